Context: an optimization exercise on an open-source flow, tuned for small area, a short achievable clock period and few clock cycles. The choices shown serve that exercise and are no tape-out recipe.
Where RTL was checked, it was by simulation tests only, not by an equivalence proof against the original.
Order is by start time. A run may have started before the one above it ended, and the first run may already hold edits.
Not every run is shown, and edits may drop behaviour that the tests do not exercise.
No functional check of the RTL was part of runs 2 to 4, 6, 7 and 9.

==> design/flow/design.v <==
module jtlvi_core (
  input             clk,
  input             rst,         
  input             bus_valid,
  input             bus_we,
  input      [7:0]  bus_addr,
  input      [31:0] bus_wdata,
  output reg        rsp_valid,
  output reg [31:0] rsp_rdata,
  output reg        rsp_err,
  output            irq
);
  localparam [31:0] ID_VALUE  = 32'hD40E0100;
  localparam [4:0]  MEM_LOG2  = 5'd8;
  localparam [36:0] MEM_BYTES = 37'd256;
  localparam [5:0] R_ID = 6'h00, R_PARAM = 6'h01, R_CTRL = 6'h02, R_STATUS = 6'h03,
                   R_CMD = 6'h04, R_ERRCODE = 6'h05, R_ERRINFO0 = 6'h06,
                   R_ERRINFO1 = 6'h07, R_ERRINFO2 = 6'h08, R_ACC = 6'h09,
                   R_CKFEED = 6'h0A, R_MEMADDR = 6'h0B, R_MEMDATA8 = 6'h0C,
                   R_MEMDATA32 = 6'h0D, R_ARG0 = 6'h10, R_ARG6 = 6'h16,
                   R_RESULT0 = 6'h18, R_RESULT1 = 6'h19, R_RESULT2 = 6'h1A;
  localparam [7:0] E_BAD_COMMAND = 8'h01, E_BOUNDS = 8'h02, E_OVERLAP = 8'h03,
                   E_TAG_RANGE = 8'h10, E_TAG_RESERVED = 8'h11, E_VALUE_LENGTH = 8'h12,
                   E_VALUE_BOUNDS = 8'h13, E_VALUE_OVERLAP = 8'h14, E_OVERFLOW = 8'h15,
                   E_DEC_SHORT = 8'h20, E_DEC_MAGIC = 8'h21, E_DEC_CHECKSUM = 8'h22,
                   E_DEC_TRUNC_HEADER = 8'h23, E_DEC_TRUNC_VALUE = 8'h24,
                   E_DEC_CAPACITY = 8'h25;
  localparam [4:0] S_IDLE      = 5'd0,
                   S_DISPATCH  = 5'd1,
                   S_CSUM      = 5'd2,
                   S_DEC_CK    = 5'd3,
                   S_DEC_CHK   = 5'd4,
                   S_DEC_REC   = 5'd5,
                   S_DEC_HDR   = 5'd6,
                   S_DEC_RCHK  = 5'd7,
                   S_DEC_WDESC = 5'd8,
                   S_ENC_VAL   = 5'd9,
                   S_ENC_VCHK  = 5'd10,
                   S_ENC_SIZE  = 5'd11,
                   S_ENC_HDR   = 5'd12,
                   S_ENC_NEXT  = 5'd13,
                   S_ENC_SEL   = 5'd14,
                   S_ENC_RDESC = 5'd15,
                   S_ENC_RHDR  = 5'd16,
                   S_ENC_COPY  = 5'd17,
                   S_ENC_TRL   = 5'd18,
                   S_ENC_PAD   = 5'd19,
                   S_ENC_CKW   = 5'd20,
                   S_ENC_PICK  = 5'd21,
                   S_ENC_RSET  = 5'd22,
                   S_ENC_RLD   = 5'd23;
  function [15:0] ck_step(input [15:0] a, input [7:0] b);
    ck_step = {a[0], a[15:1]} + {8'd0, b};
  endfunction
  function in_bounds(input [31:0] b, input [35:0] l);
    in_bounds = (l == 36'd0) || (({5'd0, b} + {1'b0, l}) <= MEM_BYTES);
  endfunction
  function overlap(input [31:0] b1, input [35:0] l1, input [31:0] b2, input [35:0] l2);
    overlap = (l1 != 36'd0) && (l2 != 36'd0) &&
              ({5'd0, b1} < ({5'd0, b2} + {1'b0, l2})) &&
              ({5'd0, b2} < ({5'd0, b1} + {1'b0, l1}));
  endfunction
  function [35:0] times12(input [31:0] k);
    times12 = {1'b0, k, 3'b000} + {2'b00, k, 2'b00};
  endfunction
  function [31:0] sat32(input [35:0] v);
    sat32 = (v[35:32] != 4'd0) ? 32'hFFFFFFFF : v[31:0];
  endfunction
  reg        ctrl_ie;
  reg        st_busy, st_done, st_busyacc, st_rangeacc;
  reg [31:0] cmd_r;
  reg [7:0]  errcode;
  reg [31:0] errinfo0, errinfo1, errinfo2;
  reg [15:0] acc;
  reg [31:0] mem_addr;
  reg [31:0] arg [0:6];
  reg [31:0] result0, result1, result2;
  reg [7:0]  mem0 [0:63];
  reg [7:0]  mem1 [0:63];
  reg [7:0]  mem2 [0:63];
  reg [7:0]  mem3 [0:63];
  assign irq = ctrl_ie & st_done;
  reg [4:0]  state;
  reg [7:0]  raddr;         
  reg [7:0]  waddr;         
  reg [15:0] ck;            
  reg [8:0]  cnt;           
  reg [3:0]  bc;            
  reg [95:0] sbuf;          
  reg [8:0]  off;           
  reg [15:0] magic_seen, ck_stored;
  reg [31:0] nrec;          
  reg [31:0] jrec;          
  reg        dpass;         
  reg        sent;
  reg [8:0]  off_end;
  reg [15:0] rtag, rlen;
  reg [4:0]  eidx;          
  reg [31:0] elen;          
  reg        etrl;          
  reg [31:0] epad;          
  reg [31:0] etot;          
  reg [4:0]  ecount;        
  reg [4:0]  esel;          
  reg        efound;
  reg [20:0] ebest;         
  reg [20:0] elast;         
  reg [8:0]  ecopy;         
  reg [31:0] epi;           
  wire [31:0] a0 = arg[0], a1 = arg[1], a2 = arg[2], a3 = arg[3];
  wire [31:0] a4 = arg[4], a5 = arg[5], a6 = arg[6];
  wire [7:0]  opc    = cmd_r[7:0];
  wire        f0     = cmd_r[8];
  wire        f1     = cmd_r[9];
  wire        rsv_ok = (cmd_r[31:10] == 22'd0);
  wire [7:0]  pa    = st_busy ? raddr : mem_addr[7:0];
  wire [5:0]  pw    = pa[7:2];
  wire [5:0]  pw1   = pa[7:2] + 6'd1;
  wire [7:0]  ld0   = mem0[(pa[1:0] <= 2'd0) ? pw : pw1];
  wire [7:0]  ld1   = mem1[(pa[1:0] <= 2'd1) ? pw : pw1];
  wire [7:0]  ld2   = mem2[(pa[1:0] <= 2'd2) ? pw : pw1];
  wire [7:0]  ld3   = mem3[pw];
  reg  [31:0] rwin;
  always @* begin
    case (pa[1:0])
      2'd0: rwin = {ld0, ld1, ld2, ld3};
      2'd1: rwin = {ld1, ld2, ld3, ld0};
      2'd2: rwin = {ld2, ld3, ld0, ld1};
      default: rwin = {ld3, ld0, ld1, ld2};
    endcase
  end
  wire [7:0]  rb0 = rwin[31:24], rb1 = rwin[23:16], rb2 = rwin[15:8], rb3 = rwin[7:0];
  wire [7:0]  rbyte = rb0;
  wire [35:0] jrec12 = times12(jrec);
  reg        e_we;
  reg [7:0]  e_wd;
  wire [5:0] widx    = bus_addr[7:2];
  wire       aligned = (bus_addr[1:0] == 2'b00);
  reg        mapped;
  always @* begin
    mapped = 1'b0;
    if (widx <= R_MEMDATA32) mapped = 1'b1;
    if (widx >= R_ARG0 && widx <= R_ARG6) mapped = 1'b1;
    if (widx >= R_RESULT0 && widx <= R_RESULT2) mapped = 1'b1;
  end
  wire h_ok  = bus_valid && aligned && mapped && !rst;
  wire h_wr  = h_ok && bus_we;
  wire h_rd  = h_ok && !bus_we;
  wire m8_inr  = ({1'b0, mem_addr} + 33'd1) <= 33'd256;
  wire m32_inr = ({1'b0, mem_addr} + 33'd4) <= 33'd256;
  wire [7:0] ma  = mem_addr[7:0];
  wire [31:0] mword = rwin;
  wire h_m8w  = h_wr && (widx == R_MEMDATA8)  && !st_busy && m8_inr;
  wire h_m32w = h_wr && (widx == R_MEMDATA32) && !st_busy && m32_inr;
  wire srst = h_wr && (widx == R_CTRL) && bus_wdata[1];
  reg [31:0] rdata;
  always @* begin
    rdata = 32'd0;
    case (widx)
      R_ID:        rdata = ID_VALUE;
      R_PARAM:     rdata = {27'd0, MEM_LOG2};
      R_CTRL:      rdata = {31'd0, ctrl_ie};
      R_STATUS:    rdata = {27'd0, st_rangeacc, st_busyacc, (errcode != 8'd0), st_done, st_busy};
      R_CMD:       rdata = cmd_r;
      R_ERRCODE:   rdata = {24'd0, errcode};
      R_ERRINFO0:  rdata = errinfo0;
      R_ERRINFO1:  rdata = errinfo1;
      R_ERRINFO2:  rdata = errinfo2;
      R_ACC:       rdata = {16'd0, acc};
      R_MEMADDR:   rdata = mem_addr;
      R_MEMDATA8:  rdata = (!st_busy && m8_inr)  ? {24'd0, rb0} : 32'd0;
      R_MEMDATA32: rdata = (!st_busy && m32_inr) ? mword : 32'd0;
      R_RESULT0:   rdata = result0;
      R_RESULT1:   rdata = result1;
      R_RESULT2:   rdata = result2;
      default:     if (widx >= R_ARG0 && widx <= R_ARG6) rdata = arg[widx[2:0]];
    endcase
  end
  always @(posedge clk) begin
    if (rst) begin
      rsp_valid <= 1'b0;
      rsp_rdata <= 32'd0;
      rsp_err   <= 1'b0;
    end else begin
      rsp_valid <= bus_valid;
      rsp_err   <= bus_valid && !(aligned && mapped);
      rsp_rdata <= h_rd ? rdata : 32'd0;
    end
  end
  reg        lwe [0:3];
  reg [5:0]  lwa [0:3];
  reg [7:0]  lwd [0:3];
  integer L;
  always @* begin
    for (L = 0; L < 4; L = L + 1) begin
      lwe[L] = 1'b0;
      lwa[L] = 6'd0;
      lwd[L] = 8'd0;
      if (h_m32w) begin
        lwe[L] = 1'b1;
        lwa[L] = (L[1:0] >= ma[1:0]) ? ma[7:2] : ma[7:2] + 6'd1;
        case (L[1:0] - ma[1:0])
          2'd0: lwd[L] = bus_wdata[31:24];
          2'd1: lwd[L] = bus_wdata[23:16];
          2'd2: lwd[L] = bus_wdata[15:8];
          default: lwd[L] = bus_wdata[7:0];
        endcase
      end else if (h_m8w) begin
        lwe[L] = (L[1:0] == ma[1:0]);
        lwa[L] = ma[7:2];
        lwd[L] = bus_wdata[7:0];
      end else if (e_we && !rst && !srst) begin
        lwe[L] = (L[1:0] == waddr[1:0]);
        lwa[L] = waddr[7:2];
        lwd[L] = e_wd;
      end
    end
  end
  always @(posedge clk) begin
    if (lwe[0]) mem0[lwa[0]] <= lwd[0];
    if (lwe[1]) mem1[lwa[1]] <= lwd[1];
    if (lwe[2]) mem2[lwa[2]] <= lwd[2];
    if (lwe[3]) mem3[lwa[3]] <= lwd[3];
  end
  wire        enc_t   = f1 || ((a4 != 32'd0) && (elen < a4));
  wire [31:0] enc_m   = elen + (enc_t ? 32'd4 : 32'd0);
  wire [31:0] enc_p   = ((a4 != 32'd0) && (enc_m < a4)) ? (a4 - enc_m) : 32'd0;
  wire [31:0] enc_tot = enc_m + enc_p;
  wire [31:0] d_tag   = sbuf[95:64];
  wire [31:0] d_vlen  = sbuf[63:32];
  wire [31:0] d_vaddr = sbuf[31:0];
  always @* begin
    e_we = 1'b0;
    e_wd = 8'd0;
    case (state)
      S_DEC_WDESC: begin e_we = 1'b1; e_wd = sbuf[95:88]; end
      S_ENC_HDR: begin
        e_we = 1'b1;
        case (bc[1:0])
          2'd0: e_wd = 8'hD4;
          2'd1: e_wd = 8'h0E;
          default: e_wd = 8'h00;
        endcase
      end
      S_ENC_RHDR: begin
        e_we = 1'b1;
        case (bc[1:0])
          2'd0: e_wd = rtag[15:8];
          2'd1: e_wd = rtag[7:0];
          2'd2: e_wd = rlen[15:8];
          default: e_wd = rlen[7:0];
        endcase
      end
      S_ENC_COPY: begin e_we = (ecopy != 9'd0); e_wd = rbyte; end
      S_ENC_TRL:  begin e_we = 1'b1; e_wd = bc[1] ? 8'h00 : 8'hFF; end
      S_ENC_PAD:  begin e_we = (cnt != 9'd0); e_wd = (a6 == 32'd0) ? 8'h00 : rbyte; end
      S_ENC_CKW:  begin e_we = 1'b1; e_wd = bc[0] ? ck[7:0] : ck[15:8]; end
      default: ;
    endcase
  end
  integer i;
  always @(posedge clk) begin
    if (rst || srst) begin
      ctrl_ie     <= 1'b0;
      st_busy     <= 1'b0;
      st_done     <= 1'b0;
      st_busyacc  <= 1'b0;
      st_rangeacc <= 1'b0;
      cmd_r       <= 32'd0;
      errcode     <= 8'd0;
      errinfo0    <= 32'd0;
      errinfo1    <= 32'd0;
      errinfo2    <= 32'd0;
      acc         <= 16'd0;
      mem_addr    <= 32'd0;
      for (i = 0; i < 7; i = i + 1) arg[i] <= 32'd0;
      result0     <= 32'd0;
      result1     <= 32'd0;
      result2     <= 32'd0;
      state       <= S_IDLE;
    end else begin
      if (h_wr) begin
        case (widx)
          R_CTRL:   ctrl_ie <= bus_wdata[0];
          R_STATUS: begin
            if (bus_wdata[1]) st_done     <= 1'b0;
            if (bus_wdata[3]) st_busyacc  <= 1'b0;
            if (bus_wdata[4]) st_rangeacc <= 1'b0;
          end
          R_CMD, R_ACC, R_CKFEED, R_MEMADDR, R_MEMDATA8, R_MEMDATA32,
          6'h10, 6'h11, 6'h12, 6'h13, 6'h14, 6'h15, 6'h16: begin
            if (st_busy) begin
              st_busyacc <= 1'b1;
            end else begin
              case (widx)
                R_CMD: begin
                  cmd_r    <= bus_wdata;
                  st_done  <= 1'b0;
                  errcode  <= 8'd0;
                  errinfo0 <= 32'd0;
                  errinfo1 <= 32'd0;
                  errinfo2 <= 32'd0;
                  result0  <= 32'd0;
                  result1  <= 32'd0;
                  result2  <= 32'd0;
                  st_busy  <= 1'b1;
                  state    <= S_DISPATCH;
                end
                R_ACC:     acc <= bus_wdata[15:0];
                R_CKFEED:  acc <= ck_step(acc, bus_wdata[7:0]);
                R_MEMADDR: mem_addr <= bus_wdata;
                R_MEMDATA8: begin
                  if (m8_inr) mem_addr <= mem_addr + 32'd1;
                  else        st_rangeacc <= 1'b1;
                end
                R_MEMDATA32: begin
                  if (m32_inr) mem_addr <= mem_addr + 32'd4;
                  else         st_rangeacc <= 1'b1;
                end
                default: arg[widx[2:0]] <= bus_wdata;
              endcase
            end
          end
          default: ;
        endcase
      end
      if (h_rd && (widx == R_MEMDATA8 || widx == R_MEMDATA32)) begin
        if (st_busy)
          st_busyacc <= 1'b1;
        else if (widx == R_MEMDATA8) begin
          if (m8_inr) mem_addr <= mem_addr + 32'd1;
          else        st_rangeacc <= 1'b1;
        end else begin
          if (m32_inr) mem_addr <= mem_addr + 32'd4;
          else         st_rangeacc <= 1'b1;
        end
      end
      case (state)
        S_IDLE: ;
        S_DISPATCH: begin
          if (opc == 8'h01 && rsv_ok && !f1) begin
            if (!in_bounds(a0, {4'd0, a1}))
              fail(E_BOUNDS, 32'd1, a0, a1);
            else begin
              ck    <= f0 ? acc : 16'd0;
              raddr <= a0[7:0];
              cnt   <= a1[8:0];
              state <= S_CSUM;
            end
          end else if (opc == 8'h02 && rsv_ok) begin
            if (!in_bounds(a0, times12(a1)))
              fail(E_BOUNDS, 32'd2, a0, sat32(times12(a1)));
            else if (!in_bounds(a2, {4'd0, a3}))
              fail(E_BOUNDS, 32'd3, a2, a3);
            else if (!in_bounds(a5, {4'd0, a6}))
              fail(E_BOUNDS, 32'd4, a5, a6);
            else if (overlap(a0, times12(a1), a2, {4'd0, a3}))
              fail(E_OVERLAP, 32'd2, 32'd3, 32'd0);
            else if (overlap(a5, {4'd0, a6}, a2, {4'd0, a3}))
              fail(E_OVERLAP, 32'd4, 32'd3, 32'd0);
            else begin
              eidx  <= 5'd0;
              elen  <= 32'd4;
              raddr <= a0[7:0];
              bc    <= 4'd0;
              state <= (a1 == 32'd0) ? S_ENC_SIZE : S_ENC_VAL;
            end
          end else if (opc == 8'h03 && rsv_ok && !f0 && !f1) begin
            if (!in_bounds(a0, {4'd0, a1}))
              fail(E_BOUNDS, 32'd6, a0, a1);
            else if (!in_bounds(a2, times12(a3)))
              fail(E_BOUNDS, 32'd7, a2, sat32(times12(a3)));
            else if (overlap(a0, {4'd0, a1}, a2, times12(a3)))
              fail(E_OVERLAP, 32'd6, 32'd7, 32'd0);
            else if (a1 < 32'd4)
              fail(E_DEC_SHORT, a1, 32'd0, 32'd0);
            else begin
              ck    <= 16'd0;
              raddr <= a0[7:0];
              cnt   <= 9'd0;
              state <= S_DEC_CK;
            end
          end else begin
            fail(E_BAD_COMMAND, cmd_r, 32'd0, 32'd0);
          end
        end
        S_CSUM: begin
          if (cnt == 9'd0) begin
            acc     <= ck;
            result0 <= {16'd0, ck};
            result1 <= a1;
            result2 <= 32'd0;
            finish_ok();
          end else begin
            ck    <= ck_step(ck, rbyte);
            raddr <= raddr + 8'd1;
            cnt   <= cnt - 9'd1;
          end
        end
        S_DEC_CK: begin
          ck <= ck_step(ck, (cnt == 9'd2 || cnt == 9'd3) ? 8'd0 : rbyte);
          case (cnt)
            9'd0: magic_seen[15:8] <= rbyte;
            9'd1: magic_seen[7:0]  <= rbyte;
            9'd2: ck_stored[15:8]  <= rbyte;
            9'd3: ck_stored[7:0]   <= rbyte;
            default: ;
          endcase
          raddr <= raddr + 8'd1;
          cnt   <= cnt + 9'd1;
          if ({23'd0, cnt} == a1 - 32'd1)
            state <= S_DEC_CHK;
        end
        S_DEC_CHK: begin
          if (magic_seen != 16'hD40E)
            fail(E_DEC_MAGIC, 32'd0, {16'd0, magic_seen}, 32'h0000D40E);
          else if (ck != ck_stored)
            fail(E_DEC_CHECKSUM, 32'd0, {16'd0, ck}, {16'd0, ck_stored});
          else begin
            off   <= 9'd4;
            nrec  <= 32'd0;
            jrec  <= 32'd0;
            dpass <= 1'b0;
            sent  <= 1'b0;
            state <= S_DEC_REC;
          end
        end
        S_DEC_REC: begin
          if (dpass) begin
            if (jrec == nrec)
              finish_decode();
            else begin
              raddr <= a0[7:0] + off[7:0];
              bc    <= 4'd0;
              state <= S_DEC_HDR;
            end
          end else if ({23'd0, off} >= a1) begin
            end_pass0(1'b0);
          end else if (a1 - {23'd0, off} < 32'd4) begin
            fail(E_DEC_TRUNC_HEADER, {23'd0, off}, a1 - {23'd0, off}, 32'd0);
          end else begin
            raddr <= a0[7:0] + off[7:0];
            bc    <= 4'd0;
            state <= S_DEC_HDR;
          end
        end
        S_DEC_HDR: begin
          raddr <= raddr + 8'd1;
          bc    <= bc + 4'd1;
          case (bc[1:0])
            2'd0: rtag[15:8] <= rbyte;
            2'd1: begin
              rtag[7:0] <= rbyte;
              if (!dpass && rtag[15:8] == 8'hFF && rbyte == 8'hFF)
                end_pass0(1'b1);
            end
            2'd2: rlen[15:8] <= rbyte;
            default: begin
              rlen[7:0] <= rbyte;
              state     <= S_DEC_RCHK;
            end
          endcase
        end
        S_DEC_RCHK: begin
          if (!dpass) begin
            if (a1 - {23'd0, off} - 32'd4 < {16'd0, rlen})
              fail(E_DEC_TRUNC_VALUE, {23'd0, off}, {16'd0, rtag}, {16'd0, rlen});
            else if (nrec == a3)
              fail(E_DEC_CAPACITY, {23'd0, off}, a3, 32'd0);
            else begin
              nrec  <= nrec + 32'd1;
              off   <= off + 9'd4 + rlen[8:0];
              state <= S_DEC_REC;
            end
          end else begin
            sbuf  <= {16'd0, rtag, 16'd0, rlen, a0 + {23'd0, off} + 32'd4};
            waddr <= a2[7:0] + jrec12[7:0];
            bc    <= 4'd0;
            state <= S_DEC_WDESC;
          end
        end
        S_DEC_WDESC: begin
          sbuf  <= {sbuf[87:0], 8'd0};
          waddr <= waddr + 8'd1;
          bc    <= bc + 4'd1;
          if (bc == 4'd11) begin
            jrec  <= jrec + 32'd1;
            off   <= off + 9'd4 + rlen[8:0];
            state <= S_DEC_REC;
          end
        end
        S_ENC_VAL: begin
          sbuf  <= {sbuf[87:0], rbyte};
          raddr <= raddr + 8'd1;
          bc    <= bc + 4'd1;
          if (bc == 4'd11) state <= S_ENC_VCHK;
        end
        S_ENC_VCHK: begin
          if (d_tag > 32'd65535)
            fail(E_TAG_RANGE, {27'd0, eidx}, d_tag, 32'd0);
          else if (d_tag == 32'd65535)
            fail(E_TAG_RESERVED, {27'd0, eidx}, d_tag, 32'd0);
          else if (d_vlen > 32'd65535)
            fail(E_VALUE_LENGTH, {27'd0, eidx}, d_tag, d_vlen);
          else if (!in_bounds(d_vaddr, {4'd0, d_vlen}))
            fail(E_VALUE_BOUNDS, {27'd0, eidx}, d_tag, d_vaddr);
          else if (overlap(d_vaddr, {4'd0, d_vlen}, a2, {4'd0, a3}))
            fail(E_VALUE_OVERLAP, {27'd0, eidx}, d_tag, d_vaddr);
          else begin
            elen <= elen + 32'd4 + d_vlen;
            eidx <= eidx + 5'd1;
            bc   <= 4'd0;
            state <= ({27'd0, eidx} + 32'd1 == a1) ? S_ENC_SIZE : S_ENC_VAL;
          end
        end
        S_ENC_SIZE: begin
          if (enc_tot > a3)
            fail(E_OVERFLOW, 32'd0, enc_tot, a3);
          else begin
            etrl   <= enc_t;
            epad   <= enc_p;
            etot   <= enc_tot;
            ck     <= 16'd0;
            waddr  <= a2[7:0];
            bc     <= 4'd0;
            ecount <= 5'd0;
            state  <= S_ENC_HDR;
          end
        end
        S_ENC_HDR: begin
          ck    <= ck_step(ck, e_wd);
          waddr <= waddr + 8'd1;
          bc    <= bc + 4'd1;
          if (bc == 4'd3) state <= S_ENC_NEXT;
        end
        S_ENC_NEXT: begin
          bc <= 4'd0;
          if ({27'd0, ecount} == a1) begin
            state <= etrl ? S_ENC_TRL : S_ENC_PAD;
            epi   <= 32'd0;
            cnt   <= epad[8:0];
            raddr <= a5[7:0];
          end else if (f0) begin
            eidx   <= 5'd0;
            efound <= 1'b0;
            raddr  <= a0[7:0] + 8'd2;
            state  <= S_ENC_SEL;
          end else begin
            esel  <= ecount;
            state <= S_ENC_RSET;
          end
        end
        S_ENC_SEL: begin
          bc <= bc + 4'd1;
          if (bc[0] == 1'b0) begin
            rtag[15:8] <= rbyte;
            raddr      <= raddr + 8'd1;
          end else begin
            if ((ecount == 5'd0 || {rtag[15:8], rbyte, eidx} > elast) &&
                (!efound || {rtag[15:8], rbyte, eidx} < ebest)) begin
              efound <= 1'b1;
              ebest  <= {rtag[15:8], rbyte, eidx};
            end
            eidx  <= eidx + 5'd1;
            raddr <= raddr + 8'd11;
            if ({27'd0, eidx} + 32'd1 == a1)
              state <= S_ENC_PICK;
          end
        end
        S_ENC_PICK: begin
          esel  <= ebest[4:0];
          state <= S_ENC_RSET;
        end
        S_ENC_RSET: begin
          raddr <= a0[7:0] + {esel, 3'b000} + {1'b0, esel, 2'b00};
          bc    <= 4'd0;
          state <= S_ENC_RDESC;
        end
        S_ENC_RDESC: begin
          sbuf  <= {sbuf[87:0], rbyte};
          raddr <= raddr + 8'd1;
          bc    <= bc + 4'd1;
          if (bc == 4'd11) state <= S_ENC_RLD;
        end
        S_ENC_RLD: begin
          rtag  <= d_tag[15:0];
          rlen  <= d_vlen[15:0];
          raddr <= d_vaddr[7:0];
          ecopy <= d_vlen[8:0];
          bc    <= 4'd0;
          state <= S_ENC_RHDR;
        end
        S_ENC_RHDR: begin
          ck    <= ck_step(ck, e_wd);
          waddr <= waddr + 8'd1;
          bc    <= bc + 4'd1;
          if (bc == 4'd3) state <= S_ENC_COPY;
        end
        S_ENC_COPY: begin
          if (ecopy == 9'd0) begin
            elast  <= {rtag, esel};
            ecount <= ecount + 5'd1;
            state  <= S_ENC_NEXT;
          end else begin
            ck    <= ck_step(ck, e_wd);
            raddr <= raddr + 8'd1;
            waddr <= waddr + 8'd1;
            ecopy <= ecopy - 9'd1;
          end
        end
        S_ENC_TRL: begin
          ck    <= ck_step(ck, e_wd);
          waddr <= waddr + 8'd1;
          bc    <= bc + 4'd1;
          if (bc == 4'd3) state <= S_ENC_PAD;
        end
        S_ENC_PAD: begin
          if (cnt == 9'd0) begin
            waddr <= a2[7:0] + 8'd2;
            bc    <= 4'd0;
            state <= S_ENC_CKW;
          end else begin
            ck    <= ck_step(ck, e_wd);
            waddr <= waddr + 8'd1;
            cnt   <= cnt - 9'd1;
            if (epi + 32'd1 == a6) begin
              epi   <= 32'd0;
              raddr <= a5[7:0];
            end else begin
              epi   <= epi + 32'd1;
              raddr <= raddr + 8'd1;
            end
          end
        end
        S_ENC_CKW: begin
          waddr <= waddr + 8'd1;
          bc    <= bc + 4'd1;
          if (bc == 4'd1) begin
            acc     <= ck;
            result0 <= etot;
            result1 <= epad;
            result2 <= {30'd0, etrl & !f1, etrl};
            finish_ok();
          end
        end
        default: state <= S_IDLE;
      endcase
    end
  end
  task fail(input [7:0] code, input [31:0] i0, input [31:0] i1, input [31:0] i2);
    begin
      errcode  <= code;
      errinfo0 <= i0;
      errinfo1 <= i1;
      errinfo2 <= i2;
      st_busy  <= 1'b0;
      st_done  <= 1'b1;
      state    <= S_IDLE;
    end
  endtask
  task finish_ok;
    begin
      st_busy <= 1'b0;
      st_done <= 1'b1;
      state   <= S_IDLE;
    end
  endtask
  task finish_decode;
    begin
      acc     <= ck;
      result0 <= nrec;
      result1 <= {23'd0, off_end};
      result2 <= {31'd0, sent};
      finish_ok();
    end
  endtask
  task end_pass0(input s);
    begin
      sent    <= s;
      off_end <= off;
      dpass   <= 1'b1;
      off     <= 9'd4;
      jrec    <= 32'd0;
      state   <= S_DEC_REC;
    end
  endtask
endmodule
==> design/flow/run.sh <==
#!/bin/bash
# synth_recipe.tcl (not shown) runs the flow's synth.tcl, then flattens the netlist and writes it again
# the make line also repeats each setting of config.mk as NAME=value (left out here)
make -C /OpenROAD-flow-scripts/flow DESIGN_CONFIG=/design/flow/config.mk WORK_HOME=/design/flow/orfs CLKGATE_MAP_FILE= SYNTH_SCRIPT=/design/flow/synth_recipe.tcl finish
==> design/flow/config.mk <==
export PLATFORM = sky130hd
export DESIGN_NAME = jtlvi_core
export DESIGN_NICKNAME = jtlvi_core
export VERILOG_FILES = /design/flow/design.v
export SDC_FILE = /design/flow/constraint.sdc
export NUM_CORES = 8
export LEC_CHECK = 0
export CAP_MARGIN = 20
export CORE_MARGIN = 2
export CORE_UTILIZATION = 28
export PLACE_DENSITY = 0.45
export SLEW_MARGIN = 20
==> design/flow/constraint.sdc <==
create_clock -name core_clock -period 14.0 [get_ports {clk}]
set_input_delay 2.8000 -clock core_clock [delete_from_list [all_inputs] [get_ports {clk}]]
set_output_delay 2.8000 -clock core_clock [all_outputs]
set_load 0.01 [all_outputs]
==> impl_metrics.yaml, run 1 <==
timing:
  fin_skew_ps: 177
  worst_hold_slack_ps: 452
  fmax_ghz: 0.0738
  hold_violations: 0
  report.final.slew_viol_count: 0
  worst_pin_slew_ps: 1360
  slew_headroom: 0.0892
  fin_crit_sh: 0.968
  min_period_ps: 13550
  setup_slack_ps: 449
  setup_violations: 0
setup_path:
  slowest_delay_ps: 430
  rr_startpoint: "elen[1]"
  crit_required_ps: 14960
  setup.worst_path.end_class: "register"
  crit_path_start: "elen[1]"
  arrival_ps: 14510
  r2r_slack_ps: 450
  critical_path.slowest_cell: "o41a_1"
  rr_worst_depth: 70
  cp-start-kind: "register"
  crit_fanout: 5
  cp_common_cell: "o21a_1"
  crit_type: "register to register"
cells_and_area:
  fin_nets: 18582
  fill_cells: 66159
  syn_to_final_growth_pct: 15.9
  multi_input_area_um2: 86500
  stdcell_area_um2: 210000
  final_util: 0.326
  seq_area_um2: 89900
  layout_common_cells: "edfxtp_1, nand2_1, nor2_1"
  drive_gt1_frac: 0.127
  final_common_cell: "edfxtp_1"
grt:
  grt_overflow: 0
  grt_max_degree: 124
  busiest_layer: "met2"
  grt_use_total: 0.308
  grt_pass1_vias: 147451
  met2_usage: 0.433
  gr-usage-met1: 0.404
  antenna_found_initial: 205
  grt_pass1_wl_mm: 1380
  grtUsageMet3: 0.0877
placement:
  portBuffers: 78
  place_congestion: 1.08
  pre_cts_ws_ps: -486
  hpwlAfterDp_mm: 772
  place_area_um2: 197000
worst_hold_path:
  min_path_cells: 2
  worstHoldStart: "epad[14]"
  hold_class: "register to register"
route:
  post_drt_wl_per_cell_um: 39.5
  routed_wl_mm: 1050
  ant_nets: 0
  vias_per_cell: 6.07
  dr_total_vias: 162025
  drtIter0Drc: 24519
  first_pass_iters: 10
  drc: 0
die:
  dieWidth_um: 808
  std_cell_rows: 295
  core_area_um2: 645000
  dieArea_um2: 654000
  start_util: 0.281
  ios: 79
  dieHeight_um: 808
logic_synthesis:
  async_reset_ff_frac: 0
  yosys-top-cells-area: "edfxtp_1, ha_1, nand2_1, dfxtp_1, mux4_2"
  yosys_warnings: 4
  synth_edf_count: 2757
  ys_ff_latch: 3113
  seq_area_frac_synth: 0.496
  yosys.area.top_type: "edfxtp_1"
  synth_cells: 17199
  synthesis.area_um2: 181000
  synthFlopType: "edfxtp_1"
  yosysTopAreaCellShare: 0.457
  synth_cell_types: 126
  syn_area_per_cell_um2: 10.5
clock_tree:
  numCtsBuffers: 371
  clockBufferDepth: 4
  h-tree-depth: 5
  clk_pin_slew_ps: 60
  clk_latency_ps: 1080
  clk_root_buffer_cell: "clkbuf_16"
  cts.sinks: 3113
  cts_tree: "done"
run:
  cap_violations: 0
run_status:
  outcome: "no timing/DRC/antenna violations"
cell usage after synthesis (113+ instances only):
cell / n
o211ai_1: 173
inv_1: 485
a31oi_1: 242
nor4_1: 125
a221oi_1: 153
mux2i_1: 215
a211oi_1: 236
a22oi_1: 155
nor3_1: 249
and3_1: 299
and2_1: 219
buf_2: 189
xor2_1: 281
a311oi_1: 168
dfxtp_1: 356
o221ai_1: 158
buf_1: 113
nor2_1: 1366
mux4_2: 247
nand2_1: 2133
nand3_1: 652
xnor2_1: 416
nand4_1: 231
o21ai_0: 792
a222oi_1: 116
ha_1: 905
clkbuf_1: 733
edfxtp_1: 2757
a21oi_1: 965
a21o_1: 298
worst max-delay path, delay by kind of cell, from the launching register on:
| kind | cells | cell delay (ps) |
|---|---|---|
| AO/OA/AOI/OAI | 36 | 6700 |
| AND/OR/NAND/NOR | 15 | 2630 |
| buffers and inverters | 11 | 1650 |
| adder cells (fa/ha/maj) | 6 | 1640 |
| flip-flops | 1 | 390 |
| multiplexers | 1 | 240 |
| XOR/XNOR | 1 | 210 |
layer usage:
layer,vias to the layer above,part of all wire
met5,-,0.00036
met4,52,0.085
met3,2533,0.10
met2,10310,0.41
met1,82419,0.40
li1,66711,-
final timing paths:
| kind | end |
|---|---|
| worst min register to register | result1[14] |
| worst max register to register | errinfo2[9] |
| worst min-delay path | result1[14] |
| worst max-delay path | errinfo2[9] |
registers in the layout, summed over array words and instances, names as in the netlist, 96 cells and up:
name,count
mem2,512
arg,256
mem3,512
mem1,512
mem0,512
sbuf,96
metrics by stage:
step                std cells  TNS (ps)
floorplan               17230         0
global placement        25831    -33460
detailed placement      25831    -34070
CTS                     26511         0
global route            26605      -197
finish                  26709         0
final cells by class:
cell class,count,share of cell area
Sequential cell,3113,0.428
Multi-Input combinational cell,12542,0.412
Tap cell,8613,0.0513
Antenna cell,188,0.00224
Timing Repair Buffer,1083,0.0410
Clock buffer,469,0.0472
Inverter,491,0.00882
Clock inverter,210,0.00973
cells by family (layout without fill, tap and decap cells):
group,count (synthesis),in the layout,share of synthesized area
DFF,3113,3113,0.496
other,1,220,0.0000207
buffers and inverters,1575,2253,0.0351
AOI/OAI and AO/OA,4499,4499,0.171
xor gates and xnor gates,701,701,0.0341
and+or+nand+nor,5847,5847,0.151
muxes,527,527,0.0467
adders and majority gates,936,936,0.0659
repair_timing:
| action | 4_1_cts | 5_1_grt |
|---|---|---|
| pin swaps | 1 | 18 |
| resized for setup | 11 | 41 |
| setup endpoints to repair | 131 | 206 |
| hold buffers | 0 | 0 |
| setup buffers | 1 | 2 |
Testbench counts, summed over its fixed seeds: cycles 107,709.
Power of run 1 is not shown: the default activity estimate is doubtful for this run.
==> run 2, diff against run 1 <==
==> design/flow/design.v (replaced) <==
module jtlvi_core (
  input             clk,
  input             rst,         
  input             bus_valid,
  input             bus_we,
  input      [7:0]  bus_addr,
  input      [31:0] bus_wdata,
  output reg        rsp_valid,
  output reg [31:0] rsp_rdata,
  output reg        rsp_err,
  output            irq
);
  localparam [31:0] ID_VALUE  = 32'hD40E0100;
  localparam [5:0] R_ID = 6'h00, R_PARAM = 6'h01, R_CTRL = 6'h02, R_STATUS = 6'h03,
                   R_CMD = 6'h04, R_ERRCODE = 6'h05, R_ERRINFO0 = 6'h06,
                   R_ERRINFO1 = 6'h07, R_ERRINFO2 = 6'h08, R_ACC = 6'h09,
                   R_CKFEED = 6'h0A, R_MEMADDR = 6'h0B, R_MEMDATA8 = 6'h0C,
                   R_MEMDATA32 = 6'h0D, R_RESULT0 = 6'h18, R_RESULT1 = 6'h19,
                   R_RESULT2 = 6'h1A;
  localparam [5:0] E_BAD_COMMAND = 6'h01, E_BOUNDS = 6'h02, E_OVERLAP = 6'h03,
                   E_TAG_RANGE = 6'h10, E_TAG_RESERVED = 6'h11, E_VALUE_LENGTH = 6'h12,
                   E_VALUE_BOUNDS = 6'h13, E_VALUE_OVERLAP = 6'h14, E_OVERFLOW = 6'h15,
                   E_DEC_SHORT = 6'h20, E_DEC_MAGIC = 6'h21, E_DEC_CHECKSUM = 6'h22,
                   E_DEC_TRUNC_HEADER = 6'h23, E_DEC_TRUNC_VALUE = 6'h24,
                   E_DEC_CAPACITY = 6'h25;
  localparam [3:0] S_IDLE = 4'd0, S_DISP = 4'd1, S_CS = 4'd2, S_DCK = 4'd3,
                   S_DCHK = 4'd4, S_DP0 = 4'd5, S_DP0W = 4'd6, S_DP1W = 4'd7,
                   S_DW0 = 4'd8, S_DW1 = 4'd9, S_DW2 = 4'd10, S_EV = 4'd11,
                   S_ESZ = 4'd12, S_EM = 4'd13;
  localparam [3:0] I_HDR = 4'd0, I_D0 = 4'd1, I_D1 = 4'd2, I_D2 = 4'd3, I_V0 = 4'd4,
                   I_V = 4'd5, I_SCAN = 4'd6, I_SNOP = 4'd7, I_SD0 = 4'd8,
                   I_SD1 = 4'd9, I_SV0 = 4'd10, I_SV1 = 4'd11, I_TAIL = 4'd12,
                   I_NX = 4'd13, I_STOP = 4'd14;
  localparam [3:0] K_NONE = 4'd0, K_HDR = 4'd1, K_VADDR = 4'd2, K_VLEN = 4'd3,
                   K_TAG = 4'd4, K_VAL = 4'd5, K_SCAN = 4'd6, K_TRL = 4'd7,
                   K_PAT = 4'd8, K_ZPAD = 4'd9, K_CKW = 4'd10;
  function [15:0] cstep(input [15:0] a, input [7:0] b);
    cstep = {a[0], a[15:1]} + {8'd0, b};
  endfunction
  reg        ctrl_ie;
  reg        st_busy, st_done, st_busyacc, st_rangeacc;
  reg [31:0] cmd_r;
  reg [5:0]  errcode;
  reg [31:0] x0, x1, x2;
  reg [15:0] acc;
  reg [31:0] mem_addr;
  reg [31:0] a0, a1, a2, a3, a4, a5, a6;
  assign irq = ctrl_ie & st_done;
  wire [7:0] opc = cmd_r[7:0];
  wire       f0  = cmd_r[8];
  wire       f1  = cmd_r[9];
  wire       rsv_ok = (cmd_r[31:10] == 22'd0);
  reg        pf_v;
  reg [7:0]  pf_b;
  wire [15:0] acc_eff = pf_v ? cstep(acc, pf_b) : acc;
  reg        hw_v, hw_4;
  reg [7:0]  hw_a;
  reg [31:0] hw_d;
  reg [7:0] mem0 [0:63];
  reg [7:0] mem1 [0:63];
  reg [7:0] mem2 [0:63];
  reg [7:0] mem3 [0:63];
  reg  [3:0]  state;
  reg  [7:0]  ra;           
  reg  [31:0] rd;           
  wire [7:0]  pa  = st_busy ? ra : mem_addr[7:0];
  wire [5:0]  pw  = pa[7:2];
  wire [5:0]  pw1 = pa[7:2] + 6'd1;
  wire [5:0]  ix0 = (pa[1:0] == 2'd0) ? pw : pw1;
  wire [5:0]  ix1 = (pa[1:0] <= 2'd1) ? pw : pw1;
  wire [5:0]  ix2 = (pa[1:0] <= 2'd2) ? pw : pw1;
  reg  [7:0]  ld0, ld1, ld2, ld3;
  integer e;
  always @* begin
    ld0 = 8'd0; ld1 = 8'd0; ld2 = 8'd0; ld3 = 8'd0;
    for (e = 0; e < 64; e = e + 1) begin
      if (ix0 == e) ld0 = ld0 | mem0[e];
      if (ix1 == e) ld1 = ld1 | mem1[e];
      if (ix2 == e) ld2 = ld2 | mem2[e];
      if (pw  == e) ld3 = ld3 | mem3[e];
    end
  end
  reg [31:0] win;
  always @* begin
    case (pa[1:0])
      2'd0: win = {ld0, ld1, ld2, ld3};
      2'd1: win = {ld1, ld2, ld3, ld0};
      2'd2: win = {ld2, ld3, ld0, ld1};
      default: win = {ld3, ld0, ld1, ld2};
    endcase
  end
  reg  [7:0]  wp_a;
  reg  [31:0] wp_d;
  reg  [2:0]  wp_n;
  wire [5:0]  ww  = wp_a[7:2];
  wire [5:0]  ww1 = wp_a[7:2] + 6'd1;
  reg  [7:0]  lwd [0:3];
  reg  [3:0]  lwe;
  reg  [5:0]  lwa [0:3];
  integer L;
  reg [1:0] bi;
  always @* begin
    for (L = 0; L < 4; L = L + 1) begin
      bi = L[1:0] - wp_a[1:0];            
      lwe[L] = ({1'b0, bi} < wp_n);
      lwa[L] = (L[1:0] < wp_a[1:0]) ? ww1 : ww;
      case (bi)
        2'd0: lwd[L] = wp_d[31:24];
        2'd1: lwd[L] = wp_d[23:16];
        2'd2: lwd[L] = wp_d[15:8];
        default: lwd[L] = wp_d[7:0];
      endcase
    end
  end
  always @(posedge clk) begin
    if (lwe[0]) mem0[lwa[0]] <= lwd[0];
    if (lwe[1]) mem1[lwa[1]] <= lwd[1];
    if (lwe[2]) mem2[lwa[2]] <= lwd[2];
    if (lwe[3]) mem3[lwa[3]] <= lwd[3];
  end
  wire [5:0] widx    = bus_addr[7:2];
  wire       aligned = (bus_addr[1:0] == 2'b00);
  wire       mapped  = (widx <= R_MEMDATA32) || (widx >= 6'h10 && widx <= 6'h16) ||
                       (widx >= R_RESULT0 && widx <= R_RESULT2);
  wire h_ok = bus_valid && aligned && mapped && !rst;
  wire h_wr = h_ok && bus_we;
  wire h_rd = h_ok && !bus_we;
  wire ma_hi0  = (mem_addr[31:8] == 24'd0);
  wire m8_inr  = ma_hi0;
  wire m32_inr = ma_hi0 && !(mem_addr[7:2] == 6'h3F && mem_addr[1:0] != 2'd0);
  wire srst = h_wr && (widx == R_CTRL) && bus_wdata[1];
  wire errz = (errcode == 6'd0);
  reg [31:0] rdata;
  always @* begin
    rdata = 32'd0;
    case (widx)
      R_ID:        rdata = ID_VALUE;
      R_PARAM:     rdata = 32'd8;
      R_CTRL:      rdata = {31'd0, ctrl_ie};
      R_STATUS:    rdata = {27'd0, st_rangeacc, st_busyacc, !errz, st_done, st_busy};
      R_CMD:       rdata = cmd_r;
      R_ERRCODE:   rdata = {26'd0, errcode};
      R_ERRINFO0:  rdata = errz ? 32'd0 : x0;
      R_ERRINFO1:  rdata = errz ? 32'd0 : x1;
      R_ERRINFO2:  rdata = errz ? 32'd0 : x2;
      R_ACC:       rdata = {16'd0, acc_eff};
      R_MEMADDR:   rdata = mem_addr;
      R_MEMDATA8:  rdata = (!st_busy && m8_inr)  ? {24'd0, win[31:24]} : 32'd0;
      R_MEMDATA32: rdata = (!st_busy && m32_inr) ? win : 32'd0;
      6'h10:       rdata = a0;
      6'h11:       rdata = a1;
      6'h12:       rdata = a2;
      6'h13:       rdata = a3;
      6'h14:       rdata = a4;
      6'h15:       rdata = a5;
      6'h16:       rdata = a6;
      R_RESULT0:   rdata = (errz && !st_busy) ? x0 : 32'd0;
      R_RESULT1:   rdata = (errz && !st_busy) ? x1 : 32'd0;
      R_RESULT2:   rdata = (errz && !st_busy) ? x2 : 32'd0;
      default:     rdata = 32'd0;
    endcase
  end
  always @(posedge clk) begin
    if (rst) begin
      rsp_valid <= 1'b0;
      rsp_rdata <= 32'd0;
      rsp_err   <= 1'b0;
    end else begin
      rsp_valid <= bus_valid;
      rsp_err   <= bus_valid && !(aligned && mapped);
      rsp_rdata <= h_rd ? rdata : 32'd0;
    end
  end
  function le256(input [31:0] v);
    le256 = (v[31:9] == 23'd0) && !(v[8] && (v[7:0] != 8'd0));
  endfunction
  function inb(input [31:0] b, input lz, input lle, input [8:0] l9);
    inb = lz || (le256(b) && lle && ({1'b0, b[8:0]} + {1'b0, l9} <= 10'd256));
  endfunction
  function ovl(input [8:0] b1, input lz1, input [8:0] l1, input [8:0] b2, input lz2, input [8:0] l2);
    ovl = !lz1 && !lz2 && ({1'b0, b1} < {1'b0, b2} + {1'b0, l2}) &&
          ({1'b0, b2} < {1'b0, b1} + {1'b0, l1});
  endfunction
  wire a1z = (a1 == 32'd0), a3z = (a3 == 32'd0), a6z = (a6 == 32'd0);
  wire a1t_le = (a1[31:5] == 27'd0) && (a1[4:0] <= 5'd21);
  wire a3t_le = (a3[31:5] == 27'd0) && (a3[4:0] <= 5'd21);
  wire [8:0] a1t = {a1[4:0], 3'b000} + {1'b0, a1[4:0], 2'b00};
  wire [8:0] a3t = {a3[4:0], 3'b000} + {1'b0, a3[4:0], 2'b00};
  wire inb_a0a1  = inb(a0, a1z, le256(a1), a1[8:0]);
  wire inb_a0t1  = inb(a0, a1z, a1t_le, a1t);
  wire inb_a2a3  = inb(a2, a3z, le256(a3), a3[8:0]);
  wire inb_a2t3  = inb(a2, a3z, a3t_le, a3t);
  wire inb_a5a6  = inb(a5, a6z, le256(a6), a6[8:0]);
  wire ovl_e1    = ovl(a0[8:0], a1z, a1t, a2[8:0], a3z, a3[8:0]);
  wire ovl_e2    = ovl(a5[8:0], a6z, a6[8:0], a2[8:0], a3z, a3[8:0]);
  wire ovl_d     = ovl(a0[8:0], a1z, a1[8:0], a2[8:0], a3z, a3t);
  wire [31:0] tx = (opc == 8'h02) ? a1 : a3;
  wire [32:0] t12s = {1'b0, tx[28:0], 3'b000} + {1'b0, tx[29:0], 2'b00};
  wire [31:0] t12 = ((tx[31:29] != 3'd0) || t12s[32]) ? 32'hFFFFFFFF : t12s[31:0];
  reg [15:0] ck;
  reg [8:0]  cnt;           
  reg        first;         
  reg [15:0] magic;
  reg [8:0]  off;           
  reg [8:0]  hp;            
  reg [5:0]  jrec;
  reg [8:0]  hlen;
  reg [4:0]  eidx;
  reg [1:0]  wc;
  reg [12:0] elen;
  reg        vlz, vlle;
  reg [8:0]  vl9;
  reg [3:0]  iph;
  reg [3:0]  rk, rkd;       
  reg [2:0]  rkn, rknd;     
  reg [7:0]  wa;
  reg [7:0]  dp;            
  reg [4:0]  rcnt;          
  reg [7:0]  va;            
  reg [7:0]  iva;           
  reg [8:0]  ivr;           
  reg [8:0]  vl;            
  reg [8:0]  crem;          
  reg [8:0]  prem;          
  reg [8:0]  epi;           
  reg        tflag;         
  reg [4:0]  si;
  reg [7:0]  sa;
  reg [4:0]  cs_idx;
  reg [7:0]  cs_d;
  reg        found, have_last;
  reg [20:0] best, last;
  reg [7:0]  bd;
  reg  [31:0] ck_d;
  reg  [2:0]  ck_n;
  wire [15:0] cs1 = cstep(ck,  ck_d[31:24]);
  wire [15:0] cs2 = cstep(cs1, ck_d[23:16]);
  wire [15:0] cs3 = cstep(cs2, ck_d[15:8]);
  wire [15:0] cs4 = cstep(cs3, ck_d[7:0]);
  wire [15:0] ck_nx = (ck_n == 3'd0) ? ck : (ck_n == 3'd1) ? cs1 :
                      (ck_n == 3'd2) ? cs2 : (ck_n == 3'd3) ? cs3 : cs4;
  wire [2:0]  sn = (cnt >= 9'd4) ? 3'd4 : cnt[2:0];
  wire        slast = (cnt <= 9'd4);
  wire [2:0]  vn = (crem >= 9'd4) ? 3'd4 : crem[2:0];
  wire [15:0] rtag = rd[15:0];
  wire [20:0] skey = {rd[15:0], cs_idx};
  wire        scond = (!have_last || skey > last) && (!found || skey < best);
  wire [20:0] best_nx = scond ? skey : best;
  wire [7:0]  bd_nx   = scond ? cs_d : bd;
  reg  [31:0] em_d;
  reg  [2:0]  em_n;
  always @* begin
    em_d = 32'd0;
    em_n = 3'd0;
    case (rkd)
      K_HDR:  begin em_d = 32'hD40E0000; em_n = 3'd4; end
      K_TAG:  begin em_d = {rtag, 7'd0, vl}; em_n = 3'd4; end
      K_VLEN: if (f0) begin em_d = {best[20:5], 7'd0, rd[8:0]}; em_n = 3'd4; end
      K_VAL:  begin em_d = rd; em_n = vn; end
      K_TRL:  begin em_d = 32'hFFFF0000; em_n = 3'd4; end
      K_PAT:  begin
        em_n = rknd;
        if (a6[8:0] == 9'd1)      em_d = {4{rd[31:24]}};
        else if (a6[8:0] == 9'd2) em_d = {2{rd[31:16]}};
        else                      em_d = rd;
      end
      K_ZPAD: begin em_d = 32'd0; em_n = rknd; end
      default: ;
    endcase
  end
  wire [8:0] a6m = a6[8:0] - epi;
  wire [2:0] pcap = (a6z || a6[8:0] == 9'd1 || a6[8:0] == 9'd2 || a6[8:0] == 9'd4) ? 3'd4 :
                    (a6[8:0] == 9'd3) ? 3'd3 :
                    (a6m >= 9'd4) ? 3'd4 : a6m[2:0];
  wire [2:0] pn = (prem < {6'd0, pcap}) ? prem[2:0] : pcap;
  always @* begin
    wp_a = wa;
    wp_d = 32'd0;
    wp_n = 3'd0;
    ck_d = 32'd0;
    ck_n = 3'd0;
    if (hw_v) begin
      wp_a = hw_a;
      wp_d = hw_4 ? hw_d : {hw_d[7:0], 24'd0};
      wp_n = hw_4 ? 3'd4 : 3'd1;
    end else if (!rst && !srst) begin
      case (state)
        S_DW0: begin wp_d = {16'd0, rd[31:16]}; wp_n = 3'd4; end
        S_DW1: begin wp_d = {23'd0, hlen}; wp_n = 3'd4; end
        S_DW2: begin wp_d = {23'd0, hp}; wp_n = 3'd4; end
        S_EM: begin
          if (rkd == K_CKW) begin
            wp_a = a2[7:0] + 8'd2;
            wp_d = {ck, 16'd0};
            wp_n = 3'd2;
          end else begin
            wp_d = em_d;
            wp_n = em_n;
          end
        end
        default: ;
      endcase
    end
    case (state)
      S_CS:  begin ck_d = rd; ck_n = sn; end
      S_DCK: begin ck_d = first ? {rd[31:16], 16'd0} : rd; ck_n = sn; end
      S_EM:  begin ck_d = em_d; ck_n = (rkd == K_CKW) ? 3'd0 : em_n; end
      default: ;
    endcase
  end
  wire        a4nz  = (a4 != 32'd0);
  wire        a4big = (a4[31:13] != 19'd0);
  wire        lt1   = a4big || (elen < a4[12:0]);
  wire        enc_t = f1 || (a4nz && lt1);
  wire [12:0] enc_m = elen + (enc_t ? 13'd4 : 13'd0);
  wire        usep  = a4nz && (a4big || (enc_m < a4[12:0]));
  wire [31:0] enc_tot = usep ? a4 : {19'd0, enc_m};
  wire [8:0]  enc_p = usep ? (a4[8:0] - enc_m[8:0]) : 9'd0;
  wire [8:0]  drem  = a1[8:0] - off;             
  wire        d_end = ({23'd0, off} >= a1);
  wire        d_th  = (drem < 9'd4);
  wire [15:0] d_tag = rd[31:16];
  wire [15:0] d_len = rd[15:0];
  wire [8:0]  drem4 = drem - 9'd4;
  wire        d_tv  = ({7'd0, drem4} < d_len);
  wire        d_cap = (a3 == {26'd0, x0[5:0]});
  wire        v_lz   = (rd == 32'd0);
  wire        v_lle  = le256(rd);
  always @(posedge clk) begin
    hw_v <= 1'b0;
    if (rst || srst) begin
      ctrl_ie     <= 1'b0;
      st_busy     <= 1'b0;
      st_done     <= 1'b0;
      st_busyacc  <= 1'b0;
      st_rangeacc <= 1'b0;
      cmd_r       <= 32'd0;
      errcode     <= 6'd0;
      x0 <= 32'd0; x1 <= 32'd0; x2 <= 32'd0;
      acc         <= 16'd0;
      pf_v        <= 1'b0;
      mem_addr    <= 32'd0;
      a0 <= 32'd0; a1 <= 32'd0; a2 <= 32'd0; a3 <= 32'd0;
      a4 <= 32'd0; a5 <= 32'd0; a6 <= 32'd0;
      state       <= S_IDLE;
    end else begin
      if (pf_v) acc <= cstep(acc, pf_b);
      pf_v <= 1'b0;
      if (h_wr) begin
        case (widx)
          R_CTRL:   ctrl_ie <= bus_wdata[0];
          R_STATUS: begin
            if (bus_wdata[1]) st_done     <= 1'b0;
            if (bus_wdata[3]) st_busyacc  <= 1'b0;
            if (bus_wdata[4]) st_rangeacc <= 1'b0;
          end
          R_CMD, R_ACC, R_CKFEED, R_MEMADDR, R_MEMDATA8, R_MEMDATA32,
          6'h10, 6'h11, 6'h12, 6'h13, 6'h14, 6'h15, 6'h16: begin
            if (st_busy) begin
              st_busyacc <= 1'b1;
            end else begin
              case (widx)
                R_CMD: begin
                  cmd_r   <= bus_wdata;
                  st_done <= 1'b0;
                  errcode <= 6'd0;
                  x0 <= 32'd0; x1 <= 32'd0; x2 <= 32'd0;
                  st_busy <= 1'b1;
                  state   <= S_DISP;
                  ra      <= a0[7:0];
                end
                R_ACC:     acc <= bus_wdata[15:0];
                R_CKFEED:  begin pf_v <= 1'b1; pf_b <= bus_wdata[7:0]; end
                R_MEMADDR: mem_addr <= bus_wdata;
                R_MEMDATA8: begin
                  if (m8_inr) begin
                    mem_addr <= {23'd0, mem_addr[8:0] + 9'd1};
                    hw_v <= 1'b1; hw_4 <= 1'b0; hw_a <= mem_addr[7:0]; hw_d <= bus_wdata;
                  end else st_rangeacc <= 1'b1;
                end
                R_MEMDATA32: begin
                  if (m32_inr) begin
                    mem_addr <= {23'd0, mem_addr[8:0] + 9'd4};
                    hw_v <= 1'b1; hw_4 <= 1'b1; hw_a <= mem_addr[7:0]; hw_d <= bus_wdata;
                  end else st_rangeacc <= 1'b1;
                end
                6'h10: a0 <= bus_wdata;
                6'h11: a1 <= bus_wdata;
                6'h12: a2 <= bus_wdata;
                6'h13: a3 <= bus_wdata;
                6'h14: a4 <= bus_wdata;
                6'h15: a5 <= bus_wdata;
                default: a6 <= bus_wdata;
              endcase
            end
          end
          default: ;
        endcase
      end
      if (h_rd && (widx == R_MEMDATA8 || widx == R_MEMDATA32)) begin
        if (st_busy)
          st_busyacc <= 1'b1;
        else if (widx == R_MEMDATA8) begin
          if (m8_inr) mem_addr <= {23'd0, mem_addr[8:0] + 9'd1};
          else        st_rangeacc <= 1'b1;
        end else begin
          if (m32_inr) mem_addr <= {23'd0, mem_addr[8:0] + 9'd4};
          else         st_rangeacc <= 1'b1;
        end
      end
      rd  <= win;
      rkd <= rk;
      rknd <= rkn;
      ck  <= ck_nx;
      wa  <= wa + {5'd0, wp_n};
      case (state)
        S_IDLE: ;
        S_DISP: begin
          if (opc == 8'h01 && rsv_ok && !f1) begin
            if (!inb_a0a1)
              fail(E_BOUNDS, 32'd1, a0, a1);
            else begin
              ck    <= f0 ? acc : 16'd0;
              cnt   <= a1[8:0];
              ra    <= ra + 8'd4;
              if (a1z) begin
                acc <= f0 ? acc : 16'd0;
                x0  <= f0 ? {16'd0, acc} : 32'd0;
                finish();
              end else
                state <= S_CS;
            end
          end else if (opc == 8'h02 && rsv_ok) begin
            if (!inb_a0t1)
              fail(E_BOUNDS, 32'd2, a0, t12);
            else if (!inb_a2a3)
              fail(E_BOUNDS, 32'd3, a2, a3);
            else if (!inb_a5a6)
              fail(E_BOUNDS, 32'd4, a5, a6);
            else if (ovl_e1)
              fail(E_OVERLAP, 32'd2, 32'd3, 32'd0);
            else if (ovl_e2)
              fail(E_OVERLAP, 32'd4, 32'd3, 32'd0);
            else begin
              eidx  <= 5'd0;
              wc    <= 2'd0;
              elen  <= 13'd4;
              ra    <= ra + 8'd4;
              state <= a1z ? S_ESZ : S_EV;
            end
          end else if (opc == 8'h03 && rsv_ok && !f0 && !f1) begin
            if (!inb_a0a1)
              fail(E_BOUNDS, 32'd6, a0, a1);
            else if (!inb_a2t3)
              fail(E_BOUNDS, 32'd7, a2, t12);
            else if (ovl_d)
              fail(E_OVERLAP, 32'd6, 32'd7, 32'd0);
            else if (a1 < 32'd4)
              fail(E_DEC_SHORT, a1, 32'd0, 32'd0);
            else begin
              ck    <= 16'd0;
              cnt   <= a1[8:0];
              first <= 1'b1;
              ra    <= ra + 8'd4;
              state <= S_DCK;
            end
          end else begin
            fail(E_BAD_COMMAND, cmd_r, 32'd0, 32'd0);
          end
        end
        S_CS: begin
          cnt <= cnt - {6'd0, sn};
          ra  <= ra + 8'd4;
          if (slast) begin
            acc <= ck_nx;
            x0  <= {16'd0, ck_nx};
            x1  <= a1;
            finish();
          end
        end
        S_DCK: begin
          first <= 1'b0;
          if (first) begin
            magic <= rd[31:16];
            x2    <= {16'd0, rd[15:0]};           
          end
          cnt <= cnt - {6'd0, sn};
          if (slast) begin
            ra    <= a0[7:0] + 8'd4;
            state <= S_DCHK;
          end else
            ra <= ra + 8'd4;
        end
        S_DCHK: begin
          if (magic != 16'hD40E)
            fail(E_DEC_MAGIC, 32'd0, {16'd0, magic}, 32'h0000D40E);
          else if (ck != x2[15:0])
            fail(E_DEC_CHECKSUM, 32'd0, {16'd0, ck}, x2);
          else begin
            off   <= 9'd4;
            hp    <= a0[8:0] + 9'd8;
            x0    <= 32'd0;                       
            state <= S_DP0;
          end
        end
        S_DP0: begin
          if (d_end)
            end_pass0(1'b0);
          else if (d_th)
            fail(E_DEC_TRUNC_HEADER, {23'd0, off}, {23'd0, drem}, 32'd0);
          else if (d_tag == 16'hFFFF)
            end_pass0(1'b1);
          else if (d_tv)
            fail(E_DEC_TRUNC_VALUE, {23'd0, off}, {16'd0, d_tag}, {16'd0, d_len});
          else if (d_cap)
            fail(E_DEC_CAPACITY, {23'd0, off}, a3, 32'd0);
          else begin
            x0    <= x0 + 32'd1;
            off   <= off + 9'd4 + d_len[8:0];
            ra    <= hp[7:0] + d_len[7:0];
            hp    <= hp + 9'd4 + d_len[8:0];
            state <= S_DP0W;
          end
        end
        S_DP0W: state <= S_DP0;
        S_DP1W: state <= S_DW0;
        S_DW0: begin
          hlen  <= d_len[8:0];
          ra    <= hp[7:0] + d_len[7:0];
          state <= S_DW1;
        end
        S_DW1: state <= S_DW2;
        S_DW2: begin
          hp   <= hp + 9'd4 + hlen;
          jrec <= jrec + 6'd1;
          if (jrec + 6'd1 == x0[5:0]) begin
            acc <= ck;
            finish();
          end
          else
            state <= S_DW0;
        end
        S_EV: begin
          ra <= ra + 8'd4;
          wc <= (wc == 2'd2) ? 2'd0 : wc + 2'd1;
          case (wc)
            2'd0: begin
              if (rd[31:16] != 16'd0)
                fail(E_TAG_RANGE, {27'd0, eidx}, rd, 32'd0);
              else if (rd[15:0] == 16'hFFFF)
                fail(E_TAG_RESERVED, {27'd0, eidx}, rd, 32'd0);
              else
                x1 <= rd;
            end
            2'd1: begin
              if (rd[31:16] != 16'd0)
                fail(E_VALUE_LENGTH, {27'd0, eidx}, x1, rd);
              else begin
                vlz  <= v_lz;
                vlle <= v_lle;
                vl9  <= rd[8:0];
              end
            end
            default: begin
              if (!inb(rd, vlz, vlle, vl9))
                fail(E_VALUE_BOUNDS, {27'd0, eidx}, x1, rd);
              else if (ovl(rd[8:0], vlz, vl9, a2[8:0], a3z, a3[8:0]))
                fail(E_VALUE_OVERLAP, {27'd0, eidx}, x1, rd);
              else begin
                elen <= elen + 13'd4 + {4'd0, vl9};
                eidx <= eidx + 5'd1;
                if ({27'd0, eidx} + 32'd1 == a1) state <= S_ESZ;
              end
            end
          endcase
        end
        S_ESZ: begin
          if (enc_tot > a3)
            fail(E_OVERFLOW, 32'd0, enc_tot, a3);
          else begin
            x0    <= enc_tot;
            x1    <= {23'd0, enc_p};
            x2    <= {30'd0, enc_t & !f1, enc_t};
            ck    <= 16'd0;
            wa    <= a2[7:0];
            iph   <= I_HDR;
            rk    <= K_NONE;
            rkd   <= K_NONE;
            rcnt  <= 5'd0;
            dp    <= a0[7:0];
            have_last <= 1'b0;
            tflag <= enc_t;
            si    <= 5'd0;
            sa    <= a0[7:0];
            prem  <= enc_p;
            epi   <= 9'd0;
            state <= S_EM;
          end
        end
        S_EM: begin
          case (rkd)
            K_VADDR: va <= rd[7:0];
            K_VLEN: begin
              vl <= rd[8:0];
              if (f0) crem <= rd[8:0];
            end
            K_TAG:  crem <= vl;
            K_VAL:  crem <= crem - {6'd0, vn};
            K_SCAN: begin
              if (scond) begin
                best  <= skey;
                bd    <= cs_d;
                found <= 1'b1;
              end
            end
            K_CKW: begin
              acc <= ck;
              finish();
            end
            default: ;
          endcase
          if (rkd == K_SCAN) begin
            cs_idx <= cs_idx + 5'd1;
            cs_d   <= cs_d + 8'd12;
          end else begin
            cs_idx <= 5'd0;
            cs_d   <= a0[7:0];
            found  <= 1'b0;
          end
          rk  <= K_NONE;
          rkn <= 3'd0;
          case (iph)
            I_HDR: begin
              rk  <= K_HDR;
              iph <= a1z ? I_TAIL : f0 ? I_SCAN : I_D0;
            end
            I_D0: begin ra <= dp + 8'd8; rk <= K_VADDR; iph <= I_D1; end
            I_D1: begin ra <= dp + 8'd4; rk <= K_VLEN;  iph <= I_D2; end
            I_D2: begin ra <= dp;        rk <= K_TAG;   iph <= I_V0; end
            I_V0: begin
              if (rd[8:0] != 9'd0) begin
                ra  <= va;
                rk  <= K_VAL;
                iva <= va + 8'd4;
                ivr <= rd[8:0] - 9'd4;
                iph <= (rd[8:0] > 9'd4) ? I_V : I_NX;
              end else
                start_next();
            end
            I_V: begin
              ra  <= iva;
              rk  <= K_VAL;
              iva <= iva + 8'd4;
              ivr <= ivr - 9'd4;
              if (ivr <= 9'd4) iph <= I_NX;
            end
            I_NX: start_next();
            I_SCAN: begin
              ra <= sa;
              rk <= K_SCAN;
              sa <= sa + 8'd12;
              si <= si + 5'd1;
              if ({27'd0, si} + 32'd1 == a1) iph <= I_SNOP;
            end
            I_SNOP: iph <= I_SD0;
            I_SD0: begin
              ra <= bd_nx + 8'd8;
              rk <= K_VADDR;
              last <= best_nx;
              have_last <= 1'b1;
              iph <= I_SD1;
            end
            I_SD1: begin ra <= bd + 8'd4; rk <= K_VLEN; iph <= I_SV0; end
            I_SV0: begin
              ra  <= rd[7:0];
              rk  <= K_VAL;
              iva <= rd[7:0] + 8'd4;
              iph <= I_SV1;
            end
            I_SV1: begin
              if (rd[8:0] > 9'd4) begin
                ra  <= iva;
                rk  <= K_VAL;
                iva <= iva + 8'd4;
                ivr <= rd[8:0] - 9'd8;
                iph <= (rd[8:0] > 9'd8) ? I_V : I_NX;
              end else
                start_next();
            end
            I_TAIL: tail_issue();
            default: ;
          endcase
        end
        default: state <= S_IDLE;
      endcase
    end
  end
  task fail(input [5:0] code, input [31:0] i0, input [31:0] i1, input [31:0] i2);
    begin
      errcode <= code;
      x0      <= i0;
      x1      <= i1;
      x2      <= i2;
      st_busy <= 1'b0;
      st_done <= 1'b1;
      state   <= S_IDLE;
    end
  endtask
  task finish;
    begin
      st_busy <= 1'b0;
      st_done <= 1'b1;
      state   <= S_IDLE;
    end
  endtask
  task end_pass0(input s);
    begin
      x1 <= {23'd0, off};
      x2 <= {31'd0, s};
      if (x0[5:0] == 6'd0) begin
        acc <= ck;
        finish();
      end else begin
        hp    <= a0[8:0] + 9'd8;
        ra    <= a0[7:0] + 8'd4;
        jrec  <= 6'd0;
        wa    <= a2[7:0];
        state <= S_DP1W;
      end
    end
  endtask
  task start_next;
    begin
      if ({27'd0, rcnt} + 32'd1 == a1) begin
        iph <= I_TAIL;
        tail_issue();
      end else begin
        rcnt <= rcnt + 5'd1;
        if (f0) begin
          ra  <= a0[7:0];
          rk  <= K_SCAN;
          sa  <= a0[7:0] + 8'd12;
          si  <= 5'd1;
          iph <= I_SCAN;
        end else begin
          ra  <= dp + 8'd20;
          rk  <= K_VADDR;
          dp  <= dp + 8'd12;
          iph <= I_D1;
        end
      end
    end
  endtask
  task tail_issue;
    begin
      if (tflag) begin
        rk    <= K_TRL;
        tflag <= 1'b0;
      end else if (prem == 9'd0) begin
        rk  <= K_CKW;
        iph <= I_STOP;
      end else begin
        rk   <= a6z ? K_ZPAD : K_PAT;
        ra   <= a5[7:0] + epi[7:0];
        rkn  <= pn;
        prem <= prem - {6'd0, pn};
        if (a6[8:0] > 9'd4)
          epi <= (epi + {6'd0, pn} == a6[8:0]) ? 9'd0 : epi + {6'd0, pn};
      end
    end
  endtask
endmodule
==> impl_metrics.yaml, run 2 <==
cells_and_area:
  drive_gt1_frac: 0.114
  final_common_cell: "edfxtp_1"
  fill_cells: 54910
  layout_common_cells: "edfxtp_1, nand2_1, a21oi_1"
  stdcell_area_um2: 176000
  fin_nets: 15163
  seq_area_um2: 81800
  syn_to_final_growth_pct: 15.9
  multi_input_area_um2: 66500
setup_path:
  crit_buf_inv: 2
  cp_top_family: "compound AO/OA/AOI/OAI gates"
  r2r_slack_ps: 3830
  slowest_delay_ps: 810
  crit_type: "register to register"
  setup.worst_path.end_class: "register"
  crit_path_start: "a4[13]"
  rr_worst_depth: 34
  rr_startpoint: "a4[13]"
  reg2reg_to: "tflag"
  cp_num_cells: 34
  crit_fanout: 38
  cp-start-kind: "register"
  arrival_ps: 10850
  endpoint: "tflag"
  critical_path.slowest_cell: "a21oi_1"
  crit_required_ps: 14680
timing:
  slew_headroom: 0.0724
  setup-tns-final_ps: 0
  hold_violations: 0
  worst_pin_slew_ps: 1390
  rsz0062_at_grt: "false"
  fmax_ghz: 0.0983
  min_period_ps: 10170
  setup_violations: 0
  setup_slack_ps: 3830
  report.final.slew_viol_count: 0
  fin_skew_ps: 105
  fin_crit_sh: 0.727
placement:
  place_congestion: 1.09
  hpwlAfterDp_mm: 664
  portBuffers: 78
  pre_cts_ws_ps: 3620
  place_area_um2: 165000
worst_hold_path:
  worstHoldStart: "rkn[2]"
  hold_class: "register to register"
logic_synthesis:
  seq_area_frac_synth: 0.538
  synth_simple_gate_area_frac: 0.134
  yosys_warnings: 3
  synth_commonest_cells: "edfxtp_1, nand2_1, a21oi_1, nor2_1, clkbuf_1"
  synth.most_common_cell: "edfxtp_1"
  syn_area_per_cell_um2: 10.4
  synth-compound-area-share: 0.207
  synth_adder_area_share: 0.0412
  synth_cell_types: 113
  yosys-top-cells-area: "edfxtp_1, dfxtp_1, nand2_1, a21oi_1, ha_1"
  yosys.area_share.xor_xnor: 0.0215
  synth_cells: 14546
  synth_comb_area_leader: "compound AO/OA/AOI/OAI gates"
  yosysTopAreaCellShare: 0.479
  synth_mux_area_frac: 0.0223
  async_reset_ff_frac: 0
  synthesis.area_um2: 152000
  synth_edf_count: 2422
  yosys.area.top_type: "edfxtp_1"
  ys_ff_latch: 2873
  synthFlopType: "edfxtp_1"
clock_tree:
  clockBufferDepth: 4
  cts_tree: "done"
  cts.sinks: 2873
  cts_hold_buf: 0
  clk_root_buffer_cell: "clkbuf_16"
  cts_resized: 0
  h-tree-depth: 5
  clk_pin_slew_ps: 70
  post_cts_buffers: 0
  clk_latency_ps: 1090
  numCtsBuffers: 330
grt:
  antenna_found_initial: 163
  grt_pass1_vias: 127805
  grt_overflow: 0
  grt_pass1_wl_mm: 1220
  grt_max_degree: 154
  grt_use_total: 0.325
route:
  post_drt_wl_per_cell_um: 42.0
  ant_nets: 0
  drc: 0
  drtIter0Drc: 25681
  dr_total_vias: 141747
  first_pass_iters: 15
  routed_wl_mm: 934
  vias_per_cell: 6.37
die:
  core_area_um2: 541000
  start_util: 0.281
  dieWidth_um: 740
  std_cell_rows: 270
  dieArea_um2: 548000
  dieHeight_um: 740
  ios: 79
run:
  cap_violations: 0
run_status:
  outcome: "no timing/DRC/antenna violations"
run 2: cell count changes after synthesis, moves of 157 or more:
cell | before | now
edfxtp_1 | 2757 | 2422
ha_1 | 905 | 450
nand3_1 | 652 | 458
xnor2_1 | 416 | 233
clkbuf_1 | 733 | 902
mux4_2 | 247 | 1
a21o_1 | 298 | 123
a22oi_1 | 155 | 513
a21oi_1 | 965 | 1204
nand2_1 | 2133 | 1669
and3_1 | 299 | 142
nor2_1 | 1366 | 1134
inv_1 | 485 | 305
run 2: final cells by class:
class,count,share of cell area
Antenna cell,133,0.00189
Multi-Input combinational cell,10285,0.378
Timing Repair Buffer,837,0.0376
Sequential cell,2873,0.464
Inverter,311,0.00666
Clock buffer,413,0.0501
Tap cell,7208,0.0512
Clock inverter,179,0.0105
run 2: cells by family (layout without fill, tap and decap cells):
logic type                 count (synthesis)  in the layout
muxes                                    325            325
buffers and inverters                   1389           1740
DFF                                     2873           2873
xor gates and xnor gates                 367            367
other                                      1            135
adders and majority gates                482            482
AOI/OAI and AO/OA                       4637           4637
and+or+nand+nor                         4472           4472
run 2: how the worst min path moves through the flow:
| stage | endpoint | cells past startpoint |
|---|---|---|
| floorplan | rknd[0] | 0 |
| global placement | rknd[0] | 0 |
| detailed placement | rknd[0] | 0 |
| CTS | rknd[0] | 0 |
| global route | rknd[2] | 0 |
| finish | rknd[2] | 0 |
run 2: per-layer routing:
metal / vias to the layer above / routed length [um] / track usage
met2: 11422 / 377000 / 0.454
li1: 56417 / - / -
met3: 2679 / 125000 / 0.130
met1: 71133 / 361000 / 0.416
met4: 96 / 69900 / 0.206
met5: - / 737 / 0.000961
run 2: stage by stage:
stage	hold slack [ps]	instances	util
final	419	22239	0.326
after global routing	445	22151	0.325
after CTS	419	22093	0.325
after detailed placement	405	21501	0.305
after global placement	413	21492	0.304
after floorplan	400	14547	-
Power of run 2 is not shown: the default activity estimate is doubtful for this run.
==> run 3, diff against run 2 <==
--- a/design/flow/design.v
+++ b/design/flow/design.v
@@ -27,5 +27,5 @@
                    S_DCHK = 4'd4, S_DP0 = 4'd5, S_DP0W = 4'd6, S_DP1W = 4'd7,
                    S_DW0 = 4'd8, S_DW1 = 4'd9, S_DW2 = 4'd10, S_EV = 4'd11,
-                   S_ESZ = 4'd12, S_EM = 4'd13;
+                   S_ESZ1 = 4'd12, S_ESZ2 = 4'd13, S_EM = 4'd14, S_CSF = 4'd15;
   localparam [3:0] I_HDR = 4'd0, I_D0 = 4'd1, I_D1 = 4'd2, I_D2 = 4'd3, I_V0 = 4'd4,
                    I_V = 4'd5, I_SCAN = 4'd6, I_SNOP = 4'd7, I_SD0 = 4'd8,
@@ -53,5 +53,6 @@
   reg        pf_v;
   reg [7:0]  pf_b;
-  wire [15:0] acc_eff = pf_v ? cstep(acc, pf_b) : acc;
+  wire [15:0] acc_fed = cstep(acc, pf_b);
+  wire [15:0] acc_eff = pf_v ? acc_fed : acc;
   reg        hw_v, hw_4;
   reg [7:0]  hw_a;
@@ -62,9 +63,8 @@
   reg [7:0] mem3 [0:63];
   reg  [3:0]  state;
-  reg  [7:0]  ra;           
-  reg  [31:0] rd;           
-  wire [7:0]  pa  = st_busy ? ra : mem_addr[7:0];
+  reg  [7:0]  pa;
+  reg  [5:0]  pw1;           
+  reg  [31:0] rd;            
   wire [5:0]  pw  = pa[7:2];
-  wire [5:0]  pw1 = pa[7:2] + 6'd1;
   wire [5:0]  ix0 = (pa[1:0] == 2'd0) ? pw : pw1;
   wire [5:0]  ix1 = (pa[1:0] <= 2'd1) ? pw : pw1;
@@ -187,13 +187,17 @@
   wire [8:0] a1t = {a1[4:0], 3'b000} + {1'b0, a1[4:0], 2'b00};
   wire [8:0] a3t = {a3[4:0], 3'b000} + {1'b0, a3[4:0], 2'b00};
-  wire inb_a0a1  = inb(a0, a1z, le256(a1), a1[8:0]);
-  wire inb_a0t1  = inb(a0, a1z, a1t_le, a1t);
-  wire inb_a2a3  = inb(a2, a3z, le256(a3), a3[8:0]);
-  wire inb_a2t3  = inb(a2, a3z, a3t_le, a3t);
-  wire inb_a5a6  = inb(a5, a6z, le256(a6), a6[8:0]);
-  wire ovl_e1    = ovl(a0[8:0], a1z, a1t, a2[8:0], a3z, a3[8:0]);
-  wire ovl_e2    = ovl(a5[8:0], a6z, a6[8:0], a2[8:0], a3z, a3[8:0]);
-  wire ovl_d     = ovl(a0[8:0], a1z, a1[8:0], a2[8:0], a3z, a3t);
-  wire [31:0] tx = (opc == 8'h02) ? a1 : a3;
+  reg c_a0a1, c_a0t1, c_a2a3, c_a2t3, c_a5a6, c_oe1, c_oe2, c_od, c_lt4;
+  always @(posedge clk) begin
+    c_a0a1 <= !inb(a0, a1z, le256(a1), a1[8:0]);
+    c_a0t1 <= !inb(a0, a1z, a1t_le, a1t);
+    c_a2a3 <= !inb(a2, a3z, le256(a3), a3[8:0]);
+    c_a2t3 <= !inb(a2, a3z, a3t_le, a3t);
+    c_a5a6 <= !inb(a5, a6z, le256(a6), a6[8:0]);
+    c_oe1  <= ovl(a0[8:0], a1z, a1t, a2[8:0], a3z, a3[8:0]);
+    c_oe2  <= ovl(a5[8:0], a6z, a6[8:0], a2[8:0], a3z, a3[8:0]);
+    c_od   <= ovl(a0[8:0], a1z, a1[8:0], a2[8:0], a3z, a3t);
+    c_lt4  <= (a1 < 32'd4);
+  end
+  wire [31:0] tx = opc[0] ? a3 : a1;
   wire [32:0] t12s = {1'b0, tx[28:0], 3'b000} + {1'b0, tx[29:0], 2'b00};
   wire [31:0] t12 = ((tx[31:29] != 3'd0) || t12s[32]) ? 32'hFFFFFFFF : t12s[31:0];
@@ -201,14 +205,14 @@
   reg [8:0]  cnt;           
   reg        first;         
-  reg [15:0] magic;
   reg [8:0]  off;           
   reg [8:0]  hp;            
   reg [5:0]  jrec;
   reg [8:0]  hlen;
-  reg [4:0]  eidx;
   reg [1:0]  wc;
   reg [12:0] elen;
   reg        vlz, vlle;
   reg [8:0]  vl9;
+  reg        et;            
+  reg [12:0] em;            
   reg [3:0]  iph;
   reg [3:0]  rk, rkd;       
@@ -225,4 +229,7 @@
   reg [8:0]  epi;           
   reg        tflag;         
+  reg [31:0] ew_d;          
+  reg [2:0]  ew_n;
+  reg        ew_ckw;
   reg [4:0]  si;
   reg [7:0]  sa;
@@ -243,5 +250,4 @@
   wire        slast = (cnt <= 9'd4);
   wire [2:0]  vn = (crem >= 9'd4) ? 3'd4 : crem[2:0];
-  wire [15:0] rtag = rd[15:0];
   wire [20:0] skey = {rd[15:0], cs_idx};
   wire        scond = (!have_last || skey > last) && (!found || skey < best);
@@ -255,5 +261,5 @@
     case (rkd)
       K_HDR:  begin em_d = 32'hD40E0000; em_n = 3'd4; end
-      K_TAG:  begin em_d = {rtag, 7'd0, vl}; em_n = 3'd4; end
+      K_TAG:  begin em_d = {rd[15:0], 7'd0, vl}; em_n = 3'd4; end
       K_VLEN: if (f0) begin em_d = {best[20:5], 7'd0, rd[8:0]}; em_n = 3'd4; end
       K_VAL:  begin em_d = rd; em_n = vn; end
@@ -284,5 +290,5 @@
       wp_d = hw_4 ? hw_d : {hw_d[7:0], 24'd0};
       wp_n = hw_4 ? 3'd4 : 3'd1;
-    end else if (!rst && !srst) begin
+    end else begin
       case (state)
         S_DW0: begin wp_d = {16'd0, rd[31:16]}; wp_n = 3'd4; end
@@ -290,11 +296,11 @@
         S_DW2: begin wp_d = {23'd0, hp}; wp_n = 3'd4; end
         S_EM: begin
-          if (rkd == K_CKW) begin
+          if (ew_ckw) begin
             wp_a = a2[7:0] + 8'd2;
             wp_d = {ck, 16'd0};
             wp_n = 3'd2;
           end else begin
-            wp_d = em_d;
-            wp_n = em_n;
+            wp_d = ew_d;
+            wp_n = ew_n;
           end
         end
@@ -305,5 +311,5 @@
       S_CS:  begin ck_d = rd; ck_n = sn; end
       S_DCK: begin ck_d = first ? {rd[31:16], 16'd0} : rd; ck_n = sn; end
-      S_EM:  begin ck_d = em_d; ck_n = (rkd == K_CKW) ? 3'd0 : em_n; end
+      S_EM:  begin ck_d = ew_d; ck_n = ew_ckw ? 3'd0 : ew_n; end
       default: ;
     endcase
@@ -311,12 +317,11 @@
   wire        a4nz  = (a4 != 32'd0);
   wire        a4big = (a4[31:13] != 19'd0);
-  wire        lt1   = a4big || (elen < a4[12:0]);
-  wire        enc_t = f1 || (a4nz && lt1);
-  wire [12:0] enc_m = elen + (enc_t ? 13'd4 : 13'd0);
-  wire        usep  = a4nz && (a4big || (enc_m < a4[12:0]));
-  wire [31:0] enc_tot = usep ? a4 : {19'd0, enc_m};
-  wire [8:0]  enc_p = usep ? (a4[8:0] - enc_m[8:0]) : 9'd0;
+  wire        enc_t = f1 || (a4nz && (a4big || (elen < a4[12:0])));
+  wire        usep  = a4nz && (a4big || (em < a4[12:0]));
+  wire [31:0] enc_tot = usep ? a4 : {19'd0, em};
+  wire        enc_ovf = usep ? (a4 > a3) : ({19'd0, em} > a3);
+  wire [8:0]  enc_p = usep ? (a4[8:0] - em[8:0]) : 9'd0;
   wire [8:0]  drem  = a1[8:0] - off;             
-  wire        d_end = ({23'd0, off} >= a1);
+  wire        d_end = (off >= a1[8:0]);          
   wire        d_th  = (drem < 9'd4);
   wire [15:0] d_tag = rd[31:16];
@@ -327,5 +332,7 @@
   wire        v_lz   = (rd == 32'd0);
   wire        v_lle  = le256(rd);
+  reg [7:0] pa_n;           
   always @(posedge clk) begin
+    pa_n = pa;
     hw_v <= 1'b0;
     if (rst || srst) begin
@@ -344,6 +351,7 @@
       a4 <= 32'd0; a5 <= 32'd0; a6 <= 32'd0;
       state       <= S_IDLE;
+      pa_n        = 8'd0;
     end else begin
-      if (pf_v) acc <= cstep(acc, pf_b);
+      if (pf_v) acc <= acc_fed;
       pf_v <= 1'b0;
       if (h_wr) begin
@@ -368,12 +376,16 @@
                   st_busy <= 1'b1;
                   state   <= S_DISP;
-                  ra      <= a0[7:0];
+                  pa_n    = a0[7:0];
                 end
                 R_ACC:     acc <= bus_wdata[15:0];
                 R_CKFEED:  begin pf_v <= 1'b1; pf_b <= bus_wdata[7:0]; end
-                R_MEMADDR: mem_addr <= bus_wdata;
+                R_MEMADDR: begin
+                  mem_addr <= bus_wdata;
+                  pa_n = bus_wdata[7:0];
+                end
                 R_MEMDATA8: begin
                   if (m8_inr) begin
                     mem_addr <= {23'd0, mem_addr[8:0] + 9'd1};
+                    pa_n = mem_addr[7:0] + 8'd1;
                     hw_v <= 1'b1; hw_4 <= 1'b0; hw_a <= mem_addr[7:0]; hw_d <= bus_wdata;
                   end else st_rangeacc <= 1'b1;
@@ -382,4 +394,5 @@
                   if (m32_inr) begin
                     mem_addr <= {23'd0, mem_addr[8:0] + 9'd4};
+                    pa_n = mem_addr[7:0] + 8'd4;
                     hw_v <= 1'b1; hw_4 <= 1'b1; hw_a <= mem_addr[7:0]; hw_d <= bus_wdata;
                   end else st_rangeacc <= 1'b1;
@@ -402,26 +415,30 @@
           st_busyacc <= 1'b1;
         else if (widx == R_MEMDATA8) begin
-          if (m8_inr) mem_addr <= {23'd0, mem_addr[8:0] + 9'd1};
-          else        st_rangeacc <= 1'b1;
+          if (m8_inr) begin
+            mem_addr <= {23'd0, mem_addr[8:0] + 9'd1};
+            pa_n = mem_addr[7:0] + 8'd1;
+          end else st_rangeacc <= 1'b1;
         end else begin
-          if (m32_inr) mem_addr <= {23'd0, mem_addr[8:0] + 9'd4};
-          else         st_rangeacc <= 1'b1;
+          if (m32_inr) begin
+            mem_addr <= {23'd0, mem_addr[8:0] + 9'd4};
+            pa_n = mem_addr[7:0] + 8'd4;
+          end else st_rangeacc <= 1'b1;
         end
       end
-      rd  <= win;
-      rkd <= rk;
+      rd   <= win;
+      rkd  <= rk;
       rknd <= rkn;
-      ck  <= ck_nx;
-      wa  <= wa + {5'd0, wp_n};
+      ck   <= ck_nx;
+      wa   <= wa + {5'd0, wp_n};
       case (state)
         S_IDLE: ;
         S_DISP: begin
+          pa_n = pa + 8'd4;
           if (opc == 8'h01 && rsv_ok && !f1) begin
-            if (!inb_a0a1)
+            if (c_a0a1)
               fail(E_BOUNDS, 32'd1, a0, a1);
             else begin
-              ck    <= f0 ? acc : 16'd0;
-              cnt   <= a1[8:0];
-              ra    <= ra + 8'd4;
+              ck  <= f0 ? acc : 16'd0;
+              cnt <= a1[8:0];
               if (a1z) begin
                 acc <= f0 ? acc : 16'd0;
@@ -432,29 +449,27 @@
             end
           end else if (opc == 8'h02 && rsv_ok) begin
-            if (!inb_a0t1)
+            if (c_a0t1)
               fail(E_BOUNDS, 32'd2, a0, t12);
-            else if (!inb_a2a3)
+            else if (c_a2a3)
               fail(E_BOUNDS, 32'd3, a2, a3);
-            else if (!inb_a5a6)
+            else if (c_a5a6)
               fail(E_BOUNDS, 32'd4, a5, a6);
-            else if (ovl_e1)
+            else if (c_oe1)
               fail(E_OVERLAP, 32'd2, 32'd3, 32'd0);
-            else if (ovl_e2)
+            else if (c_oe2)
               fail(E_OVERLAP, 32'd4, 32'd3, 32'd0);
             else begin
-              eidx  <= 5'd0;
               wc    <= 2'd0;
               elen  <= 13'd4;
-              ra    <= ra + 8'd4;
-              state <= a1z ? S_ESZ : S_EV;
+              state <= a1z ? S_ESZ1 : S_EV;
             end
           end else if (opc == 8'h03 && rsv_ok && !f0 && !f1) begin
-            if (!inb_a0a1)
+            if (c_a0a1)
               fail(E_BOUNDS, 32'd6, a0, a1);
-            else if (!inb_a2t3)
+            else if (c_a2t3)
               fail(E_BOUNDS, 32'd7, a2, t12);
-            else if (ovl_d)
+            else if (c_od)
               fail(E_OVERLAP, 32'd6, 32'd7, 32'd0);
-            else if (a1 < 32'd4)
+            else if (c_lt4)
               fail(E_DEC_SHORT, a1, 32'd0, 32'd0);
             else begin
@@ -462,5 +477,4 @@
               cnt   <= a1[8:0];
               first <= 1'b1;
-              ra    <= ra + 8'd4;
               state <= S_DCK;
             end
@@ -470,29 +484,30 @@
         end
         S_CS: begin
-          cnt <= cnt - {6'd0, sn};
-          ra  <= ra + 8'd4;
-          if (slast) begin
-            acc <= ck_nx;
-            x0  <= {16'd0, ck_nx};
-            x1  <= a1;
-            finish();
-          end
+          cnt  <= cnt - {6'd0, sn};
+          pa_n = pa + 8'd4;
+          if (slast) state <= S_CSF;
+        end
+        S_CSF: begin
+          acc <= ck;
+          x0  <= {16'd0, ck};
+          x1  <= a1;
+          finish();
         end
         S_DCK: begin
           first <= 1'b0;
           if (first) begin
-            magic <= rd[31:16];
-            x2    <= {16'd0, rd[15:0]};           
+            x1 <= {16'd0, rd[31:16]};           
+            x2 <= {16'd0, rd[15:0]};            
           end
           cnt <= cnt - {6'd0, sn};
           if (slast) begin
-            ra    <= a0[7:0] + 8'd4;
+            pa_n = a0[7:0] + 8'd4;
             state <= S_DCHK;
           end else
-            ra <= ra + 8'd4;
+            pa_n = pa + 8'd4;
         end
         S_DCHK: begin
-          if (magic != 16'hD40E)
-            fail(E_DEC_MAGIC, 32'd0, {16'd0, magic}, 32'h0000D40E);
+          if (x1[15:0] != 16'hD40E)
+            fail(E_DEC_MAGIC, 32'd0, x1, 32'h0000D40E);
           else if (ck != x2[15:0])
             fail(E_DEC_CHECKSUM, 32'd0, {16'd0, ck}, x2);
@@ -518,5 +533,5 @@
             x0    <= x0 + 32'd1;
             off   <= off + 9'd4 + d_len[8:0];
-            ra    <= hp[7:0] + d_len[7:0];
+            pa_n  = hp[7:0] + d_len[7:0];
             hp    <= hp + 9'd4 + d_len[8:0];
             state <= S_DP0W;
@@ -527,5 +542,5 @@
         S_DW0: begin
           hlen  <= d_len[8:0];
-          ra    <= hp[7:0] + d_len[7:0];
+          pa_n  = hp[7:0] + d_len[7:0];
           state <= S_DW1;
         end
@@ -537,49 +552,50 @@
             acc <= ck;
             finish();
-          end
-          else
+          end else
             state <= S_DW0;
         end
         S_EV: begin
-          ra <= ra + 8'd4;
+          pa_n = pa + 8'd4;
           wc <= (wc == 2'd2) ? 2'd0 : wc + 2'd1;
           case (wc)
             2'd0: begin
+              x1 <= rd;
               if (rd[31:16] != 16'd0)
-                fail(E_TAG_RANGE, {27'd0, eidx}, rd, 32'd0);
+                fail(E_TAG_RANGE, x0, rd, 32'd0);
               else if (rd[15:0] == 16'hFFFF)
-                fail(E_TAG_RESERVED, {27'd0, eidx}, rd, 32'd0);
-              else
-                x1 <= rd;
+                fail(E_TAG_RESERVED, x0, rd, 32'd0);
             end
             2'd1: begin
+              vlz  <= v_lz;
+              vlle <= v_lle;
+              vl9  <= rd[8:0];
               if (rd[31:16] != 16'd0)
-                fail(E_VALUE_LENGTH, {27'd0, eidx}, x1, rd);
-              else begin
-                vlz  <= v_lz;
-                vlle <= v_lle;
-                vl9  <= rd[8:0];
-              end
+                fail(E_VALUE_LENGTH, x0, x1, rd);
             end
             default: begin
               if (!inb(rd, vlz, vlle, vl9))
-                fail(E_VALUE_BOUNDS, {27'd0, eidx}, x1, rd);
+                fail(E_VALUE_BOUNDS, x0, x1, rd);
               else if (ovl(rd[8:0], vlz, vl9, a2[8:0], a3z, a3[8:0]))
-                fail(E_VALUE_OVERLAP, {27'd0, eidx}, x1, rd);
+                fail(E_VALUE_OVERLAP, x0, x1, rd);
               else begin
                 elen <= elen + 13'd4 + {4'd0, vl9};
-                eidx <= eidx + 5'd1;
-                if ({27'd0, eidx} + 32'd1 == a1) state <= S_ESZ;
+                x0   <= x0 + 32'd1;
+                if (x0[4:0] + 5'd1 == a1[4:0]) state <= S_ESZ1;
               end
             end
           endcase
         end
-        S_ESZ: begin
-          if (enc_tot > a3)
+        S_ESZ1: begin
+          et    <= enc_t;
+          em    <= elen + (enc_t ? 13'd4 : 13'd0);
+          state <= S_ESZ2;
+        end
+        S_ESZ2: begin
+          if (enc_ovf)
             fail(E_OVERFLOW, 32'd0, enc_tot, a3);
           else begin
             x0    <= enc_tot;
             x1    <= {23'd0, enc_p};
-            x2    <= {30'd0, enc_t & !f1, enc_t};
+            x2    <= {30'd0, et & !f1, et};
             ck    <= 16'd0;
             wa    <= a2[7:0];
@@ -587,12 +603,14 @@
             rk    <= K_NONE;
             rkd   <= K_NONE;
+            ew_n  <= 3'd0;
+            ew_ckw <= 1'b0;
             rcnt  <= 5'd0;
             dp    <= a0[7:0];
             have_last <= 1'b0;
-            tflag <= enc_t;
-            si    <= 5'd0;
-            sa    <= a0[7:0];
+            tflag <= et;
             prem  <= enc_p;
             epi   <= 9'd0;
+            si    <= 5'd0;
+            sa    <= a0[7:0];
             state <= S_EM;
           end
@@ -614,10 +632,13 @@
               end
             end
-            K_CKW: begin
-              acc <= ck;
-              finish();
-            end
             default: ;
           endcase
+          ew_d   <= em_d;
+          ew_n   <= em_n;
+          ew_ckw <= (rkd == K_CKW);
+          if (ew_ckw) begin
+            acc <= ck;
+            finish();
+          end
           if (rkd == K_SCAN) begin
             cs_idx <= cs_idx + 5'd1;
@@ -635,10 +656,10 @@
               iph <= a1z ? I_TAIL : f0 ? I_SCAN : I_D0;
             end
-            I_D0: begin ra <= dp + 8'd8; rk <= K_VADDR; iph <= I_D1; end
-            I_D1: begin ra <= dp + 8'd4; rk <= K_VLEN;  iph <= I_D2; end
-            I_D2: begin ra <= dp;        rk <= K_TAG;   iph <= I_V0; end
+            I_D0: begin pa_n = dp + 8'd8; rk <= K_VADDR; iph <= I_D1; end
+            I_D1: begin pa_n = dp + 8'd4; rk <= K_VLEN;  iph <= I_D2; end
+            I_D2: begin pa_n = dp;        rk <= K_TAG;   iph <= I_V0; end
             I_V0: begin
               if (rd[8:0] != 9'd0) begin
-                ra  <= va;
+                pa_n = va;
                 rk  <= K_VAL;
                 iva <= va + 8'd4;
@@ -649,5 +670,5 @@
             end
             I_V: begin
-              ra  <= iva;
+              pa_n = iva;
               rk  <= K_VAL;
               iva <= iva + 8'd4;
@@ -657,13 +678,13 @@
             I_NX: start_next();
             I_SCAN: begin
-              ra <= sa;
+              pa_n = sa;
               rk <= K_SCAN;
               sa <= sa + 8'd12;
               si <= si + 5'd1;
-              if ({27'd0, si} + 32'd1 == a1) iph <= I_SNOP;
+              if (si + 5'd1 == a1[4:0]) iph <= I_SNOP;
             end
             I_SNOP: iph <= I_SD0;
             I_SD0: begin
-              ra <= bd_nx + 8'd8;
+              pa_n = bd_nx + 8'd8;
               rk <= K_VADDR;
               last <= best_nx;
@@ -671,7 +692,7 @@
               iph <= I_SD1;
             end
-            I_SD1: begin ra <= bd + 8'd4; rk <= K_VLEN; iph <= I_SV0; end
+            I_SD1: begin pa_n = bd + 8'd4; rk <= K_VLEN; iph <= I_SV0; end
             I_SV0: begin
-              ra  <= rd[7:0];
+              pa_n = rd[7:0];
               rk  <= K_VAL;
               iva <= rd[7:0] + 8'd4;
@@ -680,5 +701,5 @@
             I_SV1: begin
               if (rd[8:0] > 9'd4) begin
-                ra  <= iva;
+                pa_n = iva;
                 rk  <= K_VAL;
                 iva <= iva + 8'd4;
@@ -695,4 +716,6 @@
       endcase
     end
+    pa  <= pa_n;
+    pw1 <= pa_n[7:2] + 6'd1;
   end
   task fail(input [5:0] code, input [31:0] i0, input [31:0] i1, input [31:0] i2);
@@ -702,7 +725,5 @@
       x1      <= i1;
       x2      <= i2;
-      st_busy <= 1'b0;
-      st_done <= 1'b1;
-      state   <= S_IDLE;
+      finish();
     end
   endtask
@@ -712,4 +733,5 @@
       st_done <= 1'b1;
       state   <= S_IDLE;
+      pa_n    = mem_addr[7:0];
     end
   endtask
@@ -723,5 +745,5 @@
       end else begin
         hp    <= a0[8:0] + 9'd8;
-        ra    <= a0[7:0] + 8'd4;
+        pa_n  = a0[7:0] + 8'd4;
         jrec  <= 6'd0;
         wa    <= a2[7:0];
@@ -732,5 +754,5 @@
   task start_next;
     begin
-      if ({27'd0, rcnt} + 32'd1 == a1) begin
+      if (rcnt + 5'd1 == a1[4:0]) begin
         iph <= I_TAIL;
         tail_issue();
@@ -738,5 +760,5 @@
         rcnt <= rcnt + 5'd1;
         if (f0) begin
-          ra  <= a0[7:0];
+          pa_n = a0[7:0];
           rk  <= K_SCAN;
           sa  <= a0[7:0] + 8'd12;
@@ -744,5 +766,5 @@
           iph <= I_SCAN;
         end else begin
-          ra  <= dp + 8'd20;
+          pa_n = dp + 8'd20;
           rk  <= K_VADDR;
           dp  <= dp + 8'd12;
@@ -762,5 +784,5 @@
       end else begin
         rk   <= a6z ? K_ZPAD : K_PAT;
-        ra   <= a5[7:0] + epi[7:0];
+        pa_n = a5[7:0] + epi[7:0];
         rkn  <= pn;
         prem <= prem - {6'd0, pn};
==> design/flow/flow/run.sh (new file) <==
#!/bin/bash
set -euo pipefail
bash standard.sh SETUP_SLACK_MARGIN=9 ABC_CLOCK_PERIOD_IN_PS=4500 finish > standard_flow.log 2>&1
==> design/flow/standard.sh (new file) <==
#!/bin/bash
# synth_recipe.tcl (not shown) runs the flow's synth.tcl, then flattens the netlist and writes it again
# the make line also repeats each setting of config.mk as NAME=value (left out here)
make -C /OpenROAD-flow-scripts/flow DESIGN_CONFIG=/design/flow/config.mk WORK_HOME=/design/flow/orfs CLKGATE_MAP_FILE= SYNTH_SCRIPT=/design/flow/synth_recipe.tcl "${@:-finish}"
removed: design/flow/run.sh
==> impl_metrics.yaml, run 3 <==
run_status:
  outcome: "no timing/DRC/antenna violations"
cells_and_area:
  layout_common_cells: "edfxtp_1, nand2_1, buf_4"
  final_common_cell: "edfxtp_1"
  syn_to_final_growth_pct: 25.1
  drive_gt1_frac: 0.211
  final_util: 0.351
  fin_nets: 15569
  instances_no_fill: 22579
grt:
  grt_pass1_wl_mm: 1190
  grt_use_total: 0.314
  antenna_found_initial: 97
  grt_max_degree: 77
  grt_pass1_vias: 129157
  grt_overflow: 0
route:
  drtIter0Drc: 23808
  drc: 0
  ant_nets: 0
  wl_met2_mm: 371
  post_drt_wl_per_cell_um: 40.0
  routed_wl_mm: 904
  first_pass_iters: 15
  met1_length_mm: 349
  met3_wirelength_mm: 114
  vias_per_cell: 6.31
  maxUsedRoutingLayer: "met5"
  dr_total_vias: 142487
setup_path:
  cp_common_cell: "ha_4"
  arrival_ps: 6730
  cp-start-kind: "register"
  crit_type: "register to register"
  crit_path_start: "rd[18]"
  slowest_delay_ps: 760
  rr_worst_depth: 21
  crit_fanout: 6
  r2r_slack_ps: 7980
  setup.worst_path.end_class: "register"
  critical_path.slowest_cell: "edfxtp_1"
  rr_startpoint: "rd[18]"
  crit_required_ps: 14710
  reg2reg_to: "ck[15]"
  crit_chain: "buf_4 -> inv_1 -> o21ai_1 -> ha_4 -> nor2b_2 -> o31a_1 -> o31a_1 -> a21oi_2 -> ha_4 -> a21o_1 -> o21ai_2 -> nand2b_1 -> a21o_4 -> xnor2_4 -> ha_4 -> buf_4 -> a21oi_4 -> buf_12 -> nor4_4 -> xnor2_2 -> a21boi_1"
timing:
  fmax_ghz: 0.166
  worst_pin_slew_ps: 1350
  setup-tns-final_ps: 0
  rsz0062_at_grt: "true"
  hold_violations: 0
  fin_crit_sh: 0.430
  fin_skew_ps: 107
  min_period_ps: 6020
  slew_headroom: 0.0959
  setup_violations: 0
  report.final.slew_viol_count: 0
logic_synthesis:
  syn_area_per_cell_um2: 10.7
  synthesis.area_um2: 152000
  synthFlopType: "edfxtp_1"
  synth_cells: 14215
  yosysTopAreaCellShare: 0.484
  yosys_warnings: 3
  ys_ff_latch: 2917
  synth_cell_types: 108
  seq_area_frac_synth: 0.547
  synth_edf_count: 2443
  yosys.area.top_type: "edfxtp_1"
  yosys-top-cells-area: "edfxtp_1, dfxtp_1, nand2_1, ha_1, a21oi_1"
  synth_commonest_cells: "edfxtp_1, nand2_1, nor2_1, a21oi_1, clkbuf_1"
  synth.most_common_cell: "edfxtp_1"
  async_reset_ff_frac: 0
run:
  cap_violations: 0
clock_tree:
  clockBufferDepth: 4
  numCtsBuffers: 338
  h-tree-depth: 5
  clk_latency_ps: 1060
  cts.sinks: 2917
  clk_pin_slew_ps: 60
  clk_root_buffer_cell: "clkbuf_16"
  cts_tree: "done"
  cts_hold_buf: 0
die:
  core_area_um2: 540000
  ios: 79
  dieWidth_um: 740
  start_util: 0.281
  dieHeight_um: 740
  std_cell_rows: 270
  dieArea_um2: 547000
placement:
  hpwlAfterDp_mm: 617
  portBuffers: 78
  place_congestion: 1.02
  placed_cells: 21373
worst_hold_path:
  hold_class: "register to register"
  worstHoldStart: "rkn[1]"
  hold-path-endpoint: "rknd[1]"
  min_path_cells: 0
run 3: cell type report:
cell class                 count  area, um2
tap                         7208       9020
clock inverter               165       1820
timing repair inverter         4       31.3
timing repair buffer        1425      13600
fill                       53920     350000
antenna                       72        180
clock buffer                 434       9090
multi-input combinational  10031      71700
sequential                  2917      82900
inverter                     323       1290
run 3: what timing repair did:
action                     4_1_cts  5_1_grt
setup endpoints to repair     4980     2030
cloned                          28        3
setup buffers                  365      138
pin swaps                      290      274
resized for setup             1020      445
run 3: per-layer routing:
metal	track usage	vias to the layer above
met5	0.00358	-
met4	0.193	46
met3	0.101	2608
met2	0.452	10901
met1	0.408	71940
li1	-	56992
run 3: worst max-delay path: cells and delay by family (launching register included):
| kind | cells | cell delay (ps) |
|---|---|---|
| adders and majority gates | 3 | 850 |
| buffers and inverters | 4 | 1160 |
| DFF | 1 | 760 |
| and+or+nand+nor | 3 | 570 |
| AOI/OAI and AO/OA | 9 | 2080 |
| xor gates and xnor gates | 2 | 320 |
run 3: worst max path at each step:
stage / end / slack (ps) / depth (start not counted)
2_1_floorplan: ck[8] / 8270 / 28
3_5_place_dp: pw1[5] / 5730 / 13
3_3_place_gp: pw1[5] / 5870 / 13
6_report: ck[15] / 7980 / 21
5_1_grt: epi[3] / 7940 / 30
4_1_cts: ck[8] / 8240 / 29
run 3: cells by family (layout without fill, tap and decap cells):
kind of cell,Yosys count,in the layout,share of synthesized area
AND/OR/NAND/NOR,4332,4338,0.131
buffers and inverters,1276,2351,0.0322
adder cells (fa/ha/maj),487,487,0.0417
multiplexers,314,315,0.0221
other,2,75,0.0000496
flip-flops,2917,2917,0.547
AO/OA/AOI/OAI,4513,4514,0.205
XOR/XNOR,374,374,0.0218
run 3: through the flow:
stage               cell area [um2]  hold slack [ps]  worst slack (ps)
floorplan                    153000              400              8270
global placement             166000              407              5870
detailed placement           167000              405              5730
CTS                          186000              426              8240
global route                 189000              428              7940
finish                       190000              426              7980
Power of run 3 is not shown: the default activity estimate is doubtful for this run.
==> run 4, diff against run 3 <==
--- a/design/flow/design.v
+++ b/design/flow/design.v
@@ -9,5 +9,5 @@
   output reg [31:0] rsp_rdata,
   output reg        rsp_err,
-  output            irq
+  output reg        irq
 );
   localparam [31:0] ID_VALUE  = 32'hD40E0100;
@@ -24,8 +24,9 @@
                    E_DEC_TRUNC_HEADER = 6'h23, E_DEC_TRUNC_VALUE = 6'h24,
                    E_DEC_CAPACITY = 6'h25;
-  localparam [3:0] S_IDLE = 4'd0, S_DISP = 4'd1, S_CS = 4'd2, S_DCK = 4'd3,
-                   S_DCHK = 4'd4, S_DP0 = 4'd5, S_DP0W = 4'd6, S_DP1W = 4'd7,
-                   S_DW0 = 4'd8, S_DW1 = 4'd9, S_DW2 = 4'd10, S_EV = 4'd11,
-                   S_ESZ1 = 4'd12, S_ESZ2 = 4'd13, S_EM = 4'd14, S_CSF = 4'd15;
+  localparam [4:0] S_IDLE = 5'd0, S_DISP = 5'd1, S_CS = 5'd2, S_CSW = 5'd3,
+                   S_CSF = 5'd4, S_DCK = 5'd5, S_DCKW = 5'd6, S_DCHK = 5'd7,
+                   S_DP0 = 5'd8, S_DP0W = 5'd9, S_DP1W = 5'd10, S_DW0 = 5'd11,
+                   S_DW1 = 5'd12, S_DW2 = 5'd13, S_DFIN = 5'd14, S_EV = 5'd15,
+                   S_ESZ1 = 5'd16, S_ESZ2 = 5'd17, S_EM = 5'd18;
   localparam [3:0] I_HDR = 4'd0, I_D0 = 4'd1, I_D1 = 4'd2, I_D2 = 4'd3, I_V0 = 4'd4,
                    I_V = 4'd5, I_SCAN = 4'd6, I_SNOP = 4'd7, I_SD0 = 4'd8,
@@ -35,4 +36,14 @@
                    K_TAG = 4'd4, K_VAL = 4'd5, K_SCAN = 4'd6, K_TRL = 4'd7,
                    K_PAT = 4'd8, K_ZPAD = 4'd9, K_CKW = 4'd10;
+  localparam [3:0] X_HOLD = 4'd0, X_ZERO = 4'd1,
+                   X0_CMD = 4'd2, X0_K = 4'd3, X0_A1 = 4'd4, X0_CK = 4'd5, X0_INC = 4'd6,
+                   X0_OFF = 4'd7, X0_TOT = 4'd8, X0_EIDX = 4'd9,
+                   X1_A0 = 4'd2, X1_A2 = 4'd3, X1_A5 = 4'd4, X1_K = 4'd5, X1_A1 = 4'd6,
+                   X1_RDH = 4'd7, X1_CK = 4'd8, X1_DREM = 4'd9, X1_A3 = 4'd10, X1_OFF = 4'd11,
+                   X1_RD = 4'd12, X1_TOT = 4'd13, X1_P = 4'd14, X1_WT = 4'd15,
+                   X2_A1 = 4'd2, X2_T12 = 4'd3, X2_A3 = 4'd4, X2_A6 = 4'd5, X2_RDL = 4'd6,
+                   X2_D40E = 4'd7, X2_S = 4'd8, X2_RD = 4'd9, X2_FLAGS = 4'd10, X2_WL = 4'd11;
+  localparam [2:0] W_NONE = 3'd0, W_END0 = 3'd1, W_END1 = 3'd2, W_TH = 3'd3, W_TV = 3'd4,
+                   W_CAP = 3'd5;
   function [15:0] cstep(input [15:0] a, input [7:0] b);
     cstep = {a[0], a[15:1]} + {8'd0, b};
@@ -46,5 +57,4 @@
   reg [31:0] mem_addr;
   reg [31:0] a0, a1, a2, a3, a4, a5, a6;
-  assign irq = ctrl_ie & st_done;
   wire [7:0] opc = cmd_r[7:0];
   wire       f0  = cmd_r[8];
@@ -58,9 +68,16 @@
   reg [7:0]  hw_a;
   reg [31:0] hw_d;
+  reg [7:0]  ew_a;
+  reg [31:0] ew_d;
+  reg [2:0]  ew_n;
+  reg        ew_wr;         
+  reg        ew_ck;         
+  reg        ew_ckw;        
+  reg        ew_full;       
   reg [7:0] mem0 [0:63];
   reg [7:0] mem1 [0:63];
   reg [7:0] mem2 [0:63];
   reg [7:0] mem3 [0:63];
-  reg  [3:0]  state;
+  reg  [4:0]  state;
   reg  [7:0]  pa;
   reg  [5:0]  pw1;           
@@ -90,7 +107,8 @@
     endcase
   end
-  reg  [7:0]  wp_a;
-  reg  [31:0] wp_d;
-  reg  [2:0]  wp_n;
+  wire [7:0]  wp_a = hw_v ? hw_a : ew_a;
+  wire [31:0] wp_d = hw_v ? (hw_4 ? hw_d : {hw_d[7:0], 24'd0}) :
+                     ew_ckw ? {ck, 16'd0} : ew_d;
+  wire [2:0]  wp_n = hw_v ? (hw_4 ? 3'd4 : 3'd1) : ew_wr ? ew_n : 3'd0;
   wire [5:0]  ww  = wp_a[7:2];
   wire [5:0]  ww1 = wp_a[7:2] + 6'd1;
@@ -146,6 +164,4 @@
       R_ACC:       rdata = {16'd0, acc_eff};
       R_MEMADDR:   rdata = mem_addr;
-      R_MEMDATA8:  rdata = (!st_busy && m8_inr)  ? {24'd0, win[31:24]} : 32'd0;
-      R_MEMDATA32: rdata = (!st_busy && m32_inr) ? win : 32'd0;
       6'h10:       rdata = a0;
       6'h11:       rdata = a1;
@@ -161,4 +177,8 @@
     endcase
   end
+  wire m8_ok  = !st_busy && m8_inr;
+  wire m32_ok = !st_busy && m32_inr;
+  wire [31:0] mdata8  = {24'd0, win[31:24] & {8{m8_ok}}};
+  wire [31:0] mdata32 = win & {32{m32_ok}};
   always @(posedge clk) begin
     if (rst) begin
@@ -169,5 +189,6 @@
       rsp_valid <= bus_valid;
       rsp_err   <= bus_valid && !(aligned && mapped);
-      rsp_rdata <= h_rd ? rdata : 32'd0;
+      rsp_rdata <= !h_rd ? 32'd0 : (widx == R_MEMDATA32) ? mdata32 :
+                   (widx == R_MEMDATA8) ? mdata8 : rdata;
     end
   end
@@ -206,8 +227,16 @@
   reg        first;         
   reg [8:0]  off;           
+  reg [8:0]  rem;           
+  reg [8:0]  sbase;         
+  reg [23:0] prv;           
+  reg        wk_act;        
+  reg [2:0]  wk_ev;         
+  reg [31:0] wtl;           
   reg [8:0]  hp;            
   reg [5:0]  jrec;
   reg [8:0]  hlen;
   reg [1:0]  wc;
+  reg [4:0]  eidx;
+  reg [5:0]  ev_err;        
   reg [12:0] elen;
   reg        vlz, vlle;
@@ -218,5 +247,5 @@
   reg [3:0]  rk, rkd;       
   reg [2:0]  rkn, rknd;     
-  reg [7:0]  wa;
+  reg [7:0]  wa;            
   reg [7:0]  dp;            
   reg [4:0]  rcnt;          
@@ -227,9 +256,8 @@
   reg [8:0]  crem;          
   reg [8:0]  prem;          
-  reg [8:0]  epi;           
+  reg [8:0]  pwr;           
+  reg [7:0]  pra;           
+  reg        a6s;           
   reg        tflag;         
-  reg [31:0] ew_d;          
-  reg [2:0]  ew_n;
-  reg        ew_ckw;
   reg [4:0]  si;
   reg [7:0]  sa;
@@ -239,12 +267,10 @@
   reg [20:0] best, last;
   reg [7:0]  bd;
-  reg  [31:0] ck_d;
-  reg  [2:0]  ck_n;
-  wire [15:0] cs1 = cstep(ck,  ck_d[31:24]);
-  wire [15:0] cs2 = cstep(cs1, ck_d[23:16]);
-  wire [15:0] cs3 = cstep(cs2, ck_d[15:8]);
-  wire [15:0] cs4 = cstep(cs3, ck_d[7:0]);
-  wire [15:0] ck_nx = (ck_n == 3'd0) ? ck : (ck_n == 3'd1) ? cs1 :
-                      (ck_n == 3'd2) ? cs2 : (ck_n == 3'd3) ? cs3 : cs4;
+  wire [15:0] cs1 = cstep(ck,  ew_d[31:24]);
+  wire [15:0] cs2 = cstep(cs1, ew_d[23:16]);
+  wire [15:0] cs3 = cstep(cs2, ew_d[15:8]);
+  wire [15:0] cs4 = cstep(cs3, ew_d[7:0]);
+  wire [15:0] ck_nx = ew_full ? cs4 : (ew_n == 3'd1) ? cs1 : (ew_n == 3'd2) ? cs2 :
+                      (ew_n == 3'd3) ? cs3 : ck;
   wire [2:0]  sn = (cnt >= 9'd4) ? 3'd4 : cnt[2:0];
   wire        slast = (cnt <= 9'd4);
@@ -253,5 +279,4 @@
   wire        scond = (!have_last || skey > last) && (!found || skey < best);
   wire [20:0] best_nx = scond ? skey : best;
-  wire [7:0]  bd_nx   = scond ? cs_d : bd;
   reg  [31:0] em_d;
   reg  [2:0]  em_n;
@@ -275,44 +300,8 @@
     endcase
   end
-  wire [8:0] a6m = a6[8:0] - epi;
-  wire [2:0] pcap = (a6z || a6[8:0] == 9'd1 || a6[8:0] == 9'd2 || a6[8:0] == 9'd4) ? 3'd4 :
-                    (a6[8:0] == 9'd3) ? 3'd3 :
-                    (a6m >= 9'd4) ? 3'd4 : a6m[2:0];
-  wire [2:0] pn = (prem < {6'd0, pcap}) ? prem[2:0] : pcap;
-  always @* begin
-    wp_a = wa;
-    wp_d = 32'd0;
-    wp_n = 3'd0;
-    ck_d = 32'd0;
-    ck_n = 3'd0;
-    if (hw_v) begin
-      wp_a = hw_a;
-      wp_d = hw_4 ? hw_d : {hw_d[7:0], 24'd0};
-      wp_n = hw_4 ? 3'd4 : 3'd1;
-    end else begin
-      case (state)
-        S_DW0: begin wp_d = {16'd0, rd[31:16]}; wp_n = 3'd4; end
-        S_DW1: begin wp_d = {23'd0, hlen}; wp_n = 3'd4; end
-        S_DW2: begin wp_d = {23'd0, hp}; wp_n = 3'd4; end
-        S_EM: begin
-          if (ew_ckw) begin
-            wp_a = a2[7:0] + 8'd2;
-            wp_d = {ck, 16'd0};
-            wp_n = 3'd2;
-          end else begin
-            wp_d = ew_d;
-            wp_n = ew_n;
-          end
-        end
-        default: ;
-      endcase
-    end
-    case (state)
-      S_CS:  begin ck_d = rd; ck_n = sn; end
-      S_DCK: begin ck_d = first ? {rd[31:16], 16'd0} : rd; ck_n = sn; end
-      S_EM:  begin ck_d = ew_d; ck_n = ew_ckw ? 3'd0 : ew_n; end
-      default: ;
-    endcase
-  end
+  wire [2:0] prem4 = (prem >= 9'd4) ? 3'd4 : prem[2:0];
+  wire [2:0] pwr4  = (pwr >= 9'd4) ? 3'd4 : pwr[2:0];
+  wire [2:0] pcap  = a6s ? ((a6[1:0] == 2'd3) ? 3'd3 : 3'd4) : pwr4;
+  wire [2:0] pn    = (prem4 < pcap) ? prem4 : pcap;
   wire        a4nz  = (a4 != 32'd0);
   wire        a4big = (a4[31:13] != 19'd0);
@@ -322,27 +311,57 @@
   wire        enc_ovf = usep ? (a4 > a3) : ({19'd0, em} > a3);
   wire [8:0]  enc_p = usep ? (a4[8:0] - em[8:0]) : 9'd0;
-  wire [8:0]  drem  = a1[8:0] - off;             
-  wire        d_end = (off >= a1[8:0]);          
-  wire        d_th  = (drem < 9'd4);
-  wire [15:0] d_tag = rd[31:16];
+  wire [8:0]  drem  = rem;                       
+  wire        d_end = (rem == 9'd0);
+  wire        d_th  = (rem < 9'd4);
   wire [15:0] d_len = rd[15:0];
   wire [8:0]  drem4 = drem - 9'd4;
-  wire        d_tv  = ({7'd0, drem4} < d_len);
+  wire [55:0] wwin = {prv, rd};
+  reg  [31:0] hdr;
+  always @*
+    case (off[1:0])
+      2'd1: hdr = wwin[55:24];
+      2'd2: hdr = wwin[47:16];
+      2'd3: hdr = wwin[39:8];
+      default: hdr = wwin[31:0];
+    endcase
+  wire        h_due = wk_act && (off <= sbase);
+  wire        h_tv  = ({7'd0, drem4} < hdr[15:0]);
   wire        d_cap = (a3 == {26'd0, x0[5:0]});
   wire        v_lz   = (rd == 32'd0);
   wire        v_lle  = le256(rd);
-  reg [7:0] pa_n;           
+  wire [5:0]  v_err0 = (rd[31:16] != 16'd0) ? E_TAG_RANGE :
+                       (rd[15:0] == 16'hFFFF) ? E_TAG_RESERVED : 6'd0;
+  wire [5:0]  v_err1 = (rd[31:16] != 16'd0) ? E_VALUE_LENGTH : 6'd0;
+  wire [5:0]  v_err2 = !inb(rd, vlz, vlle, vl9) ? E_VALUE_BOUNDS :
+                       ovl(rd[8:0], vlz, vl9, a2[8:0], a3z, a3[8:0]) ? E_VALUE_OVERLAP : 6'd0;
+  reg        ie_n, done_n;  
+  reg [7:0]  pa_n;          
+  reg [5:0]  pw1_n;         
+  reg        pw1_s;
+  reg [3:0]  xs0, xs1, xs2;  
+  reg [2:0]  kv0;           
+  reg        kv1;           
+  reg        sb;            
+  reg [31:0] st_d;          
+  reg [2:0]  st_n;
+  reg        st_wr, st_ck, st_ckw;
+  reg [7:0]  st_a;
   always @(posedge clk) begin
+    ie_n = ctrl_ie; done_n = st_done;
     pa_n = pa;
+    pw1_n = 6'd0; pw1_s = 1'b0;
+    xs0 = X_HOLD; xs1 = X_HOLD; xs2 = X_HOLD;
+    kv0 = 3'd0; kv1 = 1'b0; sb = 1'b0;
+    st_d = 32'd0; st_n = 3'd0; st_wr = 1'b0; st_ck = 1'b0; st_ckw = 1'b0; st_a = wa;
     hw_v <= 1'b0;
     if (rst || srst) begin
-      ctrl_ie     <= 1'b0;
+      ie_n        = 1'b0;
       st_busy     <= 1'b0;
-      st_done     <= 1'b0;
+      done_n      = 1'b0;
       st_busyacc  <= 1'b0;
       st_rangeacc <= 1'b0;
       cmd_r       <= 32'd0;
       errcode     <= 6'd0;
-      x0 <= 32'd0; x1 <= 32'd0; x2 <= 32'd0;
+      xs0 = X_ZERO; xs1 = X_ZERO; xs2 = X_ZERO;
       acc         <= 16'd0;
       pf_v        <= 1'b0;
@@ -357,7 +376,7 @@
       if (h_wr) begin
         case (widx)
-          R_CTRL:   ctrl_ie <= bus_wdata[0];
+          R_CTRL:   ie_n = bus_wdata[0];
           R_STATUS: begin
-            if (bus_wdata[1]) st_done     <= 1'b0;
+            if (bus_wdata[1]) done_n = 1'b0;
             if (bus_wdata[3]) st_busyacc  <= 1'b0;
             if (bus_wdata[4]) st_rangeacc <= 1'b0;
@@ -371,7 +390,6 @@
                 R_CMD: begin
                   cmd_r   <= bus_wdata;
-                  st_done <= 1'b0;
+                  done_n = 1'b0;
                   errcode <= 6'd0;
-                  x0 <= 32'd0; x1 <= 32'd0; x2 <= 32'd0;
                   st_busy <= 1'b1;
                   state   <= S_DISP;
@@ -429,56 +447,55 @@
       rkd  <= rk;
       rknd <= rkn;
-      ck   <= ck_nx;
-      wa   <= wa + {5'd0, wp_n};
       case (state)
         S_IDLE: ;
         S_DISP: begin
+          xs0 = X_ZERO; xs1 = X_ZERO; xs2 = X_ZERO;
           pa_n = pa + 8'd4;
           if (opc == 8'h01 && rsv_ok && !f1) begin
-            if (c_a0a1)
-              fail(E_BOUNDS, 32'd1, a0, a1);
-            else begin
-              ck  <= f0 ? acc : 16'd0;
-              cnt <= a1[8:0];
-              if (a1z) begin
-                acc <= f0 ? acc : 16'd0;
-                x0  <= f0 ? {16'd0, acc} : 32'd0;
-                finish();
-              end else
-                state <= S_CS;
+            if (c_a0a1) begin
+              kv0 = 3'd1; fail(E_BOUNDS, X0_K, X1_A0, X2_A1);
+            end else begin
+              cnt   <= a1[8:0];
+              state <= a1z ? S_CSF : S_CS;
             end
           end else if (opc == 8'h02 && rsv_ok) begin
-            if (c_a0t1)
-              fail(E_BOUNDS, 32'd2, a0, t12);
-            else if (c_a2a3)
-              fail(E_BOUNDS, 32'd3, a2, a3);
-            else if (c_a5a6)
-              fail(E_BOUNDS, 32'd4, a5, a6);
-            else if (c_oe1)
-              fail(E_OVERLAP, 32'd2, 32'd3, 32'd0);
-            else if (c_oe2)
-              fail(E_OVERLAP, 32'd4, 32'd3, 32'd0);
-            else begin
-              wc    <= 2'd0;
-              elen  <= 13'd4;
-              state <= a1z ? S_ESZ1 : S_EV;
+            if (c_a0t1) begin
+              kv0 = 3'd2; fail(E_BOUNDS, X0_K, X1_A0, X2_T12);
+            end else if (c_a2a3) begin
+              kv0 = 3'd3; fail(E_BOUNDS, X0_K, X1_A2, X2_A3);
+            end else if (c_a5a6) begin
+              kv0 = 3'd4; fail(E_BOUNDS, X0_K, X1_A5, X2_A6);
+            end else if (c_oe1) begin
+              kv0 = 3'd2; fail(E_OVERLAP, X0_K, X1_K, X_ZERO);
+            end else if (c_oe2) begin
+              kv0 = 3'd4; fail(E_OVERLAP, X0_K, X1_K, X_ZERO);
+            end else begin
+              wc     <= 2'd0;
+              eidx   <= 5'd0;
+              ev_err <= 6'd0;
+              elen   <= 13'd4;
+              state  <= a1z ? S_ESZ1 : S_EV;
             end
           end else if (opc == 8'h03 && rsv_ok && !f0 && !f1) begin
-            if (c_a0a1)
-              fail(E_BOUNDS, 32'd6, a0, a1);
-            else if (c_a2t3)
-              fail(E_BOUNDS, 32'd7, a2, t12);
-            else if (c_od)
-              fail(E_OVERLAP, 32'd6, 32'd7, 32'd0);
-            else if (c_lt4)
-              fail(E_DEC_SHORT, a1, 32'd0, 32'd0);
+            if (c_a0a1) begin
+              kv0 = 3'd6; fail(E_BOUNDS, X0_K, X1_A0, X2_A1);
+            end else if (c_a2t3) begin
+              kv0 = 3'd7; fail(E_BOUNDS, X0_K, X1_A2, X2_T12);
+            end else if (c_od) begin
+              kv0 = 3'd6; kv1 = 1'b1; fail(E_OVERLAP, X0_K, X1_K, X_ZERO);
+            end else if (c_lt4)
+              fail(E_DEC_SHORT, X0_A1, X_ZERO, X_ZERO);
             else begin
-              ck    <= 16'd0;
               cnt   <= a1[8:0];
               first <= 1'b1;
+              off   <= 9'd4;
+              rem   <= a1[8:0] - 9'd4;
+              sbase <= 9'd0;
+              wk_act <= 1'b1;
+              wk_ev <= W_NONE;
               state <= S_DCK;
             end
           end else begin
-            fail(E_BAD_COMMAND, cmd_r, 32'd0, 32'd0);
+            fail(E_BAD_COMMAND, X0_CMD, X_ZERO, X_ZERO);
           end
         end
@@ -486,10 +503,11 @@
           cnt  <= cnt - {6'd0, sn};
           pa_n = pa + 8'd4;
-          if (slast) state <= S_CSF;
+          st_d = rd; st_n = sn; st_ck = 1'b1;
+          if (slast) state <= S_CSW;
         end
+        S_CSW: state <= S_CSF;
         S_CSF: begin
           acc <= ck;
-          x0  <= {16'd0, ck};
-          x1  <= a1;
+          xs0 = X0_CK; xs1 = X1_A1;
           finish();
         end
@@ -497,112 +515,116 @@
           first <= 1'b0;
           if (first) begin
-            x1 <= {16'd0, rd[31:16]};           
-            x2 <= {16'd0, rd[15:0]};            
+            xs1 = X1_RDH;                        
+            xs2 = X2_RDL;                        
           end
           cnt <= cnt - {6'd0, sn};
+          st_d = first ? {rd[31:16], 16'd0} : rd; st_n = sn; st_ck = 1'b1;
+          sbase <= sbase + 9'd4;
+          prv   <= rd[23:0];
+          if (h_due) begin
+            if (d_end) begin
+              wk_act <= 1'b0; wk_ev <= W_END0;
+            end else if (d_th) begin
+              wk_act <= 1'b0; wk_ev <= W_TH;
+            end else if (hdr[31:16] == 16'hFFFF) begin
+              wk_act <= 1'b0; wk_ev <= W_END1;
+            end else if (h_tv) begin
+              wk_act <= 1'b0; wk_ev <= W_TV; wtl <= hdr;
+            end else if (d_cap) begin
+              wk_act <= 1'b0; wk_ev <= W_CAP;
+            end else begin
+              xs0 = X0_INC;
+              off <= off + 9'd4 + hdr[8:0];
+              rem <= rem - 9'd4 - hdr[8:0];
+            end
+          end
           if (slast) begin
             pa_n = a0[7:0] + 8'd4;
-            state <= S_DCHK;
+            state <= S_DCKW;
           end else
             pa_n = pa + 8'd4;
         end
+        S_DCKW: state <= S_DCHK;
         S_DCHK: begin
           if (x1[15:0] != 16'hD40E)
-            fail(E_DEC_MAGIC, 32'd0, x1, 32'h0000D40E);
+            fail(E_DEC_MAGIC, X_ZERO, X_HOLD, X2_D40E);
           else if (ck != x2[15:0])
-            fail(E_DEC_CHECKSUM, 32'd0, {16'd0, ck}, x2);
-          else begin
-            off   <= 9'd4;
-            hp    <= a0[8:0] + 9'd8;
-            x0    <= 32'd0;                       
-            state <= S_DP0;
-          end
-        end
-        S_DP0: begin
-          if (d_end)
-            end_pass0(1'b0);
-          else if (d_th)
-            fail(E_DEC_TRUNC_HEADER, {23'd0, off}, {23'd0, drem}, 32'd0);
-          else if (d_tag == 16'hFFFF)
-            end_pass0(1'b1);
-          else if (d_tv)
-            fail(E_DEC_TRUNC_VALUE, {23'd0, off}, {16'd0, d_tag}, {16'd0, d_len});
-          else if (d_cap)
-            fail(E_DEC_CAPACITY, {23'd0, off}, a3, 32'd0);
-          else begin
-            x0    <= x0 + 32'd1;
-            off   <= off + 9'd4 + d_len[8:0];
-            pa_n  = hp[7:0] + d_len[7:0];
-            hp    <= hp + 9'd4 + d_len[8:0];
-            state <= S_DP0W;
-          end
+            fail(E_DEC_CHECKSUM, X_ZERO, X1_CK, X_HOLD);
+          else if (wk_act ? !d_end : (wk_ev == W_TH))
+            fail(E_DEC_TRUNC_HEADER, X0_OFF, X1_DREM, X_ZERO);
+          else if (!wk_act && wk_ev == W_TV)
+            fail(E_DEC_TRUNC_VALUE, X0_OFF, X1_WT, X2_WL);
+          else if (!wk_act && wk_ev == W_CAP)
+            fail(E_DEC_CAPACITY, X0_OFF, X1_A3, X_ZERO);
+          else
+            end_pass0(!wk_act && wk_ev == W_END1);
         end
-        S_DP0W: state <= S_DP0;
-        S_DP1W: state <= S_DW0;
         S_DW0: begin
+          st_d = {16'd0, rd[31:16]}; st_n = 3'd4; st_wr = 1'b1;
           hlen  <= d_len[8:0];
           pa_n  = hp[7:0] + d_len[7:0];
+          pw1_n = (hp[7:0] + 8'd4 + d_len[7:0]) >> 2; pw1_s = 1'b1;
           state <= S_DW1;
         end
-        S_DW1: state <= S_DW2;
+        S_DW1: begin
+          st_d = {23'd0, hlen}; st_n = 3'd4; st_wr = 1'b1;
+          state <= S_DW2;
+        end
         S_DW2: begin
+          st_d = {23'd0, hp}; st_n = 3'd4; st_wr = 1'b1;
           hp   <= hp + 9'd4 + hlen;
           jrec <= jrec + 6'd1;
-          if (jrec + 6'd1 == x0[5:0]) begin
-            acc <= ck;
-            finish();
-          end else
-            state <= S_DW0;
+          state <= (jrec + 6'd1 == x0[5:0]) ? S_DFIN : S_DW0;
+        end
+        S_DFIN: begin
+          acc <= ck;
+          finish();
         end
         S_EV: begin
-          pa_n = pa + 8'd4;
-          wc <= (wc == 2'd2) ? 2'd0 : wc + 2'd1;
-          case (wc)
-            2'd0: begin
-              x1 <= rd;
-              if (rd[31:16] != 16'd0)
-                fail(E_TAG_RANGE, x0, rd, 32'd0);
-              else if (rd[15:0] == 16'hFFFF)
-                fail(E_TAG_RESERVED, x0, rd, 32'd0);
-            end
-            2'd1: begin
-              vlz  <= v_lz;
-              vlle <= v_lle;
-              vl9  <= rd[8:0];
-              if (rd[31:16] != 16'd0)
-                fail(E_VALUE_LENGTH, x0, x1, rd);
-            end
-            default: begin
-              if (!inb(rd, vlz, vlle, vl9))
-                fail(E_VALUE_BOUNDS, x0, x1, rd);
-              else if (ovl(rd[8:0], vlz, vl9, a2[8:0], a3z, a3[8:0]))
-                fail(E_VALUE_OVERLAP, x0, x1, rd);
-              else begin
+          if (ev_err != 6'd0)
+            fail(ev_err, X_HOLD, X_HOLD, X_HOLD);
+          else begin
+            pa_n = pa + 8'd4;
+            wc <= (wc == 2'd2) ? 2'd0 : wc + 2'd1;
+            case (wc)
+              2'd0: begin
+                xs0 = X0_EIDX; xs1 = X1_RD; xs2 = X_ZERO;
+                ev_err <= v_err0;
+              end
+              2'd1: begin
+                xs2 = X2_RD;
+                vlz  <= v_lz;
+                vlle <= v_lle;
+                vl9  <= rd[8:0];
+                ev_err <= v_err1;
+              end
+              default: begin
+                xs2 = X2_RD;
+                ev_err <= v_err2;
                 elen <= elen + 13'd4 + {4'd0, vl9};
-                x0   <= x0 + 32'd1;
-                if (x0[4:0] + 5'd1 == a1[4:0]) state <= S_ESZ1;
+                eidx <= eidx + 5'd1;
+                if (eidx + 5'd1 == a1[4:0]) state <= S_ESZ1;
               end
-            end
-          endcase
+            endcase
+          end
         end
         S_ESZ1: begin
-          et    <= enc_t;
-          em    <= elen + (enc_t ? 13'd4 : 13'd0);
-          state <= S_ESZ2;
+          if (ev_err != 6'd0)
+            fail(ev_err, X_HOLD, X_HOLD, X_HOLD);
+          else begin
+            et    <= enc_t;
+            em    <= elen + (enc_t ? 13'd4 : 13'd0);
+            state <= S_ESZ2;
+          end
         end
         S_ESZ2: begin
           if (enc_ovf)
-            fail(E_OVERFLOW, 32'd0, enc_tot, a3);
+            fail(E_OVERFLOW, X_ZERO, X1_TOT, X2_A3);
           else begin
-            x0    <= enc_tot;
-            x1    <= {23'd0, enc_p};
-            x2    <= {30'd0, et & !f1, et};
-            ck    <= 16'd0;
+            xs0 = X0_TOT; xs1 = X1_P; xs2 = X2_FLAGS;
             wa    <= a2[7:0];
             iph   <= I_HDR;
             rk    <= K_NONE;
             rkd   <= K_NONE;
-            ew_n  <= 3'd0;
-            ew_ckw <= 1'b0;
             rcnt  <= 5'd0;
             dp    <= a0[7:0];
@@ -610,5 +632,7 @@
             tflag <= et;
             prem  <= enc_p;
-            epi   <= 9'd0;
+            pwr   <= a6[8:0];
+            pra   <= a5[7:0];
+            a6s   <= (a6[8:0] <= 9'd4);
             si    <= 5'd0;
             sa    <= a0[7:0];
@@ -634,11 +658,4 @@
             default: ;
           endcase
-          ew_d   <= em_d;
-          ew_n   <= em_n;
-          ew_ckw <= (rkd == K_CKW);
-          if (ew_ckw) begin
-            acc <= ck;
-            finish();
-          end
           if (rkd == K_SCAN) begin
             cs_idx <= cs_idx + 5'd1;
@@ -649,4 +666,13 @@
             found  <= 1'b0;
           end
+          if (rkd == K_CKW) begin
+            st_a = a2[7:0] + 8'd2; st_n = 3'd2; st_wr = 1'b1; st_ckw = 1'b1;
+          end else begin
+            st_d = em_d; st_n = em_n; st_wr = 1'b1; st_ck = 1'b1;
+          end
+          if (ew_ckw) begin
+            acc <= ck;
+            finish();
+          end
           rk  <= K_NONE;
           rkn <= 3'd0;
@@ -686,5 +712,6 @@
             I_SNOP: iph <= I_SD0;
             I_SD0: begin
-              pa_n = bd_nx + 8'd8;
+              pa_n  = scond ? (cs_d + 8'd8) : (bd + 8'd8);
+              pw1_n = scond ? ((cs_d + 8'd12) >> 2) : ((bd + 8'd12) >> 2); pw1_s = 1'b1;
               rk <= K_VADDR;
               last <= best_nx;
@@ -716,13 +743,71 @@
       endcase
     end
+    ctrl_ie <= ie_n;
+    st_done <= done_n;
+    irq     <= ie_n & done_n;
     pa  <= pa_n;
-    pw1 <= pa_n[7:2] + 6'd1;
+    pw1 <= pw1_s ? pw1_n : pa_n[7:2] + 6'd1;
+    ew_a   <= st_a;
+    ew_d   <= st_d;
+    ew_n   <= st_n;
+    ew_wr  <= st_wr;
+    ew_ck  <= st_ck;
+    ew_ckw <= st_ckw;
+    ew_full <= (st_n == 3'd4);
+    if (st_wr) wa <= wa + {5'd0, st_n};
+    if (ew_ck) ck <= ck_nx;
+    if (!rst && !srst && state == S_DISP) ck <= (opc == 8'h01 && f0) ? acc : 16'd0;
+    if (!rst && !srst && state == S_ESZ2) ck <= 16'd0;
+    case (xs0)
+      X_ZERO:  x0 <= 32'd0;
+      X0_CMD:  x0 <= cmd_r;
+      X0_K:    x0 <= {29'd0, kv0};
+      X0_A1:   x0 <= a1;
+      X0_CK:   x0 <= {16'd0, ck};
+      X0_INC:  x0 <= x0 + 32'd1;
+      X0_OFF:  x0 <= {23'd0, off};
+      X0_TOT:  x0 <= enc_tot;
+      X0_EIDX: x0 <= {27'd0, eidx};
+      default: ;
+    endcase
+    case (xs1)
+      X_ZERO:  x1 <= 32'd0;
+      X1_A0:   x1 <= a0;
+      X1_A2:   x1 <= a2;
+      X1_A5:   x1 <= a5;
+      X1_K:    x1 <= kv1 ? 32'd7 : 32'd3;
+      X1_A1:   x1 <= a1;
+      X1_RDH:  x1 <= {16'd0, rd[31:16]};
+      X1_CK:   x1 <= {16'd0, ck};
+      X1_DREM: x1 <= {23'd0, drem};
+      X1_A3:   x1 <= a3;
+      X1_OFF:  x1 <= {23'd0, off};
+      X1_RD:   x1 <= rd;
+      X1_TOT:  x1 <= enc_tot;
+      X1_P:    x1 <= {23'd0, enc_p};
+      X1_WT:   x1 <= {16'd0, wtl[31:16]};
+      default: ;
+    endcase
+    case (xs2)
+      X_ZERO:   x2 <= 32'd0;
+      X2_A1:    x2 <= a1;
+      X2_T12:   x2 <= t12;
+      X2_A3:    x2 <= a3;
+      X2_A6:    x2 <= a6;
+      X2_RDL:   x2 <= {16'd0, rd[15:0]};
+      X2_D40E:  x2 <= 32'h0000D40E;
+      X2_S:     x2 <= {31'd0, sb};
+      X2_RD:    x2 <= rd;
+      X2_FLAGS: x2 <= {30'd0, et & !f1, et};
+      X2_WL:    x2 <= {16'd0, wtl[15:0]};
+      default: ;
+    endcase
   end
-  task fail(input [5:0] code, input [31:0] i0, input [31:0] i1, input [31:0] i2);
+  task fail(input [5:0] code, input [3:0] s0, input [3:0] s1, input [3:0] s2);
     begin
       errcode <= code;
-      x0      <= i0;
-      x1      <= i1;
-      x2      <= i2;
+      xs0     = s0;
+      xs1     = s1;
+      xs2     = s2;
       finish();
     end
@@ -731,5 +816,5 @@
     begin
       st_busy <= 1'b0;
-      st_done <= 1'b1;
+      done_n  = 1'b1;
       state   <= S_IDLE;
       pa_n    = mem_addr[7:0];
@@ -738,6 +823,7 @@
   task end_pass0(input s);
     begin
-      x1 <= {23'd0, off};
-      x2 <= {31'd0, s};
+      xs1 = X1_OFF;
+      xs2 = X2_S;
+      sb  = s;
       if (x0[5:0] == 6'd0) begin
         acc <= ck;
@@ -745,8 +831,7 @@
       end else begin
         hp    <= a0[8:0] + 9'd8;
-        pa_n  = a0[7:0] + 8'd4;
         jrec  <= 6'd0;
         wa    <= a2[7:0];
-        state <= S_DP1W;
+        state <= S_DW0;
       end
     end
@@ -784,9 +869,16 @@
       end else begin
         rk   <= a6z ? K_ZPAD : K_PAT;
-        pa_n = a5[7:0] + epi[7:0];
+        pa_n = pra;
         rkn  <= pn;
         prem <= prem - {6'd0, pn};
-        if (a6[8:0] > 9'd4)
-          epi <= (epi + {6'd0, pn} == a6[8:0]) ? 9'd0 : epi + {6'd0, pn};
+        if (!a6s) begin
+          if (pwr == {6'd0, pn}) begin
+            pwr <= a6[8:0];
+            pra <= a5[7:0];
+          end else begin
+            pwr <= pwr - {6'd0, pn};
+            pra <= pra + {5'd0, pn};
+          end
+        end
       end
     end
==> design/flow/flow/run.sh (replaced) <==
#!/bin/bash
set -euo pipefail
bash standard.sh SETUP_SLACK_MARGIN=9.4 ABC_CLOCK_PERIOD_IN_PS=4500 finish > standard_flow.log 2>&1
--- a/design/flow/config.mk
+++ b/design/flow/config.mk
@@ -9,4 +9,5 @@
 export CORE_MARGIN = 2
 export CORE_UTILIZATION = 28
+export CTS_CLUSTER_SIZE = 30
 export PLACE_DENSITY = 0.45
 export SLEW_MARGIN = 20
==> impl_metrics.yaml, run 4 <==
run_status:
  outcome: "no timing/DRC/antenna violations"
timing:
  fin_skew_ps: 153
  setup_violations: 0
  min_period_ps: 5240
  slew_headroom: 0.163
  fin_crit_sh: 0.374
  setup-tns-final_ps: 0
  hold_violations: 0
  rsz0062_at_grt: "true"
  fmax_ghz: 0.191
  worst_pin_slew_ps: 1250
  report.final.slew_viol_count: 0
route:
  first_pass_iters: 13
  routed_wl_mm: 821
  vias_per_cell: 6.07
  drtIter0Drc: 20401
  ant_nets: 0
  post_drt_wl_per_cell_um: 38.8
  drc: 0
  dr_total_vias: 128465
die:
  start_util: 0.281
  core_area_um2: 524000
  dieHeight_um: 729
  std_cell_rows: 266
  ios: 79
  dieArea_um2: 532000
  dieWidth_um: 729
logic_synthesis:
  synth_cell_types: 116
  seq_area_frac_synth: 0.587
  yosys-top-cells-area: "edfxtp_1, dfxtp_1, ha_1, a22oi_1, nand2_1"
  synth_commonest_cells: "edfxtp_1, nand2_1, nor2_1, a21oi_1, a22oi_1"
  synthesis.area_um2: 147000
  yosys_warnings: 3
  syn_area_per_cell_um2: 11.5
  yosys.area.top_type: "edfxtp_1"
  synthFlopType: "edfxtp_1"
  ys_ff_latch: 3024
  yosysTopAreaCellShare: 0.526
  synth_cells: 12780
  synth.most_common_cell: "edfxtp_1"
  synth_edf_count: 2581
  async_reset_ff_frac: 0
placement:
  hpwlAfterDp_mm: 549
  place_congestion: 0.992
  portBuffers: 78
clock_tree:
  clockBufferDepth: 4
  cts_tree: "done"
  h-tree-depth: 5
  cts.sinks: 3024
  clk_root_buffer_cell: "clkbuf_16"
  clk_pin_slew_ps: 60
  cts_hold_buf: 0
  numCtsBuffers: 348
  clk_latency_ps: 1090
grt:
  grt_max_degree: 77
  antenna_found_initial: 79
  grt_pass1_vias: 117612
  grt_use_total: 0.295
  grt_pass1_wl_mm: 1080
  grt_overflow: 0
setup_path:
  crit_fanout: 4
  cp-start-kind: "register"
  crit_required_ps: 14910
  crit_type: "register to register"
  crit_path_start: "ew_d[24]"
  setup.worst_path.end_class: "register"
  slowest_delay_ps: 380
  arrival_ps: 6150
  rr_startpoint: "ew_d[24]"
  critical_path.slowest_cell: "fa_2"
cells_and_area:
  layout_common_cells: "edfxtp_1, nand2_1, buf_4"
  syn_to_final_growth_pct: 27.3
  fin_nets: 14439
  drive_gt1_frac: 0.232
  final_util: 0.358
  fill_cells: 51732
  final_common_cell: "edfxtp_1"
worst_hold_path:
  worstHoldStart: "rkn[0]"
  hold_class: "register to register"
run:
  cap_violations: 0
## run 4: cell count changes in the layout (fill, tap and decap cells not counted), moves of 51 or more
| cell | before | now |
|---|---|---|
| a31oi_1 | 107 | 56 |
| edfxtp_1 | 2443 | 2581 |
| o21ai_1 | 119 | 64 |
| buf_4 | 1083 | 999 |
| a21oi_1 | 949 | 718 |
| buf_6 | 92 | 202 |
| nor2_1 | 920 | 806 |
| o22ai_1 | 112 | 43 |
| nor2_4 | 176 | 99 |
| nand2_1 | 1425 | 1316 |
| o21ai_0 | 601 | 386 |
| a221oi_1 | 248 | 114 |
| a22oi_2 | 19 | 85 |
## run 4: final timing paths
kind	to	depth (start not counted)	slack, ps
max	ck[13]	25	8760
min	rknd[0]	0	450
max reg2reg	ck[13]	25	8760
min reg2reg	rknd[0]	0	450
## run 4: cell type report
cell class / count / area (um2) / area share
Multi-Input combinational cell: 8712 / 64500 / 0.344
Timing Repair inverter: 2 / 32.5 / 0.000174
Clock inverter: 172 / 1750 / 0.00934
Tap cell: 6968 / 8720 / 0.0465
Clock buffer: 452 / 9470 / 0.0505
Timing Repair Buffer: 1497 / 15200 / 0.0809
Sequential cell: 3024 / 86500 / 0.461
Inverter: 317 / 1240 / 0.00659
Antenna cell: 36 / 90.1 / 0.000481
## run 4: critical path: cells and delay by family, from the launching register on
kind            cells  cell delay, ps
simple gates        6             810
flops               1             360
compound gates     11            2130
xor+xnor            2             360
buf+inv             1              70
fa+ha+maj           5            1430
## run 4: metal layers
metal / wire length [um] / global-route usage / vias up
li1: - / - / 51968
met1: 317000 / 0.381 / 65369
met2: 353000 / 0.447 / 8766
met3: 89600 / 0.0764 / 2310
met4: 61000 / 0.172 / 52
met5: 651 / 0.00218 / -
## run 4: per-stage QoR
step	hold slack, ps	area (um2)	cells	setup slack (ps)
finish	447	187000	21180	8760
global route	454	187000	21151	8550
CTS	449	182000	20885	8620
detailed placement	424	161000	19815	5530
global placement	423	161000	19807	5640
floorplan	400	149000	12781	8310
## run 4: what timing repair did
action	in CTS	in global routing
endpoints found under the setup margin	2364	998
resized for setup	1221	654
cloned	49	15
setup buffers	397	244
pin swaps	320	334
## run 4: cell families after synthesis
logic type | Yosys count | synth area share
AO/OA/AOI/OAI | 3520 | 0.167
XOR/XNOR | 391 | 0.0234
AND/OR/NAND/NOR | 3963 | 0.125
adder cells (fa/ha/maj) | 493 | 0.0437
flip-flops | 3024 | 0.587
buffers and inverters | 1059 | 0.0278
other | 1 | 0.0000255
multiplexers | 329 | 0.0263
Power of run 4 is not shown: the default activity estimate is doubtful for this run.
==> run 5, diff against run 4 <==
--- a/design/flow/design.v
+++ b/design/flow/design.v
@@ -75,4 +75,7 @@
   reg        ew_ckw;        
   reg        ew_full;       
+  reg [10:0] ew_p2;
+  reg [11:0] ew_p3;
+  reg [12:0] ew_p4;
   reg [7:0] mem0 [0:63];
   reg [7:0] mem1 [0:63];
@@ -267,8 +270,20 @@
   reg [20:0] best, last;
   reg [7:0]  bd;
-  wire [15:0] cs1 = cstep(ck,  ew_d[31:24]);
-  wire [15:0] cs2 = cstep(cs1, ew_d[23:16]);
-  wire [15:0] cs3 = cstep(cs2, ew_d[15:8]);
-  wire [15:0] cs4 = cstep(cs3, ew_d[7:0]);
+  wire [16:0] y1 = {1'b0, ck} + {8'd0, ew_d[31:24], 1'b0};
+  wire [16:0] y2 = {1'b0, ck} + {6'd0, ew_p2};
+  wire [16:0] y3 = {1'b0, ck} + {5'd0, ew_p3};
+  wire [16:0] y4 = {1'b0, ck} + {4'd0, ew_p4};
+  wire        c1 = ck[0];
+  wire        c2 = y1[1] ^ (y1[16] & c1);
+  wire        c3 = y2[2] ^ (y2[16] & c1 & c2);
+  wire        c4 = y3[3] ^ (y3[16] & c1 & c2 & c3);
+  wire        t1 = y1[16] ^ c1;
+  wire [1:0]  t2 = {1'b0, y2[16]} + {c2, c1};
+  wire [2:0]  t3 = {2'b0, y3[16]} + {c3, c2, c1};
+  wire [3:0]  t4 = {3'b0, y4[16]} + {c4, c3, c2, c1};
+  wire [15:0] cs1 = {t1, y1[15:1]};
+  wire [15:0] cs2 = {t2, y2[15:2]};
+  wire [15:0] cs3 = {t3, y3[15:3]};
+  wire [15:0] cs4 = {t4, y4[15:4]};
   wire [15:0] ck_nx = ew_full ? cs4 : (ew_n == 3'd1) ? cs1 : (ew_n == 3'd2) ? cs2 :
                       (ew_n == 3'd3) ? cs3 : ck;
@@ -347,4 +362,7 @@
   reg        st_wr, st_ck, st_ckw;
   reg [7:0]  st_a;
+  reg [10:0] sp2;
+  reg [11:0] sp3;
+  reg [12:0] sp4, sp34;
   always @(posedge clk) begin
     ie_n = ctrl_ie; done_n = st_done;
@@ -457,5 +475,5 @@
             end else begin
               cnt   <= a1[8:0];
-              state <= a1z ? S_CSF : S_CS;
+              state <= a1z ? S_CSW : S_CS;
             end
           end else if (opc == 8'h02 && rsv_ok) begin
@@ -506,7 +524,6 @@
           if (slast) state <= S_CSW;
         end
-        S_CSW: state <= S_CSF;
-        S_CSF: begin
-          acc <= ck;
+        S_CSW: begin
+          acc <= ck_nx;
           xs0 = X0_CK; xs1 = X1_A1;
           finish();
@@ -541,13 +558,12 @@
           if (slast) begin
             pa_n = a0[7:0] + 8'd4;
-            state <= S_DCKW;
+            state <= S_DCHK;
           end else
             pa_n = pa + 8'd4;
         end
-        S_DCKW: state <= S_DCHK;
         S_DCHK: begin
           if (x1[15:0] != 16'hD40E)
             fail(E_DEC_MAGIC, X_ZERO, X_HOLD, X2_D40E);
-          else if (ck != x2[15:0])
+          else if (ck_nx != x2[15:0])
             fail(E_DEC_CHECKSUM, X_ZERO, X1_CK, X_HOLD);
           else if (wk_act ? !d_end : (wk_ev == W_TH))
@@ -755,4 +771,11 @@
     ew_ckw <= st_ckw;
     ew_full <= (st_n == 3'd4);
+    sp2  = {2'b00, st_d[31:24], 1'b0} + {1'b0, st_d[23:16], 2'b00};
+    sp34 = {1'b0, st_d[15:8], 3'b000} + {st_d[7:0], 4'b0000};
+    sp3  = {1'b0, sp2} + {1'b0, st_d[15:8], 3'b000};
+    sp4  = {2'b00, sp2} + sp34;
+    ew_p2 <= sp2;
+    ew_p3 <= sp3;
+    ew_p4 <= sp4;
     if (st_wr) wa <= wa + {5'd0, st_n};
     if (ew_ck) ck <= ck_nx;
@@ -764,5 +787,5 @@
       X0_K:    x0 <= {29'd0, kv0};
       X0_A1:   x0 <= a1;
-      X0_CK:   x0 <= {16'd0, ck};
+      X0_CK:   x0 <= {16'd0, ck_nx};
       X0_INC:  x0 <= x0 + 32'd1;
       X0_OFF:  x0 <= {23'd0, off};
@@ -779,5 +802,5 @@
       X1_A1:   x1 <= a1;
       X1_RDH:  x1 <= {16'd0, rd[31:16]};
-      X1_CK:   x1 <= {16'd0, ck};
+      X1_CK:   x1 <= {16'd0, ck_nx};
       X1_DREM: x1 <= {23'd0, drem};
       X1_A3:   x1 <= a3;
@@ -827,5 +850,5 @@
       sb  = s;
       if (x0[5:0] == 6'd0) begin
-        acc <= ck;
+        acc <= ck_nx;
         finish();
       end else begin
--- a/design/flow/config.mk
+++ b/design/flow/config.mk
@@ -6,8 +6,8 @@
 export NUM_CORES = 8
 export LEC_CHECK = 0
-export CAP_MARGIN = 20
+export CAP_MARGIN = 30
 export CORE_MARGIN = 2
 export CORE_UTILIZATION = 28
 export CTS_CLUSTER_SIZE = 30
 export PLACE_DENSITY = 0.45
-export SLEW_MARGIN = 20
+export SLEW_MARGIN = 30
==> impl_metrics.yaml, run 5 <==
run_status:
  outcome: "no timing/DRC/antenna violations"
die:
  start_util: 0.281
  dieWidth_um: 736
  dieArea_um2: 542000
  core_area_um2: 533000
  dieHeight_um: 736
  ios: 79
  std_cell_rows: 268
run:
  cap_violations: 0
grt:
  grt_max_degree: 101
  grt_pass1_vias: 121118
  grt_overflow: 0
  grt_pass1_wl_mm: 1090
  antenna_found_initial: 55
  grt_use_total: 0.291
timing:
  setup_violations: 0
  fmax_ghz: 0.154
  worst_hold_slack_ps: 425
  slew_headroom: 0.203
  min_period_ps: 6500
  fin_crit_sh: 0.464
  worst_pin_slew_ps: 1200
  report.final.slew_viol_count: 0
  hold_violations: 0
  fin_skew_ps: 72.8
  setup-tns-final_ps: 0
  rsz0062_at_grt: "true"
  setup_slack_ps: 7500
clock_tree:
  cts_tree: "done"
  cts_hold_buf: 0
  clk_latency_ps: 1060
  clk_pin_slew_ps: 60
  numCtsBuffers: 354
  h-tree-depth: 5
  cts.sinks: 3051
  clk_root_buffer_cell: "clkbuf_16"
  clockBufferDepth: 4
setup_path:
  crit_fanout: 7
  slowest_delay_ps: 500
  crit_type: "input port to register"
  cp-start-kind: "input port"
  setup.worst_path.end_class: "register"
  r2r_slack_ps: 7820
  cp_top_family: "adder cells"
  arrival_ps: 7380
  crit_buf_inv: 6
  rr_startpoint: "state[3]"
  critical_path.slowest_cell: "fa_1"
  crit_path_start: "bus_addr[7]"
  crit_required_ps: 14880
logic_synthesis:
  ys_ff_latch: 3051
  seq_area_frac_synth: 0.579
  yosys.area.top_type: "edfxtp_1"
  synthFlopType: "edfxtp_1"
  synthesis.area_um2: 150000
  async_reset_ff_frac: 0
  yosysTopAreaCellShare: 0.516
  yosys-top-cells-area: "edfxtp_1, dfxtp_1, ha_1, nand2_1, nor2_1"
  yosys_warnings: 3
  synth_cells: 13233
  synth.most_common_cell: "edfxtp_1"
  synth_edf_count: 2581
  syn_area_per_cell_um2: 11.3
  synth_commonest_cells: "edfxtp_1, nand2_1, nor2_1, a21oi_1, clkbuf_1"
  synth_cell_types: 108
route:
  post_drt_wl_per_cell_um: 38.5
  ant_nets: 0
  drtIter0Drc: 18947
  dr_total_vias: 131240
  routed_wl_mm: 833
  first_pass_iters: 10
  vias_per_cell: 6.06
  drc: 0
worst_hold_path:
  hold_class: "register to register"
  worstHoldStart: "rkn[0]"
cells_and_area:
  drive_gt1_frac: 0.230
  syn_to_final_growth_pct: 27.5
  fill_cells: 52491
  layout_common_cells: "edfxtp_1, nand2_1, buf_4"
  stdcell_area_um2: 191000
  seq_area_um2: 87100
  fin_nets: 14876
  final_common_cell: "edfxtp_1"
  multi_input_area_um2: 67000
placement:
  place_area_um2: 165000
  pre_cts_ws_ps: 3780
  place_congestion: 1.00
  hpwlAfterDp_mm: 560
  portBuffers: 78
==> run 5: cell types whose count changed in the layout (fill, tap and decap cells not counted), moves of 40 or more <==
cell | previous run | this run
nor2_1 | 806 | 919
a221oi_1 | 114 | 261
nor3_1 | 176 | 136
a32oi_1 | 106 | 30
o21ai_0 | 386 | 439
nand2_1 | 1316 | 1198
buf_4 | 999 | 922
a22oi_1 | 660 | 391
nand4_1 | 251 | 659
a22o_1 | 183 | 303
==> run 5: cell families after synthesis <==
logic type | share of synthesized area
flip-flops | 0.579
AO/OA/AOI/OAI | 0.160
buffers and inverters | 0.0288
XOR/XNOR | 0.0224
multiplexers | 0.0239
adder cells (fa/ha/maj) | 0.0468
AND/OR/NAND/NOR | 0.139
other | 0.0000250
==> run 5: area by class of cell <==
class	instances	area share
tap	7020	0.0459
clock inverter	201	0.00919
antenna	37	0.000484
timing repair inverter	2	0.000124
sequential	3051	0.455
multi-input combinational	9064	0.350
timing repair buffer	1461	0.0820
inverter	363	0.00747
clock buffer	445	0.0497
==> run 5: worst paths after layout <==
check,endpoint,cells after the start
worst max-delay path,ew_p4[12],27
worst min-delay path,rknd[0],0
worst max register to register,ew_p4[12],25
worst min register to register,rknd[0],0
==> run 5: metrics by stage <==
step,utilization,instances
3_5_place_dp,0.309,20285
2_1_floorplan,-,13234
5_1_grt,0.359,21610
3_3_place_gp,0.308,20268
6_report,0.359,21644
4_1_cts,0.349,21374
==> run 5: timing repair <==
action / CTS / global route
endpoints found under the setup margin: 1733 / 1285
gates resized for setup: 1264 / 621
endpoints found under the hold margin: 0 / 0
setup buffers: 373 / 198
pin swaps: 344 / 312
gates cloned: 70 / 29
==> run 5: worst reg2reg max path, delay by kind of cell (launching register included) <==
kind	cells	cell delay (ps)
AOI/OAI and AO/OA	13	2560
DFF	1	470
and+or+nand+nor	3	1330
adders and majority gates	3	1010
buffers and inverters	5	510
xor gates and xnor gates	1	160
==> run 5: metal layers <==
metal  global-route usage  wire [um]
met2                0.435     354000
met5             0.000794        100
met4                0.171      61400
met3               0.0740      89800
met1                0.381     327000
Testbench counts for the RTL of run 5, summed over its fixed seeds: cycles 38,579.
Power of run 5 is not shown: the default activity estimate is doubtful for this run.
==> run 6, diff against run 5 <==
==> design/flow/design.v (replaced) <==
module jtlvi_core (
  input             clk,
  input             rst,         
  input             bus_valid,
  input             bus_we,
  input      [7:0]  bus_addr,
  input      [31:0] bus_wdata,
  output reg        rsp_valid,
  output reg [31:0] rsp_rdata,
  output reg        rsp_err,
  output reg        irq
);
  localparam [31:0] ID_VALUE  = 32'hD40E0100;
  localparam [5:0] R_ID = 6'h00, R_PARAM = 6'h01, R_CTRL = 6'h02, R_STATUS = 6'h03,
                   R_CMD = 6'h04, R_ERRCODE = 6'h05, R_ERRINFO0 = 6'h06,
                   R_ERRINFO1 = 6'h07, R_ERRINFO2 = 6'h08, R_ACC = 6'h09,
                   R_CKFEED = 6'h0A, R_MEMADDR = 6'h0B, R_MEMDATA8 = 6'h0C,
                   R_MEMDATA32 = 6'h0D, R_RESULT0 = 6'h18, R_RESULT1 = 6'h19,
                   R_RESULT2 = 6'h1A;
  localparam [5:0] E_BAD_COMMAND = 6'h01, E_BOUNDS = 6'h02, E_OVERLAP = 6'h03,
                   E_TAG_RANGE = 6'h10, E_TAG_RESERVED = 6'h11, E_VALUE_LENGTH = 6'h12,
                   E_VALUE_BOUNDS = 6'h13, E_VALUE_OVERLAP = 6'h14, E_OVERFLOW = 6'h15,
                   E_DEC_SHORT = 6'h20, E_DEC_MAGIC = 6'h21, E_DEC_CHECKSUM = 6'h22,
                   E_DEC_TRUNC_HEADER = 6'h23, E_DEC_TRUNC_VALUE = 6'h24,
                   E_DEC_CAPACITY = 6'h25;
  localparam [3:0] S_IDLE = 4'd0, S_DISP = 4'd1, S_CS = 4'd2, S_CSW = 4'd3,
                   S_DCK = 4'd4, S_DCHK = 4'd5, S_DW0 = 4'd6, S_DW1 = 4'd7,
                   S_DFIN = 4'd8, S_EV = 4'd9, S_ESZ1 = 4'd10, S_ESZ2 = 4'd11,
                   S_EM = 4'd12, S_CSW1 = 4'd13, S_DCKW = 4'd14, S_CSW2 = 4'd15;
  localparam [3:0] I_HDR = 4'd0, I_D0 = 4'd1, I_D1 = 4'd2, I_V0 = 4'd3, I_V1 = 4'd4,
                   I_V = 4'd5, I_SCAN = 4'd6, I_SNOP = 4'd7, I_SD0 = 4'd8,
                   I_SNOP2 = 4'd9, I_SV0 = 4'd10, I_TAIL = 4'd11, I_NX = 4'd12,
                   I_STOP = 4'd13;
  localparam [3:0] K_NONE = 4'd0, K_HDR = 4'd1, K_VADDR = 4'd2, K_TV = 4'd3,
                   K_VLVA = 4'd4, K_VAL = 4'd5, K_SCAN = 4'd6, K_TRL = 4'd7,
                   K_PAT = 4'd8, K_ZPAD = 4'd9, K_CKW = 4'd10;
  localparam [3:0] X_HOLD = 4'd0, X_ZERO = 4'd1,
                   X0_CMD = 4'd2, X0_K = 4'd3, X0_A1 = 4'd4, X0_CK = 4'd5, X0_INC = 4'd6,
                   X0_OFF = 4'd7, X0_TOT = 4'd8, X0_EIDX = 4'd9,
                   X2_A1 = 4'd2, X2_T12 = 4'd3, X2_A3 = 4'd4, X2_A6 = 4'd5, X2_RDL = 4'd6,
                   X2_D40E = 4'd7, X2_S = 4'd8, X2_RDA = 4'd9, X2_FLAGS = 4'd10, X2_WL = 4'd11,
                   X2_RDB = 4'd12;
  localparam [4:0] Y_HOLD = 5'd0, Y_ZERO = 5'd1,
                   X1_A0 = 5'd2, X1_A2 = 5'd3, X1_A5 = 5'd4, X1_K = 5'd5, X1_A1 = 5'd6,
                   X1_RDH = 5'd7, X1_CK = 5'd8, X1_DREM = 5'd9, X1_A3 = 5'd10, X1_OFF = 5'd11,
                   X1_RDA = 5'd12, X1_TOT = 5'd13, X1_P = 5'd14, X1_WT = 5'd15, X1_RDB = 5'd16;
  localparam [2:0] W_NONE = 3'd0, W_END0 = 3'd1, W_END1 = 3'd2, W_TH = 3'd3, W_TV = 3'd4,
                   W_CAP = 3'd5;
  reg        ctrl_ie;
  reg        st_busy, st_done, st_busyacc, st_rangeacc;
  reg [31:0] cmd_r;
  reg [5:0]  errcode;
  reg [31:0] x0, x1, x2;
  reg [15:0] acc;
  reg [31:0] mem_addr;
  reg [31:0] a0, a1, a2, a3, a4, a5, a6;
  wire [7:0] opc = cmd_r[7:0];
  reg        op_cs, op_en, op_de;   
  wire       f0  = cmd_r[8];
  wire       f1  = cmd_r[9];
  wire       rsv_ok = (cmd_r[31:10] == 22'd0);
  function [15:0] cstep(input [15:0] a, input [7:0] b);
    cstep = {a[0], a[15:1]} + {8'd0, b};
  endfunction
  reg        pf_v;
  reg [7:0]  pf_b;
  wire [15:0] acc_fed = cstep(acc, pf_b);
  wire [15:0] acc_eff = pf_v ? acc_fed : acc;
  reg        hw_v, hw_4;
  reg [7:0]  hw_a;
  reg [31:0] hw_d;
  reg [7:0]  ew_a;
  reg [63:0] ew_d;
  reg [3:0]  ew_n;
  reg        ew_wr;         
  reg        ew_ck;         
  reg        ew_ckw;        
  reg [7:0]  cs_b1;
  reg [10:0] cs_p2;
  reg [11:0] cs_p3;
  reg [12:0] cs_p4;
  reg [13:0] cs_p5;
  reg [14:0] cs_p6;
  reg [15:0] cs_p7;
  reg [16:0] cs_p8;
  reg [8:0]  cs_sel;        
  reg        cs_ck;         
  reg        cs_ckw;        
  reg [7:0] m0 [0:31];
  reg [7:0] m1 [0:31];
  reg [7:0] m2 [0:31];
  reg [7:0] m3 [0:31];
  reg [7:0] m4 [0:31];
  reg [7:0] m5 [0:31];
  reg [7:0] m6 [0:31];
  reg [7:0] m7 [0:31];
  reg  [3:0]  state;
  reg  [7:0]  pa;
  reg  [4:0]  pw1;           
  reg  [63:0] rd;            
  wire [4:0]  pw  = pa[7:3];
  wire [2:0]  pl  = pa[2:0];
  wire [4:0]  ix0 = (pl > 3'd0) ? pw1 : pw;
  wire [4:0]  ix1 = (pl > 3'd1) ? pw1 : pw;
  wire [4:0]  ix2 = (pl > 3'd2) ? pw1 : pw;
  wire [4:0]  ix3 = (pl > 3'd3) ? pw1 : pw;
  wire [4:0]  ix4 = (pl > 3'd4) ? pw1 : pw;
  wire [4:0]  ix5 = (pl > 3'd5) ? pw1 : pw;
  wire [4:0]  ix6 = (pl > 3'd6) ? pw1 : pw;
  wire [4:0]  ix7 = pw;
  reg  [7:0]  ld0, ld1, ld2, ld3, ld4, ld5, ld6, ld7;
  integer e;
  always @* begin
    ld0 = 8'd0; ld1 = 8'd0; ld2 = 8'd0; ld3 = 8'd0;
    ld4 = 8'd0; ld5 = 8'd0; ld6 = 8'd0; ld7 = 8'd0;
    for (e = 0; e < 32; e = e + 1) begin
      if (ix0 == e) ld0 = ld0 | m0[e];
      if (ix1 == e) ld1 = ld1 | m1[e];
      if (ix2 == e) ld2 = ld2 | m2[e];
      if (ix3 == e) ld3 = ld3 | m3[e];
      if (ix4 == e) ld4 = ld4 | m4[e];
      if (ix5 == e) ld5 = ld5 | m5[e];
      if (ix6 == e) ld6 = ld6 | m6[e];
      if (ix7 == e) ld7 = ld7 | m7[e];
    end
  end
  wire [63:0] lanes = {ld0, ld1, ld2, ld3, ld4, ld5, ld6, ld7};
  wire [127:0] lanes2 = {lanes, lanes};
  wire [63:0] win = lanes2[127 - 8 * pl -: 64];
  wire [7:0]  wp_a = hw_v ? hw_a : cs_ckw ? a2[7:0] + 8'd2 : ew_a;
  wire [63:0] wp_d = hw_v ? (hw_4 ? {hw_d, 32'd0} : {hw_d[7:0], 56'd0}) :
                     cs_ckw ? {ck, 48'd0} : ew_d;
  wire [3:0]  wp_n = hw_v ? (hw_4 ? 4'd4 : 4'd1) : cs_ckw ? 4'd2 : ew_wr ? ew_n : 4'd0;
  wire [4:0]  ww  = wp_a[7:3];
  wire [4:0]  ww1 = wp_a[7:3] + 5'd1;
  wire [127:0] wd2 = {wp_d, wp_d};
  wire [63:0] wrot = wd2[63 + 8 * wp_a[2:0] -: 64];    
  reg  [7:0]  lwe;
  integer L;
  reg [2:0] bi;
  always @* begin
    for (L = 0; L < 8; L = L + 1) begin
      bi = L[2:0] - wp_a[2:0];
      lwe[L] = ({1'b0, bi} < wp_n);
    end
  end
  wire [4:0] wa0 = (wp_a[2:0] > 3'd0) ? ww1 : ww;
  wire [4:0] wa1 = (wp_a[2:0] > 3'd1) ? ww1 : ww;
  wire [4:0] wa2 = (wp_a[2:0] > 3'd2) ? ww1 : ww;
  wire [4:0] wa3 = (wp_a[2:0] > 3'd3) ? ww1 : ww;
  wire [4:0] wa4 = (wp_a[2:0] > 3'd4) ? ww1 : ww;
  wire [4:0] wa5 = (wp_a[2:0] > 3'd5) ? ww1 : ww;
  wire [4:0] wa6 = (wp_a[2:0] > 3'd6) ? ww1 : ww;
  wire [4:0] wa7 = ww;
  always @(posedge clk) begin
    if (lwe[0]) m0[wa0] <= wrot[63:56];
    if (lwe[1]) m1[wa1] <= wrot[55:48];
    if (lwe[2]) m2[wa2] <= wrot[47:40];
    if (lwe[3]) m3[wa3] <= wrot[39:32];
    if (lwe[4]) m4[wa4] <= wrot[31:24];
    if (lwe[5]) m5[wa5] <= wrot[23:16];
    if (lwe[6]) m6[wa6] <= wrot[15:8];
    if (lwe[7]) m7[wa7] <= wrot[7:0];
  end
  wire [5:0] widx    = bus_addr[7:2];
  wire       aligned = (bus_addr[1:0] == 2'b00);
  wire       mapped  = (widx <= R_MEMDATA32) || (widx >= 6'h10 && widx <= 6'h16) ||
                       (widx >= R_RESULT0 && widx <= R_RESULT2);
  wire bw = bus_valid && bus_we && !rst;
  wire br = bus_valid && !bus_we && !rst;
  wire wr_ctrl    = bw && (bus_addr == 8'h08);
  wire wr_status  = bw && (bus_addr == 8'h0C);
  wire wr_cmd     = bw && (bus_addr == 8'h10);
  wire wr_acc     = bw && (bus_addr == 8'h24);
  wire wr_ckfeed  = bw && (bus_addr == 8'h28);
  wire wr_memaddr = bw && (bus_addr == 8'h2C);
  wire wr_md8     = bw && (bus_addr == 8'h30);
  wire wr_md32    = bw && (bus_addr == 8'h34);
  wire rd_md8     = br && (bus_addr == 8'h30);
  wire rd_md32    = br && (bus_addr == 8'h34);
  wire [6:0] wr_arg;
  assign wr_arg[0] = bw && (bus_addr == 8'h40);
  assign wr_arg[1] = bw && (bus_addr == 8'h44);
  assign wr_arg[2] = bw && (bus_addr == 8'h48);
  assign wr_arg[3] = bw && (bus_addr == 8'h4C);
  assign wr_arg[4] = bw && (bus_addr == 8'h50);
  assign wr_arg[5] = bw && (bus_addr == 8'h54);
  assign wr_arg[6] = bw && (bus_addr == 8'h58);
  wire wr_gated = wr_cmd || wr_acc || wr_ckfeed || wr_memaddr || wr_md8 || wr_md32 ||
                  (wr_arg != 7'd0);
  wire ma_hi0  = (mem_addr[31:8] == 24'd0);
  wire m8_inr  = ma_hi0;
  wire m32_inr = ma_hi0 && !(mem_addr[7:2] == 6'h3F && mem_addr[1:0] != 2'd0);
  wire srst = wr_ctrl && bus_wdata[1];
  wire errz = (errcode == 6'd0);
  wire m8_ok  = !st_busy && m8_inr;
  wire m32_ok = !st_busy && m32_inr;
  wire [31:0] mdata8  = {24'd0, win[63:56] & {8{m8_ok}}};
  wire [31:0] mdata32 = win[63:32] & {32{m32_ok}};
  wire xres = errz && !st_busy;
  reg [31:0] rg0, rg1, rg2, rg3, rg4, rg5, rg6, rdata;
  always @* begin
    case (bus_addr[3:2])
      2'd0: rg0 = ID_VALUE;
      2'd1: rg0 = 32'd8;
      2'd2: rg0 = {31'd0, ctrl_ie};
      default: rg0 = {27'd0, st_rangeacc, st_busyacc, !errz, st_done, st_busy};
    endcase
    case (bus_addr[3:2])
      2'd0: rg1 = cmd_r;
      2'd1: rg1 = {26'd0, errcode};
      2'd2: rg1 = errz ? 32'd0 : x0;
      default: rg1 = errz ? 32'd0 : x1;
    endcase
    case (bus_addr[3:2])
      2'd0: rg2 = errz ? 32'd0 : x2;
      2'd1: rg2 = {16'd0, acc_eff};
      2'd2: rg2 = 32'd0;
      default: rg2 = mem_addr;
    endcase
    case (bus_addr[3:2])
      2'd0: rg3 = mdata8;
      2'd1: rg3 = mdata32;
      default: rg3 = 32'd0;
    endcase
    case (bus_addr[3:2])
      2'd0: rg4 = a0;
      2'd1: rg4 = a1;
      2'd2: rg4 = a2;
      default: rg4 = a3;
    endcase
    case (bus_addr[3:2])
      2'd0: rg5 = a4;
      2'd1: rg5 = a5;
      2'd2: rg5 = a6;
      default: rg5 = 32'd0;
    endcase
    case (bus_addr[3:2])
      2'd0: rg6 = xres ? x0 : 32'd0;
      2'd1: rg6 = xres ? x1 : 32'd0;
      2'd2: rg6 = xres ? x2 : 32'd0;
      default: rg6 = 32'd0;
    endcase
    case (bus_addr[7:4])
      4'h0: rdata = rg0;
      4'h1: rdata = rg1;
      4'h2: rdata = rg2;
      4'h3: rdata = rg3;
      4'h4: rdata = rg4;
      4'h5: rdata = rg5;
      4'h6: rdata = rg6;
      default: rdata = 32'd0;
    endcase
  end
  always @(posedge clk) begin
    if (rst) begin
      rsp_valid <= 1'b0;
      rsp_rdata <= 32'd0;
      rsp_err   <= 1'b0;
    end else begin
      rsp_valid <= bus_valid;
      rsp_err   <= bus_valid && !(aligned && mapped);
      rsp_rdata <= (br && aligned) ? rdata : 32'd0;
    end
  end
  function le256(input [31:0] v);
    le256 = (v[31:9] == 23'd0) && !(v[8] && (v[7:0] != 8'd0));
  endfunction
  function inb(input [31:0] b, input lz, input lle, input [8:0] l9);
    inb = lz || (le256(b) && lle && ({1'b0, b[8:0]} + {1'b0, l9} <= 10'd256));
  endfunction
  function ovl(input [8:0] b1, input lz1, input [8:0] l1, input [8:0] b2, input lz2, input [8:0] l2);
    ovl = !lz1 && !lz2 && ({1'b0, b1} < {1'b0, b2} + {1'b0, l2}) &&
          ({1'b0, b2} < {1'b0, b1} + {1'b0, l1});
  endfunction
  wire a1z = (a1 == 32'd0), a3z = (a3 == 32'd0), a6z = (a6 == 32'd0);
  wire a1t_le = (a1[31:5] == 27'd0) && (a1[4:0] <= 5'd21);
  wire a3t_le = (a3[31:5] == 27'd0) && (a3[4:0] <= 5'd21);
  wire [8:0] a1t = {a1[4:0], 3'b000} + {1'b0, a1[4:0], 2'b00};
  wire [8:0] a3t = {a3[4:0], 3'b000} + {1'b0, a3[4:0], 2'b00};
  reg c_a0a1, c_a0t1, c_a2a3, c_a2t3, c_a5a6, c_oe1, c_oe2, c_od, c_lt4;
  always @(posedge clk) begin
    c_a0a1 <= !inb(a0, a1z, le256(a1), a1[8:0]);
    c_a0t1 <= !inb(a0, a1z, a1t_le, a1t);
    c_a2a3 <= !inb(a2, a3z, le256(a3), a3[8:0]);
    c_a2t3 <= !inb(a2, a3z, a3t_le, a3t);
    c_a5a6 <= !inb(a5, a6z, le256(a6), a6[8:0]);
    c_oe1  <= ovl(a0[8:0], a1z, a1t, a2[8:0], a3z, a3[8:0]);
    c_oe2  <= ovl(a5[8:0], a6z, a6[8:0], a2[8:0], a3z, a3[8:0]);
    c_od   <= ovl(a0[8:0], a1z, a1[8:0], a2[8:0], a3z, a3t);
    c_lt4  <= (a1 < 32'd4);
  end
  wire [31:0] tx = opc[0] ? a3 : a1;
  wire [32:0] t12s = {1'b0, tx[28:0], 3'b000} + {1'b0, tx[29:0], 2'b00};
  wire [31:0] t12 = ((tx[31:29] != 3'd0) || t12s[32]) ? 32'hFFFFFFFF : t12s[31:0];
  reg [15:0] ck;
  reg [8:0]  cnt;           
  reg        first;         
  reg [8:0]  off;           
  reg [8:0]  rem;           
  reg [8:0]  sbase;         
  reg [23:0] prv;           
  reg        wk_act;        
  reg [2:0]  wk_ev;         
  reg [31:0] wtl;           
  reg [8:0]  hp;            
  reg [5:0]  jrec;
  reg [8:0]  hlen;
  reg [1:0]  wc;            
  reg [4:0]  eidx;          
  reg [5:0]  wrem;          
  reg [5:0]  ev_err;        
  reg [12:0] elen;
  reg        vlz, vlle;
  reg [8:0]  vl9;
  reg        et;            
  reg [12:0] em;            
  reg [3:0]  iph;
  reg [3:0]  rk, rkd;       
  reg [3:0]  rkn, rknd;     
  reg [7:0]  wa;            
  reg [7:0]  dp;            
  reg [4:0]  rcnt;          
  reg [7:0]  iva;           
  reg [8:0]  ivr;           
  reg [8:0]  crem;          
  reg [8:0]  prem;          
  reg [8:0]  pwr;           
  reg [7:0]  pra;           
  reg        a6r;           
  reg        tflag;         
  reg [4:0]  si;
  reg [7:0]  sa;
  reg [4:0]  cs_idx;
  reg [7:0]  cs_d;
  reg        found, have_last;
  reg [20:0] best, last;
  reg [7:0]  bd;
  wire [16:0] y1 = {1'b0, ck} + {8'd0, cs_b1, 1'b0};
  wire [16:0] y2 = {1'b0, ck} + {6'd0, cs_p2};
  wire [16:0] y3 = {1'b0, ck} + {5'd0, cs_p3};
  wire [16:0] y4 = {1'b0, ck} + {4'd0, cs_p4};
  wire [16:0] y5 = {1'b0, ck} + {3'd0, cs_p5};
  wire [16:0] y6 = {1'b0, ck} + {2'd0, cs_p6};
  wire [16:0] y7 = {1'b0, ck} + {1'd0, cs_p7};
  wire [17:0] y8 = {2'b0, ck} + {1'b0, cs_p8};
  wire g1 = y1[1] ^ y1[16], g2 = y2[2] ^ y2[16], g3 = y3[3] ^ y3[16], g4 = y4[4] ^ y4[16];
  wire g5 = y5[5] ^ y5[16], g6 = y6[6] ^ y6[16];
  wire c1 = ck[0];
  wire k1 = c1;                         
  wire k2 = c1 & g1;
  wire k3 = c1 & g1 & g2;
  wire k4 = c1 & g1 & g2 & g3;
  wire k5 = c1 & g1 & g2 & g3 & g4;
  wire k6 = c1 & g1 & g2 & g3 & g4 & g5;
  wire k7 = c1 & g1 & g2 & g3 & g4 & g5 & g6;
  wire c2 = y1[1] ^ (y1[16] & k1);
  wire c3 = y2[2] ^ (y2[16] & k2);
  wire c4 = y3[3] ^ (y3[16] & k3);
  wire c5 = y4[4] ^ (y4[16] & k4);
  wire c6 = y5[5] ^ (y5[16] & k5);
  wire c7 = y6[6] ^ (y6[16] & k6);
  wire c8 = y7[7] ^ (y7[16] & k7);
  wire       t1 = y1[16] ^ c1;
  wire [1:0] t2 = {1'b0, y2[16]} + {c2, c1};
  wire [2:0] t3 = {2'b0, y3[16]} + {c3, c2, c1};
  wire [3:0] t4 = {3'b0, y4[16]} + {c4, c3, c2, c1};
  wire [4:0] t5 = {4'b0, y5[16]} + {c5, c4, c3, c2, c1};
  wire [5:0] t6 = {5'b0, y6[16]} + {c6, c5, c4, c3, c2, c1};
  wire [6:0] t7 = {6'b0, y7[16]} + {c7, c6, c5, c4, c3, c2, c1};
  wire [7:0] t8 = {6'b0, y8[17:16]} + {c8, c7, c6, c5, c4, c3, c2, c1};
  reg  [15:0] ck_nx;
  always @*
    ck_nx = ({16{cs_sel[1]}} & {t1, y1[15:1]}) | ({16{cs_sel[2]}} & {t2, y2[15:2]}) |
            ({16{cs_sel[3]}} & {t3, y3[15:3]}) | ({16{cs_sel[4]}} & {t4, y4[15:4]}) |
            ({16{cs_sel[5]}} & {t5, y5[15:5]}) | ({16{cs_sel[6]}} & {t6, y6[15:6]}) |
            ({16{cs_sel[7]}} & {t7, y7[15:7]}) | ({16{cs_sel[8]}} & {t8, y8[15:8]}) |
            ({16{cs_sel[0]}} & ck);
  wire [3:0]  sn8 = (cnt >= 9'd8) ? 4'd8 : {1'b0, cnt[2:0]};
  wire [3:0]  sn4 = (cnt >= 9'd4) ? 4'd4 : {1'b0, cnt[2:0]};
  wire        slast8 = (cnt <= 9'd8);
  wire        slast4 = (cnt <= 9'd4);
  wire [3:0]  vn = (crem >= 9'd8) ? 4'd8 : {1'b0, crem[2:0]};
  wire [20:0] skey = {rd[47:32], cs_idx};
  wire        scond = (!have_last || skey > last) && (!found || skey < best);
  wire [20:0] best_nx = scond ? skey : best;
  reg  [63:0] em_d;
  reg  [3:0]  em_n;
  always @* begin
    em_d = 64'd0;
    em_n = 4'd0;
    case (rkd)
      K_HDR:  begin em_d = {32'hD40E0000, 32'd0}; em_n = 4'd4; end
      K_TV:   begin em_d = {rd[47:32], rd[15:0], 32'd0}; em_n = 4'd4; end
      K_VLVA: begin em_d = {best[20:5], rd[47:32], 32'd0}; em_n = 4'd4; end
      K_VAL:  begin em_d = rd; em_n = vn; end
      K_TRL:  begin em_d = {32'hFFFF0000, 32'd0}; em_n = 4'd4; end
      K_PAT:  begin
        em_n = rknd;
        if (a6[8:0] == 9'd1)      em_d = {8{rd[63:56]}};
        else if (a6[8:0] == 9'd2) em_d = {4{rd[63:48]}};
        else if (a6[8:0] == 9'd4) em_d = {2{rd[63:32]}};
        else                      em_d = rd;
      end
      K_ZPAD: begin em_d = 64'd0; em_n = rknd; end
      default: ;
    endcase
  end
  wire [3:0] prem8 = (prem >= 9'd8) ? 4'd8 : {1'b0, prem[2:0]};
  wire [3:0] pwr8  = (pwr >= 9'd8) ? 4'd8 : {1'b0, pwr[2:0]};
  wire [3:0] pcap  = a6r ? 4'd8 : pwr8;
  wire [3:0] pn    = (prem8 < pcap) ? prem8 : pcap;
  wire        a4nz  = (a4 != 32'd0);
  wire        a4big = (a4[31:13] != 19'd0);
  wire        enc_t = f1 || (a4nz && (a4big || (elen < a4[12:0])));
  wire        usep  = a4nz && (a4big || (em < a4[12:0]));
  wire [31:0] enc_tot = usep ? a4 : {19'd0, em};
  wire        enc_ovf = usep ? (a4 > a3) : ({19'd0, em} > a3);
  wire [8:0]  enc_p = usep ? (a4[8:0] - em[8:0]) : 9'd0;
  wire [8:0]  drem  = rem;                       
  wire        d_end = (rem == 9'd0);
  wire        d_th  = (rem < 9'd4);
  wire [8:0]  drem4 = drem - 9'd4;
  wire        d_cap = (a3 == {26'd0, x0[5:0]});
  wire [55:0] wwin = {prv, rd[63:32]};
  reg  [31:0] hdr;
  always @*
    case (off[1:0])
      2'd1: hdr = wwin[55:24];
      2'd2: hdr = wwin[47:16];
      2'd3: hdr = wwin[39:8];
      default: hdr = wwin[31:0];
    endcase
  wire        h_due = wk_act && (off <= sbase);
  wire        h_tv  = ({7'd0, drem4} < hdr[15:0]);
  wire [31:0] wA = rd[63:32], wB = rd[31:0];
  wire        bval = (wrem >= 6'd2);
  wire [5:0]  tag_err_A = (wA[31:16] != 16'd0) ? E_TAG_RANGE :
                          (wA[15:0] == 16'hFFFF) ? E_TAG_RESERVED : 6'd0;
  wire [5:0]  tag_err_B = (wB[31:16] != 16'd0) ? E_TAG_RANGE :
                          (wB[15:0] == 16'hFFFF) ? E_TAG_RESERVED : 6'd0;
  wire [5:0]  len_err_A = (wA[31:16] != 16'd0) ? E_VALUE_LENGTH : 6'd0;
  wire [5:0]  len_err_B = (wB[31:16] != 16'd0) ? E_VALUE_LENGTH : 6'd0;
  wire        lzA = (wA == 32'd0), lleA = le256(wA);
  wire [5:0]  adr_err_A = !inb(wA, vlz, vlle, vl9) ? E_VALUE_BOUNDS :
                          ovl(wA[8:0], vlz, vl9, a2[8:0], a3z, a3[8:0]) ? E_VALUE_OVERLAP : 6'd0;
  wire [5:0]  adr_err_B = !inb(wB, lzA, lleA, wA[8:0]) ? E_VALUE_BOUNDS :
                          ovl(wB[8:0], lzA, wA[8:0], a2[8:0], a3z, a3[8:0]) ? E_VALUE_OVERLAP : 6'd0;
  wire [5:0]  errA = (wc == 2'd0) ? tag_err_A : (wc == 2'd1) ? len_err_A : adr_err_A;
  wire [5:0]  errB = !bval ? 6'd0 : (wc == 2'd0) ? len_err_B : (wc == 2'd1) ? adr_err_B : tag_err_B;
  reg        ie_n, done_n;  
  reg [7:0]  pa_n;          
  reg [4:0]  pw1_n;         
  reg [3:0]  xs0, xs2;      
  reg [4:0]  xs1;           
  reg [2:0]  kv0;           
  reg        kv1;           
  reg        sb;            
  reg [4:0]  xe;            
  reg [63:0] st_d;          
  reg [3:0]  st_n;
  reg        st_wr, st_ck, st_ckw;
  reg [7:0]  st_a;
  reg [10:0] sp2;
  reg [11:0] sp3;
  reg [12:0] sp4, sq34;
  reg [13:0] sp5;
  reg [14:0] sp6, sq56;
  reg [15:0] sp7;
  reg [16:0] sp8, sq78;
  always @(posedge clk) begin
    ie_n = ctrl_ie; done_n = st_done;
    pa_n = pa;
    pw1_n = pw1;
    xs0 = X_HOLD; xs1 = X_HOLD; xs2 = X_HOLD;
    kv0 = 3'd0; kv1 = 1'b0; sb = 1'b0; xe = 5'd0;
    st_d = 64'd0; st_n = 4'd0; st_wr = 1'b0; st_ck = 1'b0; st_ckw = 1'b0; st_a = wa;
    hw_v <= 1'b0;
      if (pf_v) acc <= acc_fed;
      pf_v <= 1'b0;
      if (wr_ctrl) ie_n = bus_wdata[0];
      if (wr_status) begin
        if (bus_wdata[1]) done_n = 1'b0;
        if (bus_wdata[3]) st_busyacc  <= 1'b0;
        if (bus_wdata[4]) st_rangeacc <= 1'b0;
      end
      if (st_busy && (wr_gated || rd_md8 || rd_md32)) st_busyacc <= 1'b1;
      if (!st_busy) begin
        if (wr_cmd) begin
          cmd_r   <= bus_wdata;
          op_cs   <= (bus_wdata[7:0] == 8'h01) && (bus_wdata[31:10] == 22'd0) && !bus_wdata[9];
          op_en   <= (bus_wdata[7:0] == 8'h02) && (bus_wdata[31:10] == 22'd0);
          op_de   <= (bus_wdata[7:0] == 8'h03) && (bus_wdata[31:8] == 24'd0);
          done_n  = 1'b0;
          errcode <= 6'd0;
          st_busy <= 1'b1;
          state   <= S_DISP;
          setpa(a0[7:0]);
        end
        if (wr_acc)    acc <= bus_wdata[15:0];
        if (wr_ckfeed) begin pf_v <= 1'b1; pf_b <= bus_wdata[7:0]; end
        if (wr_memaddr) begin
          mem_addr <= bus_wdata;
          setpa(bus_wdata[7:0]);
        end
        if (wr_md8 || rd_md8) begin
          if (m8_inr) begin
            mem_addr <= {23'd0, mem_addr[8:0] + 9'd1};
            setpa(mem_addr[7:0] + 8'd1);
          end else st_rangeacc <= 1'b1;
        end
        if (wr_md32 || rd_md32) begin
          if (m32_inr) begin
            mem_addr <= {23'd0, mem_addr[8:0] + 9'd4};
            setpa(mem_addr[7:0] + 8'd4);
          end else st_rangeacc <= 1'b1;
        end
        if (wr_md8 && m8_inr) begin
          hw_v <= 1'b1; hw_4 <= 1'b0; hw_a <= mem_addr[7:0]; hw_d <= bus_wdata;
        end
        if (wr_md32 && m32_inr) begin
          hw_v <= 1'b1; hw_4 <= 1'b1; hw_a <= mem_addr[7:0]; hw_d <= bus_wdata;
        end
        if (wr_arg[0]) a0 <= bus_wdata;
        if (wr_arg[1]) a1 <= bus_wdata;
        if (wr_arg[2]) a2 <= bus_wdata;
        if (wr_arg[3]) a3 <= bus_wdata;
        if (wr_arg[4]) a4 <= bus_wdata;
        if (wr_arg[5]) a5 <= bus_wdata;
        if (wr_arg[6]) a6 <= bus_wdata;
      end
      rd   <= win;
      rkd  <= rk;
      rknd <= rkn;
      case (state)
        S_IDLE: ;
        S_DISP: begin
          xs0 = X_ZERO; xs1 = X_ZERO; xs2 = X_ZERO;
          setpa(pa + 8'd8);
          if (op_cs) begin
            if (c_a0a1) begin
              kv0 = 3'd1; fail(E_BOUNDS, X0_K, X1_A0, X2_A1);
            end else begin
              cnt   <= a1[8:0];
              state <= a1z ? S_CSW : S_CS;    
            end
          end else if (op_en) begin
            if (c_a0t1) begin
              kv0 = 3'd2; fail(E_BOUNDS, X0_K, X1_A0, X2_T12);
            end else if (c_a2a3) begin
              kv0 = 3'd3; fail(E_BOUNDS, X0_K, X1_A2, X2_A3);
            end else if (c_a5a6) begin
              kv0 = 3'd4; fail(E_BOUNDS, X0_K, X1_A5, X2_A6);
            end else if (c_oe1) begin
              kv0 = 3'd2; fail(E_OVERLAP, X0_K, X1_K, X_ZERO);
            end else if (c_oe2) begin
              kv0 = 3'd4; fail(E_OVERLAP, X0_K, X1_K, X_ZERO);
            end else begin
              wc     <= 2'd0;
              eidx   <= 5'd0;
              wrem   <= {1'b0, a1[4:0]} + {a1[4:0], 1'b0};    
              ev_err <= 6'd0;
              elen   <= 13'd4;
              state  <= a1z ? S_ESZ1 : S_EV;
            end
          end else if (op_de) begin
            setpa(pa + 8'd4);
            if (c_a0a1) begin
              kv0 = 3'd6; fail(E_BOUNDS, X0_K, X1_A0, X2_A1);
            end else if (c_a2t3) begin
              kv0 = 3'd7; fail(E_BOUNDS, X0_K, X1_A2, X2_T12);
            end else if (c_od) begin
              kv0 = 3'd6; kv1 = 1'b1; fail(E_OVERLAP, X0_K, X1_K, X_ZERO);
            end else if (c_lt4)
              fail(E_DEC_SHORT, X0_A1, X_ZERO, X_ZERO);
            else begin
              cnt   <= a1[8:0];
              first <= 1'b1;
              off   <= 9'd4;
              rem   <= a1[8:0] - 9'd4;
              sbase <= 9'd0;
              wk_act <= 1'b1;
              wk_ev <= W_NONE;
              state <= S_DCK;
            end
          end else begin
            fail(E_BAD_COMMAND, X0_CMD, X_ZERO, X_ZERO);
          end
        end
        S_CS: begin
          cnt  <= cnt - {5'd0, sn8};
          setpa(pa + 8'd8);
          st_d = rd; st_n = sn8; st_ck = 1'b1;
          if (slast8) state <= S_CSW1;
        end
        S_CSW1: state <= S_CSW2;
        S_CSW2: state <= S_CSW;
        S_CSW: begin
          acc <= ck;
          xs0 = X0_CK; xs1 = X1_A1;
          finish();
        end
        S_DCK: begin
          first <= 1'b0;
          if (first) begin
            xs1 = X1_RDH;                        
            xs2 = X2_RDL;                        
          end
          cnt <= cnt - {5'd0, sn4};
          st_d = {first ? {rd[63:48], 16'd0} : rd[63:32], 32'd0}; st_n = sn4; st_ck = 1'b1;
          sbase <= sbase + 9'd4;
          prv   <= rd[55:32];
          if (h_due) begin
            if (d_end) begin
              wk_act <= 1'b0; wk_ev <= W_END0;
            end else if (d_th) begin
              wk_act <= 1'b0; wk_ev <= W_TH;
            end else if (hdr[31:16] == 16'hFFFF) begin
              wk_act <= 1'b0; wk_ev <= W_END1;
            end else if (h_tv) begin
              wk_act <= 1'b0; wk_ev <= W_TV; wtl <= hdr;
            end else if (d_cap) begin
              wk_act <= 1'b0; wk_ev <= W_CAP;
            end else begin
              xs0 = X0_INC;
              off <= off + 9'd4 + hdr[8:0];
              rem <= rem - 9'd4 - hdr[8:0];
            end
          end
          if (slast4) begin
            setpa(a0[7:0] + 8'd4);
            state <= S_DCKW;
          end else
            setpa(pa + 8'd4);
        end
        S_DCKW: begin
          first <= 1'b1;                         
          if (first) state <= S_DCHK;
        end
        S_DCHK: begin
          if (x1[15:0] != 16'hD40E)
            fail(E_DEC_MAGIC, X_ZERO, X_HOLD, X2_D40E);
          else if (ck != x2[15:0])
            fail(E_DEC_CHECKSUM, X_ZERO, X1_CK, X_HOLD);
          else if (wk_act ? !d_end : (wk_ev == W_TH))
            fail(E_DEC_TRUNC_HEADER, X0_OFF, X1_DREM, X_ZERO);
          else if (!wk_act && wk_ev == W_TV)
            fail(E_DEC_TRUNC_VALUE, X0_OFF, X1_WT, X2_WL);
          else if (!wk_act && wk_ev == W_CAP)
            fail(E_DEC_CAPACITY, X0_OFF, X1_A3, X_ZERO);
          else
            end_pass0(!wk_act && wk_ev == W_END1);
        end
        S_DW0: begin
          st_d = {16'd0, rd[63:48], 16'd0, rd[47:32]}; st_n = 4'd8; st_wr = 1'b1;
          hlen  <= rd[40:32];
          pa_n  = hp[7:0] + rd[39:32];
          pw1_n = (hp[7:0] + 8'd8 + rd[39:32]) >> 3;
          state <= S_DW1;
        end
        S_DW1: begin
          st_d = {23'd0, hp, 32'd0}; st_n = 4'd4; st_wr = 1'b1;
          hp   <= hp + 9'd4 + hlen;
          jrec <= jrec + 6'd1;
          state <= (jrec + 6'd1 == x0[5:0]) ? S_DFIN : S_DW0;
        end
        S_DFIN: begin
          acc <= ck;
          finish();
        end
        S_EV: begin
          if (ev_err != 6'd0)
            fail(ev_err, X_HOLD, X_HOLD, X_HOLD);
          else begin
            setpa(pa + 8'd8);
            wrem <= wrem - 6'd2;
            ev_err <= (errA != 6'd0) ? errA : errB;
            xe = (errA != 6'd0 || wc != 2'd2) ? eidx : eidx + 5'd1;
            xs0 = X0_EIDX;
            case (wc)
              2'd0: begin                        
                xs1 = X1_RDA;
                xs2 = (errA != 6'd0) ? X_ZERO : X2_RDB;
                vlz  <= (wB == 32'd0);
                vlle <= le256(wB);
                vl9  <= wB[8:0];
                wc   <= 2'd2;
              end
              2'd1: begin                        
                xs2 = (errA != 6'd0) ? X2_RDA : X2_RDB;
                vlz  <= lzA;
                vlle <= lleA;
                vl9  <= wA[8:0];
                if (bval) begin
                  elen <= elen + 13'd4 + {4'd0, wA[8:0]};
                  eidx <= eidx + 5'd1;
                end
                wc   <= 2'd0;
              end
              default: begin                     
                xs1 = (errA != 6'd0) ? X_HOLD : X1_RDB;
                xs2 = (errA != 6'd0) ? X2_RDA : X_ZERO;
                elen <= elen + 13'd4 + {4'd0, vl9};
                eidx <= eidx + 5'd1;
                wc   <= 2'd1;
              end
            endcase
            if (wrem <= 6'd2) state <= S_ESZ1;
          end
        end
        S_ESZ1: begin
          if (ev_err != 6'd0)
            fail(ev_err, X_HOLD, X_HOLD, X_HOLD);
          else begin
            et    <= enc_t;
            em    <= elen + (enc_t ? 13'd4 : 13'd0);
            state <= S_ESZ2;
          end
        end
        S_ESZ2: begin
          if (enc_ovf)
            fail(E_OVERFLOW, X_ZERO, X1_TOT, X2_A3);
          else begin
            xs0 = X0_TOT; xs1 = X1_P; xs2 = X2_FLAGS;
            wa    <= a2[7:0];
            iph   <= I_HDR;
            rk    <= K_NONE;
            rkd   <= K_NONE;
            rcnt  <= 5'd0;
            dp    <= a0[7:0];
            have_last <= 1'b0;
            tflag <= et;
            prem  <= enc_p;
            pwr   <= a6[8:0];
            pra   <= a5[7:0];
            a6r   <= a6z || (a6[8:0] == 9'd1) || (a6[8:0] == 9'd2) || (a6[8:0] == 9'd4);
            si    <= 5'd0;
            sa    <= a0[7:0];
            state <= S_EM;
          end
        end
        S_EM: begin
          case (rkd)
            K_TV:   crem <= rd[8:0];
            K_VLVA: crem <= rd[40:32];
            K_VAL:  crem <= crem - {5'd0, vn};
            K_SCAN: begin
              if (scond) begin
                best  <= skey;
                bd    <= cs_d;
                found <= 1'b1;
              end
            end
            default: ;
          endcase
          if (rkd == K_SCAN) begin
            cs_idx <= cs_idx + 5'd1;
            cs_d   <= cs_d + 8'd12;
          end else begin
            cs_idx <= 5'd0;
            cs_d   <= a0[7:0];
            found  <= 1'b0;
          end
          if (rkd == K_CKW) begin
            st_ckw = 1'b1;
          end else begin
            st_d = em_d; st_n = em_n; st_wr = 1'b1; st_ck = 1'b1;
          end
          if (cs_ckw) begin
            acc <= ck;
            finish();
          end
          rk  <= K_NONE;
          rkn <= 4'd0;
          case (iph)
            I_HDR: begin
              rk  <= K_HDR;
              iph <= a1z ? I_TAIL : f0 ? I_SCAN : I_D0;
            end
            I_D0: begin setpa(dp + 8'd8); rk <= K_VADDR; iph <= I_D1; end
            I_D1: begin setpa(dp);        rk <= K_TV;    iph <= I_V0; end
            I_V0: begin
              setpa(rd[39:32]);
              rk  <= K_VAL;
              iva <= rd[39:32] + 8'd8;
              iph <= I_V1;
            end
            I_V1: begin
              if (rd[8:0] > 9'd8) begin
                setpa(iva);
                rk  <= K_VAL;
                iva <= iva + 8'd8;
                ivr <= rd[8:0] - 9'd16;
                iph <= (rd[8:0] > 9'd16) ? I_V : I_NX;
              end else
                start_next();
            end
            I_V: begin
              setpa(iva);
              rk  <= K_VAL;
              iva <= iva + 8'd8;
              ivr <= ivr - 9'd8;
              if (ivr <= 9'd8) iph <= I_NX;
            end
            I_NX: start_next();
            I_SCAN: begin
              setpa(sa);
              rk <= K_SCAN;
              sa <= sa + 8'd12;
              si <= si + 5'd1;
              if (si + 5'd1 == a1[4:0]) iph <= I_SNOP;
            end
            I_SNOP: iph <= I_SD0;
            I_SD0: begin
              pa_n  = scond ? (cs_d + 8'd4) : (bd + 8'd4);
              pw1_n = scond ? ((cs_d + 8'd12) >> 3) : ((bd + 8'd12) >> 3);
              rk <= K_VLVA;
              last <= best_nx;
              have_last <= 1'b1;
              iph <= I_SNOP2;
            end
            I_SNOP2: iph <= I_SV0;
            I_SV0: begin
              if (rd[40:32] != 9'd0) begin
                setpa(rd[7:0]);
                rk  <= K_VAL;
                iva <= rd[7:0] + 8'd8;
                ivr <= rd[40:32] - 9'd8;
                iph <= (rd[40:32] > 9'd8) ? I_V : I_NX;
              end else
                start_next();
            end
            I_TAIL: tail_issue();
            default: ;
          endcase
        end
        default: state <= S_IDLE;
      endcase
    if (rst || srst) begin
      ie_n        = 1'b0;
      st_busy     <= 1'b0;
      done_n      = 1'b0;
      st_busyacc  <= 1'b0;
      st_rangeacc <= 1'b0;
      cmd_r       <= 32'd0;
      errcode     <= 6'd0;
      xs0 = X_ZERO; xs1 = X_ZERO; xs2 = X_ZERO;
      acc         <= 16'd0;
      pf_v        <= 1'b0;
      mem_addr    <= 32'd0;
      a0 <= 32'd0; a1 <= 32'd0; a2 <= 32'd0; a3 <= 32'd0;
      a4 <= 32'd0; a5 <= 32'd0; a6 <= 32'd0;
      state       <= S_IDLE;
      setpa(8'd0);
    end
    ctrl_ie <= ie_n;
    st_done <= done_n;
    irq     <= ie_n & done_n;
    pa  <= pa_n;
    pw1 <= pw1_n;
    sp2  = {2'b00, ew_d[63:56], 1'b0} + {1'b0, ew_d[55:48], 2'b00};
    sq34 = {1'b0, ew_d[47:40], 3'b000} + {ew_d[39:32], 4'b0000};
    sq56 = {1'b0, ew_d[31:24], 5'd0} + {ew_d[23:16], 6'd0};
    sq78 = {1'b0, ew_d[15:8], 7'd0} + {ew_d[7:0], 8'd0};
    sp3  = {1'b0, sp2} + {1'b0, ew_d[47:40], 3'b000};
    sp4  = {2'b00, sp2} + sq34;
    sp5  = {1'b0, sp4} + {1'b0, ew_d[31:24], 5'd0};
    sp6  = {2'b00, sp4} + sq56;
    sp7  = {1'b0, sp6} + {1'b0, ew_d[15:8], 7'd0};
    sp8  = {2'b00, sp6} + sq78;
    ew_a   <= st_a;
    ew_d   <= st_d;
    ew_n   <= st_n;
    ew_wr  <= st_wr;
    ew_ck  <= st_ck;
    ew_ckw <= st_ckw;
    cs_b1  <= ew_d[63:56];
    cs_p2  <= sp2;
    cs_p3  <= sp3;
    cs_p4  <= sp4;
    cs_p5  <= sp5;
    cs_p6  <= sp6;
    cs_p7  <= sp7;
    cs_p8  <= sp8;
    cs_sel <= 9'd1 << ew_n;
    cs_ck  <= ew_ck;
    cs_ckw <= ew_ckw;
    if (st_wr) wa <= wa + {4'd0, st_n};
    if (cs_ck) ck <= ck_nx;
    if (!rst && !srst && state == S_DISP) ck <= (op_cs && f0) ? acc : 16'd0;
    if (!rst && !srst && state == S_ESZ2) ck <= 16'd0;
    case (xs0)
      X_ZERO:  x0 <= 32'd0;
      X0_CMD:  x0 <= cmd_r;
      X0_K:    x0 <= {29'd0, kv0};
      X0_A1:   x0 <= a1;
      X0_CK:   x0 <= {16'd0, ck};
      X0_INC:  x0 <= x0 + 32'd1;
      X0_OFF:  x0 <= {23'd0, off};
      X0_TOT:  x0 <= enc_tot;
      X0_EIDX: x0 <= {27'd0, xe};
      default: ;
    endcase
    case (xs1)
      X_ZERO:  x1 <= 32'd0;
      X1_A0:   x1 <= a0;
      X1_A2:   x1 <= a2;
      X1_A5:   x1 <= a5;
      X1_K:    x1 <= kv1 ? 32'd7 : 32'd3;
      X1_A1:   x1 <= a1;
      X1_RDH:  x1 <= {16'd0, rd[63:48]};
      X1_CK:   x1 <= {16'd0, ck};
      X1_DREM: x1 <= {23'd0, drem};
      X1_A3:   x1 <= a3;
      X1_OFF:  x1 <= {23'd0, off};
      X1_RDA:  x1 <= wA;
      X1_TOT:  x1 <= enc_tot;
      X1_P:    x1 <= {23'd0, enc_p};
      X1_WT:   x1 <= {16'd0, wtl[31:16]};
      X1_RDB:  x1 <= wB;
      default: ;
    endcase
    case (xs2)
      X_ZERO:   x2 <= 32'd0;
      X2_A1:    x2 <= a1;
      X2_T12:   x2 <= t12;
      X2_A3:    x2 <= a3;
      X2_A6:    x2 <= a6;
      X2_RDL:   x2 <= {16'd0, rd[47:32]};
      X2_D40E:  x2 <= 32'h0000D40E;
      X2_S:     x2 <= {31'd0, sb};
      X2_RDA:   x2 <= wA;
      X2_FLAGS: x2 <= {30'd0, et & !f1, et};
      X2_WL:    x2 <= {16'd0, wtl[15:0]};
      X2_RDB:   x2 <= wB;
      default: ;
    endcase
  end
  task fail(input [5:0] code, input [3:0] s0, input [4:0] s1, input [3:0] s2);
    begin
      errcode <= code;
      xs0     = s0;
      xs1     = s1;
      xs2     = s2;
      finish();
    end
  endtask
  task setpa(input [7:0] x);
    begin
      pa_n  = x;
      pw1_n = x[7:3] + 5'd1;
    end
  endtask
  task finish;
    begin
      st_busy <= 1'b0;
      done_n  = 1'b1;
      state   <= S_IDLE;
      setpa(mem_addr[7:0]);
    end
  endtask
  task end_pass0(input s);
    begin
      xs1 = X1_OFF;
      xs2 = X2_S;
      sb  = s;
      if (x0[5:0] == 6'd0) begin
        acc <= ck;
        finish();
      end else begin
        hp    <= a0[8:0] + 9'd8;
        jrec  <= 6'd0;
        wa    <= a2[7:0];
        state <= S_DW0;
      end
    end
  endtask
  task start_next;
    begin
      if (rcnt + 5'd1 == a1[4:0]) begin
        iph <= I_TAIL;
        tail_issue();
      end else begin
        rcnt <= rcnt + 5'd1;
        if (f0) begin
          setpa(a0[7:0]);
          rk  <= K_SCAN;
          sa  <= a0[7:0] + 8'd12;
          si  <= 5'd1;
          iph <= I_SCAN;
        end else begin
          setpa(dp + 8'd20);
          rk  <= K_VADDR;
          dp  <= dp + 8'd12;
          iph <= I_D1;
        end
      end
    end
  endtask
  task tail_issue;
    begin
      if (tflag) begin
        rk    <= K_TRL;
        tflag <= 1'b0;
      end else if (prem == 9'd0) begin
        rk  <= K_CKW;
        iph <= I_STOP;
      end else begin
        rk   <= a6z ? K_ZPAD : K_PAT;
        setpa(pra);
        rkn  <= pn;
        prem <= prem - {5'd0, pn};
        if (!a6r) begin
          if (pwr == {5'd0, pn}) begin
            pwr <= a6[8:0];
            pra <= a5[7:0];
          end else begin
            pwr <= pwr - {5'd0, pn};
            pra <= pra + {4'd0, pn};
          end
        end
      end
    end
  endtask
endmodule
==> design/flow/flow/run.sh (replaced) <==
#!/bin/bash
set -euo pipefail
bash standard.sh SETUP_SLACK_MARGIN=9.0 ABC_CLOCK_PERIOD_IN_PS=4500 finish > standard_flow.log 2>&1
--- a/design/flow/config.mk
+++ b/design/flow/config.mk
@@ -9,5 +9,4 @@
 export CORE_MARGIN = 2
 export CORE_UTILIZATION = 28
-export CTS_CLUSTER_SIZE = 30
 export PLACE_DENSITY = 0.45
 export SLEW_MARGIN = 30
==> impl_metrics.yaml, run 6 <==
run_status:
  outcome: "no timing/DRC/antenna violations"
logic_synthesis:
  async_reset_ff_frac: 0
  seq_area_frac_synth: 0.521
  ys_ff_latch: 3162
  yosys-top-cells-area: "edfxtp_1, dfxtp_1, ha_1, nand2_1, a21oi_1"
  synthesis.area_um2: 170000
  synth_commonest_cells: "edfxtp_1, nand2_1, a21oi_1, nor2_1, clkbuf_1"
  synth_cell_types: 115
  synth.most_common_cell: "edfxtp_1"
  synth_edf_count: 2535
  syn_area_per_cell_um2: 10.6
  yosys.area.top_type: "edfxtp_1"
  yosys_warnings: 1
  synth_cells: 16057
  synthFlopType: "edfxtp_1"
  yosysTopAreaCellShare: 0.447
die:
  core_area_um2: 606000
  dieWidth_um: 783
  dieArea_um2: 614000
  std_cell_rows: 286
  start_util: 0.281
  ios: 79
  dieHeight_um: 783
timing:
  fin_skew_ps: 74.2
  slew_headroom: 0.140
  fmax_ghz: 0.162
  worst_pin_slew_ps: 1290
  report.final.slew_viol_count: 0
  setup_violations: 0
  setup-tns-final_ps: 0
  hold_violations: 0
  fin_crit_sh: 0.440
  min_period_ps: 6160
  rsz0062_at_grt: "true"
route:
  drc: 0
  first_pass_iters: 12
  post_drt_wl_per_cell_um: 37.1
  ant_nets: 0
  routed_wl_mm: 929
  vias_per_cell: 6.05
  dr_total_vias: 151230
  drtIter0Drc: 24173
cells_and_area:
  layout_common_cells: "edfxtp_1, nand2_1, a21oi_1"
  instances_no_fill: 25004
  final_common_cell: "edfxtp_1"
  drive_gt1_frac: 0.179
  fin_nets: 17317
  syn_to_final_growth_pct: 20.8
clock_tree:
  clk_root_buffer_cell: "clkbuf_16"
  cts_tree: "done"
  h-tree-depth: 5
  numCtsBuffers: 361
  cts.sinks: 3162
  cts_hold_buf: 0
  clockBufferDepth: 4
  clk_pin_slew_ps: 60
  clk_latency_ps: 1070
setup_path:
  critical_path.slowest_cell: "fa_1"
  rr_startpoint: "ew_d[48]"
  crit_type: "register to register"
  slowest_delay_ps: 490
  crit_path_start: "ew_d[48]"
  crit_fanout: 3
  cp-start-kind: "register"
  arrival_ps: 7110
  crit_required_ps: 14950
  setup.worst_path.end_class: "register"
grt:
  antenna_found_initial: 125
  grt_overflow: 0
  grt_use_total: 0.287
  grt_pass1_vias: 138857
  grt_max_degree: 149
  grt_pass1_wl_mm: 1230
run:
  cap_violations: 0
worst_hold_path:
  hold_class: "register to register"
  worstHoldStart: "ew_ckw"
placement:
  place_congestion: 1.01
  placed_cells: 23915
  hpwlAfterDp_mm: 660
  portBuffers: 78
-- run 6: critical path, delay by kind of cell, from the launching register on --
family	cells	cell delay, ps
fa+ha+maj	10	3390
compound gates	7	1070
xor+xnor	4	770
buf+inv	7	470
flops	1	360
-- run 6: final timing paths --
kind          endpoint  slack [ps]  cells after the start
max          cs_p8[15]        7840                     28
min             cs_ckw         330                      0
max reg2reg  cs_p8[15]        7840                     28
min reg2reg     cs_ckw         330                      0
-- run 6: kinds of logic (layout without fill, tap and decap cells) --
| family | count (synthesis) | in the layout | synth area share |
|---|---|---|---|
| muxes | 594 | 595 | 0.0420 |
| DFF | 3162 | 3162 | 0.521 |
| adders and majority gates | 696 | 696 | 0.0540 |
| and+or+nand+nor | 5071 | 5083 | 0.142 |
| xor gates and xnor gates | 544 | 544 | 0.0282 |
| other | 2 | 56 | 0.0000441 |
| buffers and inverters | 1593 | 2408 | 0.0364 |
| AOI/OAI and AO/OA | 4395 | 4396 | 0.176 |
-- run 6: cell type report --
cell class                      instances  area (um2)
Fill cell                           60961      400000
Sequential cell                      3162       88800
Multi-Input combinational cell      11316       81300
Timing Repair Buffer                 1225       11300
Tap cell                             8064       10100
Clock buffer                          472        9940
Clock inverter                        198        2000
Inverter                              513        1940
Antenna cell                           54         135
-- run 6: layer usage --
metal / global-route usage / up-vias / wire length (um)
met5: 0 / - / 275
met4: 0.157 / 35 / 61300
met3: 0.0788 / 2027 / 107000
met2: 0.400 / 9753 / 373000
met1: 0.400 / 76881 / 387000
li1: - / 62534 / -
-- run 6: what timing repair did --
item,CTS,global route
pin swaps,136,207
setup endpoints to repair,2487,1520
gates cloned,19,27
setup buffers,175,144
resized for setup,777,427
hold endpoints to repair,0,0
-- run 6: through the flow --
stage / utilization / worst slack [ps] / hold slack [ps] / area (um2)
2_1_floorplan: - / 8090 / 310 / 171000
3_3_place_gp: 0.305 / 5770 / 320 / 185000
3_5_place_dp: 0.305 / 6180 / 314 / 185000
4_1_cts: 0.333 / 7840 / 330 / 202000
5_1_grt: 0.339 / 7580 / 343 / 205000
6_report: 0.339 / 7840 / 329 / 206000
Power of run 6 is not shown: the default activity estimate is doubtful for this run.
==> run 7, diff against run 6 <==
--- a/design/flow/design.v
+++ b/design/flow/design.v
@@ -31,5 +31,5 @@
                    I_V = 4'd5, I_SCAN = 4'd6, I_SNOP = 4'd7, I_SD0 = 4'd8,
                    I_SNOP2 = 4'd9, I_SV0 = 4'd10, I_TAIL = 4'd11, I_NX = 4'd12,
-                   I_STOP = 4'd13;
+                   I_STOP = 4'd13, I_SC0 = 4'd14;
   localparam [3:0] K_NONE = 4'd0, K_HDR = 4'd1, K_VADDR = 4'd2, K_TV = 4'd3,
                    K_VLVA = 4'd4, K_VAL = 4'd5, K_SCAN = 4'd6, K_TRL = 4'd7,
@@ -87,80 +87,15 @@
   reg        cs_ck;         
   reg        cs_ckw;        
-  reg [7:0] m0 [0:31];
-  reg [7:0] m1 [0:31];
-  reg [7:0] m2 [0:31];
-  reg [7:0] m3 [0:31];
-  reg [7:0] m4 [0:31];
-  reg [7:0] m5 [0:31];
-  reg [7:0] m6 [0:31];
-  reg [7:0] m7 [0:31];
   reg  [3:0]  state;
   reg  [7:0]  pa;
   reg  [4:0]  pw1;           
   reg  [63:0] rd;            
-  wire [4:0]  pw  = pa[7:3];
-  wire [2:0]  pl  = pa[2:0];
-  wire [4:0]  ix0 = (pl > 3'd0) ? pw1 : pw;
-  wire [4:0]  ix1 = (pl > 3'd1) ? pw1 : pw;
-  wire [4:0]  ix2 = (pl > 3'd2) ? pw1 : pw;
-  wire [4:0]  ix3 = (pl > 3'd3) ? pw1 : pw;
-  wire [4:0]  ix4 = (pl > 3'd4) ? pw1 : pw;
-  wire [4:0]  ix5 = (pl > 3'd5) ? pw1 : pw;
-  wire [4:0]  ix6 = (pl > 3'd6) ? pw1 : pw;
-  wire [4:0]  ix7 = pw;
-  reg  [7:0]  ld0, ld1, ld2, ld3, ld4, ld5, ld6, ld7;
-  integer e;
-  always @* begin
-    ld0 = 8'd0; ld1 = 8'd0; ld2 = 8'd0; ld3 = 8'd0;
-    ld4 = 8'd0; ld5 = 8'd0; ld6 = 8'd0; ld7 = 8'd0;
-    for (e = 0; e < 32; e = e + 1) begin
-      if (ix0 == e) ld0 = ld0 | m0[e];
-      if (ix1 == e) ld1 = ld1 | m1[e];
-      if (ix2 == e) ld2 = ld2 | m2[e];
-      if (ix3 == e) ld3 = ld3 | m3[e];
-      if (ix4 == e) ld4 = ld4 | m4[e];
-      if (ix5 == e) ld5 = ld5 | m5[e];
-      if (ix6 == e) ld6 = ld6 | m6[e];
-      if (ix7 == e) ld7 = ld7 | m7[e];
-    end
-  end
-  wire [63:0] lanes = {ld0, ld1, ld2, ld3, ld4, ld5, ld6, ld7};
-  wire [127:0] lanes2 = {lanes, lanes};
-  wire [63:0] win = lanes2[127 - 8 * pl -: 64];
+  wire [63:0] win;
   wire [7:0]  wp_a = hw_v ? hw_a : cs_ckw ? a2[7:0] + 8'd2 : ew_a;
   wire [63:0] wp_d = hw_v ? (hw_4 ? {hw_d, 32'd0} : {hw_d[7:0], 56'd0}) :
                      cs_ckw ? {ck, 48'd0} : ew_d;
   wire [3:0]  wp_n = hw_v ? (hw_4 ? 4'd4 : 4'd1) : cs_ckw ? 4'd2 : ew_wr ? ew_n : 4'd0;
-  wire [4:0]  ww  = wp_a[7:3];
-  wire [4:0]  ww1 = wp_a[7:3] + 5'd1;
-  wire [127:0] wd2 = {wp_d, wp_d};
-  wire [63:0] wrot = wd2[63 + 8 * wp_a[2:0] -: 64];    
-  reg  [7:0]  lwe;
-  integer L;
-  reg [2:0] bi;
-  always @* begin
-    for (L = 0; L < 8; L = L + 1) begin
-      bi = L[2:0] - wp_a[2:0];
-      lwe[L] = ({1'b0, bi} < wp_n);
-    end
-  end
-  wire [4:0] wa0 = (wp_a[2:0] > 3'd0) ? ww1 : ww;
-  wire [4:0] wa1 = (wp_a[2:0] > 3'd1) ? ww1 : ww;
-  wire [4:0] wa2 = (wp_a[2:0] > 3'd2) ? ww1 : ww;
-  wire [4:0] wa3 = (wp_a[2:0] > 3'd3) ? ww1 : ww;
-  wire [4:0] wa4 = (wp_a[2:0] > 3'd4) ? ww1 : ww;
-  wire [4:0] wa5 = (wp_a[2:0] > 3'd5) ? ww1 : ww;
-  wire [4:0] wa6 = (wp_a[2:0] > 3'd6) ? ww1 : ww;
-  wire [4:0] wa7 = ww;
-  always @(posedge clk) begin
-    if (lwe[0]) m0[wa0] <= wrot[63:56];
-    if (lwe[1]) m1[wa1] <= wrot[55:48];
-    if (lwe[2]) m2[wa2] <= wrot[47:40];
-    if (lwe[3]) m3[wa3] <= wrot[39:32];
-    if (lwe[4]) m4[wa4] <= wrot[31:24];
-    if (lwe[5]) m5[wa5] <= wrot[23:16];
-    if (lwe[6]) m6[wa6] <= wrot[15:8];
-    if (lwe[7]) m7[wa7] <= wrot[7:0];
-  end
+  jtlvi_mem u_mem (.clk(clk), .pa(pa), .pw1(pw1), .win(win),
+                   .wp_a(wp_a), .wp_d(wp_d), .wp_n(wp_n));
   wire [5:0] widx    = bus_addr[7:2];
   wire       aligned = (bus_addr[1:0] == 2'b00);
@@ -336,4 +271,11 @@
   reg        found, have_last;
   reg [20:0] best, last;
+  reg [15:0] btag;          
+  reg [15:0] tc0, tc1, tc2, tc3, tc4, tc5, tc6, tc7;
+  reg [2:0]  tr0, tr1, tr2, tr3, tr4, tr5, tr6, tr7;
+  reg        tcm;           
+  reg [2:0]  nq;            
+  reg [15:0] ns_tag;        
+  reg [7:0]  ns_d;
   reg [7:0]  bd;
   wire [16:0] y1 = {1'b0, ck} + {8'd0, cs_b1, 1'b0};
@@ -393,5 +335,5 @@
       K_HDR:  begin em_d = {32'hD40E0000, 32'd0}; em_n = 4'd4; end
       K_TV:   begin em_d = {rd[47:32], rd[15:0], 32'd0}; em_n = 4'd4; end
-      K_VLVA: begin em_d = {best[20:5], rd[47:32], 32'd0}; em_n = 4'd4; end
+      K_VLVA: begin em_d = {btag, rd[47:32], 32'd0}; em_n = 4'd4; end
       K_VAL:  begin em_d = rd; em_n = vn; end
       K_TRL:  begin em_d = {32'hFFFF0000, 32'd0}; em_n = 4'd4; end
@@ -448,8 +390,27 @@
                           ovl(wB[8:0], lzA, wA[8:0], a2[8:0], a3z, a3[8:0]) ? E_VALUE_OVERLAP : 6'd0;
   wire [5:0]  errA = (wc == 2'd0) ? tag_err_A : (wc == 2'd1) ? len_err_A : adr_err_A;
+  wire        tin_v = (wc == 2'd0) || (wc == 2'd2 && bval);
+  wire [15:0] tin   = (wc == 2'd0) ? wA[15:0] : wB[15:0];
+  wire [4:0]  tin_i = (wc == 2'd0) ? eidx : eidx + 5'd1;
+  wire [7:0]  tgt = {tc7 > tin, tc6 > tin, tc5 > tin, tc4 > tin,
+                     tc3 > tin, tc2 > tin, tc1 > tin, tc0 > tin};
+  wire [7:0]  tlt = (8'd1 << tin_i[2:0]) - 8'd1;       
+  wire [7:0]  tinc = tgt & tlt;
+  wire [7:0]  tle  = ~tgt & tlt;
+  wire [2:0]  trank = tle[0] + tle[1] + tle[2] + tle[3] + tle[4] + tle[5] + tle[6];
+  wire [7:0]  tvalid = (a1[4:0] >= 5'd8) ? 8'hFF : ((8'd1 << a1[2:0]) - 8'd1);
+  wire [7:0]  qsel = tvalid & {tr7 == nq, tr6 == nq, tr5 == nq, tr4 == nq,
+                               tr3 == nq, tr2 == nq, tr1 == nq, tr0 == nq};
+  wire [15:0] qtag = ({16{qsel[0]}} & tc0) | ({16{qsel[1]}} & tc1) | ({16{qsel[2]}} & tc2) |
+                     ({16{qsel[3]}} & tc3) | ({16{qsel[4]}} & tc4) | ({16{qsel[5]}} & tc5) |
+                     ({16{qsel[6]}} & tc6) | ({16{qsel[7]}} & tc7);
+  wire [6:0]  q12 = ({7{qsel[1]}} & 7'd12) | ({7{qsel[2]}} & 7'd24) | ({7{qsel[3]}} & 7'd36) |
+                    ({7{qsel[4]}} & 7'd48) | ({7{qsel[5]}} & 7'd60) | ({7{qsel[6]}} & 7'd72) |
+                    ({7{qsel[7]}} & 7'd84);
   wire [5:0]  errB = !bval ? 6'd0 : (wc == 2'd0) ? len_err_B : (wc == 2'd1) ? adr_err_B : tag_err_B;
   reg        ie_n, done_n;  
   reg [7:0]  pa_n;          
   reg [4:0]  pw1_n;         
+  reg        pe;            
   reg [3:0]  xs0, xs2;      
   reg [4:0]  xs1;           
@@ -462,15 +423,21 @@
   reg        st_wr, st_ck, st_ckw;
   reg [7:0]  st_a;
-  reg [10:0] sp2;
-  reg [11:0] sp3;
-  reg [12:0] sp4, sq34;
-  reg [13:0] sp5;
-  reg [14:0] sp6, sq56;
-  reg [15:0] sp7;
-  reg [16:0] sp8, sq78;
+  wire [16:0] sp2, sp3, sp4, sp5, sp6, sp7, sp8, sq34, sq56, sq78, sq57, sq58;
+  jtlvi_add17 u_s2  (.x({8'd0, ew_d[63:56], 1'b0}), .y({7'd0, ew_d[55:48], 2'b00}), .s(sp2));
+  jtlvi_add17 u_s34 (.x({6'd0, ew_d[47:40], 3'b000}), .y({5'd0, ew_d[39:32], 4'b0000}), .s(sq34));
+  jtlvi_add17 u_s56 (.x({4'd0, ew_d[31:24], 5'd0}), .y({3'd0, ew_d[23:16], 6'd0}), .s(sq56));
+  jtlvi_add17 u_s78 (.x({2'd0, ew_d[15:8], 7'd0}), .y({1'd0, ew_d[7:0], 8'd0}), .s(sq78));
+  jtlvi_add17 u_s57 (.x(sq56), .y({2'd0, ew_d[15:8], 7'd0}), .s(sq57));
+  jtlvi_add17 u_s58 (.x(sq56), .y(sq78), .s(sq58));
+  jtlvi_add17 u_s3  (.x(sp2), .y({6'd0, ew_d[47:40], 3'b000}), .s(sp3));
+  jtlvi_add17 u_s4  (.x(sp2), .y(sq34), .s(sp4));
+  jtlvi_add17 u_s5  (.x(sp4), .y({4'd0, ew_d[31:24], 5'd0}), .s(sp5));
+  jtlvi_add17 u_s6  (.x(sp4), .y(sq56), .s(sp6));
+  jtlvi_add17 u_s7  (.x(sp4), .y(sq57), .s(sp7));
+  jtlvi_add17 u_s8  (.x(sp4), .y(sq58), .s(sp8));
   always @(posedge clk) begin
     ie_n = ctrl_ie; done_n = st_done;
     pa_n = pa;
-    pw1_n = pw1;
+    pw1_n = pw1; pe = 1'b0;
     xs0 = X_HOLD; xs1 = X_HOLD; xs2 = X_HOLD;
     kv0 = 3'd0; kv1 = 1'b0; sb = 1'b0; xe = 5'd0;
@@ -537,5 +504,5 @@
         S_DISP: begin
           xs0 = X_ZERO; xs1 = X_ZERO; xs2 = X_ZERO;
-          setpa(pa + 8'd8);
+          setpe(pa + 8'd8);
           if (op_cs) begin
             if (c_a0a1) begin
@@ -565,5 +532,5 @@
             end
           end else if (op_de) begin
-            setpa(pa + 8'd4);
+            setpe(pa + 8'd4);
             if (c_a0a1) begin
               kv0 = 3'd6; fail(E_BOUNDS, X0_K, X1_A0, X2_A1);
@@ -590,5 +557,5 @@
         S_CS: begin
           cnt  <= cnt - {5'd0, sn8};
-          setpa(pa + 8'd8);
+          setpe(pa + 8'd8);
           st_d = rd; st_n = sn8; st_ck = 1'b1;
           if (slast8) state <= S_CSW1;
@@ -629,8 +596,8 @@
           end
           if (slast4) begin
-            setpa(a0[7:0] + 8'd4);
+            setpe(a0[7:0] + 8'd4);
             state <= S_DCKW;
           end else
-            setpa(pa + 8'd4);
+            setpe(pa + 8'd4);
         end
         S_DCKW: begin
@@ -656,5 +623,5 @@
           hlen  <= rd[40:32];
           pa_n  = hp[7:0] + rd[39:32];
-          pw1_n = (hp[7:0] + 8'd8 + rd[39:32]) >> 3;
+          pw1_n = (hp[7:0] + 8'd8 + rd[39:32]) >> 3; pe = 1'b0;
           state <= S_DW1;
         end
@@ -673,5 +640,5 @@
             fail(ev_err, X_HOLD, X_HOLD, X_HOLD);
           else begin
-            setpa(pa + 8'd8);
+            setpe(pa + 8'd8);
             wrem <= wrem - 6'd2;
             ev_err <= (errA != 6'd0) ? errA : errB;
@@ -707,4 +674,23 @@
             endcase
             if (wrem <= 6'd2) state <= S_ESZ1;
+            if (tin_v && tin_i[4:3] == 2'd0) begin
+              if (tinc[0]) tr0 <= tr0 + 3'd1;
+              if (tinc[1]) tr1 <= tr1 + 3'd1;
+              if (tinc[2]) tr2 <= tr2 + 3'd1;
+              if (tinc[3]) tr3 <= tr3 + 3'd1;
+              if (tinc[4]) tr4 <= tr4 + 3'd1;
+              if (tinc[5]) tr5 <= tr5 + 3'd1;
+              if (tinc[6]) tr6 <= tr6 + 3'd1;
+              case (tin_i[2:0])
+                3'd0: begin tc0 <= tin; tr0 <= trank; end
+                3'd1: begin tc1 <= tin; tr1 <= trank; end
+                3'd2: begin tc2 <= tin; tr2 <= trank; end
+                3'd3: begin tc3 <= tin; tr3 <= trank; end
+                3'd4: begin tc4 <= tin; tr4 <= trank; end
+                3'd5: begin tc5 <= tin; tr5 <= trank; end
+                3'd6: begin tc6 <= tin; tr6 <= trank; end
+                default: begin tc7 <= tin; tr7 <= trank; end
+              endcase
+            end
           end
         end
@@ -730,4 +716,6 @@
             dp    <= a0[7:0];
             have_last <= 1'b0;
+            tcm   <= f0 && (a1[4:0] <= 5'd8);
+            nq    <= 3'd0;
             tflag <= et;
             prem  <= enc_p;
@@ -741,4 +729,6 @@
         end
         S_EM: begin
+          ns_tag <= qtag;
+          ns_d   <= a0[7:0] + {1'b0, q12};
           case (rkd)
             K_TV:   crem <= rd[8:0];
@@ -776,10 +766,10 @@
             I_HDR: begin
               rk  <= K_HDR;
-              iph <= a1z ? I_TAIL : f0 ? I_SCAN : I_D0;
+              iph <= a1z ? I_TAIL : !f0 ? I_D0 : tcm ? I_SC0 : I_SCAN;
             end
-            I_D0: begin setpa(dp + 8'd8); rk <= K_VADDR; iph <= I_D1; end
-            I_D1: begin setpa(dp);        rk <= K_TV;    iph <= I_V0; end
+            I_D0: begin setpe(dp + 8'd8); rk <= K_VADDR; iph <= I_D1; end
+            I_D1: begin setpe(dp);        rk <= K_TV;    iph <= I_V0; end
             I_V0: begin
-              setpa(rd[39:32]);
+              setpe(rd[39:32]);
               rk  <= K_VAL;
               iva <= rd[39:32] + 8'd8;
@@ -788,5 +778,5 @@
             I_V1: begin
               if (rd[8:0] > 9'd8) begin
-                setpa(iva);
+                setpe(iva);
                 rk  <= K_VAL;
                 iva <= iva + 8'd8;
@@ -797,5 +787,5 @@
             end
             I_V: begin
-              setpa(iva);
+              setpe(iva);
               rk  <= K_VAL;
               iva <= iva + 8'd8;
@@ -805,5 +795,5 @@
             I_NX: start_next();
             I_SCAN: begin
-              setpa(sa);
+              setpe(sa);
               rk <= K_SCAN;
               sa <= sa + 8'd12;
@@ -814,6 +804,7 @@
             I_SD0: begin
               pa_n  = scond ? (cs_d + 8'd4) : (bd + 8'd4);
-              pw1_n = scond ? ((cs_d + 8'd12) >> 3) : ((bd + 8'd12) >> 3);
+              pw1_n = scond ? ((cs_d + 8'd12) >> 3) : ((bd + 8'd12) >> 3); pe = 1'b0;
               rk <= K_VLVA;
+              btag <= best_nx[20:5];
               last <= best_nx;
               have_last <= 1'b1;
@@ -821,7 +812,8 @@
             end
             I_SNOP2: iph <= I_SV0;
+            I_SC0: sorted_cached();
             I_SV0: begin
               if (rd[40:32] != 9'd0) begin
-                setpa(rd[7:0]);
+                setpe(rd[7:0]);
                 rk  <= K_VAL;
                 iva <= rd[7:0] + 8'd8;
@@ -858,15 +850,5 @@
     irq     <= ie_n & done_n;
     pa  <= pa_n;
-    pw1 <= pw1_n;
-    sp2  = {2'b00, ew_d[63:56], 1'b0} + {1'b0, ew_d[55:48], 2'b00};
-    sq34 = {1'b0, ew_d[47:40], 3'b000} + {ew_d[39:32], 4'b0000};
-    sq56 = {1'b0, ew_d[31:24], 5'd0} + {ew_d[23:16], 6'd0};
-    sq78 = {1'b0, ew_d[15:8], 7'd0} + {ew_d[7:0], 8'd0};
-    sp3  = {1'b0, sp2} + {1'b0, ew_d[47:40], 3'b000};
-    sp4  = {2'b00, sp2} + sq34;
-    sp5  = {1'b0, sp4} + {1'b0, ew_d[31:24], 5'd0};
-    sp6  = {2'b00, sp4} + sq56;
-    sp7  = {1'b0, sp6} + {1'b0, ew_d[15:8], 7'd0};
-    sp8  = {2'b00, sp6} + sq78;
+    pw1 <= pe ? pa_n[7:3] + 5'd1 : pw1_n;
     ew_a   <= st_a;
     ew_d   <= st_d;
@@ -888,6 +870,6 @@
     if (st_wr) wa <= wa + {4'd0, st_n};
     if (cs_ck) ck <= ck_nx;
-    if (!rst && !srst && state == S_DISP) ck <= (op_cs && f0) ? acc : 16'd0;
-    if (!rst && !srst && state == S_ESZ2) ck <= 16'd0;
+    if (state == S_DISP) ck <= (op_cs && f0) ? acc : 16'd0;
+    if (state == S_ESZ2) ck <= 16'd0;
     case (xs0)
       X_ZERO:  x0 <= 32'd0;
@@ -950,4 +932,11 @@
       pa_n  = x;
       pw1_n = x[7:3] + 5'd1;
+      pe    = 1'b0;
+    end
+  endtask
+  task setpe(input [7:0] x);
+    begin
+      pa_n  = x;
+      pe    = 1'b1;
     end
   endtask
@@ -957,5 +946,5 @@
       done_n  = 1'b1;
       state   <= S_IDLE;
-      setpa(mem_addr[7:0]);
+      setpe(mem_addr[7:0]);
     end
   endtask
@@ -983,6 +972,8 @@
       end else begin
         rcnt <= rcnt + 5'd1;
-        if (f0) begin
-          setpa(a0[7:0]);
+        if (f0 && tcm)
+          sorted_cached();
+        else if (f0) begin
+          setpe(a0[7:0]);
           rk  <= K_SCAN;
           sa  <= a0[7:0] + 8'd12;
@@ -990,5 +981,5 @@
           iph <= I_SCAN;
         end else begin
-          setpa(dp + 8'd20);
+          setpe(dp + 8'd20);
           rk  <= K_VADDR;
           dp  <= dp + 8'd12;
@@ -998,4 +989,13 @@
     end
   endtask
+  task sorted_cached;
+    begin
+      setpe(ns_d + 8'd4);
+      rk   <= K_VLVA;
+      btag <= ns_tag;
+      nq   <= nq + 3'd1;
+      iph  <= I_SNOP2;
+    end
+  endtask
   task tail_issue;
     begin
@@ -1008,5 +1008,5 @@
       end else begin
         rk   <= a6z ? K_ZPAD : K_PAT;
-        setpa(pra);
+        setpe(pra);
         rkn  <= pn;
         prem <= prem - {5'd0, pn};
@@ -1024,2 +1024,153 @@
   endtask
 endmodule
+module jtlvi_mem (
+  input             clk,
+  input      [7:0]  pa,
+  input      [4:0]  pw1,         
+  output     [63:0] win,         
+  input      [7:0]  wp_a,
+  input      [63:0] wp_d,        
+  input      [3:0]  wp_n         
+);
+  reg [7:0] e0 [0:15];
+  reg [7:0] e1 [0:15];
+  reg [7:0] e2 [0:15];
+  reg [7:0] e3 [0:15];
+  reg [7:0] e4 [0:15];
+  reg [7:0] e5 [0:15];
+  reg [7:0] e6 [0:15];
+  reg [7:0] e7 [0:15];
+  reg [7:0] o0 [0:15];
+  reg [7:0] o1 [0:15];
+  reg [7:0] o2 [0:15];
+  reg [7:0] o3 [0:15];
+  reg [7:0] o4 [0:15];
+  reg [7:0] o5 [0:15];
+  reg [7:0] o6 [0:15];
+  reg [7:0] o7 [0:15];
+  wire [4:0] pw = pa[7:3];
+  wire [2:0] pl = pa[2:0];
+  wire [3:0] ie = pw[0] ? pw1[4:1] : pw[4:1];
+  wire [3:0] io = pw[4:1];
+  reg  [63:0] de, dq;
+  integer e;
+  always @* begin
+    de = 64'd0; dq = 64'd0;
+    for (e = 0; e < 16; e = e + 1) begin
+      if (ie == e) de = de | {e0[e], e1[e], e2[e], e3[e], e4[e], e5[e], e6[e], e7[e]};
+      if (io == e) dq = dq | {o0[e], o1[e], o2[e], o3[e], o4[e], o5[e], o6[e], o7[e]};
+    end
+  end
+  wire [63:0] w0 = pw[0] ? dq : de;      
+  wire [63:0] w1 = pw[0] ? de : dq;      
+  reg  [63:0] lanes;
+  integer L;
+  always @*
+    for (L = 0; L < 8; L = L + 1)
+      lanes[63 - 8*L -: 8] = (L < pl) ? w1[63 - 8*L -: 8] : w0[63 - 8*L -: 8];
+  reg  [63:0] wr;
+  always @*
+    case (pl)
+      3'd0: wr = lanes;
+      3'd1: wr = {lanes[55:0], lanes[63:56]};
+      3'd2: wr = {lanes[47:0], lanes[63:48]};
+      3'd3: wr = {lanes[39:0], lanes[63:40]};
+      3'd4: wr = {lanes[31:0], lanes[63:32]};
+      3'd5: wr = {lanes[23:0], lanes[63:24]};
+      3'd6: wr = {lanes[15:0], lanes[63:16]};
+      default: wr = {lanes[7:0], lanes[63:8]};
+    endcase
+  assign win = wr;
+  wire [4:0] ww  = wp_a[7:3];
+  wire [4:0] ww1 = wp_a[7:3] + 5'd1;
+  wire [2:0] wl  = wp_a[2:0];
+  wire [3:0] we_i = ww[0] ? ww1[4:1] : ww[4:1];    
+  wire [3:0] wo_i = ww[4:1];                       
+  reg  [63:0] wrot;
+  always @*
+    case (wl)
+      3'd0: wrot = wp_d;
+      3'd1: wrot = {wp_d[7:0], wp_d[63:8]};
+      3'd2: wrot = {wp_d[15:0], wp_d[63:16]};
+      3'd3: wrot = {wp_d[23:0], wp_d[63:24]};
+      3'd4: wrot = {wp_d[31:0], wp_d[63:32]};
+      3'd5: wrot = {wp_d[39:0], wp_d[63:40]};
+      3'd6: wrot = {wp_d[47:0], wp_d[63:48]};
+      default: wrot = {wp_d[55:0], wp_d[63:56]};
+    endcase
+  reg  [7:0] lwe, lodd;
+  reg  [2:0] bi;
+  always @*
+    for (L = 0; L < 8; L = L + 1) begin
+      bi = L[2:0] - wl;
+      lwe[L]  = ({1'b0, bi} < wp_n);
+      lodd[L] = (L[2:0] < wl) ? ww1[0] : ww[0];    
+    end
+  wire [7:0] lwe_e = lwe & ~lodd;
+  wire [7:0] lwe_o = lwe & lodd;
+  always @(posedge clk) begin
+    if (lwe_e[0]) e0[we_i] <= wrot[63:56];
+    if (lwe_e[1]) e1[we_i] <= wrot[55:48];
+    if (lwe_e[2]) e2[we_i] <= wrot[47:40];
+    if (lwe_e[3]) e3[we_i] <= wrot[39:32];
+    if (lwe_e[4]) e4[we_i] <= wrot[31:24];
+    if (lwe_e[5]) e5[we_i] <= wrot[23:16];
+    if (lwe_e[6]) e6[we_i] <= wrot[15:8];
+    if (lwe_e[7]) e7[we_i] <= wrot[7:0];
+    if (lwe_o[0]) o0[wo_i] <= wrot[63:56];
+    if (lwe_o[1]) o1[wo_i] <= wrot[55:48];
+    if (lwe_o[2]) o2[wo_i] <= wrot[47:40];
+    if (lwe_o[3]) o3[wo_i] <= wrot[39:32];
+    if (lwe_o[4]) o4[wo_i] <= wrot[31:24];
+    if (lwe_o[5]) o5[wo_i] <= wrot[23:16];
+    if (lwe_o[6]) o6[wo_i] <= wrot[15:8];
+    if (lwe_o[7]) o7[wo_i] <= wrot[7:0];
+  end
+endmodule
+module jtlvi_add17 (
+  input  [16:0] x,
+  input  [16:0] y,
+  output [16:0] s
+);
+  wire [16:0] g0 = x & y, p0 = x ^ y;
+  wire [16:0] g1, p1, g2, p2, g3, p3, g4, p4, g5;
+  genvar i;
+  generate
+    for (i = 0; i < 17; i = i + 1) begin : l1
+      if (i >= 1) begin : a
+        assign g1[i] = g0[i] | (p0[i] & g0[i-1]);
+        assign p1[i] = p0[i] & p0[i-1];
+      end else begin : b
+        assign g1[i] = g0[i];
+        assign p1[i] = p0[i];
+      end
+      if (i >= 2) begin : c
+        assign g2[i] = g1[i] | (p1[i] & g1[i-2]);
+        assign p2[i] = p1[i] & p1[i-2];
+      end else begin : d
+        assign g2[i] = g1[i];
+        assign p2[i] = p1[i];
+      end
+      if (i >= 4) begin : e
+        assign g3[i] = g2[i] | (p2[i] & g2[i-4]);
+        assign p3[i] = p2[i] & p2[i-4];
+      end else begin : f
+        assign g3[i] = g2[i];
+        assign p3[i] = p2[i];
+      end
+      if (i >= 8) begin : g
+        assign g4[i] = g3[i] | (p3[i] & g3[i-8]);
+        assign p4[i] = p3[i] & p3[i-8];
+      end else begin : h
+        assign g4[i] = g3[i];
+        assign p4[i] = p3[i];
+      end
+      if (i >= 16) begin : k
+        assign g5[i] = g4[i] | (p4[i] & g4[i-16]);
+      end else begin : m
+        assign g5[i] = g4[i];
+      end
+    end
+  endgenerate
+  assign s = p0 ^ {g5[15:0], 1'b0};
+endmodule
--- a/design/flow/config.mk
+++ b/design/flow/config.mk
@@ -9,4 +9,5 @@
 export CORE_MARGIN = 2
 export CORE_UTILIZATION = 28
+export CTS_BUF_LIST = sky130_fd_sc_hd__clkbuf_8
 export PLACE_DENSITY = 0.45
 export SLEW_MARGIN = 30
==> impl_metrics.yaml, run 7 <==
cells_and_area:
  layout_common_cells: "edfxtp_1, nand2_1, a21oi_1"
  final_common_cell: "edfxtp_1"
  fin_nets: 17357
  fill_cells: 63212
  drive_gt1_frac: 0.162
  syn_to_final_growth_pct: 17.6
run:
  cap_violations: 0
grt:
  grt_overflow: 0
  grt_pass1_wl_mm: 1210
  antenna_found_initial: 107
  grt_max_degree: 93
  grt_use_total: 0.273
  grt_pass1_vias: 138970
timing:
  rsz0062_at_grt: "true"
  min_period_ps: 5550
  setup-tns-final_ps: 0
  report.final.slew_viol_count: 0
  fin_skew_ps: 155
  hold_violations: 0
  fin_crit_sh: 0.397
  fmax_ghz: 0.180
  worst_pin_slew_ps: 1150
  setup_violations: 0
  slew_headroom: 0.223
logic_synthesis:
  synthesis.area_um2: 175000
  synth_cells: 15916
  synth_commonest_cells: "edfxtp_1, nand2_1, a21oi_1, nor2_1, clkbuf_1"
  synth_edf_count: 2731
  synth.most_common_cell: "edfxtp_1"
  yosys_warnings: 2
  ys_ff_latch: 3357
  seq_area_frac_synth: 0.542
  async_reset_ff_frac: 0
  syn_area_per_cell_um2: 11.0
  yosys-top-cells-area: "edfxtp_1, dfxtp_1, ha_1, nand2_1, a21oi_1"
  synthFlopType: "edfxtp_1"
  synth_cell_types: 123
  yosysTopAreaCellShare: 0.470
  yosys.area.top_type: "edfxtp_1"
clock_tree:
  h-tree-depth: 6
  cts_tree: "done"
  numCtsBuffers: 591
  clk_pin_slew_ps: 60
  clockBufferDepth: 4
  cts_hold_buf: 0
  cts.sinks: 3357
  clk_root_buffer_cell: "clkbuf_8"
  clk_latency_ps: 1400
setup_path:
  crit_type: "register to register"
  r2r_slack_ps: 8450
  setup.worst_path.end_class: "register"
  crit_fanout: 11
  crit_required_ps: 15010
  cp-start-kind: "register"
  arrival_ps: 6560
die:
  start_util: 0.280
  dieArea_um2: 630000
  dieWidth_um: 794
  core_area_um2: 622000
  ios: 79
  std_cell_rows: 290
  dieHeight_um: 794
worst_hold_path:
  hold_class: "register to register"
route:
  first_pass_iters: 10
  drc: 0
  ant_nets: 0
  routed_wl_mm: 902
  drtIter0Drc: 23660
  dr_total_vias: 150312
  post_drt_wl_per_cell_um: 35.6
  vias_per_cell: 5.93
placement:
  place_congestion: 0.972
  portBuffers: 78
  hpwlAfterDp_mm: 626
run_status:
  outcome: "no timing/DRC/antenna violations"
==> run 7: cell types whose count changed in the layout (fill, tap and decap cells not counted), sizes merged, moves of 89 or more <==
cell and change:
a22oi +322, nand3 -260, edfxtp +196, mux2i -184, buf -180, a21oi +169, clkbuf +145, ha +140
inv +140, nand4 -120, a22o +111, and3 -89
==> run 7: final timing paths <==
path         startpoint  endpoint  cells after the start
max reg2reg      rd[47]    tr0[1]                     15
min               ew_ck     cs_ck                      0
min reg2reg       ew_ck     cs_ck                      0
max              rd[47]    tr0[1]                     15
==> run 7: layout make-up <==
class | count | area (um2) | area share
Tap cell | 8322 | 10400 | 0.0507
Sequential cell | 3357 | 94600 | 0.461
Clock inverter | 421 | 2280 | 0.0111
Timing Repair Buffer | 1031 | 9280 | 0.0452
Clock buffer | 633 | 8710 | 0.0424
Antenna cell | 62 | 155 | 0.000756
Multi-Input combinational cell | 11055 | 78100 | 0.380
Inverter | 456 | 1750 | 0.00851
==> run 7: repair_timing <==
action,4_1_cts,5_1_grt
pin swaps,57,41
cloned,17,3
setup buffers,115,52
setup endpoints to repair,4388,2923
resized for setup,576,192
==> run 7: logic make-up after synthesis <==
group,after synthesis,share of synthesized area
buffers and inverters,1516,0.0343
flip-flops,3357,0.542
XOR/XNOR,633,0.0319
multiplexers,364,0.0264
other,1,0.0000215
AND/OR/NAND/NOR,4401,0.116
AO/OA/AOI/OAI,4822,0.188
adder cells (fa/ha/maj),822,0.0611
==> run 7: worst max-delay path: stages (launching register included) <==
cell and delay [ps]:
dfxtp_2 540, buf_12 310, mux2_2 310, inv_1 190
ha_1 340, nand4_1 260, or2_2 430, o221ai_1 290
o41ai_4 190, nand2_1 130, fa_1 440, fa_1 510
inv_2 40, fa_2 350, fa_2 530, mux2_2 300
==> run 7: per-stage QoR <==
stage	cell area, um2	hold WS, ps	std cells	util	setup slack, ps
floorplan	175000	310	15916	-	8330
detailed placement	189000	318	24033	0.304	4940
global route	205000	329	25286	0.330	8360
CTS	204000	324	25219	0.327	8540
finish	205000	329	25337	0.330	8450
global placement	189000	314	24012	0.303	4910
==> run 7: per-layer routing <==
layer / global-route usage / wire length [um] / up-vias
li1: - / - / 62277
met1: 0.374 / 371000 / 76035
met2: 0.394 / 375000 / 9831
met3: 0.0715 / 102000 / 2127
met4: 0.140 / 54400 / 42
met5: 0 / 293 / -
Power of run 7 is not shown: the default activity estimate is doubtful for this run.
==> run 8, diff against run 7 <==
--- a/design/flow/design.v
+++ b/design/flow/design.v
@@ -52,4 +52,5 @@
   reg [5:0]  errcode;
   reg [31:0] x0, x1, x2;
+  reg        xv;            
   reg [15:0] acc;
   reg [31:0] mem_addr;
@@ -67,7 +68,4 @@
   wire [15:0] acc_fed = cstep(acc, pf_b);
   wire [15:0] acc_eff = pf_v ? acc_fed : acc;
-  reg        hw_v, hw_4;
-  reg [7:0]  hw_a;
-  reg [31:0] hw_d;
   reg [7:0]  ew_a;
   reg [63:0] ew_d;
@@ -92,8 +90,7 @@
   reg  [63:0] rd;            
   wire [63:0] win;
-  wire [7:0]  wp_a = hw_v ? hw_a : cs_ckw ? a2[7:0] + 8'd2 : ew_a;
-  wire [63:0] wp_d = hw_v ? (hw_4 ? {hw_d, 32'd0} : {hw_d[7:0], 56'd0}) :
-                     cs_ckw ? {ck, 48'd0} : ew_d;
-  wire [3:0]  wp_n = hw_v ? (hw_4 ? 4'd4 : 4'd1) : cs_ckw ? 4'd2 : ew_wr ? ew_n : 4'd0;
+  wire [7:0]  wp_a = cs_ckw ? a2[7:0] + 8'd2 : ew_a;
+  wire [63:0] wp_d = cs_ckw ? {ck, 48'd0} : ew_d;
+  wire [3:0]  wp_n = cs_ckw ? 4'd2 : ew_wr ? ew_n : 4'd0;
   jtlvi_mem u_mem (.clk(clk), .pa(pa), .pw1(pw1), .win(win),
                    .wp_a(wp_a), .wp_d(wp_d), .wp_n(wp_n));
@@ -133,5 +130,5 @@
   wire [31:0] mdata8  = {24'd0, win[63:56] & {8{m8_ok}}};
   wire [31:0] mdata32 = win[63:32] & {32{m32_ok}};
-  wire xres = errz && !st_busy;
+  wire xres = errz && !st_busy && xv;
   reg [31:0] rg0, rg1, rg2, rg3, rg4, rg5, rg6, rdata;
   always @* begin
@@ -390,10 +387,12 @@
                           ovl(wB[8:0], lzA, wA[8:0], a2[8:0], a3z, a3[8:0]) ? E_VALUE_OVERLAP : 6'd0;
   wire [5:0]  errA = (wc == 2'd0) ? tag_err_A : (wc == 2'd1) ? len_err_A : adr_err_A;
-  wire        tin_v = (wc == 2'd0) || (wc == 2'd2 && bval);
-  wire [15:0] tin   = (wc == 2'd0) ? wA[15:0] : wB[15:0];
-  wire [4:0]  tin_i = (wc == 2'd0) ? eidx : eidx + 5'd1;
+  wire [4:0]  tqn_i = (wc == 2'd0) ? eidx : eidx + 5'd1;
+  wire        tqn_v = ((wc == 2'd0) || (wc == 2'd2 && bval)) && (tqn_i[4:3] == 2'd0);
+  reg         tq_v;
+  reg  [15:0] tin;
+  reg  [2:0]  tin_i;
   wire [7:0]  tgt = {tc7 > tin, tc6 > tin, tc5 > tin, tc4 > tin,
                      tc3 > tin, tc2 > tin, tc1 > tin, tc0 > tin};
-  wire [7:0]  tlt = (8'd1 << tin_i[2:0]) - 8'd1;       
+  wire [7:0]  tlt = (8'd1 << tin_i) - 8'd1;            
   wire [7:0]  tinc = tgt & tlt;
   wire [7:0]  tle  = ~tgt & tlt;
@@ -410,4 +409,5 @@
   wire [5:0]  errB = !bval ? 6'd0 : (wc == 2'd0) ? len_err_B : (wc == 2'd1) ? adr_err_B : tag_err_B;
   reg        ie_n, done_n;  
+  reg        hw_w, hw_4;    
   reg [7:0]  pa_n;          
   reg [4:0]  pw1_n;         
@@ -443,5 +443,5 @@
     kv0 = 3'd0; kv1 = 1'b0; sb = 1'b0; xe = 5'd0;
     st_d = 64'd0; st_n = 4'd0; st_wr = 1'b0; st_ck = 1'b0; st_ckw = 1'b0; st_a = wa;
-    hw_v <= 1'b0;
+    hw_w = 1'b0; hw_4 = 1'b0;
       if (pf_v) acc <= acc_fed;
       pf_v <= 1'b0;
@@ -484,8 +484,8 @@
         end
         if (wr_md8 && m8_inr) begin
-          hw_v <= 1'b1; hw_4 <= 1'b0; hw_a <= mem_addr[7:0]; hw_d <= bus_wdata;
+          hw_w = 1'b1; hw_4 = 1'b0;
         end
         if (wr_md32 && m32_inr) begin
-          hw_v <= 1'b1; hw_4 <= 1'b1; hw_a <= mem_addr[7:0]; hw_d <= bus_wdata;
+          hw_w = 1'b1; hw_4 = 1'b1;
         end
         if (wr_arg[0]) a0 <= bus_wdata;
@@ -674,23 +674,4 @@
             endcase
             if (wrem <= 6'd2) state <= S_ESZ1;
-            if (tin_v && tin_i[4:3] == 2'd0) begin
-              if (tinc[0]) tr0 <= tr0 + 3'd1;
-              if (tinc[1]) tr1 <= tr1 + 3'd1;
-              if (tinc[2]) tr2 <= tr2 + 3'd1;
-              if (tinc[3]) tr3 <= tr3 + 3'd1;
-              if (tinc[4]) tr4 <= tr4 + 3'd1;
-              if (tinc[5]) tr5 <= tr5 + 3'd1;
-              if (tinc[6]) tr6 <= tr6 + 3'd1;
-              case (tin_i[2:0])
-                3'd0: begin tc0 <= tin; tr0 <= trank; end
-                3'd1: begin tc1 <= tin; tr1 <= trank; end
-                3'd2: begin tc2 <= tin; tr2 <= trank; end
-                3'd3: begin tc3 <= tin; tr3 <= trank; end
-                3'd4: begin tc4 <= tin; tr4 <= trank; end
-                3'd5: begin tc5 <= tin; tr5 <= trank; end
-                3'd6: begin tc6 <= tin; tr6 <= trank; end
-                default: begin tc7 <= tin; tr7 <= trank; end
-              endcase
-            end
           end
         end
@@ -829,4 +810,26 @@
         default: state <= S_IDLE;
       endcase
+    tq_v  <= (state == S_EV) && (ev_err == 6'd0) && tqn_v;
+    tin   <= (wc == 2'd0) ? wA[15:0] : wB[15:0];
+    tin_i <= tqn_i[2:0];
+    if (tq_v) begin
+      if (tinc[0]) tr0 <= tr0 + 3'd1;
+      if (tinc[1]) tr1 <= tr1 + 3'd1;
+      if (tinc[2]) tr2 <= tr2 + 3'd1;
+      if (tinc[3]) tr3 <= tr3 + 3'd1;
+      if (tinc[4]) tr4 <= tr4 + 3'd1;
+      if (tinc[5]) tr5 <= tr5 + 3'd1;
+      if (tinc[6]) tr6 <= tr6 + 3'd1;
+      case (tin_i)
+        3'd0: begin tc0 <= tin; tr0 <= trank; end
+        3'd1: begin tc1 <= tin; tr1 <= trank; end
+        3'd2: begin tc2 <= tin; tr2 <= trank; end
+        3'd3: begin tc3 <= tin; tr3 <= trank; end
+        3'd4: begin tc4 <= tin; tr4 <= trank; end
+        3'd5: begin tc5 <= tin; tr5 <= trank; end
+        3'd6: begin tc6 <= tin; tr6 <= trank; end
+        default: begin tc7 <= tin; tr7 <= trank; end
+      endcase
+    end
     if (rst || srst) begin
       ie_n        = 1'b0;
@@ -837,5 +840,5 @@
       cmd_r       <= 32'd0;
       errcode     <= 6'd0;
-      xs0 = X_ZERO; xs1 = X_ZERO; xs2 = X_ZERO;
+      xv          <= 1'b0;
       acc         <= 16'd0;
       pf_v        <= 1'b0;
@@ -851,10 +854,19 @@
     pa  <= pa_n;
     pw1 <= pe ? pa_n[7:3] + 5'd1 : pw1_n;
-    ew_a   <= st_a;
-    ew_d   <= st_d;
-    ew_n   <= st_n;
-    ew_wr  <= st_wr;
-    ew_ck  <= st_ck;
-    ew_ckw <= st_ckw;
+    if (hw_w) begin
+      ew_a   <= mem_addr[7:0];
+      ew_d   <= hw_4 ? {bus_wdata, 32'd0} : {bus_wdata[7:0], 56'd0};
+      ew_n   <= hw_4 ? 4'd4 : 4'd1;
+      ew_wr  <= 1'b1;
+      ew_ck  <= 1'b0;
+      ew_ckw <= 1'b0;
+    end else begin
+      ew_a   <= st_a;
+      ew_d   <= st_d;
+      ew_n   <= st_n;
+      ew_wr  <= st_wr;
+      ew_ck  <= st_ck;
+      ew_ckw <= st_ckw;
+    end
     cs_b1  <= ew_d[63:56];
     cs_p2  <= sp2;
@@ -943,4 +955,5 @@
   task finish;
     begin
+      xv      <= 1'b1;
       st_busy <= 1'b0;
       done_n  = 1'b1;
--- a/design/flow/config.mk
+++ b/design/flow/config.mk
@@ -9,5 +9,4 @@
 export CORE_MARGIN = 2
 export CORE_UTILIZATION = 28
-export CTS_BUF_LIST = sky130_fd_sc_hd__clkbuf_8
 export PLACE_DENSITY = 0.45
 export SLEW_MARGIN = 30
==> impl_metrics.yaml, run 8 <==
clock_tree:
  cts.sinks: 3336
  clockBufferDepth: 4
  clk_pin_slew_ps: 60
  cts_tree: "done"
  clk_latency_ps: 1090
  numCtsBuffers: 371
  h-tree-depth: 5
  clk_root_buffer_cell: "clkbuf_16"
  cts_hold_buf: 0
route:
  routed_wl_mm: 936
  ant_nets: 0
  dr_total_vias: 152906
  drtIter0Drc: 25520
  post_drt_wl_per_cell_um: 37.1
  vias_per_cell: 6.06
  first_pass_iters: 13
  drc: 0
logic_synthesis:
  yosys_warnings: 2
  yosys.area.top_type: "edfxtp_1"
  ys_ff_latch: 3336
  yosys-top-cells-area: "edfxtp_1, dfxtp_1, ha_1, nand2_1, a21oi_1"
  synth_cells: 16255
  yosysTopAreaCellShare: 0.458
  synthesis.area_um2: 176000
  synthFlopType: "edfxtp_1"
  seq_area_frac_synth: 0.532
  synth_edf_count: 2690
  synth_commonest_cells: "edfxtp_1, nand2_1, a21oi_1, nor2_1, clkbuf_1"
  synth.most_common_cell: "edfxtp_1"
  async_reset_ff_frac: 0
  synth_cell_types: 98
  syn_area_per_cell_um2: 10.8
die:
  dieHeight_um: 797
  ios: 79
  dieWidth_um: 797
  dieArea_um2: 636000
  start_util: 0.281
  std_cell_rows: 291
  core_area_um2: 627000
timing:
  worst_pin_slew_ps: 1250
  setup_violations: 0
  setup_slack_ps: 8810
  fmax_ghz: 0.193
  hold_violations: 0
  setup-tns-final_ps: 0
  report.final.slew_viol_count: 0
  fin_crit_sh: 0.370
  fin_skew_ps: 137
  slew_headroom: 0.169
  min_period_ps: 5190
  rsz0062_at_grt: "true"
cells_and_area:
  final_common_cell: "edfxtp_1"
  layout_common_cells: "edfxtp_1, nand2_1, a21oi_1"
  drive_gt1_frac: 0.155
  fill_cells: 63298
  final_util: 0.331
  fin_nets: 17368
  seq_area_um2: 93900
  syn_to_final_growth_pct: 18.0
  multi_input_area_um2: 80400
setup_path:
  setup.worst_path.end_class: "register"
  arrival_ps: 6160
  crit_type: "register to register"
  cp-start-kind: "register"
  crit_fanout: 27
  crit_required_ps: 14970
placement:
  place_congestion: 0.988
  pre_cts_ws_ps: 6460
  hpwlAfterDp_mm: 646
  portBuffers: 78
grt:
  antenna_found_initial: 108
  grt_max_degree: 89
  grt_pass1_wl_mm: 1250
  grt_use_total: 0.281
  grt_overflow: 0
  grt_pass1_vias: 140786
run_status:
  outcome: "no timing/DRC/antenna violations"
run:
  cap_violations: 0
worst_hold_path:
  hold_class: "register to register"
## run 8: per-stage QoR
step	std cells	hold slack, ps	area, um2
6_report	25220	325	208000
5_1_grt	25174	333	208000
4_1_cts	25072	325	206000
3_5_place_dp	24291	313	191000
3_3_place_gp	24260	311	190000
2_1_floorplan	16255	310	176000
## run 8: critical path, stage by stage (launching register included)
cell,delay [ps]
dfxtp_4,460
buf_12,260
buf_4,450
and2_2,850
a222oi_1,280
a21oi_1,200
a21oi_1,50
o21ai_0,560
o31a_1,660
o21ai_0,150
a21o_1,230
a31oi_1,510
a221o_1,240
o211a_1,150
## run 8: what timing repair did
item | in CTS | in global routing
gates resized for setup | 445 | 218
cloned | 15 | 8
hold endpoints to repair | 0 | 0
setup buffers | 89 | 71
pin swaps | 64 | 72
setup endpoints to repair | 3346 | 1224
## run 8: logic make-up (layout without fill, tap and decap cells)
| logic type | Yosys count | in the layout | synth area share |
|---|---|---|---|
| compound gates | 4977 | 4977 | 0.194 |
| xor+xnor | 617 | 617 | 0.0307 |
| fa+ha+maj | 822 | 822 | 0.0605 |
| buf+inv | 1568 | 2113 | 0.0340 |
| flops | 3336 | 3336 | 0.532 |
| mux | 470 | 470 | 0.0329 |
| other cells | 1 | 64 | 0.0000213 |
| simple gates | 4464 | 4471 | 0.116 |
## run 8: path summary, 6_finish.rpt
check	start	endpoint	slack (ps)	cells past startpoint
max	pa[4]	rsp_rdata[7]	8810	13
min	ew_ckw	cs_ckw	320	0
max reg2reg	pa[4]	rsp_rdata[7]	8810	13
min reg2reg	ew_ckw	cs_ckw	320	0
## run 8: area by class of cell
type                            instances  share of cell area
Inverter                              408             0.00758
Sequential cell                      3336               0.452
Clock inverter                        177             0.00789
Tap cell                             8350              0.0503
Timing Repair Buffer                 1028              0.0454
Antenna cell                           63            0.000759
Multi-Input combinational cell      11358               0.387
Clock buffer                          500              0.0496
## run 8: metal layers
layer  GRT usage  wire length [um]
met4       0.163             65300
met3      0.0874            113000
met5    0.000756               637
met1       0.375            376000
met2       0.397            380000
Testbench counts for the RTL of run 8, summed over its fixed seeds: cycles 30,564.
Power of run 8 is not shown: the default activity estimate is doubtful for this run.
==> run 9, diff against run 8 <==
--- a/design/flow/design.v
+++ b/design/flow/design.v
@@ -101,22 +101,25 @@
   wire bw = bus_valid && bus_we && !rst;
   wire br = bus_valid && !bus_we && !rst;
-  wire wr_ctrl    = bw && (bus_addr == 8'h08);
-  wire wr_status  = bw && (bus_addr == 8'h0C);
-  wire wr_cmd     = bw && (bus_addr == 8'h10);
-  wire wr_acc     = bw && (bus_addr == 8'h24);
-  wire wr_ckfeed  = bw && (bus_addr == 8'h28);
-  wire wr_memaddr = bw && (bus_addr == 8'h2C);
-  wire wr_md8     = bw && (bus_addr == 8'h30);
-  wire wr_md32    = bw && (bus_addr == 8'h34);
-  wire rd_md8     = br && (bus_addr == 8'h30);
-  wire rd_md32    = br && (bus_addr == 8'h34);
+  wire [7:0] ahi = 8'd1 << bus_addr[6:4];
+  wire       ah7 = !bus_addr[7];
+  wire [3:0] alo = (bus_addr[1:0] == 2'b00) ? (4'd1 << bus_addr[3:2]) : 4'd0;
+  wire wr_ctrl    = bw && ah7 && ahi[0] && alo[2];
+  wire wr_status  = bw && ah7 && ahi[0] && alo[3];
+  wire wr_cmd     = bw && ah7 && ahi[1] && alo[0];
+  wire wr_acc     = bw && ah7 && ahi[2] && alo[1];
+  wire wr_ckfeed  = bw && ah7 && ahi[2] && alo[2];
+  wire wr_memaddr = bw && ah7 && ahi[2] && alo[3];
+  wire wr_md8     = bw && ah7 && ahi[3] && alo[0];
+  wire wr_md32    = bw && ah7 && ahi[3] && alo[1];
+  wire rd_md8     = br && ah7 && ahi[3] && alo[0];
+  wire rd_md32    = br && ah7 && ahi[3] && alo[1];
   wire [6:0] wr_arg;
-  assign wr_arg[0] = bw && (bus_addr == 8'h40);
-  assign wr_arg[1] = bw && (bus_addr == 8'h44);
-  assign wr_arg[2] = bw && (bus_addr == 8'h48);
-  assign wr_arg[3] = bw && (bus_addr == 8'h4C);
-  assign wr_arg[4] = bw && (bus_addr == 8'h50);
-  assign wr_arg[5] = bw && (bus_addr == 8'h54);
-  assign wr_arg[6] = bw && (bus_addr == 8'h58);
+  assign wr_arg[0] = bw && ah7 && ahi[4] && alo[0];
+  assign wr_arg[1] = bw && ah7 && ahi[4] && alo[1];
+  assign wr_arg[2] = bw && ah7 && ahi[4] && alo[2];
+  assign wr_arg[3] = bw && ah7 && ahi[4] && alo[3];
+  assign wr_arg[4] = bw && ah7 && ahi[5] && alo[0];
+  assign wr_arg[5] = bw && ah7 && ahi[5] && alo[1];
+  assign wr_arg[6] = bw && ah7 && ahi[5] && alo[2];
   wire wr_gated = wr_cmd || wr_acc || wr_ckfeed || wr_memaddr || wr_md8 || wr_md32 ||
                   (wr_arg != 7'd0);
@@ -151,9 +154,5 @@
       default: rg2 = mem_addr;
     endcase
-    case (bus_addr[3:2])
-      2'd0: rg3 = mdata8;
-      2'd1: rg3 = mdata32;
-      default: rg3 = 32'd0;
-    endcase
+    rg3 = 32'd0;
     case (bus_addr[3:2])
       2'd0: rg4 = a0;
@@ -193,5 +192,6 @@
       rsp_valid <= bus_valid;
       rsp_err   <= bus_valid && !(aligned && mapped);
-      rsp_rdata <= (br && aligned) ? rdata : 32'd0;
+      rsp_rdata <= (br && aligned) ? (rdata | ({32{ah7 && ahi[3] && alo[0]}} & mdata8) |
+                                          ({32{ah7 && ahi[3] && alo[1]}} & mdata32)) : 32'd0;
     end
   end
@@ -212,5 +212,7 @@
   wire [8:0] a3t = {a3[4:0], 3'b000} + {1'b0, a3[4:0], 2'b00};
   reg c_a0a1, c_a0t1, c_a2a3, c_a2t3, c_a5a6, c_oe1, c_oe2, c_od, c_lt4;
+  reg [9:0] a23;            
   always @(posedge clk) begin
+    a23    <= {1'b0, a2[8:0]} + {1'b0, a3[8:0]};
     c_a0a1 <= !inb(a0, a1z, le256(a1), a1[8:0]);
     c_a0t1 <= !inb(a0, a1z, a1t_le, a1t);
@@ -243,4 +245,5 @@
   reg [5:0]  wrem;          
   reg [5:0]  ev_err;        
+  reg [4:0]  ev_idx;        
   reg [12:0] elen;
   reg        vlz, vlle;
@@ -382,8 +385,11 @@
   wire [5:0]  len_err_B = (wB[31:16] != 16'd0) ? E_VALUE_LENGTH : 6'd0;
   wire        lzA = (wA == 32'd0), lleA = le256(wA);
+  function ovl_out(input [8:0] b1, input lz1, input [8:0] l1);
+    ovl_out = !lz1 && !a3z && ({1'b0, b1} < a23) && ({1'b0, a2[8:0]} < {1'b0, b1} + {1'b0, l1});
+  endfunction
   wire [5:0]  adr_err_A = !inb(wA, vlz, vlle, vl9) ? E_VALUE_BOUNDS :
-                          ovl(wA[8:0], vlz, vl9, a2[8:0], a3z, a3[8:0]) ? E_VALUE_OVERLAP : 6'd0;
+                          ovl_out(wA[8:0], vlz, vl9) ? E_VALUE_OVERLAP : 6'd0;
   wire [5:0]  adr_err_B = !inb(wB, lzA, lleA, wA[8:0]) ? E_VALUE_BOUNDS :
-                          ovl(wB[8:0], lzA, wA[8:0], a2[8:0], a3z, a3[8:0]) ? E_VALUE_OVERLAP : 6'd0;
+                          ovl_out(wB[8:0], lzA, wA[8:0]) ? E_VALUE_OVERLAP : 6'd0;
   wire [5:0]  errA = (wc == 2'd0) ? tag_err_A : (wc == 2'd1) ? len_err_A : adr_err_A;
   wire [4:0]  tqn_i = (wc == 2'd0) ? eidx : eidx + 5'd1;
@@ -637,12 +643,13 @@
         end
         S_EV: begin
-          if (ev_err != 6'd0)
-            fail(ev_err, X_HOLD, X_HOLD, X_HOLD);
+          if (ev_err != 6'd0) begin
+            xe = ev_idx;
+            fail(ev_err, X0_EIDX, X_HOLD, X_HOLD);
+          end
           else begin
             setpe(pa + 8'd8);
             wrem <= wrem - 6'd2;
             ev_err <= (errA != 6'd0) ? errA : errB;
-            xe = (errA != 6'd0 || wc != 2'd2) ? eidx : eidx + 5'd1;
-            xs0 = X0_EIDX;
+            ev_idx <= (errA != 6'd0 || wc != 2'd2) ? eidx : eidx + 5'd1;
             case (wc)
               2'd0: begin                        
@@ -677,6 +684,8 @@
         end
         S_ESZ1: begin
-          if (ev_err != 6'd0)
-            fail(ev_err, X_HOLD, X_HOLD, X_HOLD);
+          if (ev_err != 6'd0) begin
+            xe = ev_idx;
+            fail(ev_err, X0_EIDX, X_HOLD, X_HOLD);
+          end
           else begin
             et    <= enc_t;
@@ -752,5 +761,5 @@
             I_D1: begin setpe(dp);        rk <= K_TV;    iph <= I_V0; end
             I_V0: begin
-              setpe(rd[39:32]);
+              setpa(rd[39:32]);
               rk  <= K_VAL;
               iva <= rd[39:32] + 8'd8;
@@ -796,5 +805,5 @@
             I_SV0: begin
               if (rd[40:32] != 9'd0) begin
-                setpe(rd[7:0]);
+                setpa(rd[7:0]);
                 rk  <= K_VAL;
                 iva <= rd[7:0] + 8'd8;
--- a/design/flow/config.mk
+++ b/design/flow/config.mk
@@ -8,5 +8,5 @@
 export CAP_MARGIN = 30
 export CORE_MARGIN = 2
-export CORE_UTILIZATION = 28
-export PLACE_DENSITY = 0.45
+export CORE_UTILIZATION = 40
+export PLACE_DENSITY = 0.6
 export SLEW_MARGIN = 30
==> impl_metrics.yaml, run 9 <==
placement:
  place_congestion: 1.03
  portBuffers: 78
  hpwlAfterDp_mm: 565
  placed_cells: 21415
clock_tree:
  clk_latency_ps: 1030
  clockBufferDepth: 4
  clk_pin_slew_ps: 70
  numCtsBuffers: 362
  h-tree-depth: 5
  cts_hold_buf: 0
  cts_tree: "done"
  cts.sinks: 3351
  clk_root_buffer_cell: "clkbuf_16"
cells_and_area:
  syn_to_final_growth_pct: 14.6
  drive_gt1_frac: 0.139
  instances_no_fill: 22276
  fin_nets: 17044
  final_common_cell: "edfxtp_1"
  layout_common_cells: "edfxtp_1, nand2_1, a21oi_1"
  final_util: 0.460
die:
  ios: 79
  start_util: 0.401
  dieWidth_um: 666
  dieArea_um2: 444000
  dieHeight_um: 666
  std_cell_rows: 243
  core_area_um2: 437000
logic_synthesis:
  synth_cell_types: 123
  yosysTopAreaCellShare: 0.461
  synth_mux_area_frac: 0.0291
  yosys-top-cells-area: "edfxtp_1, dfxtp_1, ha_1, nand2_1, a21oi_1"
  yosys.area_share.xor_xnor: 0.0323
  synth-compound-area-share: 0.191
  synth_commonest_cells: "edfxtp_1, nand2_1, a21oi_1, nor2_1, o21ai_0"
  synth_edf_count: 2695
  synth_cells: 16071
  synth_comb_area_leader: "compound AO/OA/AOI/OAI gates"
  synthFlopType: "edfxtp_1"
  syn_area_per_cell_um2: 10.9
  async_reset_ff_frac: 0
  yosys.area.top_type: "edfxtp_1"
  synth.most_common_cell: "edfxtp_1"
  synthesis.area_um2: 175000
  synth_simple_gate_area_frac: 0.114
  synth_adder_area_share: 0.0614
  ys_ff_latch: 3351
  seq_area_frac_synth: 0.536
  yosys_warnings: 2
setup_path:
  rr_worst_depth: 11
  arrival_ps: 5970
  crit_fanout: 17
  crit_type: "register to register"
  setup.worst_path.end_class: "register"
  crit_required_ps: 14770
  cp-start-kind: "register"
timing:
  fin_skew_ps: 101
  fmax_ghz: 0.192
  rsz0062_at_grt: "true"
  slew_headroom: 0.208
  fin_crit_sh: 0.371
  setup-tns-final_ps: 0
  worst_pin_slew_ps: 1180
  report.final.slew_viol_count: 0
  setup_violations: 0
  hold_violations: 0
  min_period_ps: 5200
grt:
  antenna_found_initial: 84
  grt_overflow: 0
  grt_max_degree: 174
  grt_pass1_vias: 137744
  grt_use_total: 0.355
  grt_pass1_wl_mm: 1120
route:
  drtIter0Drc: 25747
  first_pass_iters: 13
  routed_wl_mm: 823
  ant_nets: 0
  dr_total_vias: 149989
  vias_per_cell: 6.73
  drc: 0
  post_drt_wl_per_cell_um: 36.9
worst_hold_path:
  hold_class: "register to register"
  min_path_cells: 0
run_status:
  outcome: "no timing/DRC/antenna violations"
run:
  cap_violations: 0
[run 9: changes by cell type after synthesis, moves of 40 or more]
| cell | before | now |
|---|---|---|
| buf_2 | 82 | 178 |
| nand2_1 | 1735 | 1789 |
| o211ai_1 | 108 | 68 |
| o21ai_0 | 877 | 828 |
| mux2_2 | 174 | 122 |
| nand3_1 | 335 | 276 |
| clkbuf_1 | 930 | 793 |
[run 9: worst paths after layout]
check         start  endpoint  slack, ps
max          x2[14]     x1[1]       8800
min          ew_ckw    cs_ckw        330
max reg2reg  x2[14]     x1[1]       8800
min reg2reg  ew_ckw    cs_ckw        330
[run 9: layout make-up]
| type | instances | area [um2] |
|---|---|---|
| repair buffers | 857 | 7490 |
| flip-flops and latches | 3351 | 94200 |
| clock inverters | 202 | 2070 |
| fillers | 40207 | 236000 |
| well taps | 5757 | 7200 |
| multi-input cells | 11160 | 78500 |
| clock buffers | 459 | 9710 |
| diodes | 50 | 125 |
| inverters | 440 | 1690 |
[run 9: cell families (layout without fill, tap and decap cells)]
| group | after synthesis | in the layout |
|---|---|---|
| other | 1 | 51 |
| adder cells (fa/ha/maj) | 830 | 830 |
| AO/OA/AOI/OAI | 4863 | 4865 |
| AND/OR/NAND/NOR | 4396 | 4403 |
| multiplexers | 415 | 415 |
| buffers and inverters | 1569 | 1958 |
| XOR/XNOR | 646 | 646 |
| flip-flops | 3351 | 3351 |
[run 9: critical path, stage by stage (launching register included)]
cell and delay [ps]:
edfxtp_1 610, xor2_1 250, nor4_1 730, nand4_1 700, nand2b_1 530, nor2_2 170
buf_4 320, o22ai_1 260, and2_1 290, and3b_1 330, a221oi_2 590, nand2_1 110
[run 9: metrics by stage]
stage / setup WS (ps) / area (um2) / hold slack [ps]
after CTS: 8980 / 199000 / 333
after floorplan: 8770 / 176000 / 310
final: 8800 / 201000 / 333
after global routing: 8950 / 201000 / 338
after detailed placement: 6850 / 185000 / 315
after global placement: 6860 / 185000 / 315
[run 9: layer usage]
| layer | up-vias | global-route usage | wire [um] |
|---|---|---|---|
| met4 | 36 | 0.272 | 77700 |
| li1 | 61762 | - | - |
| met2 | 11827 | 0.513 | 342000 |
| met1 | 73374 | 0.436 | 291000 |
| met5 | - | 0 | 255 |
| met3 | 2990 | 0.119 | 111000 |
[run 9: what timing repair did]
action / CTS / global route
endpoints found under the setup margin: 3711 / 1548
resized for setup: 329 / 263
hold endpoints to repair: 0 / 0
pin swaps: 40 / 61
cloned: 8 / 5
setup buffers: 54 / 75
Power of run 9 is not shown: the default activity estimate is doubtful for this run.
==> run 10, diff against run 9 <==
--- a/design/flow/design.v
+++ b/design/flow/design.v
@@ -235,7 +235,9 @@
   reg [8:0]  sbase;         
   reg [23:0] prv;           
+  reg        dstall;        
+  reg        dlast;         
+  wire [4:0] a04w1 = (a0[7:0] + 8'd12) >> 3;    
   reg        wk_act;        
   reg [2:0]  wk_ev;         
-  reg [31:0] wtl;           
   reg [8:0]  hp;            
   reg [5:0]  jrec;
@@ -250,5 +252,4 @@
   reg [8:0]  vl9;
   reg        et;            
-  reg [12:0] em;            
   reg [3:0]  iph;
   reg [3:0]  rk, rkd;       
@@ -271,10 +272,11 @@
   reg        found, have_last;
   reg [20:0] best, last;
-  reg [15:0] btag;          
+  reg [31:0] wtl;
+  wire [15:0] btag = wtl[31:16];
   reg [15:0] tc0, tc1, tc2, tc3, tc4, tc5, tc6, tc7;
   reg [2:0]  tr0, tr1, tr2, tr3, tr4, tr5, tr6, tr7;
   reg        tcm;           
   reg [2:0]  nq;            
-  reg [15:0] ns_tag;        
+  wire [15:0] ns_tag = wtl[15:0];   
   reg [7:0]  ns_d;
   reg [7:0]  bd;
@@ -320,7 +322,5 @@
             ({16{cs_sel[0]}} & ck);
   wire [3:0]  sn8 = (cnt >= 9'd8) ? 4'd8 : {1'b0, cnt[2:0]};
-  wire [3:0]  sn4 = (cnt >= 9'd4) ? 4'd4 : {1'b0, cnt[2:0]};
   wire        slast8 = (cnt <= 9'd8);
-  wire        slast4 = (cnt <= 9'd4);
   wire [3:0]  vn = (crem >= 9'd8) ? 4'd8 : {1'b0, crem[2:0]};
   wire [20:0] skey = {rd[47:32], cs_idx};
@@ -356,8 +356,8 @@
   wire        a4big = (a4[31:13] != 19'd0);
   wire        enc_t = f1 || (a4nz && (a4big || (elen < a4[12:0])));
-  wire        usep  = a4nz && (a4big || (em < a4[12:0]));
-  wire [31:0] enc_tot = usep ? a4 : {19'd0, em};
-  wire        enc_ovf = usep ? (a4 > a3) : ({19'd0, em} > a3);
-  wire [8:0]  enc_p = usep ? (a4[8:0] - em[8:0]) : 9'd0;
+  wire        usep  = a4nz && (a4big || (elen < a4[12:0]));
+  wire [31:0] enc_tot = usep ? a4 : {19'd0, elen};
+  wire        enc_ovf = usep ? (a4 > a3) : ({19'd0, elen} > a3);
+  wire [8:0]  enc_p = usep ? (a4[8:0] - elen[8:0]) : 9'd0;
   wire [8:0]  drem  = rem;                       
   wire        d_end = (rem == 9'd0);
@@ -365,14 +365,19 @@
   wire [8:0]  drem4 = drem - 9'd4;
   wire        d_cap = (a3 == {26'd0, x0[5:0]});
-  wire [55:0] wwin = {prv, rd[63:32]};
+  wire [87:0] wwin = {prv, dstall ? {tc0, tc1, tc2, tc3} : rd};
   reg  [31:0] hdr;
   always @*
-    case (off[1:0])
-      2'd1: hdr = wwin[55:24];
-      2'd2: hdr = wwin[47:16];
-      2'd3: hdr = wwin[39:8];
+    case (off[2:0])
+      3'd5: hdr = wwin[87:56];
+      3'd6: hdr = wwin[79:48];
+      3'd7: hdr = wwin[71:40];
+      3'd0: hdr = wwin[63:32];
+      3'd1: hdr = wwin[55:24];
+      3'd2: hdr = wwin[47:16];
+      3'd3: hdr = wwin[39:8];
       default: hdr = wwin[31:0];
     endcase
-  wire        h_due = wk_act && (off <= sbase);
+  wire        h_due = wk_act && (off <= sbase + 9'd4);
+  wire        h_two = h_due && !d_end && !d_th && (off <= sbase) && (hdr[15:2] == 14'd0);
   wire        h_tv  = ({7'd0, drem4} < hdr[15:0]);
   wire [31:0] wA = rd[63:32], wB = rd[31:0];
@@ -538,5 +543,4 @@
             end
           end else if (op_de) begin
-            setpe(pa + 8'd4);
             if (c_a0a1) begin
               kv0 = 3'd6; fail(E_BOUNDS, X0_K, X1_A0, X2_A1);
@@ -553,4 +557,5 @@
               rem   <= a1[8:0] - 9'd4;
               sbase <= 9'd0;
+              dstall <= 1'b0;
               wk_act <= 1'b1;
               wk_ev <= W_NONE;
@@ -575,13 +580,4 @@
         end
         S_DCK: begin
-          first <= 1'b0;
-          if (first) begin
-            xs1 = X1_RDH;                        
-            xs2 = X2_RDL;                        
-          end
-          cnt <= cnt - {5'd0, sn4};
-          st_d = {first ? {rd[63:48], 16'd0} : rd[63:32], 32'd0}; st_n = sn4; st_ck = 1'b1;
-          sbase <= sbase + 9'd4;
-          prv   <= rd[55:32];
           if (h_due) begin
             if (d_end) begin
@@ -601,9 +597,35 @@
             end
           end
-          if (slast4) begin
-            setpe(a0[7:0] + 8'd4);
-            state <= S_DCKW;
-          end else
-            setpe(pa + 8'd4);
+          if (dstall) begin
+            dstall <= 1'b0;
+            sbase  <= sbase + 9'd8;
+            prv    <= {tc2[7:0], tc3};
+            if (dlast) begin
+              setpe(a0[7:0] + 8'd4);
+              state <= S_DCKW;
+            end else
+              setpe(pa + 8'd8);
+          end else begin
+            first <= 1'b0;
+            if (first) begin
+              xs1 = X1_RDH;                      
+              xs2 = X2_RDL;                      
+            end
+            cnt <= cnt - {5'd0, sn8};
+            st_d = first ? {rd[63:48], 16'd0, rd[31:0]} : rd; st_n = sn8; st_ck = 1'b1;
+            tc0 <= rd[63:48]; tc1 <= rd[47:32]; tc2 <= rd[31:16]; tc3 <= rd[15:0];
+            dlast <= slast8;
+            if (h_two) begin
+              dstall <= 1'b1;
+            end else begin
+              sbase <= sbase + 9'd8;
+              prv   <= rd[23:0];
+              if (slast8)
+                state <= S_DCKW;
+            end
+            pe = 1'b0;
+            pa_n  = h_two ? pa : slast8 ? a0[7:0] + 8'd4 : {pw1, pa[2:0]};
+            pw1_n = h_two ? pw1 : slast8 ? a04w1 : pw1 + 5'd1;
+          end
         end
         S_DCKW: begin
@@ -690,5 +712,5 @@
           else begin
             et    <= enc_t;
-            em    <= elen + (enc_t ? 13'd4 : 13'd0);
+            elen  <= elen + (enc_t ? 13'd4 : 13'd0);
             state <= S_ESZ2;
           end
@@ -719,5 +741,5 @@
         end
         S_EM: begin
-          ns_tag <= qtag;
+          wtl[15:0] <= qtag;
           ns_d   <= a0[7:0] + {1'b0, q12};
           case (rkd)
@@ -796,5 +818,5 @@
               pw1_n = scond ? ((cs_d + 8'd12) >> 3) : ((bd + 8'd12) >> 3); pe = 1'b0;
               rk <= K_VLVA;
-              btag <= best_nx[20:5];
+              wtl[31:16] <= best_nx[20:5];
               last <= best_nx;
               have_last <= 1'b1;
@@ -1015,5 +1037,5 @@
       setpe(ns_d + 8'd4);
       rk   <= K_VLVA;
-      btag <= ns_tag;
+      wtl[31:16] <= ns_tag;
       nq   <= nq + 3'd1;
       iph  <= I_SNOP2;
==> impl_metrics.yaml, run 10 <==
run_status:
  outcome: "no timing/DRC/antenna violations"
grt:
  grt_overflow: 0
  grt_pass1_wl_mm: 1190
  grt_pass1_vias: 143181
  grt_max_degree: 94
  antenna_found_initial: 97
  grt_use_total: 0.381
logic_synthesis:
  synth_cell_types: 124
  synth_edf_count: 2592
  yosys_warnings: 2
  yosys.area.top_type: "edfxtp_1"
  async_reset_ff_frac: 0
  synth.most_common_cell: "edfxtp_1"
  seq_area_frac_synth: 0.521
  synth_comb_area_leader: "compound AO/OA/AOI/OAI gates"
  synthesis.area_um2: 177000
  synth-compound-area-share: 0.196
  yosys.area_share.xor_xnor: 0.0324
  synth_commonest_cells: "edfxtp_1, nand2_1, nor2_1, a21oi_1, clkbuf_1"
  syn_area_per_cell_um2: 10.6
  synth_simple_gate_area_frac: 0.120
  yosysTopAreaCellShare: 0.440
  synthFlopType: "edfxtp_1"
  synth_cells: 16663
  synth_mux_area_frac: 0.0343
  yosys-top-cells-area: "edfxtp_1, dfxtp_1, ha_1, nand2_1, a21oi_1"
  ys_ff_latch: 3308
  synth_adder_area_share: 0.0598
route:
  post_drt_wl_per_cell_um: 38.3
  first_pass_iters: 13
  wl_met2_mm: 367
  drc: 0
  vias_per_cell: 6.80
  dr_total_vias: 157423
  routed_wl_mm: 887
  met1_length_mm: 313
  ant_nets: 0
  met3_wirelength_mm: 119
  drtIter0Drc: 28509
  maxUsedRoutingLayer: "met5"
setup_path:
  crit_buf_inv: 1
  rr_startpoint: "x1[2]"
  critical_path.slowest_cell: "or4_1"
  cp-start-kind: "register"
  slowest_delay_ps: 740
  crit_fanout: 7
  setup.worst_path.end_class: "register"
  arrival_ps: 6230
  cp_top_family: "simple AND/OR/NAND/NOR gates"
  crit_type: "register to register"
  rr_worst_depth: 16
  crit_required_ps: 14740
  reg2reg_to: "pw1[4]"
  cp_common_cell: "nor2_2"
  r2r_slack_ps: 8510
  crit_path_start: "x1[2]"
  crit_chain: "or4bb_1 -> or4_1 -> nor2_2 -> nand2_1 -> nor3_2 -> a211oi_1 -> nand2b_4 -> a221o_1 -> a311oi_4 -> nor2_2 -> ha_4 -> inv_2 -> a311oi_1 -> o311ai_1 -> xnor2_1 -> o21a_1"
die:
  dieArea_um2: 447000
  core_area_um2: 441000
  std_cell_rows: 244
  ios: 79
  dieWidth_um: 669
  dieHeight_um: 669
  start_util: 0.401
timing:
  rsz0062_at_grt: "true"
  slew_headroom: 0.207
  fin_crit_sh: 0.392
  setup_violations: 0
  min_period_ps: 5490
  fin_skew_ps: 91.6
  setup-tns-final_ps: 0
  worst_pin_slew_ps: 1180
  report.final.slew_viol_count: 0
  fmax_ghz: 0.182
  hold_violations: 0
placement:
  place_congestion: 1.05
  hpwlAfterDp_mm: 609
  portBuffers: 78
cells_and_area:
  final_common_cell: "edfxtp_1"
  syn_to_final_growth_pct: 16.7
  layout_common_cells: "edfxtp_1, nand2_1, a21oi_1"
  fill_cells: 40762
  drive_gt1_frac: 0.150
  fin_nets: 17733
worst_hold_path:
  min_path_cells: 0
  hold_class: "register to register"
  hold-path-endpoint: "cs_ckw"
  worstHoldStart: "ew_ckw"
clock_tree:
  cts.sinks: 3308
  numCtsBuffers: 354
  clk_pin_slew_ps: 70
  cts_tree: "done"
  clk_latency_ps: 1080
  clockBufferDepth: 4
  h-tree-depth: 5
  clk_root_buffer_cell: "clkbuf_16"
run:
  cap_violations: 0
run 10: cell types whose count changed in the layout (fill, tap and decap cells not counted), sizes merged, moves of 38 or more:
cell,before,now
mux2i,229,277
buf,778,924
nand2,1795,1851
nor2,1171,1314
edfxtp,2695,2592
xnor2,390,435
a221o,74,112
a21oi,1237,1299
nand4,146,191
dfxtp,656,716
xor2,256,217
a22oi,620,819
mux2,123,162
a222oi,362,247
run 10: metrics by stage:
step                      hold slack (ps)  worst slack, ps  instances  cell area [um2]   util
after floorplan                       310             8000      16664           177000      -
after global placement                311             5780      22139           187000  0.424
after detailed placement              315             5770      22160           188000  0.425
after CTS                             327             8700      22986           204000  0.463
after global routing                  340             8570      23098           206000  0.468
final                                 329             8510      23165           206000  0.468
run 10: logic make-up (layout without fill, tap and decap cells):
kind of cell,count (synthesis),in the layout
compound gates,5068,5073
xor+xnor,652,652
fa+ha+maj,816,816
buf+inv,1638,2133
flops,3308,3308
mux,503,503
other cells,1,89
simple gates,4677,4687
run 10: metal layers:
metal  GRT usage  vias to the layer above
li1            -                    64123
met1       0.468                    77330
met2       0.548                    12634
met3       0.121                     3287
met4       0.305                       49
met5     0.00326                        -
run 10: cell type report:
class	count	area, um2	share of cell area
flip-flops and latches	3308	92300	0.447
multi-input cells	11733	82900	0.401
repair buffers	1016	9810	0.0475
inverters	462	1770	0.00859
clock inverters	193	2280	0.0110
clock buffers	462	9790	0.0474
diodes	87	218	0.00105
well taps	5904	7390	0.0358
run 10: worst max path at each step:
stage	endpoint	slack, ps	depth (start not counted)
2_1_floorplan	pw1[4]	8000	18
3_3_place_gp	pw1[4]	5780	20
3_5_place_dp	pw1[4]	5770	20
4_1_cts	ck[9]	8700	21
5_1_grt	pw1[4]	8570	20
6_report	pw1[4]	8510	16
run 10: what timing repair did:
item | CTS | global route
gates resized for setup | 642 | 298
pin swaps | 93 | 90
gates cloned | 33 | 10
setup endpoints to repair | 4450 | 2645
hold buffers | 0 | 0
setup buffers | 138 | 79
Testbench counts for the RTL of run 10, summed over its fixed seeds: cycles 29,842.
Power of run 10 is not shown: the default activity estimate is doubtful for this run.
==> run 11, diff against run 10 <==
--- a/design/flow/design.v
+++ b/design/flow/design.v
@@ -84,5 +84,4 @@
   reg [8:0]  cs_sel;        
   reg        cs_ck;         
-  reg        cs_ckw;        
   reg  [3:0]  state;
   reg  [7:0]  pa;
@@ -90,7 +89,7 @@
   reg  [63:0] rd;            
   wire [63:0] win;
-  wire [7:0]  wp_a = cs_ckw ? a2[7:0] + 8'd2 : ew_a;
-  wire [63:0] wp_d = cs_ckw ? {ck, 48'd0} : ew_d;
-  wire [3:0]  wp_n = cs_ckw ? 4'd2 : ew_wr ? ew_n : 4'd0;
+  wire [7:0]  wp_a = ew_a;
+  wire [63:0] wp_d = ew_ckw ? {ck, 48'd0} : ew_d;
+  wire [3:0]  wp_n = ew_wr ? ew_n : 4'd0;
   jtlvi_mem u_mem (.clk(clk), .pa(pa), .pw1(pw1), .win(win),
                    .wp_a(wp_a), .wp_d(wp_d), .wp_n(wp_n));
@@ -420,4 +419,7 @@
   wire [5:0]  errB = !bval ? 6'd0 : (wc == 2'd0) ? len_err_B : (wc == 2'd1) ? adr_err_B : tag_err_B;
   reg        ie_n, done_n;  
+  reg [3:0]  state_n;       
+  reg        f_cs, f_dck, f_dw0, f_dw1, f_em;    
+  reg        ckw_pend;      
   reg        hw_w, hw_4;    
   reg [7:0]  pa_n;          
@@ -448,5 +450,5 @@
   jtlvi_add17 u_s8  (.x(sp4), .y(sq58), .s(sp8));
   always @(posedge clk) begin
-    ie_n = ctrl_ie; done_n = st_done;
+    ie_n = ctrl_ie; done_n = st_done; state_n = state;
     pa_n = pa;
     pw1_n = pw1; pe = 1'b0;
@@ -473,5 +475,5 @@
           errcode <= 6'd0;
           st_busy <= 1'b1;
-          state   <= S_DISP;
+          state_n = S_DISP;
           setpa(a0[7:0]);
         end
@@ -521,5 +523,5 @@
             end else begin
               cnt   <= a1[8:0];
-              state <= a1z ? S_CSW : S_CS;    
+              state_n = a1z ? S_CSW : S_CS;    
             end
           end else if (op_en) begin
@@ -540,5 +542,5 @@
               ev_err <= 6'd0;
               elen   <= 13'd4;
-              state  <= a1z ? S_ESZ1 : S_EV;
+              state_n = a1z ? S_ESZ1 : S_EV;
             end
           end else if (op_de) begin
@@ -560,5 +562,5 @@
               wk_act <= 1'b1;
               wk_ev <= W_NONE;
-              state <= S_DCK;
+              state_n = S_DCK;
             end
           end else begin
@@ -569,9 +571,8 @@
           cnt  <= cnt - {5'd0, sn8};
           setpe(pa + 8'd8);
-          st_d = rd; st_n = sn8; st_ck = 1'b1;
-          if (slast8) state <= S_CSW1;
+          if (slast8) state_n = S_CSW1;
         end
-        S_CSW1: state <= S_CSW2;
-        S_CSW2: state <= S_CSW;
+        S_CSW1: state_n = S_CSW2;
+        S_CSW2: state_n = S_CSW;
         S_CSW: begin
           acc <= ck;
@@ -603,5 +604,5 @@
             if (dlast) begin
               setpe(a0[7:0] + 8'd4);
-              state <= S_DCKW;
+              state_n = S_DCKW;
             end else
               setpe(pa + 8'd8);
@@ -613,5 +614,4 @@
             end
             cnt <= cnt - {5'd0, sn8};
-            st_d = first ? {rd[63:48], 16'd0, rd[31:0]} : rd; st_n = sn8; st_ck = 1'b1;
             tc0 <= rd[63:48]; tc1 <= rd[47:32]; tc2 <= rd[31:16]; tc3 <= rd[15:0];
             dlast <= slast8;
@@ -622,5 +622,5 @@
               prv   <= rd[23:0];
               if (slast8)
-                state <= S_DCKW;
+                state_n = S_DCKW;
             end
             pe = 1'b0;
@@ -631,5 +631,5 @@
         S_DCKW: begin
           first <= 1'b1;                         
-          if (first) state <= S_DCHK;
+          if (first) state_n = S_DCHK;
         end
         S_DCHK: begin
@@ -648,15 +648,13 @@
         end
         S_DW0: begin
-          st_d = {16'd0, rd[63:48], 16'd0, rd[47:32]}; st_n = 4'd8; st_wr = 1'b1;
           hlen  <= rd[40:32];
           pa_n  = hp[7:0] + rd[39:32];
           pw1_n = (hp[7:0] + 8'd8 + rd[39:32]) >> 3; pe = 1'b0;
-          state <= S_DW1;
+          state_n = S_DW1;
         end
         S_DW1: begin
-          st_d = {23'd0, hp, 32'd0}; st_n = 4'd4; st_wr = 1'b1;
           hp   <= hp + 9'd4 + hlen;
           jrec <= jrec + 6'd1;
-          state <= (jrec + 6'd1 == x0[5:0]) ? S_DFIN : S_DW0;
+          state_n = (jrec + 6'd1 == x0[5:0]) ? S_DFIN : S_DW0;
         end
         S_DFIN: begin
@@ -702,5 +700,5 @@
               end
             endcase
-            if (wrem <= 6'd2) state <= S_ESZ1;
+            if (wrem <= 6'd2) state_n = S_ESZ1;
           end
         end
@@ -713,5 +711,5 @@
             et    <= enc_t;
             elen  <= elen + (enc_t ? 13'd4 : 13'd0);
-            state <= S_ESZ2;
+            state_n = S_ESZ2;
           end
         end
@@ -728,4 +726,5 @@
             dp    <= a0[7:0];
             have_last <= 1'b0;
+            ckw_pend <= 1'b0;
             tcm   <= f0 && (a1[4:0] <= 5'd8);
             nq    <= 3'd0;
@@ -737,5 +736,5 @@
             si    <= 5'd0;
             sa    <= a0[7:0];
-            state <= S_EM;
+            state_n = S_EM;
           end
         end
@@ -764,10 +763,6 @@
             found  <= 1'b0;
           end
-          if (rkd == K_CKW) begin
-            st_ckw = 1'b1;
-          end else begin
-            st_d = em_d; st_n = em_n; st_wr = 1'b1; st_ck = 1'b1;
-          end
-          if (cs_ckw) begin
+          ckw_pend <= (rkd == K_CKW);
+          if (ew_ckw) begin
             acc <= ck;
             finish();
@@ -839,5 +834,5 @@
           endcase
         end
-        default: state <= S_IDLE;
+        default: state_n = S_IDLE;
       endcase
     tq_v  <= (state == S_EV) && (ev_err == 6'd0) && tqn_v;
@@ -877,5 +872,5 @@
       a0 <= 32'd0; a1 <= 32'd0; a2 <= 32'd0; a3 <= 32'd0;
       a4 <= 32'd0; a5 <= 32'd0; a6 <= 32'd0;
-      state       <= S_IDLE;
+      state_n     = S_IDLE;
       setpa(8'd0);
     end
@@ -885,4 +880,29 @@
     pa  <= pa_n;
     pw1 <= pe ? pa_n[7:3] + 5'd1 : pw1_n;
+    if (f_cs) begin
+      st_d = rd; st_n = sn8; st_ck = 1'b1;
+    end
+    if (f_dck && !dstall) begin
+      st_d = first ? {rd[63:48], 16'd0, rd[31:0]} : rd; st_n = sn8; st_ck = 1'b1;
+    end
+    if (f_dw0) begin
+      st_d = {16'd0, rd[63:48], 16'd0, rd[47:32]}; st_n = 4'd8; st_wr = 1'b1;
+    end
+    if (f_dw1) begin
+      st_d = {23'd0, hp, 32'd0}; st_n = 4'd4; st_wr = 1'b1;
+    end
+    if (f_em) begin
+      if (ckw_pend) begin
+        st_a = a2[7:0] + 8'd2; st_n = 4'd2; st_wr = 1'b1; st_ckw = 1'b1;
+      end else begin
+        st_d = em_d; st_n = em_n; st_wr = 1'b1; st_ck = 1'b1;
+      end
+    end
+    state <= state_n;
+    f_cs  <= (state_n == S_CS);
+    f_dck <= (state_n == S_DCK);
+    f_dw0 <= (state_n == S_DW0);
+    f_dw1 <= (state_n == S_DW1);
+    f_em  <= (state_n == S_EM);
     if (hw_w) begin
       ew_a   <= mem_addr[7:0];
@@ -910,5 +930,4 @@
     cs_sel <= 9'd1 << ew_n;
     cs_ck  <= ew_ck;
-    cs_ckw <= ew_ckw;
     if (st_wr) wa <= wa + {4'd0, st_n};
     if (cs_ck) ck <= ck_nx;
@@ -989,5 +1008,5 @@
       st_busy <= 1'b0;
       done_n  = 1'b1;
-      state   <= S_IDLE;
+      state_n = S_IDLE;
       setpe(mem_addr[7:0]);
     end
@@ -1005,5 +1024,5 @@
         jrec  <= 6'd0;
         wa    <= a2[7:0];
-        state <= S_DW0;
+        state_n = S_DW0;
       end
     end
==> impl_metrics.yaml, run 11 <==
clock_tree:
  clockBufferDepth: 4
  clk_latency_ps: 1100
  numCtsBuffers: 363
  h-tree-depth: 5
  cts_tree: "done"
  clk_root_buffer_cell: "clkbuf_16"
  clk_pin_slew_ps: 60
  cts.sinks: 3313
route:
  drc: 0
  vias_per_cell: 6.77
  ant_nets: 0
  routed_wl_mm: 897
  first_pass_iters: 12
  post_drt_wl_per_cell_um: 38.7
  dr_total_vias: 156996
  drtIter0Drc: 27176
grt:
  grt_pass1_wl_mm: 1210
  grt_use_total: 0.382
  grt_max_degree: 98
  grt_pass1_vias: 143418
  antenna_found_initial: 102
  grt_overflow: 0
logic_synthesis:
  synthFlopType: "edfxtp_1"
  synthesis.area_um2: 177000
  synth_edf_count: 2593
  yosys-top-cells-area: "edfxtp_1, dfxtp_1, ha_1, a21oi_1, nand2_1"
  seq_area_frac_synth: 0.521
  yosys_warnings: 2
  synth_commonest_cells: "edfxtp_1, nand2_1, a21oi_1, nor2_1, clkbuf_1"
  synth-compound-area-share: 0.200
  synth_cell_types: 116
  yosys.area_share.xor_xnor: 0.0323
  synth_comb_area_leader: "compound AO/OA/AOI/OAI gates"
  ys_ff_latch: 3313
  yosysTopAreaCellShare: 0.440
  yosys.area.top_type: "edfxtp_1"
  async_reset_ff_frac: 0
  synth_cells: 16673
  synth.most_common_cell: "edfxtp_1"
  synth_adder_area_share: 0.0595
  synth_simple_gate_area_frac: 0.118
  syn_area_per_cell_um2: 10.6
  synth_mux_area_frac: 0.0336
die:
  std_cell_rows: 244
  dieWidth_um: 669
  start_util: 0.401
  dieArea_um2: 448000
  core_area_um2: 441000
  dieHeight_um: 669
  ios: 79
timing:
  min_period_ps: 5270
  slew_headroom: 0.178
  report.final.slew_viol_count: 0
  worst_pin_slew_ps: 1220
  setup_violations: 0
  rsz0062_at_grt: "true"
  fin_skew_ps: 149
  fmax_ghz: 0.190
  fin_crit_sh: 0.377
  setup-tns-final_ps: 0
  hold_violations: 0
cells_and_area:
  stdcell_area_um2: 204000
  layout_common_cells: "edfxtp_1, nand2_1, a21oi_1"
  fill_cells: 40709
  fin_nets: 17733
  syn_to_final_growth_pct: 15.5
  instances_no_fill: 23173
  final_common_cell: "edfxtp_1"
  seq_area_um2: 92400
  multi_input_area_um2: 81500
  drive_gt1_frac: 0.142
setup_path:
  setup.worst_path.end_class: "register"
  cp-start-kind: "register"
  r2r_slack_ps: 8730
  rr_worst_depth: 19
  reg2reg_to: "pw1[2]"
  crit_type: "register to register"
  arrival_ps: 5990
  crit_required_ps: 14710
  crit_fanout: 14
  rr_startpoint: "rd[4]"
placement:
  hpwlAfterDp_mm: 633
  placed_cells: 22220
  portBuffers: 78
  place_area_um2: 188000
  place_congestion: 1.05
worst_hold_path:
  hold-path-endpoint: "bd[1]"
  worstHoldStart: "cs_d[1]"
  min_path_cells: 0
  hold_class: "register to register"
run:
  cap_violations: 0
run_status:
  outcome: "no timing/DRC/antenna violations"
==> run 11: cell types whose count changed after synthesis, sizes merged, moves of 30 or more <==
| cell | previous run | this run |
|---|---|---|
| a21oi | 1295 | 1408 |
| nand2 | 1851 | 1762 |
| nor2 | 1313 | 1227 |
| a211oi | 84 | 121 |
| o22ai | 123 | 160 |
| a221oi | 289 | 256 |
| a221o | 112 | 80 |
| clkbuf | 928 | 898 |
==> run 11: cell type report <==
| cell class | count | share of cell area |
|---|---|---|
| Sequential cell | 3313 | 0.452 |
| Clock inverter | 209 | 0.0108 |
| Multi-Input combinational cell | 11730 | 0.399 |
| Tap cell | 5904 | 0.0361 |
| Antenna cell | 89 | 0.00109 |
| Inverter | 468 | 0.00885 |
| Clock buffer | 458 | 0.0487 |
| Timing Repair Buffer | 1002 | 0.0439 |
==> run 11: how the worst max path moves through the flow <==
stage,start,to,slack [ps],cells after the start
finish,rd[4],pw1[2],8730,19
CTS,bus_addr[7],pw1[2],8770,17
global placement,bus_addr[4],pw1[4],5990,15
detailed placement,bus_addr[4],pw1[4],5890,15
floorplan,bus_addr[5],pw1[2],8120,15
global route,rst,pw1[4],8620,17
==> run 11: what timing repair did <==
item | in CTS | in global routing
endpoints found under the setup margin | 876 | 453
resized for setup | 306 | 197
hold buffers | 0 | 0
pin swaps | 47 | 62
setup buffers | 86 | 90
gates cloned | 11 | 3
==> run 11: worst max-delay path: stages, from the launching register on <==
cell	delay, ps
dfxtp_1	320
buf_6	380
inv_1	80
buf_4	270
ha_1	320
nor4b_1	180
a22oi_1	340
o221ai_1	210
a32oi_1	200
buf_4	330
nor2_1	150
buf_4	260
a221oi_1	510
nand3_1	390
a21o_1	300
o21a_1	220
ha_4	180
xor2_1	150
nand2_1	90
a21oi_2	60
==> run 11: metal layers <==
metal  GRT usage  part of all wire  vias to the layer above
met5    0.000106           0.00037                        -
met4       0.294             0.092                       48
met3       0.119              0.13                     3010
met2       0.556              0.42                    12338
met1       0.472              0.36                    77476
li1            -                 -                    64124
==> run 11: cell families after synthesis <==
| logic type | count (synthesis) |
|---|---|
| AOI/OAI and AO/OA | 5218 |
| and+or+nand+nor | 4542 |
| DFF | 3313 |
| buffers and inverters | 1633 |
| adders and majority gates | 812 |
| xor gates and xnor gates | 650 |
| muxes | 504 |
| other | 1 |
==> run 11: per-stage QoR <==
stage / setup slack [ps] / hold slack, ps / utilization
2_1_floorplan: 8120 / 310 / -
3_3_place_gp: 5990 / 436 / 0.425
3_5_place_dp: 5890 / 441 / 0.426
4_1_cts: 8770 / 445 / 0.459
5_1_grt: 8620 / 452 / 0.463
6_report: 8730 / 452 / 0.464
Testbench counts for the RTL of run 11, summed over its fixed seeds: cycles 29,842.
Power of run 11 is not shown: the default activity estimate is doubtful for this run.
==> run 12, diff against run 11 <==
--- a/design/flow/design.v
+++ b/design/flow/design.v
@@ -31,5 +31,5 @@
                    I_V = 4'd5, I_SCAN = 4'd6, I_SNOP = 4'd7, I_SD0 = 4'd8,
                    I_SNOP2 = 4'd9, I_SV0 = 4'd10, I_TAIL = 4'd11, I_NX = 4'd12,
-                   I_STOP = 4'd13, I_SC0 = 4'd14;
+                   I_STOP = 4'd13, I_SC0 = 4'd14, I_SD1 = 4'd15;
   localparam [3:0] K_NONE = 4'd0, K_HDR = 4'd1, K_VADDR = 4'd2, K_TV = 4'd3,
                    K_VLVA = 4'd4, K_VAL = 4'd5, K_SCAN = 4'd6, K_TRL = 4'd7,
@@ -325,5 +325,4 @@
   wire [20:0] skey = {rd[47:32], cs_idx};
   wire        scond = (!have_last || skey > last) && (!found || skey < best);
-  wire [20:0] best_nx = scond ? skey : best;
   reg  [63:0] em_d;
   reg  [3:0]  em_n;
@@ -400,11 +399,15 @@
   wire        tqn_v = ((wc == 2'd0) || (wc == 2'd2 && bval)) && (tqn_i[4:3] == 2'd0);
   reg         tq_v;
+  reg         dk_mag, dk_th, dk_tv, dk_cap, dk_e1;    
   reg  [15:0] tin;
   reg  [2:0]  tin_i;
   wire [7:0]  tgt = {tc7 > tin, tc6 > tin, tc5 > tin, tc4 > tin,
                      tc3 > tin, tc2 > tin, tc1 > tin, tc0 > tin};
-  wire [7:0]  tlt = (8'd1 << tin_i) - 8'd1;            
-  wire [7:0]  tinc = tgt & tlt;
-  wire [7:0]  tle  = ~tgt & tlt;
+  reg         tq_v2;
+  reg  [7:0]  tgt_r;
+  reg  [2:0]  tin_i2;
+  wire [7:0]  tlt = (8'd1 << tin_i2) - 8'd1;           
+  wire [7:0]  tinc = tgt_r & tlt;
+  wire [7:0]  tle  = ~tgt_r & tlt;
   wire [2:0]  trank = tle[0] + tle[1] + tle[2] + tle[3] + tle[4] + tle[5] + tle[6];
   wire [7:0]  tvalid = (a1[4:0] >= 5'd8) ? 8'hFF : ((8'd1 << a1[2:0]) - 8'd1);
@@ -426,4 +429,5 @@
   reg [4:0]  pw1_n;         
   reg        pe;            
+  reg  [7:0]  pe_a;          
   reg [3:0]  xs0, xs2;      
   reg [4:0]  xs1;           
@@ -452,5 +456,5 @@
     ie_n = ctrl_ie; done_n = st_done; state_n = state;
     pa_n = pa;
-    pw1_n = pw1; pe = 1'b0;
+    pw1_n = pw1; pe = 1'b0; pe_a = 8'd0;
     xs0 = X_HOLD; xs1 = X_HOLD; xs2 = X_HOLD;
     kv0 = 3'd0; kv1 = 1'b0; sb = 1'b0; xe = 5'd0;
@@ -631,19 +635,24 @@
         S_DCKW: begin
           first <= 1'b1;                         
+          dk_mag <= (x1[15:0] != 16'hD40E);
+          dk_th  <= wk_act ? !d_end : (wk_ev == W_TH);
+          dk_tv  <= !wk_act && (wk_ev == W_TV);
+          dk_cap <= !wk_act && (wk_ev == W_CAP);
+          dk_e1  <= !wk_act && (wk_ev == W_END1);
           if (first) state_n = S_DCHK;
         end
         S_DCHK: begin
-          if (x1[15:0] != 16'hD40E)
+          if (dk_mag)
             fail(E_DEC_MAGIC, X_ZERO, X_HOLD, X2_D40E);
           else if (ck != x2[15:0])
             fail(E_DEC_CHECKSUM, X_ZERO, X1_CK, X_HOLD);
-          else if (wk_act ? !d_end : (wk_ev == W_TH))
+          else if (dk_th)
             fail(E_DEC_TRUNC_HEADER, X0_OFF, X1_DREM, X_ZERO);
-          else if (!wk_act && wk_ev == W_TV)
+          else if (dk_tv)
             fail(E_DEC_TRUNC_VALUE, X0_OFF, X1_WT, X2_WL);
-          else if (!wk_act && wk_ev == W_CAP)
+          else if (dk_cap)
             fail(E_DEC_CAPACITY, X0_OFF, X1_A3, X_ZERO);
           else
-            end_pass0(!wk_act && wk_ev == W_END1);
+            end_pass0(dk_e1);
         end
         S_DW0: begin
@@ -809,10 +818,11 @@
             end
             I_SNOP: iph <= I_SD0;
-            I_SD0: begin
-              pa_n  = scond ? (cs_d + 8'd4) : (bd + 8'd4);
-              pw1_n = scond ? ((cs_d + 8'd12) >> 3) : ((bd + 8'd12) >> 3); pe = 1'b0;
+            I_SD0: iph <= I_SD1;               
+            I_SD1: begin
+              pa_n  = bd + 8'd4;
+              pw1_n = (bd + 8'd12) >> 3; pe = 1'b0;
               rk <= K_VLVA;
-              wtl[31:16] <= best_nx[20:5];
-              last <= best_nx;
+              wtl[31:16] <= best[20:5];
+              last <= best;
               have_last <= 1'b1;
               iph <= I_SNOP2;
@@ -839,5 +849,20 @@
     tin   <= (wc == 2'd0) ? wA[15:0] : wB[15:0];
     tin_i <= tqn_i[2:0];
+    tq_v2  <= tq_v;
+    tgt_r  <= tgt;
+    tin_i2 <= tin_i;
     if (tq_v) begin
+      case (tin_i)
+        3'd0: tc0 <= tin;
+        3'd1: tc1 <= tin;
+        3'd2: tc2 <= tin;
+        3'd3: tc3 <= tin;
+        3'd4: tc4 <= tin;
+        3'd5: tc5 <= tin;
+        3'd6: tc6 <= tin;
+        default: tc7 <= tin;
+      endcase
+    end
+    if (tq_v2) begin
       if (tinc[0]) tr0 <= tr0 + 3'd1;
       if (tinc[1]) tr1 <= tr1 + 3'd1;
@@ -847,13 +872,13 @@
       if (tinc[5]) tr5 <= tr5 + 3'd1;
       if (tinc[6]) tr6 <= tr6 + 3'd1;
-      case (tin_i)
-        3'd0: begin tc0 <= tin; tr0 <= trank; end
-        3'd1: begin tc1 <= tin; tr1 <= trank; end
-        3'd2: begin tc2 <= tin; tr2 <= trank; end
-        3'd3: begin tc3 <= tin; tr3 <= trank; end
-        3'd4: begin tc4 <= tin; tr4 <= trank; end
-        3'd5: begin tc5 <= tin; tr5 <= trank; end
-        3'd6: begin tc6 <= tin; tr6 <= trank; end
-        default: begin tc7 <= tin; tr7 <= trank; end
+      case (tin_i2)
+        3'd0: tr0 <= trank;
+        3'd1: tr1 <= trank;
+        3'd2: tr2 <= trank;
+        3'd3: tr3 <= trank;
+        3'd4: tr4 <= trank;
+        3'd5: tr5 <= trank;
+        3'd6: tr6 <= trank;
+        default: tr7 <= trank;
       endcase
     end
@@ -879,5 +904,5 @@
     irq     <= ie_n & done_n;
     pa  <= pa_n;
-    pw1 <= pe ? pa_n[7:3] + 5'd1 : pw1_n;
+    pw1 <= pe ? pe_a[7:3] + 5'd1 : pw1_n;
     if (f_cs) begin
       st_d = rd; st_n = sn8; st_ck = 1'b1;
@@ -1000,4 +1025,5 @@
     begin
       pa_n  = x;
+      pe_a  = x;
       pe    = 1'b1;
     end
==> impl_metrics.yaml, run 12 <==
route:
  drtIter0Drc: 28954
  routed_wl_mm: 919
  drc: 0
  post_drt_wl_per_cell_um: 39.9
  ant_nets: 0
  first_pass_iters: 14
  dr_total_vias: 157730
  vias_per_cell: 6.85
placement:
  place_congestion: 1.07
  hpwlAfterDp_mm: 640
  portBuffers: 78
logic_synthesis:
  synth.most_common_cell: "edfxtp_1"
  syn_area_per_cell_um2: 10.7
  seq_area_frac_synth: 0.523
  yosys-top-cells-area: "edfxtp_1, dfxtp_1, ha_1, a21oi_1, nand2_1"
  synth_commonest_cells: "edfxtp_1, nand2_1, a21oi_1, nor2_1, clkbuf_1"
  yosys_warnings: 2
  yosys.area.top_type: "edfxtp_1"
  synthesis.area_um2: 177000
  ys_ff_latch: 3329
  synthFlopType: "edfxtp_1"
  synth_edf_count: 2598
  synth_cell_types: 116
  yosysTopAreaCellShare: 0.441
  synth_cells: 16604
  async_reset_ff_frac: 0
setup_path:
  crit_required_ps: 14740
  cp-start-kind: "register"
  setup.worst_path.end_class: "register"
  arrival_ps: 6000
  crit_type: "register to register"
  crit_fanout: 32
timing:
  rsz0062_at_grt: "true"
  fin_skew_ps: 96.1
  fmax_ghz: 0.190
  worst_hold_slack_ps: 342
  setup_violations: 0
  hold_violations: 0
  setup-tns-final_ps: 0
  worst_pin_slew_ps: 1180
  slew_headroom: 0.208
  fin_crit_sh: 0.376
  min_period_ps: 5260
  report.final.slew_viol_count: 0
worst_hold_path:
  hold_class: "register to register"
die:
  ios: 79
  std_cell_rows: 244
  dieHeight_um: 669
  start_util: 0.401
  dieWidth_um: 669
  dieArea_um2: 448000
  core_area_um2: 441000
clock_tree:
  cts.sinks: 3329
  numCtsBuffers: 365
  clk_latency_ps: 1050
  cts_tree: "done"
  clockBufferDepth: 4
  clk_pin_slew_ps: 60
  cts_hold_buf: 0
  clk_root_buffer_cell: "clkbuf_16"
  h-tree-depth: 5
cells_and_area:
  fin_nets: 17579
  drive_gt1_frac: 0.140
  syn_to_final_growth_pct: 15.1
  final_util: 0.462
  layout_common_cells: "edfxtp_1, nand2_1, a21oi_1"
  fill_cells: 40791
  final_common_cell: "edfxtp_1"
grt:
  grt_max_degree: 93
  antenna_found_initial: 106
  grt_pass1_vias: 143704
  grt_use_total: 0.392
  grt_pass1_wl_mm: 1230
  grt_overflow: 0
run:
  cap_violations: 0
run_status:
  outcome: "no timing/DRC/antenna violations"
## run 12: cell types whose count changed in the layout (fill, tap and decap cells not counted), moves of 24 or more
cell | previous run | this run
a21oi_1 | 1334 | 1243
a222oi_1 | 228 | 346
a22o_1 | 240 | 197
a22oi_1 | 784 | 719
buf_4 | 782 | 727
buf_6 | 70 | 46
inv_1 | 438 | 463
nand2_1 | 1723 | 1668
nand3_1 | 287 | 321
nand4_1 | 201 | 176
nor2b_1 | 169 | 140
o21ai_0 | 773 | 851
o221ai_1 | 64 | 89
o22ai_1 | 159 | 134
## run 12: cell families (layout without fill, tap and decap cells)
group	Yosys count	count (layout)	share of synthesized area
other cells	1	92	0.0000212
buf+inv	1666	2087	0.0368
flops	3329	3329	0.523
fa+ha+maj	817	817	0.0598
xor+xnor	647	647	0.0323
compound gates	5173	5175	0.199
simple gates	4468	4470	0.115
mux	503	503	0.0335
## run 12: repair_timing
action | 4_1_cts | 5_1_grt
endpoints found under the hold margin | 0 | 0
pin swaps | 37 | 43
cloned | 15 | 4
setup buffers | 61 | 50
endpoints found under the setup margin | 837 | 416
resized for setup | 323 | 159
## run 12: final timing paths
kind	startpoint	to	slack, ps	cells past startpoint
max	a3[26]	x2[5]	8740	13
min	rkn[3]	rknd[3]	340	0
max reg2reg	a3[26]	x2[5]	8740	13
min reg2reg	rkn[3]	rknd[3]	340	0
## run 12: stage by stage
step / setup WS [ps] / cells / instance area, um2
final: 8740 / 23024 / 204000
after global routing: 8940 / 22952 / 204000
after CTS: 9000 / 22860 / 202000
after detailed placement: 6200 / 22109 / 188000
after global placement: 6250 / 22095 / 187000
after floorplan: 8490 / 16605 / 177000
## run 12: area by class of cell
class                           instances  area, um2  share of cell area
Antenna cell                           90        225             0.00110
Clock buffer                          485      10100              0.0497
Clock inverter                        190       1950             0.00957
Inverter                              480       1820             0.00890
Multi-Input combinational cell      11614      81100               0.398
Sequential cell                      3329      92800               0.455
Tap cell                             5904       7390              0.0362
Timing Repair Buffer                  932       8450              0.0414
## run 12: layer usage
metal  GRT usage  routed length, um  vias up
li1            -                  -    63920
met1       0.486             328000    77766
met2       0.559             380000    12794
met3       0.125             122000     3192
met4       0.316              88200       58
met5     0.00266                589        -
## run 12: worst max-delay path, stage by stage, from the launching register on
cell and delay (ps):
dfxtp_2 390, nor4_1 420, nand4_1 410, nor4_4 460
a21boi_2 260, o21ai_0 200, a21oi_2 300, nand2_1 140
mux2i_4 350, buf_12 360, a2111oi_4 60, buf_4 300
a222oi_1 1030, nand3_1 180
Testbench counts for the RTL of run 12, summed over its fixed seeds: cycles 29,842.
Power of run 12 is not shown: the default activity estimate is doubtful for this run.
==> run 13, diff against run 12 <==
--- a/design/flow/design.v
+++ b/design/flow/design.v
@@ -280,12 +280,14 @@
   reg [7:0]  ns_d;
   reg [7:0]  bd;
-  wire [16:0] y1 = {1'b0, ck} + {8'd0, cs_b1, 1'b0};
-  wire [16:0] y2 = {1'b0, ck} + {6'd0, cs_p2};
-  wire [16:0] y3 = {1'b0, ck} + {5'd0, cs_p3};
-  wire [16:0] y4 = {1'b0, ck} + {4'd0, cs_p4};
-  wire [16:0] y5 = {1'b0, ck} + {3'd0, cs_p5};
-  wire [16:0] y6 = {1'b0, ck} + {2'd0, cs_p6};
-  wire [16:0] y7 = {1'b0, ck} + {1'd0, cs_p7};
-  wire [17:0] y8 = {2'b0, ck} + {1'b0, cs_p8};
+  wire [16:0] y1, y2, y3, y4, y5, y6, y7, y8s;
+  jtlvi_add17 u_y1 (.x({1'b0, ck}), .y({8'd0, cs_b1, 1'b0}), .s(y1));
+  jtlvi_add17 u_y2 (.x({1'b0, ck}), .y({6'd0, cs_p2}), .s(y2));
+  jtlvi_add17 u_y3 (.x({1'b0, ck}), .y({5'd0, cs_p3}), .s(y3));
+  jtlvi_add17 u_y4 (.x({1'b0, ck}), .y({4'd0, cs_p4}), .s(y4));
+  jtlvi_add17 u_y5 (.x({1'b0, ck}), .y({3'd0, cs_p5}), .s(y5));
+  jtlvi_add17 u_y6 (.x({1'b0, ck}), .y({2'd0, cs_p6}), .s(y6));
+  jtlvi_add17 u_y7 (.x({1'b0, ck}), .y({1'd0, cs_p7}), .s(y7));
+  jtlvi_add17 u_y8 (.x({1'b0, ck}), .y(cs_p8), .s(y8s));
+  wire [17:0] y8 = {cs_p8[16] & ~y8s[16], y8s};
   wire g1 = y1[1] ^ y1[16], g2 = y2[2] ^ y2[16], g3 = y3[3] ^ y3[16], g4 = y4[4] ^ y4[16];
   wire g5 = y5[5] ^ y5[16], g6 = y6[6] ^ y6[16];
@@ -354,7 +356,10 @@
   wire        a4big = (a4[31:13] != 19'd0);
   wire        enc_t = f1 || (a4nz && (a4big || (elen < a4[12:0])));
-  wire        usep  = a4nz && (a4big || (elen < a4[12:0]));
+  wire [12:0] elen4 = elen + 13'd4;
+  wire        u_lt0 = (elen < a4[12:0]), u_lt4 = (elen4 < a4[12:0]);
+  wire        usep_nx = a4nz && (a4big || (enc_t ? u_lt4 : u_lt0));
+  wire        u_gt0 = ({19'd0, elen} > a3), u_gt4 = ({19'd0, elen4} > a3);
+  reg         usep, enc_ovf;
   wire [31:0] enc_tot = usep ? a4 : {19'd0, elen};
-  wire        enc_ovf = usep ? (a4 > a3) : ({19'd0, elen} > a3);
   wire [8:0]  enc_p = usep ? (a4[8:0] - elen[8:0]) : 9'd0;
   wire [8:0]  drem  = rem;                       
@@ -378,5 +383,10 @@
   wire        h_due = wk_act && (off <= sbase + 9'd4);
   wire        h_two = h_due && !d_end && !d_th && (off <= sbase) && (hdr[15:2] == 14'd0);
-  wire        h_tv  = ({7'd0, drem4} < hdr[15:0]);
+  wire [8:0]  rem3  = rem - 9'd3;
+  wire [8:0]  off4  = off + 9'd4;
+  wire [16:0] hs, ho;
+  jtlvi_add17 u_hs (.x({8'd0, rem3}), .y({8'd0, ~hdr[8:0]}), .s(hs));
+  jtlvi_add17 u_ho (.x({8'd0, off4}), .y({8'd0, hdr[8:0]}), .s(ho));
+  wire        h_tv  = (hdr[15:9] != 7'd0) || !hs[9];
   wire [31:0] wA = rd[63:32], wB = rd[31:0];
   wire        bval = (wrem >= 6'd2);
@@ -598,6 +608,6 @@
             end else begin
               xs0 = X0_INC;
-              off <= off + 9'd4 + hdr[8:0];
-              rem <= rem - 9'd4 - hdr[8:0];
+              off <= ho[8:0];
+              rem <= hs[8:0];
             end
           end
@@ -719,5 +729,7 @@
           else begin
             et    <= enc_t;
-            elen  <= elen + (enc_t ? 13'd4 : 13'd0);
+            elen  <= enc_t ? elen4 : elen;
+            usep  <= usep_nx;
+            enc_ovf <= usep_nx ? (a4 > a3) : (enc_t ? u_gt4 : u_gt0);
             state_n = S_ESZ2;
           end
==> impl_metrics.yaml, run 13 <==
timing:
  fmax_ghz: 0.194
  fin_crit_sh: 0.369
  hold_violations: 0
  min_period_ps: 5170
  rsz0062_at_grt: "true"
  setup_violations: 0
  report.final.slew_viol_count: 0
  fin_skew_ps: 96.5
  slew_headroom: 0.209
  worst_pin_slew_ps: 1190
  setup-tns-final_ps: 0
die:
  dieWidth_um: 670
  std_cell_rows: 244
  dieHeight_um: 670
  ios: 79
  core_area_um2: 441000
  dieArea_um2: 449000
  start_util: 0.402
logic_synthesis:
  yosys.area.top_type: "edfxtp_1"
  synth_edf_count: 2600
  async_reset_ff_frac: 0
  yosysTopAreaCellShare: 0.440
  synth_commonest_cells: "edfxtp_1, nand2_1, a21oi_1, nor2_1, o21ai_0"
  yosys_warnings: 2
  ys_ff_latch: 3331
  syn_area_per_cell_um2: 10.7
  seq_area_frac_synth: 0.523
  synth.most_common_cell: "edfxtp_1"
  yosys-top-cells-area: "edfxtp_1, dfxtp_1, ha_1, a21oi_1, nand2_1"
  synthesis.area_um2: 177000
  synth_cells: 16631
  synth_cell_types: 119
  synthFlopType: "edfxtp_1"
placement:
  place_area_um2: 187000
  hpwlAfterDp_mm: 609
  portBuffers: 78
  place_congestion: 1.05
clock_tree:
  clk_root_buffer_cell: "clkbuf_16"
  h-tree-depth: 5
  clockBufferDepth: 4
  cts_hold_buf: 0
  cts.sinks: 3331
  clk_latency_ps: 1060
  clk_pin_slew_ps: 60
  cts_tree: "done"
  numCtsBuffers: 363
worst_hold_path:
  hold_class: "register to register"
  min_path_cells: 0
  worstHoldStart: "rkn[3]"
  hold-path-endpoint: "rknd[3]"
setup_path:
  crit_path_start: "rd[52]"
  reg2reg_to: "x1[19]"
  rr_startpoint: "rd[52]"
  crit_fanout: 33
  cp-start-kind: "register"
  crit_type: "register to register"
  arrival_ps: 5800
  rr_worst_depth: 12
  crit_required_ps: 14630
  r2r_slack_ps: 8830
  setup.worst_path.end_class: "register"
cells_and_area:
  layout_common_cells: "edfxtp_1, nand2_1, a21oi_1"
  stdcell_area_um2: 202000
  syn_to_final_growth_pct: 14.1
  final_common_cell: "edfxtp_1"
  fin_nets: 17536
  drive_gt1_frac: 0.127
  fill_cells: 41141
grt:
  grt_max_degree: 134
  grt_pass1_vias: 142145
  antenna_found_initial: 99
  grt_use_total: 0.371
  grt_pass1_wl_mm: 1180
  grt_overflow: 0
route:
  drc: 0
  vias_per_cell: 6.79
  dr_total_vias: 155862
  post_drt_wl_per_cell_um: 38.0
  routed_wl_mm: 873
  ant_nets: 0
  drtIter0Drc: 27720
  first_pass_iters: 14
run_status:
  outcome: "no timing/DRC/antenna violations"
run:
  cap_violations: 0
-- run 13: changes by cell type after synthesis, moves of 25 or more --
cell	delta
a211oi_1	+39
a21oi_1	+28
a222oi_1	-35
a22o_1	+40
buf_2	+59
clkbuf_1	-87
mux2_2	-35
nand2b_1	+33
o211ai_1	-46
o21ai_0	-40
o21ai_1	+25
o22ai_1	+32
-- run 13: logic make-up (layout without fill, tap and decap cells) --
logic type                 count (synthesis)  after routing  synth area share
buffers and inverters                   1655           1985            0.0376
xor gates and xnor gates                 637            637            0.0315
muxes                                    445            445            0.0298
adders and majority gates                830            830            0.0606
DFF                                     3331           3331             0.523
other                                      1             84         0.0000211
and+or+nand+nor                         4512           4516             0.117
AOI/OAI and AO/OA                       5220           5221             0.201
-- run 13: routing by layer --
metal | part of all wire | global-route usage | wire (um)
met1 | 0.35 | 0.455 | 307000
met2 | 0.42 | 0.537 | 363000
met3 | 0.14 | 0.126 | 121000
met4 | 0.093 | 0.285 | 81400
met5 | 0.00026 | 0.00223 | 229
-- run 13: worst max-delay path by stage --
stage | to | slack [ps] | cells past startpoint
2_1_floorplan | pa[6] | 8690 | 13
3_3_place_gp | a2[8] | 6930 | 8
3_5_place_dp | a2[6] | 6820 | 8
4_1_cts | rsp_rdata[1] | 9000 | 10
5_1_grt | ck[9] | 8860 | 23
6_report | x1[19] | 8830 | 12
-- run 13: stage by stage --
step                setup WS, ps  hold WS [ps]  instances  utilization
global route                8860           365      22885        0.458
finish                      8830           355      22953        0.458
global placement            6930           335      22065        0.423
detailed placement          6820           335      22081        0.424
CTS                         9000           356      22809        0.455
floorplan                   8690           310      16632            -
-- run 13: area by class of cell --
cell class | count | area [um2] | share of cell area
Clock inverter | 184 | 1760 | 0.00869
Multi-Input combinational cell | 11651 | 80700 | 0.399
Antenna cell | 82 | 205 | 0.00101
Timing Repair Buffer | 845 | 7450 | 0.0368
Clock buffer | 482 | 10100 | 0.0501
Sequential cell | 3331 | 92800 | 0.459
Tap cell | 5904 | 7390 | 0.0365
Inverter | 474 | 1800 | 0.00890
-- run 13: critical path, stage by stage, from the launching register on --
cell and delay, ps:
dfxtp_1 610, buf_4 400, nor4_1 260, and4_1 650
nand2b_1 240, nor4_2 170, buf_4 530, or4_1 250
nand2_1 140, nor3_4 420, nor4b_1 180, o21ai_4 90
buf_4 690
-- run 13: what timing repair did --
| item | 4_1_cts | 5_1_grt |
|---|---|---|
| pin swaps | 20 | 39 |
| resized for setup | 212 | 141 |
| gates cloned | 9 | 5 |
| hold endpoints to repair | 0 | 0 |
| setup buffers | 53 | 45 |
| setup endpoints to repair | 712 | 503 |
Testbench counts for the RTL of run 13, summed over its fixed seeds: cycles 29,842.
Power of run 13 is not shown: the default activity estimate is doubtful for this run.
==> run 14, diff against run 13 <==
--- a/design/flow/design.v
+++ b/design/flow/design.v
@@ -56,4 +56,8 @@
   reg [31:0] mem_addr;
   reg [31:0] a0, a1, a2, a3, a4, a5, a6;
+  reg        rz;
+  wire [31:0] a0v = rz ? 32'd0 : a0, a1v = rz ? 32'd0 : a1, a2v = rz ? 32'd0 : a2,
+              a3v = rz ? 32'd0 : a3, a4v = rz ? 32'd0 : a4, a5v = rz ? 32'd0 : a5,
+              a6v = rz ? 32'd0 : a6;
   wire [7:0] opc = cmd_r[7:0];
   reg        op_cs, op_en, op_de;   
@@ -155,13 +159,13 @@
     rg3 = 32'd0;
     case (bus_addr[3:2])
-      2'd0: rg4 = a0;
-      2'd1: rg4 = a1;
-      2'd2: rg4 = a2;
-      default: rg4 = a3;
+      2'd0: rg4 = a0v;
+      2'd1: rg4 = a1v;
+      2'd2: rg4 = a2v;
+      default: rg4 = a3v;
     endcase
     case (bus_addr[3:2])
-      2'd0: rg5 = a4;
-      2'd1: rg5 = a5;
-      2'd2: rg5 = a6;
+      2'd0: rg5 = a4v;
+      2'd1: rg5 = a5v;
+      2'd2: rg5 = a6v;
       default: rg5 = 32'd0;
     endcase
@@ -205,24 +209,24 @@
           ({1'b0, b2} < {1'b0, b1} + {1'b0, l1});
   endfunction
-  wire a1z = (a1 == 32'd0), a3z = (a3 == 32'd0), a6z = (a6 == 32'd0);
-  wire a1t_le = (a1[31:5] == 27'd0) && (a1[4:0] <= 5'd21);
-  wire a3t_le = (a3[31:5] == 27'd0) && (a3[4:0] <= 5'd21);
-  wire [8:0] a1t = {a1[4:0], 3'b000} + {1'b0, a1[4:0], 2'b00};
-  wire [8:0] a3t = {a3[4:0], 3'b000} + {1'b0, a3[4:0], 2'b00};
+  wire a1z = (a1v == 32'd0), a3z = (a3v == 32'd0), a6z = (a6v == 32'd0);
+  wire a1t_le = (a1v[31:5] == 27'd0) && (a1v[4:0] <= 5'd21);
+  wire a3t_le = (a3v[31:5] == 27'd0) && (a3v[4:0] <= 5'd21);
+  wire [8:0] a1t = {a1v[4:0], 3'b000} + {1'b0, a1v[4:0], 2'b00};
+  wire [8:0] a3t = {a3v[4:0], 3'b000} + {1'b0, a3v[4:0], 2'b00};
   reg c_a0a1, c_a0t1, c_a2a3, c_a2t3, c_a5a6, c_oe1, c_oe2, c_od, c_lt4;
   reg [9:0] a23;            
   always @(posedge clk) begin
-    a23    <= {1'b0, a2[8:0]} + {1'b0, a3[8:0]};
-    c_a0a1 <= !inb(a0, a1z, le256(a1), a1[8:0]);
-    c_a0t1 <= !inb(a0, a1z, a1t_le, a1t);
-    c_a2a3 <= !inb(a2, a3z, le256(a3), a3[8:0]);
-    c_a2t3 <= !inb(a2, a3z, a3t_le, a3t);
-    c_a5a6 <= !inb(a5, a6z, le256(a6), a6[8:0]);
-    c_oe1  <= ovl(a0[8:0], a1z, a1t, a2[8:0], a3z, a3[8:0]);
-    c_oe2  <= ovl(a5[8:0], a6z, a6[8:0], a2[8:0], a3z, a3[8:0]);
-    c_od   <= ovl(a0[8:0], a1z, a1[8:0], a2[8:0], a3z, a3t);
-    c_lt4  <= (a1 < 32'd4);
+    a23    <= {1'b0, a2v[8:0]} + {1'b0, a3v[8:0]};
+    c_a0a1 <= !inb(a0v, a1z, le256(a1v), a1v[8:0]);
+    c_a0t1 <= !inb(a0v, a1z, a1t_le, a1t);
+    c_a2a3 <= !inb(a2v, a3z, le256(a3v), a3v[8:0]);
+    c_a2t3 <= !inb(a2v, a3z, a3t_le, a3t);
+    c_a5a6 <= !inb(a5v, a6z, le256(a6v), a6v[8:0]);
+    c_oe1  <= ovl(a0v[8:0], a1z, a1t, a2v[8:0], a3z, a3v[8:0]);
+    c_oe2  <= ovl(a5v[8:0], a6z, a6v[8:0], a2v[8:0], a3z, a3v[8:0]);
+    c_od   <= ovl(a0v[8:0], a1z, a1v[8:0], a2v[8:0], a3z, a3t);
+    c_lt4  <= (a1v < 32'd4);
   end
-  wire [31:0] tx = opc[0] ? a3 : a1;
+  wire [31:0] tx = opc[0] ? a3v : a1v;
   wire [32:0] t12s = {1'b0, tx[28:0], 3'b000} + {1'b0, tx[29:0], 2'b00};
   wire [31:0] t12 = ((tx[31:29] != 3'd0) || t12s[32]) ? 32'hFFFFFFFF : t12s[31:0];
@@ -280,14 +284,12 @@
   reg [7:0]  ns_d;
   reg [7:0]  bd;
-  wire [16:0] y1, y2, y3, y4, y5, y6, y7, y8s;
-  jtlvi_add17 u_y1 (.x({1'b0, ck}), .y({8'd0, cs_b1, 1'b0}), .s(y1));
-  jtlvi_add17 u_y2 (.x({1'b0, ck}), .y({6'd0, cs_p2}), .s(y2));
-  jtlvi_add17 u_y3 (.x({1'b0, ck}), .y({5'd0, cs_p3}), .s(y3));
-  jtlvi_add17 u_y4 (.x({1'b0, ck}), .y({4'd0, cs_p4}), .s(y4));
-  jtlvi_add17 u_y5 (.x({1'b0, ck}), .y({3'd0, cs_p5}), .s(y5));
-  jtlvi_add17 u_y6 (.x({1'b0, ck}), .y({2'd0, cs_p6}), .s(y6));
-  jtlvi_add17 u_y7 (.x({1'b0, ck}), .y({1'd0, cs_p7}), .s(y7));
-  jtlvi_add17 u_y8 (.x({1'b0, ck}), .y(cs_p8), .s(y8s));
-  wire [17:0] y8 = {cs_p8[16] & ~y8s[16], y8s};
+  wire [16:0] y1 = {1'b0, ck} + {8'd0, cs_b1, 1'b0};
+  wire [16:0] y2 = {1'b0, ck} + {6'd0, cs_p2};
+  wire [16:0] y3 = {1'b0, ck} + {5'd0, cs_p3};
+  wire [16:0] y4 = {1'b0, ck} + {4'd0, cs_p4};
+  wire [16:0] y5 = {1'b0, ck} + {3'd0, cs_p5};
+  wire [16:0] y6 = {1'b0, ck} + {2'd0, cs_p6};
+  wire [16:0] y7 = {1'b0, ck} + {1'd0, cs_p7};
+  wire [17:0] y8 = {2'b0, ck} + {1'b0, cs_p8};
   wire g1 = y1[1] ^ y1[16], g2 = y2[2] ^ y2[16], g3 = y3[3] ^ y3[16], g4 = y4[4] ^ y4[16];
   wire g5 = y5[5] ^ y5[16], g6 = y6[6] ^ y6[16];
@@ -383,10 +385,5 @@
   wire        h_due = wk_act && (off <= sbase + 9'd4);
   wire        h_two = h_due && !d_end && !d_th && (off <= sbase) && (hdr[15:2] == 14'd0);
-  wire [8:0]  rem3  = rem - 9'd3;
-  wire [8:0]  off4  = off + 9'd4;
-  wire [16:0] hs, ho;
-  jtlvi_add17 u_hs (.x({8'd0, rem3}), .y({8'd0, ~hdr[8:0]}), .s(hs));
-  jtlvi_add17 u_ho (.x({8'd0, off4}), .y({8'd0, hdr[8:0]}), .s(ho));
-  wire        h_tv  = (hdr[15:9] != 7'd0) || !hs[9];
+  wire        h_tv  = ({7'd0, drem4} < hdr[15:0]);
   wire [31:0] wA = rd[63:32], wB = rd[31:0];
   wire        bval = (wrem >= 6'd2);
@@ -471,4 +468,9 @@
     st_d = 64'd0; st_n = 4'd0; st_wr = 1'b0; st_ck = 1'b0; st_ckw = 1'b0; st_a = wa;
     hw_w = 1'b0; hw_4 = 1'b0;
+      rz <= rst || srst;
+      if (rz) begin
+        a0 <= 32'd0; a1 <= 32'd0; a2 <= 32'd0; a3 <= 32'd0;
+        a4 <= 32'd0; a5 <= 32'd0; a6 <= 32'd0;
+      end
       if (pf_v) acc <= acc_fed;
       pf_v <= 1'b0;
@@ -490,5 +492,5 @@
           st_busy <= 1'b1;
           state_n = S_DISP;
-          setpa(a0[7:0]);
+          setpa(a0v[7:0]);
         end
         if (wr_acc)    acc <= bus_wdata[15:0];
@@ -608,6 +610,6 @@
             end else begin
               xs0 = X0_INC;
-              off <= ho[8:0];
-              rem <= hs[8:0];
+              off <= off + 9'd4 + hdr[8:0];
+              rem <= rem - 9'd4 - hdr[8:0];
             end
           end
@@ -907,6 +909,4 @@
       pf_v        <= 1'b0;
       mem_addr    <= 32'd0;
-      a0 <= 32'd0; a1 <= 32'd0; a2 <= 32'd0; a3 <= 32'd0;
-      a4 <= 32'd0; a5 <= 32'd0; a6 <= 32'd0;
       state_n     = S_IDLE;
       setpa(8'd0);
==> impl_metrics.yaml, run 14 <==
run_status:
  outcome: "no timing/DRC/antenna violations"
timing:
  setup_slack_ps: 8920
  fin_skew_ps: 72.4
  rsz0062_at_grt: "true"
  worst_pin_slew_ps: 1340
  setup_violations: 0
  min_period_ps: 5080
  fmax_ghz: 0.197
  setup-tns-final_ps: 0
  fin_crit_sh: 0.363
  slew_headroom: 0.0959
  report.final.slew_viol_count: 0
  hold_violations: 0
setup_path:
  rr_startpoint: "pa[6]"
  critical_path.slowest_cell: "a2111oi_1"
  slowest_delay_ps: 710
  cp-start-kind: "register"
  cp_common_cell: "buf_4"
  arrival_ps: 5940
  setup.worst_path.end_class: "register"
  crit_required_ps: 14870
  crit_chain: "buf_6 -> or3_1 -> nand2_8 -> buf_4 -> a32o_1 -> a2111oi_1 -> a22oi_1 -> buf_4 -> mux2i_1 -> o2bb2ai_1 -> nand2_1 -> a41oi_4 -> a221oi_1 -> nor2_1"
  rr_worst_depth: 14
  crit_path_start: "pa[6]"
  crit_fanout: 41
  crit_type: "register to register"
clock_tree:
  numCtsBuffers: 365
  clk_latency_ps: 1030
  cts.sinks: 3332
  clk_pin_slew_ps: 60
  cts_tree: "done"
  h-tree-depth: 5
  clockBufferDepth: 4
  clk_root_buffer_cell: "clkbuf_16"
route:
  drc: 0
  post_drt_wl_per_cell_um: 38.7
  dr_total_vias: 158563
  routed_wl_mm: 900
  ant_nets: 0
  first_pass_iters: 15
  drtIter0Drc: 27849
  vias_per_cell: 6.82
grt:
  met2_usage: 0.561
  grt_use_total: 0.381
  grtUsageMet3: 0.106
  grt_pass1_vias: 143855
  grt_max_degree: 79
  gr-usage-met1: 0.474
  grt_overflow: 0
  antenna_found_initial: 117
  busiest_layer: "met2"
  grt_pass1_wl_mm: 1210
cells_and_area:
  final_common_cell: "edfxtp_1"
  drive_gt1_frac: 0.132
  layout_common_cells: "edfxtp_1, nand2_1, o21ai_0"
  final_util: 0.459
  fin_nets: 17840
  syn_to_final_growth_pct: 14.4
logic_synthesis:
  synth_cell_types: 111
  synth_cells: 16887
  synth_edf_count: 2600
  synthFlopType: "edfxtp_1"
  synth_simple_gate_area_frac: 0.115
  yosys_warnings: 2
  synth_mux_area_frac: 0.0308
  synth_commonest_cells: "edfxtp_1, nand2_1, nor2_1, o21ai_0, a21oi_1"
  seq_area_frac_synth: 0.519
  synth-compound-area-share: 0.207
  synth_adder_area_share: 0.0602
  async_reset_ff_frac: 0
  yosysTopAreaCellShare: 0.437
  synth.most_common_cell: "edfxtp_1"
  syn_area_per_cell_um2: 10.6
  synthesis.area_um2: 179000
  yosys-top-cells-area: "edfxtp_1, dfxtp_1, ha_1, nand2_1, a22oi_1"
  ys_ff_latch: 3332
  yosys.area_share.xor_xnor: 0.0307
  synth_comb_area_leader: "compound AO/OA/AOI/OAI gates"
  yosys.area.top_type: "edfxtp_1"
die:
  dieArea_um2: 452000
  ios: 79
  start_util: 0.401
  std_cell_rows: 245
  dieWidth_um: 672
  core_area_um2: 445000
  dieHeight_um: 672
worst_hold_path:
  hold_class: "register to register"
  min_path_cells: 0
  worstHoldStart: "ew_ck"
placement:
  portBuffers: 78
  pre_cts_ws_ps: 6590
  place_congestion: 1.06
  hpwlAfterDp_mm: 640
run:
  cap_violations: 0
==> run 14: per-stage QoR <==
step                      instance area, um2  std cells  hold WS [ps]
after global routing                  204000      23199           334
after CTS                             203000      23106           329
after floorplan                       179000      16888           310
after detailed placement              189000      22372           335
after global placement                189000      22354           319
final                                 204000      23265           336
==> run 14: area by class of cell <==
| cell class | instances | area [um2] |
|---|---|---|
| timing repair buffer | 906 | 7930 |
| fill | 41405 | 241000 |
| antenna | 72 | 180 |
| clock buffer | 490 | 10200 |
| timing repair inverter | 2 | 17.5 |
| sequential | 3332 | 92800 |
| inverter | 496 | 1910 |
| multi-input combinational | 11866 | 82500 |
| clock inverter | 173 | 1490 |
| tap | 5928 | 7420 |
==> run 14: final timing paths <==
| check | slack [ps] | end |
|---|---|---|
| max | 8920 | rsp_rdata[19] |
| min | 340 | cs_ck |
| max reg2reg | 8920 | rsp_rdata[19] |
| min reg2reg | 340 | cs_ck |
==> run 14: timing repair <==
action / CTS / global route
resized for setup: 242 / 147
hold buffers: 0 / 0
endpoints found under the setup margin: 768 / 384
gates cloned: 8 / 11
setup buffers: 63 / 72
pin swaps: 32 / 51
==> run 14: logic make-up (layout without fill, tap and decap cells) <==
kind of cell	count (synthesis)	count (layout)
buf+inv	1693	2067
compound gates	5417	5417
other cells	1	74
fa+ha+maj	830	830
mux	493	493
flops	3332	3332
simple gates	4498	4501
xor+xnor	623	623
==> run 14: metal layers <==
layer  routed length, um  part of all wire
met1              323000              0.36
met2              380000              0.42
met3              113000              0.13
met4               84000             0.093
met5                 319           0.00035
==> run 14: critical path: cells and delay by family, from the launching register on <==
family	cells	cell delay, ps
AO/OA/AOI/OAI	6	2190
buffers and inverters	3	1140
flip-flops	1	590
multiplexers	1	160
AND/OR/NAND/NOR	4	820
Testbench counts for the RTL of run 14, summed over its fixed seeds: cycles 29,842.
Power of run 14 is not shown: the default activity estimate is doubtful for this run.
==> run 15, diff against run 14 <==
--- a/design/flow/design.v
+++ b/design/flow/design.v
@@ -210,4 +210,5 @@
   endfunction
   wire a1z = (a1v == 32'd0), a3z = (a3v == 32'd0), a6z = (a6v == 32'd0);
+  reg  a1zr, a3zr, a6zr;      
   wire a1t_le = (a1v[31:5] == 27'd0) && (a1v[4:0] <= 5'd21);
   wire a3t_le = (a3v[31:5] == 27'd0) && (a3v[4:0] <= 5'd21);
@@ -227,4 +228,7 @@
     c_od   <= ovl(a0v[8:0], a1z, a1v[8:0], a2v[8:0], a3z, a3t);
     c_lt4  <= (a1v < 32'd4);
+    a1zr   <= a1z;
+    a3zr   <= a3z;
+    a6zr   <= a6z;
   end
   wire [31:0] tx = opc[0] ? a3v : a1v;
@@ -396,5 +400,5 @@
   wire        lzA = (wA == 32'd0), lleA = le256(wA);
   function ovl_out(input [8:0] b1, input lz1, input [8:0] l1);
-    ovl_out = !lz1 && !a3z && ({1'b0, b1} < a23) && ({1'b0, a2[8:0]} < {1'b0, b1} + {1'b0, l1});
+    ovl_out = !lz1 && !a3zr && ({1'b0, b1} < a23) && ({1'b0, a2[8:0]} < {1'b0, b1} + {1'b0, l1});
   endfunction
   wire [5:0]  adr_err_A = !inb(wA, vlz, vlle, vl9) ? E_VALUE_BOUNDS :
@@ -539,5 +543,5 @@
             end else begin
               cnt   <= a1[8:0];
-              state_n = a1z ? S_CSW : S_CS;    
+              state_n = a1zr ? S_CSW : S_CS;    
             end
           end else if (op_en) begin
@@ -558,5 +562,5 @@
               ev_err <= 6'd0;
               elen   <= 13'd4;
-              state_n = a1z ? S_ESZ1 : S_EV;
+              state_n = a1zr ? S_ESZ1 : S_EV;
             end
           end else if (op_de) begin
@@ -756,5 +760,5 @@
             pwr   <= a6[8:0];
             pra   <= a5[7:0];
-            a6r   <= a6z || (a6[8:0] == 9'd1) || (a6[8:0] == 9'd2) || (a6[8:0] == 9'd4);
+            a6r   <= a6zr || (a6[8:0] == 9'd1) || (a6[8:0] == 9'd2) || (a6[8:0] == 9'd4);
             si    <= 5'd0;
             sa    <= a0[7:0];
@@ -796,5 +800,5 @@
             I_HDR: begin
               rk  <= K_HDR;
-              iph <= a1z ? I_TAIL : !f0 ? I_D0 : tcm ? I_SC0 : I_SCAN;
+              iph <= a1zr ? I_TAIL : !f0 ? I_D0 : tcm ? I_SC0 : I_SCAN;
             end
             I_D0: begin setpe(dp + 8'd8); rk <= K_VADDR; iph <= I_D1; end
@@ -1108,5 +1112,5 @@
         iph <= I_STOP;
       end else begin
-        rk   <= a6z ? K_ZPAD : K_PAT;
+        rk   <= a6zr ? K_ZPAD : K_PAT;
         setpe(pra);
         rkn  <= pn;
==> impl_metrics.yaml, run 15 <==
run_status:
  outcome: "no timing/DRC/antenna violations"
clock_tree:
  cts_tree: "done"
  clk_pin_slew_ps: 60
  clk_root_buffer_cell: "clkbuf_16"
  cts_hold_buf: 0
  clockBufferDepth: 4
  cts.sinks: 3335
  h-tree-depth: 5
  numCtsBuffers: 360
  clk_latency_ps: 1050
timing:
  report.final.slew_viol_count: 0
  fmax_ghz: 0.193
  setup_violations: 0
  min_period_ps: 5190
  worst_pin_slew_ps: 1200
  setup-tns-final_ps: 0
  hold_violations: 0
  slew_headroom: 0.192
  fin_skew_ps: 85.8
  fin_crit_sh: 0.371
  rsz0062_at_grt: "true"
route:
  vias_per_cell: 6.74
  post_drt_wl_per_cell_um: 37.7
  dr_total_vias: 155272
  ant_nets: 0
  drtIter0Drc: 26988
  routed_wl_mm: 868
  drc: 0
  first_pass_iters: 13
setup_path:
  crit_required_ps: 14600
  crit_fanout: 17
  crit_type: "register to register"
  arrival_ps: 5790
  setup.worst_path.end_class: "register"
  cp-start-kind: "register"
cells_and_area:
  layout_common_cells: "edfxtp_1, nand2_1, nor2_1"
  seq_area_um2: 92900
  final_common_cell: "edfxtp_1"
  syn_to_final_growth_pct: 14.1
  multi_input_area_um2: 80700
  fill_cells: 41209
  drive_gt1_frac: 0.126
  fin_nets: 17616
worst_hold_path:
  hold_class: "register to register"
logic_synthesis:
  synth_commonest_cells: "edfxtp_1, nand2_1, nor2_1, a21oi_1, o21ai_0"
  yosys.area.top_type: "edfxtp_1"
  yosys_warnings: 2
  synth_cell_types: 132
  syn_area_per_cell_um2: 10.6
  ys_ff_latch: 3335
  yosys-top-cells-area: "edfxtp_1, dfxtp_1, ha_1, nand2_1, a22oi_1"
  seq_area_frac_synth: 0.523
  async_reset_ff_frac: 0
  synth_cells: 16677
  synth_edf_count: 2600
  yosysTopAreaCellShare: 0.440
  synth.most_common_cell: "edfxtp_1"
  synthFlopType: "edfxtp_1"
  synthesis.area_um2: 177000
placement:
  portBuffers: 78
  hpwlAfterDp_mm: 612
  place_congestion: 1.08
die:
  ios: 79
  dieWidth_um: 670
  core_area_um2: 441000
  dieArea_um2: 449000
  dieHeight_um: 670
  start_util: 0.402
  std_cell_rows: 244
grt:
  antenna_found_initial: 116
  grt_pass1_wl_mm: 1170
  grt_pass1_vias: 141313
  grt_overflow: 0
  grt_use_total: 0.370
  grt_max_degree: 85
run:
  cap_violations: 0
## run 15: path summary, 6_finish.rpt
| check | slack, ps | endpoint | cells past startpoint | from |
|---|---|---|---|---|
| worst min-delay path | 330 | cs_ck | 0 | ew_ck |
| worst min register to register | 330 | cs_ck | 0 | ew_ck |
| worst max-delay path | 8810 | x2[25] | 14 | rd[48] |
| worst max register to register | 8810 | x2[25] | 14 | rd[48] |
## run 15: cell families after synthesis
group	after synthesis	synth area share
AO/OA/AOI/OAI	5179	0.200
AND/OR/NAND/NOR	4584	0.118
flip-flops	3335	0.523
buffers and inverters	1643	0.0373
adder cells (fa/ha/maj)	832	0.0608
XOR/XNOR	634	0.0313
multiplexers	469	0.0290
other	1	0.0000211
## run 15: cell type report
| class | count | area share |
|---|---|---|
| multi-input combinational | 11705 | 0.399 |
| timing repair buffer | 861 | 0.0374 |
| inverter | 479 | 0.00914 |
| clock buffer | 469 | 0.0488 |
| clock inverter | 192 | 0.00895 |
| antenna | 105 | 0.00130 |
| tap | 5904 | 0.0365 |
| sequential | 3335 | 0.459 |
## run 15: timing repair
action | CTS | global route
endpoints found under the setup margin | 577 | 419
cloned | 7 | 6
resized for setup | 212 | 135
pin swaps | 27 | 39
setup buffers | 40 | 58
## run 15: worst max-delay path, cell delays in order, from the launching register on
cell	delay (ps)
dfxtp_2	480
buf_4	300
or4_1	560
nor2_1	220
nand3_4	230
nand3b_1	360
a21oi_2	210
nand2_1	130
a2111oi_4	390
nor3b_2	150
nor3_4	310
nor2_2	80
buf_6	190
a222oi_1	630
o211ai_1	510
## run 15: routing by layer
metal | vias up | routed length [um] | global-route usage
met1 | 76118 | 315000 | 0.460
li1 | 63855 | - | -
met5 | - | 487 | 0.00244
met2 | 12165 | 352000 | 0.516
met4 | 40 | 84400 | 0.308
met3 | 3094 | 116000 | 0.126
## run 15: metrics by stage
step	worst slack, ps	hold WS (ps)	std cells	util	area, um2
final	8810	333	23050	0.458	202000
after floorplan	8780	310	16678	-	178000
after global placement	7030	315	22144	0.424	187000
after global routing	8740	343	22961	0.458	202000
after detailed placement	7070	312	22160	0.425	188000
after CTS	8910	332	22868	0.454	201000
Testbench counts for the RTL of run 15, summed over its fixed seeds: cycles 29,842.
Power of run 15 is not shown: the default activity estimate is doubtful for this run.
==> run 16, diff against run 15 <==
--- a/design/flow/design.v
+++ b/design/flow/design.v
@@ -288,12 +288,14 @@
   reg [7:0]  ns_d;
   reg [7:0]  bd;
-  wire [16:0] y1 = {1'b0, ck} + {8'd0, cs_b1, 1'b0};
-  wire [16:0] y2 = {1'b0, ck} + {6'd0, cs_p2};
-  wire [16:0] y3 = {1'b0, ck} + {5'd0, cs_p3};
-  wire [16:0] y4 = {1'b0, ck} + {4'd0, cs_p4};
-  wire [16:0] y5 = {1'b0, ck} + {3'd0, cs_p5};
-  wire [16:0] y6 = {1'b0, ck} + {2'd0, cs_p6};
-  wire [16:0] y7 = {1'b0, ck} + {1'd0, cs_p7};
-  wire [17:0] y8 = {2'b0, ck} + {1'b0, cs_p8};
+  wire [16:0] y1, y2, y3, y4, y5, y6, y7, y8s;
+  jtlvi_add17 u_y1 (.x({1'b0, ck}), .y({8'd0, cs_b1, 1'b0}), .s(y1));
+  jtlvi_add17 u_y2 (.x({1'b0, ck}), .y({6'd0, cs_p2}), .s(y2));
+  jtlvi_add17 u_y3 (.x({1'b0, ck}), .y({5'd0, cs_p3}), .s(y3));
+  jtlvi_add17 u_y4 (.x({1'b0, ck}), .y({4'd0, cs_p4}), .s(y4));
+  jtlvi_add17 u_y5 (.x({1'b0, ck}), .y({3'd0, cs_p5}), .s(y5));
+  jtlvi_add17 u_y6 (.x({1'b0, ck}), .y({2'd0, cs_p6}), .s(y6));
+  jtlvi_add17 u_y7 (.x({1'b0, ck}), .y({1'd0, cs_p7}), .s(y7));
+  jtlvi_add17 u_y8 (.x({1'b0, ck}), .y(cs_p8), .s(y8s));
+  wire [17:0] y8 = {cs_p8[16] & ~y8s[16], y8s};
   wire g1 = y1[1] ^ y1[16], g2 = y2[2] ^ y2[16], g3 = y3[3] ^ y3[16], g4 = y4[4] ^ y4[16];
   wire g5 = y5[5] ^ y5[16], g6 = y6[6] ^ y6[16];
@@ -389,5 +391,10 @@
   wire        h_due = wk_act && (off <= sbase + 9'd4);
   wire        h_two = h_due && !d_end && !d_th && (off <= sbase) && (hdr[15:2] == 14'd0);
-  wire        h_tv  = ({7'd0, drem4} < hdr[15:0]);
+  wire [8:0]  rem3  = rem - 9'd3;
+  wire [8:0]  off4  = off + 9'd4;
+  wire [16:0] hs, ho;
+  jtlvi_add17 u_hs (.x({8'd0, rem3}), .y({8'd0, ~hdr[8:0]}), .s(hs));
+  jtlvi_add17 u_ho (.x({8'd0, off4}), .y({8'd0, hdr[8:0]}), .s(ho));
+  wire        h_tv  = (hdr[15:9] != 7'd0) || !hs[9];
   wire [31:0] wA = rd[63:32], wB = rd[31:0];
   wire        bval = (wrem >= 6'd2);
@@ -614,6 +621,6 @@
             end else begin
               xs0 = X0_INC;
-              off <= off + 9'd4 + hdr[8:0];
-              rem <= rem - 9'd4 - hdr[8:0];
+              off <= ho[8:0];
+              rem <= hs[8:0];
             end
           end
==> impl_metrics.yaml, run 16 <==
clock_tree:
  numCtsBuffers: 369
  cts_hold_buf: 0
  clockBufferDepth: 4
  cts.sinks: 3335
  cts_tree: "done"
  clk_pin_slew_ps: 60
  clk_root_buffer_cell: "clkbuf_16"
  h-tree-depth: 5
  clk_latency_ps: 1030
worst_hold_path:
  worstHoldStart: "rkn[0]"
  hold-path-endpoint: "rknd[0]"
  min_path_cells: 0
  hold_class: "register to register"
setup_path:
  rr_startpoint: "pa[3]"
  r2r_slack_ps: 8910
  crit_required_ps: 14930
  arrival_ps: 6020
  setup.worst_path.end_class: "register"
  cp-start-kind: "register"
  crit_fanout: 44
  crit_type: "register to register"
  reg2reg_to: "rsp_rdata[9]"
  rr_worst_depth: 12
timing:
  fin_crit_sh: 0.363
  fmax_ghz: 0.197
  setup_violations: 0
  setup-tns-final_ps: 0
  rsz0062_at_grt: "true"
  fin_skew_ps: 65.9
  setup_slack_ps: 8910
  hold_violations: 0
  report.final.slew_viol_count: 0
  worst_pin_slew_ps: 1220
  slew_headroom: 0.185
  worst_hold_slack_ps: 348
  min_period_ps: 5090
grt:
  grt_max_degree: 84
  grt_pass1_vias: 143293
  grt_overflow: 0
  antenna_found_initial: 152
  grt_use_total: 0.388
  grt_pass1_wl_mm: 1220
logic_synthesis:
  yosys.area.top_type: "edfxtp_1"
  synth_commonest_cells: "edfxtp_1, nand2_1, nor2_1, a21oi_1, o21ai_0"
  yosysTopAreaCellShare: 0.438
  synth.most_common_cell: "edfxtp_1"
  synth_cell_types: 130
  synth_edf_count: 2600
  seq_area_frac_synth: 0.521
  ys_ff_latch: 3335
  synth_cells: 16746
  yosys-top-cells-area: "edfxtp_1, dfxtp_1, ha_1, nand2_1, a21oi_1"
  synthesis.area_um2: 178000
  syn_area_per_cell_um2: 10.6
  async_reset_ff_frac: 0
  synthFlopType: "edfxtp_1"
  yosys_warnings: 2
cells_and_area:
  layout_common_cells: "edfxtp_1, nand2_1, nor2_1"
  syn_to_final_growth_pct: 14.1
  final_common_cell: "edfxtp_1"
  drive_gt1_frac: 0.131
  fin_nets: 17671
  stdcell_area_um2: 203000
placement:
  portBuffers: 78
  place_congestion: 1.09
  pre_cts_ws_ps: 6680
  hpwlAfterDp_mm: 650
  place_area_um2: 188000
die:
  dieHeight_um: 671
  dieWidth_um: 671
  ios: 79
  start_util: 0.401
  dieArea_um2: 451000
  std_cell_rows: 245
  core_area_um2: 444000
route:
  routed_wl_mm: 912
  ant_nets: 1
  vias_per_cell: 6.77
  dr_total_vias: 156843
  drc: 0
  first_pass_iters: 12
  post_drt_wl_per_cell_um: 39.4
  drtIter0Drc: 26642
run:
  cap_violations: 0
run_status:
  so_faults: "antenna rules"
  outcome: "failed layout checks"
[run 16: changes by cell type after synthesis, moves of 21 or more]
cell / change
a21o_1: -21
a21oi_1: +64
a22oi_1: -118
buf_1: +22
clkbuf_1: -26
mux2_2: +46
nand3_1: -25
nor2_1: -32
o21ai_0: -30
o21ai_1: +23
o22ai_1: +52
[run 16: per-stage QoR]
step	util	std cells
2_1_floorplan	-	16747
3_3_place_gp	0.422	22204
3_5_place_dp	0.423	22221
4_1_cts	0.454	22961
5_1_grt	0.457	23075
6_report	0.457	23162
[run 16: layout make-up]
type                    count  area, um2
fillers                 41385     241000
flip-flops and latches   3335      92900
multi-input cells       11765      81500
well taps                5928       7420
repair buffers            851       7400
clock inverters           207       1940
diodes                    129        323
clock buffers             468      10000
inverters                 479       1840
[run 16: cells by family (layout without fill, tap and decap cells)]
logic type | after synthesis | after routing | share of synthesized area
AOI/OAI and AO/OA | 5194 | 5194 | 0.199
and+or+nand+nor | 4568 | 4576 | 0.118
DFF | 3335 | 3335 | 0.521
buffers and inverters | 1655 | 2005 | 0.0376
adders and majority gates | 829 | 829 | 0.0603
xor gates and xnor gates | 636 | 636 | 0.0315
muxes | 528 | 528 | 0.0330
other | 1 | 131 | 0.0000210
[run 16: how the worst max path moves through the flow]
| stage | from | end | slack [ps] | cells past startpoint |
|---|---|---|---|---|
| 2_1_floorplan | bus_addr[5] | pa[6] | 8660 | 13 |
| 3_3_place_gp | bus_addr[4] | pa[3] | 6670 | 13 |
| 3_5_place_dp | bus_addr[4] | pa[3] | 6680 | 13 |
| 4_1_cts | state[3] | pwr[6] | 8980 | 12 |
| 5_1_grt | ck[8] | ck[10] | 8850 | 19 |
| 6_report | pa[3] | rsp_rdata[9] | 8910 | 12 |
[run 16: timing repair]
item | CTS | global route
cloned | 10 | 7
pin swaps | 24 | 28
setup buffers | 55 | 55
setup endpoints to repair | 741 | 339
endpoints found under the hold margin | 0 | 0
gates resized for setup | 255 | 163
[run 16: layer usage]
layer  global-route usage  part of all wire  vias to the layer above
li1                     -                 -                    64253
met1                0.477              0.36                    76937
met2                0.554              0.41                    12332
met3                0.121              0.13                     3273
met4                0.328              0.10                       48
met5              0.00393           0.00046                        -
[run 16: worst max-delay path, stage by stage (launching register included)]
cell	delay [ps]
dfxtp_4	580
buf_12	290
or3b_2	590
nand2_4	290
buf_6	520
a22oi_1	170
o21ai_0	380
o22a_1	700
nand2_1	170
a221oi_1	350
a21o_1	460
a21oi_1	130
a21oi_1	180
Testbench counts for the RTL of run 16, summed over its fixed seeds: cycles 29,842.
Power of run 16 is not shown: the default activity estimate is doubtful for this run.

==> separate check: timing with driven ports <==
The results above use ideal ports. As a check the final layouts listed here were re-extracted and re-timed, cells and wires unchanged. Step 1 sets driving cells, clkbuf_16 on the clock port and buf_2 on the other inputs (assumed; they add their load-dependent delay and slew). Step 2 moves the port delays by t, midway between the first and last clock arrival at a register: inputs arrive t later, outputs are due t later. That takes back most of the time a late clock gives input paths. Slacks: no drivers / after step 1 / after step 2; pairs: no drivers / after step 1.
run | t (ns) | slack for setup (ns) | hold slack, ns | worst setup path at the end
run 1 | 1.137 | 0.449 / 0.449 / 0.449 | 0.452 / 0.452 / 0.452 | register to register
run 2 | 1.136 | 3.829 / 3.829 / 3.540 | 0.419 / 0.419 / 0.419 | input to register
run 3 | 1.131 | 7.980 / 7.980 / 7.516 | 0.426 / 0.426 / 0.426 | input to register
run 4 | 1.137 | 8.758 / 8.577 / 7.440 | 0.447 / 0.447 / 0.447 | input to register
run 5 | 1.129 | 7.502 / 7.491 / 6.361 | 0.425 / 0.425 / 0.425 | input to register
run 6 | 1.179 | 7.840 / 7.840 / 7.315 | 0.329 / 0.329 / 0.329 | input to register
run 7 | 1.450 | 8.448 / 8.448 / 7.488 | 0.329 / 0.329 / 0.329 | input to register
run 8 | 1.149 | 8.814 / 8.776 / 7.627 | 0.325 / 0.325 / 0.325 | input to register
run 9 | 1.101 | 8.802 / 8.802 / 7.899 | 0.333 / 0.333 / 0.333 | input to register
run 10 | 1.136 | 8.505 / 8.505 / 7.440 | 0.329 / 0.329 / 0.329 | input to register
run 11 | 1.150 | 8.727 / 8.709 / 7.559 | 0.452 / 0.452 / 0.452 | input to register
run 12 | 1.107 | 8.742 / 8.742 / 7.735 | 0.342 / 0.342 / 0.342 | input to register
run 13 | 1.120 | 8.835 / 8.821 / 7.890 | 0.355 / 0.355 / 0.355 | input to register
run 14 | 1.102 | 8.923 / 8.873 / 7.826 | 0.336 / 0.336 / 0.336 | input to register
run 15 | 1.119 | 8.807 / 8.807 / 7.877 | 0.333 / 0.333 / 0.333 | input to register
run 16 | 1.133 | 8.913 / 8.821 / 7.688 | 0.348 / 0.348 / 0.348 | input to register
For run 4, which loses most, drivers alone change the setup slack by -0.181 ns; drivers and shift together by -1.318 ns.
